Background: an optimization exercise with open tools, aiming at small area, a short achievable clock period and few clock cycles per item. Do not read the settings as production practice.
At most, simulation tests tie the RTL to the original design; equivalence was not proved.
Runs are listed by start time; runs that overlapped did not see each other's results, and the first one shown may already differ from the original design.
The series may have gaps, and a smaller design here may also do less where the tests do not look.
For runs 5 to 11, 16, 17, 22, 28, 30, 31 and 36 to 39, only the layout was checked, not whether the RTL still works.

<file path="design.v">
module depkt_core (
    input  wire       clk,
    input  wire       rst,
    input  wire       cfg_strict_f,
    input  wire       cfg_zero_byte,
    input  wire       in_valid,
    output wire       in_ready,
    input  wire [7:0] in_data,
    input  wire       in_last,
    output reg        out_valid,
    input  wire       out_ready,
    output reg  [7:0] out_data,
    output reg        res_valid,
    output reg  [2:0] res_cause,
    output reg  [4:0] res_flags,
    input  wire       res_ready
);
    localparam [2:0] C_OK         = 3'd0;
    localparam [2:0] C_SHORT      = 3'd1;
    localparam [2:0] C_FBIT       = 3'd2;
    localparam [2:0] C_TRUNC_DON  = 3'd3;
    localparam [2:0] C_TRUNC_SIZE = 3'd4;
    localparam [2:0] C_TRUNC_EXTRA= 3'd5;
    localparam [2:0] C_ZERO_SIZE  = 3'd6;
    localparam [2:0] C_TRUNC_UNIT = 3'd7;
    localparam [3:0] S_IDLE    = 4'd0;    
    localparam [3:0] S_SINGLE  = 4'd1;    
    localparam [3:0] S_FU_HDR  = 4'd2;    
    localparam [3:0] S_FU_DON  = 4'd3;    
    localparam [3:0] S_FU_DATA = 4'd4;    
    localparam [3:0] S_AG_DON  = 4'd5;    
    localparam [3:0] S_AG_SZ0  = 4'd6;    
    localparam [3:0] S_AG_SZ1  = 4'd7;    
    localparam [3:0] S_AG_EXT  = 4'd8;    
    localparam [3:0] S_AG_UNIT = 4'd9;    
    localparam [3:0] S_DRAIN   = 4'd10;   
    localparam [3:0] S_RES     = 4'd11;   
    reg  [3:0]  state;
    reg  [1:0]  pos;         
    reg  [7:5]  hdr0;        
    reg         fu_b;        
    reg  [2:0]  xtra;        
    reg         dcnt;        
    reg  [2:0]  xcnt;        
    reg  [7:0]  sz_hi;       
    reg  [15:0] size;        
    reg  [15:0] remain;      
    reg         ufirst;      
    reg         ufbit;       
    reg  [2:0]  err;         
    reg  [4:0]  sflags;      
    reg  [2:0]  pre_idx;     
    reg  [2:0]  rcause;      
    reg  [4:0]  rflags;
    function [4:0] classify(input [7:0] h);
        case (h[4:0])
            5'd1: classify = 5'b01000;    
            5'd5: classify = 5'b10000;    
            5'd6: classify = 5'b00100;    
            5'd7: classify = 5'b00001;    
            5'd8: classify = 5'b00010;    
            default: classify = 5'b00000;
        endcase
    endfunction
    function zero_byte_applies(input [7:0] h, input zb);
        zero_byte_applies = zb && (h[4:0] == 5'd6 || h[4:0] == 5'd7 || h[4:0] == 5'd8);
    endfunction
    wire [4:0] t0 = in_data[4:0];
    wire       can_emit = !out_valid || out_ready;
    wire [7:0] fu_hdr = {hdr0[7:5], in_data[4:0]};
    reg       need_pre;
    reg [2:0] pre_len;
    always @(*) begin
        need_pre = 1'b0;
        pre_len  = 3'd3;
        case (state)
            S_IDLE: if (t0 >= 5'd1 && t0 <= 5'd23) begin
                need_pre = 1'b1;
                pre_len  = zero_byte_applies(in_data, cfg_zero_byte) ? 3'd4 : 3'd3;
            end
            S_FU_HDR: if (in_data[7]) begin
                need_pre = 1'b1;
                pre_len  = 3'd3;
            end
            S_AG_UNIT: if (ufirst) begin
                need_pre = 1'b1;
                pre_len  = zero_byte_applies(in_data, cfg_zero_byte) ? 3'd4 : 3'd3;
            end
            default: ;
        endcase
    end
    wire pre_busy = in_valid && need_pre && (pre_idx != pre_len);
    reg emit_byte;
    always @(*) begin
        case (state)
            S_IDLE:    emit_byte = need_pre;
            S_SINGLE:  emit_byte = 1'b1;
            S_FU_HDR:  emit_byte = in_data[7];
            S_FU_DATA: emit_byte = 1'b1;
            S_AG_UNIT: emit_byte = 1'b1;
            default:   emit_byte = 1'b0;
        endcase
    end
    assign in_ready = (state != S_RES) && !pre_busy && (!emit_byte || can_emit);
    wire take = in_valid && in_ready;
    reg [2:0] end_cause;
    always @(*) begin
        end_cause = C_OK;
        case (state)
            S_FU_DON:  end_cause = dcnt ? C_OK : C_TRUNC_DON;
            S_AG_SZ0:  end_cause = C_TRUNC_SIZE;
            S_AG_SZ1:  end_cause = (xtra != 3'd0) ? C_TRUNC_EXTRA :
                                   ({sz_hi, in_data} == 16'd0) ? C_ZERO_SIZE : C_TRUNC_UNIT;
            S_AG_EXT:  end_cause = (xcnt != xtra - 3'd1) ? C_TRUNC_EXTRA :
                                   (size == 16'd0) ? C_ZERO_SIZE : C_TRUNC_UNIT;
            S_AG_UNIT: end_cause = (remain != 16'd1) ? C_TRUNC_UNIT :
                                   (ufirst ? (cfg_strict_f && in_data[7]) : ufbit) ? C_FBIT : C_OK;
            default:   end_cause = err;
        endcase
        if (state == S_IDLE || pos < 2'd2)
            end_cause = C_SHORT;
        else if (cfg_strict_f && hdr0[7])
            end_cause = C_FBIT;
    end
    reg [4:0] flags_now;
    always @(*) begin
        flags_now = sflags;
        if (state == S_AG_UNIT && ufirst)
            flags_now = sflags | classify(in_data);
    end
    always @(posedge clk) begin
        if (rst) begin
            state     <= S_IDLE;
            out_valid <= 1'b0;
            res_valid <= 1'b0;
            pre_idx   <= 3'd0;
        end else begin
            res_valid <= 1'b0;
            if (out_ready)
                out_valid <= 1'b0;
            if (pre_busy && can_emit) begin
                out_valid <= 1'b1;
                out_data  <= (pre_idx == pre_len - 3'd1) ? 8'h01 : 8'h00;
                pre_idx   <= pre_idx + 3'd1;
            end
            if (take) begin
                pre_idx <= 3'd0;
                if (emit_byte) begin
                    out_valid <= 1'b1;
                    out_data  <= (state == S_FU_HDR) ? fu_hdr : in_data;
                end
                if (pos != 2'd3)
                    pos <= pos + 2'd1;
                case (state)
                    S_IDLE: begin
                        hdr0   <= in_data[7:5];
                        pos    <= 2'd1;
                        err    <= C_OK;
                        sflags <= 5'd0;
                        fu_b   <= (t0 == 5'd29);
                        dcnt   <= 1'b0;
                        xtra   <= (t0 == 5'd26) ? 3'd3 : (t0 == 5'd27) ? 3'd4 : 3'd0;
                        if (t0 >= 5'd1 && t0 <= 5'd23) begin
                            sflags <= classify(in_data);
                            state  <= S_SINGLE;
                        end else if (t0 == 5'd24)
                            state <= S_AG_SZ0;
                        else if (t0 >= 5'd25 && t0 <= 5'd27)
                            state <= S_AG_DON;
                        else if (t0 == 5'd28 || t0 == 5'd29)
                            state <= S_FU_HDR;
                        else
                            state <= S_DRAIN;      
                    end
                    S_FU_HDR: begin
                        if (in_data[7])
                            sflags <= classify(fu_hdr);
                        state <= fu_b ? S_FU_DON : S_FU_DATA;
                    end
                    S_FU_DON: begin
                        dcnt <= 1'b1;
                        if (dcnt)
                            state <= S_FU_DATA;
                    end
                    S_AG_DON: begin
                        dcnt <= 1'b1;
                        if (dcnt)
                            state <= S_AG_SZ0;
                    end
                    S_AG_SZ0: begin
                        sz_hi <= in_data;
                        state <= S_AG_SZ1;
                    end
                    S_AG_SZ1: begin
                        size   <= {sz_hi, in_data};
                        remain <= {sz_hi, in_data};
                        ufirst <= 1'b1;
                        xcnt   <= 3'd0;
                        if (xtra != 3'd0)
                            state <= S_AG_EXT;
                        else if ({sz_hi, in_data} == 16'd0) begin
                            err   <= C_ZERO_SIZE;
                            state <= S_DRAIN;
                        end else
                            state <= S_AG_UNIT;
                    end
                    S_AG_EXT: begin
                        xcnt <= xcnt + 3'd1;
                        if (xcnt == xtra - 3'd1) begin
                            if (size == 16'd0) begin
                                err   <= C_ZERO_SIZE;
                                state <= S_DRAIN;
                            end else
                                state <= S_AG_UNIT;
                        end
                    end
                    S_AG_UNIT: begin
                        sflags <= flags_now;
                        ufirst <= 1'b0;
                        if (ufirst)
                            ufbit <= cfg_strict_f && in_data[7];
                        remain <= remain - 16'd1;
                        if (remain == 16'd1) begin
                            if (ufirst ? (cfg_strict_f && in_data[7]) : ufbit) begin
                                err   <= C_FBIT;
                                state <= S_DRAIN;
                            end else
                                state <= S_AG_SZ0;
                        end
                    end
                    default: ;
                endcase
                if (in_last) begin
                    rcause <= end_cause;
                    rflags <= (end_cause == C_OK) ? flags_now : 5'd0;
                    state  <= S_RES;
                end
            end
            if (state == S_RES && can_emit && res_ready) begin
                res_valid <= 1'b1;
                res_cause <= rcause;
                res_flags <= rflags;
                state     <= S_IDLE;
            end
        end
    end
endmodule
module rtp_h264_depkt32 (
    input  wire        clk,
    input  wire        rst,
    input  wire        cfg_strict_f,
    input  wire        cfg_zero_byte,
    input  wire        in_valid,
    output wire        in_ready,
    input  wire [31:0] in_data,
    input  wire [2:0]  in_cnt,
    input  wire        in_last,
    output reg         out_valid,
    input  wire        out_ready,
    output reg  [31:0] out_data,
    output reg  [2:0]  out_cnt,
    output reg         res_valid,
    output reg  [2:0]  res_cause,
    output reg  [4:0]  res_flags
);
    reg        bv;           
    reg [31:0] bdata;
    reg [2:0]  bcnt;
    reg        blast;
    reg        bstrict;      
    reg        bzero;
    reg [1:0]  bidx;         
    wire       c_in_ready;
    wire       c_in_valid = bv;
    wire [7:0] c_in_data  = bdata[8*bidx +: 8];
    wire       bfinal     = ({1'b0, bidx} == bcnt - 3'd1);    
    wire       c_in_last  = blast && bfinal;
    wire       c_take     = c_in_valid && c_in_ready;
    assign in_ready = !bv || (c_take && bfinal);
    always @(posedge clk) begin
        if (rst) begin
            bv <= 1'b0;
        end else begin
            if (in_valid && in_ready) begin
                bv      <= 1'b1;
                bdata   <= in_data;
                bcnt    <= in_cnt;
                blast   <= in_last;
                bstrict <= cfg_strict_f;
                bzero   <= cfg_zero_byte;
                bidx    <= 2'd0;
            end else if (c_take) begin
                if (bfinal)
                    bv <= 1'b0;
                else
                    bidx <= bidx + 2'd1;
            end
        end
    end
    wire       c_out_valid;
    wire       c_out_ready;
    wire [7:0] c_out_data;
    wire       c_res_valid;
    wire [2:0] c_res_cause;
    wire [4:0] c_res_flags;
    reg        res_pend;     
    depkt_core core (
        .clk(clk), .rst(rst),
        .cfg_strict_f(bstrict), .cfg_zero_byte(bzero),
        .in_valid(c_in_valid), .in_ready(c_in_ready), .in_data(c_in_data), .in_last(c_in_last),
        .out_valid(c_out_valid), .out_ready(c_out_ready), .out_data(c_out_data),
        .res_valid(c_res_valid), .res_cause(c_res_cause), .res_flags(c_res_flags),
        .res_ready(!res_pend)
    );
    reg [31:0] acc;
    reg [2:0]  acc_n;
    reg [2:0]  pend_cause;
    reg [4:0]  pend_flags;
    wire out_free = !out_valid || out_ready;
    wire flush    = (acc_n == 3'd4) || (res_pend && acc_n != 3'd0);
    wire do_flush = flush && out_free;
    assign c_out_ready = !res_pend && (acc_n != 3'd4 || out_free);
    wire c_out_take = c_out_valid && c_out_ready;
    always @(posedge clk) begin
        if (rst) begin
            out_valid <= 1'b0;
            res_valid <= 1'b0;
            res_pend  <= 1'b0;
            acc_n     <= 3'd0;
        end else begin
            res_valid <= 1'b0;
            if (out_ready)
                out_valid <= 1'b0;
            if (do_flush) begin
                out_valid <= 1'b1;
                out_data  <= acc;
                out_cnt   <= acc_n;
            end
            if (c_out_take) begin
                if (do_flush) begin
                    acc[7:0] <= c_out_data;
                    acc_n    <= 3'd1;
                end else begin
                    acc[8*acc_n[1:0] +: 8] <= c_out_data;
                    acc_n <= acc_n + 3'd1;
                end
            end else if (do_flush)
                acc_n <= 3'd0;
            if (c_res_valid) begin
                res_pend   <= 1'b1;
                pend_cause <= c_res_cause;
                pend_flags <= c_res_flags;
            end
            if (res_pend && acc_n == 3'd0 && out_free) begin
                res_valid <= 1'b1;
                res_cause <= pend_cause;
                res_flags <= pend_flags;
                res_pend  <= 1'b0;
            end
        end
    end
endmodule
</file>
<file path="run.sh">
#!/bin/bash
# synth_recipe.tcl (not shown) runs the flow's synth.tcl, then flattens the netlist and writes it again
# the make line also repeats each setting of config.mk as NAME=value (left out here)
make -C /OpenROAD-flow-scripts/flow DESIGN_CONFIG=/design/flow/config.mk WORK_HOME=/design/flow/orfs CLKGATE_MAP_FILE= SYNTH_SCRIPT=/design/flow/synth_recipe.tcl finish
</file>
<file path="config.mk">
export PLATFORM = sky130hd
export DESIGN_NAME = rtp_h264_depkt32
export DESIGN_NICKNAME = rtp_h264_depkt32
export VERILOG_FILES = /design/flow/design.v
export SDC_FILE = /design/flow/constraint.sdc
export NUM_CORES = 4
export LEC_CHECK = 0
export CAP_MARGIN = 20
export CORE_MARGIN = 2
export CORE_UTILIZATION = 40
export SLEW_MARGIN = 20
</file>
<file path="constraint.sdc">
create_clock -name core_clock -period 7.0 [get_ports {clk}]
set_input_delay 1.4000 -clock core_clock [delete_from_list [all_inputs] [get_ports {clk}]]
set_output_delay 1.4000 -clock core_clock [all_outputs]
set_load 0.01 [all_outputs]
</file>
==> reports/metrics.cfg, run 1 <==
[timing]
relSlewSlack = 0.362
clock_skew_ns = 0.0196
period_share = 0.831
setup-tns-final_ns = 0
rsz0062_at_grt = false
worst_slew_pin_slew_ns = 0.950
slew_viol_final = 0
setup_viol = 0
fin_crit_ns = 5.81
max_freq_ghz = 0.172
hold_viol = 0

[detailed_routing]
drt_iter0_drc = 310
dr_total_vias = 5928
drcViolationCount = 0
drtAntennaViolNets = 0
wirelength_um = 19600
wl_per_cell_um = 17.2
vias_per_cell = 5.22
first_pass_iters = 5

[hold_path]
hold_path.class = reg -> reg
hold_end = core.res_cause[0]
min_from = core.rcause[0]
whs_path_depth = 0

[die]
start_util = 0.407
io_pins = 88
die_area_sq_um = 25100
die_w_um = 158
die_h_um = 158
core_area_sq_um = 23500
rows = 56

[clocking]
cts_tree = built
cts_resized = 0
cts_max_path_buffers = 3
numCtsBuffers = 25
clock_latency_ns = 0.52
cts.reportedPaths.clkPinSlew_ns = 0.06
cts_root_buffer = clkbuf_16
post-cts-setup-buffers = 0
cts.sinks = 224
htreeDepth = 1
postCtsHoldBufs = 0

[synthesis]
synth_seq_cells = 224
syn-num-nets = 756
syn_area_sq_um = 9550
yosysSeqAreaShare = 0.688
synth_ff_type = edfxtp_1
synthArstFlopShare = 0
synthCells = 703
ys_types = 70
avgSynthCellArea_sq_um = 13.6
yosys_warnings = 2
synth_edf_count = 208

[grt]
antenna_found_initial = 0
grt_first_pass_wirelength_um = 31300
grt_max_degree = 39
grt-ovfl-total = 0
grt.total_usage = 0.159
grt_pass1_vias = 5894

[worst_setup_path]
timing.rr.start = bidx[0]
setup.worst_path.start = bidx[0]
critPathMaxFanout = 13
reg2reg_to = core.remain[2]
critPathKind = reg -> out
reg2regPathDepth = 7
cp-end-kind = output port
rrSetupSlack_ns = 2.24
arrival_ns = 4.41
critical_path_required_ns = 5.60
cp-start-kind = flip-flop

[placement]
port_buffers = 87
hpwl_um = 13900
globalplace.congestion = 0.895

[run_status]
outcome = no timing/DRC/antenna violations

[final_layout]
area_delta_synth_final_pct = 21.0
fillers = 2053
diodes = 0
nets = 850
layout-drive-gt1-share = 0.0833

[run]
drv_cap = 0

cell families (layout without fill, tap and decap cells):
group,count (synthesis),in the layout,share of synthesized area
mux,24,24,0.0383
compound gates,132,132,0.0910
fa+ha+maj,11,11,0.0144
simple gates,217,217,0.117
xor+xnor,22,22,0.0202
buf+inv,73,186,0.0309
flops,224,224,0.688
how the worst max path moves through the flow:
stage | endpoint | slack (ns) | cells after the start
4_1_cts | in_ready | 1.17 | 7
5_1_grt | in_ready | 0.97 | 7
3_3_place_gp | in_ready | 1.77 | 8
2_1_floorplan | out_cnt[0] | 2.29 | 3
3_5_place_dp | in_ready | 1.71 | 8
6_report | in_ready | 1.19 | 7
cell usage in the layout (no fill, tap or decap), types with 8 or more instances in the layout:
master	n
a21oi_1	24
a31oi_1	8
dfxtp_1	16
xnor2_1	11
ha_1	11
nand3_1	10
nand2_1	73
o21ai_0	56
nor2b_1	8
nor4_1	10
mux2i_1	14
clkdlybuf4s50_1	87
a22o_1	8
inv_1	47
nor2_1	43
nor3_1	17
clkbuf_16	25
edfxtp_1	208
xor2_1	11
and2_1	9
registers in the layout, indices dropped and copies added (netlist names), 4 cells and up:
| register | cells |
|---|---|
| acc | 32 |
| bdata | 32 |
| core.out_data | 8 |
| core.remain | 16 |
| core.res_flags | 5 |
| core.rflags | 5 |
| core.sflags | 5 |
| core.size | 16 |
| core.state | 4 |
| core.sz_hi | 8 |
| out_data | 32 |
| pend_flags | 5 |
| res_flags | 5 |
cells in the mapped netlist (all sizes together), types with 3 or more instances:
cell type,count,share of area
xor2,11,0.010
or3,5,0.0033
a21oi,25,0.013
nand2b,5,0.0033
o22ai,3,0.0020
a22o,8,0.0073
mux2i,14,0.015
or4,3,0.0024
nor4,10,0.0066
nand3,11,0.0071
o31ai,3,0.0024
inv,47,0.018
or2,3,0.0020
nor4b,6,0.0062
xnor2,11,0.010
edfxtp,208,0.65
mux4,8,0.021
o21ai,58,0.032
nor2b,8,0.0052
ha,11,0.014
and2,9,0.0059
clkbuf,16,0.0063
nor3,20,0.011
nand2,73,0.029
nor2,44,0.017
a211oi,3,0.0029
buf,9,0.0058
dfxtp,16,0.034
nor3b,4,0.0031
nand4,5,0.0048
a31oi,8,0.0052
o211ai,4,0.0031
per-layer routing:
layer	global-route usage	share of wire	up-vias
li1	-	-	2828
met1	0.217	0.44	2832
met2	0.257	0.46	223
met3	0.0294	0.068	45
met4	0.0575	0.031	0
met5	0	0	-
per-stage QoR:
stage          cells  hold slack [ns]  worst slack, ns   util  area, sq um
5_1_grt         1135            0.427            0.972  0.492        11600
3_5_place_dp    1089            0.405             1.71  0.458        10800
2_1_floorplan    703            0.400             2.29      -         9550
6_report        1135            0.417             1.19  0.492        11600
3_3_place_gp    1089            0.406             1.77  0.458        10800
4_1_cts         1135            0.416             1.17  0.492        11500
critical path: stages (launching register included):
cell and delay, ns:
edfxtp_1 0.69, mux4_1 0.86, or3_1 0.45, o211ai_1 0.39
a31oi_1 0.25, a311o_2 0.46, o21ai_4 0.23, clkdlybuf4s50_1 0.57
final cells by class:
| cell class | instances | area [sq um] | area share |
|---|---|---|---|
| multi-input cells | 406 | 2710 | 0.234 |
| repair buffers | 92 | 908 | 0.0786 |
| clock buffers | 31 | 648 | 0.0561 |
| flip-flops and latches | 224 | 6570 | 0.568 |
| inverters | 48 | 180 | 0.0156 |
| clock inverters | 15 | 141 | 0.0122 |
| well taps | 319 | 399 | 0.0346 |
Testbench counts, summed over its fixed seeds: cycles 184,424, in bytes 177,094.
Power of run 1 is not shown: the default activity estimate is doubtful for this run.
==> run 2, diff against run 1 <==
==> design.v (replaced) <==
module depkt_core (
    input  wire        clk,
    input  wire        rst,
    input  wire        cfg_strict_f,
    input  wire        cfg_zero_byte,
    input  wire        in_valid,
    output wire        in_ready,
    input  wire [31:0] in_data,
    input  wire [2:0]  in_cnt,
    input  wire        in_last,
    output wire        out_valid,
    input  wire        out_ready,
    output reg  [31:0] out_data,
    output reg  [2:0]  out_cnt,
    output wire        res_valid,
    output wire [2:0]  res_cause,
    output wire [4:0]  res_flags
);
    localparam [2:0] C_OK         = 3'd0;
    localparam [2:0] C_SHORT      = 3'd1;
    localparam [2:0] C_FBIT       = 3'd2;
    localparam [2:0] C_TRUNC_DON  = 3'd3;
    localparam [2:0] C_TRUNC_SIZE = 3'd4;
    localparam [2:0] C_TRUNC_EXTRA= 3'd5;
    localparam [2:0] C_ZERO_SIZE  = 3'd6;
    localparam [2:0] C_TRUNC_UNIT = 3'd7;
    localparam [2:0] S_IDLE  = 3'd0;    
    localparam [2:0] S_COPY  = 3'd1;    
    localparam [2:0] S_DRAIN = 3'd2;    
    localparam [2:0] S_RUN   = 3'd3;    
    localparam [2:0] S_HDR   = 3'd4;    
    localparam [2:0] S_UNIT  = 3'd5;    
    localparam [2:0] S_RES   = 3'd6;    
    reg  [2:0]  st;
    reg  [1:0]  p;           
    reg  [1:0]  at;          
    reg  [3:0]  k;           
    reg  [15:0] remain;      
    reg  [2:0]  err;         
    reg  [4:0]  flags;
    reg         ufbit;       
    function [4:0] classify(input [4:0] t);
        case (t)
            5'd1: classify = 5'b01000;    
            5'd5: classify = 5'b10000;    
            5'd6: classify = 5'b00100;    
            5'd7: classify = 5'b00001;    
            5'd8: classify = 5'b00010;    
            default: classify = 5'b00000;
        endcase
    endfunction
    function zero_type(input [4:0] t);
        zero_type = (t == 5'd6) || (t == 5'd7) || (t == 5'd8);
    endfunction
    wire [7:0] b0 = in_data[7:0];
    wire [7:0] b1 = in_data[15:8];
    wire [4:0] t0 = b0[4:0];
    wire is_single = (t0 >= 5'd1) && (t0 <= 5'd23);
    wire is_ag     = (t0 >= 5'd24) && (t0 <= 5'd27);
    wire is_fu     = (t0 == 5'd28) || (t0 == 5'd29);
    wire is_fub    = (t0 == 5'd29);
    wire fu_start  = b1[7];
    wire short     = in_last && (in_cnt <= 3'd2);
    wire [2:0] idle_err = short                          ? C_SHORT :
                          (cfg_strict_f && b0[7])        ? C_FBIT :
                          (is_fub && in_last && in_cnt == 3'd3) ? C_TRUNC_DON : C_OK;
    wire [3:0] donb = (at == 2'd0) ? 4'd0 : 4'd2;
    reg  [3:0] runl;
    always @(*) begin
        case (at)
            2'd0: runl = 4'd2;
            2'd1: runl = 4'd4;
            2'd2: runl = 4'd7;
            default: runl = 4'd8;
        endcase
    end
    wire [2:0] avail = in_cnt - {1'b0, p};
    wire [7:0] hsel  = in_data[8*p +: 8];          
    wire [3:0] run_left = runl - k;
    wire       run_all  = ({1'b0, avail} >= run_left);     
    wire [2:0] run_n    = run_all ? run_left[2:0] : avail;
    wire [3:0] k_next   = k + {1'b0, run_n};
    wire [3:0] dhi      = donb - k;                          
    wire [3:0] dlo      = donb + 4'd1 - k;
    wire       cap_hi   = !dhi[3] && (dhi < {1'b0, run_n});
    wire       cap_lo   = !dlo[3] && (dlo < {1'b0, run_n});
    wire [1:0] lhi      = p + dhi[1:0];
    wire [1:0] llo      = p + dlo[1:0];
    wire [15:0] size_next = {cap_hi ? in_data[8*lhi +: 8] : remain[15:8],
                             cap_lo ? in_data[8*llo +: 8] : remain[7:0]};
    wire       rem_big  = (remain[15:3] != 13'd0);
    wire       unit_end = !rem_big && (remain[2:0] <= avail);
    wire [2:0] unit_n   = unit_end ? remain[2:0] : avail;
    reg        emit;         
    reg        prefix;       
    reg        fuhdr;        
    reg        zb4;          
    reg        bdone;        
    reg        simple;       
    reg  [1:0] sh;           
    reg  [2:0] ncopy;        
    always @(*) begin
        emit   = 1'b0;
        prefix = 1'b0;
        fuhdr  = 1'b0;
        zb4    = 1'b0;
        bdone  = 1'b0;
        simple = 1'b0;
        sh     = p;
        ncopy  = avail;
        case (st)
            S_IDLE: begin
                if (idle_err != C_OK) begin
                    bdone = 1'b1;
                end else if (is_single) begin
                    emit   = 1'b1;
                    prefix = 1'b1;
                    zb4    = cfg_zero_byte && zero_type(t0);
                end else if (is_fu) begin
                    if (fu_start) begin
                        emit  = 1'b1;
                        fuhdr = 1'b1;
                        bdone = is_fub;
                    end else begin
                        emit  = !is_fub;
                        bdone = 1'b1;
                        sh    = 2'd2;
                        ncopy = in_cnt - 3'd2;
                    end
                end else if (!is_ag) begin
                    bdone = 1'b1;
                end
            end
            S_COPY: begin
                emit   = 1'b1;
                bdone  = 1'b1;
                simple = 1'b1;
            end
            S_DRAIN: bdone = 1'b1;
            S_RUN:   bdone = !run_all || ({1'b0, avail} == run_left);
            S_HDR: begin
                if (remain != 16'd0) begin
                    emit   = 1'b1;
                    prefix = 1'b1;
                    zb4    = cfg_zero_byte && zero_type(hsel[4:0]);
                end
            end
            S_UNIT: begin
                emit   = 1'b1;
                ncopy  = unit_n;
                bdone  = !unit_end || (remain[2:0] == avail);
                simple = unit_end && !ufbit;
            end
            default: ;
        endcase
    end
    wire active = in_valid && (st != S_RES);
    wire fire   = active && (!emit || out_ready);
    wire ending = fire && bdone && in_last;
    assign out_valid = active && emit;
    assign in_ready  = fire && bdone;
    assign res_valid = (st == S_RES) || (ending && simple);
    assign res_cause = (st == S_RES) ? err : C_OK;
    assign res_flags = (st == S_RES && err != C_OK) ? 5'd0 : flags;
    wire [31:0] shifted = in_data >> {sh, 3'b000};
    always @(*) begin
        if (prefix || fuhdr) begin
            out_data = {fuhdr ? {in_data[7:5], in_data[12:8]} : 8'h01,
                        zb4 ? 8'h00 : 8'h01, 16'h0000};
            out_cnt  = (fuhdr || zb4) ? 3'd4 : 3'd3;
        end else begin
            out_data = shifted;
            out_cnt  = ncopy;
        end
    end
    reg [2:0] end_cause;
    always @(*) begin
        end_cause = err;
        case (st)
            S_IDLE: end_cause = idle_err;
            S_RUN: begin
                if (k_next < donb)
                    end_cause = C_TRUNC_DON;
                else if (k_next == donb)
                    end_cause = C_OK;
                else if (k_next == donb + 4'd1)
                    end_cause = C_TRUNC_SIZE;
                else if (k_next != runl)
                    end_cause = C_TRUNC_EXTRA;
                else
                    end_cause = (size_next == 16'd0) ? C_ZERO_SIZE : C_TRUNC_UNIT;
            end
            S_UNIT: end_cause = unit_end ? C_FBIT : C_TRUNC_UNIT;
            default: ;
        endcase
    end
    always @(posedge clk) begin
        if (rst) begin
            st <= S_IDLE;
            p  <= 2'd0;
        end else if (st == S_RES) begin
            st <= S_IDLE;
        end else if (fire) begin
            case (st)
                S_IDLE: begin
                    err   <= idle_err;
                    ufbit <= 1'b0;
                    flags <= 5'd0;
                    k     <= 4'd0;
                    at    <= t0[1:0];
                    if (idle_err != C_OK)
                        st <= S_DRAIN;
                    else if (is_single) begin
                        flags <= classify(t0);
                        st    <= S_COPY;
                    end else if (is_fu) begin
                        if (fu_start)
                            flags <= classify(b1[4:0]);
                        st <= S_COPY;
                        if (fu_start && !is_fub)
                            p <= 2'd2;
                    end else if (is_ag) begin
                        st <= S_RUN;
                        p  <= 2'd1;
                    end else
                        st <= S_DRAIN;
                end
                S_RUN: begin
                    k      <= k_next;
                    remain <= size_next;
                    p      <= p + run_n[1:0];
                    if (run_all)
                        st <= S_HDR;
                end
                S_HDR: begin
                    if (remain == 16'd0) begin
                        err <= C_ZERO_SIZE;
                        st  <= S_DRAIN;
                    end else begin
                        flags <= flags | classify(hsel[4:0]);
                        ufbit <= cfg_strict_f && hsel[7];
                        st    <= S_UNIT;
                    end
                end
                S_UNIT: begin
                    remain <= remain - {13'd0, unit_n};
                    p      <= p + unit_n[1:0];
                    if (unit_end) begin
                        k <= donb;
                        if (ufbit) begin
                            err <= C_FBIT;
                            st  <= S_DRAIN;
                        end else
                            st <= S_RUN;
                    end
                end
                default: ;
            endcase
            if (bdone)
                p <= 2'd0;
            if (ending) begin
                if (simple)
                    st <= S_IDLE;
                else begin
                    st  <= S_RES;
                    err <= end_cause;
                end
            end
        end
    end
endmodule
module rtp_h264_depkt32 (
    input  wire        clk,
    input  wire        rst,
    input  wire        cfg_strict_f,
    input  wire        cfg_zero_byte,
    input  wire        in_valid,
    output wire        in_ready,
    input  wire [31:0] in_data,
    input  wire [2:0]  in_cnt,
    input  wire        in_last,
    output wire        out_valid,
    input  wire        out_ready,
    output wire [31:0] out_data,
    output wire [2:0]  out_cnt,
    output wire        res_valid,
    output wire [2:0]  res_cause,
    output wire [4:0]  res_flags
);
    depkt_core core (
        .clk(clk), .rst(rst),
        .cfg_strict_f(cfg_strict_f), .cfg_zero_byte(cfg_zero_byte),
        .in_valid(in_valid), .in_ready(in_ready), .in_data(in_data), .in_cnt(in_cnt),
        .in_last(in_last),
        .out_valid(out_valid), .out_ready(out_ready), .out_data(out_data), .out_cnt(out_cnt),
        .res_valid(res_valid), .res_cause(res_cause), .res_flags(res_flags)
    );
endmodule
==> run 2 against run 1 <==
Still clean. Synthesized cell count fell by 4.1%. Cell count shrank 18%. Register-to-register slack worse by 0.91 ns. Count of clock-buffer cells in the layout down 26. Worst hold slack better by 0.22 ns. Synthesized area decreased by 44%. Sequential share of layout area down 41 points. Non-clock buffer count is 16 higher. First-iteration DRC count is 56% higher. Design area decreased by 42%. Flip-flop and latch count down 188. Fmax decreased by 14%. Highest routed layer unchanged.
==> reports/metrics.cfg, run 2 <==
[run_status]
outcome = no timing/DRC/antenna violations

[worst_setup_path]
cp-start-kind = input port
critical_path_required_ns = 5.60
cpMostUsedCell = inv_1
cp-end-kind = output port
critPathMaxFanout = 4
crit_chain = clkdlybuf4s50_1 > inv_1 > ha_1 > inv_1 > fa_1 > xnor2_1 > inv_1 > ha_1 > nand3_1 > a21boi_1 > o31ai_1 > nand4_1 > or3b_4 > o21ai_0 > clkdlybuf4s50_1
cpPeakStageDelay_ns = 0.58
critPathKind = in -> out
cpMaxStageDelayCell = clkdlybuf4s50_1
arrival_ns = 5.36

[synthesis]
synth_ff_type = edfxtp_1
syn_area_sq_um = 5390
syn-num-nets = 753
synthArstFlopShare = 0
synth_seq_cells = 36
ys_types = 83
synth_edf_count = 31
yosysMostFrequentCell = nor2_1
synth_top_area_frac = 0.173
synthCells = 674
yosys_warnings = 1
yosysSeqAreaShare = 0.191
avgSynthCellArea_sq_um = 8.00
yosys-top-cells-count = nor2_1 (88), nand2_1 (52), a21oi_1 (50), inv_1 (38), ha_1 (32)
synth_area_leaders = edfxtp_1 (17%), ha_1 (7.4%), mux4_2 (6.7%), nor2_1 (6.1%), mux2i_1 (5.2%)
synth_area_leader_cell = edfxtp_1

[die]
io_pins = 88
die_w_um = 120
die_h_um = 120
rows = 42
die_area_sq_um = 14400
core_area_sq_um = 13200
start_util = 0.409

[detailed_routing]
drcViolationCount = 0
first_pass_iters = 5
dr_total_vias = 5719
wirelength_um = 18900
drt_iter0_drc = 485
drtAntennaViolNets = 0
wl_per_cell_um = 20.4
vias_per_cell = 6.17

[clocking]
cts.sinks = 36
cts_max_path_buffers = 2
cts.reportedPaths.clkPinSlew_ns = 0.06
cts_root_buffer = clkbuf_16
clock_latency_ns = 0.30
cts_tree = built
numCtsBuffers = 5
htreeDepth = 2
post-cts-setup-buffers = 0

[timing]
max_freq_ghz = 0.148
hold_viol = 0
rsz0062_at_grt = false
slew_viol_final = 0
fin_crit_ns = 6.76
fin_hold_ws_ns = 0.636
clock_skew_ns = 0.00702
period_share = 0.965
relSlewSlack = 0.358
setup-tns-final_ns = 0
setup_viol = 0
worst_slew_pin_slew_ns = 0.963

[placement]
hpwl_um = 14800
globalplace.congestion = 0.965
port_buffers = 87

[final_layout]
final_util = 0.504
diodes = 0
layout-drive-gt1-share = 0.0972
layout_common_cells = nor2_1 (88), clkdlybuf4s50_1 (87), nand2_1 (52)
regMostFlops = core.remain
layout_commonest_cell = nor2_1
fillers = 1276
nets = 829
area_delta_synth_final_pct = 23.3
largest_register_ffs = 16
largestRegisters = core.remain x16, core.flags x5, core.k x4

[hold_path]
hold_path.class = reg -> reg

[grt]
grt_max_degree = 30
antenna_found_initial = 0
grt_first_pass_wirelength_um = 30200
grt.total_usage = 0.264
grt-ovfl-total = 0
grt_pass1_vias = 5599

[run]
drv_cap = 0

-- run 2: critical path: cells and delay by family --
kind,cells,cell delay (ns)
AO/OA/AOI/OAI,3,0.64
buffers and inverters,5,1.35
XOR/XNOR,1,0.32
adder cells (fa/ha/maj),3,0.89
AND/OR/NAND/NOR,3,0.75
-- run 2: stage by stage --
stage,area [sq um],cells,worst slack (ns)
after floorplan,5390,674,1.27
after CTS,6650,927,0.190
after global routing,6650,927,0.0712
after global placement,6480,919,0.354
after detailed placement,6480,919,0.226
final,6650,927,0.244
-- run 2: routing by layer --
layer | part of all wire | track usage
met2 | 0.46 | 0.431
met1 | 0.44 | 0.357
met4 | 0.025 | 0.0801
met5 | 0 | 0
met3 | 0.076 | 0.0437
-- run 2: final cells by class --
cell class	instances	area (sq um)	share of cell area
Timing Repair Buffer	108	1030	0.155
Clock inverter	3	42.5	0.00640
Tap cell	176	220	0.0331
Inverter	39	146	0.0220
Multi-Input combinational cell	560	4060	0.610
Clock buffer	5	125	0.0188
Sequential cell	36	1030	0.155
-- run 2: cell families after synthesis --
logic type / after synthesis / synth area share
adders and majority gates: 37 / 0.0928
buffers and inverters: 78 / 0.0578
xor gates and xnor gates: 17 / 0.0302
muxes: 51 / 0.133
and+or+nand+nor: 270 / 0.260
DFF: 36 / 0.191
AOI/OAI and AO/OA: 185 / 0.235
-- run 2: path summary, 6_finish.rpt --
path                      start             to  slack [ns]  cells past startpoint
setup / recovery      in_cnt[0]      res_valid        0.24                     15
hold / removal    core.flags[4]  core.flags[4]        0.64                      2
setup reg to reg     core.at[1]    core.err[0]        1.33                     21
hold reg to reg   core.flags[4]  core.flags[4]        0.64                      2
-- run 2: what timing repair did --
item	in CTS	in global routing
hold buffers	0	0
setup endpoints to repair	0	1
gates resized for setup	0	1
Testbench counts for the RTL of run 2, summed over its fixed seeds: cycles 47,426, in bytes 177,094.
Power of run 2 is not shown: the default activity estimate is doubtful for this run.
==> run 3, diff against run 2 <==
--- a/config.mk
+++ b/config.mk
@@ -8,4 +8,5 @@
 export CAP_MARGIN = 20
 export CORE_MARGIN = 2
 export CORE_UTILIZATION = 40
+export SETUP_SLACK_MARGIN = 3
 export SLEW_MARGIN = 20
==> run 3 against run 2 <==
Synthesized area stayed put. Clock skew grew 0.00079 ns. Register-to-register slack gained 0.59 ns. Global-route usage up 3.1 points. Utilization grew 15 points. Worst setup slack gained 1.2 ns. Critical endpoint is now out_cnt[0].
==> reports/metrics.cfg, run 3 <==
[synthesis]
synth_area_leaders = edfxtp_1 (17%), ha_1 (7.4%), mux4_2 (6.7%), nor2_1 (6.1%), mux2i_1 (5.2%)
yosysMostFrequentCell = nor2_1
synth_seq_cells = 36
yosys-top-cells-count = nor2_1 (88), nand2_1 (52), a21oi_1 (50), inv_1 (38), ha_1 (32)
synth_ff_type = edfxtp_1
synth_edf_count = 31
synth_area_leader_cell = edfxtp_1
syn_area_sq_um = 5390
synthArstFlopShare = 0
syn-num-nets = 753
synth_top_area_frac = 0.173
yosys_warnings = 1
ys_types = 83
avgSynthCellArea_sq_um = 8.00
yosysSeqAreaShare = 0.191
synthCells = 674

[placement]
globalplace.congestion = 0.922
hpwl_um = 15200
port_buffers = 87

[die]
core_area_sq_um = 13200
io_pins = 88
start_util = 0.409
die_area_sq_um = 14400
die_h_um = 120
die_w_um = 120
rows = 42

[grt]
grt_pass1_vias = 6211
grt.total_usage = 0.295
grt-ovfl-total = 0
grt_max_degree = 31
antenna_found_initial = 0
grt_first_pass_wirelength_um = 33500

[final_layout]
layout_common_cells = buf_4 (87), nor2_1 (59), nand2_1 (46), dlygate4sd2_1 (46), a21oi_1 (35)
layout-drive-gt1-share = 0.380
layout_commonest_cell = buf_4
nets = 930
regMostFlops = core.remain
largest_register_ffs = 16
area_delta_synth_final_pct = 59.7
largestRegisters = core.remain x16, core.flags x5, core.k x4
diodes = 0

[clocking]
numCtsBuffers = 5
clock_latency_ns = 0.29
cts.sinks = 36
cts_max_path_buffers = 2
cts_root_buffer = clkbuf_16
cts_tree = built
cts.reportedPaths.clkPinSlew_ns = 0.05
htreeDepth = 2

[run]
drv_cap = 0

[worst_setup_path]
cpMostUsedCell = buf_6
cpPeakStageDelay_ns = 0.42
crit_chain = buf_12 > inv_12 > ha_4 > inv_2 > fa_2 > xnor2_4 > inv_2 > ha_4 > nand3_4 > a21boi_4 > nor3_4 > buf_4 > buf_6 > buf_6 > a21oi_4 > nand2_2 > a31oi_4 > or2_1 > buf_6
cpMaxStageDelayCell = fa_2
critPathKind = in -> out
reg2reg_to = core.err[0]
arrival_ns = 4.15
rrSetupSlack_ns = 1.92
critPathMaxFanout = 4
timing.rr.start = core.at[1]
critical_path_required_ns = 5.60
cp-end-kind = output port
cp-start-kind = input port
reg2regPathDepth = 22

[detailed_routing]
dr_total_vias = 6333
first_pass_iters = 5
drcViolationCount = 0
vias_per_cell = 6.16
wl_per_cell_um = 21.1
drt_iter0_drc = 481
wirelength_um = 21700
drtAntennaViolNets = 0

[timing]
fin_crit_ns = 5.55
rsz0062_at_grt = true
period_share = 0.793
clock_skew_ns = 0.00781
max_freq_ghz = 0.180
setup-tns-final_ns = 0
setup_viol = 0
hold_viol = 0
slew_viol_final = 0
worst_slew_pin_slew_ns = 0.995
relSlewSlack = 0.332

[hold_path]
whs_path_depth = 2
hold_path.class = reg -> reg
hold_end = core.flags[2]
min_from = core.flags[2]

[run_status]
outcome = no timing/DRC/antenna violations

run 3: cell count changes in the layout (fill, tap and decap cells not counted), moves of 9 or more:
cell	delta
buf_4	+66
clkdlybuf4s50_1	-57
dlygate4sd2_1	+46
buf_6	+31
nor2_1	-29
nor2_4	+18
a21oi_1	-15
o21ai_0	-13
a21oi_2	+11
nor2_2	+11
ha_1	-10
mux2i_1	-10
a211oi_1	-9
a221oi_1	-9
run 3: through the flow:
step / setup slack [ns] / hold slack (ns) / std cells / area (sq um) / utilization
after floorplan: 1.82 / 0.575 / 674 / 6060 / -
after global placement: 0.488 / 0.613 / 913 / 6990 / 0.530
after detailed placement: 0.366 / 0.634 / 914 / 7000 / 0.530
after CTS: 1.62 / 0.649 / 1010 / 8270 / 0.627
after global routing: 1.41 / 0.684 / 1028 / 8610 / 0.653
final: 1.45 / 0.643 / 1028 / 8610 / 0.653
run 3: timing repair:
item | in CTS | in global routing
hold buffers | 0 | 0
resized for setup | 205 | 42
setup buffers | 87 | 18
pin swaps | 47 | 38
gates cloned | 1 | 0
endpoints found under the setup margin | 79 | 78
hold endpoints to repair | 0 | 0
run 3: layer usage:
layer  GRT usage  up-vias  wire length, um
met1       0.388     3094             9100
met2       0.489      308            10500
met3      0.0513       51             1590
met4      0.0971        0              575
li1            -     2880                -
met5           0        -                0
run 3: worst max path at each step:
stage	startpoint	end	slack, ns	cells after the start
after global routing	in_cnt[0]	out_cnt[0]	1.41	19
after global placement	in_cnt[0]	out_cnt[1]	0.49	15
after detailed placement	in_cnt[0]	out_cnt[1]	0.37	15
final	in_cnt[0]	out_cnt[0]	1.45	19
after floorplan	in_cnt[0]	core.err[0]	1.82	20
after CTS	in_cnt[0]	out_cnt[0]	1.62	18
run 3: area by class of cell:
cell class                      count  area [sq um]
Tap cell                          176           220
Timing Repair Buffer              208          1890
Fill cell                        1063          4580
Sequential cell                    36          1030
Inverter                           39           159
Clock inverter                      1          3.75
Multi-Input combinational cell    561          5180
Clock buffer                        7           133
run 3: kinds of logic (layout without fill, tap and decap cells):
kind of cell,after synthesis,after routing,share of synthesized area
simple gates,270,271,0.260
compound gates,185,185,0.235
buf+inv,78,255,0.0578
mux,51,51,0.133
fa+ha+maj,37,37,0.0928
flops,36,36,0.191
xor+xnor,17,17,0.0302
run 3: worst max-delay path, delay by kind of cell:
family / cells / cell delay (ns)
adder cells (fa/ha/maj): 3 / 0.83
buffers and inverters: 8 / 0.76
AND/OR/NAND/NOR: 4 / 0.68
AO/OA/AOI/OAI: 3 / 0.29
XOR/XNOR: 1 / 0.17
Power of run 3 is not shown: the default activity estimate is doubtful for this run.
==> run 4, diff against run 3 <==
--- a/config.mk
+++ b/config.mk
@@ -8,5 +8,5 @@
 export CAP_MARGIN = 20
 export CORE_MARGIN = 2
 export CORE_UTILIZATION = 40
-export SETUP_SLACK_MARGIN = 3
+export SETUP_SLACK_MARGIN = 1.5
 export SLEW_MARGIN = 20
==> run 4 against run 3 <==
Worst setup slack gained 0.072 ns. Critical path type is now in -> reg. Still clean. Register-to-register slack worse by 0.09 ns. Non-clock buffer count shrank 68. Fmax is 1.3% higher. Critical endpoint is now core.err[0]. Synthesized area unchanged. Die area unchanged.
==> reports/metrics.cfg, run 4 <==
[run_status]
outcome = no timing/DRC/antenna violations

[detailed_routing]
drt_iter0_drc = 448
wirelength_um = 20100
drtAntennaViolNets = 0
met1_length_um = 8620
wl_met3_um = 1610
drcViolationCount = 0
vias_per_cell = 6.14
dr_total_vias = 5890
wl_per_cell_um = 21.0
top_layer = met4
first_pass_iters = 5
wl_met2_um = 9530

[timing]
rsz0062_at_grt = true
setup_viol = 0
fin_hold_ws_ns = 0.636
relSlewSlack = 0.340
clock_skew_ns = 0.00828
period_share = 0.782
fin_crit_ns = 5.48
worst_slew_pin_slew_ns = 0.983
setup-tns-final_ns = 0
max_freq_ghz = 0.183
hold_viol = 0
slew_viol_final = 0

[final_layout]
regArea_sq_um = 1030
layout_common_cells = nor2_1 (86), nand2_1 (50), clkdlybuf4s50_1 (47)
regMostFlops = core.remain
diodes = 0
layout_commonest_cell = nor2_1
multi_input_area_sq_um = 4380
layout-drive-gt1-share = 0.201
area_delta_synth_final_pct = 35.3
fillers = 1224
final_area_sq_um = 7300
largestRegisters = core.remain x16, core.flags x5, core.k x4
nets = 861
largest_register_ffs = 16
final_util = 0.553

[synthesis]
syn_area_sq_um = 5390
synth_ff_type = edfxtp_1
ys_types = 83
synth_edf_count = 31
synth_top_area_frac = 0.173
yosys_warnings = 1
synth_area_leaders = edfxtp_1 (17%), ha_1 (7.4%), mux4_2 (6.7%), nor2_1 (6.1%), mux2i_1 (5.2%)
yosysSeqAreaShare = 0.191
syn-num-nets = 753
yosysMostFrequentCell = nor2_1
synthCells = 674
synth_seq_cells = 36
synthArstFlopShare = 0
yosys-top-cells-count = nor2_1 (88), nand2_1 (52), a21oi_1 (50), inv_1 (38), ha_1 (32)
avgSynthCellArea_sq_um = 8.00
synth_area_leader_cell = edfxtp_1

[clocking]
cts_max_path_buffers = 2
cts_root_buffer = clkbuf_16
cts.reportedPaths.clkPinSlew_ns = 0.06
numCtsBuffers = 5
cts.sinks = 36
clock_latency_ns = 0.30
htreeDepth = 2
cts_tree = built

[grt]
grt_max_degree = 30
grt-ovfl-total = 0
grt_first_pass_wirelength_um = 31800
grt_pass1_vias = 5784
grt.total_usage = 0.280
antenna_found_initial = 0

[die]
die_w_um = 120
start_util = 0.409
die_h_um = 120
rows = 42
die_area_sq_um = 14400
core_area_sq_um = 13200
io_pins = 88

[worst_setup_path]
critPathKind = in -> reg
cp-end-kind = flip-flop
cp-start-kind = input port
crit_chain = clkdlybuf4s15_1 > fa_2 > xnor2_2 > buf_4 > ha_1 > a21oi_2 > nor3_4 > mux2i_2 > ha_1 > inv_1 > fa_1 > xor2_1 > a31o_2 > nand2_1 > nor3b_1 > and4_1 > o211ai_1 > o21ai_2 > a31oi_2
cpMaxStageDelayCell = fa_1
cpMostUsedCell = ha_1
cpPeakStageDelay_ns = 0.60
critPathMaxFanout = 4
rrSetupSlack_ns = 1.83
arrival_ns = 5.50
reg2regPathDepth = 22
critical_path_required_ns = 7.02

[placement]
hpwl_um = 14900
placed_cell_area_sq_um = 6490
port_buffers = 87
globalplace.congestion = 0.975

[hold_path]
whs_path_depth = 2
hold_path.class = reg -> reg

[run]
drv_cap = 0

==> run 4: kinds of logic after synthesis <==
family / synth area share
xor gates and xnor gates: 0.0302
muxes: 0.133
and+or+nand+nor: 0.260
AOI/OAI and AO/OA: 0.235
buffers and inverters: 0.0578
DFF: 0.191
adders and majority gates: 0.0928
==> run 4: repair_timing <==
| action | 4_1_cts | 5_1_grt |
|---|---|---|
| gates cloned | 1 | 0 |
| hold buffers | 0 | 0 |
| endpoints found under the setup margin | 56 | 42 |
| setup buffers | 15 | 17 |
| resized for setup | 68 | 68 |
| pin swaps | 16 | 14 |
==> run 4: through the flow <==
stage,setup slack [ns],instances
after floorplan,1.54,674
after global placement,0.349,918
after detailed placement,0.230,918
after CTS,1.38,942
after global routing,1.31,959
final,1.52,959
==> run 4: cell type report <==
class / count / share of cell area
clock inverters: 3 / 0.00514
multi-input cells: 560 / 0.601
flip-flops and latches: 36 / 0.141
repair buffers: 140 / 0.185
well taps: 176 / 0.0302
inverters: 39 / 0.0204
clock buffers: 5 / 0.0171
==> run 4: worst paths after layout <==
kind | from | endpoint
max | in_cnt[1] | core.err[0]
min | core.flags[0] | core.flags[0]
max reg2reg | core.at[1] | core.err[0]
min reg2reg | core.flags[0] | core.flags[0]
==> run 4: critical path, delay by kind of cell <==
family,cells,cell delay (ns)
simple gates,4,0.68
mux,1,0.32
compound gates,5,0.67
buf+inv,3,0.47
xor+xnor,2,0.34
fa+ha+maj,4,1.60
==> run 4: metal layers <==
layer  vias up  track usage
met2       272        0.452
met1      2837        0.382
met5         -            0
li1       2749            -
met3        32       0.0494
met4         0       0.0853
Power of run 4 is not shown: the default activity estimate is doubtful for this run.
==> run 5, diff against run 4 <==
==> design.v (replaced) <==
module depkt_core (
    input  wire        clk,
    input  wire        rst,
    input  wire        cfg_strict_f,
    input  wire        cfg_zero_byte,
    input  wire        in_valid,
    output wire        in_ready,
    input  wire [31:0] in_data,
    input  wire [2:0]  in_cnt,
    input  wire        in_last,
    output wire        out_valid,
    input  wire        out_ready,
    output reg  [31:0] out_data,
    output reg  [2:0]  out_cnt,
    output wire        res_valid,
    output wire [2:0]  res_cause,
    output wire [4:0]  res_flags
);
    localparam [2:0] C_OK         = 3'd0;
    localparam [2:0] C_SHORT      = 3'd1;
    localparam [2:0] C_FBIT       = 3'd2;
    localparam [2:0] C_TRUNC_DON  = 3'd3;
    localparam [2:0] C_TRUNC_SIZE = 3'd4;
    localparam [2:0] C_TRUNC_EXTRA= 3'd5;
    localparam [2:0] C_ZERO_SIZE  = 3'd6;
    localparam [2:0] C_TRUNC_UNIT = 3'd7;
    localparam [2:0] S_IDLE  = 3'd0;    
    localparam [2:0] S_COPY  = 3'd1;    
    localparam [2:0] S_DRAIN = 3'd2;    
    localparam [2:0] S_SZ    = 3'd3;    
    localparam [2:0] S_HDR   = 3'd4;    
    localparam [2:0] S_UNIT  = 3'd5;    
    localparam [2:0] S_RES   = 3'd6;    
    reg  [2:0]  st;
    reg  [1:0]  p;           
    reg  [1:0]  at;          
    reg  [2:0]  k;           
    reg  [15:0] remain;      
    reg  [2:0]  err;         
    reg  [4:0]  flags;
    reg         ufbit;       
    function [4:0] classify(input [4:0] t);
        case (t)
            5'd1: classify = 5'b01000;    
            5'd5: classify = 5'b10000;    
            5'd6: classify = 5'b00100;    
            5'd7: classify = 5'b00001;    
            5'd8: classify = 5'b00010;    
            default: classify = 5'b00000;
        endcase
    endfunction
    function zero_type(input [4:0] t);
        zero_type = (t == 5'd6) || (t == 5'd7) || (t == 5'd8);
    endfunction
    wire [7:0] b0 = in_data[7:0];
    wire [7:0] b1 = in_data[15:8];
    wire [4:0] t0 = b0[4:0];
    wire is_single = (t0 != 5'd0) && (t0[4:3] != 2'b11);
    wire is_ag     = (t0[4:2] == 3'b110);
    wire is_fu     = (t0[4:1] == 4'b1110);
    wire is_fub    = t0[0];
    wire fu_start  = b1[7];
    wire [2:0] idle_err = (in_last && !in_cnt[2] && !(in_cnt[1] && in_cnt[0])) ? C_SHORT :
                          (cfg_strict_f && b0[7])                            ? C_FBIT :
                          (is_fu && is_fub && in_last && in_cnt == 3'd3)     ? C_TRUNC_DON : C_OK;
    wire [2:0] avail = in_cnt - {1'b0, p};
    reg  [1:0]  sh;
    reg  [31:0] shifted;
    always @(*) begin
        case (sh)
            2'd0: shifted = in_data;
            2'd1: shifted = {8'hxx, in_data[31:8]};
            2'd2: shifted = {16'hxxxx, in_data[31:16]};
            default: shifted = {24'hxxxxxx, in_data[31:24]};
        endcase
    end
    wire [7:0] hsel = shifted[7:0];                
    wire [2:0] runl     = (at == 2'd2) ? 3'd5 : (at == 2'd3) ? 3'd6 : 3'd2;
    wire [2:0] run_left = runl - k;
    wire [3:0] run_endp = {2'b00, p} + {1'b0, run_left};    
    wire       run_all  = (run_endp <= {1'b0, in_cnt});     
    wire [2:0] k_next   = run_all ? runl : k + avail;
    wire [15:0] size_next = {(k == 3'd0) ? hsel : remain[15:8],
                             (k == 3'd0) ? ((p != 2'd3) ? shifted[15:8] : remain[7:0]) :
                             (k == 3'd1) ? hsel : remain[7:0]};
    wire [3:0] unit_endp = {2'b00, p} + {1'b0, remain[2:0]};
    wire       unit_end  = (remain[15:3] == 13'd0) && (unit_endp <= {1'b0, in_cnt});
    wire [2:0] unit_n    = unit_end ? remain[2:0] : avail;
    wire [15:0] remain_next = remain - {14'd0, ~p} - 16'd1;
    reg        emit;         
    reg        prefix;       
    reg        fuhdr;        
    reg        zb4;          
    reg        bdone;        
    reg  [2:0] ncopy;        
    always @(*) begin
        emit   = 1'b0;
        prefix = 1'b0;
        fuhdr  = 1'b0;
        zb4    = 1'b0;
        bdone  = 1'b0;
        sh     = p;
        ncopy  = avail;
        case (st)
            S_IDLE: begin
                if (is_single) begin
                    emit   = 1'b1;
                    prefix = 1'b1;
                    zb4    = cfg_zero_byte && zero_type(t0);
                end else if (is_fu) begin
                    if (fu_start) begin
                        emit  = 1'b1;
                        fuhdr = 1'b1;
                        bdone = is_fub;
                    end else begin
                        emit  = !is_fub && (in_cnt[2] || (in_cnt[1] && in_cnt[0]));
                        bdone = 1'b1;
                        sh    = 2'd2;
                        ncopy = in_cnt - 3'd2;
                    end
                end else if (is_ag) begin
                    bdone = in_last && (t0[1:0] != 2'd0) && (in_cnt == 3'd3);
                end else begin
                    bdone = 1'b1;
                end
            end
            S_COPY: begin
                emit  = 1'b1;
                bdone = 1'b1;
            end
            S_DRAIN: bdone = 1'b1;
            S_SZ:    bdone = !run_all || (run_endp == {1'b0, in_cnt});
            S_HDR: begin
                if (remain != 16'd0) begin
                    emit   = 1'b1;
                    prefix = 1'b1;
                    zb4    = cfg_zero_byte && zero_type(hsel[4:0]);
                end
            end
            S_UNIT: begin
                emit   = 1'b1;
                ncopy  = unit_n;
                bdone  = !unit_end || (unit_endp == {1'b0, in_cnt});
            end
            default: ;
        endcase
    end
    wire active = in_valid && (st != S_RES);
    wire fire   = active && (!emit || out_ready);
    wire ending = fire && bdone && in_last;
    assign out_valid = active && emit;
    assign in_ready  = fire && bdone;
    assign res_valid = (st == S_RES) || (st == S_COPY && in_valid && in_last && out_ready);
    assign res_cause = (st == S_RES) ? err : C_OK;
    assign res_flags = (st == S_RES && err != C_OK) ? 5'd0 : flags;
    always @(*) begin
        if (prefix || fuhdr) begin
            out_data = {fuhdr ? {b0[7:5], b1[4:0]} : 8'h01,
                        zb4 ? 8'h00 : 8'h01, 16'h0000};
            out_cnt  = (fuhdr || zb4) ? 3'd4 : 3'd3;
        end else begin
            out_data = shifted;
            out_cnt  = ncopy;
        end
    end
    reg [2:0] end_cause;
    always @(*) begin
        case (st)
            S_IDLE: end_cause = idle_err;
            S_SZ:   end_cause = (k_next == 3'd1) ? C_TRUNC_SIZE :
                                (k_next != runl) ? C_TRUNC_EXTRA :
                                (size_next == 16'd0) ? C_ZERO_SIZE : C_TRUNC_UNIT;
            S_UNIT: end_cause = !unit_end ? C_TRUNC_UNIT : ufbit ? C_FBIT : C_OK;
            default: end_cause = err;
        endcase
    end
    always @(posedge clk) begin
        if (rst) begin
            st <= S_IDLE;
            p  <= 2'd0;
        end else if (st == S_RES) begin
            st <= S_IDLE;
        end else if (fire) begin
            case (st)
                S_IDLE: begin
                    err   <= idle_err;
                    ufbit <= 1'b0;
                    flags <= 5'd0;
                    k     <= 3'd0;
                    at    <= t0[1:0];
                    if (is_single) begin
                        flags <= classify(t0);
                        st    <= S_COPY;
                    end else if (is_fu) begin
                        if (fu_start)
                            flags <= classify(b1[4:0]);
                        st <= S_COPY;
                        if (fu_start && !is_fub)
                            p <= 2'd2;
                    end else if (is_ag) begin
                        st <= S_SZ;
                        p  <= (t0[1:0] == 2'd0) ? 2'd1 : 2'd3;
                    end else
                        st <= S_DRAIN;
                    if (idle_err != C_OK)
                        st <= S_DRAIN;
                end
                S_SZ: begin
                    k      <= k_next;
                    remain <= size_next;
                    p      <= p + avail[1:0];
                    if (run_all) begin
                        st <= S_HDR;
                        p  <= p + run_left[1:0];
                    end
                end
                S_HDR: begin
                    if (remain == 16'd0) begin
                        err <= C_ZERO_SIZE;
                        st  <= S_DRAIN;
                    end else begin
                        flags <= flags | classify(hsel[4:0]);
                        ufbit <= cfg_strict_f && hsel[7];
                        st    <= S_UNIT;
                    end
                end
                S_UNIT: begin
                    remain <= remain_next;
                    p      <= p + unit_n[1:0];
                    if (unit_end) begin
                        k <= 3'd0;
                        if (ufbit) begin
                            err <= C_FBIT;
                            st  <= S_DRAIN;
                        end else
                            st <= S_SZ;
                    end
                end
                default: ;
            endcase
            if (bdone)
                p <= 2'd0;
            if (ending && st != S_COPY) begin
                st  <= S_RES;
                err <= end_cause;
            end else if (ending)
                st <= S_IDLE;
        end
    end
endmodule
module rtp_h264_depkt32 (
    input  wire        clk,
    input  wire        rst,
    input  wire        cfg_strict_f,
    input  wire        cfg_zero_byte,
    input  wire        in_valid,
    output wire        in_ready,
    input  wire [31:0] in_data,
    input  wire [2:0]  in_cnt,
    input  wire        in_last,
    output wire        out_valid,
    input  wire        out_ready,
    output wire [31:0] out_data,
    output wire [2:0]  out_cnt,
    output wire        res_valid,
    output wire [2:0]  res_cause,
    output wire [4:0]  res_flags
);
    depkt_core core (
        .clk(clk), .rst(rst),
        .cfg_strict_f(cfg_strict_f), .cfg_zero_byte(cfg_zero_byte),
        .in_valid(in_valid), .in_ready(in_ready), .in_data(in_data), .in_cnt(in_cnt),
        .in_last(in_last),
        .out_valid(out_valid), .out_ready(out_ready), .out_data(out_data), .out_cnt(out_cnt),
        .res_valid(res_valid), .res_cause(res_cause), .res_flags(res_flags)
    );
endmodule
--- a/config.mk
+++ b/config.mk
@@ -8,5 +8,5 @@
 export CAP_MARGIN = 20
 export CORE_MARGIN = 2
 export CORE_UTILIZATION = 40
-export SETUP_SLACK_MARGIN = 1.5
+export SETUP_SLACK_MARGIN = 2
 export SLEW_MARGIN = 20
==> run 5 against run 4 <==
Still clean on timing, DRC and antenna. Synthesized cell count down 12%. Count of clock-buffer cells in the layout unchanged. Flip-flop and latch count down 1.
==> reports/metrics.cfg, run 5 <==
[run_status]
outcome = no timing/DRC/antenna violations

[synthesis]
synth_area_leader_cell = edfxtp_1
synth_edf_count = 30
yosys_warnings = 1
ys_types = 87
synth_ff_type = edfxtp_1
yosysMostFrequentCell = nor2_1
syn-num-nets = 655
syn_area_sq_um = 4600
synth_top_area_frac = 0.196
yosysSeqAreaShare = 0.218
synth_area_leaders = edfxtp_1 (20%), nor2_1 (6.3%), a21oi_1 (4.5%), nand2_1 (4.2%), ha_1 (3.8%)
yosys-top-cells-count = nor2_1 (77), nand2_1 (52), a21oi_1 (41), edfxtp_1 (30), o21ai_0 (30)
synthArstFlopShare = 0
avgSynthCellArea_sq_um = 7.75
synth_seq_cells = 35
synthCells = 594

[clocking]
clock_latency_ns = 0.30
cts_max_path_buffers = 2
cts_root_buffer = clkbuf_16
cts.sinks = 35
htreeDepth = 2
cts.reportedPaths.clkPinSlew_ns = 0.06
numCtsBuffers = 5
cts_tree = built

[final_layout]
largestRegisters = core.remain x16, core.flags x5
regMostFlops = core.remain
layout-drive-gt1-share = 0.181
largest_register_ffs = 16
diodes = 0
layout_commonest_cell = nor2_1
fillers = 1110
nets = 744
layout_common_cells = nor2_1 (72), clkdlybuf4s50_1 (63), nand2_1 (50)
area_delta_synth_final_pct = 32.3

[die]
die_w_um = 111
die_area_sq_um = 12400
core_area_sq_um = 11300
die_h_um = 111
start_util = 0.406
io_pins = 88
rows = 39

[worst_setup_path]
cp_num_buf_inv = 3
crit_family = adder cells
cpMaxStageDelayCell = fa_2
cp-start-kind = flip-flop
critical_path_required_ns = 5.60
cpPeakStageDelay_ns = 0.55
critPathKind = reg -> out
critPathMaxFanout = 3
arrival_ns = 3.67
cp-end-kind = output port
crit_chain = nor2b_4 > inv_2 > ha_4 > fa_1 > inv_2 > fa_2 > ha_4 > a211oi_2 > o22ai_1 > a311o_1 > a211o_1 > and2_1 > buf_2

[grt]
grt-ovfl-total = 0
antenna_found_initial = 0
grt_pass1_vias = 5113
grt_max_degree = 47
grt_first_pass_wirelength_um = 29400
grt.total_usage = 0.304

[timing]
fin_crit_ns = 5.07
slew_viol_final = 0
worst_slew_pin_slew_ns = 0.961
setup_viol = 0
period_share = 0.725
relSlewSlack = 0.354
max_freq_ghz = 0.197
hold_viol = 0
clock_skew_ns = 0.00788
setup-tns-final_ns = 0
rsz0062_at_grt = true

[detailed_routing]
wl_per_cell_um = 23.1
drtAntennaViolNets = 0
dr_total_vias = 5352
first_pass_iters = 7
drcViolationCount = 0
vias_per_cell = 6.47
drt_iter0_drc = 636
wirelength_um = 19100

[placement]
hpwl_um = 14100
port_buffers = 87
globalplace.congestion = 0.997

[hold_path]
hold_path.class = reg -> reg

[run]
drv_cap = 0

==> run 5: worst min-delay path: stages, from the launching register on <==
cell and delay [ns]:
edfxtp_1 0.34, nor3_1 0.06, a21oi_1 0.13
==> run 5: worst paths after layout <==
| path | start | endpoint | slack, ns | cells past startpoint |
|---|---|---|---|---|
| max | core.at[0] | in_ready | 1.93 | 13 |
| min | core.flags[0] | core.flags[0] | 0.66 | 2 |
| max reg2reg | core.at[0] | core.p[1] | 2.74 | 20 |
| min reg2reg | core.flags[0] | core.flags[0] | 0.66 | 2 |
==> run 5: repair_timing <==
item / 4_1_cts / 5_1_grt
hold endpoints to repair: 0 / 0
endpoints found under the setup margin: 39 / 39
pin swaps: 16 / 14
resized for setup: 88 / 38
setup buffers: 17 / 5
hold buffers: 0 / 0
==> run 5: cell families (layout without fill, tap and decap cells) <==
kind of cell | Yosys count | count (layout) | synth area share
simple gates | 255 | 255 | 0.291
fa+ha+maj | 19 | 19 | 0.0598
mux | 28 | 28 | 0.0639
compound gates | 185 | 185 | 0.283
buf+inv | 59 | 149 | 0.0571
xor+xnor | 13 | 13 | 0.0277
flops | 35 | 35 | 0.218
==> run 5: stage by stage <==
stage,hold slack [ns],instances,setup slack [ns],cell area [sq um],util
after floorplan,0.559,594,2.14,4600,-
after detailed placement,0.654,797,0.627,5540,0.490
after CTS,0.670,822,1.88,5890,0.520
after global placement,0.634,797,0.686,5540,0.490
final,0.662,827,1.93,6090,0.538
after global routing,0.732,827,1.82,6090,0.538
==> run 5: routing by layer <==
layer  GRT usage  routed length, um
met5           0                  0
met4       0.104                602
met3      0.0689               1670
met2       0.499               8990
met1       0.396               7870
==> run 5: final cells by class <==
type	instances	area, sq um	share of cell area
clock buffer	5	125	0.0206
tap	143	179	0.0294
sequential	35	1000	0.165
clock inverter	3	15.0	0.00247
timing repair buffer	118	1120	0.183
inverter	23	86.3	0.0142
multi-input combinational	500	3560	0.585
Power of run 5 is not shown: the default activity estimate is doubtful for this run.
==> run 6, diff against run 5 <==
--- a/design.v
+++ b/design.v
@@ -266,11 +266,32 @@
     output wire [2:0]  res_cause,
     output wire [4:0]  res_flags
 );
+    reg        bv;           
+    reg [31:0] bdata;
+    reg [2:0]  bcnt;
+    reg        blast;
+    reg        bstrict;      
+    reg        bzero;
+    wire       c_ready;
+    assign in_ready = !bv || c_ready;
+    always @(posedge clk) begin
+        if (rst)
+            bv <= 1'b0;
+        else if (in_ready)
+            bv <= in_valid;
+        if (in_ready) begin
+            bdata   <= in_data;
+            bcnt    <= in_cnt;
+            blast   <= in_last;
+            bstrict <= cfg_strict_f;
+            bzero   <= cfg_zero_byte;
+        end
+    end
     depkt_core core (
         .clk(clk), .rst(rst),
-        .cfg_strict_f(cfg_strict_f), .cfg_zero_byte(cfg_zero_byte),
-        .in_valid(in_valid), .in_ready(in_ready), .in_data(in_data), .in_cnt(in_cnt),
-        .in_last(in_last),
+        .cfg_strict_f(bstrict), .cfg_zero_byte(bzero),
+        .in_valid(bv), .in_ready(c_ready), .in_data(bdata), .in_cnt(bcnt),
+        .in_last(blast),
         .out_valid(out_valid), .out_ready(out_ready), .out_data(out_data), .out_cnt(out_cnt),
         .res_valid(res_valid), .res_cause(res_cause), .res_flags(res_flags)
     );
==> run 6 against run 5 <==
Still clean. Die area increased by 25%. Sequential share of layout area increased by 12 points. First-iteration DRC count decreased by 6.1%. Design area increased by 23%. Worst hold slack got worse by 0.088 ns. Critical endpoint is now out_cnt[2]. Global-route usage decreased by 4.5 points. Non-clock buffer count increased by 4.
==> reports/metrics.cfg, run 6 <==
[timing]
setup_viol = 0
relSlewSlack = 0.333
clock_skew_ns = 0.00962
slew_viol_final = 0
max_freq_ghz = 0.202
rsz0062_at_grt = true
worst_slew_pin_slew_ns = 0.990
hold_viol = 0
worst_slack_ns = 2.06
fin_crit_ns = 4.94
setup-tns-final_ns = 0
period_share = 0.706

[synthesis]
avgSynthCellArea_sq_um = 8.84
yosysMostFrequentCell = nor2_1
synth_seq_cells = 74
yosys_warnings = 2
yosys-top-cells-count = nor2_1 (90), edfxtp_1 (68), nand2_1 (59), a21oi_1 (58), o21ai_0 (38)
synth_ff_type = edfxtp_1
synthCells = 657
synth_edf_count = 68
synth_area_leader_cell = edfxtp_1
synth_area_leaders = edfxtp_1 (35%), nor2_1 (5.8%), a21oi_1 (5.0%), nand2_1 (3.8%), mux2i_1 (3.4%)
ys_types = 84
synthArstFlopShare = 0
synth_top_area_frac = 0.352
yosysSeqAreaShare = 0.372
syn-num-nets = 718
syn_area_sq_um = 5810

[die]
io_pins = 88
rows = 44
core_area_sq_um = 14400
start_util = 0.404
die_area_sq_um = 15500
die_w_um = 124
die_h_um = 124

[clocking]
htreeDepth = 3
cts.sinks = 74
cts_root_buffer = clkbuf_16
cts_tree = built
numCtsBuffers = 9
clock_latency_ns = 0.36
cts_max_path_buffers = 2
cts.reportedPaths.clkPinSlew_ns = 0.07

[hold_path]
hold_path.class = reg -> reg

[worst_setup_path]
cp_num_buf_inv = 1
crit_chain = ha_1 > fa_2 > ha_1 > nor2b_1 > o21a_1 > o21ai_4 > and3_2 > o22ai_1 > a211oi_1 > nor2_2 > clkdlybuf4s50_1
cp-end-kind = output port
cpPeakStageDelay_ns = 0.60
crit_family = adder cells
cpMaxStageDelayCell = fa_2
cp-start-kind = flip-flop
critPathKind = reg -> out
critPathMaxFanout = 6
cpMostUsedCell = ha_1
arrival_ns = 3.54
critical_path_required_ns = 5.60

[placement]
hpwl_um = 14700
placed_cell_area_sq_um = 6810
port_buffers = 87
place_ws_ns = 1.72
globalplace.congestion = 0.899

[run_status]
outcome = no timing/DRC/antenna violations

[grt]
grt_first_pass_wirelength_um = 31600
grt-ovfl-total = 0
grt_pass1_vias = 5612
antenna_found_initial = 1
grt.total_usage = 0.260
grt_max_degree = 42

[final_layout]
layout-drive-gt1-share = 0.148
fillers = 1331
largest_register_ffs = 32
regMostFlops = bdata
final_area_sq_um = 7510
area_delta_synth_final_pct = 29.3
layout_common_cells = nor2_1 (86), clkdlybuf4s50_1 (84), edfxtp_1 (68)
nets = 817
largestRegisters = bdata x32, core.remain x16, core.flags x5
layout_commonest_cell = nor2_1

[detailed_routing]
drcViolationCount = 0
vias_per_cell = 6.18
drtAntennaViolNets = 0
wl_per_cell_um = 21.8
first_pass_iters = 5
wirelength_um = 20600
drt_iter0_drc = 597
dr_total_vias = 5851

[run]
drv_cap = 0

==> run 6: cell count changes in the layout (fill, tap and decap cells not counted), moves of 6 or more <==
cell and change:
clkdlybuf4s50_1 +21, edfxtp_1 +38, mux2_2 -6, o21ai_0 +8, nand2_1 +6, a21oi_1 +15
nor2_1 +14, and3_1 -6
==> run 6: through the flow <==
step           hold WS, ns  instances  utilization
2_1_floorplan        0.421        657            -
3_3_place_gp         0.584        902        0.474
3_5_place_dp         0.566        902        0.474
4_1_cts              0.584        938        0.512
5_1_grt              0.618        945        0.522
6_report             0.575        946        0.522
==> run 6: worst reg2reg max path, stage by stage (launching register included) <==
cell     delay, ns
dfxtp_2       0.35
buf_6         0.37
ha_1          0.24
inv_1         0.05
fa_1          0.54
inv_1         0.11
fa_1          0.44
xor2_1        0.16
xnor2_1       0.32
mux2_2        0.39
o311a_1       0.36
nor4_1        0.39
nand4_1       0.15
nor4_1        0.50
o31ai_1       0.12
==> run 6: area by class of cell <==
cell class                      instances  area, sq um  share of cell area
Tap cell                              184          230              0.0307
Clock inverter                          7          103              0.0137
Sequential cell                        74         2170               0.290
Inverter                               27          101              0.0135
Clock buffer                            9          225              0.0300
Multi-Input combinational cell        522         3520               0.469
Antenna cell                            1         2.50            0.000333
Timing Repair Buffer                  122         1150               0.153
==> run 6: kinds of logic after synthesis <==
family	synth area share
buffers and inverters	0.0468
and+or+nand+nor	0.229
adders and majority gates	0.0474
muxes	0.0422
AOI/OAI and AO/OA	0.242
xor gates and xnor gates	0.0205
DFF	0.372
==> run 6: timing repair <==
| action | in CTS | in global routing |
|---|---|---|
| setup buffers | 19 | 7 |
| gates resized for setup | 32 | 20 |
| hold buffers | 0 | 0 |
| pin swaps | 13 | 11 |
| endpoints found under the setup margin | 24 | 12 |
| gates cloned | 1 | 0 |
==> run 6: path summary, 6_finish.rpt <==
| path | cells past startpoint | to | slack (ns) | start |
|---|---|---|---|---|
| worst min register to register | 1 | core.flags[1] | 0.57 | core.flags[1] |
| worst max-delay path | 11 | out_cnt[2] | 2.06 | core.remain[0] |
| worst min-delay path | 1 | core.flags[1] | 0.57 | core.flags[1] |
| worst max register to register | 14 | core.err[0] | 2.25 | core.p[0] |
==> run 6: per-layer routing <==
metal,track usage,vias to the layer above,part of all wire
li1,-,2667,-
met1,0.360,2801,0.44
met2,0.396,328,0.44
met3,0.0473,55,0.083
met4,0.117,0,0.035
met5,0,-,0
Power of run 6 is not shown: the default activity estimate is doubtful for this run.
==> run 7, diff against run 6 <==
==> design.v (replaced) <==
module depkt_core (
    input  wire        clk,
    input  wire        rst,
    input  wire        cfg_strict_f,
    input  wire        cfg_zero_byte,
    input  wire        in_valid,
    output wire        in_ready,
    input  wire [31:0] in_data,
    input  wire [2:0]  in_cnt,
    input  wire        in_last,
    output wire        out_valid,
    input  wire        out_ready,
    output reg  [31:0] out_data,
    output reg  [2:0]  out_cnt,
    output wire        res_valid,
    output wire [2:0]  res_cause,
    output wire [4:0]  res_flags
);
    localparam [2:0] C_OK         = 3'd0;
    localparam [2:0] C_SHORT      = 3'd1;
    localparam [2:0] C_FBIT       = 3'd2;
    localparam [2:0] C_TRUNC_DON  = 3'd3;
    localparam [2:0] C_TRUNC_SIZE = 3'd4;
    localparam [2:0] C_TRUNC_EXTRA= 3'd5;
    localparam [2:0] C_ZERO_SIZE  = 3'd6;
    localparam [2:0] C_TRUNC_UNIT = 3'd7;
    localparam [2:0] S_IDLE  = 3'd0;    
    localparam [2:0] S_COPY  = 3'd1;    
    localparam [2:0] S_DRAIN = 3'd2;    
    localparam [2:0] S_SZ    = 3'd3;    
    localparam [2:0] S_HDR   = 3'd4;    
    localparam [2:0] S_UNIT  = 3'd5;    
    localparam [2:0] S_RES   = 3'd6;    
    reg  [2:0]  st;
    reg  [1:0]  p;           
    reg  [3:0]  e;           
    reg  [1:0]  ph;          
    reg  [1:0]  at;          
    reg  [15:0] remain;      
    reg  [2:0]  err;         
    reg  [4:0]  flags;
    reg         ufbit;       
    function [4:0] classify(input [4:0] t);
        case (t)
            5'd1: classify = 5'b01000;    
            5'd5: classify = 5'b10000;    
            5'd6: classify = 5'b00100;    
            5'd7: classify = 5'b00001;    
            5'd8: classify = 5'b00010;    
            default: classify = 5'b00000;
        endcase
    endfunction
    function [3:0] runl(input [1:0] a);
        runl = (a == 2'd2) ? 4'd5 : (a == 2'd3) ? 4'd6 : 4'd2;
    endfunction
    wire [7:0] b0 = in_data[7:0];
    wire [7:0] b1 = in_data[15:8];
    wire [4:0] t0 = b0[4:0];
    wire is_single = (t0 != 5'd0) && (t0[4:3] != 2'b11);
    wire is_ag     = (t0[4:2] == 3'b110);
    wire is_fu     = (t0[4:1] == 4'b1110);
    wire is_fub    = t0[0];
    wire fu_start  = b1[7];
    wire [2:0] idle_err = (in_last && !in_cnt[2] && !(in_cnt[1] && in_cnt[0])) ? C_SHORT :
                          (cfg_strict_f && b0[7])                            ? C_FBIT :
                          (is_fu && is_fub && in_last && in_cnt == 3'd3)     ? C_TRUNC_DON : C_OK;
    wire [1:0]  sh = (st == S_IDLE) ? 2'd2 : p;
    reg  [31:0] shifted;
    always @(*) begin
        case (sh)
            2'd0: shifted = in_data;
            2'd1: shifted = {8'hxx, in_data[31:8]};
            2'd2: shifted = {16'hxxxx, in_data[31:16]};
            default: shifted = {24'hxxxxxx, in_data[31:24]};
        endcase
    end
    wire [7:0] hsel = (st == S_IDLE) ? b0 : shifted[7:0];    
    wire       zb4  = cfg_zero_byte && ((hsel[4:0] == 5'd6) || (hsel[4:0] == 5'd7) ||
                                        (hsel[4:0] == 5'd8));
    wire [3:0] cnt4    = {1'b0, in_cnt};
    wire       seg_end = (e <= cnt4);
    wire       seg_all = (e >= cnt4);
    wire [2:0] seg_n   = (e[3:2] == 2'b00 || e == 4'd4) ? e[2:0] - {1'b0, p} :
                                                          in_cnt - {1'b0, p};
    wire [15:0] size_next = {(ph == 2'd0) ? shifted[7:0] : remain[15:8],
                             (ph == 2'd0) ? ((p != 2'd3) ? shifted[15:8] : remain[7:0]) :
                             (ph == 2'd1) ? shifted[7:0] : remain[7:0]};
    wire        rem_zero  = (remain == 16'd0);
    wire [15:0] remain_dec = remain - {14'd0, ~p} - 16'd1;
    reg        emit;         
    reg        prefix;       
    reg        fuhdr;        
    reg        bdone;        
    reg  [2:0] ncopy;        
    always @(*) begin
        emit   = 1'b0;
        prefix = 1'b0;
        fuhdr  = 1'b0;
        bdone  = 1'b0;
        ncopy  = in_cnt - {1'b0, p};
        case (st)
            S_IDLE: begin
                ncopy = in_cnt - 3'd2;
                if (is_single) begin
                    emit   = 1'b1;
                    prefix = 1'b1;
                end else if (is_fu) begin
                    if (fu_start) begin
                        emit  = 1'b1;
                        fuhdr = 1'b1;
                        bdone = is_fub;
                    end else begin
                        emit  = !is_fub && (in_cnt[2] || (in_cnt[1] && in_cnt[0]));
                        bdone = 1'b1;
                    end
                end else if (is_ag) begin
                    bdone = in_last && (t0[1:0] != 2'd0) && (in_cnt == 3'd3);
                end else begin
                    bdone = 1'b1;
                end
            end
            S_COPY: begin
                emit  = 1'b1;
                bdone = 1'b1;
            end
            S_DRAIN: bdone = 1'b1;
            S_SZ:    bdone = seg_all;
            S_HDR: begin
                emit   = !rem_zero;
                prefix = 1'b1;
            end
            S_UNIT: begin
                emit   = 1'b1;
                ncopy  = seg_n;
                bdone  = seg_all;
            end
            default: ;
        endcase
    end
    wire active = in_valid && (st != S_RES);
    wire fire   = active && (!emit || out_ready);
    wire ending = fire && bdone && in_last;
    assign out_valid = active && emit;
    assign in_ready  = fire && bdone;
    assign res_valid = (st == S_RES) || (st == S_COPY && in_valid && in_last && out_ready);
    assign res_cause = (st != S_RES) ? C_OK :
                       (err == C_TRUNC_UNIT && rem_zero) ? C_ZERO_SIZE : err;
    assign res_flags = (st == S_RES && err != C_OK) ? 5'd0 : flags;
    always @(*) begin
        if (fuhdr) begin
            out_data = {b0[7:5], b1[4:0], 24'h010000};
            out_cnt  = 3'd4;
        end else if (prefix) begin
            out_data = {8'h01, zb4 ? 8'h00 : 8'h01, 16'h0000};
            out_cnt  = zb4 ? 3'd4 : 3'd3;
        end else begin
            out_data = shifted;
            out_cnt  = ncopy;
        end
    end
    reg [2:0] end_cause;
    always @(*) begin
        case (st)
            S_IDLE: end_cause = idle_err;
            S_SZ:   end_cause = seg_end ? C_TRUNC_UNIT :
                                (ph == 2'd0 && in_cnt - {1'b0, p} == 3'd1) ? C_TRUNC_SIZE :
                                C_TRUNC_EXTRA;
            S_UNIT: end_cause = !seg_end ? C_TRUNC_UNIT : ufbit ? C_FBIT : C_OK;
            default: end_cause = err;
        endcase
    end
    wire [4:0] cls = classify((st == S_IDLE && is_fu) ? b1[4:0] : hsel[4:0]);
    wire       do_cls = (st == S_IDLE) ? (is_single || (is_fu && fu_start)) : (st == S_HDR);
    always @(posedge clk) begin
        if (rst) begin
            st <= S_IDLE;
            p  <= 2'd0;
        end else if (st == S_RES) begin
            st <= S_IDLE;
        end else if (fire) begin
            if (do_cls || st == S_IDLE)
                flags <= ((st == S_IDLE) ? 5'd0 : flags) | (do_cls ? cls : 5'd0);
            case (st)
                S_IDLE: begin
                    err <= idle_err;
                    ph  <= 2'd0;
                    at  <= t0[1:0];
                    if (is_single)
                        st <= S_COPY;
                    else if (is_fu) begin
                        st <= S_COPY;
                        if (fu_start && !is_fub)
                            p <= 2'd2;
                    end else if (is_ag) begin
                        st <= S_SZ;
                        if (t0[1:0] == 2'd0) begin
                            p <= 2'd1;
                            e <= 4'd3;
                        end else begin
                            p <= 2'd3;
                            e <= 4'd3 + runl(t0[1:0]);
                        end
                    end else
                        st <= S_DRAIN;
                    if (idle_err != C_OK)
                        st <= S_DRAIN;
                end
                S_SZ: begin
                    remain <= size_next;
                    if (seg_end) begin
                        st <= S_HDR;
                        p  <= e[1:0];
                    end else begin
                        e  <= e - 4'd4;
                        ph <= (ph == 2'd0 && p == 2'd3) ? 2'd1 : 2'd2;
                    end
                end
                S_HDR: begin
                    ufbit <= cfg_strict_f && hsel[7];
                    e     <= (remain[15:3] != 13'd0) ? 4'hf : {2'b00, p} + {1'b0, remain[2:0]};
                    if (rem_zero) begin
                        err <= C_ZERO_SIZE;
                        st  <= S_DRAIN;
                    end else
                        st <= S_UNIT;
                end
                S_UNIT: begin
                    if (seg_end) begin
                        ph <= 2'd0;
                        p  <= e[1:0];
                        e  <= (seg_all ? 4'd0 : {2'b00, e[1:0]}) + runl(at);
                        if (ufbit) begin
                            err <= C_FBIT;
                            st  <= S_DRAIN;
                        end else
                            st <= S_SZ;
                    end else begin
                        if (!in_last)
                            remain <= remain_dec;
                        e <= (remain_dec[15:3] != 13'd0) ? 4'hf : {1'b0, remain_dec[2:0]};
                    end
                end
                default: ;
            endcase
            if (bdone)
                p <= 2'd0;
            if (ending && st != S_COPY) begin
                st  <= S_RES;
                err <= end_cause;
            end else if (ending)
                st <= S_IDLE;
        end
    end
endmodule
module rtp_h264_depkt32 (
    input  wire        clk,
    input  wire        rst,
    input  wire        cfg_strict_f,
    input  wire        cfg_zero_byte,
    input  wire        in_valid,
    output wire        in_ready,
    input  wire [31:0] in_data,
    input  wire [2:0]  in_cnt,
    input  wire        in_last,
    output wire        out_valid,
    input  wire        out_ready,
    output wire [31:0] out_data,
    output wire [2:0]  out_cnt,
    output wire        res_valid,
    output wire [2:0]  res_cause,
    output wire [4:0]  res_flags
);
    depkt_core core (
        .clk(clk), .rst(rst),
        .cfg_strict_f(cfg_strict_f), .cfg_zero_byte(cfg_zero_byte),
        .in_valid(in_valid), .in_ready(in_ready), .in_data(in_data), .in_cnt(in_cnt),
        .in_last(in_last),
        .out_valid(out_valid), .out_ready(out_ready), .out_data(out_data), .out_cnt(out_cnt),
        .res_valid(res_valid), .res_cause(res_cause), .res_flags(res_flags)
    );
endmodule
==> run 7 against run 6 <==
Synthesized cell count decreased by 9.9%. Flip-flop and latch count decreased by 36. Synthesized area decreased by 23%. Utilization increased by 0.083 points. Register-to-register slack improved by 1.2 ns. First-iteration DRC count decreased by 23%. Non-clock buffer count decreased by 21. Critical path depth decreased by 4. Die area decreased by 22%.
==> reports/metrics.cfg, run 7 <==
[detailed_routing]
dr_total_vias = 4985
drcViolationCount = 0
drtAntennaViolNets = 0
wl_per_cell_um = 20.1
vias_per_cell = 6.19
drt_iter0_drc = 457
first_pass_iters = 5
wirelength_um = 16200

[clocking]
cts_root_buffer = clkbuf_8
clock_latency_ns = 0.31
cts.reportedPaths.clkPinSlew_ns = 0.08
htreeDepth = 2
cts.sinks = 38
numCtsBuffers = 5
cts_max_path_buffers = 2
cts_tree = built
postCtsHoldBufs = 0

[timing]
setup_viol = 0
clock_skew_ns = 0.0151
rsz0062_at_grt = true
relSlewSlack = 0.446
period_share = 0.716
hold_viol = 0
worst_slew_pin_slew_ns = 0.830
fin_crit_ns = 5.01
max_freq_ghz = 0.200
setup-tns-final_ns = 0
slew_viol_final = 0

[die]
die_w_um = 110
die_area_sq_um = 12100
start_util = 0.412
io_pins = 88
rows = 38
core_area_sq_um = 10900
die_h_um = 110

[grt]
grt_use_met2 = 0.432
grt_max_degree = 43
top_usage_layer = met2
grt-ovfl-total = 0
grt.total_usage = 0.274
grt_pass1_vias = 4748
grtUsageMet3 = 0.0468
antenna_found_initial = 0
grt_first_pass_wirelength_um = 25500
use_met1 = 0.385

[worst_setup_path]
critPathKind = in -> out
cpPeakStageDelay_ns = 0.49
crit_family = buffers and inverters
cpMaxStageDelayCell = a2111oi_4
timing.rr.start = core.p[0]
cp-end-kind = output port
reg2reg_to = core.e[2]
reg2regPathDepth = 10
crit_chain = dlygate4sd2_1 > and4b_2 > nand3_2 > a2111oi_4 > nor3_4 > and2_1 > clkdlybuf4s50_1
critPathMaxFanout = 12
cp_num_buf_inv = 2
critical_path_required_ns = 5.60
arrival_ns = 3.61
cp-start-kind = input port
rrSetupSlack_ns = 3.49

[run]
drv_cap = 0

[run_status]
outcome = no timing/DRC/antenna violations

[hold_path]
min_from = core.flags[4]
hold_end = core.flags[4]
hold_path.class = reg -> reg
whs_path_depth = 1

[synthesis]
synthCells = 592
yosysSeqAreaShare = 0.243
synth_area_leader_cell = edfxtp_1
syn-num-nets = 649
avgSynthCellArea_sq_um = 7.58
synth_area_leaders = edfxtp_1 (22%), nor2_1 (7.3%), nand2_1 (5.9%), a21oi_1 (4.7%), o21ai_0 (4.1%)
synth_ff_type = edfxtp_1
synthArstFlopShare = 0
yosys_warnings = 1
synth_edf_count = 33
yosys-top-cells-count = nor2_1 (87), nand2_1 (70), a21oi_1 (42), o21ai_0 (37), edfxtp_1 (33)
ys_types = 81
synth_seq_cells = 38
yosysMostFrequentCell = nor2_1
syn_area_sq_um = 4490
synth_top_area_frac = 0.221

[final_layout]
layout-drive-gt1-share = 0.0887
layout_commonest_cell = nor2_1
nets = 721
diodes = 0
largest_register_ffs = 16
regMostFlops = core.remain
largestRegisters = core.remain x16, core.flags x5, core.e x4
area_delta_synth_final_pct = 26.9
layout_common_cells = nor2_1 (84), nand2_1 (70), clkdlybuf4s50_1 (64)

[placement]
port_buffers = 87
hpwl_um = 12000
globalplace.congestion = 0.910

-- run 7: cell count changes after synthesis, moves of 6 or more --
cell,change
a21oi_1,-16
and2_1,-6
buf_2,-6
edfxtp_1,-35
nand2_1,+11
nor3_1,-8
nor4_1,-7
o221ai_1,+6
-- run 7: through the flow --
| step | hold slack [ns] | instances | setup WS (ns) | area, sq um | utilization |
|---|---|---|---|---|---|
| after global placement | 0.551 | 793 | 1.17 | 5450 | 0.500 |
| after detailed placement | 0.568 | 793 | 1.01 | 5450 | 0.500 |
| after CTS | 0.591 | 802 | 1.89 | 5630 | 0.517 |
| after global routing | 0.611 | 805 | 1.91 | 5700 | 0.523 |
| after floorplan | 0.529 | 592 | 2.56 | 4490 | - |
| final | 0.589 | 805 | 1.99 | 5700 | 0.523 |
-- run 7: routing by layer --
layer	up-vias	wire (um)
li1	2347	-
met1	2341	6940
met2	265	7370
met3	32	1460
met4	0	391
met5	-	0
-- run 7: how the worst max path moves through the flow --
stage	start	endpoint	slack, ns	cells past startpoint
floorplan	in_data[0]	out_data[10]	2.56	7
global placement	in_data[1]	out_data[10]	1.17	8
detailed placement	in_data[1]	out_data[9]	1.01	8
CTS	in_data[3]	out_data[10]	1.89	8
global route	in_data[2]	in_ready	1.91	7
finish	in_data[2]	in_ready	1.99	7
-- run 7: worst reg2reg max path: stages (launching register included) --
cell and delay, ns:
dfxtp_1 0.31, buf_4 0.26, ha_1 0.31, fa_1 0.46, nor3_1 0.56, nand3b_1 0.28
xnor2_1 0.20, o31ai_1 0.24, nand4bb_1 0.27, o21ai_0 0.29, nand2_1 0.09
-- run 7: cell families (layout without fill, tap and decap cells) --
group / count (synthesis) / count (layout) / synth area share
buffers and inverters: 61 / 134 / 0.0582
xor gates and xnor gates: 16 / 16 / 0.0312
DFF: 38 / 38 / 0.243
adders and majority gates: 15 / 15 / 0.0485
AOI/OAI and AO/OA: 190 / 190 / 0.298
and+or+nand+nor: 253 / 253 / 0.278
muxes: 19 / 19 / 0.0429
-- run 7: timing repair --
| item | in CTS | in global routing |
|---|---|---|
| pin swaps | 1 | 1 |
| endpoints found under the setup margin | 30 | 15 |
| gates resized for setup | 38 | 17 |
| setup buffers | 1 | 3 |
-- run 7: final cells by class --
cell class                      instances  area (sq um)
Sequential cell                        38          1090
Clock inverter                          3          68.8
Tap cell                              140           175
Clock buffer                            5          68.8
Fill cell                            1059          5190
Timing Repair Buffer                  101           980
Multi-Input combinational cell        493          3220
Inverter                               25          93.8
Power of run 7 is not shown: the default activity estimate is doubtful for this run.
==> run 8, diff against run 7 <==
==> flow/run.sh (new file) <==
#!/bin/bash
set -euo pipefail
export BUFFER_PORTS_ARGS="-buffer_cell sky130_fd_sc_hd__buf_4"
bash standard.sh > standard.log 2>&1
==> standard.sh (new file) <==
#!/bin/bash
# synth_recipe.tcl (not shown) runs the flow's synth.tcl, then flattens the netlist and writes it again
# the make line also repeats each setting of config.mk as NAME=value (left out here)
make -C /OpenROAD-flow-scripts/flow DESIGN_CONFIG=/design/flow/config.mk WORK_HOME=/design/flow/orfs CLKGATE_MAP_FILE= SYNTH_SCRIPT=/design/flow/synth_recipe.tcl "${@:-finish}"
removed: run.sh
==> run 8 against run 7 <==
Cell count fell by 0.62%. Utilization fell by 3.3 points. Synthesized area did not move. Worst hold slack got worse by 0.0085 ns. First-iteration DRC count fell by 14%. Die area did not move. Highest routed layer unchanged.
==> reports/metrics.cfg, run 8 <==
[clocking]
postCtsHoldBufs = 0
clock_latency_ns = 0.31
cts.sinks = 38
cts.reportedPaths.clkPinSlew_ns = 0.08
post-cts-setup-buffers = 0
cts_root_buffer = clkbuf_8
htreeDepth = 2
numCtsBuffers = 5
cts_max_path_buffers = 2
cts_tree = built

[worst_setup_path]
cpMostUsedCell = buf_4
cpPeakStageDelay_ns = 0.53
cp-end-kind = output port
cp_num_buf_inv = 2
cp-start-kind = input port
critPathMaxFanout = 16
cpMaxStageDelayCell = or4_4
arrival_ns = 3.45
timing.rr.start = core.p[0]
crit_chain = buf_4 > or4_4 > o21a_1 > nor2_1 > a21oi_1 > o21bai_2 > nor2b_1 > buf_4
critPathKind = in -> out
setup.worst_path.start = in_data[1]
critical_path_required_ns = 5.60
crit_family = simple AND/OR/NAND/NOR gates

[hold_path]
hold_path.class = reg -> reg
min_from = core.flags[3]

[final_layout]
regMostFlops = core.remain
largest_register_ffs = 16
area_delta_synth_final_pct = 19.0
largestRegisters = core.remain x16, core.flags x5, core.e x4
final_util = 0.490
layout-drive-gt1-share = 0.194
multi_input_area_sq_um = 3150
nets = 716
fillers = 1070
regArea_sq_um = 1090
layout_common_cells = buf_4 (96), nor2_1 (87), nand2_1 (70)
diodes = 0
layout_commonest_cell = buf_4
final_area_sq_um = 5340

[timing]
slew_viol_final = 0
hold_viol = 0
max_freq_ghz = 0.206
relSlewSlack = 0.446
fin_crit_ns = 4.85
worst_slew_pin_slew_ns = 0.824
period_share = 0.693
clock_skew_ns = 0.0124
rsz0062_at_grt = false
setup_viol = 0
setup-tns-final_ns = 0

[detailed_routing]
dr_total_vias = 4942
wirelength_um = 15600
drtAntennaViolNets = 0
drcViolationCount = 0
drt_iter0_drc = 394
first_pass_iters = 5
vias_per_cell = 6.18
wl_per_cell_um = 19.5

[die]
die_h_um = 110
io_pins = 88
die_w_um = 110
start_util = 0.412
rows = 38
die_area_sq_um = 12100
core_area_sq_um = 10900

[synthesis]
syn_area_sq_um = 4490
synthArstFlopShare = 0
yosys-top-cells-count = nor2_1 (87), nand2_1 (70), a21oi_1 (42), o21ai_0 (37), edfxtp_1 (33)
synth_top_area_frac = 0.221
avgSynthCellArea_sq_um = 7.58
synthCells = 592
ys_types = 81
syn-num-nets = 649
synth_edf_count = 33
yosysSeqAreaShare = 0.243
synth_area_leaders = edfxtp_1 (22%), nor2_1 (7.3%), nand2_1 (5.9%), a21oi_1 (4.7%), o21ai_0 (4.1%)
synth_ff_type = edfxtp_1
synth_seq_cells = 38
yosysMostFrequentCell = nor2_1
yosys_warnings = 1
synth_area_leader_cell = edfxtp_1

[grt]
antenna_found_initial = 0
grt_pass1_vias = 4532
grt.total_usage = 0.260
grt_max_degree = 43
grt-ovfl-total = 0
grt_first_pass_wirelength_um = 24300

[run_status]
outcome = no timing/DRC/antenna violations

[placement]
placed_cell_area_sq_um = 5220
globalplace.congestion = 0.959
hpwl_um = 11900
port_buffers = 87

[run]
drv_cap = 0

==> run 8: cell counts after synthesis <==
Identical to the previous run, type by type.
==> run 8: timing repair <==
action | CTS | global route
endpoints found under the hold margin | 0 | 0
gates resized for setup | 0 | 1
endpoints found under the setup margin | 0 | 7
==> run 8: final timing paths <==
| path | to | slack [ns] | cells after the start |
|---|---|---|---|
| max | out_data[9] | 2.15 | 8 |
| min | core.flags[3] | 0.58 | 1 |
| max reg2reg | core.e[2] | 3.68 | 9 |
| min reg2reg | core.flags[3] | 0.58 | 1 |
==> run 8: per-stage QoR <==
step / cells / setup WS, ns / hold slack [ns]
3_5_place_dp: 792 / 2.11 / 0.557
6_report: 800 / 2.15 / 0.580
2_1_floorplan: 592 / 2.56 / 0.529
4_1_cts: 800 / 2.11 / 0.581
5_1_grt: 800 / 2.04 / 0.601
3_3_place_gp: 792 / 2.20 / 0.556
==> run 8: worst register-to-register path, stage by stage (launching register included) <==
cell and delay (ns):
dfxtp_1 0.44, ha_1 0.30, fa_1 0.47, nor3_1 0.52, nand3b_1 0.28, xnor2_1 0.19
o31ai_1 0.22, nand4bb_1 0.26, o21ai_0 0.31, nand2_1 0.08
==> run 8: cell families after synthesis <==
family | share of synthesized area
compound gates | 0.298
flops | 0.243
fa+ha+maj | 0.0485
mux | 0.0429
xor+xnor | 0.0312
buf+inv | 0.0582
simple gates | 0.278
==> run 8: cell type report <==
cell class | count | area share
multi-input cells | 493 | 0.589
inverters | 25 | 0.0176
clock buffers | 5 | 0.0129
well taps | 140 | 0.0328
clock inverters | 3 | 0.00843
flip-flops and latches | 38 | 0.204
repair buffers | 96 | 0.135
==> run 8: routing by layer <==
metal / global-route usage / vias to the layer above / part of all wire
met4: 0.0904 / 0 / 0.030
met2: 0.401 / 244 / 0.45
li1: - / 2341 / -
met1: 0.363 / 2318 / 0.45
met5: 0 / - / 0
met3: 0.0474 / 39 / 0.078
Power of run 8 is not shown: the default activity estimate is doubtful for this run.
==> run 9, diff against run 8 <==
--- a/config.mk
+++ b/config.mk
@@ -5,8 +5,9 @@
 export SDC_FILE = /design/flow/constraint.sdc
 export NUM_CORES = 4
 export LEC_CHECK = 0
+export ABC_CLOCK_PERIOD_IN_PS = 2000
 export CAP_MARGIN = 20
 export CORE_MARGIN = 2
 export CORE_UTILIZATION = 40
-export SETUP_SLACK_MARGIN = 2
+export SETUP_SLACK_MARGIN = 3
 export SLEW_MARGIN = 20
==> run 9 against run 8 <==
Still clean. Fmax up 3.8%. Register-to-register slack got worse by 0.30 ns. Count of clock-buffer cells in the layout is the same. Synthesized area unchanged. First-iteration DRC count is 18% higher. Sequential share of layout area down 2.0 points. Via count grew 2.3%. Synthesized cell count unchanged. Cell count increased by 3.1%. Critical endpoint is now out_cnt[2].
==> reports/metrics.cfg, run 9 <==
[synthesis]
yosys-top-cells-count = nor2_1 (87), nand2_1 (70), a21oi_1 (42), o21ai_0 (37), edfxtp_1 (33)
synth_ff_type = edfxtp_1
yosys_warnings = 1
synth_area_leaders = edfxtp_1 (22%), nor2_1 (7.3%), nand2_1 (5.9%), a21oi_1 (4.7%), o21ai_0 (4.1%)
yosysSeqAreaShare = 0.243
synthCells = 592
synth_seq_cells = 38
synth_top_area_frac = 0.221
synth_edf_count = 33
syn_area_sq_um = 4490
synthArstFlopShare = 0
syn-num-nets = 649
synth_area_leader_cell = edfxtp_1
ys_types = 81
yosysMostFrequentCell = nor2_1
avgSynthCellArea_sq_um = 7.58

[clocking]
cts.reportedPaths.clkPinSlew_ns = 0.08
cts_root_buffer = clkbuf_8
htreeDepth = 2
cts_max_path_buffers = 2
cts_tree = built
numCtsBuffers = 5
cts.sinks = 38
clock_latency_ns = 0.31
postCtsHoldBufs = 0

[detailed_routing]
wl_per_cell_um = 19.8
first_pass_iters = 5
wl_met2_um = 7530
drt_iter0_drc = 464
met1_length_um = 7050
vias_per_cell = 6.13
drcViolationCount = 0
dr_total_vias = 5058
top_layer = met4
drtAntennaViolNets = 0
wl_met3_um = 1380
wirelength_um = 16300

[hold_path]
whs_path_depth = 1
hold_path.class = reg -> reg

[worst_setup_path]
cp-end-kind = output port
critPathKind = in -> out
crit_family = simple AND/OR/NAND/NOR gates
critical_path_depth = 9
crit_chain = buf_8 > or4_4 > o21a_1 > o211a_1 > nand4b_1 > o22ai_2 > or2_4 > o21bai_4 > buf_6
reg2regPathDepth = 10
cp-start-kind = input port
critical_path_required_ns = 5.60
cp_num_buf_inv = 2
cpMaxStageDelayCell = or4_4
cpPeakStageDelay_ns = 0.53
arrival_ns = 3.27
critPathMaxFanout = 3

[die]
start_util = 0.412
die_w_um = 110
io_pins = 88
die_h_um = 110
die_area_sq_um = 12100
rows = 38
core_area_sq_um = 10900

[final_layout]
largest_register_ffs = 16
area_delta_synth_final_pct = 31.7
fillers = 1050
regMostFlops = core.remain
layout-drive-gt1-share = 0.282
largestRegisters = core.remain x16, core.flags x5, core.e x4
layout_commonest_cell = buf_4
multi_input_area_sq_um = 3380
layout_common_cells = buf_4 (93), nand2_1 (69), nor2_1 (68)
nets = 741
diodes = 0
regArea_sq_um = 1090

[run]
drv_cap = 0

[timing]
setup-tns-final_ns = 0
rsz0062_at_grt = true
worst_slew_pin_slew_ns = 0.825
relSlewSlack = 0.448
period_share = 0.667
fin_crit_ns = 4.67
hold_viol = 0
setup_viol = 0
clock_skew_ns = 0.00891
slew_viol_final = 0
max_freq_ghz = 0.214

[grt]
grt_first_pass_wirelength_um = 25300
grt_pass1_vias = 4651
antenna_found_initial = 0
grt_max_degree = 43
grt-ovfl-total = 0
grt.total_usage = 0.270

[placement]
globalplace.congestion = 0.975
hpwl_um = 12000
port_buffers = 87

[run_status]
outcome = no timing/DRC/antenna violations

run 9: cell count changes in the layout (fill, tap and decap cells not counted), moves of 3 or more:
cell | before | now
a21oi_4 | 0 | 3
nor2_4 | 0 | 10
a21oi_1 | 42 | 38
nor2_1 | 87 | 68
buf_6 | 0 | 24
nor2b_2 | 0 | 6
nor2_2 | 0 | 9
nor2b_1 | 14 | 8
buf_4 | 96 | 93
run 9: path summary, 6_finish.rpt:
path / slack [ns] / from / to
min: 0.57 / core.flags[3] / core.flags[3]
max: 2.33 / in_data[4] / out_cnt[2]
max reg2reg: 3.38 / core.p[0] / core.e[2]
min reg2reg: 0.57 / core.flags[3] / core.flags[3]
run 9: final cells by class:
type                       count  area share
multi-input combinational    493       0.571
sequential                    38       0.185
timing repair buffer         121       0.176
tap                          140      0.0296
inverter                      25      0.0159
clock buffer                   5      0.0116
clock inverter                 3      0.0116
run 9: worst register-to-register path, delay by kind of cell (launching register included):
kind                     cells  cell delay, ns
XOR/XNOR                     1            0.19
AO/OA/AOI/OAI                2            0.62
flip-flops                   1            0.31
buffers and inverters        1            0.27
AND/OR/NAND/NOR              4            1.18
adder cells (fa/ha/maj)      2            0.81
run 9: logic make-up after synthesis:
logic type,share of synthesized area
and+or+nand+nor,0.278
AOI/OAI and AO/OA,0.298
buffers and inverters,0.0582
DFF,0.243
muxes,0.0429
xor gates and xnor gates,0.0312
adders and majority gates,0.0485
run 9: layer usage:
layer / vias to the layer above / track usage
li1: 2390 / -
met1: 2394 / 0.387
met2: 244 / 0.422
met3: 30 / 0.0421
met4: 0 / 0.0723
met5: - / 0
run 9: per-stage QoR:
step	hold slack [ns]	area, sq um	utilization	std cells	setup WS, ns
4_1_cts	0.568	5710	0.524	815	2.36
6_report	0.565	5910	0.543	825	2.33
5_1_grt	0.588	5910	0.543	825	2.29
3_3_place_gp	0.556	5280	0.485	793	2.28
3_5_place_dp	0.552	5280	0.485	793	2.20
2_1_floorplan	0.529	4540	-	592	2.66
run 9: timing repair:
| item | CTS | global route |
|---|---|---|
| gates resized for setup | 43 | 34 |
| endpoints found under the setup margin | 30 | 47 |
| cloned | 1 | 0 |
| setup buffers | 13 | 10 |
| pin swaps | 16 | 17 |
Power of run 9 is not shown: the default activity estimate is doubtful for this run.
==> run 10, diff against run 9 <==
--- a/config.mk
+++ b/config.mk
@@ -5,9 +5,9 @@
 export SDC_FILE = /design/flow/constraint.sdc
 export NUM_CORES = 4
 export LEC_CHECK = 0
-export ABC_CLOCK_PERIOD_IN_PS = 2000
+export ABC_CLOCK_PERIOD_IN_PS = 3000
 export CAP_MARGIN = 20
 export CORE_MARGIN = 2
 export CORE_UTILIZATION = 40
-export SETUP_SLACK_MARGIN = 3
+export SETUP_SLACK_MARGIN = 2
 export SLEW_MARGIN = 20
==> run 10 against run 9 <==
Critical path type unchanged. Design area fell by 9.7%. Routed wire length fell by 4.6%. Die area did not move. Flip-flop and latch count did not move. Largest cell class unchanged. Global-route usage fell by 1.0 points. Clock skew rose by 0.0035 ns.
==> reports/metrics.cfg, run 10 <==
[run_status]
outcome = no timing/DRC/antenna violations

[worst_setup_path]
rrSetupSlack_ns = 3.68
arrival_ns = 3.45
timing.rr.start = core.p[0]
cpMostUsedCell = buf_4
critPathMaxFanout = 16
reg2regPathDepth = 9
crit_family = simple AND/OR/NAND/NOR gates
crit_chain = buf_4 > or4_4 > o21a_1 > nor2_1 > a21oi_1 > o21bai_2 > nor2b_1 > buf_4
reg2reg_to = core.e[2]
cpPeakStageDelay_ns = 0.53
cp_num_buf_inv = 2
cp-end-kind = output port
cp-start-kind = input port
critical_path_required_ns = 5.60
cpMaxStageDelayCell = or4_4
critPathKind = in -> out

[detailed_routing]
wirelength_um = 15600
wl_per_cell_um = 19.5
drtAntennaViolNets = 0
drcViolationCount = 0
first_pass_iters = 5
vias_per_cell = 6.18
dr_total_vias = 4942
drt_iter0_drc = 394

[timing]
hold_viol = 0
clock_skew_ns = 0.0124
slew_viol_final = 0
setup-tns-final_ns = 0
period_share = 0.693
worst_slack_ns = 2.15
setup_viol = 0
fin_hold_ws_ns = 0.580
relSlewSlack = 0.446
max_freq_ghz = 0.206
fin_crit_ns = 4.85
worst_slew_pin_slew_ns = 0.824
rsz0062_at_grt = false

[final_layout]
regArea_sq_um = 1090
diodes = 0
layout_common_cells = buf_4 (96), nor2_1 (87), nand2_1 (70)
largest_register_ffs = 16
area_delta_synth_final_pct = 19.0
largestRegisters = core.remain x16, core.flags x5, core.e x4
regMostFlops = core.remain
layout-drive-gt1-share = 0.194
fillers = 1070
nets = 716
layout_commonest_cell = buf_4
multi_input_area_sq_um = 3150
final_area_sq_um = 5340

[synthesis]
yosysSeqAreaShare = 0.243
syn_area_sq_um = 4490
synth_xor_xnor_area_share = 0.0312
yosysMostFrequentCell = nor2_1
synth_ff_type = edfxtp_1
ys_types = 81
yosys_warnings = 1
synth_seq_cells = 38
synth_area_leader_cell = edfxtp_1
synthAdderAreaFrac = 0.0485
synth_edf_count = 33
synthCells = 592
synthSimpleGateAreaFrac = 0.278
synth_comb_area_leader = compound AO/OA/AOI/OAI gates
synth_area_leaders = edfxtp_1 (22%), nor2_1 (7.3%), nand2_1 (5.9%), a21oi_1 (4.7%), o21ai_0 (4.1%)
synth-compound-area-share = 0.298
syn-num-nets = 649
avgSynthCellArea_sq_um = 7.58
synth_top_area_frac = 0.221
synthArstFlopShare = 0
yosys-top-cells-count = nor2_1 (87), nand2_1 (70), a21oi_1 (42), o21ai_0 (37), edfxtp_1 (33)
muxShareOfSynthArea = 0.0429

[clocking]
cts.reportedPaths.clkPinSlew_ns = 0.08
htreeDepth = 2
cts_tree = built
cts_max_path_buffers = 2
cts_root_buffer = clkbuf_8
cts.sinks = 38
numCtsBuffers = 5
clock_latency_ns = 0.31
post-cts-setup-buffers = 0

[placement]
hpwl_um = 11900
place_ws_ns = 2.11
port_buffers = 87
placed_cell_area_sq_um = 5220
globalplace.congestion = 0.959

[die]
die_area_sq_um = 12100
core_area_sq_um = 10900
die_w_um = 110
rows = 38
die_h_um = 110
io_pins = 88
start_util = 0.412

[grt]
grt_first_pass_wirelength_um = 24300
grt_pass1_vias = 4532
grt.total_usage = 0.260
antenna_found_initial = 0
grt_max_degree = 43
grt-ovfl-total = 0

[hold_path]
whs_path_depth = 1
hold_end = core.flags[3]
hold_path.class = reg -> reg
min_from = core.flags[3]

[run]
drv_cap = 0

-- run 10: per-stage QoR --
stage | utilization | instances
3_3_place_gp | 0.480 | 792
6_report | 0.490 | 800
3_5_place_dp | 0.480 | 792
4_1_cts | 0.490 | 800
5_1_grt | 0.490 | 800
2_1_floorplan | - | 592
-- run 10: logic make-up after synthesis --
logic type               count (synthesis)
XOR/XNOR                                16
AO/OA/AOI/OAI                          190
multiplexers                            19
buffers and inverters                   61
AND/OR/NAND/NOR                        253
flip-flops                              38
adder cells (fa/ha/maj)                 15
-- run 10: worst register-to-register path: cells and delay by family, from the launching register on --
kind	cells	cell delay, ns
fa+ha+maj	2	0.77
compound gates	2	0.53
flops	1	0.44
simple gates	4	1.14
xor+xnor	1	0.19
-- run 10: metal layers --
metal | part of all wire | GRT usage | wire [um] | vias up
met5 | 0 | 0 | 0 | -
met4 | 0.030 | 0.0904 | 461 | 0
met3 | 0.078 | 0.0474 | 1220 | 39
met2 | 0.45 | 0.401 | 6930 | 244
met1 | 0.45 | 0.363 | 6950 | 2318
li1 | - | - | - | 2341
-- run 10: layout make-up --
type,count,area share
inverter,25,0.0176
clock buffer,5,0.0129
sequential,38,0.204
multi-input combinational,493,0.589
timing repair buffer,96,0.135
tap,140,0.0328
clock inverter,3,0.00843
-- run 10: worst max path at each step --
stage	from	end	slack, ns	depth (start not counted)
finish	in_data[1]	out_data[9]	2.15	8
detailed placement	in_data[1]	out_data[11]	2.11	8
CTS	in_data[1]	out_data[11]	2.11	8
floorplan	in_data[0]	out_data[10]	2.56	7
global placement	in_data[1]	out_data[10]	2.20	8
global route	in_data[1]	out_data[13]	2.04	8
-- run 10: what timing repair did --
item,CTS,global route
resized for setup,0,1
setup endpoints to repair,0,7
hold buffers,0,0
Power of run 10 is not shown: the default activity estimate is doubtful for this run.
==> run 11, diff against run 10 <==
--- a/design.v
+++ b/design.v
@@ -64,7 +64,7 @@
     wire [2:0] idle_err = (in_last && !in_cnt[2] && !(in_cnt[1] && in_cnt[0])) ? C_SHORT :
                           (cfg_strict_f && b0[7])                            ? C_FBIT :
                           (is_fu && is_fub && in_last && in_cnt == 3'd3)     ? C_TRUNC_DON : C_OK;
-    wire [1:0]  sh = (st == S_IDLE) ? 2'd2 : p;
+    wire [1:0]  sh = p;
     reg  [31:0] shifted;
     always @(*) begin
         case (sh)
@@ -74,9 +74,14 @@
             default: shifted = {24'hxxxxxx, in_data[31:24]};
         endcase
     end
-    wire [7:0] hsel = (st == S_IDLE) ? b0 : shifted[7:0];    
-    wire       zb4  = cfg_zero_byte && ((hsel[4:0] == 5'd6) || (hsel[4:0] == 5'd7) ||
-                                        (hsel[4:0] == 5'd8));
+    wire [7:0] hsel = shifted[7:0];    
+    reg  [3:0] zbl;
+    integer i;
+    always @(*)
+        for (i = 0; i < 4; i = i + 1)
+            zbl[i] = (in_data[8*i +: 5] == 5'd6) || (in_data[8*i +: 5] == 5'd7) ||
+                     (in_data[8*i +: 5] == 5'd8);
+    wire       zb4  = cfg_zero_byte && zbl[p];
     wire [3:0] cnt4    = {1'b0, in_cnt};
     wire       seg_end = (e <= cnt4);
     wire       seg_all = (e >= cnt4);
@@ -86,7 +91,7 @@
                              (ph == 2'd0) ? ((p != 2'd3) ? shifted[15:8] : remain[7:0]) :
                              (ph == 2'd1) ? shifted[7:0] : remain[7:0]};
     wire        rem_zero  = (remain == 16'd0);
-    wire [15:0] remain_dec = remain - {14'd0, ~p} - 16'd1;
+    wire [15:0] remain_dec = remain + {14'h3fff, p};      
     reg        emit;         
     reg        prefix;       
     reg        fuhdr;        
@@ -100,24 +105,10 @@
         ncopy  = in_cnt - {1'b0, p};
         case (st)
             S_IDLE: begin
-                ncopy = in_cnt - 3'd2;
-                if (is_single) begin
-                    emit   = 1'b1;
-                    prefix = 1'b1;
-                end else if (is_fu) begin
-                    if (fu_start) begin
-                        emit  = 1'b1;
-                        fuhdr = 1'b1;
-                        bdone = is_fub;
-                    end else begin
-                        emit  = !is_fub && (in_cnt[2] || (in_cnt[1] && in_cnt[0]));
-                        bdone = 1'b1;
-                    end
-                end else if (is_ag) begin
-                    bdone = in_last && (t0[1:0] != 2'd0) && (in_cnt == 3'd3);
-                end else begin
-                    bdone = 1'b1;
-                end
+                emit   = is_single || (is_fu && fu_start);
+                prefix = is_single;
+                fuhdr  = is_fu && fu_start;
+                bdone  = (is_fu && is_fub) || !(is_single || is_fu || is_ag);
             end
             S_COPY: begin
                 emit  = 1'b1;
@@ -140,29 +131,42 @@
     wire active = in_valid && (st != S_RES);
     wire fire   = active && (!emit || out_ready);
     wire ending = fire && bdone && in_last;
-    assign out_valid = active && emit;
-    assign in_ready  = fire && bdone;
+    wire reserved = (t0 == 5'd0) || (t0[4:1] == 4'b1111);
+    assign out_valid = in_valid && (((st == S_IDLE) && (is_single || (is_fu && fu_start))) ||
+                                    (st == S_COPY) || (st == S_UNIT) ||
+                                    ((st == S_HDR) && !rem_zero));
+    assign in_ready  = in_valid && (((st == S_IDLE) && ((is_fu && is_fub && (!fu_start || out_ready)) ||
+                                                        reserved)) ||
+                                    ((st == S_COPY) && out_ready) || (st == S_DRAIN) ||
+                                    ((st == S_SZ) && seg_all) ||
+                                    ((st == S_UNIT) && seg_all && out_ready));
     assign res_valid = (st == S_RES) || (st == S_COPY && in_valid && in_last && out_ready);
     assign res_cause = (st != S_RES) ? C_OK :
                        (err == C_TRUNC_UNIT && rem_zero) ? C_ZERO_SIZE : err;
     assign res_flags = (st == S_RES && err != C_OK) ? 5'd0 : flags;
+    wire [7:0] fu_h = {b0[7:5], b1[4:0]};
     always @(*) begin
-        if (fuhdr) begin
-            out_data = {b0[7:5], b1[4:0], 24'h010000};
-            out_cnt  = 3'd4;
-        end else if (prefix) begin
-            out_data = {8'h01, zb4 ? 8'h00 : 8'h01, 16'h0000};
-            out_cnt  = zb4 ? 3'd4 : 3'd3;
-        end else begin
-            out_data = shifted;
-            out_cnt  = ncopy;
-        end
+        case (st)
+            S_IDLE: begin
+                out_data = {(t0[4] && t0[3]) ? fu_h : 8'h01, zb4 ? 8'h00 : 8'h01, 16'h0000};
+                out_cnt  = ((t0[4] && t0[3]) || zb4) ? 3'd4 : 3'd3;
+            end
+            S_HDR: begin
+                out_data = {8'h01, zb4 ? 8'h00 : 8'h01, 16'h0000};
+                out_cnt  = zb4 ? 3'd4 : 3'd3;
+            end
+            default: begin
+                out_data = shifted;
+                out_cnt  = ncopy;
+            end
+        endcase
     end
     reg [2:0] end_cause;
     always @(*) begin
         case (st)
             S_IDLE: end_cause = idle_err;
-            S_SZ:   end_cause = seg_end ? C_TRUNC_UNIT :
+            S_SZ:   end_cause = (in_cnt == {1'b0, p}) ? C_OK :      
+                                seg_end ? C_TRUNC_UNIT :
                                 (ph == 2'd0 && in_cnt - {1'b0, p} == 3'd1) ? C_TRUNC_SIZE :
                                 C_TRUNC_EXTRA;
             S_UNIT: end_cause = !seg_end ? C_TRUNC_UNIT : ufbit ? C_FBIT : C_OK;
@@ -189,7 +193,7 @@
                         st <= S_COPY;
                     else if (is_fu) begin
                         st <= S_COPY;
-                        if (fu_start && !is_fub)
+                        if (!is_fub)
                             p <= 2'd2;
                     end else if (is_ag) begin
                         st <= S_SZ;
@@ -270,11 +274,32 @@
     output wire [2:0]  res_cause,
     output wire [4:0]  res_flags
 );
+    reg        bv;           
+    reg [31:0] bdata;
+    reg [2:0]  bcnt;
+    reg        blast;
+    reg        bstrict;      
+    reg        bzero;
+    wire       c_ready;
+    assign in_ready = !bv || c_ready;
+    always @(posedge clk) begin
+        if (rst)
+            bv <= 1'b0;
+        else if (in_ready)
+            bv <= in_valid;
+        if (in_ready) begin
+            bdata   <= in_data;
+            bcnt    <= in_cnt;
+            blast   <= in_last;
+            bstrict <= cfg_strict_f;
+            bzero   <= cfg_zero_byte;
+        end
+    end
     depkt_core core (
         .clk(clk), .rst(rst),
-        .cfg_strict_f(cfg_strict_f), .cfg_zero_byte(cfg_zero_byte),
-        .in_valid(in_valid), .in_ready(in_ready), .in_data(in_data), .in_cnt(in_cnt),
-        .in_last(in_last),
+        .cfg_strict_f(bstrict), .cfg_zero_byte(bzero),
+        .in_valid(bv), .in_ready(c_ready), .in_data(bdata), .in_cnt(bcnt),
+        .in_last(blast),
         .out_valid(out_valid), .out_ready(out_ready), .out_data(out_data), .out_cnt(out_cnt),
         .res_valid(res_valid), .res_cause(res_cause), .res_flags(res_flags)
     );
--- a/config.mk
+++ b/config.mk
@@ -5,7 +5,7 @@
 export SDC_FILE = /design/flow/constraint.sdc
 export NUM_CORES = 4
 export LEC_CHECK = 0
-export ABC_CLOCK_PERIOD_IN_PS = 3000
+export ABC_AREA = 1
 export CAP_MARGIN = 20
 export CORE_MARGIN = 2
 export CORE_UTILIZATION = 40
==> run 11 against run 10 <==
Synthesized area up 22%. Worst setup slack better by 0.77 ns. Register-to-register slack better by 0.18 ns. Clock skew down 0.0073 ns. Synthesized cell count up 22%. Worst hold slack worse by 0.021 ns. Sequential share of layout area up 14 points. Count of clock-buffer cells in the layout up 4. Design area up 24%. Critical path type is now reg -> out.
==> reports/metrics.cfg, run 11 <==
[final_layout]
area_delta_synth_final_pct = 20.5
layout-drive-gt1-share = 0.196
regMostFlops = bdata
layout_common_cells = nand2_1 (169), inv_1 (101), nor2_1 (97)
largestRegisters = bdata x32, core.remain x16, core.flags x5
fillers = 1311
diodes = 0
layout_commonest_cell = nand2_1
largest_register_ffs = 32
nets = 869

[synthesis]
yosysSeqAreaShare = 0.410
syn-num-nets = 783
ys_types = 51
syn_area_sq_um = 5490
synth_edf_count = 71
synthArstFlopShare = 0
yosys_warnings = 2
avgSynthCellArea_sq_um = 7.57
synthCells = 725
synth_area_leaders = edfxtp_1 (39%), nand2_1 (12%), inv_1 (6.9%), nor2_1 (6.6%), o21ai_0 (5.3%)
yosysMostFrequentCell = nand2_1
synth_seq_cells = 77
synth_area_leader_cell = edfxtp_1
synth_top_area_frac = 0.389
synth_ff_type = edfxtp_1
yosys-top-cells-count = nand2_1 (169), inv_1 (101), nor2_1 (97), edfxtp_1 (71), o21ai_0 (58)

[worst_setup_path]
arrival_ns = 2.68
cp-end-kind = output port
cp-start-kind = flip-flop
timing.rr.start = core.st[0]
cpMaxStageDelayCell = dfxtp_1
setup.worst_path.start = core.st[0]
crit_family = buffers and inverters
cpMostUsedCell = buf_4
cp_num_buf_inv = 3
critPathMaxFanout = 40
critical_path_required_ns = 5.60
critPathKind = reg -> out
crit_chain = nand3_2 > inv_1 > nor2_1 > o2111ai_4 > buf_4 > buf_4
cpPeakStageDelay_ns = 0.65

[die]
die_w_um = 121
die_h_um = 121
io_pins = 88
rows = 42
die_area_sq_um = 14700
core_area_sq_um = 13300
start_util = 0.413

[detailed_routing]
drcViolationCount = 0
dr_total_vias = 5367
wl_per_cell_um = 16.7
drt_iter0_drc = 443
vias_per_cell = 5.41
first_pass_iters = 5
drtAntennaViolNets = 0
wirelength_um = 16600

[grt]
antenna_found_initial = 0
grt_max_degree = 41
grt-ovfl-total = 0
grt_first_pass_wirelength_um = 26000
grt_pass1_vias = 5099
grt.total_usage = 0.230

[hold_path]
hold_path.class = reg -> reg
min_from = core.flags[4]

[clocking]
cts_tree = built
cts_resized = 0
numCtsBuffers = 9
clock_latency_ns = 0.35
postCtsHoldBufs = 0
cts_root_buffer = clkbuf_16
cts.sinks = 77
cts.reportedPaths.clkPinSlew_ns = 0.07
htreeDepth = 3
post-cts-setup-buffers = 0
cts_max_path_buffers = 2

[placement]
globalplace.congestion = 1.00
hpwl_um = 13000
port_buffers = 87

[timing]
period_share = 0.584
setup-tns-final_ns = 0
worst_slew_pin_slew_ns = 0.830
max_freq_ghz = 0.245
rsz0062_at_grt = false
hold_viol = 0
slew_viol_final = 0
relSlewSlack = 0.445
setup_viol = 0
clock_skew_ns = 0.00512
fin_crit_ns = 4.08

[run]
drv_cap = 0

[run_status]
outcome = no timing/DRC/antenna violations

[run 11: stage by stage]
| step | instances | utilization | hold slack (ns) | instance area, sq um | setup WS [ns] |
|---|---|---|---|---|---|
| global placement | 976 | 0.475 | 0.548 | 6320 | 3.02 |
| floorplan | 725 | - | 0.520 | 5490 | 2.03 |
| detailed placement | 976 | 0.475 | 0.547 | 6320 | 2.98 |
| finish | 992 | 0.497 | 0.559 | 6610 | 2.92 |
| CTS | 992 | 0.497 | 0.565 | 6610 | 2.90 |
| global route | 992 | 0.497 | 0.573 | 6610 | 2.79 |
[run 11: per-layer routing]
layer  part of all wire  routed length, um  vias up  track usage
met5                  0                  0        -            0
met3              0.081               1350       21       0.0536
li1                   -                  -     2603            -
met4              0.017                276        0       0.0632
met1               0.43               7170     2492        0.311
met2               0.47               7790      251        0.373
[run 11: cells by family after synthesis]
logic type | Yosys count | share of synthesized area
buf+inv | 129 | 0.0912
flops | 77 | 0.410
mux | 1 | 0.00182
simple gates | 366 | 0.302
fa+ha+maj | 16 | 0.0420
compound gates | 130 | 0.143
xor+xnor | 6 | 0.00958
[run 11: path summary, 6_finish.rpt]
| kind | endpoint | slack [ns] | depth (start not counted) |
|---|---|---|---|
| max | in_ready | 2.92 | 6 |
| min | core.flags[4] | 0.56 | 2 |
| max reg2reg | core.remain[15] | 3.86 | 8 |
| min reg2reg | core.flags[4] | 0.56 | 2 |
[run 11: tightest hold or removal path: stages (launching register included)]
cell      delay [ns]
edfxtp_1        0.34
nand2_1         0.05
nand2_1         0.06
[run 11: cell type report]
type / instances / area, sq um / share of cell area
multi-input cells: 519 / 2750 / 0.416
flip-flops and latches: 77 / 2250 / 0.341
repair buffers: 88 / 661 / 0.0999
inverters: 116 / 435 / 0.0659
clock buffers: 9 / 225 / 0.0341
well taps: 176 / 220 / 0.0333
clock inverters: 7 / 65.1 / 0.00984
Power of run 11 is not shown: the default activity estimate is doubtful for this run.
==> run 12, diff against run 11 <==
--- a/design.v
+++ b/design.v
@@ -274,32 +274,11 @@
     output wire [2:0]  res_cause,
     output wire [4:0]  res_flags
 );
-    reg        bv;           
-    reg [31:0] bdata;
-    reg [2:0]  bcnt;
-    reg        blast;
-    reg        bstrict;      
-    reg        bzero;
-    wire       c_ready;
-    assign in_ready = !bv || c_ready;
-    always @(posedge clk) begin
-        if (rst)
-            bv <= 1'b0;
-        else if (in_ready)
-            bv <= in_valid;
-        if (in_ready) begin
-            bdata   <= in_data;
-            bcnt    <= in_cnt;
-            blast   <= in_last;
-            bstrict <= cfg_strict_f;
-            bzero   <= cfg_zero_byte;
-        end
-    end
     depkt_core core (
         .clk(clk), .rst(rst),
-        .cfg_strict_f(bstrict), .cfg_zero_byte(bzero),
-        .in_valid(bv), .in_ready(c_ready), .in_data(bdata), .in_cnt(bcnt),
-        .in_last(blast),
+        .cfg_strict_f(cfg_strict_f), .cfg_zero_byte(cfg_zero_byte),
+        .in_valid(in_valid), .in_ready(in_ready), .in_data(in_data), .in_cnt(in_cnt),
+        .in_last(in_last),
         .out_valid(out_valid), .out_ready(out_ready), .out_data(out_data), .out_cnt(out_cnt),
         .res_valid(res_valid), .res_cause(res_cause), .res_flags(res_flags)
     );
==> run 12 against run 11 <==
Still clean. Register-to-register slack improved by 0.19 ns. Sequential share of layout area shrank 13 points. Critical path depth grew 6. Count of clock-buffer cells in the layout shrank 4. Die area is 21% lower. Worst setup slack lost 0.11 ns. Synthesized cell count is 6.2% lower. Critical endpoint unchanged.
==> reports/metrics.cfg, run 12 <==
[run_status]
outcome = no timing/DRC/antenna violations

[final_layout]
layout-drive-gt1-share = 0.196
layout_common_cells = nand2_1 (173), inv_1 (96), nor2_1 (92)
diodes = 0
largestRegisters = core.remain x16, core.flags x5, core.e x4
regMostFlops = core.remain
nets = 822
largest_register_ffs = 16
layout_commonest_cell = nand2_1
final_util = 0.498
area_delta_synth_final_pct = 20.2

[synthesis]
yosysMostFrequentCell = nand2_1
yosys-top-cells-count = nand2_1 (173), inv_1 (96), nor2_1 (92), nand3_1 (39), o21ai_0 (39)
synth_ff_type = edfxtp_1
synth_seq_cells = 38
yosysSeqAreaShare = 0.254
synth_top_area_frac = 0.231
synthCells = 680
ys_types = 50
syn-num-nets = 738
avgSynthCellArea_sq_um = 6.31
synth_edf_count = 33
synthArstFlopShare = 0
synth_area_leaders = edfxtp_1 (23%), nand2_1 (15%), inv_1 (8.4%), nor2_1 (8.0%), nand3_1 (4.5%)
yosys_warnings = 1
synth_area_leader_cell = edfxtp_1
syn_area_sq_um = 4290

[clocking]
post-cts-setup-buffers = 0
htreeDepth = 2
numCtsBuffers = 5
cts_tree = built
cts.reportedPaths.clkPinSlew_ns = 0.08
clock_latency_ns = 0.30
cts.sinks = 38
cts_root_buffer = clkbuf_8
cts_max_path_buffers = 2
cts_resized = 0
postCtsHoldBufs = 0

[hold_path]
min_from = core.flags[4]
hold_path.class = reg -> reg

[worst_setup_path]
cp-end-kind = output port
critPathKind = in -> out
setup.worst_path.start = in_cnt[2]
critical_path_required_ns = 5.60
cp-start-kind = input port
critPathMaxFanout = 4
arrival_ns = 2.80
timing.rr.start = core.p[1]

[die]
die_h_um = 108
start_util = 0.414
core_area_sq_um = 10400
rows = 37
die_w_um = 108
die_area_sq_um = 11600
io_pins = 88

[placement]
hpwl_um = 12300
place_ws_ns = 2.80
globalplace.congestion = 0.954
port_buffers = 87

[timing]
fin_hold_ws_ns = 0.565
worst_slack_ns = 2.80
max_freq_ghz = 0.238
hold_viol = 0
slew_viol_final = 0
clock_skew_ns = 0.00930
setup_viol = 0
worst_slew_pin_slew_ns = 0.925
relSlewSlack = 0.383
rsz0062_at_grt = false
period_share = 0.599
setup-tns-final_ns = 0
fin_crit_ns = 4.20

[detailed_routing]
wirelength_um = 15200
vias_per_cell = 5.44
drt_iter0_drc = 298
first_pass_iters = 5
drcViolationCount = 0
wl_per_cell_um = 16.8
dr_total_vias = 4903
drtAntennaViolNets = 0

[run]
drv_cap = 0

[grt]
antenna_found_initial = 0
grt.total_usage = 0.267
grt_max_degree = 27
grt_pass1_vias = 4633
grt-ovfl-total = 0
grt_first_pass_wirelength_um = 23900

-- run 12: changes by cell type in the layout (fill, tap and decap cells not counted), moves of 5 or more --
cell / previous run / this run
clkbuf_8: 0 / 5
nand3_1: 44 / 39
nor2_1: 97 / 92
inv_1: 101 / 96
clkbuf_16: 9 / 0
edfxtp_1: 71 / 33
o21ai_1: 11 / 27
o21ai_0: 58 / 39
-- run 12: layer usage --
| metal | GRT usage | vias up | routed length, um |
|---|---|---|---|
| met2 | 0.419 | 192 | 6820 |
| met1 | 0.374 | 2266 | 6890 |
| met4 | 0.0769 | 0 | 360 |
| met3 | 0.0466 | 29 | 1100 |
| met5 | 0 | - | 0 |
| li1 | - | 2416 | - |
-- run 12: area by class of cell --
| class | instances | area, sq um |
|---|---|---|
| repair buffers | 88 | 661 |
| well taps | 136 | 170 |
| multi-input cells | 512 | 2700 |
| inverters | 119 | 454 |
| flip-flops and latches | 38 | 1090 |
| clock buffers | 5 | 68.8 |
| clock inverters | 3 | 16.3 |
| fillers | 1098 | 5210 |
-- run 12: final timing paths --
path,slack (ns),cells past startpoint,endpoint
max reg2reg,4.05,11,core.e[1]
min reg2reg,0.56,2,core.flags[4]
max,2.80,12,in_ready
min,0.56,2,core.flags[4]
-- run 12: kinds of logic after synthesis --
logic type | synth area share
fa+ha+maj | 0.0536
xor+xnor | 0.0122
compound gates | 0.189
simple gates | 0.373
buf+inv | 0.118
flops | 0.254
-- run 12: worst max-delay path: stages --
cell	delay, ns
buf_4	0.11
inv_1	0.05
ha_1	0.29
inv_1	0.05
nor2_1	0.14
nand3_1	0.12
nand3_1	0.20
nand2_1	0.07
inv_1	0.07
nor2_1	0.06
nor2_1	0.10
buf_4	0.13
-- run 12: metrics by stage --
stage,instance area (sq um),std cells
final,5160,901
after global routing,5160,901
after CTS,5160,901
after detailed placement,5070,893
after global placement,5070,893
after floorplan,4290,680
Testbench counts for the RTL of run 12, summed over its fixed seeds: cycles 48,534, in bytes 177,094.
Power of run 12 is not shown: the default activity estimate is doubtful for this run.
==> run 13, diff against run 12 <==
--- a/design.v
+++ b/design.v
@@ -31,6 +31,7 @@
     localparam [2:0] S_HDR   = 3'd4;    
     localparam [2:0] S_UNIT  = 3'd5;    
     localparam [2:0] S_RES   = 3'd6;    
+    localparam [2:0] S_SKIP  = 3'd7;    
     reg  [2:0]  st;
     reg  [1:0]  p;           
     reg  [3:0]  e;           
@@ -83,10 +84,24 @@
                      (in_data[8*i +: 5] == 5'd8);
     wire       zb4  = cfg_zero_byte && zbl[p];
     wire [3:0] cnt4    = {1'b0, in_cnt};
-    wire       seg_end = (e <= cnt4);
-    wire       seg_all = (e >= cnt4);
-    wire [2:0] seg_n   = (e[3:2] == 2'b00 || e == 4'd4) ? e[2:0] - {1'b0, p} :
-                                                          in_cnt - {1'b0, p};
+    wire [3:0] cnt1h   = {in_cnt[2], !in_cnt[2] && in_cnt[1] && in_cnt[0],
+                          !in_cnt[2] && in_cnt[1] && !in_cnt[0], !in_cnt[2] && !in_cnt[1]};
+    wire       e_hi    = e[3] || e[2];
+    wire       seg_all = e_hi || (cnt1h[2] && e[1] && e[0]) || (cnt1h[1] && e[1]) ||
+                         (cnt1h[0] && (e[1] || e[0]));
+    wire       seg_end = (e == 4'd0) || (cnt1h[3] && (!e[3] && !(e[2] && (e[1] || e[0])))) ||
+                         (cnt1h[2] && !e_hi) || (cnt1h[1] && !e_hi && !(e[1] && e[0])) ||
+                         (cnt1h[0] && !e_hi && !e[1]);
+    reg  [2:0] avail;
+    always @(*) begin
+        case ({in_cnt, p})
+            5'b100_00: avail = 3'd4;
+            5'b100_01, 5'b011_00: avail = 3'd3;
+            5'b100_10, 5'b011_01, 5'b010_00: avail = 3'd2;
+            default: avail = 3'd1;
+        endcase
+    end
+    wire [2:0] seg_n   = (e[3:2] == 2'b00 || e == 4'd4) ? e[2:0] - {1'b0, p} : avail;
     wire [15:0] size_next = {(ph == 2'd0) ? shifted[7:0] : remain[15:8],
                              (ph == 2'd0) ? ((p != 2'd3) ? shifted[15:8] : remain[7:0]) :
                              (ph == 2'd1) ? shifted[7:0] : remain[7:0]};
@@ -102,19 +117,18 @@
         prefix = 1'b0;
         fuhdr  = 1'b0;
         bdone  = 1'b0;
-        ncopy  = in_cnt - {1'b0, p};
+        ncopy  = avail;
         case (st)
             S_IDLE: begin
                 emit   = is_single || (is_fu && fu_start);
                 prefix = is_single;
                 fuhdr  = is_fu && fu_start;
-                bdone  = (is_fu && is_fub) || !(is_single || is_fu || is_ag);
             end
             S_COPY: begin
                 emit  = 1'b1;
                 bdone = 1'b1;
             end
-            S_DRAIN: bdone = 1'b1;
+            S_DRAIN, S_SKIP: bdone = 1'b1;
             S_SZ:    bdone = seg_all;
             S_HDR: begin
                 emit   = !rem_zero;
@@ -129,15 +143,13 @@
         endcase
     end
     wire active = in_valid && (st != S_RES);
-    wire fire   = active && (!emit || out_ready);
+    wire wants  = (st == S_IDLE) || (st == S_COPY) || (st == S_HDR) || (st == S_UNIT);
+    wire fire   = active && (!wants || out_ready);
     wire ending = fire && bdone && in_last;
-    wire reserved = (t0 == 5'd0) || (t0[4:1] == 4'b1111);
     assign out_valid = in_valid && (((st == S_IDLE) && (is_single || (is_fu && fu_start))) ||
                                     (st == S_COPY) || (st == S_UNIT) ||
                                     ((st == S_HDR) && !rem_zero));
-    assign in_ready  = in_valid && (((st == S_IDLE) && ((is_fu && is_fub && (!fu_start || out_ready)) ||
-                                                        reserved)) ||
-                                    ((st == S_COPY) && out_ready) || (st == S_DRAIN) ||
+    assign in_ready  = in_valid && (((st == S_COPY) && out_ready) || (st == S_DRAIN) || (st == S_SKIP) ||
                                     ((st == S_SZ) && seg_all) ||
                                     ((st == S_UNIT) && seg_all && out_ready));
     assign res_valid = (st == S_RES) || (st == S_COPY && in_valid && in_last && out_ready);
@@ -167,7 +179,7 @@
             S_IDLE: end_cause = idle_err;
             S_SZ:   end_cause = (in_cnt == {1'b0, p}) ? C_OK :      
                                 seg_end ? C_TRUNC_UNIT :
-                                (ph == 2'd0 && in_cnt - {1'b0, p} == 3'd1) ? C_TRUNC_SIZE :
+                                (ph == 2'd0 && avail == 3'd1) ? C_TRUNC_SIZE :
                                 C_TRUNC_EXTRA;
             S_UNIT: end_cause = !seg_end ? C_TRUNC_UNIT : ufbit ? C_FBIT : C_OK;
             default: end_cause = err;
@@ -192,9 +204,12 @@
                     if (is_single)
                         st <= S_COPY;
                     else if (is_fu) begin
-                        st <= S_COPY;
-                        if (!is_fub)
-                            p <= 2'd2;
+                        if (is_fub)
+                            st <= S_SKIP;
+                        else begin
+                            st <= S_COPY;
+                            p  <= 2'd2;
+                        end
                     end else if (is_ag) begin
                         st <= S_SZ;
                         if (t0[1:0] == 2'd0) begin
@@ -209,6 +224,8 @@
                     if (idle_err != C_OK)
                         st <= S_DRAIN;
                 end
+                S_SKIP:
+                    st <= S_COPY;
                 S_SZ: begin
                     remain <= size_next;
                     if (seg_end) begin
==> run 13 against run 12 <==
Still clean. Worst setup slack improved by 0.16 ns. Design area hardly changed. Count of clock-buffer cells in the layout grew 2. Sequential share of layout area barely moved. Critical path depth down 1. Worst hold slack better by 0.013 ns. Utilization fell by 0.20 points. Non-clock buffer count unchanged. Synthesized cell count increased by 2.6%. First-iteration DRC count grew 48%. Critical path type unchanged. Critical endpoint is now out_cnt[0].
==> reports/metrics.cfg, run 13 <==
[timing]
worst_slew_pin_slew_ns = 0.926
rsz0062_at_grt = false
max_freq_ghz = 0.248
hold_viol = 0
clock_skew_ns = 0.00781
setup-tns-final_ns = 0
relSlewSlack = 0.382
slew_viol_final = 0
period_share = 0.577
fin_crit_ns = 4.04
setup_viol = 0

[detailed_routing]
drtAntennaViolNets = 0
drcViolationCount = 0
dr_total_vias = 5022
drt_iter0_drc = 442
wl_per_cell_um = 17.3
vias_per_cell = 5.49
first_pass_iters = 5
wirelength_um = 15800

[synthesis]
syn-num-nets = 750
avgSynthCellArea_sq_um = 6.21
yosysSeqAreaShare = 0.252
yosys-top-cells-count = nand2_1 (181), inv_1 (98), nor2_1 (98), o21ai_0 (57), nand3_1 (42)
ys_types = 49
synthArstFlopShare = 0
synth_area_leaders = edfxtp_1 (23%), nand2_1 (16%), inv_1 (8.5%), nor2_1 (8.5%), o21ai_0 (6.6%)
synth_top_area_frac = 0.229
yosys_warnings = 1
synth_area_leader_cell = edfxtp_1
yosysMostFrequentCell = nand2_1
syn_area_sq_um = 4330
synth_seq_cells = 38
synth_ff_type = edfxtp_1
synthCells = 698
synth_edf_count = 33

[final_layout]
largest_register_ffs = 16
layout-drive-gt1-share = 0.184
area_delta_synth_final_pct = 19.2
nets = 830
multi_input_area_sq_um = 2740
regArea_sq_um = 1090
regMostFlops = core.remain
diodes = 0
layout_common_cells = nand2_1 (181), inv_1 (98), nor2_1 (98)
layout_commonest_cell = nand2_1
fillers = 1158
largestRegisters = core.remain x16, core.flags x5, core.e x4
stdcell_count = 915

[placement]
hpwl_um = 12700
port_buffers = 87
dp.cells = 907
globalplace.congestion = 0.959

[clocking]
cts_resized = 0
clock_latency_ns = 0.30
htreeDepth = 2
post-cts-setup-buffers = 0
cts.reportedPaths.clkPinSlew_ns = 0.08
postCtsHoldBufs = 0
cts_max_path_buffers = 2
numCtsBuffers = 5
cts.sinks = 38
cts_tree = built
cts_root_buffer = clkbuf_8

[die]
start_util = 0.416
rows = 37
die_area_sq_um = 11700
core_area_sq_um = 10400
die_w_um = 108
die_h_um = 108
io_pins = 88

[grt]
antenna_found_initial = 0
grt_first_pass_wirelength_um = 24900
grt-ovfl-total = 0
grt_max_degree = 32
grt_pass1_vias = 4739
grt.total_usage = 0.277

[worst_setup_path]
cp-end-kind = output port
critical_path_required_ns = 5.60
critPathMaxFanout = 6
arrival_ns = 2.64
cp-start-kind = input port
critPathKind = in -> out

[run_status]
outcome = no timing/DRC/antenna violations

[hold_path]
hold_path.class = reg -> reg

[run]
drv_cap = 0

-- run 13: changes by cell type in the layout (fill, tap and decap cells not counted), moves of 5 or more --
cell	delta
o32ai_1	-5
inv_2	-6
nor2_1	+6
nand2_1	+8
o22ai_1	+5
o21ai_0	+18
ha_1	-5
o21ai_1	-10
-- run 13: worst max-delay path, stage by stage --
cell and delay [ns]:
buf_4 0.14, inv_1 0.08, nand3_1 0.11, nor2_1 0.05, a21oi_1 0.15, nor3b_1 0.26, nand2_1 0.08, nand2_1 0.07
nand3_1 0.07, nand2_1 0.10, buf_4 0.12
-- run 13: cell type report --
class / instances / share of cell area
clock inverter: 1 / 0.000969
sequential: 38 / 0.211
multi-input combinational: 535 / 0.530
tap: 136 / 0.0330
inverter: 110 / 0.0802
clock buffer: 7 / 0.0167
timing repair buffer: 88 / 0.128
-- run 13: layer usage --
| metal | vias up | part of all wire | track usage |
|---|---|---|---|
| met2 | 199 | 0.47 | 0.457 |
| met3 | 23 | 0.073 | 0.0416 |
| met1 | 2337 | 0.44 | 0.382 |
| li1 | 2463 | - | - |
| met5 | - | 0 | 0 |
| met4 | 0 | 0.016 | 0.0659 |
-- run 13: per-stage QoR --
step / cell area, sq um / hold slack [ns] / worst slack [ns] / utilization
floorplan: 4330 / 0.532 / 3.39 / -
global placement: 5070 / 0.566 / 3.00 / 0.487
detailed placement: 5070 / 0.571 / 2.99 / 0.487
CTS: 5160 / 0.583 / 2.99 / 0.496
global route: 5160 / 0.620 / 2.73 / 0.496
finish: 5160 / 0.577 / 2.96 / 0.496
-- run 13: worst paths after layout --
check | slack, ns | depth (start not counted) | to | from
hold reg to reg | 0.58 | 2 | core.st[0] | core.st[0]
setup / recovery | 2.96 | 11 | out_cnt[0] | in_cnt[2]
setup reg to reg | 3.81 | 4 | core.remain[7] | core.st[2]
hold / removal | 0.58 | 2 | core.st[0] | core.st[0]
-- run 13: logic make-up after synthesis --
group | after synthesis | share of synthesized area
buffers and inverters | 125 | 0.116
muxes | 1 | 0.00231
adders and majority gates | 10 | 0.0341
AOI/OAI and AO/OA | 143 | 0.198
and+or+nand+nor | 376 | 0.388
DFF | 38 | 0.252
xor gates and xnor gates | 5 | 0.0101
Testbench counts for the RTL of run 13, summed over its fixed seeds: cycles 48,649, in bytes 177,094.
Power of run 13 is not shown: the default activity estimate is doubtful for this run.
==> run 14, diff against run 13 <==
--- a/config.mk
+++ b/config.mk
@@ -9,5 +9,5 @@
 export CAP_MARGIN = 20
 export CORE_MARGIN = 2
 export CORE_UTILIZATION = 40
-export SETUP_SLACK_MARGIN = 2
+export SETUP_SLACK_MARGIN = 3.5
 export SLEW_MARGIN = 20
==> run 14 against run 13 <==
Still clean. Cell count is 3.9% higher. Flip-flop and latch count stayed put. Routed wire length is 3.0% higher. Via count is 5.8% higher. Count of clock-buffer cells in the layout is 2 lower. Critical path type unchanged.
==> reports/metrics.cfg, run 14 <==
[run_status]
outcome = no timing/DRC/antenna violations

[grt]
grt-ovfl-total = 0
grt_pass1_vias = 4924
grt.total_usage = 0.281
antenna_found_initial = 0
grt_first_pass_wirelength_um = 25600
grt_max_degree = 32

[synthesis]
syn-num-nets = 750
synthCells = 698
synthArstFlopShare = 0
yosysMostFrequentCell = nand2_1
yosys-top-cells-count = nand2_1 (181), inv_1 (98), nor2_1 (98), o21ai_0 (57), nand3_1 (42)
syn_area_sq_um = 4330
synth_area_leader_cell = edfxtp_1
avgSynthCellArea_sq_um = 6.21
synth_top_area_frac = 0.229
synth_seq_cells = 38
yosysSeqAreaShare = 0.252
yosys_warnings = 1
ys_types = 49
synth_area_leaders = edfxtp_1 (23%), nand2_1 (16%), inv_1 (8.5%), nor2_1 (8.5%), o21ai_0 (6.6%)
synth_edf_count = 33
synth_ff_type = edfxtp_1

[timing]
slew_viol_final = 0
fin_crit_ns = 3.85
relSlewSlack = 0.363
period_share = 0.550
worst_slew_pin_slew_ns = 0.954
hold_viol = 0
max_freq_ghz = 0.260
setup_viol = 0
rsz0062_at_grt = true
setup-tns-final_ns = 0
clock_skew_ns = 0.00782

[worst_setup_path]
critPathMaxFanout = 6
rrSetupSlack_ns = 3.89
crit_chain = buf_12 > inv_4 > nand3_2 > nor2_1 > a21oi_2 > nor3b_4 > nand2_1 > nand2_1 > nand3_2 > nand2_2 > buf_6
cp-end-kind = output port
crit_family = simple AND/OR/NAND/NOR gates
cpPeakStageDelay_ns = 0.22
critPathKind = in -> out
arrival_ns = 2.45
critical_path_required_ns = 5.60
cp-start-kind = input port
cp_num_buf_inv = 3
cpMaxStageDelayCell = nor3b_4

[die]
io_pins = 88
rows = 37
die_h_um = 108
die_area_sq_um = 11700
core_area_sq_um = 10400
die_w_um = 108
start_util = 0.416

[clocking]
cts_root_buffer = clkbuf_8
clock_latency_ns = 0.30
cts.reportedPaths.clkPinSlew_ns = 0.08
cts.sinks = 38
numCtsBuffers = 5
cts_tree = built
htreeDepth = 2
cts_max_path_buffers = 2

[detailed_routing]
drt_iter0_drc = 495
vias_per_cell = 5.59
drcViolationCount = 0
first_pass_iters = 5
drtAntennaViolNets = 0
wl_per_cell_um = 17.1
wirelength_um = 16300
dr_total_vias = 5312

[final_layout]
final_util = 0.572
largestRegisters = core.remain x16, core.flags x5, core.e x4
largest_register_ffs = 16
layout_common_cells = nand2_1 (169), buf_4 (103), nor2_1 (91)
layout_commonest_cell = nand2_1
area_delta_synth_final_pct = 37.6
layout-drive-gt1-share = 0.313
final_area_sq_um = 5960
nets = 866
regMostFlops = core.remain
diodes = 0

[placement]
placed_cell_area_sq_um = 5130
globalplace.congestion = 1.01
hpwl_um = 12600
port_buffers = 87

[hold_path]
hold_path.class = reg -> reg

[run]
drv_cap = 0

run 14: worst reg2reg max path, stage by stage, from the launching register on:
cell and delay, ns:
dfxtp_1 0.45, inv_2 0.08, nor2_2 0.11, nand2_1 0.36
inv_1 0.86, nand2_2 0.25, a21oi_1 0.63
run 14: final cells by class:
class                      count  area, sq um
timing repair buffer         124         1080
multi-input combinational    535         3060
clock inverter                 3         40.0
clock buffer                   5         68.8
tap                          136          170
inverter                     110          444
sequential                    38         1100
fill                        1026         4450
run 14: path summary, 6_finish.rpt:
check | end | cells after the start | start
setup reg to reg | core.remain[3] | 6 | core.st[0]
hold reg to reg | core.st[0] | 2 | core.st[0]
setup / recovery | out_cnt[0] | 11 | in_cnt[2]
hold / removal | core.st[0] | 2 | core.st[0]
run 14: cell families (layout without fill, tap and decap cells):
| group | after synthesis | in the layout | share of synthesized area |
|---|---|---|---|
| simple gates | 376 | 376 | 0.388 |
| compound gates | 143 | 143 | 0.198 |
| buf+inv | 125 | 242 | 0.116 |
| flops | 38 | 38 | 0.252 |
| fa+ha+maj | 10 | 10 | 0.0341 |
| xor+xnor | 5 | 5 | 0.0101 |
| mux | 1 | 1 | 0.00231 |
run 14: metrics by stage:
| step | cells | hold WS (ns) | worst slack, ns |
|---|---|---|---|
| final | 951 | 0.592 | 3.15 |
| after global routing | 951 | 0.628 | 3.03 |
| after CTS | 938 | 0.591 | 3.16 |
| after detailed placement | 907 | 0.580 | 3.03 |
| after global placement | 907 | 0.548 | 3.05 |
| after floorplan | 698 | 0.532 | 3.46 |
run 14: timing repair:
item | CTS | global route
setup buffers | 23 | 13
cloned | 0 | 0
hold buffers | 0 | 0
resized for setup | 70 | 51
pin swaps | 24 | 25
endpoints found under the setup margin | 41 | 41
run 14: routing by layer:
metal	wire length (um)	GRT usage	vias to the layer above
met1	7150	0.394	2465
met3	1030	0.0301	42
met5	0	0	-
met2	7580	0.455	253
met4	519	0.0897	0
li1	-	-	2552
Power of run 14 is not shown: the default activity estimate is doubtful for this run.
==> run 15, diff against run 14 <==
==> flow/run.sh (replaced) <==
#!/bin/bash
set -euo pipefail
export BUFFER_PORTS_ARGS="-buffer_cell sky130_fd_sc_hd__buf_1"
bash standard.sh > standard.log 2>&1
--- a/config.mk
+++ b/config.mk
@@ -9,5 +9,5 @@
 export CAP_MARGIN = 20
 export CORE_MARGIN = 2
 export CORE_UTILIZATION = 40
-export SETUP_SLACK_MARGIN = 3.5
+export SETUP_SLACK_MARGIN = 2
 export SLEW_MARGIN = 20
==> run 15 against run 14 <==
Still clean on timing, DRC and antenna. Flip-flop and latch count unchanged. Worst setup slack worse by 0.54 ns. Cell count down 3.8%. Via count down 5.2%. Synthesized area unchanged. Non-clock buffer count down 36. Critical path type unchanged. Critical endpoint unchanged. Largest cell class unchanged.
==> reports/metrics.cfg, run 15 <==
[run_status]
outcome = no timing/DRC/antenna violations

[synthesis]
synth_top_area_frac = 0.229
synth_edf_count = 33
synth_xor_xnor_area_share = 0.0101
synth_comb_area_leader = simple AND/OR/NAND/NOR gates
yosys_warnings = 1
yosysSeqAreaShare = 0.252
synth_ff_type = edfxtp_1
synth-compound-area-share = 0.198
synthSimpleGateAreaFrac = 0.388
muxShareOfSynthArea = 0.00231
synthAdderAreaFrac = 0.0341
syn_area_sq_um = 4330
yosys-top-cells-count = nand2_1 (181), inv_1 (98), nor2_1 (98), o21ai_0 (57), nand3_1 (42)
synth_area_leaders = edfxtp_1 (23%), nand2_1 (16%), inv_1 (8.5%), nor2_1 (8.5%), o21ai_0 (6.6%)
synthArstFlopShare = 0
syn-num-nets = 750
avgSynthCellArea_sq_um = 6.21
ys_types = 49
synth_area_leader_cell = edfxtp_1
yosysMostFrequentCell = nand2_1
synthCells = 698
synth_seq_cells = 38

[hold_path]
hold_path.class = reg -> reg

[clocking]
cts.sinks = 38
htreeDepth = 2
clock_latency_ns = 0.31
cts_resized = 0
numCtsBuffers = 5
postCtsHoldBufs = 0
cts.reportedPaths.clkPinSlew_ns = 0.08
cts_max_path_buffers = 2
cts_tree = built
post-cts-setup-buffers = 0
cts_root_buffer = clkbuf_8

[detailed_routing]
wl_per_cell_um = 17.0
drt_iter0_drc = 387
drtAntennaViolNets = 0
first_pass_iters = 5
wirelength_um = 15500
drcViolationCount = 0
vias_per_cell = 5.51
dr_total_vias = 5038

[final_layout]
layout_commonest_cell = nand2_1
largest_register_ffs = 16
final_util = 0.468
diodes = 0
regMostFlops = core.remain
layout-drive-gt1-share = 0.0732
area_delta_synth_final_pct = 12.6
stdcell_count = 915
layout_common_cells = nand2_1 (181), inv_1 (98), nor2_1 (98)
nets = 830
largestRegisters = core.remain x16, core.flags x5, core.e x4

[worst_setup_path]
critPathMaxFanout = 6
critPathKind = in -> out
cp-end-kind = output port
arrival_ns = 2.99
cp-start-kind = input port
critical_path_required_ns = 5.60

[die]
die_w_um = 108
die_area_sq_um = 11700
core_area_sq_um = 10400
io_pins = 88
die_h_um = 108
rows = 37
start_util = 0.416

[placement]
globalplace.congestion = 0.971
hpwl_um = 12500
dp.cells = 907
port_buffers = 87

[timing]
fin_hold_ws_ns = 0.577
slew_viol_final = 0
period_share = 0.627
max_freq_ghz = 0.228
rsz0062_at_grt = false
setup-tns-final_ns = 0
setup_viol = 0
clock_skew_ns = 0.0120
hold_viol = 0
fin_crit_ns = 4.39
relSlewSlack = 0.382
worst_slew_pin_slew_ns = 0.926

[run]
drv_cap = 0

[grt]
grt_first_pass_wirelength_um = 24200
grt-ovfl-total = 0
grt_max_degree = 32
grt.total_usage = 0.270
antenna_found_initial = 0
grt_pass1_vias = 4724

[run 15: layer usage]
metal  wire length [um]  share of wire  vias up  GRT usage
met4                356          0.023        0     0.0925
met1               7000           0.45     2342      0.366
met2               7090           0.46      204      0.438
met3               1070          0.069       28     0.0422
li1                   -              -     2464          -
met5                  0              0        -          0
[run 15: final timing paths]
| kind | from | to | slack (ns) | cells past startpoint |
|---|---|---|---|---|
| hold reg to reg | core.st[0] | core.st[0] | 0.58 | 2 |
| setup reg to reg | core.st[2] | core.remain[5] | 3.84 | 4 |
| hold / removal | core.st[0] | core.st[0] | 0.58 | 2 |
| setup / recovery | in_cnt[2] | out_cnt[0] | 2.61 | 11 |
[run 15: per-stage QoR]
stage | setup WS [ns] | area, sq um
global placement | 2.74 | 4750
detailed placement | 2.71 | 4750
floorplan | 3.39 | 4330
finish | 2.61 | 4880
global route | 2.46 | 4880
CTS | 2.70 | 4880
[run 15: logic make-up (layout without fill, tap and decap cells)]
logic type	Yosys count	count (layout)
compound gates	143	143
xor+xnor	5	5
fa+ha+maj	10	10
mux	1	1
flops	38	38
simple gates	376	376
buf+inv	125	206
[run 15: layout make-up]
| cell class | instances | area (sq um) |
|---|---|---|
| Timing Repair Buffer | 88 | 334 |
| Fill cell | 1141 | 5540 |
| Inverter | 110 | 414 |
| Sequential cell | 38 | 1090 |
| Tap cell | 136 | 170 |
| Clock buffer | 8 | 133 |
| Multi-Input combinational cell | 535 | 2740 |
[run 15: worst max-delay path, cell delays in order]
cell	delay, ns
buf_1	0.33
inv_1	0.14
nand3_1	0.13
nor2_1	0.05
a21oi_1	0.17
nor3b_1	0.29
nand2_1	0.08
nand2_1	0.07
nand3_1	0.06
nand2_1	0.10
buf_1	0.16
Power of run 15 is not shown: the default activity estimate is doubtful for this run.
==> run 16, diff against run 15 <==
--- a/design.v
+++ b/design.v
@@ -31,7 +31,6 @@
     localparam [2:0] S_HDR   = 3'd4;    
     localparam [2:0] S_UNIT  = 3'd5;    
     localparam [2:0] S_RES   = 3'd6;    
-    localparam [2:0] S_SKIP  = 3'd7;    
     reg  [2:0]  st;
     reg  [1:0]  p;           
     reg  [3:0]  e;           
@@ -62,6 +61,8 @@
     wire is_fu     = (t0[4:1] == 4'b1110);
     wire is_fub    = t0[0];
     wire fu_start  = b1[7];
+    wire fua_ns    = (t0 == 5'd28) && !fu_start;       
+    wire fu_b      = (t0 == 5'd29);
     wire [2:0] idle_err = (in_last && !in_cnt[2] && !(in_cnt[1] && in_cnt[0])) ? C_SHORT :
                           (cfg_strict_f && b0[7])                            ? C_FBIT :
                           (is_fu && is_fub && in_last && in_cnt == 3'd3)     ? C_TRUNC_DON : C_OK;
@@ -120,15 +121,16 @@
         ncopy  = avail;
         case (st)
             S_IDLE: begin
-                emit   = is_single || (is_fu && fu_start);
+                emit   = is_single || (is_fu && fu_start) || (fua_ns && in_cnt != 3'd2);
                 prefix = is_single;
                 fuhdr  = is_fu && fu_start;
+                bdone  = fua_ns || fu_b;
             end
             S_COPY: begin
                 emit  = 1'b1;
                 bdone = 1'b1;
             end
-            S_DRAIN, S_SKIP: bdone = 1'b1;
+            S_DRAIN: bdone = 1'b1;
             S_SZ:    bdone = seg_all;
             S_HDR: begin
                 emit   = !rem_zero;
@@ -146,10 +148,12 @@
     wire wants  = (st == S_IDLE) || (st == S_COPY) || (st == S_HDR) || (st == S_UNIT);
     wire fire   = active && (!wants || out_ready);
     wire ending = fire && bdone && in_last;
-    assign out_valid = in_valid && (((st == S_IDLE) && (is_single || (is_fu && fu_start))) ||
+    assign out_valid = in_valid && (((st == S_IDLE) && (is_single || (is_fu && fu_start) ||
+                                                       (fua_ns && (in_cnt[2] || in_cnt[0])))) ||
                                     (st == S_COPY) || (st == S_UNIT) ||
                                     ((st == S_HDR) && !rem_zero));
-    assign in_ready  = in_valid && (((st == S_COPY) && out_ready) || (st == S_DRAIN) || (st == S_SKIP) ||
+    assign in_ready  = in_valid && ((((st == S_COPY) || (st == S_IDLE && (fua_ns || fu_b))) && out_ready) ||
+                                    (st == S_DRAIN) ||
                                     ((st == S_SZ) && seg_all) ||
                                     ((st == S_UNIT) && seg_all && out_ready));
     assign res_valid = (st == S_RES) || (st == S_COPY && in_valid && in_last && out_ready);
@@ -160,8 +164,10 @@
     always @(*) begin
         case (st)
             S_IDLE: begin
-                out_data = {(t0[4] && t0[3]) ? fu_h : 8'h01, zb4 ? 8'h00 : 8'h01, 16'h0000};
-                out_cnt  = ((t0[4] && t0[3]) || zb4) ? 3'd4 : 3'd3;
+                out_data = {(t0[4] && t0[3]) ? fu_h : 8'h01, zb4 ? 8'h00 : 8'h01,
+                            (t0[4] && t0[3] && !fu_start) ? in_data[31:16] : 16'h0000};
+                out_cnt  = (t0[4] && t0[3] && !fu_start) ? {1'b0, in_cnt[2], !in_cnt[2]} :
+                           ((t0[4] && t0[3]) || zb4) ? 3'd4 : 3'd3;
             end
             S_HDR: begin
                 out_data = {8'h01, zb4 ? 8'h00 : 8'h01, 16'h0000};
@@ -204,12 +210,9 @@
                     if (is_single)
                         st <= S_COPY;
                     else if (is_fu) begin
-                        if (is_fub)
-                            st <= S_SKIP;
-                        else begin
-                            st <= S_COPY;
-                            p  <= 2'd2;
-                        end
+                        st <= S_COPY;
+                        if (fu_start && !is_fub)
+                            p <= 2'd2;
                     end else if (is_ag) begin
                         st <= S_SZ;
                         if (t0[1:0] == 2'd0) begin
@@ -224,8 +227,6 @@
                     if (idle_err != C_OK)
                         st <= S_DRAIN;
                 end
-                S_SKIP:
-                    st <= S_COPY;
                 S_SZ: begin
                     remain <= size_next;
                     if (seg_end) begin
==> flow/run.sh (replaced) <==
#!/bin/bash
set -euo pipefail
export BUFFER_PORTS_ARGS="-buffer_cell sky130_fd_sc_hd__buf_2"
bash standard.sh > standard.log 2>&1
==> run 16 against run 15 <==
Cell count decreased by 1.2%. Routed wire length increased by 5.2%. Synthesized area decreased by 1.1%. Largest cell class unchanged. Synthesized cell count decreased by 1.9%. Critical path type is now reg -> out. Clock skew increased by 0.0023 ns. Count of clock-buffer cells in the layout decreased by 2. Worst hold slack improved by 0.00079 ns.
==> reports/metrics.cfg, run 16 <==
[die]
rows = 37
die_w_um = 107
die_h_um = 107
core_area_sq_um = 10400
start_util = 0.413
io_pins = 88
die_area_sq_um = 11600

[detailed_routing]
vias_per_cell = 5.68
drt_iter0_drc = 496
wl_per_cell_um = 18.1
drtAntennaViolNets = 0
dr_total_vias = 5133
drcViolationCount = 0
first_pass_iters = 7
wirelength_um = 16300

[worst_setup_path]
rrSetupSlack_ns = 3.93
setup.worst_path.start = core.p[1]
reg2reg_to = core.flags[4]
cp-end-kind = output port
cp-start-kind = flip-flop
reg2regPathDepth = 8
arrival_ns = 3.07
timing.rr.start = core.p[1]
critPathMaxFanout = 13
critical_path_required_ns = 5.60
crit_end = out_cnt[0]
critPathKind = reg -> out

[synthesis]
avgSynthCellArea_sq_um = 6.25
synth_edf_count = 33
synth_area_leaders = edfxtp_1 (23%), nand2_1 (14%), inv_1 (8.2%), nor2_1 (7.9%), o21ai_0 (7.7%)
synth_ff_type = edfxtp_1
yosys-top-cells-count = nand2_1 (163), inv_1 (94), nor2_1 (90), o21ai_0 (66), nand3_1 (45)
syn_area_sq_um = 4280
syn-num-nets = 737
synthCells = 685
synth_seq_cells = 38
yosys_warnings = 1
synth_top_area_frac = 0.231
yosysSeqAreaShare = 0.255
yosysMostFrequentCell = nand2_1
synthArstFlopShare = 0
ys_types = 48
synth_area_leader_cell = edfxtp_1

[placement]
port_buffers = 87
globalplace.congestion = 0.963
place_ws_ns = 2.72
hpwl_um = 13300

[hold_path]
hold_path.class = reg -> reg

[final_layout]
largestRegisters = core.remain x16, core.flags x5, core.e x4
regMostFlops = core.remain
layout_common_cells = nand2_1 (163), inv_1 (94), nor2_1 (90)
largest_register_ffs = 16
layout-drive-gt1-share = 0.177
area_delta_synth_final_pct = 16.3
layout_commonest_cell = nand2_1
diodes = 0
nets = 819

[clocking]
cts.reportedPaths.clkPinSlew_ns = 0.09
cts.sinks = 38
postCtsHoldBufs = 0
clock_latency_ns = 0.30
cts_resized = 0
post-cts-setup-buffers = 0
cts_max_path_buffers = 2
cts_root_buffer = clkbuf_8
htreeDepth = 2
numCtsBuffers = 5
cts_tree = built

[timing]
max_freq_ghz = 0.224
rsz0062_at_grt = false
worst_slack_ns = 2.53
fin_crit_ns = 4.47
worst_slew_pin_slew_ns = 0.742
setup_viol = 0
setup-tns-final_ns = 0
period_share = 0.638
clock_skew_ns = 0.0144
relSlewSlack = 0.500
hold_viol = 0
slew_viol_final = 0

[grt]
use_met1 = 0.414
grtUsageMet3 = 0.0460
grt.total_usage = 0.285
antenna_found_initial = 0
grt-ovfl-total = 0
grt_pass1_vias = 4784
grt_first_pass_wirelength_um = 25500
grt_use_met2 = 0.421
grt_max_degree = 23
top_usage_layer = met2

[run_status]
outcome = no timing/DRC/antenna violations

[run]
drv_cap = 0

## run 16: changes by cell type after synthesis, moves of 4 or more
cell      previous run  this run
nand2_1            181       163
o22ai_1             13        30
o21ai_0             57        66
nor2_1              98        90
nor2_2               9         2
o211ai_1             9         2
o21ai_1             17        10
o221ai_1            11         5
a21oi_1             16        20
a31oi_1              3         7
inv_1               98        94
nor3_1               6        10
## run 16: metal layers
metal  wire (um)  vias up
li1            -     2476
met1        7330     2301
met2        6800      319
met3        1620       37
met4         568        0
met5           0        -
## run 16: metrics by stage
step           cell area, sq um  std cells  utilization  hold WS [ns]
5_1_grt                    4980        904        0.480         0.605
4_1_cts                    4980        904        0.480         0.585
3_3_place_gp               4840        896        0.467         0.558
2_1_floorplan              4280        685            -         0.532
3_5_place_dp               4840        896        0.467         0.561
6_report                   4980        904        0.480         0.578
## run 16: layout make-up
type                       instances  area [sq um]
clock inverter                     2          60.1
inverter                         107           402
fill                            1117          5390
sequential                        38          1090
multi-input combinational        524          2710
tap                              136           170
clock buffer                       6          82.6
timing repair buffer              91           465
## run 16: critical path: stages, from the launching register on
cell and delay (ns):
dfxtp_1 0.65, inv_1 0.35, nand2_1 0.47, inv_1 0.31
nand3_1 0.13, o21ai_0 0.11, nor3_1 0.21, nand2_1 0.12
nand2_1 0.08, nand3_1 0.09, nand3_1 0.11, buf_2 0.13
## run 16: kinds of logic (layout without fill, tap and decap cells)
logic type	count (synthesis)	count (layout)	synth area share
DFF	38	38	0.255
and+or+nand+nor	347	347	0.365
adders and majority gates	10	10	0.0345
xor gates and xnor gates	5	5	0.0102
buffers and inverters	123	206	0.113
AOI/OAI and AO/OA	162	162	0.223
## run 16: how the worst min path moves through the flow
stage                       start             to  slack [ns]  cells after the start
floorplan           core.flags[0]  core.flags[0]        0.53                      2
global placement    core.flags[2]  core.flags[2]        0.56                      2
detailed placement  core.flags[3]  core.flags[3]        0.56                      2
CTS                 core.flags[3]  core.flags[3]        0.58                      2
global route        core.flags[2]  core.flags[2]        0.61                      2
finish              core.flags[0]  core.flags[0]        0.58                      2
Power of run 16 is not shown: the default activity estimate is doubtful for this run.
==> run 17, diff against run 16 <==
==> flow/run.sh (replaced) <==
#!/bin/bash
# The standard layout (standard.sh) with two changes:
#  - ABC maps for area (map -a) in synthesis: ORFS's scripts are copied and
#    their abc_area.script replaced with flow/abc_area.script (ABC_AREA is
#    set in config.mk); synthesis is otherwise the standard flow's own, so the registers
#    and their names are the standard synthesis's;
#  - the port buffers are buf_2 cells instead of the default delay buffers.
# The make output goes to standard.log; each step's log is under orfs/logs.
set -euo pipefail
rm -rf scripts_abc
cp -r "$FLOW_HOME/scripts" scripts_abc
cp flow/abc_area.script scripts_abc/abc_area.script
export SCRIPTS_DIR="$PWD/scripts_abc"
export BUFFER_PORTS_ARGS="-buffer_cell sky130_fd_sc_hd__buf_2"
bash standard.sh > standard.log 2>&1
==> flow/abc_area.script (new file) <==
strash
dch
map -a
topo
stime -c
buffer -c
upsize -c
dnsize -c
==> run 17 against run 16 <==
Worst hold slack gained 0.018 ns. Non-clock buffer count is the same. Still clean. Clock skew shrank 0.0086 ns. Cell count shrank 12%. First-iteration DRC count shrank 4.8%. Utilization shrank 0.27 points. Via count shrank 6.3%. Global-route usage grew 0.55 points. Die area shrank 7.7%. Design area shrank 7.1%. Critical endpoint is now out_cnt[2]. Synthesized cell count shrank 16%.
==> reports/metrics.cfg, run 17 <==
[synthesis]
synth_top_area_frac = 0.251
muxShareOfSynthArea = 0.00254
synthCells = 576
synth_edf_count = 33
yosysSeqAreaShare = 0.277
syn_area_sq_um = 3940
synth_seq_cells = 38
yosys_warnings = 1
synth_ff_type = edfxtp_1
syn-num-nets = 628
synth_xor_xnor_area_share = 0.0355
synth_comb_area_leader = compound AO/OA/AOI/OAI gates
ys_types = 50
synth_area_leaders = edfxtp_1 (25%), inv_1 (9.1%), nor2_1 (8.6%), o21ai_0 (5.6%), o22ai_1 (5.6%)
synth_area_leader_cell = edfxtp_1
synth-compound-area-share = 0.292
synthArstFlopShare = 0
synthAdderAreaFrac = 0.0374
yosysMostFrequentCell = inv_1
synthSimpleGateAreaFrac = 0.238
avgSynthCellArea_sq_um = 6.85
yosys-top-cells-count = inv_1 (96), nor2_1 (90), nand2_1 (58), o21ai_0 (44), a21oi_1 (38)

[timing]
clock_skew_ns = 0.00573
setup_viol = 0
rsz0062_at_grt = false
worst_slew_pin_slew_ns = 1.11
period_share = 0.661
relSlewSlack = 0.258
setup-tns-final_ns = 0
hold_viol = 0
max_freq_ghz = 0.216
slew_viol_final = 0
fin_crit_ns = 4.62

[grt]
grt-ovfl-total = 0
grt_pass1_vias = 4351
grt_max_degree = 21
antenna_found_initial = 0
grt.total_usage = 0.291
grt_first_pass_wirelength_um = 23400

[clocking]
postCtsHoldBufs = 0
cts_max_path_buffers = 2
cts_root_buffer = clkbuf_8
htreeDepth = 2
numCtsBuffers = 5
cts.sinks = 38
post-cts-setup-buffers = 0
cts_tree = built
clock_latency_ns = 0.30
cts.reportedPaths.clkPinSlew_ns = 0.08

[final_layout]
stdcell_count = 792
multi_input_area_sq_um = 2390
regMostFlops = core.remain
layout_common_cells = inv_1 (96), nor2_1 (89), buf_2 (87)
layout_commonest_cell = inv_1
layout-drive-gt1-share = 0.197
regArea_sq_um = 1090
area_delta_synth_final_pct = 17.3
largestRegisters = core.remain x16, core.flags x5, core.e x4
largest_register_ffs = 16
fillers = 1019
diodes = 0
final_area_sq_um = 4630
nets = 710

[die]
die_h_um = 103
core_area_sq_um = 9680
io_pins = 88
die_area_sq_um = 10700
die_w_um = 103
rows = 36
start_util = 0.407

[detailed_routing]
vias_per_cell = 6.07
first_pass_iters = 7
wl_per_cell_um = 19.2
drtAntennaViolNets = 0
drcViolationCount = 0
drt_iter0_drc = 472
wirelength_um = 15200
dr_total_vias = 4809

[worst_setup_path]
reg2regPathDepth = 14
arrival_ns = 3.22
cpMostUsedCell = inv_1
timing.rr.start = core.st[1]
critical_path_required_ns = 5.60
rrSetupSlack_ns = 3.13
critPathKind = reg -> out
critPathMaxFanout = 12
cpPeakStageDelay_ns = 0.66
reg2reg_to = core.err[2]
cp-start-kind = flip-flop
setup.worst_path.start = core.p[1]
crit_chain = inv_1 > nor2_1 > inv_1 > o211ai_1 > a31oi_1 > nand3_1 > inv_1 > a221o_1 > buf_2
cpMaxStageDelayCell = dfxtp_1
cp-end-kind = output port

[hold_path]
whs_path_depth = 2
hold_end = core.st[1]
hold_path.class = reg -> reg
min_from = core.st[1]

[placement]
port_buffers = 87
hpwl_um = 12100
placed_cell_area_sq_um = 4510
globalplace.congestion = 1.04
dp.cells = 784

[run]
drv_cap = 0

[run_status]
outcome = no timing/DRC/antenna violations

==> run 17: how the worst max path moves through the flow <==
stage / endpoint
finish: out_cnt[2]
global route: out_cnt[1]
CTS: in_ready
detailed placement: in_ready
global placement: out_data[10]
floorplan: out_data[13]
==> run 17: metal layers <==
layer  part of all wire  GRT usage  vias to the layer above
li1                   -          -                     2203
met1               0.44      0.423                     2242
met2               0.44      0.437                      319
met3               0.10     0.0571                       45
met4              0.027     0.0840                        0
met5                  0          0                        -
==> run 17: layout make-up <==
class                           instances  share of cell area
Multi-Input combinational cell        415               0.517
Sequential cell                        38               0.236
Timing Repair Buffer                   91               0.101
Inverter                              107              0.0871
Tap cell                              133              0.0360
Clock buffer                            5              0.0149
Clock inverter                          3             0.00866
==> run 17: repair_timing <==
| item | CTS | global route |
|---|---|---|
| endpoints found under the hold margin | 0 | 0 |
| gates resized for setup | 0 | 1 |
| setup endpoints to repair | 0 | 2 |
==> run 17: kinds of logic (layout without fill, tap and decap cells) <==
| family | count (synthesis) | count (layout) |
|---|---|---|
| xor+xnor | 16 | 16 |
| simple gates | 211 | 211 |
| flops | 38 | 38 |
| mux | 1 | 1 |
| compound gates | 177 | 177 |
| fa+ha+maj | 10 | 10 |
| buf+inv | 123 | 206 |
==> run 17: critical path, delay by kind of cell (launching register included) <==
family          cells  cell delay (ns)
compound gates      3             0.67
buf+inv             4             0.87
flops               1             0.66
simple gates        2             0.73
==> run 17: stage by stage <==
step	setup WS, ns	hold WS (ns)	utilization
after floorplan	3.02	0.529	-
after global placement	2.51	0.595	0.466
after detailed placement	2.51	0.584	0.466
after CTS	2.17	0.595	0.477
after global routing	2.15	0.625	0.478
final	2.38	0.596	0.478
Power of run 17 is not shown: the default activity estimate is doubtful for this run.
==> run 18, diff against run 17 <==
==> design.v: back to that of run 13 <==
==> flow/run.sh (replaced) <==
#!/bin/bash
set -euo pipefail
export BUFFER_PORTS_ARGS="-buffer_cell sky130_fd_sc_hd__buf_2"
bash standard.sh > standard.log 2>&1
removed: flow/abc_area.script
==> run 18 against run 17 <==
Still clean on timing, DRC and antenna. Synthesized area is 9.8% higher. Global-route usage is 2.4 points lower. Critical path depth is 2 higher.
==> reports/metrics.cfg, run 18 <==
[synthesis]
yosysSeqAreaShare = 0.252
yosys-top-cells-count = nand2_1 (181), inv_1 (98), nor2_1 (98), o21ai_0 (57), nand3_1 (42)
synth_edf_count = 33
yosysMostFrequentCell = nand2_1
avgSynthCellArea_sq_um = 6.21
ys_types = 49
synth_seq_cells = 38
synth_ff_type = edfxtp_1
synth_area_leaders = edfxtp_1 (23%), nand2_1 (16%), inv_1 (8.5%), nor2_1 (8.5%), o21ai_0 (6.6%)
synth_top_area_frac = 0.229
syn_area_sq_um = 4330
synthCells = 698
synthArstFlopShare = 0
yosys_warnings = 1
syn-num-nets = 750
synth_area_leader_cell = edfxtp_1

[worst_setup_path]
timing.rr.start = core.st[2]
critical_path_depth = 11
critPathMaxFanout = 6
cpMostUsedCell = nand2_1
crit_family = simple AND/OR/NAND/NOR gates
reg2regPathDepth = 4
reg2reg_to = core.remain[4]
critical_path_required_ns = 5.60
cp-start-kind = input port
cpMaxStageDelayCell = nor3b_1
cpPeakStageDelay_ns = 0.30
crit_chain = buf_2 > inv_1 > nand3_1 > nor2_1 > a21oi_1 > nor3b_1 > nand2_1 > nand2_1 > nand3_1 > nand2_1 > buf_2
arrival_ns = 2.74
rrSetupSlack_ns = 3.89
cp_num_buf_inv = 3
setup.worst_path.start = in_cnt[2]
crit_end = out_cnt[0]
critPathKind = in -> out
cp-end-kind = output port

[grt]
grt_pass1_vias = 4659
grt_first_pass_wirelength_um = 24200
grt_max_degree = 32
grt-ovfl-total = 0
antenna_found_initial = 0
grt.total_usage = 0.266

[timing]
fin_crit_ns = 4.14
hold_viol = 0
relSlewSlack = 0.390
max_freq_ghz = 0.241
setup-tns-final_ns = 0
setup_viol = 0
clock_skew_ns = 0.00947
slew_viol_final = 0
worst_slew_pin_slew_ns = 0.915
period_share = 0.592
rsz0062_at_grt = false

[clocking]
clock_latency_ns = 0.29
post-cts-setup-buffers = 0
cts_resized = 0
cts.sinks = 38
postCtsHoldBufs = 0
cts_max_path_buffers = 2
htreeDepth = 2
cts_tree = built
cts_root_buffer = clkbuf_8
cts.reportedPaths.clkPinSlew_ns = 0.08
numCtsBuffers = 5

[placement]
hpwl_um = 12400
port_buffers = 87
globalplace.congestion = 0.982

[die]
start_util = 0.416
io_pins = 88
core_area_sq_um = 10400
die_w_um = 108
die_area_sq_um = 11700
rows = 37
die_h_um = 108

[final_layout]
area_delta_synth_final_pct = 14.2
layout-drive-gt1-share = 0.184
layout_commonest_cell = nand2_1
layout_common_cells = nand2_1 (181), inv_1 (98), nor2_1 (98)
largestRegisters = core.remain x16, core.flags x5, core.e x4
diodes = 0
regMostFlops = core.remain
largest_register_ffs = 16
nets = 830

[detailed_routing]
first_pass_iters = 5
wirelength_um = 15400
met1_length_um = 6740
vias_per_cell = 5.55
drtAntennaViolNets = 0
drt_iter0_drc = 436
top_layer = met4
wl_met3_um = 1250
drcViolationCount = 0
wl_per_cell_um = 16.8
dr_total_vias = 5078
wl_met2_um = 7160

[hold_path]
hold_path.class = reg -> reg

[run_status]
outcome = no timing/DRC/antenna violations

[run]
drv_cap = 0

==> run 18: layout make-up <==
| class | instances | area [sq um] |
|---|---|---|
| clock inverters | 1 | 5.00 |
| multi-input cells | 535 | 2740 |
| repair buffers | 88 | 443 |
| fillers | 1135 | 5470 |
| flip-flops and latches | 38 | 1090 |
| inverters | 110 | 414 |
| clock buffers | 7 | 86.3 |
| well taps | 136 | 170 |
==> run 18: worst min path at each step <==
stage | from | to | cells after the start
2_1_floorplan | core.st[0] | core.st[0] | 2
3_3_place_gp | core.st[0] | core.st[0] | 2
3_5_place_dp | core.st[0] | core.st[0] | 2
4_1_cts | core.st[0] | core.st[0] | 2
5_1_grt | core.st[0] | core.st[0] | 2
6_report | core.st[0] | core.st[0] | 2
==> run 18: cells by family after synthesis <==
kind of cell	count (synthesis)	share of synthesized area
adders and majority gates	10	0.0341
DFF	38	0.252
xor gates and xnor gates	5	0.0101
and+or+nand+nor	376	0.388
AOI/OAI and AO/OA	143	0.198
buffers and inverters	125	0.116
muxes	1	0.00231
==> run 18: worst min-delay path: stages, from the launching register on <==
cell and delay [ns]:
dfxtp_1 0.37, nor2_1 0.12, nor2_1 0.05
==> run 18: metrics by stage <==
stage	hold WS [ns]	utilization	cell area (sq um)	worst slack, ns	cells
floorplan	0.532	-	4330	3.39	698
global placement	0.560	0.466	4850	2.93	907
detailed placement	0.568	0.466	4850	2.91	907
CTS	0.579	0.475	4950	2.91	915
global route	0.634	0.475	4950	2.66	915
finish	0.576	0.475	4950	2.86	915
==> run 18: per-layer routing <==
metal / track usage / up-vias
li1: - / 2464
met1: 0.361 / 2359
met2: 0.451 / 231
met3: 0.0325 / 24
met4: 0.0659 / 0
met5: 0 / -
Testbench counts for the RTL of run 18, summed over its fixed seeds: cycles 48,649, in bytes 177,094.
Power of run 18 is not shown: the default activity estimate is doubtful for this run.
==> run 19, diff against run 18 <==
==> flow/run.sh (replaced) <==
#!/bin/bash
# The standard layout (standard.sh) with two changes:
#  - ABC maps for area (map -a) in synthesis: ORFS's scripts are copied and
#    their abc_area.script replaced with flow/abc_area.script (ABC_AREA is
#    set in config.mk); synthesis is otherwise the standard flow's own, so the registers
#    and their names are the standard synthesis's;
#  - the port buffers are buf_2 cells instead of the default delay buffers.
# The make output goes to standard.log; each step's log is under orfs/logs.
set -euo pipefail
rm -rf scripts_abc
cp -r "$FLOW_HOME/scripts" scripts_abc
cp flow/abc_area.script scripts_abc/abc_area.script
export SCRIPTS_DIR="$PWD/scripts_abc"
export BUFFER_PORTS_ARGS="-buffer_cell sky130_fd_sc_hd__buf_2"
bash standard.sh > standard.log 2>&1
==> flow/abc_area.script (new file) <==
strash
dch
map -a
topo
stime -c
buffer -c
upsize -c
dnsize -c
==> run 19 against run 18 <==
Global-route usage fell by 0.56 points. Utilization rose by 0.70 points. Worst setup slack got worse by 0.37 ns. Clock skew rose by 0.0032 ns. First-iteration DRC count rose by 6.0%. Critical path depth did not move. Cell count fell by 9.6%. Critical endpoint unchanged. Largest cell class unchanged. Highest routed layer unchanged.
==> reports/metrics.cfg, run 19 <==
[run_status]
outcome = no timing/DRC/antenna violations

[worst_setup_path]
cp-start-kind = input port
crit_chain = buf_2 > nand2_1 > nor2_1 > inv_1 > o22ai_1 > a21oi_1 > nand2_1 > nor2_1 > o31ai_1 > nand2_1 > buf_2
critPathMaxFanout = 5
cpMaxStageDelayCell = nor2_1
cpPeakStageDelay_ns = 0.31
cp-end-kind = output port
critPathKind = in -> out
arrival_ns = 3.12
critical_path_required_ns = 5.60
cpMostUsedCell = nand2_1

[synthesis]
synth_area_leader_cell = edfxtp_1
synth_area_leaders = edfxtp_1 (25%), inv_1 (10%), nor2_1 (9.5%), nand2_1 (7.1%), o21ai_0 (6.9%)
ys_types = 48
yosysMostFrequentCell = inv_1
yosysSeqAreaShare = 0.273
yosys-top-cells-count = inv_1 (107), nor2_1 (101), nand2_1 (76), o21ai_0 (55), edfxtp_1 (33)
muxShareOfSynthArea = 0
synthAdderAreaFrac = 0.0369
synthCells = 608
syn-num-nets = 660
synth_seq_cells = 38
avgSynthCellArea_sq_um = 6.58
synth_edf_count = 33
syn_area_sq_um = 4000
synth_comb_area_leader = simple AND/OR/NAND/NOR gates
synthSimpleGateAreaFrac = 0.273
synthArstFlopShare = 0
synth-compound-area-share = 0.255
synth_ff_type = edfxtp_1
yosys_warnings = 1
synth_top_area_frac = 0.248
synth_xor_xnor_area_share = 0.0350

[die]
io_pins = 88
rows = 36
core_area_sq_um = 9730
die_h_um = 104
die_w_um = 104
start_util = 0.411
die_area_sq_um = 10800

[final_layout]
layout_commonest_cell = inv_1
fillers = 1054
layout-drive-gt1-share = 0.190
nets = 745
largestRegisters = core.remain x16, core.flags x5, core.e x4
regArea_sq_um = 1090
regMostFlops = core.remain
layout_common_cells = inv_1 (107), nor2_1 (101), buf_2 (87)
area_delta_synth_final_pct = 17.2
largest_register_ffs = 16
diodes = 0
stdcell_count = 827
multi_input_area_sq_um = 2400

[placement]
port_buffers = 87
place_ws_ns = 2.55
hpwl_um = 11800
dp.cells = 819
globalplace.congestion = 1.01

[detailed_routing]
vias_per_cell = 5.68
first_pass_iters = 5
dr_total_vias = 4698
drcViolationCount = 0
drt_iter0_drc = 462
wirelength_um = 14600
wl_per_cell_um = 17.7
drtAntennaViolNets = 0

[timing]
clock_skew_ns = 0.0126
period_share = 0.646
max_freq_ghz = 0.221
rsz0062_at_grt = false
worst_slew_pin_slew_ns = 1.01
setup-tns-final_ns = 0
setup_viol = 0
fin_crit_ns = 4.52
worst_slack_ns = 2.48
slew_viol_final = 0
relSlewSlack = 0.319
hold_viol = 0

[grt]
grt_max_degree = 27
grt_first_pass_wirelength_um = 22800
antenna_found_initial = 0
grt.total_usage = 0.261
grt_pass1_vias = 4378
grt-ovfl-total = 0

[clocking]
numCtsBuffers = 5
cts_resized = 0
htreeDepth = 2
cts.sinks = 38
cts_tree = built
cts.reportedPaths.clkPinSlew_ns = 0.08
postCtsHoldBufs = 0
clock_latency_ns = 0.29
post-cts-setup-buffers = 0
cts_root_buffer = clkbuf_8
cts_max_path_buffers = 2

[run]
drv_cap = 0

[hold_path]
hold_path.class = reg -> reg

[run 19: metal layers]
layer	wire, um	part of all wire	GRT usage
met5	0	0	0
met3	1210	0.083	0.0345
met4	433	0.030	0.0869
met2	6520	0.45	0.417
met1	6470	0.44	0.363
[run 19: worst max-delay path: cells and delay by family]
kind	cells	cell delay, ns
buffers and inverters	3	0.46
AO/OA/AOI/OAI	3	0.56
AND/OR/NAND/NOR	5	0.68
[run 19: worst paths after layout]
kind | start | endpoint | slack (ns) | cells past startpoint
min | core.st[0] | core.st[0] | 0.60 | 2
max | in_cnt[0] | out_cnt[0] | 2.48 | 11
max reg2reg | core.st[2] | core.remain[3] | 3.72 | 6
min reg2reg | core.st[0] | core.st[0] | 0.60 | 2
[run 19: per-stage QoR]
step / util / cell area (sq um) / hold slack [ns]
global placement: 0.471 / 4580 / 0.590
global route: 0.482 / 4690 / 0.635
detailed placement: 0.471 / 4580 / 0.598
CTS: 0.482 / 4690 / 0.609
finish: 0.482 / 4690 / 0.604
floorplan: - / 4000 / 0.549
[run 19: final cells by class]
class | instances | share of cell area
clock buffer | 5 | 0.0147
clock inverter | 3 | 0.00854
inverter | 121 | 0.0979
multi-input combinational | 436 | 0.511
sequential | 38 | 0.233
tap | 133 | 0.0355
timing repair buffer | 91 | 0.0993
[run 19: cells by family after synthesis]
group | count (synthesis)
AOI/OAI and AO/OA | 165
xor gates and xnor gates | 16
adders and majority gates | 10
buffers and inverters | 134
DFF | 38
and+or+nand+nor | 245
Power of run 19 is not shown: the default activity estimate is doubtful for this run.
==> run 20, diff against run 19 <==
--- a/design.v
+++ b/design.v
@@ -156,22 +156,17 @@
     assign res_cause = (st != S_RES) ? C_OK :
                        (err == C_TRUNC_UNIT && rem_zero) ? C_ZERO_SIZE : err;
     assign res_flags = (st == S_RES && err != C_OK) ? 5'd0 : flags;
-    wire [7:0] fu_h = {b0[7:5], b1[4:0]};
-    always @(*) begin
-        case (st)
-            S_IDLE: begin
-                out_data = {(t0[4] && t0[3]) ? fu_h : 8'h01, zb4 ? 8'h00 : 8'h01, 16'h0000};
-                out_cnt  = ((t0[4] && t0[3]) || zb4) ? 3'd4 : 3'd3;
-            end
-            S_HDR: begin
-                out_data = {8'h01, zb4 ? 8'h00 : 8'h01, 16'h0000};
-                out_cnt  = zb4 ? 3'd4 : 3'd3;
-            end
-            default: begin
-                out_data = shifted;
-                out_cnt  = ncopy;
-            end
-        endcase
+    wire       sel_pre = (st == S_IDLE) || (st == S_HDR);
+    wire       sel_e   = (st == S_UNIT) && (e[3:2] == 2'b00 || e == 4'd4);
+    wire [2:0] emp     = e[2:0] - {1'b0, p};
+    wire       big     = zb4 || ((st == S_IDLE) && t0[4] && t0[3]);
+    wire [7:0] lane3   = (st == S_IDLE) ? ((t0[4] && t0[3]) ? {b0[7:5], b1[4:0]} : 8'h01) :
+                         (st == S_HDR)  ? 8'h01 : in_data[31:24];
+    always @(*) begin
+        out_data[31:24] = lane3;
+        out_data[23:16] = sel_pre ? {7'd0, !zb4} : shifted[23:16];
+        out_data[15:0]  = sel_pre ? 16'd0 : shifted[15:0];
+        out_cnt         = sel_pre ? {big, !big, !big} : sel_e ? emp : avail;
     end
     reg [2:0] end_cause;
     always @(*) begin
==> run 20 against run 19 <==
Non-clock buffer count down 1. Utilization is 0.49 points lower. Register-to-register slack worse by 0.04 ns. Synthesized area is 0.19% lower. Critical path depth fell by 1. Flip-flop and latch count is the same. Critical endpoint unchanged. Cell count fell by 2.8%. Design area fell by 1.0%. Critical path type is now reg -> out. Count of clock-buffer cells in the layout up 1.
==> reports/metrics.cfg, run 20 <==
[run_status]
outcome = no timing/DRC/antenna violations

[die]
die_area_sq_um = 10800
core_area_sq_um = 9730
io_pins = 88
start_util = 0.410
rows = 36
die_h_um = 104
die_w_um = 104

[final_layout]
layout-drive-gt1-share = 0.224
regMostFlops = core.remain
largest_register_ffs = 16
largestRegisters = core.remain x16, core.flags x5, core.e x4
regArea_sq_um = 1090
layout_common_cells = nor2_1 (100), buf_2 (87), nand2_1 (83)
area_delta_synth_final_pct = 16.3
multi_input_area_sq_um = 2460
layout_commonest_cell = nor2_1
fillers = 1020
diodes = 0
nets = 722

[worst_setup_path]
cp-start-kind = flip-flop
reg2regPathDepth = 11
cp-end-kind = output port
rrSetupSlack_ns = 3.68
critPathMaxFanout = 20
arrival_ns = 2.90
critPathKind = reg -> out
critical_path_required_ns = 5.60

[detailed_routing]
drtAntennaViolNets = 0
drcViolationCount = 0
vias_per_cell = 5.55
wirelength_um = 13900
drt_iter0_drc = 383
dr_total_vias = 4462
wl_per_cell_um = 17.3
first_pass_iters = 5

[synthesis]
synth_area_leader_cell = edfxtp_1
yosys-top-cells-count = nor2_1 (100), nand2_1 (83), inv_1 (82), o21ai_0 (47), edfxtp_1 (33)
yosys_warnings = 1
synth_top_area_frac = 0.248
ys_types = 58
synthCells = 585
avgSynthCellArea_sq_um = 6.82
yosysSeqAreaShare = 0.273
syn_area_sq_um = 3990
syn-num-nets = 637
yosysMostFrequentCell = nor2_1
synth_ff_type = edfxtp_1
synth_area_leaders = edfxtp_1 (25%), nor2_1 (9.4%), nand2_1 (7.8%), inv_1 (7.7%), o21ai_0 (5.9%)
synth_seq_cells = 38
synth_edf_count = 33
synthArstFlopShare = 0

[timing]
worst_slew_pin_slew_ns = 0.794
fin_crit_ns = 4.30
hold_viol = 0
setup-tns-final_ns = 0
period_share = 0.614
worst_slack_ns = 2.70
setup_viol = 0
clock_skew_ns = 0.00710
max_freq_ghz = 0.233
slew_viol_final = 0
relSlewSlack = 0.469
rsz0062_at_grt = false

[placement]
place_ws_ns = 2.82
globalplace.congestion = 0.967
hpwl_um = 11300
port_buffers = 87

[clocking]
clock_latency_ns = 0.30
cts_max_path_buffers = 2
numCtsBuffers = 5
cts.sinks = 38
cts_resized = 0
cts.reportedPaths.clkPinSlew_ns = 0.08
htreeDepth = 2
cts_root_buffer = clkbuf_8
postCtsHoldBufs = 0
cts_tree = built
post-cts-setup-buffers = 0

[hold_path]
whs_path_depth = 2
hold_path.class = reg -> reg

[grt]
grt_max_degree = 22
antenna_found_initial = 0
grt-ovfl-total = 0
grt_first_pass_wirelength_um = 22000
grt.total_usage = 0.256
grt_pass1_vias = 4276

[run]
drv_cap = 0

## run 20: cell types whose count changed after synthesis, moves of 5 or more
cell / previous run / this run
o21ai_0: 55 / 47
inv_1: 107 / 82
nor2_4: 3 / 8
nand2_1: 76 / 83
nor3_1: 18 / 12
o21ai_1: 5 / 0
inv_2: 13 / 18
## run 20: through the flow
step	hold WS, ns	util	area [sq um]	instances
floorplan	0.504	-	3990	585
global placement	0.549	0.469	4560	796
detailed placement	0.548	0.469	4560	796
CTS	0.566	0.477	4640	804
global route	0.626	0.477	4640	804
finish	0.582	0.477	4640	804
## run 20: path summary, 6_finish.rpt
| path | to | from |
|---|---|---|
| worst min-delay path | core.st[0] | core.st[0] |
| worst max-delay path | out_cnt[0] | core.p[0] |
| worst max register to register | core.e[2] | core.p[0] |
| worst min register to register | core.st[0] | core.st[0] |
## run 20: cell families after synthesis
family          share of synthesized area
flops                               0.273
compound gates                      0.243
simple gates                        0.296
xor+xnor                           0.0329
mux                               0.00752
buf+inv                             0.111
fa+ha+maj                          0.0370
## run 20: worst max-delay path: stages (launching register included)
cell and delay [ns]:
dfxtp_1 0.71, inv_2 0.13, nor2_2 0.32, inv_1 0.38
nor2_1 0.20, a31oi_1 0.07, o2111ai_1 0.12, nand2_1 0.09
nor2_1 0.26, a31o_2 0.19, buf_2 0.13
## run 20: layout make-up
type                            instances  share of cell area
Clock inverter                          2             0.00189
Tap cell                              133              0.0359
Clock buffer                            6              0.0156
Sequential cell                        38               0.235
Inverter                              102              0.0828
Multi-Input combinational cell        433               0.530
Timing Repair Buffer                   90              0.0987
## run 20: routing by layer
| metal | up-vias | global-route usage | part of all wire |
|---|---|---|---|
| li1 | 2174 | - | - |
| met1 | 2059 | 0.374 | 0.47 |
| met2 | 210 | 0.393 | 0.44 |
| met3 | 19 | 0.0363 | 0.072 |
| met4 | 0 | 0.0705 | 0.015 |
| met5 | - | 0 | 0 |
Testbench counts for the RTL of run 20, summed over its fixed seeds: cycles 48,649, in bytes 177,094.
Power of run 20 is not shown: the default activity estimate is doubtful for this run.
==> run 21, diff against run 20 <==
--- a/config.mk
+++ b/config.mk
@@ -9,5 +9,5 @@
 export CAP_MARGIN = 20
 export CORE_MARGIN = 2
 export CORE_UTILIZATION = 40
-export SETUP_SLACK_MARGIN = 2
+export SETUP_SLACK_MARGIN = 3.2
 export SLEW_MARGIN = 20
==> run 21 against run 20 <==
Flip-flop and latch count unchanged. Critical path type is now in -> out. Die area unchanged. Synthesized area unchanged. Non-clock buffer count increased by 33. Largest cell class unchanged. Cell count increased by 4.2%. Routed wire length increased by 5.4%. Global-route usage increased by 0.94 points. Worst hold slack got worse by 0.0069 ns. Fmax increased by 5.4%. Synthesized cell count unchanged. Still clean. Count of clock-buffer cells in the layout decreased by 1. Sequential share of layout area decreased by 2.6 points.
==> reports/metrics.cfg, run 21 <==
[clocking]
cts.reportedPaths.clkPinSlew_ns = 0.07
cts_max_path_buffers = 2
htreeDepth = 2
clock_latency_ns = 0.31
cts.sinks = 38
postCtsHoldBufs = 0
cts_root_buffer = clkbuf_8
numCtsBuffers = 5
cts_tree = built

[die]
die_w_um = 104
io_pins = 88
die_area_sq_um = 10800
die_h_um = 104
rows = 36
start_util = 0.410
core_area_sq_um = 9730

[timing]
clock_skew_ns = 0.0126
worst_slew_pin_slew_ns = 0.775
hold_viol = 0
relSlewSlack = 0.482
rsz0062_at_grt = true
fin_hold_ws_ns = 0.576
period_share = 0.583
setup-tns-final_ns = 0
slew_viol_final = 0
fin_crit_ns = 4.08
max_freq_ghz = 0.245
setup_viol = 0

[final_layout]
regArea_sq_um = 1090
regMostFlops = core.remain
layout-drive-gt1-share = 0.306
area_delta_synth_final_pct = 31.1
final_area_sq_um = 5230
nets = 756
largest_register_ffs = 16
diodes = 0
layout_commonest_cell = nor2_1
largestRegisters = core.remain x16, core.flags x5, core.e x4
fillers = 991
multi_input_area_sq_um = 2680
layout_common_cells = nor2_1 (96), nand2_1 (81), buf_2 (77)

[run_status]
outcome = no timing/DRC/antenna violations

[synthesis]
synth_edf_count = 33
syn_area_sq_um = 3990
yosysMostFrequentCell = nor2_1
ys_types = 58
yosysSeqAreaShare = 0.273
avgSynthCellArea_sq_um = 6.82
syn-num-nets = 637
yosys-top-cells-count = nor2_1 (100), nand2_1 (83), inv_1 (82), o21ai_0 (47), edfxtp_1 (33)
synth_top_area_frac = 0.248
synthArstFlopShare = 0
synth_ff_type = edfxtp_1
synth_area_leader_cell = edfxtp_1
synth_seq_cells = 38
yosys_warnings = 1
synth_area_leaders = edfxtp_1 (25%), nor2_1 (9.4%), nand2_1 (7.8%), inv_1 (7.7%), o21ai_0 (5.9%)
synthCells = 585

[placement]
placed_cell_area_sq_um = 4560
hpwl_um = 11300
port_buffers = 87
globalplace.congestion = 0.973

[detailed_routing]
vias_per_cell = 5.64
wl_per_cell_um = 17.5
first_pass_iters = 5
drt_iter0_drc = 432
dr_total_vias = 4729
drcViolationCount = 0
drtAntennaViolNets = 0
wirelength_um = 14700

[hold_path]
hold_path.class = reg -> reg

[worst_setup_path]
cp-start-kind = input port
critPathMaxFanout = 5
critical_path_required_ns = 5.60
arrival_ns = 2.68
cp-end-kind = output port
critPathKind = in -> out

[grt]
grt_max_degree = 22
grt-ovfl-total = 0
grt.total_usage = 0.265
grt_pass1_vias = 4434
grt_first_pass_wirelength_um = 22900
antenna_found_initial = 0

[run]
drv_cap = 0

[run 21: cell types whose count changed in the layout (fill, tap and decap cells not counted), sizes merged]
cell | before | now
inv | 100 | 99
clkinvlp | 0 | 3
buf | 90 | 122
[run 21: path summary, 6_finish.rpt]
kind | depth (start not counted) | slack (ns) | start | end
max reg2reg | 18 | 3.54 | core.p[0] | core.err[0]
min reg2reg | 2 | 0.58 | core.st[0] | core.st[0]
min | 2 | 0.58 | core.st[0] | core.st[0]
max | 12 | 2.92 | in_cnt[1] | out_cnt[0]
[run 21: timing repair]
action                     in CTS  in global routing
setup endpoints to repair      21                 22
gates cloned                    1                  0
gates resized for setup        51                 31
pin swaps                      15                 23
setup buffers                  22                 11
[run 21: worst max-delay path, cell delays in order]
cell and delay [ns]:
buf_12 0.10, inv_6 0.03, nor2_4 0.11, inv_2 0.05, nor2_4 0.13, inv_2 0.07
o22ai_4 0.14, a211oi_2 0.08, nand2_1 0.15, nand2_2 0.07, a31o_4 0.23, buf_6 0.12
[run 21: layout make-up]
type | instances | area share
Inverter | 102 | 0.0773
Clock buffer | 5 | 0.0132
Multi-Input combinational cell | 433 | 0.512
Sequential cell | 38 | 0.209
Timing Repair inverter | 1 | 0.00144
Clock inverter | 3 | 0.00215
Timing Repair Buffer | 123 | 0.153
Tap cell | 133 | 0.0318
[run 21: logic make-up (layout without fill, tap and decap cells)]
logic type | Yosys count | in the layout | share of synthesized area
xor+xnor | 15 | 15 | 0.0329
mux | 3 | 3 | 0.00752
simple gates | 255 | 255 | 0.296
compound gates | 150 | 150 | 0.243
buf+inv | 114 | 234 | 0.111
flops | 38 | 38 | 0.273
fa+ha+maj | 10 | 10 | 0.0370
[run 21: stage by stage]
stage / setup slack (ns) / cells / utilization
2_1_floorplan: 3.27 / 585 / -
5_1_grt: 2.88 / 838 / 0.538
6_report: 2.92 / 838 / 0.538
3_3_place_gp: 2.87 / 796 / 0.469
4_1_cts: 3.00 / 827 / 0.514
3_5_place_dp: 2.77 / 796 / 0.469
[run 21: per-layer routing]
layer / GRT usage / vias to the layer above / wire (um)
met2: 0.421 / 246 / 6580
li1: - / 2253 / -
met1: 0.368 / 2192 / 6330
met3: 0.0432 / 38 / 1310
met5: 0 / - / 0
met4: 0.0859 / 0 / 463
Power of run 21 is not shown: the default activity estimate is doubtful for this run.
==> run 22, diff against run 21 <==
--- a/design.v
+++ b/design.v
@@ -34,6 +34,8 @@
     localparam [2:0] S_SKIP  = 3'd7;    
     reg  [2:0]  st;
     reg  [1:0]  p;           
+    reg  [3:0]  p1h;         
+    reg  [1:0]  pn;          
     reg  [3:0]  e;           
     reg  [1:0]  ph;          
     reg  [1:0]  at;          
@@ -66,15 +68,10 @@
                           (cfg_strict_f && b0[7])                            ? C_FBIT :
                           (is_fu && is_fub && in_last && in_cnt == 3'd3)     ? C_TRUNC_DON : C_OK;
     wire [1:0]  sh = p;
-    reg  [31:0] shifted;
-    always @(*) begin
-        case (sh)
-            2'd0: shifted = in_data;
-            2'd1: shifted = {8'hxx, in_data[31:8]};
-            2'd2: shifted = {16'hxxxx, in_data[31:16]};
-            default: shifted = {24'hxxxxxx, in_data[31:24]};
-        endcase
-    end
+    wire [31:0] shifted = ({32{p1h[0]}} & in_data) |
+                          ({32{p1h[1]}} & {8'h00, in_data[31:8]}) |
+                          ({32{p1h[2]}} & {16'h0000, in_data[31:16]}) |
+                          ({32{p1h[3]}} & {24'h000000, in_data[31:24]});
     wire [7:0] hsel = shifted[7:0];    
     reg  [3:0] zbl;
     integer i;
@@ -82,7 +79,7 @@
         for (i = 0; i < 4; i = i + 1)
             zbl[i] = (in_data[8*i +: 5] == 5'd6) || (in_data[8*i +: 5] == 5'd7) ||
                      (in_data[8*i +: 5] == 5'd8);
-    wire       zb4  = cfg_zero_byte && zbl[p];
+    wire       zb4  = cfg_zero_byte && |(zbl & p1h);
     wire [3:0] cnt4    = {1'b0, in_cnt};
     wire [3:0] cnt1h   = {in_cnt[2], !in_cnt[2] && in_cnt[1] && in_cnt[0],
                           !in_cnt[2] && in_cnt[1] && !in_cnt[0], !in_cnt[2] && !in_cnt[1]};
@@ -183,9 +180,10 @@
     wire [4:0] cls = classify((st == S_IDLE && is_fu) ? b1[4:0] : hsel[4:0]);
     wire       do_cls = (st == S_IDLE) ? (is_single || (is_fu && fu_start)) : (st == S_HDR);
     always @(posedge clk) begin
+        pn = p;
         if (rst) begin
             st <= S_IDLE;
-            p  <= 2'd0;
+            pn  = 2'd0;
         end else if (st == S_RES) begin
             st <= S_IDLE;
         end else if (fire) begin
@@ -203,15 +201,15 @@
                             st <= S_SKIP;
                         else begin
                             st <= S_COPY;
-                            p  <= 2'd2;
+                            pn  = 2'd2;
                         end
                     end else if (is_ag) begin
                         st <= S_SZ;
                         if (t0[1:0] == 2'd0) begin
-                            p <= 2'd1;
+                            pn = 2'd1;
                             e <= 4'd3;
                         end else begin
-                            p <= 2'd3;
+                            pn = 2'd3;
                             e <= 4'd3 + runl(t0[1:0]);
                         end
                     end else
@@ -225,7 +223,7 @@
                     remain <= size_next;
                     if (seg_end) begin
                         st <= S_HDR;
-                        p  <= e[1:0];
+                        pn  = e[1:0];
                     end else begin
                         e  <= e - 4'd4;
                         ph <= (ph == 2'd0 && p == 2'd3) ? 2'd1 : 2'd2;
@@ -243,7 +241,7 @@
                 S_UNIT: begin
                     if (seg_end) begin
                         ph <= 2'd0;
-                        p  <= e[1:0];
+                        pn  = e[1:0];
                         e  <= (seg_all ? 4'd0 : {2'b00, e[1:0]}) + runl(at);
                         if (ufbit) begin
                             err <= C_FBIT;
@@ -259,13 +257,15 @@
                 default: ;
             endcase
             if (bdone)
-                p <= 2'd0;
+                pn = 2'd0;
             if (ending && st != S_COPY) begin
                 st  <= S_RES;
                 err <= end_cause;
             end else if (ending)
                 st <= S_IDLE;
         end
+        p   <= pn;
+        p1h <= 4'b0001 << pn;
     end
 endmodule
 module rtp_h264_depkt32 (
--- a/config.mk
+++ b/config.mk
@@ -9,5 +9,5 @@
 export CAP_MARGIN = 20
 export CORE_MARGIN = 2
 export CORE_UTILIZATION = 40
-export SETUP_SLACK_MARGIN = 3.2
+export SETUP_SLACK_MARGIN = 2
 export SLEW_MARGIN = 20
==> run 22 against run 21 <==
Via count down 3.4%. Synthesized cell count up 4.6%. Utilization down 5.6 points. First-iteration DRC count down 31%. Still clean on timing, DRC and antenna. Worst setup slack worse by 0.35 ns. Synthesized area up 1.9%. Clock skew up 0.0049 ns. Flip-flop and latch count up 4. Fmax down 7.8%. Count of clock-buffer cells in the layout unchanged. Highest routed layer unchanged.
==> reports/metrics.cfg, run 22 <==
[run_status]
outcome = no timing/DRC/antenna violations

[synthesis]
synthCells = 612
yosys-top-cells-count = nor2_1 (120), inv_1 (100), nand2_1 (69), o21ai_0 (42), a21oi_1 (35)
synth_area_leaders = edfxtp_1 (24%), nor2_1 (11%), inv_1 (9.2%), nand2_1 (6.4%), o21ai_0 (5.2%)
yosysSeqAreaShare = 0.288
synth_top_area_frac = 0.244
synth_edf_count = 33
synthArstFlopShare = 0
synth_ff_type = edfxtp_1
syn-num-nets = 664
synth_area_leader_cell = edfxtp_1
avgSynthCellArea_sq_um = 6.65
ys_types = 48
yosysMostFrequentCell = nor2_1
yosys_warnings = 1
synth_seq_cells = 42
syn_area_sq_um = 4070

[clocking]
post-cts-setup-buffers = 0
cts.reportedPaths.clkPinSlew_ns = 0.08
cts_root_buffer = clkbuf_8
cts_resized = 0
htreeDepth = 2
numCtsBuffers = 5
clock_latency_ns = 0.31
cts_max_path_buffers = 2
postCtsHoldBufs = 0
cts_tree = built
cts.sinks = 42

[timing]
max_freq_ghz = 0.226
fin_hold_ws_ns = 0.562
fin_crit_ns = 4.43
clock_skew_ns = 0.0175
slew_viol_final = 0
relSlewSlack = 0.372
rsz0062_at_grt = false
setup-tns-final_ns = 0
hold_viol = 0
setup_viol = 0
period_share = 0.632
worst_slew_pin_slew_ns = 0.935

[grt]
grt_first_pass_wirelength_um = 22200
grt-ovfl-total = 0
grt_pass1_vias = 4372
antenna_found_initial = 0
grt_max_degree = 35
grt.total_usage = 0.251

[final_layout]
largestRegisters = core.remain x16, core.flags x5
diodes = 0
area_delta_synth_final_pct = 16.3
layout_common_cells = nor2_1 (120), inv_1 (100), buf_2 (87)
layout-drive-gt1-share = 0.190
stdcell_count = 829
largest_register_ffs = 16
multi_input_area_sq_um = 2410
regArea_sq_um = 1170
final_area_sq_um = 4730
regMostFlops = core.remain
fillers = 1088
layout_commonest_cell = nor2_1
nets = 747

[detailed_routing]
drtAntennaViolNets = 0
drcViolationCount = 0
first_pass_iters = 5
dr_total_vias = 4570
vias_per_cell = 5.51
wirelength_um = 13700
wl_per_cell_um = 16.6
drt_iter0_drc = 300

[worst_setup_path]
critical_path_required_ns = 5.60
critPathKind = in -> out
critPathMaxFanout = 10
arrival_ns = 3.03
cp-start-kind = input port
cp-end-kind = output port

[placement]
hpwl_um = 11100
dp.cells = 821
globalplace.congestion = 1.01
port_buffers = 87
placed_cell_area_sq_um = 4640

[die]
io_pins = 88
die_h_um = 105
rows = 36
die_area_sq_um = 11000
die_w_um = 105
core_area_sq_um = 9820
start_util = 0.414

[run]
drv_cap = 0

[hold_path]
hold_path.class = reg -> reg

[run 22: cell types whose count changed in the layout (fill, tap and decap cells not counted), sizes merged, moves of 4 or more]
cell / before / now
buf: 122 / 92
nand2: 85 / 70
inv: 99 / 112
nor2: 119 / 132
o22ai: 19 / 31
a21oi: 29 / 36
nand3: 17 / 22
nor3: 14 / 19
a221oi: 7 / 3
a31oi: 8 / 4
dfxtp: 5 / 9
[run 22: cells by family after synthesis]
logic type / after synthesis / synth area share
AND/OR/NAND/NOR: 262 / 0.285
buffers and inverters: 128 / 0.120
XOR/XNOR: 15 / 0.0323
AO/OA/AOI/OAI: 155 / 0.239
adder cells (fa/ha/maj): 10 / 0.0363
flip-flops: 42 / 0.288
[run 22: path summary, 6_finish.rpt]
kind | slack [ns] | end | start | depth (start not counted)
worst max register to register | 3.99 | core.flags[2] | core.st[1] | 10
worst min-delay path | 0.56 | core.st[0] | core.st[0] | 2
worst max-delay path | 2.57 | out_valid | in_data[3] | 8
worst min register to register | 0.56 | core.st[0] | core.st[0] | 2
[run 22: per-stage QoR]
step	setup slack, ns	util
floorplan	3.09	-
global placement	2.72	0.472
detailed placement	2.61	0.472
CTS	2.61	0.481
global route	2.47	0.482
finish	2.57	0.482
[run 22: per-layer routing]
layer / global-route usage / vias to the layer above / routed length (um)
met5: 0 / - / 0
met3: 0.0324 / 28 / 928
li1: - / 2249 / -
met2: 0.391 / 212 / 6010
met1: 0.357 / 2081 / 6430
met4: 0.0867 / 0 / 374
[run 22: final cells by class]
type | instances | share of cell area
multi-input cells | 442 | 0.510
well taps | 133 | 0.0352
flip-flops and latches | 42 | 0.248
clock inverters | 3 | 0.00344
repair buffers | 92 | 0.100
clock buffers | 5 | 0.0146
inverters | 112 | 0.0889
[run 22: critical path, stage by stage]
cell     delay (ns)
buf_2          0.10
inv_1          0.06
nor2_1         0.30
nand2_1        0.37
nor2_4         0.29
a22oi_1        0.15
a31oi_1        0.20
buf_2          0.15
Power of run 22 is not shown: the default activity estimate is doubtful for this run.
==> run 23, diff against run 22 <==
==> design.v: back to that of run 20 <==
--- a/config.mk
+++ b/config.mk
@@ -9,5 +9,5 @@
 export CAP_MARGIN = 20
 export CORE_MARGIN = 2
 export CORE_UTILIZATION = 40
-export SETUP_SLACK_MARGIN = 2
+export SETUP_SLACK_MARGIN = 2.9
 export SLEW_MARGIN = 20
==> run 23 against run 22 <==
Still clean. Count of clock-buffer cells in the layout rose by 1. Global-route usage increased by 0.64 points. Flip-flop and latch count shrank 4. Worst setup slack better by 0.37 ns.
==> reports/metrics.cfg, run 23 <==
[die]
rows = 36
die_area_sq_um = 10800
die_h_um = 104
die_w_um = 104
core_area_sq_um = 9730
start_util = 0.410
io_pins = 88

[final_layout]
layout_commonest_cell = nor2_1
largestRegisters = core.remain x16, core.flags x5, core.e x4
largest_register_ffs = 16
final_area_sq_um = 4780
regMostFlops = core.remain
layout-drive-gt1-share = 0.249
layout_common_cells = nor2_1 (97), nand2_1 (82), buf_2 (82)
nets = 726
area_delta_synth_final_pct = 19.7
diodes = 0

[detailed_routing]
drcViolationCount = 0
wirelength_um = 14100
wl_per_cell_um = 17.4
drtAntennaViolNets = 0
first_pass_iters = 7
vias_per_cell = 5.59
drt_iter0_drc = 419
dr_total_vias = 4515
met1_length_um = 6490
wl_met3_um = 1130
wl_met2_um = 6240
top_layer = met4

[synthesis]
yosysSeqAreaShare = 0.273
synth_area_leaders = edfxtp_1 (25%), nor2_1 (9.4%), nand2_1 (7.8%), inv_1 (7.7%), o21ai_0 (5.9%)
yosys-top-cells-count = nor2_1 (100), nand2_1 (83), inv_1 (82), o21ai_0 (47), edfxtp_1 (33)
synth_area_leader_cell = edfxtp_1
synth_edf_count = 33
synth_seq_cells = 38
ys_types = 58
synth_ff_type = edfxtp_1
synth_top_area_frac = 0.248
synthCells = 585
yosysMostFrequentCell = nor2_1
synthArstFlopShare = 0
syn_area_sq_um = 3990
yosys_warnings = 1
avgSynthCellArea_sq_um = 6.82
syn-num-nets = 637

[clocking]
clock_latency_ns = 0.29
cts.sinks = 38
cts_max_path_buffers = 2
htreeDepth = 2
cts_tree = built
cts_root_buffer = clkbuf_8
numCtsBuffers = 5
cts.reportedPaths.clkPinSlew_ns = 0.08

[grt]
grt_pass1_vias = 4291
antenna_found_initial = 0
grt_first_pass_wirelength_um = 22200
grt_max_degree = 22
grt-ovfl-total = 0
grt.total_usage = 0.257

[run]
drv_cap = 0

[timing]
relSlewSlack = 0.469
setup_viol = 0
setup-tns-final_ns = 0
worst_slack_ns = 2.94
worst_slew_pin_slew_ns = 0.793
slew_viol_final = 0
fin_crit_ns = 4.06
max_freq_ghz = 0.246
period_share = 0.580
clock_skew_ns = 0.00639
rsz0062_at_grt = true
hold_viol = 0

[worst_setup_path]
critPathKind = in -> out
cpMaxStageDelayCell = a31o_2
arrival_ns = 2.66
cp-start-kind = input port
crit_family = compound AO/OA/AOI/OAI gates
cp-end-kind = output port
cp_num_buf_inv = 2
crit_chain = buf_4 > nor2_4 > nand3_1 > a31oi_1 > o2111ai_1 > nand2_1 > nor2_2 > a31o_2 > buf_2
cpPeakStageDelay_ns = 0.24
critical_path_required_ns = 5.60
critPathMaxFanout = 7

[run_status]
outcome = no timing/DRC/antenna violations

[placement]
placed_cell_area_sq_um = 4560
globalplace.congestion = 0.967
port_buffers = 87
hpwl_um = 11300
place_ws_ns = 2.82

[hold_path]
hold_path.class = reg -> reg

==> run 23: cell types whose count changed after synthesis, sizes merged, moves of 5 or more <==
cell / previous run / this run
nand2: 70 / 85
nor2: 132 / 119
inv: 112 / 100
o22ai: 31 / 19
a21oi: 36 / 29
nand3: 22 / 17
nor3: 19 / 14
==> run 23: path summary, 6_finish.rpt <==
| path | slack [ns] | cells past startpoint | end | startpoint |
|---|---|---|---|---|
| worst max-delay path | 2.94 | 9 | out_cnt[1] | in_data[1] |
| worst min-delay path | 0.58 | 2 | core.st[0] | core.st[0] |
| worst max register to register | 3.84 | 11 | core.e[2] | core.p[0] |
| worst min register to register | 0.58 | 2 | core.st[0] | core.st[0] |
==> run 23: layout make-up <==
cell class | instances | area [sq um]
Tap cell | 133 | 166
Inverter | 102 | 388
Timing Repair inverter | 1 | 5.00
Clock inverter | 2 | 8.76
Sequential cell | 38 | 1090
Clock buffer | 6 | 72.6
Fill cell | 1009 | 4950
Multi-Input combinational cell | 433 | 2540
Timing Repair Buffer | 93 | 500
==> run 23: per-layer routing <==
layer  track usage  up-vias
met5             0        -
met4        0.0695        0
li1              -     2187
met3        0.0363       20
met1         0.377     2088
met2         0.397      220
==> run 23: timing repair <==
| action | in CTS | in global routing |
|---|---|---|
| pin swaps | 0 | 9 |
| endpoints found under the setup margin | 3 | 11 |
| hold buffers | 0 | 0 |
| setup buffers | 0 | 3 |
| cloned | 0 | 1 |
| gates resized for setup | 7 | 21 |
==> run 23: kinds of logic after synthesis <==
kind of cell,synth area share
fa+ha+maj,0.0370
mux,0.00752
compound gates,0.243
simple gates,0.296
flops,0.273
xor+xnor,0.0329
buf+inv,0.111
==> run 23: through the flow <==
stage	hold slack (ns)	std cells	util
floorplan	0.504	585	-
global placement	0.549	796	0.469
detailed placement	0.548	796	0.469
CTS	0.566	804	0.480
global route	0.626	808	0.491
finish	0.582	808	0.491
==> run 23: worst register-to-register path, stage by stage, from the launching register on <==
cell and delay, ns:
dfxtp_2 0.43, ha_1 0.27, fa_1 0.45, or2_2 0.34, nor2_2 0.15, nand3_1 0.14
xor2_1 0.20, nand3_1 0.10, nor3_1 0.27, nand4_1 0.20, o221ai_1 0.20, o2111ai_1 0.14
Testbench counts for the RTL of run 23, summed over its fixed seeds: cycles 48,649, in bytes 177,094.
Power of run 23 is not shown: the default activity estimate is doubtful for this run.
==> run 24, diff against run 23 <==
--- a/config.mk
+++ b/config.mk
@@ -9,5 +9,5 @@
 export CAP_MARGIN = 20
 export CORE_MARGIN = 2
 export CORE_UTILIZATION = 40
-export SETUP_SLACK_MARGIN = 2.9
+export SETUP_SLACK_MARGIN = 3.0
 export SLEW_MARGIN = 20
==> run 24 against run 23 <==
Still clean on timing, DRC and antenna. Design area grew 4.1%. Flip-flop and latch count is the same. Cell count grew 1.4%. Largest cell class unchanged. Highest routed layer unchanged.
==> reports/metrics.cfg, run 24 <==
[timing]
hold_viol = 0
setup_viol = 0
max_freq_ghz = 0.248
slew_viol_final = 0
clock_skew_ns = 0.00997
worst_slack_ns = 2.96
worst_slew_pin_slew_ns = 0.785
setup-tns-final_ns = 0
relSlewSlack = 0.474
fin_crit_ns = 4.04
rsz0062_at_grt = true
period_share = 0.577
fin_hold_ws_ns = 0.575

[placement]
port_buffers = 87
place_ws_ns = 2.82
hpwl_um = 11300
globalplace.congestion = 0.967

[synthesis]
yosys-top-cells-count = nor2_1 (100), nand2_1 (83), inv_1 (82), o21ai_0 (47), edfxtp_1 (33)
syn-num-nets = 637
synthCells = 585
synthArstFlopShare = 0
ys_types = 58
synth_edf_count = 33
yosysMostFrequentCell = nor2_1
syn_area_sq_um = 3990
yosysSeqAreaShare = 0.273
synth_ff_type = edfxtp_1
synth_seq_cells = 38
avgSynthCellArea_sq_um = 6.82
synth_area_leaders = edfxtp_1 (25%), nor2_1 (9.4%), nand2_1 (7.8%), inv_1 (7.7%), o21ai_0 (5.9%)
synth_area_leader_cell = edfxtp_1
synth_top_area_frac = 0.248
yosys_warnings = 1

[worst_setup_path]
critPathMaxFanout = 4
rrSetupSlack_ns = 3.83
cpPeakStageDelay_ns = 0.23
cpMaxStageDelayCell = a31o_4
critical_path_required_ns = 5.60
critPathKind = in -> out
arrival_ns = 2.64
cp-start-kind = input port
cp-end-kind = output port
crit_chain = buf_2 > inv_1 > nand4_1 > a31oi_1 > o2111ai_1 > nand2_1 > nor2_4 > a31o_4 > buf_6

[final_layout]
layout_commonest_cell = nor2_1
layout-drive-gt1-share = 0.268
regMostFlops = core.remain
final_util = 0.511
nets = 737
largestRegisters = core.remain x16, core.flags x5, core.e x4
fillers = 993
diodes = 0
largest_register_ffs = 16
area_delta_synth_final_pct = 24.6
layout_common_cells = nor2_1 (97), nand2_1 (81), inv_1 (78)

[die]
die_w_um = 104
rows = 36
die_h_um = 104
core_area_sq_um = 9730
start_util = 0.410
die_area_sq_um = 10800
io_pins = 88

[run]
drv_cap = 0

[clocking]
cts_root_buffer = clkbuf_8
cts_max_path_buffers = 2
cts.sinks = 38
clock_latency_ns = 0.30
cts_tree = built
postCtsHoldBufs = 0
numCtsBuffers = 5
cts.reportedPaths.clkPinSlew_ns = 0.07
htreeDepth = 2

[detailed_routing]
wirelength_um = 14300
drtAntennaViolNets = 0
first_pass_iters = 5
vias_per_cell = 5.59
drcViolationCount = 0
wl_per_cell_um = 17.4
drt_iter0_drc = 464
dr_total_vias = 4577

[grt]
grt-ovfl-total = 0
antenna_found_initial = 0
grt_first_pass_wirelength_um = 22200
grt_pass1_vias = 4297
grt.total_usage = 0.257
grt_max_degree = 22

[hold_path]
hold_path.class = reg -> reg

[run_status]
outcome = no timing/DRC/antenna violations

[run 24: stage by stage]
step,cells,cell area [sq um]
2_1_floorplan,585,3990
3_3_place_gp,796,4560
3_5_place_dp,796,4560
4_1_cts,809,4780
5_1_grt,819,4970
6_report,819,4970
[run 24: area by class of cell]
| type | instances | area, sq um | share of cell area |
|---|---|---|---|
| Clock buffer | 6 | 72.6 | 0.0146 |
| Clock inverter | 2 | 8.76 | 0.00176 |
| Inverter | 102 | 398 | 0.0800 |
| Multi-Input combinational cell | 433 | 2590 | 0.521 |
| Sequential cell | 38 | 1090 | 0.220 |
| Tap cell | 133 | 166 | 0.0335 |
| Timing Repair Buffer | 104 | 638 | 0.128 |
| Timing Repair inverter | 1 | 5.00 | 0.00101 |
[run 24: per-layer routing]
metal,global-route usage,wire length [um],up-vias
li1,-,-,2202
met3,0.0345,1160,24
met1,0.378,6500,2114
met5,0,0,-
met4,0.0685,250,0
met2,0.397,6370,237
[run 24: cell families (layout without fill, tap and decap cells)]
group           after synthesis  count (layout)  share of synthesized area
xor+xnor                     15              15                     0.0329
flops                        38              38                      0.273
simple gates                255             255                      0.296
compound gates              150             150                      0.243
buf+inv                     114             215                      0.111
mux                           3               3                    0.00752
fa+ha+maj                    10              10                     0.0370
[run 24: timing repair]
item	4_1_cts	5_1_grt
pin swaps	9	12
hold endpoints to repair	0	0
endpoints found under the setup margin	9	9
gates resized for setup	26	30
setup buffers	5	9
gates cloned	0	1
[run 24: worst paths after layout]
kind	from	end	cells past startpoint
setup / recovery	in_data[10]	out_cnt[0]	9
hold / removal	core.st[0]	core.st[0]	2
setup reg to reg	core.p[0]	core.e[2]	11
hold reg to reg	core.st[0]	core.st[0]	2
[run 24: critical path, delay by kind of cell]
| family | cells | cell delay [ns] |
|---|---|---|
| buf+inv | 3 | 0.36 |
| compound gates | 3 | 0.57 |
| simple gates | 3 | 0.31 |
Power of run 24 is not shown: the default activity estimate is doubtful for this run.
==> run 25, diff against run 24 <==
--- a/config.mk
+++ b/config.mk
@@ -9,5 +9,5 @@
 export CAP_MARGIN = 20
 export CORE_MARGIN = 2
 export CORE_UTILIZATION = 40
-export SETUP_SLACK_MARGIN = 3.0
+export SETUP_SLACK_MARGIN = 2.7
 export SLEW_MARGIN = 20
==> run 25 against run 24 <==
Fmax is 4.7% lower. Sequential share of layout area is 1.5 points higher. Count of clock-buffer cells in the layout did not move. Synthesized area stayed put. Worst hold slack better by 0.0027 ns. Via count is 1.5% lower. Critical path depth is 1 higher. Flip-flop and latch count is the same. Register-to-register slack about the same. Cell count is 1.8% lower. Clock skew shrank 0.0025 ns. Global-route usage is 0.16 points lower. Critical path type is now reg -> out.
==> reports/metrics.cfg, run 25 <==
[worst_setup_path]
timing.rr.start = core.p[0]
crit_chain = inv_2 > nor2_2 > clkinvlp_4 > nor2_1 > a31oi_1 > o2111ai_1 > nand2_1 > nor2_1 > a31o_2 > buf_2
cpMostUsedCell = nor2_1
critPathKind = reg -> out
cp-start-kind = flip-flop
setup.worst_path.start = core.p[0]
critPathMaxFanout = 20
crit_family = simple AND/OR/NAND/NOR gates
cp_num_buf_inv = 3
critical_path_required_ns = 5.60
cp-end-kind = output port
cpPeakStageDelay_ns = 0.54
cpMaxStageDelayCell = dfxtp_2
arrival_ns = 2.84

[die]
die_area_sq_um = 10800
start_util = 0.410
rows = 36
core_area_sq_um = 9730
die_w_um = 104
die_h_um = 104
io_pins = 88

[timing]
period_share = 0.605
hold_viol = 0
worst_slew_pin_slew_ns = 0.784
setup-tns-final_ns = 0
clock_skew_ns = 0.00744
slew_viol_final = 0
relSlewSlack = 0.473
fin_hold_ws_ns = 0.578
worst_slack_ns = 2.76
max_freq_ghz = 0.236
fin_crit_ns = 4.24
setup_viol = 0
rsz0062_at_grt = false

[final_layout]
nets = 722
largest_register_ffs = 16
layout_commonest_cell = nor2_1
layout-drive-gt1-share = 0.228
diodes = 0
layout_common_cells = nor2_1 (100), buf_2 (87), nand2_1 (83)
area_delta_synth_final_pct = 16.6
fillers = 1023
regMostFlops = core.remain
largestRegisters = core.remain x16, core.flags x5, core.e x4
stdcell_count = 804

[clocking]
cts_max_path_buffers = 2
cts_tree = built
postCtsHoldBufs = 0
post-cts-setup-buffers = 0
htreeDepth = 2
cts_root_buffer = clkbuf_8
clock_latency_ns = 0.29
cts.sinks = 38
cts_resized = 0
numCtsBuffers = 5
cts.reportedPaths.clkPinSlew_ns = 0.08

[synthesis]
synth_ff_type = edfxtp_1
syn_area_sq_um = 3990
synthCells = 585
synth_area_leader_cell = edfxtp_1
synth_area_leaders = edfxtp_1 (25%), nor2_1 (9.4%), nand2_1 (7.8%), inv_1 (7.7%), o21ai_0 (5.9%)
yosysSeqAreaShare = 0.273
synth_top_area_frac = 0.248
synth_seq_cells = 38
synth_edf_count = 33
yosys_warnings = 1
syn-num-nets = 637
synthArstFlopShare = 0
yosysMostFrequentCell = nor2_1
yosys-top-cells-count = nor2_1 (100), nand2_1 (83), inv_1 (82), o21ai_0 (47), edfxtp_1 (33)
ys_types = 58
avgSynthCellArea_sq_um = 6.82

[grt]
antenna_found_initial = 0
grt_max_degree = 22
grt.total_usage = 0.256
grt_pass1_vias = 4276
grt-ovfl-total = 0
grt_first_pass_wirelength_um = 22000

[detailed_routing]
wirelength_um = 13900
drcViolationCount = 0
vias_per_cell = 5.61
dr_total_vias = 4507
wl_per_cell_um = 17.3
first_pass_iters = 5
drtAntennaViolNets = 0
drt_iter0_drc = 395

[run_status]
outcome = no timing/DRC/antenna violations

[run]
drv_cap = 0

[placement]
port_buffers = 87
dp.cells = 796
globalplace.congestion = 0.967
hpwl_um = 11300
place_ws_ns = 2.82

[hold_path]
hold_path.class = reg -> reg
min_from = core.st[0]

[run 25: metrics by stage]
| step | cell area, sq um | util |
|---|---|---|
| 2_1_floorplan | 3990 | - |
| 3_3_place_gp | 4560 | 0.469 |
| 3_5_place_dp | 4560 | 0.469 |
| 4_1_cts | 4640 | 0.477 |
| 5_1_grt | 4650 | 0.478 |
| 6_report | 4650 | 0.478 |
[run 25: cell type report]
cell class,instances,area [sq um],share of cell area
inverters,102,388,0.0834
well taps,133,166,0.0358
clock inverters,2,8.76,0.00188
multi-input cells,433,2460,0.530
flip-flops and latches,38,1090,0.235
repair buffers,90,458,0.0984
clock buffers,6,72.6,0.0156
[run 25: per-layer routing]
metal,up-vias,GRT usage,share of wire
met4,0,0.0705,0.015
met5,-,0,0
met1,2082,0.374,0.45
met3,19,0.0363,0.087
li1,2179,-,-
met2,227,0.393,0.44
[run 25: worst min-delay path, stage by stage (launching register included)]
cell and delay [ns]:
dfxtp_1 0.38, nand2_1 0.09, a21oi_1 0.06
[run 25: path summary, 6_finish.rpt]
check,endpoint,slack [ns],cells past startpoint
worst min register to register,core.st[0],0.58,2
worst max register to register,core.e[2],3.82,11
worst min-delay path,core.st[0],0.58,2
worst max-delay path,out_cnt[0],2.76,10
[run 25: logic make-up (layout without fill, tap and decap cells)]
kind of cell / Yosys count / count (layout) / share of synthesized area
xor+xnor: 15 / 15 / 0.0329
simple gates: 255 / 255 / 0.296
buf+inv: 114 / 200 / 0.111
compound gates: 150 / 150 / 0.243
flops: 38 / 38 / 0.273
fa+ha+maj: 10 / 10 / 0.0370
mux: 3 / 3 / 0.00752
Power of run 25 is not shown: the default activity estimate is doubtful for this run.
==> run 26, diff against run 25 <==
--- a/config.mk
+++ b/config.mk
@@ -8,6 +8,6 @@
 export ABC_AREA = 1
 export CAP_MARGIN = 20
 export CORE_MARGIN = 2
-export CORE_UTILIZATION = 40
-export SETUP_SLACK_MARGIN = 2.7
+export CORE_UTILIZATION = 60
+export SETUP_SLACK_MARGIN = 2.9
 export SLEW_MARGIN = 20
==> run 26 against run 25 <==
Sequential share of layout area decreased by 0.53 points. Clock skew hardly changed. First-iteration DRC count is 75% higher. Still clean. Critical path depth grew 2. Non-clock buffer count up 5. Die area decreased by 32%. Fmax grew 2.7%.
==> reports/metrics.cfg, run 26 <==
[timing]
fin_crit_ns = 4.12
clock_skew_ns = 0.00738
worst_slack_ns = 2.88
period_share = 0.589
setup_viol = 0
hold_viol = 0
setup-tns-final_ns = 0
max_freq_ghz = 0.243
rsz0062_at_grt = true
slew_viol_final = 0
relSlewSlack = 0.483
worst_slew_pin_slew_ns = 0.773

[final_layout]
final_area_sq_um = 4750
layout-drive-gt1-share = 0.253
fillers = 540
final_util = 0.744
regArea_sq_um = 1090
area_delta_synth_final_pct = 19.1
multi_input_area_sq_um = 2560
largest_register_ffs = 16
layout_common_cells = nor2_1 (97), nand2_1 (82), buf_2 (82)
regMostFlops = core.remain
largestRegisters = core.remain x16, core.flags x5, core.e x4
layout_commonest_cell = nor2_1
nets = 728
diodes = 0

[die]
core_area_sq_um = 6390
io_pins = 88
die_w_um = 85.6
start_util = 0.625
die_area_sq_um = 7320
rows = 29
die_h_um = 85.6

[hold_path]
hold_path.class = reg -> reg
min_from = core.flags[3]

[worst_setup_path]
critical_path_required_ns = 5.60
arrival_ns = 2.72
cpMaxStageDelayCell = a211oi_2
critPathMaxFanout = 5
rrSetupSlack_ns = 3.74
cpPeakStageDelay_ns = 0.29
critPathKind = in -> out
timing.rr.start = core.p[0]
cp-start-kind = input port
crit_family = compound AO/OA/AOI/OAI gates
cp-end-kind = output port
crit_chain = buf_6 > inv_2 > nor2_4 > inv_2 > nor2_4 > inv_1 > o22ai_2 > a211oi_2 > nand2_1 > nand2_1 > a31o_2 > buf_2
setup.worst_path.start = in_cnt[1]
cp_num_buf_inv = 5

[synthesis]
synth_area_leader_cell = edfxtp_1
yosysSeqAreaShare = 0.273
avgSynthCellArea_sq_um = 6.82
syn-num-nets = 637
yosysMostFrequentCell = nor2_1
synth_edf_count = 33
yosys_warnings = 1
synthCells = 585
synth_top_area_frac = 0.248
yosys-top-cells-count = nor2_1 (100), nand2_1 (83), inv_1 (82), o21ai_0 (47), edfxtp_1 (33)
synth_seq_cells = 38
synth_ff_type = edfxtp_1
syn_area_sq_um = 3990
synthArstFlopShare = 0
ys_types = 58
synth_area_leaders = edfxtp_1 (25%), nor2_1 (9.4%), nand2_1 (7.8%), inv_1 (7.7%), o21ai_0 (5.9%)

[clocking]
htreeDepth = 2
cts_max_path_buffers = 2
cts.reportedPaths.clkPinSlew_ns = 0.08
cts_root_buffer = clkbuf_8
postCtsHoldBufs = 0
numCtsBuffers = 5
cts.sinks = 38
clock_latency_ns = 0.30
cts_tree = built

[detailed_routing]
drtAntennaViolNets = 0
drcViolationCount = 0
drt_iter0_drc = 692
first_pass_iters = 10
wl_per_cell_um = 18.7
dr_total_vias = 4755
vias_per_cell = 6.31
wirelength_um = 14100

[placement]
hpwl_um = 10900
port_buffers = 87
place_ws_ns = 2.83
placed_cell_area_sq_um = 4480
globalplace.congestion = 1.02

[grt]
grt_pass1_vias = 4334
antenna_found_initial = 0
grt-ovfl-total = 0
grt_first_pass_wirelength_um = 21700
grt_max_degree = 22
grt.total_usage = 0.375

[run_status]
outcome = no timing/DRC/antenna violations

[run]
drv_cap = 0

run 26: cell counts after synthesis:
Identical to the previous run, type by type.
run 26: metrics by stage:
stage | hold WS (ns) | cells
after floorplan | 0.504 | 585
after global placement | 0.534 | 739
after detailed placement | 0.542 | 739
after CTS | 0.577 | 748
after global routing | 0.650 | 754
final | 0.630 | 754
run 26: final timing paths:
path | end | cells past startpoint
max | out_cnt[0] | 12
min | core.flags[3] | 2
max reg2reg | core.e[3] | 12
min reg2reg | core.flags[3] | 2
run 26: final cells by class:
type	count	area share
clock buffers	8	0.0190
inverters	102	0.0819
multi-input cells	434	0.538
flip-flops and latches	38	0.230
well taps	77	0.0203
repair buffers	95	0.111
run 26: metal layers:
layer / track usage / wire length, um / vias to the layer above
li1: - / - / 2186
met1: 0.526 / 5590 / 2140
met2: 0.606 / 6340 / 382
met4: 0.0909 / 401 / 0
met3: 0.0664 / 1750 / 47
met5: 0 / 0 / -
run 26: cells by family after synthesis:
kind of cell / synth area share
AO/OA/AOI/OAI: 0.243
flip-flops: 0.273
buffers and inverters: 0.111
XOR/XNOR: 0.0329
AND/OR/NAND/NOR: 0.296
multiplexers: 0.00752
adder cells (fa/ha/maj): 0.0370
run 26: repair_timing:
| action | CTS | global route |
|---|---|---|
| resized for setup | 5 | 29 |
| setup buffers | 1 | 5 |
| pin swaps | 1 | 12 |
| cloned | 0 | 1 |
| endpoints found under the setup margin | 12 | 11 |
run 26: tightest hold or removal path, stage by stage, from the launching register on:
cell and delay [ns]:
edfxtp_1 0.34, inv_1 0.06, o32ai_2 0.11
Power of run 26 is not shown: the default activity estimate is doubtful for this run.
==> run 27, diff against run 26 <==
--- a/config.mk
+++ b/config.mk
@@ -8,6 +8,6 @@
 export ABC_AREA = 1
 export CAP_MARGIN = 20
 export CORE_MARGIN = 2
-export CORE_UTILIZATION = 60
+export CORE_UTILIZATION = 25
 export SETUP_SLACK_MARGIN = 2.9
 export SLEW_MARGIN = 20
==> run 27 against run 26 <==
Via count fell by 4.5%. Clock skew grew 0.0028 ns. Register-to-register slack gained 0.18 ns. Critical path depth fell by 2. Global-route usage shrank 21 points. Die area rose by 130%.
==> reports/metrics.cfg, run 27 <==
[synthesis]
synthArstFlopShare = 0
ys_types = 58
yosysMostFrequentCell = nor2_1
syn-num-nets = 637
avgSynthCellArea_sq_um = 6.82
synth_seq_cells = 38
synth_area_leader_cell = edfxtp_1
synth_ff_type = edfxtp_1
synth_top_area_frac = 0.248
yosysSeqAreaShare = 0.273
yosys_warnings = 1
synth_area_leaders = edfxtp_1 (25%), nor2_1 (9.4%), nand2_1 (7.8%), inv_1 (7.7%), o21ai_0 (5.9%)
syn_area_sq_um = 3990
synthCells = 585
yosys-top-cells-count = nor2_1 (100), nand2_1 (83), inv_1 (82), o21ai_0 (47), edfxtp_1 (33)
synth_edf_count = 33

[grt]
antenna_found_initial = 0
grt_max_degree = 22
grt_pass1_vias = 4114
grt_first_pass_wirelength_um = 22100
grt-ovfl-total = 0
grt.total_usage = 0.169

[die]
die_area_sq_um = 17000
die_h_um = 130
core_area_sq_um = 15800
io_pins = 88
die_w_um = 130
rows = 46
start_util = 0.253

[final_layout]
layout_common_cells = nor2_1 (97), nand2_1 (82), buf_2 (78)
largestRegisters = core.remain x16, core.flags x5, core.e x4
layout_commonest_cell = nor2_1
nets = 729
largest_register_ffs = 16
layout-drive-gt1-share = 0.264
diodes = 0
final_util = 0.321
regMostFlops = core.remain
area_delta_synth_final_pct = 27.0

[timing]
max_freq_ghz = 0.245
worst_slew_pin_slew_ns = 0.855
worst_slack_ns = 2.92
hold_viol = 0
period_share = 0.583
slew_viol_final = 0
fin_hold_ws_ns = 0.562
setup_viol = 0
clock_skew_ns = 0.0101
setup-tns-final_ns = 0
fin_crit_ns = 4.08
rsz0062_at_grt = true
relSlewSlack = 0.428

[worst_setup_path]
cp_num_buf_inv = 3
cpMaxStageDelayCell = nor4_4
crit_chain = buf_8 > inv_4 > nor4_4 > a31oi_1 > o21ai_1 > o2111ai_1 > nand2_1 > nor2_4 > a31o_2 > buf_6
cpPeakStageDelay_ns = 0.26
cp-end-kind = output port
arrival_ns = 2.68
critPathMaxFanout = 3
critPathKind = in -> out
rrSetupSlack_ns = 3.92
crit_family = compound AO/OA/AOI/OAI gates
critical_path_required_ns = 5.60
cp-start-kind = input port

[detailed_routing]
dr_total_vias = 4542
wl_per_cell_um = 16.4
drtAntennaViolNets = 0
vias_per_cell = 5.08
first_pass_iters = 6
drcViolationCount = 0
wirelength_um = 14600
drt_iter0_drc = 461

[placement]
hpwl_um = 11700
port_buffers = 87
place_ws_ns = 2.78
globalplace.congestion = 0.947

[clocking]
cts.reportedPaths.clkPinSlew_ns = 0.06
cts_root_buffer = clkbuf_16
clock_latency_ns = 0.30
numCtsBuffers = 5
cts_max_path_buffers = 2
htreeDepth = 2
cts.sinks = 38
cts_tree = built

[run]
drv_cap = 0

[hold_path]
hold_path.class = reg -> reg

[run_status]
outcome = no timing/DRC/antenna violations

==> run 27: area by class of cell <==
| type | count | area [sq um] |
|---|---|---|
| repair buffers | 96 | 556 |
| multi-input cells | 433 | 2590 |
| inverters | 102 | 395 |
| flip-flops and latches | 38 | 1090 |
| clock buffers | 7 | 154 |
| clock inverters | 1 | 7.51 |
| well taps | 216 | 270 |
| fillers | 1748 | 10700 |
| repair inverters | 1 | 5.00 |
==> run 27: final timing paths <==
path         cells past startpoint    endpoint        start
min                              2  core.st[0]   core.st[0]
max reg2reg                     11   core.e[2]    core.p[0]
max                             10  out_cnt[1]  in_data[27]
min reg2reg                      2  core.st[0]   core.st[0]
==> run 27: what timing repair did <==
action	in CTS	in global routing
pin swaps	1	17
hold buffers	0	0
endpoints found under the setup margin	6	5
gates resized for setup	7	47
setup buffers	0	6
cloned	0	1
==> run 27: tightest hold or removal path: stages, from the launching register on <==
cell     delay (ns)
dfxtp_1        0.36
nand2_1        0.09
a21oi_1        0.06
==> run 27: kinds of logic after synthesis <==
kind of cell | count (synthesis) | share of synthesized area
adders and majority gates | 10 | 0.0370
and+or+nand+nor | 255 | 0.296
AOI/OAI and AO/OA | 150 | 0.243
muxes | 3 | 0.00752
buffers and inverters | 114 | 0.111
DFF | 38 | 0.273
xor gates and xnor gates | 15 | 0.0329
==> run 27: layer usage <==
layer,up-vias,track usage,wire length (um)
met3,37,0.0250,1080
met2,236,0.272,6700
met5,-,0,0
li1,2194,-,-
met4,0,0.0569,369
met1,2075,0.232,6460
==> run 27: metrics by stage <==
step | cell area (sq um) | cells
6_report | 5070 | 894
3_3_place_gp | 4670 | 879
5_1_grt | 5070 | 894
3_5_place_dp | 4670 | 879
4_1_cts | 4860 | 887
2_1_floorplan | 3990 | 585
Power of run 27 is not shown: the default activity estimate is doubtful for this run.
==> run 28, diff against run 27 <==
--- a/design.v
+++ b/design.v
@@ -152,7 +152,9 @@
     assign in_ready  = in_valid && (((st == S_COPY) && out_ready) || (st == S_DRAIN) || (st == S_SKIP) ||
                                     ((st == S_SZ) && seg_all) ||
                                     ((st == S_UNIT) && seg_all && out_ready));
-    assign res_valid = (st == S_RES) || (st == S_COPY && in_valid && in_last && out_ready);
+    wire   unit_done = (st == S_UNIT) && (e == {1'b0, in_cnt}) && !ufbit;
+    assign res_valid = (st == S_RES) ||
+                       (((st == S_COPY) || unit_done) && in_valid && in_last && out_ready);
     assign res_cause = (st != S_RES) ? C_OK :
                        (err == C_TRUNC_UNIT && rem_zero) ? C_ZERO_SIZE : err;
     assign res_flags = (st == S_RES && err != C_OK) ? 5'd0 : flags;
@@ -260,7 +262,7 @@
             endcase
             if (bdone)
                 p <= 2'd0;
-            if (ending && st != S_COPY) begin
+            if (ending && st != S_COPY && !unit_done) begin
                 st  <= S_RES;
                 err <= end_cause;
             end else if (ending)
--- a/config.mk
+++ b/config.mk
@@ -8,6 +8,6 @@
 export ABC_AREA = 1
 export CAP_MARGIN = 20
 export CORE_MARGIN = 2
-export CORE_UTILIZATION = 25
+export CORE_UTILIZATION = 40
 export SETUP_SLACK_MARGIN = 2.9
 export SLEW_MARGIN = 20
==> run 28 against run 27 <==
Still clean on timing, DRC and antenna. Fmax is 0.68% lower. Clock skew is 0.0098 ns higher. Utilization up 18 points. Worst setup slack worse by 0.028 ns. Synthesized area increased by 1.3%. Register-to-register slack got worse by 0.49 ns. Critical path type unchanged. Critical endpoint is now in_ready.
==> reports/metrics.cfg, run 28 <==
[final_layout]
stdcell_count = 843
diodes = 0
layout_commonest_cell = nor2_1
nets = 761
fillers = 1033
layout_common_cells = nor2_1 (102), inv_1 (93), nand2_1 (87)
regMostFlops = core.remain
largest_register_ffs = 16
area_delta_synth_final_pct = 20.7
largestRegisters = core.remain x16, core.flags x5, core.e x4
multi_input_area_sq_um = 2560
layout-drive-gt1-share = 0.241
regArea_sq_um = 1090

[timing]
rsz0062_at_grt = true
setup_viol = 0
worst_slack_ns = 2.89
setup-tns-final_ns = 0
hold_viol = 0
worst_slew_pin_slew_ns = 0.735
max_freq_ghz = 0.243
fin_crit_ns = 4.11
clock_skew_ns = 0.0200
slew_viol_final = 0
period_share = 0.587
relSlewSlack = 0.505

[synthesis]
synth_edf_count = 33
synth_xor_xnor_area_share = 0.0281
yosysSeqAreaShare = 0.270
synth_top_area_frac = 0.245
yosysMostFrequentCell = nor2_1
yosys-top-cells-count = nor2_1 (109), inv_1 (96), nand2_1 (88), o21ai_0 (55), a21oi_1 (35)
syn_area_sq_um = 4050
muxShareOfSynthArea = 0
synthCells = 617
avgSynthCellArea_sq_um = 6.56
synth_ff_type = edfxtp_1
synth_area_leader_cell = edfxtp_1
synth_area_leaders = edfxtp_1 (24%), nor2_1 (10%), inv_1 (8.9%), nand2_1 (8.2%), o21ai_0 (6.8%)
synthSimpleGateAreaFrac = 0.309
synthArstFlopShare = 0
synth_comb_area_leader = simple AND/OR/NAND/NOR gates
yosys_warnings = 1
ys_types = 46
synth_seq_cells = 38
syn-num-nets = 669
synth-compound-area-share = 0.238
synthAdderAreaFrac = 0.0365

[worst_setup_path]
critPathKind = in -> out
cp-start-kind = input port
timing.rr.start = core.p[0]
critical_path_required_ns = 5.60
arrival_ns = 2.71
cp-end-kind = output port
reg2regPathDepth = 15
setup.worst_path.start = in_cnt[0]
reg2reg_to = core.e[2]
rrSetupSlack_ns = 3.43
critPathMaxFanout = 5
crit_end = in_ready

[clocking]
htreeDepth = 2
cts_tree = built
cts_max_path_buffers = 2
postCtsHoldBufs = 0
clock_latency_ns = 0.31
numCtsBuffers = 5
cts.reportedPaths.clkPinSlew_ns = 0.09
cts.sinks = 38
cts_root_buffer = clkbuf_8

[hold_path]
hold_path.class = reg -> reg

[die]
die_w_um = 105
die_area_sq_um = 10900
rows = 36
core_area_sq_um = 9770
start_util = 0.414
io_pins = 88
die_h_um = 105

[grt]
grt_first_pass_wirelength_um = 22900
grt.total_usage = 0.259
grt_pass1_vias = 4568
antenna_found_initial = 0
grt_max_degree = 25
grt-ovfl-total = 0

[placement]
dp.cells = 827
port_buffers = 87
hpwl_um = 11500
place_ws_ns = 2.76
globalplace.congestion = 0.954

[run_status]
outcome = no timing/DRC/antenna violations

[detailed_routing]
drcViolationCount = 0
first_pass_iters = 5
wl_per_cell_um = 17.4
wirelength_um = 14700
drt_iter0_drc = 426
vias_per_cell = 5.68
dr_total_vias = 4787
drtAntennaViolNets = 0

[run]
drv_cap = 0

[run 28: layer usage]
layer	wire length (um)	share of wire	track usage	up-vias
met4	282	0.019	0.0502	0
met2	7020	0.48	0.442	241
li1	-	-	-	2278
met5	0	0	0	-
met3	1150	0.078	0.0262	32
met1	6230	0.42	0.355	2236
[run 28: cells by family (layout without fill, tap and decap cells)]
kind of cell               after synthesis  count (layout)
xor gates and xnor gates                13              13
and+or+nand+nor                        276             277
buffers and inverters                  126             218
DFF                                     38              38
adders and majority gates               10              10
AOI/OAI and AO/OA                      154             154
[run 28: how the worst min path moves through the flow]
stage               start  cells after the start    endpoint  slack [ns]
4_1_cts        core.ph[1]                      1  core.ph[0]        0.58
3_3_place_gp   core.ph[0]                      1  core.ph[0]        0.55
6_report       core.ph[0]                      1  core.ph[0]        0.59
3_5_place_dp   core.ph[0]                      1  core.ph[0]        0.57
2_1_floorplan  core.ph[0]                      1  core.ph[0]        0.54
5_1_grt        core.ph[1]                      1  core.ph[0]        0.61
[run 28: timing repair]
| action | in CTS | in global routing |
|---|---|---|
| setup buffers | 3 | 3 |
| endpoints found under the setup margin | 9 | 14 |
| pin swaps | 3 | 8 |
| gates cloned | 0 | 1 |
| resized for setup | 11 | 26 |
[run 28: layout make-up]
type                       instances  area share
tap                              133      0.0341
timing repair buffer              97       0.112
inverter                         113      0.0874
clock buffer                       6      0.0149
multi-input combinational        454       0.525
clock inverter                     2     0.00282
sequential                        38       0.224
[run 28: worst max-delay path, stage by stage]
cell and delay, ns:
buf_4 0.12, inv_2 0.04, nor2_2 0.12, inv_2 0.05, nor2_4 0.12, inv_2 0.07, o2111ai_2 0.24, nand2_1 0.11
and3_4 0.19, nor2_4 0.12, buf_6 0.12
[run 28: metrics by stage]
stage	utilization	instance area, sq um	hold WS, ns
final	0.499	4880	0.585
after global routing	0.499	4880	0.607
after CTS	0.487	4760	0.578
after detailed placement	0.472	4610	0.566
after global placement	0.472	4610	0.554
after floorplan	-	4050	0.540
Power of run 28 is not shown: the default activity estimate is doubtful for this run.
==> run 29, diff against run 28 <==
--- a/design.v
+++ b/design.v
@@ -152,9 +152,7 @@
     assign in_ready  = in_valid && (((st == S_COPY) && out_ready) || (st == S_DRAIN) || (st == S_SKIP) ||
                                     ((st == S_SZ) && seg_all) ||
                                     ((st == S_UNIT) && seg_all && out_ready));
-    wire   unit_done = (st == S_UNIT) && (e == {1'b0, in_cnt}) && !ufbit;
-    assign res_valid = (st == S_RES) ||
-                       (((st == S_COPY) || unit_done) && in_valid && in_last && out_ready);
+    assign res_valid = (st == S_RES) || (st == S_COPY && in_valid && in_last && out_ready);
     assign res_cause = (st != S_RES) ? C_OK :
                        (err == C_TRUNC_UNIT && rem_zero) ? C_ZERO_SIZE : err;
     assign res_flags = (st == S_RES && err != C_OK) ? 5'd0 : flags;
@@ -262,7 +260,7 @@
             endcase
             if (bdone)
                 p <= 2'd0;
-            if (ending && st != S_COPY && !unit_done) begin
+            if (ending && st != S_COPY) begin
                 st  <= S_RES;
                 err <= end_cause;
             end else if (ending)
==> flow/run.sh (replaced) <==
#!/bin/bash
# The standard layout (standard.sh) with two changes:
#  - ABC maps for area (map -a) in synthesis: ORFS's scripts are copied and
#    their abc_area.script replaced with flow/abc_area.script (ABC_AREA is
#    set in config.mk); synthesis is otherwise the standard flow's own, so the registers
#    and their names are the standard synthesis's;
#  - the port buffers are buf_1 cells instead of the default delay buffers.
# The make output goes to standard.log; each step's log is under orfs/logs.
set -euo pipefail
rm -rf scripts_abc
cp -r "$FLOW_HOME/scripts" scripts_abc
cp flow/abc_area.script scripts_abc/abc_area.script
export SCRIPTS_DIR="$PWD/scripts_abc"
export BUFFER_PORTS_ARGS="-buffer_cell sky130_fd_sc_hd__buf_1"
bash standard.sh > standard.log 2>&1
==> run 29 against run 28 <==
Critical path depth up 1. Clock skew down 0.0042 ns. Fmax up 0.69%. Utilization down 0.80 points. Global-route usage down 0.95 points. Synthesized cell count is 5.2% lower.
==> reports/metrics.cfg, run 29 <==
[run_status]
outcome = no timing/DRC/antenna violations

[final_layout]
diodes = 0
stdcell_count = 812
fillers = 1042
regMostFlops = core.remain
layout_commonest_cell = nor2_1
area_delta_synth_final_pct = 19.8
final_util = 0.491
largest_register_ffs = 16
layout_common_cells = nor2_1 (96), nand2_1 (83), inv_1 (81)
layout-drive-gt1-share = 0.152
largestRegisters = core.remain x16, core.flags x5, core.e x4
nets = 730

[timing]
clock_skew_ns = 0.0158
setup-tns-final_ns = 0
max_freq_ghz = 0.245
relSlewSlack = 0.485
rsz0062_at_grt = true
slew_viol_final = 0
worst_slack_ns = 2.92
fin_crit_ns = 4.08
period_share = 0.583
hold_viol = 0
setup_viol = 0
worst_slew_pin_slew_ns = 0.769

[synthesis]
synth_top_area_frac = 0.248
synthCells = 585
synth_edf_count = 33
yosysSeqAreaShare = 0.273
yosysMostFrequentCell = nor2_1
ys_types = 58
synth_ff_type = edfxtp_1
synth_area_leader_cell = edfxtp_1
synth_seq_cells = 38
yosys-top-cells-count = nor2_1 (100), nand2_1 (83), inv_1 (82), o21ai_0 (47), edfxtp_1 (33)
synthArstFlopShare = 0
syn-num-nets = 637
avgSynthCellArea_sq_um = 6.82
syn_area_sq_um = 3990
synth_area_leaders = edfxtp_1 (25%), nor2_1 (9.4%), nand2_1 (7.8%), inv_1 (7.7%), o21ai_0 (5.9%)
yosys_warnings = 1

[worst_setup_path]
cp-start-kind = input port
crit_family = buffers and inverters
cpMaxStageDelayCell = a211oi_2
critPathMaxFanout = 5
crit_chain = buf_2 > inv_2 > nor2_4 > inv_2 > nor2_4 > inv_2 > o22ai_2 > a211oi_2 > buf_4 > nand2_1 > a31o_4 > buf_6
critical_path_required_ns = 5.60
rrSetupSlack_ns = 3.89
timing.rr.start = core.p[0]
cpMostUsedCell = inv_2
cpPeakStageDelay_ns = 0.26
reg2regPathDepth = 11
reg2reg_to = core.e[2]
cp-end-kind = output port
arrival_ns = 2.68
cp_num_buf_inv = 6
critPathKind = in -> out

[clocking]
cts_tree = built
cts_max_path_buffers = 2
cts.reportedPaths.clkPinSlew_ns = 0.07
numCtsBuffers = 5
cts.sinks = 38
cts_root_buffer = clkbuf_8
postCtsHoldBufs = 0
htreeDepth = 2
clock_latency_ns = 0.31

[die]
start_util = 0.410
rows = 36
io_pins = 88
die_area_sq_um = 10800
die_w_um = 104
core_area_sq_um = 9730
die_h_um = 104

[grt]
top_usage_layer = met2
grtUsageMet3 = 0.0332
use_met1 = 0.362
grt_use_met2 = 0.389
grt_max_degree = 22
grt.total_usage = 0.249
grt-ovfl-total = 0
antenna_found_initial = 0
grt_first_pass_wirelength_um = 21800
grt_pass1_vias = 4242

[hold_path]
hold_end = core.st[0]
whs_path_depth = 2
min_from = core.st[0]
hold_path.class = reg -> reg

[detailed_routing]
first_pass_iters = 4
drcViolationCount = 0
vias_per_cell = 5.66
wl_per_cell_um = 16.9
dr_total_vias = 4594
drt_iter0_drc = 439
wirelength_um = 13700
drtAntennaViolNets = 0

[placement]
hpwl_um = 11000
dp.cells = 796
globalplace.congestion = 0.943
place_ws_ns = 2.68
port_buffers = 87

[run]
drv_cap = 0

-- run 29: changes by cell type after synthesis, moves of 4 or more --
| cell | previous run | this run |
|---|---|---|
| nor3_1 | 17 | 12 |
| nor4_1 | 13 | 5 |
| o22ai_1 | 14 | 19 |
| nand2_1 | 88 | 83 |
| o31ai_1 | 4 | 0 |
| o21ai_0 | 55 | 47 |
| inv_1 | 96 | 82 |
| nor2_1 | 109 | 100 |
| xor2_1 | 7 | 11 |
| o2111ai_1 | 0 | 5 |
| nand3_1 | 20 | 16 |
| a21oi_1 | 35 | 29 |
-- run 29: worst register-to-register path, cell delays in order, from the launching register on --
cell,delay [ns]
dfxtp_2,0.43
ha_1,0.27
fa_1,0.44
or2_2,0.34
nor2_2,0.16
nand3_1,0.14
xor2_1,0.21
nand3_1,0.09
nor3_1,0.27
nand4_1,0.19
o221ai_1,0.20
o2111ai_1,0.13
-- run 29: layout make-up --
type	count	area [sq um]	area share
multi-input cells	433	2560	0.535
flip-flops and latches	38	1090	0.229
repair buffers	98	469	0.0981
inverters	102	387	0.0809
well taps	133	166	0.0348
clock buffers	5	68.8	0.0144
clock inverters	3	40.0	0.00837
-- run 29: worst max path at each step --
stage                                  to  cells after the start  slack, ns      start
after floorplan           core.remain[10]                      9       3.12  in_cnt[1]
after global placement         out_cnt[0]                     10       2.77  in_cnt[2]
after detailed placement       out_cnt[0]                     10       2.68  in_cnt[2]
after CTS                      out_cnt[0]                     10       2.83  in_cnt[2]
after global routing           out_cnt[1]                     12       2.86  in_cnt[0]
final                          out_cnt[1]                     12       2.92  in_cnt[0]
-- run 29: kinds of logic (layout without fill, tap and decap cells) --
kind of cell | Yosys count | in the layout | synth area share
simple gates | 255 | 255 | 0.296
compound gates | 150 | 150 | 0.243
buf+inv | 114 | 208 | 0.111
flops | 38 | 38 | 0.273
xor+xnor | 15 | 15 | 0.0329
fa+ha+maj | 10 | 10 | 0.0370
mux | 3 | 3 | 0.00752
-- run 29: stage by stage --
| stage | cell area, sq um | hold WS, ns |
|---|---|---|
| 3_3_place_gp | 4460 | 0.556 |
| 5_1_grt | 4780 | 0.603 |
| 4_1_cts | 4600 | 0.572 |
| 3_5_place_dp | 4460 | 0.562 |
| 2_1_floorplan | 3990 | 0.504 |
| 6_report | 4780 | 0.592 |
-- run 29: layer usage --
metal / routed length [um] / vias to the layer above / share of wire
met3: 1240 / 23 / 0.090
met2: 6110 / 244 / 0.44
li1: - / 2195 / -
met5: 0 / - / 0
met4: 283 / 0 / 0.021
met1: 6110 / 2132 / 0.44
-- run 29: what timing repair did --
action | CTS | global route
pin swaps | 2 | 8
setup endpoints to repair | 8 | 7
setup buffers | 1 | 7
resized for setup | 13 | 42
Testbench counts for the RTL of run 29, summed over its fixed seeds: cycles 48,649, in bytes 177,094.
Power of run 29 is not shown: the default activity estimate is doubtful for this run.
==> run 30, diff against run 29 <==
--- a/design.v
+++ b/design.v
@@ -31,12 +31,14 @@
     localparam [2:0] S_HDR   = 3'd4;    
     localparam [2:0] S_UNIT  = 3'd5;    
     localparam [2:0] S_RES   = 3'd6;    
-    localparam [2:0] S_SKIP  = 3'd7;    
+    localparam [2:0] S_PRE   = 3'd7;    
     reg  [2:0]  st;
     reg  [1:0]  p;           
     reg  [3:0]  e;           
     reg  [1:0]  ph;          
     reg  [1:0]  at;          
+    reg         zbq;         
+    reg         tk;          
     reg  [15:0] remain;      
     reg  [2:0]  err;         
     reg  [4:0]  flags;
@@ -82,7 +84,8 @@
         for (i = 0; i < 4; i = i + 1)
             zbl[i] = (in_data[8*i +: 5] == 5'd6) || (in_data[8*i +: 5] == 5'd7) ||
                      (in_data[8*i +: 5] == 5'd8);
-    wire       zb4  = cfg_zero_byte && zbl[p];
+    wire [1:0] zsel = (st == S_SZ) ? e[1:0] : p;       
+    wire       zb4  = cfg_zero_byte && zbl[zsel];
     wire [3:0] cnt4    = {1'b0, in_cnt};
     wire [3:0] cnt1h   = {in_cnt[2], !in_cnt[2] && in_cnt[1] && in_cnt[0],
                           !in_cnt[2] && in_cnt[1] && !in_cnt[0], !in_cnt[2] && !in_cnt[1]};
@@ -101,77 +104,53 @@
             default: avail = 3'd1;
         endcase
     end
-    wire [2:0] seg_n   = (e[3:2] == 2'b00 || e == 4'd4) ? e[2:0] - {1'b0, p} : avail;
     wire [15:0] size_next = {(ph == 2'd0) ? shifted[7:0] : remain[15:8],
                              (ph == 2'd0) ? ((p != 2'd3) ? shifted[15:8] : remain[7:0]) :
                              (ph == 2'd1) ? shifted[7:0] : remain[7:0]};
     wire        rem_zero  = (remain == 16'd0);
     wire [15:0] remain_dec = remain + {14'h3fff, p};      
-    reg        emit;         
-    reg        prefix;       
-    reg        fuhdr;        
     reg        bdone;        
-    reg  [2:0] ncopy;        
-    always @(*) begin
-        emit   = 1'b0;
-        prefix = 1'b0;
-        fuhdr  = 1'b0;
-        bdone  = 1'b0;
-        ncopy  = avail;
+    always @(*) begin
         case (st)
-            S_IDLE: begin
-                emit   = is_single || (is_fu && fu_start);
-                prefix = is_single;
-                fuhdr  = is_fu && fu_start;
-            end
-            S_COPY: begin
-                emit  = 1'b1;
-                bdone = 1'b1;
-            end
-            S_DRAIN, S_SKIP: bdone = 1'b1;
-            S_SZ:    bdone = seg_all;
-            S_HDR: begin
-                emit   = !rem_zero;
-                prefix = 1'b1;
-            end
-            S_UNIT: begin
-                emit   = 1'b1;
-                ncopy  = seg_n;
-                bdone  = seg_all;
-            end
-            default: ;
+            S_PRE:   bdone = at[1];
+            S_COPY, S_DRAIN: bdone = 1'b1;
+            S_SZ, S_UNIT: bdone = seg_all;
+            default: bdone = 1'b0;
         endcase
     end
     wire active = in_valid && (st != S_RES);
-    wire wants  = (st == S_IDLE) || (st == S_COPY) || (st == S_HDR) || (st == S_UNIT);
+    wire pre_w  = (st == S_PRE) && ph[0];
+    wire hdr_w  = (st == S_HDR) && (ph == 2'd3);
+    wire wants  = pre_w || (st == S_COPY) || hdr_w || (st == S_UNIT);
     wire fire   = active && (!wants || out_ready);
     wire ending = fire && bdone && in_last;
-    assign out_valid = in_valid && (((st == S_IDLE) && (is_single || (is_fu && fu_start))) ||
-                                    (st == S_COPY) || (st == S_UNIT) ||
-                                    ((st == S_HDR) && !rem_zero));
-    assign in_ready  = in_valid && (((st == S_COPY) && out_ready) || (st == S_DRAIN) || (st == S_SKIP) ||
-                                    ((st == S_SZ) && seg_all) ||
-                                    ((st == S_UNIT) && seg_all && out_ready));
+    assign out_valid = in_valid && (pre_w || (st == S_COPY) || (st == S_UNIT) ||
+                                    (hdr_w && !rem_zero));
+    assign in_ready  = in_valid && (((st == S_COPY) && out_ready) || (st == S_DRAIN) ||
+                                    ((st == S_RES) && tk) ||
+                                    ((st == S_PRE) && at[1] && (out_ready || !ph[0])) ||
+                                    ((st == S_SZ) && e_hi) ||
+                                    ((st == S_UNIT) && e_hi && out_ready));
     assign res_valid = (st == S_RES) || (st == S_COPY && in_valid && in_last && out_ready);
     assign res_cause = (st != S_RES) ? C_OK :
                        (err == C_TRUNC_UNIT && rem_zero) ? C_ZERO_SIZE : err;
     assign res_flags = (st == S_RES && err != C_OK) ? 5'd0 : flags;
-    wire       sel_pre = (st == S_IDLE) || (st == S_HDR);
-    wire       sel_e   = (st == S_UNIT) && (e[3:2] == 2'b00 || e == 4'd4);
-    wire [2:0] emp     = e[2:0] - {1'b0, p};
-    wire       big     = zb4 || ((st == S_IDLE) && t0[4] && t0[3]);
-    wire [7:0] lane3   = (st == S_IDLE) ? ((t0[4] && t0[3]) ? {b0[7:5], b1[4:0]} : 8'h01) :
-                         (st == S_HDR)  ? 8'h01 : in_data[31:24];
+    wire       fuw     = (st == S_PRE) && ph[1];
+    wire       sel_pre = (st == S_PRE) || (st == S_HDR);
+    wire       sel_u   = (st == S_UNIT);
+    wire [2:0] ccnt    = p[1] ? {1'b0, in_cnt[2], !in_cnt[2]} : in_cnt;
+    wire [2:0] emp     = ((e[3:2] == 2'b00 || e == 4'd4) ? e[2:0] : 3'd4) - {1'b0, p};
+    wire       big     = zbq || fuw;
+    wire [7:0] lane3   = fuw ? {b0[7:5], b1[4:0]} : sel_pre ? 8'h01 : in_data[31:24];
     always @(*) begin
         out_data[31:24] = lane3;
-        out_data[23:16] = sel_pre ? {7'd0, !zb4} : shifted[23:16];
+        out_data[23:16] = sel_pre ? {7'd0, !zbq} : shifted[23:16];
         out_data[15:0]  = sel_pre ? 16'd0 : shifted[15:0];
-        out_cnt         = sel_pre ? {big, !big, !big} : sel_e ? emp : avail;
+        out_cnt         = sel_pre ? {big, !big, !big} : sel_u ? emp : ccnt;
     end
     reg [2:0] end_cause;
     always @(*) begin
         case (st)
-            S_IDLE: end_cause = idle_err;
             S_SZ:   end_cause = (in_cnt == {1'b0, p}) ? C_OK :      
                                 seg_end ? C_TRUNC_UNIT :
                                 (ph == 2'd0 && avail == 3'd1) ? C_TRUNC_SIZE :
@@ -181,13 +160,14 @@
         endcase
     end
     wire [4:0] cls = classify((st == S_IDLE && is_fu) ? b1[4:0] : hsel[4:0]);
-    wire       do_cls = (st == S_IDLE) ? (is_single || (is_fu && fu_start)) : (st == S_HDR);
+    wire       do_cls = (st == S_IDLE) ? (is_single || (is_fu && fu_start)) : hdr_w;
     always @(posedge clk) begin
         if (rst) begin
             st <= S_IDLE;
             p  <= 2'd0;
         end else if (st == S_RES) begin
             st <= S_IDLE;
+            tk <= 1'b0;
         end else if (fire) begin
             if (do_cls || st == S_IDLE)
                 flags <= ((st == S_IDLE) ? 5'd0 : flags) | (do_cls ? cls : 5'd0);
@@ -195,12 +175,16 @@
                 S_IDLE: begin
                     err <= idle_err;
                     ph  <= 2'd0;
-                    at  <= t0[1:0];
-                    if (is_single)
-                        st <= S_COPY;
-                    else if (is_fu) begin
-                        if (is_fub)
-                            st <= S_SKIP;
+                    at  <= is_ag ? t0[1:0] : {is_fu && is_fub, 1'b0};
+                    zbq <= zb4;                      
+                    if (is_single) begin
+                        st <= S_PRE;
+                        ph <= 2'b01;
+                    end else if (is_fu) begin
+                        zbq <= 1'b0;
+                        ph  <= {fu_start, fu_start};
+                        if (is_fub || fu_start)
+                            st <= S_PRE;
                         else begin
                             st <= S_COPY;
                             p  <= 2'd2;
@@ -219,19 +203,27 @@
                     if (idle_err != C_OK)
                         st <= S_DRAIN;
                 end
-                S_SKIP:
+                S_PRE: begin
                     st <= S_COPY;
+                    if (ph[1] && !at[1])
+                        p <= 2'd2;                   
+                end
                 S_SZ: begin
                     remain <= size_next;
                     if (seg_end) begin
                         st <= S_HDR;
                         p  <= e[1:0];
+                        ph  <= seg_all ? 2'd0 : 2'd3;
+                        zbq <= zb4;
                     end else begin
                         e  <= e - 4'd4;
                         ph <= (ph == 2'd0 && p == 2'd3) ? 2'd1 : 2'd2;
                     end
                 end
-                S_HDR: begin
+                S_HDR: if (ph != 2'd3) begin
+                    ph  <= 2'd3;
+                    zbq <= zb4;
+                end else begin
                     ufbit <= cfg_strict_f && hsel[7];
                     e     <= (remain[15:3] != 13'd0) ? 4'hf : {2'b00, p} + {1'b0, remain[2:0]};
                     if (rem_zero) begin
@@ -262,6 +254,7 @@
                 p <= 2'd0;
             if (ending && st != S_COPY) begin
                 st  <= S_RES;
+                tk  <= !((st == S_DRAIN) || (st == S_PRE) || e_hi);
                 err <= end_cause;
             end else if (ending)
                 st <= S_IDLE;
==> flow/run.sh (replaced) <==
#!/bin/bash
# The standard layout (standard.sh) with two changes:
#  - ABC maps for area (map -a) in synthesis: ORFS's scripts are copied and
#    their abc_area.script replaced with flow/abc_area.script (ABC_AREA is
#    set in config.mk); synthesis is otherwise the standard flow's own, so the registers
#    and their names are the standard synthesis's;
#  - the port buffers are buf_2 cells instead of the default delay buffers.
# The make output goes to standard.log; each step's log is under orfs/logs.
set -euo pipefail
rm -rf scripts_abc
cp -r "$FLOW_HOME/scripts" scripts_abc
cp flow/abc_area.script scripts_abc/abc_area.script
export SCRIPTS_DIR="$PWD/scripts_abc"
export BUFFER_PORTS_ARGS="-buffer_cell sky130_fd_sc_hd__buf_2"
bash standard.sh > standard.log 2>&1
--- a/config.mk
+++ b/config.mk
@@ -9,5 +9,5 @@
 export CAP_MARGIN = 20
 export CORE_MARGIN = 2
 export CORE_UTILIZATION = 40
-export SETUP_SLACK_MARGIN = 2.9
+export SETUP_SLACK_MARGIN = 3.2
 export SLEW_MARGIN = 20
==> run 30 against run 29 <==
Still clean on timing, DRC and antenna. Synthesized area increased by 9.2%. Register-to-register slack lost 0.26 ns. Via count rose by 10%. Global-route usage grew 2.1 points. First-iteration DRC count up 6.8%. Worst hold slack got worse by 0.013 ns. Die area rose by 8.8%. Largest cell class unchanged.
==> reports/metrics.cfg, run 30 <==
[run_status]
outcome = no timing/DRC/antenna violations

[worst_setup_path]
cp-start-kind = flip-flop
cp-end-kind = output port
arrival_ns = 2.39
critPathMaxFanout = 2
critPathKind = reg -> out
critical_path_required_ns = 5.60

[final_layout]
multi_input_area_sq_um = 2760
regMostFlops = core.remain
layout-drive-gt1-share = 0.264
diodes = 0
largestRegisters = core.remain x16, core.flags x5, core.e x4
nets = 796
regArea_sq_um = 1160
final_util = 0.486
area_delta_synth_final_pct = 19.9
layout_common_cells = nor2_1 (104), nand2_1 (91), buf_2 (87)
fillers = 1133
largest_register_ffs = 16
final_area_sq_um = 5230
layout_commonest_cell = nor2_1

[detailed_routing]
drcViolationCount = 0
first_pass_iters = 7
drtAntennaViolNets = 0
wl_per_cell_um = 17.6
dr_total_vias = 5070
drt_iter0_drc = 469
wirelength_um = 15600
vias_per_cell = 5.73

[grt]
grt_max_degree = 23
antenna_found_initial = 0
grt_pass1_vias = 4735
grt_first_pass_wirelength_um = 24500
grt-ovfl-total = 0
grt.total_usage = 0.270

[timing]
setup_viol = 0
worst_slew_pin_slew_ns = 0.797
relSlewSlack = 0.455
setup-tns-final_ns = 0
slew_viol_final = 0
hold_viol = 0
rsz0062_at_grt = true
max_freq_ghz = 0.264
clock_skew_ns = 0.00898
period_share = 0.541
fin_crit_ns = 3.79

[clocking]
clock_latency_ns = 0.31
htreeDepth = 2
cts_max_path_buffers = 2
numCtsBuffers = 5
cts.sinks = 40
cts_root_buffer = clkbuf_8
cts_tree = built
cts.reportedPaths.clkPinSlew_ns = 0.09
postCtsHoldBufs = 0

[die]
die_area_sq_um = 11700
start_util = 0.406
rows = 38
die_h_um = 108
io_pins = 88
die_w_um = 108
core_area_sq_um = 10700

[run]
drv_cap = 0

[synthesis]
syn-num-nets = 699
synth_edf_count = 35
synth_ff_type = edfxtp_1
syn_area_sq_um = 4360
yosysSeqAreaShare = 0.264
ys_types = 58
synth_seq_cells = 40
avgSynthCellArea_sq_um = 6.74
synthArstFlopShare = 0
yosysMostFrequentCell = nor2_1
synthCells = 647
synth_area_leader_cell = edfxtp_1
yosys-top-cells-count = nor2_1 (107), nand2_1 (91), inv_1 (90), o21ai_0 (63), edfxtp_1 (35)
yosys_warnings = 1
synth_top_area_frac = 0.241
synth_area_leaders = edfxtp_1 (24%), nor2_1 (9.2%), nand2_1 (7.8%), inv_1 (7.8%), o21ai_0 (7.2%)

[placement]
placed_cell_area_sq_um = 4940
port_buffers = 87
globalplace.congestion = 1.04
hpwl_um = 12200

[hold_path]
hold_path.class = reg -> reg

## run 30: changes by cell type in the layout (fill, tap and decap cells not counted), moves of 5 or more
cell / previous run / this run
o21ai_0: 46 / 60
nand2_1: 83 / 91
o2111ai_1: 5 / 0
buf_1: 71 / 0
a22oi_1: 9 / 4
nor3_1: 11 / 16
buf_2: 5 / 87
inv_2: 18 / 25
nor4_1: 3 / 9
nor2_1: 96 / 104
## run 30: worst paths after layout
| check | startpoint | end | slack [ns] | cells past startpoint |
|---|---|---|---|---|
| worst min-delay path | core.flags[3] | core.flags[3] | 0.58 | 2 |
| worst max-delay path | core.e[3] | out_cnt[1] | 3.21 | 10 |
| worst max register to register | core.p[0] | core.e[2] | 3.63 | 13 |
| worst min register to register | core.flags[3] | core.flags[3] | 0.58 | 2 |
## run 30: stage by stage
stage                     std cells  setup WS (ns)  hold slack, ns
final                           885           3.21           0.579
after global routing            885           3.13           0.635
after CTS                       879           3.19           0.580
after detailed placement        864           2.96           0.557
after global placement          864           3.06           0.542
after floorplan                 647           3.40           0.518
## run 30: worst max-delay path, stage by stage (launching register included)
cell and delay (ns):
edfxtp_1 0.42, inv_2 0.13, ha_4 0.14, a21oi_2 0.05, or2_4 0.24, ha_4 0.16
fa_2 0.53, nor2_2 0.04, a21oi_1 0.13, o21ai_1 0.07, buf_2 0.15
## run 30: cell families after synthesis
group                    share of synthesized area
AO/OA/AOI/OAI                                0.243
AND/OR/NAND/NOR                              0.306
adder cells (fa/ha/maj)                     0.0339
flip-flops                                   0.264
buffers and inverters                        0.120
multiplexers                               0.00230
XOR/XNOR                                    0.0301
## run 30: final cells by class
type,count,share of cell area
multi-input cells,475,0.528
flip-flops and latches,40,0.222
repair buffers,103,0.106
inverters,119,0.0898
well taps,140,0.0335
clock buffers,6,0.0139
clock inverters,2,0.00670
## run 30: metal layers
layer	vias up	global-route usage	wire [um]
met2	290	0.419	6920
met1	2341	0.372	6750
met3	52	0.0458	1300
li1	2387	-	-
met5	-	0	0
met4	0	0.113	629
## run 30: repair_timing
| item | 4_1_cts | 5_1_grt |
|---|---|---|
| cloned | 1 | 0 |
| pin swaps | 4 | 3 |
| setup endpoints to repair | 21 | 16 |
| resized for setup | 15 | 13 |
| setup buffers | 6 | 6 |
Power of run 30 is not shown: the default activity estimate is doubtful for this run.
==> run 31, diff against run 30 <==
--- a/config.mk
+++ b/config.mk
@@ -9,5 +9,5 @@
 export CAP_MARGIN = 20
 export CORE_MARGIN = 2
 export CORE_UTILIZATION = 40
-export SETUP_SLACK_MARGIN = 3.2
+export SETUP_SLACK_MARGIN = 2.9
 export SLEW_MARGIN = 20
==> run 31 against run 30 <==
Worst setup slack got worse by 0.22 ns. Count of clock-buffer cells in the layout unchanged. Synthesized area unchanged. Cell count decreased by 1.0%. Global-route usage decreased by 0.85 points. Critical path depth unchanged. Via count decreased by 2.5%. Register-to-register slack got worse by 0.03 ns. Design area decreased by 2.5%. Synthesized cell count unchanged. Flip-flop and latch count unchanged. Critical path type unchanged. Highest routed layer unchanged.
==> reports/metrics.cfg, run 31 <==
[timing]
setup-tns-final_ns = 0
max_freq_ghz = 0.250
worst_slew_pin_slew_ns = 0.823
hold_viol = 0
setup_viol = 0
period_share = 0.573
relSlewSlack = 0.437
fin_crit_ns = 4.01
slew_viol_final = 0
clock_skew_ns = 0.00873
rsz0062_at_grt = true

[placement]
port_buffers = 87
hpwl_um = 12200
dp.cells = 864
globalplace.congestion = 1.04
placed_cell_area_sq_um = 4940

[final_layout]
area_delta_synth_final_pct = 16.9
largest_register_ffs = 16
nets = 787
regArea_sq_um = 1150
stdcell_count = 876
final_util = 0.474
layout_commonest_cell = nor2_1
fillers = 1151
final_area_sq_um = 5090
regMostFlops = core.remain
layout-drive-gt1-share = 0.239
diodes = 0
largestRegisters = core.remain x16, core.flags x5, core.e x4
multi_input_area_sq_um = 2700
layout_common_cells = nor2_1 (106), nand2_1 (91), inv_1 (89)

[die]
die_h_um = 108
die_area_sq_um = 11700
die_w_um = 108
io_pins = 88
core_area_sq_um = 10700
start_util = 0.406
rows = 38

[detailed_routing]
drtAntennaViolNets = 0
first_pass_iters = 7
drt_iter0_drc = 435
wl_per_cell_um = 17.2
drcViolationCount = 0
vias_per_cell = 5.64
wirelength_um = 15100
dr_total_vias = 4943

[synthesis]
yosysSeqAreaShare = 0.264
synthArstFlopShare = 0
synth_area_leader_cell = edfxtp_1
synthCells = 647
syn-num-nets = 699
synth_top_area_frac = 0.241
synth_edf_count = 35
yosys-top-cells-count = nor2_1 (107), nand2_1 (91), inv_1 (90), o21ai_0 (63), edfxtp_1 (35)
synth_ff_type = edfxtp_1
synth_area_leaders = edfxtp_1 (24%), nor2_1 (9.2%), nand2_1 (7.8%), inv_1 (7.8%), o21ai_0 (7.2%)
yosys_warnings = 1
ys_types = 58
avgSynthCellArea_sq_um = 6.74
yosysMostFrequentCell = nor2_1
syn_area_sq_um = 4360
synth_seq_cells = 40

[worst_setup_path]
cpPeakStageDelay_ns = 0.42
critPathKind = reg -> out
cpMaxStageDelayCell = edfxtp_1
cp_num_buf_inv = 2
reg2reg_to = core.e[2]
cpMostUsedCell = a21oi_1
critPathMaxFanout = 7
setup.worst_path.start = core.e[3]
timing.rr.start = core.p[0]
cp-start-kind = flip-flop
cp-end-kind = output port
critical_path_required_ns = 5.60
arrival_ns = 2.61
rrSetupSlack_ns = 3.60
reg2regPathDepth = 13
crit_family = adder cells
crit_chain = inv_1 > ha_4 > a21oi_1 > or2_2 > ha_1 > fa_1 > xnor2_1 > a21oi_1 > a21oi_1 > buf_2

[grt]
grt_first_pass_wirelength_um = 23800
grt-ovfl-total = 0
grt_pass1_vias = 4641
antenna_found_initial = 0
grt_max_degree = 26
grt.total_usage = 0.262

[run]
drv_cap = 0

[clocking]
postCtsHoldBufs = 0
htreeDepth = 2
numCtsBuffers = 5
cts_root_buffer = clkbuf_8
clock_latency_ns = 0.32
cts.sinks = 40
cts_max_path_buffers = 2
cts_tree = built
cts.reportedPaths.clkPinSlew_ns = 0.09

[hold_path]
whs_path_depth = 2
hold_end = core.flags[3]
hold_path.class = reg -> reg
min_from = core.flags[3]

[run_status]
outcome = no timing/DRC/antenna violations

run 31: worst register-to-register path: stages, from the launching register on:
cell	delay [ns]
dfxtp_2	0.42
ha_1	0.26
fa_1	0.44
or2_1	0.28
nor2_4	0.16
nand2_1	0.12
xor2_1	0.18
nand3_1	0.12
nor4_1	0.30
nand3_1	0.12
nor4_1	0.33
nand3_1	0.13
o211ai_1	0.15
o311ai_1	0.13
run 31: cell type report:
type / instances / area share
clock inverters: 2 / 0.00688
clock buffers: 6 / 0.0142
multi-input cells: 474 / 0.529
well taps: 140 / 0.0344
flip-flops and latches: 40 / 0.226
inverters: 119 / 0.0914
repair buffers: 95 / 0.0972
run 31: cells by family (layout without fill, tap and decap cells):
logic type	Yosys count	count (layout)	share of synthesized area
fa+ha+maj	10	10	0.0339
mux	1	1	0.00230
compound gates	169	169	0.243
buf+inv	133	222	0.120
flops	40	40	0.264
simple gates	279	279	0.306
xor+xnor	15	15	0.0301
run 31: repair_timing:
item / CTS / global route
gates resized for setup: 3 / 3
setup buffers: 0 / 4
gates cloned: 0 / 0
pin swaps: 0 / 0
endpoints found under the setup margin: 9 / 3
run 31: worst max path at each step:
stage                   to  slack (ns)  depth (start not counted)
4_1_cts         out_cnt[2]        2.91                         10
5_1_grt         out_cnt[2]        2.86                         10
3_5_place_dp   out_data[7]        2.96                          8
2_1_floorplan   out_cnt[1]        3.40                          9
6_report        out_cnt[2]        2.99                         10
3_3_place_gp   out_data[7]        3.06                          8
run 31: per-stage QoR:
step           hold WS [ns]  setup slack (ns)
3_5_place_dp          0.557              2.96
4_1_cts               0.580              2.91
6_report              0.579              2.99
5_1_grt               0.636              2.86
2_1_floorplan         0.518              3.40
3_3_place_gp          0.542              3.06
run 31: metal layers:
metal	vias to the layer above	GRT usage	wire length, um
met1	2296	0.364	6760
li1	2363	-	-
met2	243	0.407	6600
met5	-	0	0
met3	41	0.0428	1130
met4	0	0.101	563
Power of run 31 is not shown: the default activity estimate is doubtful for this run.
==> run 32, diff against run 31 <==
==> design.v: back to that of run 20 <==
==> flow/abc_area.script (replaced) <==
strash
dc2
dch
map -a
topo
stime -c
buffer -c
upsize -c
dnsize -c
==> run 32 against run 31 <==
Still clean on timing, DRC and antenna. Die area is 12% lower. Flip-flop and latch count is 2 lower. Utilization is 2.6 points higher. Global-route usage is 0.42 points higher. Worst setup slack worse by 0.058 ns. Synthesized area is 12% lower. Design area is 9.2% lower. Synthesized cell count is 9.6% lower.
==> reports/metrics.cfg, run 32 <==
[timing]
clock_skew_ns = 0.00676
setup-tns-final_ns = 0
hold_viol = 0
worst_slew_pin_slew_ns = 0.915
max_freq_ghz = 0.246
setup_viol = 0
rsz0062_at_grt = true
period_share = 0.581
worst_slack_ns = 2.93
relSlewSlack = 0.374
slew_viol_final = 0
fin_crit_ns = 4.07

[worst_setup_path]
cpMaxStageDelayCell = o21ai_2
critical_path_required_ns = 5.60
cp-start-kind = input port
crit_chain = buf_2 > nor2_4 > inv_2 > a21oi_2 > a22oi_2 > o21ai_2 > o211ai_1 > a31oi_1 > buf_2
cpMostUsedCell = buf_2
cp_num_buf_inv = 3
critPathMaxFanout = 6
arrival_ns = 2.67
cp-end-kind = output port
rrSetupSlack_ns = 3.43
critPathKind = in -> out
cpPeakStageDelay_ns = 0.27
crit_family = compound AO/OA/AOI/OAI gates

[synthesis]
ys_types = 46
synth_ff_type = edfxtp_1
synth_edf_count = 33
synth_area_leaders = edfxtp_1 (26%), nor2_1 (10%), nand2_1 (9.3%), inv_1 (8.1%), o21ai_0 (7.1%)
synthCells = 585
yosysSeqAreaShare = 0.286
synth_top_area_frac = 0.260
synth_area_leader_cell = edfxtp_1
yosys-top-cells-count = nor2_1 (105), nand2_1 (95), inv_1 (82), o21ai_0 (54)
syn_area_sq_um = 3820
yosysMostFrequentCell = nor2_1
syn-num-nets = 637
synthArstFlopShare = 0
synth_seq_cells = 38
yosys_warnings = 1
avgSynthCellArea_sq_um = 6.53

[grt]
antenna_found_initial = 0
grt.total_usage = 0.266
grt_first_pass_wirelength_um = 21400
grt-ovfl-total = 0
grt_max_degree = 25
grt_pass1_vias = 4358

[placement]
port_buffers = 87
place_ws_ns = 2.65
globalplace.congestion = 0.992
hpwl_um = 11000

[die]
io_pins = 88
die_h_um = 102
start_util = 0.413
die_w_um = 102
die_area_sq_um = 10300
rows = 35
core_area_sq_um = 9240

[clocking]
numCtsBuffers = 5
cts_max_path_buffers = 2
cts_root_buffer = clkbuf_8
cts.sinks = 38
cts_tree = built
clock_latency_ns = 0.30
cts.reportedPaths.clkPinSlew_ns = 0.08
htreeDepth = 2

[detailed_routing]
dr_total_vias = 4519
wl_per_cell_um = 17.3
drtAntennaViolNets = 0
first_pass_iters = 5
wirelength_um = 13900
drt_iter0_drc = 336
vias_per_cell = 5.63
drcViolationCount = 0

[run_status]
outcome = no timing/DRC/antenna violations

[final_layout]
layout-drive-gt1-share = 0.221
layout_common_cells = nor2_1 (99), nand2_1 (94), buf_2 (84)
fillers = 1006
largest_register_ffs = 16
regArea_sq_um = 1090
diodes = 0
regMostFlops = core.remain
nets = 725
multi_input_area_sq_um = 2410
layout_commonest_cell = nor2_1
area_delta_synth_final_pct = 21.1
largestRegisters = core.remain x16, core.flags x5, core.e x4

[run]
drv_cap = 0

[hold_path]
hold_path.class = reg -> reg

[run 32: what timing repair did]
item                                    4_1_cts  5_1_grt
cloned                                        0        0
pin swaps                                     0        7
setup buffers                                 0        3
endpoints found under the setup margin        4       10
gates resized for setup                       4       24
hold buffers                                  0        0
[run 32: stage by stage]
stage	std cells	hold slack, ns	util	cell area, sq um
floorplan	585	0.532	-	3820
global placement	792	0.584	0.476	4400
detailed placement	792	0.594	0.476	4400
CTS	800	0.606	0.487	4500
global route	803	0.643	0.500	4620
finish	803	0.605	0.500	4620
[run 32: kinds of logic after synthesis]
kind of cell | share of synthesized area
buffers and inverters | 0.111
muxes | 0.00262
and+or+nand+nor | 0.278
DFF | 0.286
adders and majority gates | 0.0387
AOI/OAI and AO/OA | 0.263
xor gates and xnor gates | 0.0206
[run 32: worst reg2reg max path: cells and delay by family, from the launching register on]
family	cells	cell delay (ns)
buffers and inverters	3	0.37
AOI/OAI and AO/OA	2	0.50
adders and majority gates	2	0.71
and+or+nand+nor	7	1.24
xor gates and xnor gates	1	0.16
DFF	1	0.30
[run 32: cell type report]
| cell class | instances | area share |
|---|---|---|
| clock buffer | 5 | 0.0149 |
| clock inverter | 3 | 0.00352 |
| inverter | 100 | 0.0817 |
| multi-input combinational | 434 | 0.521 |
| sequential | 38 | 0.236 |
| tap | 129 | 0.0349 |
| timing repair buffer | 94 | 0.108 |
[run 32: final timing paths]
path         startpoint    endpoint  cells after the start
max reg2reg   core.p[0]   core.e[3]                     15
min reg2reg  core.st[1]  core.st[1]                      2
min          core.st[1]  core.st[1]                      2
max           in_cnt[2]    in_ready                      9
[run 32: routing by layer]
metal	wire length (um)	up-vias	part of all wire	GRT usage
met2	6080	285	0.44	0.437
met4	519	0	0.037	0.107
li1	-	2193	-	-
met5	0	-	0	0
met1	5910	1999	0.43	0.353
met3	1380	42	0.099	0.0366
Testbench counts for the RTL of run 32, summed over its fixed seeds: cycles 48,649, in bytes 177,094.
Power of run 32 is not shown: the default activity estimate is doubtful for this run.
==> run 33, diff against run 32 <==
--- a/config.mk
+++ b/config.mk
@@ -9,5 +9,5 @@
 export CAP_MARGIN = 20
 export CORE_MARGIN = 2
 export CORE_UTILIZATION = 40
-export SETUP_SLACK_MARGIN = 2.9
+export SETUP_SLACK_MARGIN = 2.6
 export SLEW_MARGIN = 20
==> run 33 against run 32 <==
Still clean. Sequential share of layout area increased by 0.64 points. Routed wire length shrank 2.4%. Cell count down 0.37%. Count of clock-buffer cells in the layout unchanged. Clock skew is 0.0021 ns lower. Worst setup slack got worse by 0.14 ns. Worst hold slack gained 0.0041 ns. Via count shrank 1.2%. Global-route usage hardly changed. Critical endpoint is now out_cnt[0].
==> reports/metrics.cfg, run 33 <==
[run_status]
outcome = no timing/DRC/antenna violations

[timing]
relSlewSlack = 0.288
hold_viol = 0
clock_skew_ns = 0.00466
worst_slew_pin_slew_ns = 1.04
setup-tns-final_ns = 0
rsz0062_at_grt = true
max_freq_ghz = 0.237
slew_viol_final = 0
setup_viol = 0
period_share = 0.602
fin_crit_ns = 4.21

[synthesis]
ys_types = 46
synth_edf_count = 33
syn_area_sq_um = 3820
syn-num-nets = 637
synthCells = 585
synth_top_area_frac = 0.260
synth_seq_cells = 38
synth_area_leaders = edfxtp_1 (26%), nor2_1 (10%), nand2_1 (9.3%), inv_1 (8.1%), o21ai_0 (7.1%)
yosys-top-cells-count = nor2_1 (105), nand2_1 (95), inv_1 (82), o21ai_0 (54)
yosys_warnings = 1
yosysMostFrequentCell = nor2_1
synth_ff_type = edfxtp_1
synth_area_leader_cell = edfxtp_1
avgSynthCellArea_sq_um = 6.53
yosysSeqAreaShare = 0.286
synthArstFlopShare = 0

[placement]
hpwl_um = 11000
placed_cell_area_sq_um = 4400
globalplace.congestion = 0.992
port_buffers = 87
dp.cells = 792

[detailed_routing]
drt_iter0_drc = 303
dr_total_vias = 4466
first_pass_iters = 5
wl_per_cell_um = 16.9
vias_per_cell = 5.58
drtAntennaViolNets = 0
drcViolationCount = 0
wirelength_um = 13600

[final_layout]
layout_common_cells = nor2_1 (104), nand2_1 (95), buf_2 (87)
stdcell_count = 800
final_area_sq_um = 4500
diodes = 0
nets = 722
layout_commonest_cell = nor2_1
largestRegisters = core.remain x16, core.flags x5, core.e x4
fillers = 1019
regMostFlops = core.remain
largest_register_ffs = 16
area_delta_synth_final_pct = 17.9
layout-drive-gt1-share = 0.197

[grt]
grt_max_degree = 25
grt.total_usage = 0.266
grt_first_pass_wirelength_um = 21300
antenna_found_initial = 0
grt-ovfl-total = 0
grt_pass1_vias = 4351

[clocking]
clock_latency_ns = 0.29
postCtsHoldBufs = 0
numCtsBuffers = 5
cts.sinks = 38
cts_tree = built
cts.reportedPaths.clkPinSlew_ns = 0.08
cts_max_path_buffers = 2
htreeDepth = 2
cts_root_buffer = clkbuf_8

[die]
start_util = 0.413
die_w_um = 102
rows = 35
die_area_sq_um = 10300
io_pins = 88
die_h_um = 102
core_area_sq_um = 9240

[worst_setup_path]
cpPeakStageDelay_ns = 0.48
arrival_ns = 2.81
cpMostUsedCell = nor2_1
crit_chain = nor2_1 > buf_4 > inv_2 > nor2_1 > inv_2 > nor2_1 > nor2_1 > a31o_2 > buf_2
cp_num_buf_inv = 4
cpMaxStageDelayCell = nor2_1
cp-end-kind = output port
critPathKind = reg -> out
critical_path_required_ns = 5.60
crit_family = simple AND/OR/NAND/NOR gates
critPathMaxFanout = 22
cp-start-kind = flip-flop

[hold_path]
hold_path.class = reg -> reg

[run]
drv_cap = 0

[run 33: changes by cell type in the layout (fill, tap and decap cells not counted), sizes merged]
cell	delta
buf	-3
[run 33: what timing repair did]
item / 4_1_cts / 5_1_grt
endpoints found under the setup margin: 0 / 1
setup buffers: 0 / 0
resized for setup: 0 / 1
[run 33: path summary, 6_finish.rpt]
path / from / end / slack, ns / cells past startpoint
hold reg to reg: core.st[1] / core.st[1] / 0.61 / 2
hold / removal: core.st[1] / core.st[1] / 0.61 / 2
setup / recovery: core.st[0] / out_cnt[0] / 2.79 / 9
setup reg to reg: core.p[0] / core.e[3] / 3.43 / 15
[run 33: stage by stage]
| step | hold WS, ns | setup WS, ns | utilization |
|---|---|---|---|
| 2_1_floorplan | 0.532 | 3.19 | - |
| 3_3_place_gp | 0.584 | 2.73 | 0.476 |
| 3_5_place_dp | 0.594 | 2.65 | 0.476 |
| 4_1_cts | 0.606 | 2.64 | 0.486 |
| 5_1_grt | 0.643 | 2.60 | 0.487 |
| 6_report | 0.609 | 2.79 | 0.487 |
[run 33: area by class of cell]
class                           count  area (sq um)  area share
Clock buffer                        5          68.8      0.0153
Clock inverter                      3          16.3     0.00361
Inverter                          100           375      0.0834
Multi-Input combinational cell    434          2320       0.516
Sequential cell                    38          1090       0.242
Tap cell                          129           161      0.0359
Timing Repair Buffer               91           465       0.103
[run 33: logic make-up (layout without fill, tap and decap cells)]
group | Yosys count | in the layout | share of synthesized area
AO/OA/AOI/OAI | 164 | 164 | 0.263
XOR/XNOR | 9 | 9 | 0.0206
adder cells (fa/ha/maj) | 10 | 10 | 0.0387
buffers and inverters | 113 | 199 | 0.111
flip-flops | 38 | 38 | 0.286
multiplexers | 1 | 1 | 0.00262
AND/OR/NAND/NOR | 250 | 250 | 0.278
[run 33: tightest hold or removal path, cell delays in order, from the launching register on]
cell      delay (ns)
dfxtp_1         0.35
inv_2           0.13
a211oi_1        0.09
[run 33: metal layers]
metal | vias to the layer above | wire length [um] | GRT usage
met4 | 0 | 461 | 0.110
met3 | 33 | 1170 | 0.0366
met2 | 239 | 5950 | 0.434
li1 | 2171 | - | -
met1 | 2023 | 5980 | 0.353
met5 | - | 0 | 0
Power of run 33 is not shown: the default activity estimate is doubtful for this run.
==> run 34, diff against run 33 <==
--- a/flow/run.sh
+++ b/flow/run.sh
@@ -1,6 +1,6 @@
 #!/bin/bash
 # The standard layout (standard.sh) with two changes:
-#  - ABC maps for area (map -a) in synthesis: ORFS's scripts are copied and
+#  - ABC maps for area (dc2, dch, map -a) in synthesis: ORFS's scripts are copied and
 #    their abc_area.script replaced with flow/abc_area.script (ABC_AREA is
 #    set in config.mk); synthesis is otherwise the standard flow's own, so the registers
 #    and their names are the standard synthesis's;
--- a/config.mk
+++ b/config.mk
@@ -9,5 +9,5 @@
 export CAP_MARGIN = 20
 export CORE_MARGIN = 2
 export CORE_UTILIZATION = 40
-export SETUP_SLACK_MARGIN = 2.6
+export SETUP_SLACK_MARGIN = 2.9
 export SLEW_MARGIN = 20
==> run 34 against run 33 <==
Flip-flop and latch count stayed put. Still clean. Synthesized cell count stayed put. First-iteration DRC count is 11% higher. Critical endpoint is now in_ready. Count of clock-buffer cells in the layout unchanged.
==> reports/metrics.cfg, run 34 <==
[clocking]
numCtsBuffers = 5
cts.sinks = 38
cts_max_path_buffers = 2
cts_root_buffer = clkbuf_8
cts_tree = built
cts.reportedPaths.clkPinSlew_ns = 0.08
clock_latency_ns = 0.30
htreeDepth = 2

[grt]
grt_pass1_vias = 4358
grt-ovfl-total = 0
grt_max_degree = 25
antenna_found_initial = 0
grt.total_usage = 0.266
grt_first_pass_wirelength_um = 21400

[synthesis]
synth_edf_count = 33
synth_top_area_frac = 0.260
synthCells = 585
yosysMostFrequentCell = nor2_1
ys_types = 46
synth_area_leaders = edfxtp_1 (26%), nor2_1 (10%), nand2_1 (9.3%), inv_1 (8.1%), o21ai_0 (7.1%)
avgSynthCellArea_sq_um = 6.53
synth_area_leader_cell = edfxtp_1
yosys_warnings = 1
yosysSeqAreaShare = 0.286
yosys-top-cells-count = nor2_1 (105), nand2_1 (95), inv_1 (82), o21ai_0 (54)
syn_area_sq_um = 3820
synth_seq_cells = 38
synthArstFlopShare = 0
syn-num-nets = 637
synth_ff_type = edfxtp_1

[worst_setup_path]
arrival_ns = 2.67
cpMaxStageDelayCell = o21ai_2
critical_path_required_ns = 5.60
cp_num_buf_inv = 3
cpMostUsedCell = buf_2
crit_chain = buf_2 > nor2_4 > inv_2 > a21oi_2 > a22oi_2 > o21ai_2 > o211ai_1 > a31oi_1 > buf_2
crit_family = compound AO/OA/AOI/OAI gates
cpPeakStageDelay_ns = 0.27
rrSetupSlack_ns = 3.43
critPathKind = in -> out
cp-start-kind = input port
cp-end-kind = output port
critPathMaxFanout = 6

[timing]
fin_hold_ws_ns = 0.605
rsz0062_at_grt = true
setup-tns-final_ns = 0
hold_viol = 0
slew_viol_final = 0
worst_slew_pin_slew_ns = 0.915
worst_slack_ns = 2.93
relSlewSlack = 0.374
max_freq_ghz = 0.246
period_share = 0.581
setup_viol = 0
fin_crit_ns = 4.07
clock_skew_ns = 0.00676

[run_status]
outcome = no timing/DRC/antenna violations

[die]
start_util = 0.413
die_h_um = 102
core_area_sq_um = 9240
io_pins = 88
rows = 35
die_w_um = 102
die_area_sq_um = 10300

[final_layout]
fillers = 1006
regMostFlops = core.remain
multi_input_area_sq_um = 2410
area_delta_synth_final_pct = 21.1
largest_register_ffs = 16
layout_commonest_cell = nor2_1
largestRegisters = core.remain x16, core.flags x5, core.e x4
final_util = 0.500
layout-drive-gt1-share = 0.221
layout_common_cells = nor2_1 (99), nand2_1 (94), buf_2 (84)
diodes = 0
regArea_sq_um = 1090
nets = 725

[placement]
port_buffers = 87
globalplace.congestion = 0.992
place_ws_ns = 2.65
hpwl_um = 11000

[detailed_routing]
first_pass_iters = 5
drtAntennaViolNets = 0
drt_iter0_drc = 336
dr_total_vias = 4519
vias_per_cell = 5.63
wl_per_cell_um = 17.3
wirelength_um = 13900
drcViolationCount = 0

[run]
drv_cap = 0

[hold_path]
hold_path.class = reg -> reg

## run 34: stage by stage
step / area, sq um / std cells
after global placement: 4400 / 792
after CTS: 4500 / 800
after detailed placement: 4400 / 792
final: 4620 / 803
after global routing: 4620 / 803
after floorplan: 3820 / 585
## run 34: kinds of logic (layout without fill, tap and decap cells)
family / Yosys count / after routing / share of synthesized area
xor+xnor: 9 / 9 / 0.0206
fa+ha+maj: 10 / 10 / 0.0387
flops: 38 / 38 / 0.286
compound gates: 164 / 164 / 0.263
simple gates: 250 / 250 / 0.278
mux: 1 / 1 / 0.00262
buf+inv: 113 / 202 / 0.111
## run 34: worst min-delay path, stage by stage, from the launching register on
cell and delay, ns:
dfxtp_1 0.35, inv_2 0.12, a211oi_1 0.08
## run 34: worst paths after layout
kind                    from         end  depth (start not counted)
setup / recovery   in_cnt[2]    in_ready                          9
hold / removal    core.st[1]  core.st[1]                          2
setup reg to reg   core.p[0]   core.e[3]                         15
hold reg to reg   core.st[1]  core.st[1]                          2
## run 34: what timing repair did
action,4_1_cts,5_1_grt
pin swaps,0,7
hold buffers,0,0
resized for setup,4,24
setup endpoints to repair,4,10
setup buffers,0,3
## run 34: cell type report
class | count | share of cell area
Clock inverter | 3 | 0.00352
Tap cell | 129 | 0.0349
Sequential cell | 38 | 0.236
Timing Repair Buffer | 94 | 0.108
Multi-Input combinational cell | 434 | 0.521
Inverter | 100 | 0.0817
Clock buffer | 5 | 0.0149
## run 34: routing by layer
layer	GRT usage	vias up	part of all wire
li1	-	2193	-
met1	0.353	1999	0.43
met2	0.437	285	0.44
met3	0.0366	42	0.099
met4	0.107	0	0.037
met5	0	-	0
Power of run 34 is not shown: the default activity estimate is doubtful for this run.
==> run 35, diff against run 34 <==
--- a/config.mk
+++ b/config.mk
@@ -9,5 +9,5 @@
 export CAP_MARGIN = 20
 export CORE_MARGIN = 2
 export CORE_UTILIZATION = 40
-export SETUP_SLACK_MARGIN = 2.9
+export SETUP_SLACK_MARGIN = 3.0
 export SLEW_MARGIN = 20
==> run 35 against run 34 <==
Synthesized cell count did not move. Routed wire length rose by 0.97%. Largest cell class unchanged. Clock skew down 0.0031 ns. Via count is 1.1% higher. Non-clock buffer count is 4 higher. Register-to-register slack barely moved. Flip-flop and latch count unchanged. First-iteration DRC count decreased by 0.89%. Cell count grew 0.50%.
==> reports/metrics.cfg, run 35 <==
[synthesis]
yosysMostFrequentCell = nor2_1
avgSynthCellArea_sq_um = 6.53
synth-compound-area-share = 0.263
synth_area_leader_cell = edfxtp_1
synth_seq_cells = 38
synthArstFlopShare = 0
synthSimpleGateAreaFrac = 0.278
muxShareOfSynthArea = 0.00262
synthAdderAreaFrac = 0.0387
syn-num-nets = 637
synth_ff_type = edfxtp_1
yosysSeqAreaShare = 0.286
synthCells = 585
yosys-top-cells-count = nor2_1 (105), nand2_1 (95), inv_1 (82), o21ai_0 (54)
syn_area_sq_um = 3820
synth_edf_count = 33
synth_area_leaders = edfxtp_1 (26%), nor2_1 (10%), nand2_1 (9.3%), inv_1 (8.1%), o21ai_0 (7.1%)
synth_xor_xnor_area_share = 0.0206
ys_types = 46
synth_comb_area_leader = simple AND/OR/NAND/NOR gates
synth_top_area_frac = 0.260
yosys_warnings = 1

[die]
die_h_um = 102
core_area_sq_um = 9240
die_area_sq_um = 10300
die_w_um = 102
io_pins = 88
start_util = 0.413
rows = 35

[clocking]
htreeDepth = 2
numCtsBuffers = 5
postCtsHoldBufs = 0
cts.reportedPaths.clkPinSlew_ns = 0.08
cts_tree = built
cts.sinks = 38
cts_max_path_buffers = 2
cts_root_buffer = clkbuf_8
clock_latency_ns = 0.30

[final_layout]
regMostFlops = core.remain
fillers = 1010
layout-drive-gt1-share = 0.233
nets = 729
diodes = 0
largest_register_ffs = 16
area_delta_synth_final_pct = 23.3
layout_commonest_cell = nor2_1
layout_common_cells = nor2_1 (97), nand2_1 (94), inv_1 (79), buf_2 (79), o21ai_0 (50)
largestRegisters = core.remain x16, core.flags x5, core.e x4

[grt]
grt_max_degree = 25
grt.total_usage = 0.270
grt_pass1_vias = 4396
antenna_found_initial = 0
grt-ovfl-total = 0
grt_first_pass_wirelength_um = 21600

[detailed_routing]
first_pass_iters = 5
drt_iter0_drc = 333
drcViolationCount = 0
drtAntennaViolNets = 0
wirelength_um = 14000
vias_per_cell = 5.66
wl_per_cell_um = 17.4
dr_total_vias = 4567

[worst_setup_path]
critPathMaxFanout = 5
arrival_ns = 2.64
cp-end-kind = output port
critPathKind = in -> out
rrSetupSlack_ns = 3.42
critical_path_required_ns = 5.60
cp-start-kind = input port

[timing]
fin_crit_ns = 4.04
rsz0062_at_grt = true
hold_viol = 0
setup-tns-final_ns = 0
period_share = 0.577
slew_viol_final = 0
relSlewSlack = 0.386
worst_slew_pin_slew_ns = 0.898
clock_skew_ns = 0.00364
setup_viol = 0
max_freq_ghz = 0.247

[placement]
port_buffers = 87
hpwl_um = 11000
globalplace.congestion = 0.992

[run]
drv_cap = 0

[hold_path]
hold_path.class = reg -> reg

[run_status]
outcome = no timing/DRC/antenna violations

## run 35: path summary, 6_finish.rpt
check / start / cells after the start / to
worst min-delay path: core.st[1] / 2 / core.st[1]
worst min register to register: core.st[1] / 2 / core.st[1]
worst max-delay path: in_data[25] / 9 / out_cnt[1]
worst max register to register: core.p[0] / 15 / core.e[3]
## run 35: repair_timing
action                                  in CTS  in global routing
setup buffers                                2                  5
endpoints found under the setup margin      10                 13
resized for setup                           16                 32
pin swaps                                    2                 12
gates cloned                                 0                  0
## run 35: cell families after synthesis
family                     after synthesis
xor gates and xnor gates                 9
buffers and inverters                  113
adders and majority gates               10
DFF                                     38
and+or+nand+nor                        250
AOI/OAI and AO/OA                      164
muxes                                    1
## run 35: critical path, stage by stage
cell and delay (ns):
buf_4 0.14, nor4_2 0.27, a31oi_1 0.07, o21ai_1 0.14
nand4_1 0.11, nand2_2 0.11, nor2_4 0.06, a31o_2 0.22
buf_6 0.12
## run 35: routing by layer
metal,global-route usage,vias up,part of all wire
li1,-,2191,-
met1,0.354,2065,0.42
met2,0.442,275,0.44
met3,0.0366,36,0.10
met4,0.123,0,0.034
met5,0,-,0
## run 35: area by class of cell
cell class,count,area [sq um],area share
multi-input cells,434,2430,0.515
flip-flops and latches,38,1090,0.232
repair buffers,98,568,0.121
inverters,100,378,0.0802
well taps,129,161,0.0343
clock buffers,5,68.8,0.0146
clock inverters,3,16.3,0.00345
## run 35: metrics by stage
| stage | worst slack (ns) | cells | area (sq um) | hold slack (ns) | util |
|---|---|---|---|---|---|
| after global placement | 2.73 | 792 | 4400 | 0.584 | 0.476 |
| after CTS | 2.99 | 802 | 4560 | 0.606 | 0.493 |
| after detailed placement | 2.65 | 792 | 4400 | 0.594 | 0.476 |
| after floorplan | 3.19 | 585 | 3820 | 0.532 | - |
| final | 2.96 | 807 | 4710 | 0.607 | 0.510 |
| after global routing | 2.88 | 807 | 4710 | 0.643 | 0.510 |
Power of run 35 is not shown: the default activity estimate is doubtful for this run.
==> run 36, diff against run 35 <==
==> design.v: back to that of run 30 <==
--- a/config.mk
+++ b/config.mk
@@ -9,5 +9,5 @@
 export CAP_MARGIN = 20
 export CORE_MARGIN = 2
 export CORE_UTILIZATION = 40
-export SETUP_SLACK_MARGIN = 3.0
+export SETUP_SLACK_MARGIN = 3.2
 export SLEW_MARGIN = 20
==> run 36 against run 35 <==
Synthesized cell count up 7.7%. Global-route usage grew 1.7 points. Still clean on timing, DRC and antenna. Largest cell class unchanged. Sequential share of layout area decreased by 0.56 points. Critical endpoint is now out_data[13].
==> reports/metrics.cfg, run 36 <==
[clocking]
numCtsBuffers = 5
cts.sinks = 40
cts_tree = built
cts_max_path_buffers = 2
cts_root_buffer = clkbuf_8
postCtsHoldBufs = 0
htreeDepth = 2
clock_latency_ns = 0.31
cts.reportedPaths.clkPinSlew_ns = 0.09

[timing]
hold_viol = 0
worst_slack_ns = 3.19
fin_crit_ns = 3.81
period_share = 0.544
max_freq_ghz = 0.263
relSlewSlack = 0.244
setup-tns-final_ns = 0
setup_viol = 0
clock_skew_ns = 0.0140
worst_slew_pin_slew_ns = 1.13
slew_viol_final = 0
rsz0062_at_grt = true

[worst_setup_path]
cp-end-kind = output port
setup.worst_path.start = in_data[21]
critPathKind = in -> out
critical_path_required_ns = 5.60
timing.rr.start = core.p[0]
critPathMaxFanout = 3
arrival_ns = 2.41
cp-start-kind = input port

[die]
die_w_um = 106
rows = 37
io_pins = 88
die_area_sq_um = 11300
start_util = 0.409
die_h_um = 106
core_area_sq_um = 10200

[placement]
place_ws_ns = 2.68
dp.cells = 843
port_buffers = 87
hpwl_um = 12900
globalplace.congestion = 0.965

[synthesis]
synth_seq_cells = 40
avgSynthCellArea_sq_um = 6.64
yosysSeqAreaShare = 0.275
synthArstFlopShare = 0
synth_top_area_frac = 0.251
syn_area_sq_um = 4180
synth_ff_type = edfxtp_1
synth_edf_count = 35
yosys-top-cells-count = inv_1 (102), nor2_1 (98), nand2_1 (85), o21ai_0 (73), a21oi_1 (41)
synth_area_leaders = edfxtp_1 (25%), inv_1 (9.2%), nor2_1 (8.8%), o21ai_0 (8.7%), nand2_1 (7.6%)
synth_area_leader_cell = edfxtp_1
synthCells = 630
yosysMostFrequentCell = inv_1
yosys_warnings = 1
ys_types = 49
syn-num-nets = 682

[final_layout]
final_util = 0.500
layout_common_cells = inv_1 (99), nor2_1 (94), buf_2 (87)
area_delta_synth_final_pct = 22.3
stdcell_count = 866
diodes = 0
layout-drive-gt1-share = 0.245
regMostFlops = core.remain
largestRegisters = core.remain x16, core.flags x5, core.e x4
largest_register_ffs = 16
nets = 781
layout_commonest_cell = inv_1

[grt]
grt-ovfl-total = 0
grt.total_usage = 0.287
grt_max_degree = 28
grt_first_pass_wirelength_um = 25100
grt_pass1_vias = 4624
antenna_found_initial = 0

[detailed_routing]
drt_iter0_drc = 614
drcViolationCount = 0
drtAntennaViolNets = 0
wirelength_um = 16400
first_pass_iters = 6
wl_per_cell_um = 18.9
vias_per_cell = 5.83
dr_total_vias = 5053

[hold_path]
min_from = core.flags[3]
hold_path.class = reg -> reg

[run_status]
outcome = no timing/DRC/antenna violations

[run]
drv_cap = 0

==> run 36: cell count changes in the layout (fill, tap and decap cells not counted), moves of 4 or more <==
cell | previous run | this run
buf_2 | 79 | 87
a31oi_1 | 15 | 7
o21ai_1 | 8 | 4
nand2_1 | 94 | 85
nor4_1 | 1 | 5
o22ai_1 | 11 | 17
a21oi_1 | 32 | 39
o21ai_0 | 50 | 67
inv_1 | 79 | 99
==> run 36: path summary, 6_finish.rpt <==
path                         to  slack [ns]  depth (start not counted)
setup / recovery   out_data[13]        3.19                          6
hold / removal    core.flags[3]        0.62                          2
setup reg to reg      core.e[2]        3.56                         16
hold reg to reg   core.flags[3]        0.62                          2
==> run 36: layout make-up <==
type                    count  area, sq um
fillers                  1110         5120
repair inverters            1         5.00
multi-input cells         458         2650
repair buffers            103          559
clock buffers               5         68.8
inverters                 120          462
clock inverters             3         42.5
flip-flops and latches     40         1160
well taps                 136          170
==> run 36: logic make-up after synthesis <==
logic type,after synthesis,share of synthesized area
xor gates and xnor gates,8,0.0168
and+or+nand+nor,246,0.269
muxes,1,0.00239
buffers and inverters,132,0.120
DFF,40,0.275
adders and majority gates,10,0.0353
AOI/OAI and AO/OA,193,0.281
==> run 36: per-stage QoR <==
step / instance area (sq um) / hold WS, ns
2_1_floorplan: 4180 / 0.564
3_3_place_gp: 4760 / 0.605
3_5_place_dp: 4760 / 0.606
4_1_cts: 5020 / 0.624
5_1_grt: 5110 / 0.661
6_report: 5110 / 0.618
==> run 36: per-layer routing <==
| layer | global-route usage | up-vias | wire length, um |
|---|---|---|---|
| met5 | 0 | - | 0 |
| li1 | - | 2361 | - |
| met1 | 0.410 | 2360 | 7000 |
| met3 | 0.0343 | 39 | 1450 |
| met4 | 0.0930 | 0 | 491 |
| met2 | 0.451 | 293 | 7450 |
==> run 36: critical path, cell delays in order <==
cell and delay, ns:
buf_2 0.10, inv_1 0.09, nor2_1 0.05, a221oi_1 0.48, nor2_1 0.12, buf_2 0.17
==> run 36: what timing repair did <==
action,in CTS,in global routing
setup buffers,8,6
setup endpoints to repair,28,29
cloned,1,0
resized for setup,24,17
pin swaps,7,11
Power of run 36 is not shown: the default activity estimate is doubtful for this run.
==> run 37, diff against run 36 <==
--- a/config.mk
+++ b/config.mk
@@ -9,5 +9,5 @@
 export CAP_MARGIN = 20
 export CORE_MARGIN = 2
 export CORE_UTILIZATION = 40
-export SETUP_SLACK_MARGIN = 3.2
+export SETUP_SLACK_MARGIN = 3.4
 export SLEW_MARGIN = 20
==> run 37 against run 36 <==
Non-clock buffer count increased by 18. Synthesized area unchanged. Worst hold slack got worse by 0.0088 ns. Cell count increased by 2.1%. Count of clock-buffer cells in the layout unchanged. First-iteration DRC count decreased by 13%. Largest cell class unchanged. Via count increased by 2.5%. Critical path type is now reg -> out.
==> reports/metrics.cfg, run 37 <==
[clocking]
htreeDepth = 2
cts.reportedPaths.clkPinSlew_ns = 0.09
cts_tree = built
postCtsHoldBufs = 0
cts.sinks = 40
cts_max_path_buffers = 2
clock_latency_ns = 0.30
numCtsBuffers = 5
cts_root_buffer = clkbuf_8

[final_layout]
layout-drive-gt1-share = 0.333
diodes = 0
layout_common_cells = nand2_1 (85), nor2_1 (84), inv_1 (80)
regMostFlops = core.remain
layout_commonest_cell = nand2_1
largestRegisters = core.remain x16, core.flags x5, core.e x4
area_delta_synth_final_pct = 30.5
nets = 799
largest_register_ffs = 16

[timing]
period_share = 0.532
setup_viol = 0
fin_crit_ns = 3.72
hold_viol = 0
slew_viol_final = 0
rsz0062_at_grt = true
max_freq_ghz = 0.269
setup-tns-final_ns = 0
worst_slew_pin_slew_ns = 0.906
relSlewSlack = 0.394
clock_skew_ns = 0.00601

[worst_setup_path]
cp-start-kind = flip-flop
cp-end-kind = output port
critPathMaxFanout = 2
critPathKind = reg -> out
rrSetupSlack_ns = 3.69
critical_path_required_ns = 5.60
arrival_ns = 2.32

[detailed_routing]
wl_per_cell_um = 18.9
vias_per_cell = 5.86
drtAntennaViolNets = 0
wirelength_um = 16700
dr_total_vias = 5181
drt_iter0_drc = 533
drcViolationCount = 0
first_pass_iters = 6

[placement]
hpwl_um = 12600
globalplace.congestion = 0.997
port_buffers = 87

[synthesis]
yosysSeqAreaShare = 0.275
synth_area_leaders = edfxtp_1 (25%), inv_1 (9.2%), nor2_1 (8.8%), o21ai_0 (8.7%), nand2_1 (7.6%)
synth_ff_type = edfxtp_1
avgSynthCellArea_sq_um = 6.64
syn_area_sq_um = 4180
yosys_warnings = 1
synth_top_area_frac = 0.251
synth_seq_cells = 40
synth_edf_count = 35
synth_area_leader_cell = edfxtp_1
synthArstFlopShare = 0
ys_types = 49
yosys-top-cells-count = inv_1 (102), nor2_1 (98), nand2_1 (85), o21ai_0 (73), a21oi_1 (41)
synthCells = 630
syn-num-nets = 682
yosysMostFrequentCell = inv_1

[grt]
grt_first_pass_wirelength_um = 25400
grt-ovfl-total = 0
antenna_found_initial = 0
grt_max_degree = 28
grt.total_usage = 0.289
grt_pass1_vias = 4845

[die]
die_area_sq_um = 11300
core_area_sq_um = 10200
die_w_um = 106
rows = 37
start_util = 0.409
io_pins = 88
die_h_um = 106

[hold_path]
hold_path.class = reg -> reg

[run_status]
outcome = no timing/DRC/antenna violations

[run]
drv_cap = 0

## run 37: changes by cell type in the layout (fill, tap and decap cells not counted), sizes merged
cell	previous run	this run
bufinv	1	0
clkinvlp	3	4
buf	103	121
## run 37: layout make-up
| cell class | count | area [sq um] |
|---|---|---|
| Timing Repair inverter | 1 | 5.00 |
| Tap cell | 136 | 170 |
| Sequential cell | 40 | 1160 |
| Fill cell | 1047 | 4770 |
| Clock buffer | 5 | 68.8 |
| Multi-Input combinational cell | 458 | 2810 |
| Clock inverter | 3 | 18.8 |
| Timing Repair Buffer | 121 | 748 |
| Inverter | 120 | 474 |
## run 37: worst max-delay path, cell delays in order, from the launching register on
cell	delay (ns)
edfxtp_1	0.44
buf_6	0.15
ha_4	0.16
a21oi_4	0.14
or2_4	0.14
ha_4	0.13
fa_2	0.42
nand2_1	0.07
nand2_1	0.07
o21ai_2	0.15
buf_2	0.14
## run 37: logic make-up after synthesis
kind of cell	synth area share
flip-flops	0.275
adder cells (fa/ha/maj)	0.0353
AO/OA/AOI/OAI	0.281
multiplexers	0.00239
XOR/XNOR	0.0168
AND/OR/NAND/NOR	0.269
buffers and inverters	0.120
## run 37: final timing paths
kind	startpoint	end	depth (start not counted)
max	core.e[2]	out_cnt[1]	10
min	core.st[2]	core.st[2]	1
max reg2reg	core.p[0]	core.e[2]	16
min reg2reg	core.st[2]	core.st[2]	1
## run 37: per-stage QoR
step,setup slack (ns),instance area [sq um],hold WS (ns),util,std cells
5_1_grt,3.19,5460,0.632,0.533,884
4_1_cts,3.26,5150,0.634,0.503,871
6_report,3.28,5460,0.609,0.533,884
2_1_floorplan,3.46,4190,0.564,-,630
3_5_place_dp,3.10,4770,0.609,0.466,844
3_3_place_gp,3.04,4770,0.607,0.466,844
## run 37: metal layers
metal / GRT usage / vias to the layer above / part of all wire
met2: 0.464 / 280 / 0.47
met4: 0.0977 / 0 / 0.027
li1: - / 2407 / -
met5: 0 / - / 0
met1: 0.385 / 2444 / 0.41
met3: 0.0619 / 50 / 0.092
## run 37: timing repair
item,CTS,global route
setup endpoints to repair,34,50
gates resized for setup,59,66
endpoints found under the hold margin,0,0
pin swaps,10,20
setup buffers,18,13
gates cloned,1,0
Power of run 37 is not shown: the default activity estimate is doubtful for this run.
==> run 38, diff against run 37 <==
--- a/design.v
+++ b/design.v
@@ -31,18 +31,17 @@
     localparam [2:0] S_HDR   = 3'd4;    
     localparam [2:0] S_UNIT  = 3'd5;    
     localparam [2:0] S_RES   = 3'd6;    
-    localparam [2:0] S_PRE   = 3'd7;    
+    localparam [2:0] S_SKIP  = 3'd7;    
     reg  [2:0]  st;
     reg  [1:0]  p;           
     reg  [3:0]  e;           
     reg  [1:0]  ph;          
     reg  [1:0]  at;          
-    reg         zbq;         
-    reg         tk;          
     reg  [15:0] remain;      
     reg  [2:0]  err;         
     reg  [4:0]  flags;
     reg         ufbit;       
+    reg         tk;          
     function [4:0] classify(input [4:0] t);
         case (t)
             5'd1: classify = 5'b01000;    
@@ -84,8 +83,7 @@
         for (i = 0; i < 4; i = i + 1)
             zbl[i] = (in_data[8*i +: 5] == 5'd6) || (in_data[8*i +: 5] == 5'd7) ||
                      (in_data[8*i +: 5] == 5'd8);
-    wire [1:0] zsel = (st == S_SZ) ? e[1:0] : p;       
-    wire       zb4  = cfg_zero_byte && zbl[zsel];
+    wire       zb4  = cfg_zero_byte && zbl[p];
     wire [3:0] cnt4    = {1'b0, in_cnt};
     wire [3:0] cnt1h   = {in_cnt[2], !in_cnt[2] && in_cnt[1] && in_cnt[0],
                           !in_cnt[2] && in_cnt[1] && !in_cnt[0], !in_cnt[2] && !in_cnt[1]};
@@ -104,53 +102,79 @@
             default: avail = 3'd1;
         endcase
     end
+    wire [2:0] seg_n   = (e[3:2] == 2'b00 || e == 4'd4) ? e[2:0] - {1'b0, p} : avail;
     wire [15:0] size_next = {(ph == 2'd0) ? shifted[7:0] : remain[15:8],
                              (ph == 2'd0) ? ((p != 2'd3) ? shifted[15:8] : remain[7:0]) :
                              (ph == 2'd1) ? shifted[7:0] : remain[7:0]};
     wire        rem_zero  = (remain == 16'd0);
     wire [15:0] remain_dec = remain + {14'h3fff, p};      
+    reg        emit;         
+    reg        prefix;       
+    reg        fuhdr;        
     reg        bdone;        
-    always @(*) begin
+    reg  [2:0] ncopy;        
+    always @(*) begin
+        emit   = 1'b0;
+        prefix = 1'b0;
+        fuhdr  = 1'b0;
+        bdone  = 1'b0;
+        ncopy  = avail;
         case (st)
-            S_PRE:   bdone = at[1];
-            S_COPY, S_DRAIN: bdone = 1'b1;
-            S_SZ, S_UNIT: bdone = seg_all;
-            default: bdone = 1'b0;
+            S_IDLE: begin
+                emit   = is_single || (is_fu && fu_start);
+                prefix = is_single;
+                fuhdr  = is_fu && fu_start;
+            end
+            S_COPY: begin
+                emit  = 1'b1;
+                bdone = 1'b1;
+            end
+            S_DRAIN, S_SKIP: bdone = 1'b1;
+            S_SZ:    bdone = seg_all;
+            S_HDR: begin
+                emit   = !rem_zero;
+                prefix = 1'b1;
+            end
+            S_UNIT: begin
+                emit   = 1'b1;
+                ncopy  = seg_n;
+                bdone  = seg_all;
+            end
+            default: ;
         endcase
     end
     wire active = in_valid && (st != S_RES);
-    wire pre_w  = (st == S_PRE) && ph[0];
-    wire hdr_w  = (st == S_HDR) && (ph == 2'd3);
-    wire wants  = pre_w || (st == S_COPY) || hdr_w || (st == S_UNIT);
+    wire wants  = (st == S_IDLE) || (st == S_COPY) || (st == S_HDR) || (st == S_UNIT);
     wire fire   = active && (!wants || out_ready);
     wire ending = fire && bdone && in_last;
-    assign out_valid = in_valid && (pre_w || (st == S_COPY) || (st == S_UNIT) ||
-                                    (hdr_w && !rem_zero));
-    assign in_ready  = in_valid && (((st == S_COPY) && out_ready) || (st == S_DRAIN) ||
+    assign out_valid = in_valid && (((st == S_IDLE) && (is_single || (is_fu && fu_start))) ||
+                                    (st == S_COPY) || (st == S_UNIT) ||
+                                    ((st == S_HDR) && !rem_zero));
+    assign in_ready  = in_valid && (((st == S_COPY) && out_ready) || (st == S_DRAIN) || (st == S_SKIP) ||
                                     ((st == S_RES) && tk) ||
-                                    ((st == S_PRE) && at[1] && (out_ready || !ph[0])) ||
                                     ((st == S_SZ) && e_hi) ||
                                     ((st == S_UNIT) && e_hi && out_ready));
     assign res_valid = (st == S_RES) || (st == S_COPY && in_valid && in_last && out_ready);
     assign res_cause = (st != S_RES) ? C_OK :
                        (err == C_TRUNC_UNIT && rem_zero) ? C_ZERO_SIZE : err;
     assign res_flags = (st == S_RES && err != C_OK) ? 5'd0 : flags;
-    wire       fuw     = (st == S_PRE) && ph[1];
-    wire       sel_pre = (st == S_PRE) || (st == S_HDR);
+    wire       sel_pre = (st == S_IDLE) || (st == S_HDR);
     wire       sel_u   = (st == S_UNIT);
+    wire [2:0] emp     = ((e[3:2] == 2'b00 || e == 4'd4) ? e[2:0] : 3'd4) - {1'b0, p};
     wire [2:0] ccnt    = p[1] ? {1'b0, in_cnt[2], !in_cnt[2]} : in_cnt;
-    wire [2:0] emp     = ((e[3:2] == 2'b00 || e == 4'd4) ? e[2:0] : 3'd4) - {1'b0, p};
-    wire       big     = zbq || fuw;
-    wire [7:0] lane3   = fuw ? {b0[7:5], b1[4:0]} : sel_pre ? 8'h01 : in_data[31:24];
+    wire       big     = zb4 || ((st == S_IDLE) && t0[4] && t0[3]);
+    wire [7:0] lane3   = (st == S_IDLE) ? ((t0[4] && t0[3]) ? {b0[7:5], b1[4:0]} : 8'h01) :
+                         (st == S_HDR)  ? 8'h01 : in_data[31:24];
     always @(*) begin
         out_data[31:24] = lane3;
-        out_data[23:16] = sel_pre ? {7'd0, !zbq} : shifted[23:16];
+        out_data[23:16] = sel_pre ? {7'd0, !zb4} : shifted[23:16];
         out_data[15:0]  = sel_pre ? 16'd0 : shifted[15:0];
         out_cnt         = sel_pre ? {big, !big, !big} : sel_u ? emp : ccnt;
     end
     reg [2:0] end_cause;
     always @(*) begin
         case (st)
+            S_IDLE: end_cause = idle_err;
             S_SZ:   end_cause = (in_cnt == {1'b0, p}) ? C_OK :      
                                 seg_end ? C_TRUNC_UNIT :
                                 (ph == 2'd0 && avail == 3'd1) ? C_TRUNC_SIZE :
@@ -160,7 +184,7 @@
         endcase
     end
     wire [4:0] cls = classify((st == S_IDLE && is_fu) ? b1[4:0] : hsel[4:0]);
-    wire       do_cls = (st == S_IDLE) ? (is_single || (is_fu && fu_start)) : hdr_w;
+    wire       do_cls = (st == S_IDLE) ? (is_single || (is_fu && fu_start)) : (st == S_HDR);
     always @(posedge clk) begin
         if (rst) begin
             st <= S_IDLE;
@@ -175,16 +199,12 @@
                 S_IDLE: begin
                     err <= idle_err;
                     ph  <= 2'd0;
-                    at  <= is_ag ? t0[1:0] : {is_fu && is_fub, 1'b0};
-                    zbq <= zb4;                      
-                    if (is_single) begin
-                        st <= S_PRE;
-                        ph <= 2'b01;
-                    end else if (is_fu) begin
-                        zbq <= 1'b0;
-                        ph  <= {fu_start, fu_start};
-                        if (is_fub || fu_start)
-                            st <= S_PRE;
+                    at  <= t0[1:0];
+                    if (is_single)
+                        st <= S_COPY;
+                    else if (is_fu) begin
+                        if (is_fub)
+                            st <= S_SKIP;
                         else begin
                             st <= S_COPY;
                             p  <= 2'd2;
@@ -203,27 +223,19 @@
                     if (idle_err != C_OK)
                         st <= S_DRAIN;
                 end
-                S_PRE: begin
+                S_SKIP:
                     st <= S_COPY;
-                    if (ph[1] && !at[1])
-                        p <= 2'd2;                   
-                end
                 S_SZ: begin
                     remain <= size_next;
                     if (seg_end) begin
                         st <= S_HDR;
                         p  <= e[1:0];
-                        ph  <= seg_all ? 2'd0 : 2'd3;
-                        zbq <= zb4;
                     end else begin
                         e  <= e - 4'd4;
                         ph <= (ph == 2'd0 && p == 2'd3) ? 2'd1 : 2'd2;
                     end
                 end
-                S_HDR: if (ph != 2'd3) begin
-                    ph  <= 2'd3;
-                    zbq <= zb4;
-                end else begin
+                S_HDR: begin
                     ufbit <= cfg_strict_f && hsel[7];
                     e     <= (remain[15:3] != 13'd0) ? 4'hf : {2'b00, p} + {1'b0, remain[2:0]};
                     if (rem_zero) begin
@@ -254,7 +266,7 @@
                 p <= 2'd0;
             if (ending && st != S_COPY) begin
                 st  <= S_RES;
-                tk  <= !((st == S_DRAIN) || (st == S_PRE) || e_hi);
+                tk  <= !((st == S_DRAIN) || (st == S_SKIP) || e_hi);
                 err <= end_cause;
             end else if (ending)
                 st <= S_IDLE;
--- a/config.mk
+++ b/config.mk
@@ -9,5 +9,5 @@
 export CAP_MARGIN = 20
 export CORE_MARGIN = 2
 export CORE_UTILIZATION = 40
-export SETUP_SLACK_MARGIN = 3.4
+export SETUP_SLACK_MARGIN = 2.9
 export SLEW_MARGIN = 20
==> run 38 against run 37 <==
Still clean. Design area down 11%. Clock skew up 0.0012 ns. Critical path depth down 1. Die area down 3.8%. Cell count down 8.5%. Sequential share of layout area up 1.9 points. Worst setup slack worse by 0.32 ns. Synthesized cell count down 6.7%. Fmax down 7.9%. Critical path type is now in -> out. Highest routed layer unchanged.
==> reports/metrics.cfg, run 38 <==
[run_status]
outcome = no timing/DRC/antenna violations

[final_layout]
largestRegisters = core.remain x16, core.flags x5, core.e x4
area_delta_synth_final_pct = 20.8
fillers = 1032
largest_register_ffs = 16
regMostFlops = core.remain
regArea_sq_um = 1130
layout_common_cells = nand2_1 (88), inv_1 (85), nor2_1 (84)
layout-drive-gt1-share = 0.246
diodes = 0
multi_input_area_sq_um = 2560
layout_commonest_cell = nand2_1
nets = 728

[worst_setup_path]
critical_path_required_ns = 5.60
critPathMaxFanout = 4
crit_family = compound AO/OA/AOI/OAI gates
cpPeakStageDelay_ns = 0.27
critPathKind = in -> out
cp-start-kind = input port
cpMostUsedCell = buf_2
cp_num_buf_inv = 4
crit_chain = buf_2 > inv_2 > o311ai_1 > nand4_1 > o31ai_2 > nor2_1 > inv_1 > o21ai_2 > buf_2
cpMaxStageDelayCell = o311ai_1
cp-end-kind = output port
arrival_ns = 2.64

[placement]
hpwl_um = 11900
globalplace.congestion = 0.959
port_buffers = 87

[synthesis]
ys_types = 54
avgSynthCellArea_sq_um = 6.83
yosysMostFrequentCell = inv_1
yosys_warnings = 1
syn-num-nets = 641
synth_area_leader_cell = edfxtp_1
syn_area_sq_um = 4020
synth_edf_count = 34
yosysSeqAreaShare = 0.279
synth_seq_cells = 39
synth_ff_type = edfxtp_1
synthCells = 588
yosys-top-cells-count = inv_1 (91), nand2_1 (89), nor2_1 (88), o21ai_0 (54), edfxtp_1 (34)
synthArstFlopShare = 0
synth_area_leaders = edfxtp_1 (25%), inv_1 (8.5%), nand2_1 (8.3%), nor2_1 (8.2%), o21ai_0 (6.7%)
synth_top_area_frac = 0.254

[clocking]
htreeDepth = 2
cts.reportedPaths.clkPinSlew_ns = 0.08
cts.sinks = 39
numCtsBuffers = 5
cts_root_buffer = clkbuf_8
clock_latency_ns = 0.30
cts_max_path_buffers = 2
cts_tree = built

[die]
die_w_um = 104
start_util = 0.411
core_area_sq_um = 9770
die_area_sq_um = 10900
die_h_um = 104
rows = 36
io_pins = 88

[detailed_routing]
drt_iter0_drc = 361
vias_per_cell = 5.65
dr_total_vias = 4568
drcViolationCount = 0
first_pass_iters = 5
drtAntennaViolNets = 0
wl_per_cell_um = 18.6
wirelength_um = 15000

[timing]
clock_skew_ns = 0.00716
worst_slew_pin_slew_ns = 0.751
relSlewSlack = 0.499
max_freq_ghz = 0.247
setup-tns-final_ns = 0
fin_crit_ns = 4.04
hold_viol = 0
rsz0062_at_grt = true
setup_viol = 0
slew_viol_final = 0
period_share = 0.578

[grt]
grt_max_degree = 25
grt-ovfl-total = 0
grt_pass1_vias = 4572
grt.total_usage = 0.283
grt_first_pass_wirelength_um = 24200
antenna_found_initial = 0

[run]
drv_cap = 0

[hold_path]
hold_path.class = reg -> reg

## run 38: cell families (layout without fill, tap and decap cells)
family,after synthesis,in the layout,synth area share
compound gates,157,157,0.245
xor+xnor,11,11,0.0240
fa+ha+maj,11,11,0.0399
buf+inv,120,207,0.113
flops,39,39,0.279
mux,4,4,0.00997
simple gates,246,247,0.289
## run 38: tightest hold or removal path: cells and delay by family, from the launching register on
kind            cells  cell delay [ns]
buf+inv             1             0.05
flops               1             0.33
compound gates      1             0.11
## run 38: per-layer routing
metal | up-vias | GRT usage | wire [um]
met1 | 2154 | 0.372 | 6370
met2 | 179 | 0.467 | 7110
met4 | 0 | 0.0965 | 408
met5 | - | 0 | 0
met3 | 30 | 0.0545 | 1120
li1 | 2205 | - | -
## run 38: layout make-up
type,instances,share of cell area
Clock buffer,7,0.0178
Clock inverter,1,0.00103
Inverter,107,0.0836
Multi-Input combinational cell,430,0.527
Sequential cell,39,0.232
Tap cell,133,0.0343
Timing Repair Buffer,92,0.104
## run 38: timing repair
action	in CTS	in global routing
setup buffers	2	2
setup endpoints to repair	22	6
resized for setup	35	7
pin swaps	8	5
hold buffers	0	0
gates cloned	1	0
## run 38: worst paths after layout
check                  from            end  slack, ns  cells past startpoint
max              in_data[9]     out_cnt[0]       2.96                      9
min           core.flags[3]  core.flags[3]       0.62                      2
max reg2reg  core.remain[0]      core.e[2]       3.63                     13
min reg2reg   core.flags[3]  core.flags[3]       0.62                      2
## run 38: metrics by stage
step	utilization	hold slack (ns)	instance area (sq um)	worst slack, ns	cells
2_1_floorplan	-	0.554	4020	3.06	588
3_3_place_gp	0.468	0.605	4580	2.64	796
3_5_place_dp	0.470	0.596	4590	2.60	796
4_1_cts	0.492	0.616	4810	2.89	807
5_1_grt	0.496	0.667	4850	2.86	809
6_report	0.496	0.615	4850	2.96	809
Power of run 38 is not shown: the default activity estimate is doubtful for this run.
==> run 39, diff against run 38 <==
--- a/config.mk
+++ b/config.mk
@@ -9,5 +9,5 @@
 export CAP_MARGIN = 20
 export CORE_MARGIN = 2
 export CORE_UTILIZATION = 40
-export SETUP_SLACK_MARGIN = 2.9
+export SETUP_SLACK_MARGIN = 3.0
 export SLEW_MARGIN = 20
==> run 39 against run 38 <==
Clock skew shrank 0.0014 ns. First-iteration DRC count is 0.28% lower. Flip-flop and latch count stayed put. Sequential share of layout area down 0.16 points. Worst hold slack better by 0.00064 ns. Non-clock buffer count increased by 3. Critical path depth stayed put. Routed wire length increased by 0.61%. Utilization is 0.35 points higher. Die area unchanged. Synthesized cell count stayed put. Cell count rose by 0.37%. Critical path type unchanged. Critical endpoint unchanged. Highest routed layer unchanged.
==> reports/metrics.cfg, run 39 <==
[run_status]
outcome = no timing/DRC/antenna violations

[hold_path]
hold_end = core.flags[3]
min_from = core.flags[3]
hold_path.class = reg -> reg
whs_path_depth = 2

[placement]
port_buffers = 87
hpwl_um = 11900
globalplace.congestion = 0.959

[detailed_routing]
dr_total_vias = 4589
wirelength_um = 15100
vias_per_cell = 5.65
drt_iter0_drc = 360
drtAntennaViolNets = 0
drcViolationCount = 0
first_pass_iters = 7
wl_per_cell_um = 18.6

[timing]
slew_viol_final = 0
clock_skew_ns = 0.00580
worst_slew_pin_slew_ns = 0.746
setup_viol = 0
hold_viol = 0
max_freq_ghz = 0.246
relSlewSlack = 0.501
setup-tns-final_ns = 0
period_share = 0.580
fin_crit_ns = 4.06
rsz0062_at_grt = true

[synthesis]
syn-num-nets = 641
synth_top_area_frac = 0.254
ys_types = 54
synthArstFlopShare = 0
yosys-top-cells-count = inv_1 (91), nand2_1 (89), nor2_1 (88), o21ai_0 (54), edfxtp_1 (34)
synth_area_leader_cell = edfxtp_1
avgSynthCellArea_sq_um = 6.83
synth_edf_count = 34
yosysMostFrequentCell = inv_1
synth_ff_type = edfxtp_1
syn_area_sq_um = 4020
synthCells = 588
synth_seq_cells = 39
synth_area_leaders = edfxtp_1 (25%), inv_1 (8.5%), nand2_1 (8.3%), nor2_1 (8.2%), o21ai_0 (6.7%)
yosys_warnings = 1
yosysSeqAreaShare = 0.279

[grt]
grt_pass1_vias = 4575
grt_first_pass_wirelength_um = 24300
antenna_found_initial = 0
grt-ovfl-total = 0
grt.total_usage = 0.284
grt_max_degree = 25

[clocking]
cts.sinks = 39
cts.reportedPaths.clkPinSlew_ns = 0.08
postCtsHoldBufs = 0
clock_latency_ns = 0.30
numCtsBuffers = 5
cts_tree = built
htreeDepth = 2
cts_max_path_buffers = 2
cts_root_buffer = clkbuf_8

[final_layout]
fillers = 1026
nets = 731
layout-drive-gt1-share = 0.253
largestRegisters = core.remain x16, core.flags x5, core.e x4
regMostFlops = core.remain
layout_commonest_cell = nand2_1
largest_register_ffs = 16
area_delta_synth_final_pct = 21.6
diodes = 0
layout_common_cells = nand2_1 (88), inv_1 (85), nor2_1 (82), buf_2 (82), o21ai_0 (51)

[worst_setup_path]
timing.rr.start = core.remain[0]
critical_path_required_ns = 5.60
cp-end-kind = output port
reg2reg_to = core.e[2]
cp-start-kind = input port
rrSetupSlack_ns = 3.63
arrival_ns = 2.66
reg2regPathDepth = 13
critPathKind = in -> out
critPathMaxFanout = 4

[die]
die_w_um = 104
die_h_um = 104
io_pins = 88
start_util = 0.411
rows = 36
core_area_sq_um = 9770
die_area_sq_um = 10900

[run]
drv_cap = 0

[run 39: cell count changes in the layout (fill, tap and decap cells not counted), sizes merged]
cell,change
buf,+3
[run 39: worst max-delay path by stage]
stage	from	endpoint	slack, ns	cells past startpoint
floorplan	in_cnt[1]	core.remain[10]	3.06	9
global placement	in_data[1]	out_cnt[0]	2.64	9
detailed placement	in_data[1]	out_cnt[0]	2.60	9
CTS	in_data[1]	out_cnt[0]	2.89	9
global route	in_data[4]	out_cnt[0]	2.86	10
finish	in_data[9]	out_cnt[0]	2.94	9
[run 39: cells by family after synthesis]
group | count (synthesis) | synth area share
and+or+nand+nor | 246 | 0.289
AOI/OAI and AO/OA | 157 | 0.245
buffers and inverters | 120 | 0.113
DFF | 39 | 0.279
xor gates and xnor gates | 11 | 0.0240
adders and majority gates | 11 | 0.0399
muxes | 4 | 0.00997
[run 39: repair_timing]
action	4_1_cts	5_1_grt
setup buffers	3	4
cloned	1	0
setup endpoints to repair	22	15
gates resized for setup	36	10
pin swaps	9	6
[run 39: area by class of cell]
cell class / instances / area, sq um / area share
clock inverter: 1 / 5.00 / 0.00102
sequential: 39 / 1130 / 0.231
timing repair buffer: 95 / 527 / 0.108
multi-input combinational: 430 / 2570 / 0.526
inverter: 107 / 405 / 0.0830
tap: 133 / 166 / 0.0341
clock buffer: 7 / 86.3 / 0.0177
[run 39: layer usage]
layer	global-route usage	wire length [um]
met1	0.373	6520
met5	0	0
met4	0.0965	478
met3	0.0545	990
met2	0.468	7120
[run 39: per-stage QoR]
step | hold WS [ns] | utilization | setup WS, ns | cell area, sq um | instances
5_1_grt | 0.667 | 0.500 | 2.86 | 4880 | 812
3_5_place_dp | 0.596 | 0.470 | 2.60 | 4590 | 796
3_3_place_gp | 0.605 | 0.468 | 2.64 | 4580 | 796
2_1_floorplan | 0.554 | - | 3.06 | 4020 | 588
4_1_cts | 0.616 | 0.493 | 2.89 | 4820 | 808
6_report | 0.616 | 0.500 | 2.94 | 4880 | 812
[run 39: critical path: stages]
cell and delay (ns):
buf_2 0.11, inv_2 0.06, o311ai_1 0.28, nand4_1 0.15, o31ai_2 0.23, nor2_1 0.09
inv_1 0.12, o21ai_2 0.08, buf_2 0.14
Power of run 39 is not shown: the default activity estimate is doubtful for this run.
==> run 40, diff against run 39 <==
==> design.v: back to that of run 20 <==
--- a/config.mk
+++ b/config.mk
@@ -9,5 +9,6 @@
 export CAP_MARGIN = 20
 export CORE_MARGIN = 2
 export CORE_UTILIZATION = 40
-export SETUP_SLACK_MARGIN = 3.0
+export GPL_TIMING_DRIVEN = 0
+export SETUP_SLACK_MARGIN = 2.9
 export SLEW_MARGIN = 20
==> run 40 against run 39 <==
Sequential share of layout area increased by 0.32 points. Synthesized cell count decreased by 0.51%. Clock skew increased by 0.0086 ns. First-iteration DRC count increased by 14%. Critical endpoint is now out_cnt[1].
==> reports/metrics.cfg, run 40 <==
[final_layout]
largest_register_ffs = 16
layout-drive-gt1-share = 0.216
nets = 733
regMostFlops = core.remain
largestRegisters = core.remain x16, core.flags x5, core.e x4
layout_commonest_cell = nor2_1
area_delta_synth_final_pct = 22.2
diodes = 0
layout_common_cells = nor2_1 (99), nand2_1 (94), buf_2 (84)

[detailed_routing]
vias_per_cell = 5.63
first_pass_iters = 5
drcViolationCount = 0
drt_iter0_drc = 412
wirelength_um = 14100
drtAntennaViolNets = 0
wl_per_cell_um = 17.4
dr_total_vias = 4568

[die]
rows = 35
io_pins = 88
die_area_sq_um = 10300
die_h_um = 102
die_w_um = 102
start_util = 0.413
core_area_sq_um = 9240

[synthesis]
synthArstFlopShare = 0
synth_area_leaders = edfxtp_1 (26%), nor2_1 (10%), nand2_1 (9.3%), inv_1 (8.1%), o21ai_0 (7.1%)
syn-num-nets = 637
avgSynthCellArea_sq_um = 6.53
synthCells = 585
yosysMostFrequentCell = nor2_1
synth_seq_cells = 38
synth_ff_type = edfxtp_1
syn_area_sq_um = 3820
yosys-top-cells-count = nor2_1 (105), nand2_1 (95), inv_1 (82), o21ai_0 (54)
yosys_warnings = 1
yosysSeqAreaShare = 0.286
ys_types = 46
synth_top_area_frac = 0.260
synth_area_leader_cell = edfxtp_1
synth_edf_count = 33

[worst_setup_path]
cpPeakStageDelay_ns = 0.25
cpMaxStageDelayCell = nor4_4
cp_num_buf_inv = 3
crit_family = simple AND/OR/NAND/NOR gates
cp-start-kind = input port
arrival_ns = 2.66
critPathKind = in -> out
cp-end-kind = output port
critPathMaxFanout = 4
crit_chain = buf_8 > inv_4 > nor4_4 > a31oi_1 > o21ai_1 > nand4_1 > nand2_2 > nor2_4 > a31o_4 > buf_6
critical_path_required_ns = 5.60

[timing]
hold_viol = 0
clock_skew_ns = 0.0144
period_share = 0.581
fin_crit_ns = 4.06
max_freq_ghz = 0.246
relSlewSlack = 0.347
slew_viol_final = 0
setup_viol = 0
setup-tns-final_ns = 0
worst_slew_pin_slew_ns = 0.955
rsz0062_at_grt = true

[hold_path]
hold_path.class = reg -> reg

[clocking]
postCtsHoldBufs = 0
cts_max_path_buffers = 2
cts_tree = built
numCtsBuffers = 5
cts.sinks = 38
clock_latency_ns = 0.30
cts.reportedPaths.clkPinSlew_ns = 0.09
cts_root_buffer = clkbuf_8
htreeDepth = 2

[grt]
grt_first_pass_wirelength_um = 22400
grt.total_usage = 0.280
grt-ovfl-total = 0
grt_max_degree = 13
grt_pass1_vias = 4374
antenna_found_initial = 0

[placement]
hpwl_um = 11500
globalplace.congestion = 1.01
port_buffers = 87

[run]
drv_cap = 0

[run_status]
outcome = no timing/DRC/antenna violations

-- run 40: cell types whose count changed in the layout (fill, tap and decap cells not counted), sizes merged, moves of 3 or more --
cell / before / now
clkbuf: 7 / 18
a31oi: 8 / 15
inv: 106 / 99
nor2: 106 / 113
buf: 95 / 89
nand2: 89 / 95
o211ai: 3 / 7
o311ai: 5 / 1
a21oi: 30 / 33
mux2i: 4 / 1
nand4: 8 / 5
nor4: 7 / 4
-- run 40: metal layers --
layer  track usage  vias to the layer above  part of all wire
met5             0                        -                 0
met4         0.126                        0             0.043
met3        0.0366                       44             0.073
met2         0.427                      247              0.43
met1         0.394                     2077              0.46
li1              -                     2200                 -
-- run 40: worst min-delay path, stage by stage (launching register included) --
cell and delay (ns):
dfxtp_1 0.36, inv_2 0.12, a211oi_1 0.08
-- run 40: cell families after synthesis --
| family | after synthesis | synth area share |
|---|---|---|
| buffers and inverters | 113 | 0.111 |
| and+or+nand+nor | 250 | 0.278 |
| xor gates and xnor gates | 9 | 0.0206 |
| DFF | 38 | 0.286 |
| muxes | 1 | 0.00262 |
| AOI/OAI and AO/OA | 164 | 0.263 |
| adders and majority gates | 10 | 0.0387 |
-- run 40: layout make-up --
type | count | area, sq um
clock inverter | 3 | 16.3
multi-input combinational | 434 | 2420
timing repair buffer | 89 | 479
sequential | 38 | 1090
clock buffer | 5 | 68.8
tap | 129 | 161
inverter | 100 | 378
buffer | 13 | 50.0
fill | 999 | 4570
-- run 40: worst paths after layout --
| kind | slack [ns] | end | startpoint | cells past startpoint |
|---|---|---|---|---|
| worst max-delay path | 2.94 | out_cnt[1] | in_data[27] | 10 |
| worst min-delay path | 0.60 | core.st[1] | core.st[1] | 2 |
| worst max register to register | 3.58 | core.e[1] | core.p[0] | 14 |
| worst min register to register | 0.60 | core.st[1] | core.st[1] | 2 |
-- run 40: timing repair --
| action | in CTS | in global routing |
|---|---|---|
| pin swaps | 0 | 6 |
| setup buffers | 0 | 1 |
| resized for setup | 10 | 28 |
| setup endpoints to repair | 9 | 9 |
-- run 40: per-stage QoR --
step	std cells	hold slack, ns	util	area [sq um]	setup slack [ns]
after detailed placement	802	0.578	0.479	4430	2.71
after global routing	811	0.632	0.505	4670	2.84
after floorplan	585	0.532	-	3820	3.19
final	811	0.598	0.505	4670	2.94
after CTS	810	0.592	0.491	4540	2.91
after global placement	801	0.584	0.478	4420	2.00
Testbench counts for the RTL of run 40, summed over its fixed seeds: cycles 48,649, in bytes 177,094.
Power of run 40 is not shown: the default activity estimate is doubtful for this run.
==> run 41, diff against run 40 <==
--- a/config.mk
+++ b/config.mk
@@ -9,6 +9,6 @@
 export CAP_MARGIN = 20
 export CORE_MARGIN = 2
 export CORE_UTILIZATION = 40
-export GPL_TIMING_DRIVEN = 0
+export PLACE_DENSITY = 0.75
 export SETUP_SLACK_MARGIN = 2.9
 export SLEW_MARGIN = 20
==> run 41 against run 40 <==
First-iteration DRC count shrank 4.4%. Utilization is essentially flat. Worst setup slack worse by 0.012 ns. Cell count is 1.1% lower. Count of clock-buffer cells in the layout is the same. Routed wire length down 6.0%. Largest cell class unchanged.
==> reports/metrics.cfg, run 41 <==
[worst_setup_path]
critPathMaxFanout = 5
arrival_ns = 2.68
crit_family = simple AND/OR/NAND/NOR gates
cpMaxStageDelayCell = nor4_2
critPathKind = in -> out
cp_num_buf_inv = 2
crit_chain = buf_4 > nor4_2 > a31oi_1 > o21ai_1 > nand4_1 > nand2_2 > nor2_4 > a31o_2 > buf_2
cp-start-kind = input port
critical_path_required_ns = 5.60
cp-end-kind = output port
cpPeakStageDelay_ns = 0.23

[timing]
rsz0062_at_grt = true
clock_skew_ns = 0.00924
slew_viol_final = 0
worst_slew_pin_slew_ns = 0.792
fin_crit_ns = 4.08
setup_viol = 0
period_share = 0.582
max_freq_ghz = 0.245
setup-tns-final_ns = 0
hold_viol = 0
relSlewSlack = 0.472

[clocking]
numCtsBuffers = 5
cts.sinks = 38
cts_max_path_buffers = 2
htreeDepth = 2
cts_root_buffer = clkbuf_8
clock_latency_ns = 0.29
cts.reportedPaths.clkPinSlew_ns = 0.08
cts_tree = built

[die]
rows = 35
die_w_um = 102
core_area_sq_um = 9240
io_pins = 88
die_h_um = 102
start_util = 0.413
die_area_sq_um = 10300

[placement]
globalplace.congestion = 0.991
placed_cell_area_sq_um = 4390
port_buffers = 87
hpwl_um = 10500

[final_layout]
largest_register_ffs = 16
regArea_sq_um = 1090
layout_commonest_cell = nor2_1
area_delta_synth_final_pct = 22.1
layout_common_cells = nor2_1 (98), nand2_1 (94), buf_2 (83)
largestRegisters = core.remain x16, core.flags x5, core.e x4
nets = 724
layout-drive-gt1-share = 0.224
diodes = 0
final_area_sq_um = 4660
regMostFlops = core.remain
multi_input_area_sq_um = 2400
fillers = 916

[synthesis]
ys_types = 46
yosys_warnings = 1
synth_ff_type = edfxtp_1
syn_area_sq_um = 3820
yosys-top-cells-count = nor2_1 (105), nand2_1 (95), inv_1 (82), o21ai_0 (54)
synthCells = 585
avgSynthCellArea_sq_um = 6.53
synth_area_leader_cell = edfxtp_1
synth_edf_count = 33
syn-num-nets = 637
synthArstFlopShare = 0
synth_seq_cells = 38
synth_top_area_frac = 0.260
yosysMostFrequentCell = nor2_1
yosysSeqAreaShare = 0.286
synth_area_leaders = edfxtp_1 (26%), nor2_1 (10%), nand2_1 (9.3%), inv_1 (8.1%), o21ai_0 (7.1%)

[detailed_routing]
drcViolationCount = 0
vias_per_cell = 5.80
drtAntennaViolNets = 0
first_pass_iters = 5
drt_iter0_drc = 394
wirelength_um = 13300
wl_per_cell_um = 16.5
dr_total_vias = 4652

[grt]
grt_max_degree = 25
antenna_found_initial = 0
grt_pass1_vias = 4319
grt-ovfl-total = 0
grt.total_usage = 0.256
grt_first_pass_wirelength_um = 20900

[run]
drv_cap = 0

[run_status]
outcome = no timing/DRC/antenna violations

[hold_path]
hold_path.class = reg -> reg

## run 41: stage by stage
step	setup slack (ns)	std cells	hold slack (ns)	util
after floorplan	3.19	585	0.532	-
after global placement	2.74	791	0.580	0.475
after detailed placement	2.62	791	0.595	0.475
after CTS	2.89	799	0.605	0.492
after global routing	2.87	802	0.641	0.505
final	2.92	802	0.605	0.505
## run 41: metal layers
metal / part of all wire / wire length, um / up-vias / track usage
li1: - / - / 2185 / -
met1: 0.41 / 5430 / 2127 / 0.334
met2: 0.45 / 5990 / 295 / 0.419
met3: 0.10 / 1350 / 45 / 0.0421
met4: 0.037 / 488 / 0 / 0.109
met5: 0 / 0 / - / 0
## run 41: area by class of cell
class / count / share of cell area
tap: 129 / 0.0346
timing repair buffer: 93 / 0.108
multi-input combinational: 434 / 0.514
sequential: 38 / 0.234
clock buffer: 5 / 0.0148
clock inverter: 3 / 0.0137
inverter: 100 / 0.0810
## run 41: worst reg2reg max path, cell delays in order, from the launching register on
cell and delay [ns]:
dfxtp_2 0.45, ha_1 0.28, fa_1 0.45, nor2_1 0.16
inv_2 0.07, nor2_1 0.17, inv_2 0.08, nor3_1 0.20
nand2_1 0.09, or2_1 0.24, nor2_1 0.12, xnor2_1 0.15
nand4_1 0.20, o31ai_1 0.27, a32oi_1 0.14
## run 41: path summary, 6_finish.rpt
path | slack, ns | startpoint | depth (start not counted) | endpoint
min | 0.61 | core.st[1] | 2 | core.st[1]
max reg2reg | 3.67 | core.p[0] | 14 | core.e[2]
max | 2.92 | in_data[25] | 9 | out_cnt[1]
min reg2reg | 0.61 | core.st[1] | 2 | core.st[1]
## run 41: cell families after synthesis
group / share of synthesized area
AND/OR/NAND/NOR: 0.278
XOR/XNOR: 0.0206
buffers and inverters: 0.111
adder cells (fa/ha/maj): 0.0387
multiplexers: 0.00262
AO/OA/AOI/OAI: 0.263
flip-flops: 0.286
## run 41: repair_timing
| item | 4_1_cts | 5_1_grt |
|---|---|---|
| endpoints found under the setup margin | 8 | 17 |
| resized for setup | 8 | 27 |
| hold buffers | 0 | 0 |
| gates cloned | 0 | 0 |
| pin swaps | 0 | 8 |
| setup buffers | 0 | 3 |
Power of run 41 is not shown: the default activity estimate is doubtful for this run.
==> run 42, diff against run 41 <==
==> flow/abc_area.script (replaced) <==
strash
dc2
dch
map -a
topo
--- a/config.mk
+++ b/config.mk
@@ -9,6 +9,5 @@
 export CAP_MARGIN = 20
 export CORE_MARGIN = 2
 export CORE_UTILIZATION = 40
-export PLACE_DENSITY = 0.75
-export SETUP_SLACK_MARGIN = 2.9
+export SETUP_SLACK_MARGIN = 3.1
 export SLEW_MARGIN = 20
==> run 42 against run 41 <==
Fmax fell by 0.99%. Sequential share of layout area is 1.6 points lower. Clock skew grew 0.0043 ns. Utilization is 4.6 points higher. Largest cell class unchanged. Synthesized cell count shrank 2.2%. Flip-flop and latch count unchanged. Worst setup slack got worse by 0.041 ns. Highest routed layer unchanged. Critical path depth down 1. First-iteration DRC count is 3.0% higher. Non-clock buffer count is 22 higher. Die area decreased by 2.7%.
==> reports/metrics.cfg, run 42 <==
[clocking]
cts_tree = built
cts_root_buffer = clkbuf_8
cts.reportedPaths.clkPinSlew_ns = 0.08
cts_max_path_buffers = 2
clock_latency_ns = 0.30
cts.sinks = 38
numCtsBuffers = 5
htreeDepth = 2

[run]
drv_cap = 0

[detailed_routing]
dr_total_vias = 4790
wirelength_um = 14900
wl_per_cell_um = 18.5
drtAntennaViolNets = 0
first_pass_iters = 5
drt_iter0_drc = 406
drcViolationCount = 0
vias_per_cell = 5.94

[timing]
period_share = 0.588
rsz0062_at_grt = true
setup-tns-final_ns = 0
fin_hold_ws_ns = 0.626
setup_viol = 0
clock_skew_ns = 0.0135
relSlewSlack = 0.339
worst_slew_pin_slew_ns = 0.967
fin_crit_ns = 4.12
hold_viol = 0
max_freq_ghz = 0.243
slew_viol_final = 0

[synthesis]
synthArstFlopShare = 0
yosys_warnings = 1
synth_ff_type = edfxtp_1
synthCells = 572
yosysMostFrequentCell = nor2_1
synth_seq_cells = 38
syn_area_sq_um = 3710
syn-num-nets = 624
yosysSeqAreaShare = 0.294
synth_top_area_frac = 0.267
ys_types = 34
synth_area_leader_cell = edfxtp_1
synth_edf_count = 33
synth_area_leaders = edfxtp_1 (27%), nor2_1 (11%), clkinv_1 (10%), nand2_1 (9.6%), o21ai_0 (8.0%)
yosys-top-cells-count = nor2_1 (113), clkinv_1 (100), nand2_1 (95), o21ai_0 (59)
avgSynthCellArea_sq_um = 6.49

[die]
die_area_sq_um = 10100
die_h_um = 100
core_area_sq_um = 9110
start_util = 0.408
rows = 35
die_w_um = 100
io_pins = 88

[worst_setup_path]
setup.worst_path.start = in_cnt[0]
cpMaxStageDelayCell = a31o_4
arrival_ns = 2.72
critPathMaxFanout = 4
reg2reg_to = core.e[1]
reg2regPathDepth = 14
crit_end = out_cnt[0]
critPathKind = in -> out
crit_chain = buf_2 > clkinv_1 > nor2_4 > a221oi_2 > nand2_1 > nand3_2 > a31o_4 > buf_6
cp_num_buf_inv = 3
critical_path_required_ns = 5.60
crit_family = buffers and inverters
timing.rr.start = core.remain[0]
critical_path_depth = 8
rrSetupSlack_ns = 3.42
cp-end-kind = output port
cpPeakStageDelay_ns = 0.30
cp-start-kind = input port

[final_layout]
layout-drive-gt1-share = 0.274
regMostFlops = core.remain
final_util = 0.551
area_delta_synth_final_pct = 35.3
nets = 747
layout_commonest_cell = nor2_1
stdcell_count = 807
largest_register_ffs = 16
diodes = 0
layout_common_cells = nor2_1 (94), nand2_1 (93), clkinv_1 (79), buf_2 (79), o21ai_0 (47)
largestRegisters = core.remain x16, core.flags x5, core.e x4

[grt]
grt_max_degree = 25
grtUsageMet3 = 0.0397
grt_pass1_vias = 4513
top_usage_layer = met2
grt.total_usage = 0.288
grt-ovfl-total = 0
antenna_found_initial = 0
use_met1 = 0.390
grt_first_pass_wirelength_um = 22900
grt_use_met2 = 0.464

[placement]
dp.cells = 772
hpwl_um = 11100
globalplace.congestion = 1.03
port_buffers = 87

[hold_path]
hold_path.class = reg -> reg

[run_status]
outcome = no timing/DRC/antenna violations

## run 42: area by class of cell
cell class                 instances  area (sq um)
clock inverter                     1          5.00
clock buffer                       7          86.3
fill                             906          4090
multi-input combinational        435          2530
timing repair buffer             115           726
tap                              111           139
inverter                         100           438
sequential                        38          1100
## run 42: worst min path at each step
| stage | depth (start not counted) | start | end | slack (ns) |
|---|---|---|---|---|
| 6_report | 2 | core.st[1] | core.st[1] | 0.63 |
| 5_1_grt | 2 | core.st[1] | core.st[1] | 0.65 |
| 4_1_cts | 2 | core.p[0] | core.p[0] | 0.66 |
| 3_5_place_dp | 2 | core.st[1] | core.st[1] | 0.61 |
| 3_3_place_gp | 2 | core.st[1] | core.st[1] | 0.60 |
| 2_1_floorplan | 2 | core.st[1] | core.st[1] | 0.54 |
## run 42: what timing repair did
action / CTS / global route
pin swaps: 14 / 20
hold buffers: 0 / 0
gates resized for setup: 69 / 50
setup buffers: 12 / 14
endpoints found under the setup margin: 43 / 39
gates cloned: 1 / 0
## run 42: cell families after synthesis
group                    Yosys count  synth area share
AND/OR/NAND/NOR                  250             0.272
AO/OA/AOI/OAI                    164             0.269
buffers and inverters            100             0.101
flip-flops                        38             0.294
adder cells (fa/ha/maj)           10            0.0398
XOR/XNOR                           9            0.0212
multiplexers                       1           0.00270
## run 42: through the flow
step | setup WS [ns] | cell area [sq um]
floorplan | 3.03 | 3730
global placement | 2.16 | 4330
detailed placement | 2.13 | 4330
CTS | 2.96 | 4730
global route | 2.90 | 5020
finish | 2.88 | 5020
## run 42: tightest hold or removal path: stages, from the launching register on
cell and delay (ns):
dfxtp_2 0.39, clkinv_1 0.12, a211oi_1 0.08
## run 42: routing by layer
metal,vias up,share of wire
met2,258,0.47
met3,55,0.077
met4,0,0.040
li1,2245,-
met5,-,0
met1,2232,0.42
Power of run 42 is not shown: the default activity estimate is doubtful for this run.
==> run 43, diff against run 42 <==
--- a/config.mk
+++ b/config.mk
@@ -9,5 +9,5 @@
 export CAP_MARGIN = 20
 export CORE_MARGIN = 2
 export CORE_UTILIZATION = 40
-export SETUP_SLACK_MARGIN = 3.1
+export SETUP_SLACK_MARGIN = 2.9
 export SLEW_MARGIN = 20
==> run 43 against run 42 <==
Worst hold slack lost 0.016 ns. Via count shrank 3.8%. Worst setup slack lost 0.033 ns. Global-route usage shrank 0.32 points. Flip-flop and latch count is the same. Fmax shrank 0.79%. Design area shrank 7.7%. Synthesized cell count is the same. Synthesized area is the same. Count of clock-buffer cells in the layout shrank 1. Clock skew is essentially flat. Non-clock buffer count shrank 14. Critical path type unchanged. Highest routed layer unchanged.
==> reports/metrics.cfg, run 43 <==
[worst_setup_path]
critical_path_required_ns = 5.60
cpPeakStageDelay_ns = 0.30
crit_family = buffers and inverters
cpMaxStageDelayCell = o311ai_2
critPathKind = in -> out
cp_num_buf_inv = 3
crit_chain = clkbuf_4 > clkinvlp_4 > o311ai_2 > nand4_1 > nand2_1 > nor2_1 > a21oi_1 > buf_2
arrival_ns = 2.75
cp-end-kind = output port
critPathMaxFanout = 5
cp-start-kind = input port

[placement]
port_buffers = 87
globalplace.congestion = 0.938
hpwl_um = 11300

[clocking]
postCtsHoldBufs = 0
htreeDepth = 2
cts_tree = built
cts_root_buffer = clkbuf_8
cts.sinks = 38
clock_latency_ns = 0.31
cts_max_path_buffers = 2
cts.reportedPaths.clkPinSlew_ns = 0.09
numCtsBuffers = 5

[synthesis]
ys_types = 34
synth_top_area_frac = 0.267
yosysSeqAreaShare = 0.294
syn_area_sq_um = 3710
yosys_warnings = 1
synth_area_leader_cell = edfxtp_1
avgSynthCellArea_sq_um = 6.49
yosys-top-cells-count = nor2_1 (113), clkinv_1 (100), nand2_1 (95), o21ai_0 (59)
synthCells = 572
syn-num-nets = 624
synth_area_leaders = edfxtp_1 (27%), nor2_1 (11%), clkinv_1 (10%), nand2_1 (9.6%), o21ai_0 (8.0%)
synthArstFlopShare = 0
synth_seq_cells = 38
yosysMostFrequentCell = nor2_1
synth_ff_type = edfxtp_1
synth_edf_count = 33

[detailed_routing]
wl_per_cell_um = 18.0
wirelength_um = 14300
vias_per_cell = 5.82
first_pass_iters = 7
dr_total_vias = 4608
drt_iter0_drc = 363
drcViolationCount = 0
drtAntennaViolNets = 0

[timing]
max_freq_ghz = 0.241
period_share = 0.593
relSlewSlack = 0.422
setup-tns-final_ns = 0
hold_viol = 0
worst_slew_pin_slew_ns = 0.846
clock_skew_ns = 0.0134
rsz0062_at_grt = true
slew_viol_final = 0
setup_viol = 0
fin_crit_ns = 4.15

[final_layout]
layout-drive-gt1-share = 0.223
largestRegisters = core.remain x16, core.flags x5, core.e x4
layout_common_cells = nor2_1 (98), nand2_1 (95), clkinv_1 (90)
layout_commonest_cell = nor2_1
diodes = 0
area_delta_synth_final_pct = 24.8
nets = 732
largest_register_ffs = 16
regMostFlops = core.remain

[run_status]
outcome = no timing/DRC/antenna violations

[die]
die_h_um = 100
start_util = 0.408
die_area_sq_um = 10100
core_area_sq_um = 9110
io_pins = 88
rows = 35
die_w_um = 100

[run]
drv_cap = 0

[grt]
grt_pass1_vias = 4370
grt_first_pass_wirelength_um = 22400
grt-ovfl-total = 0
grt.total_usage = 0.285
antenna_found_initial = 0
grt_max_degree = 25

[hold_path]
hold_path.class = reg -> reg

## run 43: final cells by class
cell class / count / area [sq um]
flip-flops and latches: 38 / 1090
multi-input cells: 434 / 2380
inverters: 100 / 394
repair buffers: 101 / 543
well taps: 111 / 139
clock buffers: 6 / 72.6
clock inverters: 2 / 8.76
fillers: 973 / 4480
## run 43: kinds of logic after synthesis
logic type,share of synthesized area
AO/OA/AOI/OAI,0.269
XOR/XNOR,0.0212
adder cells (fa/ha/maj),0.0398
buffers and inverters,0.101
flip-flops,0.294
multiplexers,0.00270
AND/OR/NAND/NOR,0.272
## run 43: repair_timing
| action | in CTS | in global routing |
|---|---|---|
| setup buffers | 3 | 6 |
| setup endpoints to repair | 36 | 26 |
| resized for setup | 19 | 31 |
| pin swaps | 3 | 3 |
## run 43: worst paths after layout
check,endpoint,startpoint,cells past startpoint,slack [ns]
min,core.st[1],core.st[1],2,0.61
max reg2reg,core.e[1],core.p[0],14,3.46
min reg2reg,core.st[1],core.st[1],2,0.61
max,out_cnt[2],in_data[1],8,2.85
## run 43: per-layer routing
layer / vias up / global-route usage / share of wire
li1: 2211 / - / -
met1: 2128 / 0.395 / 0.44
met2: 232 / 0.456 / 0.46
met3: 37 / 0.0418 / 0.075
met4: 0 / 0.0938 / 0.028
met5: - / 0 / 0
## run 43: worst min-delay path: stages (launching register included)
cell      delay, ns
dfxtp_1        0.37
clkinv_1       0.13
a211oi_1       0.08
## run 43: stage by stage
stage	setup slack (ns)	std cells	hold slack, ns	instance area, sq um	utilization
after floorplan	3.00	572	0.515	3730	-
after global placement	2.33	775	0.624	4340	0.477
after detailed placement	2.25	775	0.591	4340	0.477
after CTS	2.65	786	0.604	4490	0.493
after global routing	2.82	792	0.638	4630	0.509
final	2.85	792	0.610	4630	0.509
Power of run 43 is not shown: the default activity estimate is doubtful for this run.
==> run 44, diff against run 43 <==
==> run.sh (new file) <==
#!/bin/bash
# synth_recipe.tcl (not shown) runs the flow's synth.tcl, then flattens the netlist and writes it again
# the make line also repeats each setting of config.mk as NAME=value (left out here)
make -C /OpenROAD-flow-scripts/flow DESIGN_CONFIG=/design/flow/config.mk WORK_HOME=/design/flow/orfs CLKGATE_MAP_FILE= SYNTH_SCRIPT=/design/flow/synth_recipe.tcl finish
--- a/config.mk
+++ b/config.mk
@@ -9,5 +9,5 @@
 export CAP_MARGIN = 20
 export CORE_MARGIN = 2
 export CORE_UTILIZATION = 40
-export SETUP_SLACK_MARGIN = 2.9
+export SETUP_SLACK_MARGIN = 2.0
 export SLEW_MARGIN = 20
removed: flow/run.sh
removed: flow/abc_area.script
removed: standard.sh
==> run 44 against run 43 <==
Critical path depth is the same. Critical endpoint unchanged. Routed wire length is 12% higher. Clock skew grew 0.011 ns. Utilization rose by 0.14 points. Worst hold slack got worse by 0.037 ns. Design area grew 19%. Via count is 8.2% higher. Count of clock-buffer cells in the layout did not move. Synthesized cell count increased by 21%. Non-clock buffer count decreased by 13. Still clean on timing, DRC and antenna.
==> reports/metrics.cfg, run 44 <==
[detailed_routing]
wl_met2_um = 7220
dr_total_vias = 4987
drtAntennaViolNets = 0
vias_per_cell = 5.44
wl_met3_um = 1070
wl_per_cell_um = 17.5
first_pass_iters = 5
wirelength_um = 16000
met1_length_um = 7580
top_layer = met4
drt_iter0_drc = 402
drcViolationCount = 0

[synthesis]
yosys_warnings = 1
yosys-top-cells-count = nand2_1 (169), inv_1 (92), nor2_1 (90), nand3_1 (47), o21ai_0 (47)
synth_top_area_frac = 0.222
syn_area_sq_um = 4460
synth_edf_count = 33
yosysSeqAreaShare = 0.245
synthArstFlopShare = 0
ys_types = 52
synthCells = 694
synth_ff_type = edfxtp_1
synth_area_leaders = edfxtp_1 (22%), nand2_1 (14%), inv_1 (7.7%), nor2_1 (7.6%), nand3_1 (5.3%)
avgSynthCellArea_sq_um = 6.42
yosysMostFrequentCell = nand2_1
synth_seq_cells = 38
syn-num-nets = 746
synth_area_leader_cell = edfxtp_1

[clocking]
cts.sinks = 38
htreeDepth = 2
cts_max_path_buffers = 2
numCtsBuffers = 5
post-cts-setup-buffers = 0
cts_root_buffer = clkbuf_8
cts_tree = built
postCtsHoldBufs = 0
cts.reportedPaths.clkPinSlew_ns = 0.09
cts_resized = 0
clock_latency_ns = 0.31

[final_layout]
area_delta_synth_final_pct = 24.0
largest_register_ffs = 16
stdcell_count = 916
final_area_sq_um = 5530
regMostFlops = core.remain
nets = 827
layout-drive-gt1-share = 0.124
layout_commonest_cell = nand2_1
diodes = 0
largestRegisters = core.remain x16, core.flags x5, core.e x4
layout_common_cells = nand2_1 (169), inv_1 (92), nor2_1 (89)

[worst_setup_path]
cpMaxStageDelayCell = clkdlybuf4s50_1
critPathMaxFanout = 8
cp-end-kind = output port
critPathKind = in -> out
critical_path_required_ns = 5.60
crit_chain = clkdlybuf4s50_1 > nor2_2 > nand3_1 > o211ai_1 > nand4_1 > nand3_1 > o21a_1 > clkdlybuf4s50_1
cpPeakStageDelay_ns = 0.61
cp-start-kind = input port
arrival_ns = 3.45

[timing]
setup-tns-final_ns = 0
slew_viol_final = 0
relSlewSlack = 0.462
clock_skew_ns = 0.0247
period_share = 0.693
rsz0062_at_grt = false
setup_viol = 0
fin_crit_ns = 4.85
max_freq_ghz = 0.206
hold_viol = 0
worst_slew_pin_slew_ns = 0.807

[placement]
port_buffers = 87
dp.cells = 908
hpwl_um = 12800
globalplace.congestion = 0.937
placed_cell_area_sq_um = 5420

[die]
core_area_sq_um = 10800
start_util = 0.411
io_pins = 88
die_h_um = 110
rows = 38
die_area_sq_um = 12000
die_w_um = 110

[grt]
grt_max_degree = 26
grt_first_pass_wirelength_um = 25100
grt-ovfl-total = 0
antenna_found_initial = 0
grt_pass1_vias = 4632
grt.total_usage = 0.275

[hold_path]
hold_path.class = reg -> reg

[run_status]
outcome = no timing/DRC/antenna violations

[run]
drv_cap = 0

==> run 44: changes by cell type after synthesis, sizes merged, moves of 6 or more <==
cell | before | now
a22oi | 8 | 1
buf | 0 | 10
nor3 | 18 | 11
nand3 | 12 | 53
inv | 0 | 112
a31oi | 15 | 2
nand3b | 0 | 6
nand2 | 95 | 191
clkinv | 100 | 1
==> run 44: cell families after synthesis <==
| kind of cell | synth area share |
|---|---|
| flip-flops | 0.245 |
| AO/OA/AOI/OAI | 0.184 |
| buffers and inverters | 0.118 |
| adder cells (fa/ha/maj) | 0.0331 |
| AND/OR/NAND/NOR | 0.406 |
| XOR/XNOR | 0.0138 |
==> run 44: critical path, delay by kind of cell <==
family                 cells  cell delay (ns)
and+or+nand+nor            4             0.67
AOI/OAI and AO/OA          2             0.23
buffers and inverters      2             1.14
==> run 44: path summary, 6_finish.rpt <==
kind | end | start | depth (start not counted) | slack, ns
max reg2reg | core.e[1] | core.p[0] | 14 | 4.10
min reg2reg | core.flags[4] | core.flags[4] | 2 | 0.57
min | core.flags[4] | core.flags[4] | 2 | 0.57
max | out_cnt[2] | in_data[1] | 8 | 2.15
==> run 44: through the flow <==
stage           util  hold slack [ns]  setup slack (ns)
2_1_floorplan      -            0.520              3.42
3_3_place_gp   0.500            0.549              2.21
3_5_place_dp   0.500            0.553              2.14
4_1_cts        0.509            0.577              2.12
5_1_grt        0.510            0.659              2.03
6_report       0.510            0.573              2.15
==> run 44: routing by layer <==
metal | GRT usage | up-vias
met3 | 0.0362 | 9
li1 | - | 2454
met1 | 0.409 | 2324
met2 | 0.423 | 200
met4 | 0.0588 | 0
met5 | 0 | -
==> run 44: cell type report <==
cell class	instances	area (sq um)
clock inverters	2	12.5
fillers	1140	5310
repair buffers	88	878
multi-input cells	529	2850
clock buffers	6	82.6
well taps	140	175
flip-flops and latches	38	1090
inverters	113	434
Power of run 44 is not shown: the default activity estimate is doubtful for this run.
==> run 45, diff against run 44 <==
--- a/config.mk
+++ b/config.mk
@@ -9,5 +9,5 @@
 export CAP_MARGIN = 20
 export CORE_MARGIN = 2
 export CORE_UTILIZATION = 40
-export SETUP_SLACK_MARGIN = 2.0
+export SETUP_SLACK_MARGIN = 2.9
 export SLEW_MARGIN = 20
==> run 45 against run 44 <==
Routed wire length increased by 3.4%. Synthesized area unchanged. Count of clock-buffer cells in the layout unchanged. Worst setup slack improved by 0.77 ns. Critical path type unchanged. Highest routed layer unchanged. Critical path depth decreased by 2.
==> reports/metrics.cfg, run 45 <==
[run_status]
outcome = no timing/DRC/antenna violations

[timing]
slew_viol_final = 0
fin_crit_ns = 4.08
max_freq_ghz = 0.245
worst_slew_pin_slew_ns = 0.779
fin_hold_ws_ns = 0.570
relSlewSlack = 0.481
rsz0062_at_grt = true
setup_viol = 0
period_share = 0.582
hold_viol = 0
setup-tns-final_ns = 0
clock_skew_ns = 0.0212

[synthesis]
synth_area_leader_cell = edfxtp_1
synth_edf_count = 33
synth_area_leaders = edfxtp_1 (22%), nand2_1 (14%), inv_1 (7.7%), nor2_1 (7.6%), nand3_1 (5.3%)
synth_seq_cells = 38
synth_top_area_frac = 0.222
syn_area_sq_um = 4460
syn-num-nets = 746
synth_ff_type = edfxtp_1
yosys_warnings = 1
avgSynthCellArea_sq_um = 6.42
ys_types = 52
synthArstFlopShare = 0
yosys-top-cells-count = nand2_1 (169), inv_1 (92), nor2_1 (90), nand3_1 (47), o21ai_0 (47)
synthCells = 694
yosysSeqAreaShare = 0.245
yosysMostFrequentCell = nand2_1

[final_layout]
diodes = 0
largest_register_ffs = 16
stdcell_count = 947
layout-drive-gt1-share = 0.219
nets = 858
layout_commonest_cell = nand2_1
largestRegisters = core.remain x16, core.flags x5, core.e x4
fillers = 1137
regMostFlops = core.remain
layout_common_cells = nand2_1 (167), nor2_1 (88), inv_1 (81)
area_delta_synth_final_pct = 30.3

[worst_setup_path]
arrival_ns = 2.68
critPathMaxFanout = 4
setup.worst_path.start = in_data[11]
timing.rr.start = core.p[1]
critical_path_required_ns = 5.60
critPathKind = in -> out
cp-start-kind = input port
cp-end-kind = output port

[die]
die_w_um = 110
io_pins = 88
die_h_um = 110
die_area_sq_um = 12000
start_util = 0.411
core_area_sq_um = 10800
rows = 38

[placement]
port_buffers = 87
hpwl_um = 12800
globalplace.congestion = 0.937
dp.cells = 908

[hold_path]
hold_path.class = reg -> reg
min_from = core.flags[4]

[detailed_routing]
first_pass_iters = 5
wl_per_cell_um = 17.5
drtAntennaViolNets = 0
drt_iter0_drc = 429
vias_per_cell = 5.42
drcViolationCount = 0
dr_total_vias = 5135
wirelength_um = 16600

[grt]
use_met1 = 0.406
grt-ovfl-total = 0
grt_first_pass_wirelength_um = 25900
top_usage_layer = met2
antenna_found_initial = 0
grt_max_degree = 26
grt_use_met2 = 0.441
grt_pass1_vias = 4817
grtUsageMet3 = 0.0456
grt.total_usage = 0.283

[clocking]
cts.reportedPaths.clkPinSlew_ns = 0.09
cts_max_path_buffers = 2
clock_latency_ns = 0.31
htreeDepth = 2
cts.sinks = 38
cts_tree = built
numCtsBuffers = 5
postCtsHoldBufs = 0
cts_root_buffer = clkbuf_8

[run]
drv_cap = 0

-- run 45: worst paths after layout --
| kind | to | slack [ns] | depth (start not counted) |
|---|---|---|---|
| setup reg to reg | core.err[0] | 4.16 | 16 |
| hold reg to reg | core.flags[4] | 0.57 | 2 |
| hold / removal | core.flags[4] | 0.57 | 2 |
| setup / recovery | out_data[3] | 2.92 | 6 |
-- run 45: what timing repair did --
item                                    4_1_cts  5_1_grt
gates resized for setup                      99       50
endpoints found under the setup margin       37       28
gates cloned                                  1        0
pin swaps                                    14       11
setup buffers                                18       12
-- run 45: area by class of cell --
| cell class | count | area, sq um | area share |
|---|---|---|---|
| tap | 140 | 175 | 0.0302 |
| timing repair inverter | 1 | 7.51 | 0.00129 |
| timing repair buffer | 118 | 1020 | 0.176 |
| multi-input combinational | 529 | 2970 | 0.512 |
| clock buffer | 6 | 82.6 | 0.0142 |
| inverter | 113 | 440 | 0.0758 |
| sequential | 38 | 1090 | 0.188 |
| clock inverter | 2 | 12.5 | 0.00215 |
-- run 45: routing by layer --
layer  wire, um  vias up
met5          0        -
met4        346        0
met3       1210       24
met2       7410      214
met1       7600     2379
li1           -     2518
-- run 45: worst max-delay path: stages --
cell,delay [ns]
dlygate4sd2_1,0.32
nand2_1,0.09
nand4_1,0.14
inv_1,0.07
nor2_1,0.09
clkdlybuf4s50_1,0.57
-- run 45: kinds of logic after synthesis --
logic type / Yosys count / share of synthesized area
DFF: 38 / 0.245
adders and majority gates: 10 / 0.0331
AOI/OAI and AO/OA: 134 / 0.184
buffers and inverters: 127 / 0.118
xor gates and xnor gates: 7 / 0.0138
and+or+nand+nor: 378 / 0.406
-- run 45: metrics by stage --
stage,worst slack (ns),utilization,instance area [sq um]
CTS,2.70,0.527,5720
floorplan,3.42,-,4460
finish,2.92,0.536,5810
global route,2.86,0.536,5810
detailed placement,2.14,0.500,5420
global placement,2.21,0.500,5420
Power of run 45 is not shown: the default activity estimate is doubtful for this run.

## what the ideal ports hide
No port has a modelled driver above. Below, the same layouts with a new extraction and two added sets of constraints.
Step 1 sets driving cells, clkbuf_16 on the clock port and buf_2 on the other inputs (assumed; they add their load-dependent delay and slew).
Step 2 adds t to the input delays and takes it off the output delays; t is the mean of the earliest and latest rising clock arrival at the registers after step 1. Input paths then give back, and output paths get back, about the clock's delay inside the block.
a / b / c = ideal / step 1 / step 2; a / b = the first two.
run	t, ns	setup WS [ns]	clock arrival spread, ns	pins driven straight from the clock port
run 1	0.554	1.185 / 1.140 / 1.614	0.020 / 0.020	1
run 2	0.330	0.244 / 0.221 / 0.071	0.007 / 0.007	1
run 3	0.332	1.451 / 1.404 / 1.241	0.008 / 0.008	1
run 4	0.335	1.523 / 1.510 / 1.189	0.009 / 0.008	1
run 5	0.337	1.928 / 1.886 / 1.856	0.008 / 0.008	1
run 6	0.393	2.060 / 2.018 / 2.253	0.009 / 0.009	1
run 7	0.336	1.988 / 1.965 / 1.965	0.015 / 0.016	1
run 8	0.340	2.150 / 2.128 / 2.128	0.013 / 0.012	1
run 9	0.337	2.330 / 2.283 / 2.283	0.009 / 0.009	1
run 10	0.340	2.150 / 2.128 / 2.128	0.013 / 0.012	1
run 11	0.387	2.915 / 2.876 / 2.981	0.006 / 0.006	1
run 12	0.329	2.804 / 2.779 / 2.779	0.009 / 0.009	1
run 13	0.324	2.962 / 2.935 / 2.935	0.008 / 0.008	1
run 14	0.329	3.151 / 3.086 / 3.086	0.008 / 0.008	1
run 15	0.338	2.608 / 2.581 / 2.581	0.012 / 0.012	1
run 16	0.327	2.532 / 2.499 / 2.625	0.015 / 0.014	1
run 17	0.328	2.376 / 2.346 / 2.418	0.005 / 0.006	1
run 18	0.324	2.855 / 2.833 / 2.833	0.010 / 0.009	1
run 19	0.321	2.481 / 2.459 / 2.459	0.012 / 0.012	1
run 20	0.329	2.700 / 2.662 / 2.738	0.008 / 0.008	1
run 21	0.335	2.921 / 2.844 / 2.674	0.012 / 0.012	1
run 22	0.332	2.574 / 2.549 / 2.549	0.018 / 0.017	1
run 23	0.328	2.940 / 2.902 / 2.902	0.007 / 0.007	1
run 24	0.330	2.962 / 2.925 / 2.925	0.010 / 0.010	1
run 25	0.328	2.764 / 2.727 / 2.756	0.008 / 0.008	1
run 26	0.325	2.877 / 2.846 / 2.846	0.008 / 0.008	1
run 27	0.333	2.917 / 2.866 / 2.866	0.011 / 0.010	1
run 28	0.332	2.889 / 2.864 / 2.864	0.020 / 0.020	1
run 29	0.333	2.917 / 2.884 / 2.884	0.016 / 0.016	1
run 30	0.339	3.213 / 3.182 / 3.244	0.009 / 0.009	1
run 31	0.344	2.992 / 2.960 / 3.145	0.008 / 0.009	1
run 32	0.331	2.934 / 2.906 / 2.906	0.007 / 0.006	1
run 33	0.326	2.789 / 2.754 / 2.769	0.005 / 0.005	1
run 34	0.331	2.934 / 2.906 / 2.906	0.007 / 0.006	1
run 35	0.332	2.958 / 2.918 / 2.918	0.004 / 0.003	1
run 36	0.344	3.193 / 3.169 / 2.970	0.014 / 0.014	1
run 37	0.337	3.277 / 3.240 / 3.220	0.006 / 0.006	1
run 38	0.337	2.957 / 2.910 / 2.910	0.007 / 0.007	1
run 39	0.337	2.940 / 2.901 / 2.901	0.006 / 0.005	1
run 40	0.324	2.936 / 2.885 / 2.885	0.014 / 0.015	1
run 41	0.320	2.924 / 2.878 / 2.878	0.009 / 0.009	1
run 42	0.324	2.884 / 2.862 / 2.862	0.013 / 0.013	1
run 43	0.337	2.851 / 2.828 / 2.828	0.013 / 0.014	1
run 44	0.336	2.149 / 2.121 / 2.121	0.025 / 0.025	1
run 45	0.333	2.923 / 2.897 / 2.897	0.021 / 0.021	1
After both steps every run listed still meets setup and hold. The setup slack of run 4, which loses most, moves by -0.013 ns with the drivers and by -0.334 ns with both steps.
